What follows belongs to an exercise in optimizing a design on an open flow for small area, a short achievable clock period and few clock cycles; a production flow would make more cautious choices.
RTL that was checked went through simulation tests only; none was proved equivalent to the original.
Runs are listed by start time; runs that overlapped did not see each other's results, and the first one shown may already differ from the original design.
Not every run is shown, and edits may drop behaviour that the tests do not exercise.
Function not checked in runs 2 to 4, 6 to 11, 13, 22 to 24 and 31: the RTL went through the layout flow alone.

===== config.mk =====
export PLATFORM = sky130hd
export DESIGN_NAME = sctp_dec
export DESIGN_NICKNAME = sctp_dec
export VERILOG_FILES = /design/flow/design.v
export SDC_FILE = /design/flow/constraint.sdc
export NUM_CORES = 4
export LEC_CHECK = 0
export CAP_MARGIN = 20
export CORE_MARGIN = 2
export CORE_UTILIZATION = 40
export SLEW_MARGIN = 20

===== constraint.sdc =====
create_clock -name core_clock -period 6.0 [get_ports {clk}]
set_input_delay 1.2000 -clock core_clock [delete_from_list [all_inputs] [get_ports {clk}]]
set_output_delay 1.2000 -clock core_clock [all_outputs]
set_load 0.01 [all_outputs]

===== design.v =====
module sctp_dec (
    input  wire        clk,
    input  wire        rst,
    input  wire        in_valid,
    output wire        in_ready,
    input  wire [63:0] in_data,
    input  wire        in_last,
    input  wire [3:0]  in_cnt,
    output reg         ev_valid,
    input  wire        ev_ready,
    output reg  [3:0]  ev_type,
    output reg  [1:0]  ev_refk,
    output reg  [31:0] ev_off,
    output reg  [63:0] ev_value,
    output reg  [31:0] ev_size,
    output reg         ev_fault,
    output reg  [2:0]  ev_cause
);
    localparam [1:0] REF_NULL  = 2'd0;
    localparam [1:0] REF_INBUF = 2'd1;
    localparam [1:0] REF_TEMP  = 2'd2;
    localparam [2:0] C_TRUNCATED = 3'd1;
    localparam [2:0] C_OVERFLOW  = 3'd2;
    localparam [2:0] C_UNKNOWN   = 3'd5;
    localparam [2:0] S_HDR   = 3'd0;   
    localparam [2:0] S_FIX   = 3'd1;   
    localparam [2:0] S_LEB   = 3'd2;   
    localparam [2:0] S_VLEN  = 3'd3;   
    localparam [2:0] S_VSKIP = 3'd4;   
    localparam [2:0] S_DRAIN = 3'd5;   
    reg        bq_valid;
    reg [63:0] bq_data;
    reg [3:0]  bq_cnt;
    reg        bq_last;
    reg [3:0]  bq_idx;
    assign in_ready = !bq_valid;
    wire       have_byte = bq_valid && (bq_idx < bq_cnt);
    wire       at_end    = bq_valid && bq_last && (bq_idx >= bq_cnt);
    wire [7:0] cur_byte  = bq_data[bq_idx[2:0]*8 +: 8];
    wire       slot_free = !ev_valid || ev_ready;
    wire       take_byte = have_byte && slot_free;
    wire       take_end  = at_end && slot_free;
    reg [2:0]  state;
    reg [31:0] pos;         
    reg [31:0] hdr_pos;     
    reg [3:0]  ftype;       
    reg [3:0]  fwidth;      
    reg [3:0]  cnt;         
    reg [63:0] acc;         
    reg [63:0] remain;      
    reg [31:0] vstart;      
    reg [31:0] vlen;        
    wire [3:0] h_type = cur_byte[3:0];
    wire [3:0] h_meta = cur_byte[7:4];
    function [3:0] fixed_width(input [3:0] t);
        case (t)
            4'd0, 4'd1:   fixed_width = 4'd1;
            4'd2, 4'd3:   fixed_width = 4'd2;
            4'd4, 4'd5:   fixed_width = 4'd4;
            4'd10:        fixed_width = 4'd4;
            default:      fixed_width = 4'd8;
        endcase
    endfunction
    reg [63:0] fix_raw;
    reg [63:0] fix_val;
    always @(*) begin
        fix_raw = acc;
        fix_raw[cnt[2:0]*8 +: 8] = cur_byte;
        case (ftype)
            4'd0:    fix_val = {{56{fix_raw[7]}},  fix_raw[7:0]};
            4'd2:    fix_val = {{48{fix_raw[15]}}, fix_raw[15:0]};
            4'd4:    fix_val = {{32{fix_raw[31]}}, fix_raw[31:0]};
            4'd1:    fix_val = {56'd0, fix_raw[7:0]};
            4'd3:    fix_val = {48'd0, fix_raw[15:0]};
            4'd5, 4'd10: fix_val = {32'd0, fix_raw[31:0]};
            default: fix_val = fix_raw;
        endcase
    end
    reg [69:0] leb_wide;
    reg [63:0] leb_acc;
    reg [63:0] leb_sval;
    reg [6:0]  leb_shift;    
    always @(*) begin
        leb_wide  = {6'd0, acc} | ({63'd0, cur_byte[6:0]} << (cnt * 7));
        leb_acc   = leb_wide[63:0];
        leb_shift = (cnt + 7'd1) * 7;
        leb_sval  = leb_acc;
        if (leb_shift < 7'd64 && cur_byte[6])
            leb_sval = leb_acc | ({64{1'b1}} << leb_shift);
    end
    wire leb_more     = cur_byte[7];
    wire leb_overflow = leb_more && (cnt == 4'd9);    
    task emit(input [3:0] t, input [1:0] rk, input [31:0] off,
              input [63:0] val, input [31:0] sz);
        begin
            ev_valid <= 1'b1;
            ev_type  <= t;
            ev_refk  <= rk;
            ev_off   <= off;
            ev_value <= val;
            ev_size  <= sz;
            ev_fault <= 1'b0;
            ev_cause <= 3'd0;
        end
    endtask
    task emit_fault(input [2:0] cause, input [31:0] off);
        begin
            ev_valid <= 1'b1;
            ev_type  <= 4'd0;
            ev_refk  <= REF_NULL;
            ev_off   <= off;
            ev_value <= 64'd0;
            ev_size  <= 32'd0;
            ev_fault <= 1'b1;
            ev_cause <= cause;
        end
    endtask
    always @(posedge clk) begin
        if (rst) begin
            bq_valid <= 1'b0;
            bq_data  <= 64'd0;
            bq_cnt   <= 4'd0;
            bq_last  <= 1'b0;
            bq_idx   <= 4'd0;
            state    <= S_HDR;
            pos      <= 32'd0;
            hdr_pos  <= 32'd0;
            ftype    <= 4'd0;
            fwidth   <= 4'd0;
            cnt      <= 4'd0;
            acc      <= 64'd0;
            remain   <= 64'd0;
            vstart   <= 32'd0;
            vlen     <= 32'd0;
            ev_valid <= 1'b0;
            ev_type  <= 4'd0;
            ev_refk  <= 2'd0;
            ev_off   <= 32'd0;
            ev_value <= 64'd0;
            ev_size  <= 32'd0;
            ev_fault <= 1'b0;
            ev_cause <= 3'd0;
        end else begin
            if (ev_valid && ev_ready)
                ev_valid <= 1'b0;
            if (in_valid && in_ready) begin
                bq_valid <= 1'b1;
                bq_data  <= in_data;
                bq_cnt   <= in_last ? ((in_cnt > 4'd8) ? 4'd8 : in_cnt) : 4'd8;
                bq_last  <= in_last;
                bq_idx   <= 4'd0;
            end
            if (take_byte) begin
                bq_idx <= bq_idx + 4'd1;
                if (!bq_last && bq_idx == bq_cnt - 4'd1)
                    bq_valid <= 1'b0;
                pos <= pos + 32'd1;
                case (state)
                    S_HDR: begin
                        hdr_pos <= pos;
                        ftype   <= h_type;
                        cnt     <= 4'd0;
                        acc     <= 64'd0;
                        case (h_type)
                            4'd8, 4'd9: state <= S_LEB;
                            4'd12: emit(4'd12, REF_INBUF, pos, {60'd0, h_meta}, 32'd1);
                            4'd13: begin
                                if (h_meta == 4'd15) begin
                                    state <= S_VLEN;
                                end else if (h_meta == 4'd0) begin
                                    emit(4'd13, REF_INBUF, pos + 32'd1,
                                         {32'd0, pos + 32'd1}, 32'd0);
                                end else begin
                                    state  <= S_VSKIP;
                                    remain <= {60'd0, h_meta};
                                    vstart <= pos + 32'd1;
                                    vlen   <= {28'd0, h_meta};
                                end
                            end
                            4'd14: begin
                                emit_fault(C_UNKNOWN, pos);
                                state <= S_DRAIN;
                            end
                            4'd15: begin
                                emit(4'd15, REF_NULL, 32'd0, 64'd0, 32'd0);
                                state <= S_DRAIN;
                            end
                            default: begin
                                state  <= S_FIX;
                                fwidth <= fixed_width(h_type);
                            end
                        endcase
                    end
                    S_FIX: begin
                        acc <= fix_raw;
                        cnt <= cnt + 4'd1;
                        if (cnt + 4'd1 == fwidth) begin
                            emit(ftype, REF_INBUF, hdr_pos + 32'd1, fix_val, {28'd0, fwidth});
                            state <= S_HDR;
                        end
                    end
                    S_LEB: begin
                        acc <= leb_acc;
                        cnt <= cnt + 4'd1;
                        if (leb_overflow) begin
                            emit_fault(C_OVERFLOW, hdr_pos);
                            state <= S_DRAIN;
                        end else if (!leb_more) begin
                            emit(ftype, REF_TEMP, 32'd0,
                                 (ftype == 4'd9) ? leb_sval : leb_acc, 32'd8);
                            state <= S_HDR;
                        end
                    end
                    S_VLEN: begin
                        acc <= leb_acc;
                        cnt <= cnt + 4'd1;
                        if (leb_overflow) begin
                            emit_fault(C_OVERFLOW, hdr_pos);
                            state <= S_DRAIN;
                        end else if (!leb_more) begin
                            if (leb_acc == 64'd0) begin
                                emit(4'd13, REF_INBUF, pos + 32'd1,
                                     {32'd0, pos + 32'd1}, 32'd0);
                                state <= S_HDR;
                            end else begin
                                state  <= S_VSKIP;
                                remain <= leb_acc;
                                vstart <= pos + 32'd1;
                                vlen   <= leb_acc[31:0];
                            end
                        end
                    end
                    S_VSKIP: begin
                        remain <= remain - 64'd1;
                        if (remain == 64'd1) begin
                            emit(4'd13, REF_INBUF, vstart, {32'd0, vstart}, vlen);
                            state <= S_HDR;
                        end
                    end
                    default: ;   
                endcase
            end
            else if (take_end) begin
                bq_valid <= 1'b0;
                pos      <= 32'd0;
                state    <= S_HDR;
                case (state)
                    S_HDR:   emit(4'd15, REF_NULL, 32'd0, 64'd0, 32'd0);    
                    S_DRAIN: ;
                    default: emit_fault(C_TRUNCATED, hdr_pos);
                endcase
            end
        end
    end
endmodule

===== run.sh =====
#!/bin/bash
# synth_recipe.tcl (not shown) runs the flow's synth.tcl, then flattens the netlist and writes it again
# the make line also repeats each setting of config.mk as NAME=value (left out here)
make -C /OpenROAD-flow-scripts/flow DESIGN_CONFIG=/design/flow/config.mk WORK_HOME=/design/flow/orfs CLKGATE_MAP_FILE= SYNTH_SCRIPT=/design/flow/synth_recipe.tcl finish

==> results of run 1 <==
## cells by family (layout without fill, tap and decap cells)
logic type                 Yosys count  count (layout)
AOI/OAI and AO/OA                 1467            1467
and+or+nand+nor                   1244            1244
DFF                                484             484
buffers and inverters              421             507
muxes                               68              68
xor gates and xnor gates            65              65
adders and majority gates           29              29
other                                0               9
## final cells by class
| class | instances | area share |
|---|---|---|
| Antenna cell | 9 | 0.000672 |
| Multi-Input combinational cell | 2873 | 0.512 |
| Clock buffer | 75 | 0.0473 |
| Tap cell | 940 | 0.0351 |
| Clock inverter | 28 | 0.0102 |
| Sequential cell | 484 | 0.289 |
| Inverter | 38 | 0.00440 |
| Timing Repair Buffer | 366 | 0.101 |
## cell usage in the layout (no fill, tap or decap), types with 14 or more instances in the layout
cell type / n
a311oi_1: 16
and2_1: 22
xnor2_1: 41
o22ai_1: 36
clkbuf_16: 57
o221ai_1: 27
or4_1: 18
nand3_1: 117
a31oi_1: 51
nor2_1: 303
a21o_1: 27
inv_1: 36
clkdlybuf4s50_1: 211
buf_4: 145
nor3_1: 100
a32oi_1: 18
xor2_1: 21
and3_1: 18
a22oi_1: 110
nand2_1: 471
a211oi_1: 120
ha_1: 23
a21oi_1: 401
o2111ai_1: 53
nor4_1: 35
or3_1: 27
a221oi_1: 32
nand4_1: 43
a22o_1: 14
a211o_1: 28
o21ai_0: 286
mux2i_1: 61
dfxtp_1: 483
o31ai_1: 71
nand2b_1: 15
o211ai_1: 53
o211a_1: 23
## layer usage
metal,GRT usage,up-vias,share of wire
li1,-,14229,-
met2,0.505,2209,0.42
met3,0.109,510,0.12
met5,0,-,0.00085
met1,0.468,15441,0.40
met4,0.181,14,0.058
## through the flow
stage               worst slack (ns)  cell area (um^2)  std cells  hold WS [ns]
floorplan                       1.77             28300       3778         0.433
global placement               0.990             31600       4701         0.441
detailed placement             0.801             31600       4701         0.446
CTS                            0.788             33500       4804         0.454
global route                   0.476             33500       4804         0.467
finish                         0.634             33500       4813         0.453
## state kept, by name, summed over array words and instances (netlist names), 32 cells and up
signal,flops
acc,64
bq_data,64
ev_value,64
remain,64
ev_off,32
ev_size,32
hdr_pos,32
pos,32
vlen,32
vstart,32
## worst register-to-register path: stages (launching register included)
cell and delay, ns:
dfxtp_1 0.70, nand3_1 0.16, xor2_1 0.54, inv_1 0.14, fa_1 0.56, inv_1 0.07
fa_1 1.19, nor2b_1 0.73, nand2_1 0.32, o31ai_1 0.29, a211o_1 0.16, nand4_1 0.11
nor3_1 0.21, a31o_2 0.13
## worst paths after layout
check / to / cells past startpoint / slack (ns) / startpoint
max: ev_value[0]$_SDFFE_PP0P_ / 13 / 0.63 / cnt[2]$_SDFFE_PP0P_
min: bq_data[52]$_SDFFE_PP0P_ / 2 / 0.45 / bq_data[52]$_SDFFE_PP0P_
max reg2reg: ev_value[0]$_SDFFE_PP0P_ / 13 / 0.63 / cnt[2]$_SDFFE_PP0P_
min reg2reg: bq_data[52]$_SDFFE_PP0P_ / 2 / 0.45 / bq_data[52]$_SDFFE_PP0P_
==> flow_summary.yaml, run 1 <==
finish:
  area_growth_syn_to_layout_pct: 18.4
  drive_gt1_frac: 0.0844
  regArea_um2: 9690
  multiInputGateArea_um2: 17200
  fill_cells: 7024
  nets: 3920
  fin_util: 0.479
clocking:
  cts_made_buffers: 57
  clk_latency_ns: 0.65
  cts.sinks: 484
  cts_tree: "done"
  clock_path_buffers: 3
  post_cts_buffers: 0
  cts-resized-gates: 0
  clk_pin_slew_ns: 0.06
  root_buffer: "clkbuf_16"
  ctsHoldBuffers: 0
  htreeDepth: 2
routing:
  vias: 32403
  routed_via_density: 6.73
  drt-pass1-iter-count: 8
  drtIter0Drc: 4993
  wl_per_cell_um: 27.9
  drt_wl_total_um: 134000
  drc: 0
  ant_nets: 0
worst_setup_path:
  cp-end-kind: "flip-flop"
  critPathArrivalTime_ns: 5.96
  critPathMaxStageDelay_ns: 1.19
  worstPathMaxFanout: 24
  slowest_stage: "fa_1"
  critPathRequiredTime_ns: 6.59
  crit_buf_inv: 2
  cp-start-kind: "flip-flop"
  path_class: "flip-flop to flip-flop"
  path_cells: "nand3_1 > xor2_1 > inv_1 > fa_1 > inv_1 > fa_1 > nor2b_1 > nand2_1 > o31ai_1 > a211o_1 > nand4_1 > nor3_1 > a31o_2"
  crit_family: "adder cells"
global_routing:
  grt_pass1_wl_um: 197000
  antenna_found_initial: 9
  grt_max_degree: 188
  overflow: 0
  grtUsageTotal: 0.350
  grt_pass1_vias: 29522
synthesis:
  yosysSeqAreaShare: 0.342
  yosysMostFrequentCell: "dfxtp_1"
  synth_edf_count: 0
  syn_inst: 3778
  synth_top_area_share: 0.342
  synthFlopType: "dfxtp_1"
  syn_nets: 3878
  synth_comb_area_leader: "compound AO/OA/AOI/OAI gates"
  yosys.area.top_type: "dfxtp_1"
  ys_top_cells_by_count: "dfxtp_1 (484), nand2_1 (476), a21oi_1 (401)"
  synthArstFlopShare: 0
  muxShareOfSynthArea: 0.0256
  synth_compound_area_frac: 0.340
  synth_adder_area_share: 0.0137
  synth_xor_area_frac: 0.0201
  yosysWarnings: 1
  netlist_area_um2: 28300
  synthSimpleGateAreaFrac: 0.199
  synth_seq_cells: 484
  syn_avg_cell_area_um2: 7.49
  synth_cell_types: 87
  yosys-top-cells-area: "dfxtp_1 (34%), a21oi_1 (7.1%), nand2_1 (6.3%)"
die:
  die_w_um: 270
  start_util: 0.404
  core-area_um2: 70000
  io_pins: 213
  fp.dieH_um: 270
  rows: 97
  dieArea_um2: 72900
place:
  portBuffers: 212
  place.gp.congestion: 1.07
  hpwlAfterDp_um: 90700
status:
  status: "no timing/DRC/antenna violations"
sta:
  skew_ns: 0.0221
  worst_slew_pin_slew_ns: 1.12
  finalSetupViolCount: 0
  period_minus_slack_ns: 5.37
  rsz0062_at_grt: "no"
  hold_viol: 0
  finalSetupTns_ns: 0
  drv_slew: 0
  timing.slew.headroom: 0.250
  post-route-period-util: 0.894
  max_freq_ghz: 0.186
min_path:
  hp-class: "flip-flop to flip-flop"
flow_run:
  cap_violations: 0
Testbench counts, summed over its fixed seeds: cycles 96,159.
Power of run 1 is not shown: the default activity estimate is doubtful for this run.
==> inputs of run 2 (changes only) <==
==> design.v (replaced) <==
module sctp_dec (
    input  wire        clk,
    input  wire        rst,
    input  wire        in_valid,
    output wire        in_ready,
    input  wire [63:0] in_data,
    input  wire        in_last,
    input  wire [3:0]  in_cnt,
    output reg         ev_valid,
    input  wire        ev_ready,
    output reg  [3:0]  ev_type,
    output reg  [1:0]  ev_refk,
    output reg  [31:0] ev_off,
    output reg  [63:0] ev_value,
    output reg  [31:0] ev_size,
    output reg         ev_fault,
    output reg  [2:0]  ev_cause
);
    localparam [1:0] REF_NULL  = 2'd0;
    localparam [1:0] REF_INBUF = 2'd1;
    localparam [1:0] REF_TEMP  = 2'd2;
    localparam [2:0] C_TRUNCATED = 3'd1;
    localparam [2:0] C_OVERFLOW  = 3'd2;
    localparam [2:0] C_UNKNOWN   = 3'd5;
    localparam [1:0] M_HDR   = 2'd0;    
    localparam [1:0] M_SKIP  = 2'd1;    
    localparam [1:0] M_DRAIN = 2'd2;    
    reg        e0v, e1v;         
    reg        e0l, e1l;         
    reg [3:0]  e0c, e1c;         
    reg [63:0] e0d, e1d;
    reg [23:0] pb;               
    reg        pl;               
    reg [1:0]  pend;             
    reg [1:0]  mode;
    reg [32:0] o;                
    reg [28:0] bpos;             
    assign in_ready = !e1v;
    wire inacc = in_valid && !e1v;
    wire slot_free = !ev_valid || ev_ready;
    reg [4:0] vend;
    always @(*) begin
        if (pl)        vend = {3'd0, pend};
        else if (!e0v) vend = 5'd3;
        else if (e0l)  vend = 5'd3 + {1'b0, e0c};
        else if (e1v)  vend = 5'd11 + {1'b0, e1c};
        else           vend = 5'd11;
    end
    wire ek = pl || (e0v && (e0l || (e1v && e1l)));
    wire [151:0] win = {e1d, e0d, pb};
    wire [87:0]  x   = win >> {o[2:0], 3'b000};
    wire [7:0]   xb0 = x[7:0];
    wire [3:0]   t   = xb0[3:0];
    wire [3:0]   m   = xb0[7:4];
    reg [10:0] pres;
    integer j;
    always @(*) begin
        for (j = 0; j <= 10; j = j + 1)
            pres[j] = ({2'b00, o[2:0]} + j[4:0]) < vend;
    end
    reg [10:0] keep;             
    reg [10:1] term;             
    reg [3:0]  nb;               
    reg        lsign;
    reg [63:0] lval;
    reg        fill;
    integer k;
    always @(*) begin
        keep[0] = 1'b1;
        for (k = 1; k <= 10; k = k + 1)
            keep[k] = keep[k-1] & x[8*k+7];
        nb = 4'd0;
        lsign = 1'b0;
        for (k = 1; k <= 10; k = k + 1) begin
            term[k] = keep[k-1] & !x[8*k+7] & pres[k];
            if (term[k]) begin
                nb = k[3:0];
                lsign = x[8*k+6];
            end
        end
        fill = (t == 4'd9) && lsign;
        for (k = 0; k < 9; k = k + 1)
            lval[7*k +: 7] = keep[k] ? x[8*(k+1) +: 7] : {7{fill}};
        lval[63] = keep[9] ? x[80] : fill;
    end
    wire lfound = |term;
    wire lovf   = keep[10] & pres[10];
    reg [3:0]  fw;
    reg        fsig;
    reg [63:0] fval;
    reg        fbit;
    always @(*) begin
        case (t)
            4'd0, 4'd1:        fw = 4'd1;
            4'd2, 4'd3:        fw = 4'd2;
            4'd4, 4'd5, 4'd10: fw = 4'd4;
            default:           fw = 4'd8;
        endcase
        case (t)
            4'd0:    fbit = x[15];
            4'd2:    fbit = x[23];
            4'd4:    fbit = x[39];
            default: fbit = 1'b0;
        endcase
        for (k = 0; k < 8; k = k + 1)
            fval[8*k +: 8] = (k < fw) ? x[8*(k+1) +: 8] : {8{fbit}};
    end
    wire [31:0] base = {bpos, 3'b000};
    wire [31:0] hpos = base + {{29{1'b0}}, o[2:0]} - 32'd3;       
    wire        vlong = (m == 4'd15);
    wire [3:0]  vhl   = vlong ? (4'd1 + nb) : 4'd1;
    wire [63:0] vlen  = vlong ? lval : {60'd0, m};
    wire        vhuge = |vlen[63:32];
    wire [32:0] vend_off = {30'd0, o[2:0]} + {29'd0, vhl} + {1'b0, vlen[31:0]};
    wire [32:0] vnext = vhuge ? {33{1'b1}} : vend_off;
    wire        vfits = !vhuge && (vend_off <= {28'd0, vend});
    wire [31:0] qpos  = hpos + {28'd0, vhl};
    reg        act;              
    reg        emit;             
    reg        load;             
    reg        term_ev;          
    reg        to_skip;
    reg [32:0] n;                
    reg [3:0]  r_type;
    reg [1:0]  r_refk;
    reg [31:0] r_off;
    reg [63:0] r_value;
    reg [31:0] r_size;
    reg        r_fault;
    reg [2:0]  r_cause;
    always @(*) begin
        act = 1'b0; emit = 1'b0; load = 1'b0; term_ev = 1'b0; to_skip = 1'b0;
        n = o;
        r_type = 4'd0; r_refk = REF_NULL; r_off = 32'd0; r_value = 64'd0;
        r_size = 32'd0; r_fault = 1'b0; r_cause = 3'd0;
        case (mode)
            M_HDR: begin
                if (!pres[0]) begin
                    if (ek) begin                        
                        act = 1'b1; emit = 1'b1; term_ev = 1'b1;
                        r_type = 4'd15;
                    end
                end else begin
                    case (t)
                        4'd12: begin
                            act = 1'b1; emit = 1'b1;
                            n = {30'd0, o[2:0]} + 33'd1;
                            r_type = 4'd12; r_refk = REF_INBUF; r_off = hpos;
                            r_value = {60'd0, m}; r_size = 32'd1;
                        end
                        4'd14: begin
                            act = 1'b1; emit = 1'b1; term_ev = 1'b1;
                            r_fault = 1'b1; r_cause = C_UNKNOWN; r_off = hpos;
                        end
                        4'd15: begin
                            act = 1'b1; emit = 1'b1; term_ev = 1'b1;
                            r_type = 4'd15;
                        end
                        4'd8, 4'd9: begin
                            if (lfound) begin
                                act = 1'b1; emit = 1'b1;
                                n = {30'd0, o[2:0]} + {29'd0, nb} + 33'd1;
                                r_type = t; r_refk = REF_TEMP; r_value = lval; r_size = 32'd8;
                            end else if (lovf) begin
                                act = 1'b1; emit = 1'b1; term_ev = 1'b1;
                                r_fault = 1'b1; r_cause = C_OVERFLOW; r_off = hpos;
                            end else if (ek) begin
                                act = 1'b1; emit = 1'b1; term_ev = 1'b1;
                                r_fault = 1'b1; r_cause = C_TRUNCATED; r_off = hpos;
                            end
                        end
                        4'd13: begin
                            if (vlong && !lfound) begin
                                if (lovf || ek) begin
                                    act = 1'b1; emit = 1'b1; term_ev = 1'b1;
                                    r_fault = 1'b1; r_off = hpos;
                                    r_cause = lovf ? C_OVERFLOW : C_TRUNCATED;
                                end
                            end else if (vfits) begin
                                act = 1'b1; emit = 1'b1;
                                n = vnext;
                                r_type = 4'd13; r_refk = REF_INBUF; r_off = qpos;
                                r_value = {32'd0, qpos}; r_size = vlen[31:0];
                            end else if (ek) begin
                                act = 1'b1; emit = 1'b1; term_ev = 1'b1;
                                r_fault = 1'b1; r_cause = C_TRUNCATED; r_off = hpos;
                            end else begin
                                act = 1'b1; load = 1'b1; to_skip = 1'b1;
                                n = vnext;
                                r_type = 4'd13; r_refk = REF_INBUF; r_off = qpos;
                                r_value = {hpos, qpos}; r_size = vlen[31:0];
                            end
                        end
                        default: begin                   
                            if (pres[fw]) begin
                                act = 1'b1; emit = 1'b1;
                                n = {30'd0, o[2:0]} + {29'd0, fw} + 33'd1;
                                r_type = t; r_refk = REF_INBUF; r_off = hpos + 32'd1;
                                r_value = fval; r_size = {28'd0, fw};
                            end else if (ek) begin
                                act = 1'b1; emit = 1'b1; term_ev = 1'b1;
                                r_fault = 1'b1; r_cause = C_TRUNCATED; r_off = hpos;
                            end
                        end
                    endcase
                end
            end
            M_SKIP: begin
                act = 1'b1;
                if (o <= {28'd0, vend}) begin            
                    emit = 1'b1;
                    r_type = ev_type; r_refk = ev_refk; r_off = ev_off;
                    r_value = {32'd0, ev_value[31:0]}; r_size = ev_size;
                end else if (ek) begin
                    emit = 1'b1; term_ev = 1'b1;
                    r_fault = 1'b1; r_cause = C_TRUNCATED; r_off = ev_value[63:32];
                end
            end
            default: ;
        endcase
    end
    wire ge16 = |n[32:4];
    wire ge8  = |n[32:3];
    wire pop2 = !pl && e0v && e1v && !e0l && ge16;
    wire pop1 = !pl && e0v && ge8 && !pop2;
    wire step = act && (mode == M_DRAIN || slot_free);
    wire [3:0] icnt = in_last ? ((in_cnt > 4'd8) ? 4'd8 : in_cnt) : 4'd8;
    reg        q_pop1, q_pop2, q_newbuf;
    always @(*) begin
        q_pop1 = 1'b0; q_pop2 = 1'b0; q_newbuf = 1'b0;
        if (mode == M_DRAIN) begin
            if (e0v) begin
                q_pop1 = 1'b1;
                q_newbuf = e0l;
            end
        end else if (act && slot_free) begin
            if (term_ev) begin
                if (pl) begin
                    q_newbuf = 1'b1;
                end else if (e0v && e0l) begin
                    q_pop1 = 1'b1; q_newbuf = 1'b1;
                end else if (e0v && e1v && e1l) begin
                    q_pop2 = 1'b1; q_newbuf = 1'b1;
                end else if (e0v && e1v) begin
                    q_pop2 = 1'b1;
                end else if (e0v) begin
                    q_pop1 = 1'b1;
                end
            end else begin
                q_pop1 = pop1;
                q_pop2 = pop2;
            end
        end
    end
    always @(posedge clk) begin
        if (rst) begin
            e0v <= 1'b0; e1v <= 1'b0; e0l <= 1'b0; e1l <= 1'b0;
            e0c <= 4'd0; e1c <= 4'd0;
            pl <= 1'b0; pend <= 2'd0;
            mode <= M_HDR;
            o <= 33'd3;
            bpos <= 29'd0;
            ev_valid <= 1'b0;
        end else begin
            if (q_pop2) begin
                pb  <= e1d[63:40];
                e0v <= 1'b0;
                e1v <= 1'b0;
            end else if (q_pop1) begin
                pb <= e0d[63:40];
                if (e1v) begin
                    e0v <= 1'b1; e0l <= e1l; e0c <= e1c; e0d <= e1d;
                    e1v <= 1'b0;
                end else begin
                    e0v <= inacc; e0l <= in_last; e0c <= icnt; e0d <= in_data;
                end
            end else if (inacc) begin
                if (e0v) begin
                    e1v <= 1'b1; e1l <= in_last; e1c <= icnt; e1d <= in_data;
                end else begin
                    e0v <= 1'b1; e0l <= in_last; e0c <= icnt; e0d <= in_data;
                end
            end
            if (ev_valid && ev_ready)
                ev_valid <= 1'b0;
            if (q_newbuf) begin
                mode <= M_HDR;
                o <= 33'd3;
                bpos <= 29'd0;
                pl <= 1'b0;
                if (mode == M_DRAIN)
                    ;
            end else if (step) begin
                if (mode == M_SKIP && emit)
                    mode <= M_HDR;
                else if (term_ev)
                    mode <= M_DRAIN;
                else if (to_skip)
                    mode <= M_SKIP;
                o <= n - (q_pop2 ? 33'd16 : q_pop1 ? 33'd8 : 33'd0);
                bpos <= bpos + (q_pop2 ? 29'd2 : q_pop1 ? 29'd1 : 29'd0);
                if (q_pop1 && e0l) begin
                    pl <= 1'b1; pend <= vend[1:0] - 2'd0;
                end
                if (q_pop2 && e1l) begin
                    pl <= 1'b1; pend <= vend[1:0];
                end
            end
            if (slot_free && (emit || load) && mode != M_DRAIN) begin
                ev_valid <= emit;
                ev_type  <= r_type;
                ev_refk  <= r_refk;
                ev_off   <= r_off;
                ev_value <= r_value;
                ev_size  <= r_size;
                ev_fault <= r_fault;
                ev_cause <= r_cause;
            end
        end
    end
endmodule
==> run 2 against run 1 <==
Now fails the layout checks on negative setup slack. Synthesized cell count fell by 19%. Setup slack got worse by 5.0 ns. Non-clock buffer count rose by 850. Global-route usage rose by 4.4 points. Sequential share of layout area fell by 3.6 points. First-iteration DRC count fell by 32%. Area after synthesis fell by 0.98%. Die area fell by 0.96%.
==> flow_summary.yaml, run 2 <==
status:
  status: "failed layout checks"
  failed_checks: "negative setup slack"
routing:
  drt_wl_total_um: 145000
  drtIter0Drc: 3375
  wl_per_cell_um: 28.2
  routed_via_density: 6.01
  drc: 0
  drt-pass1-iter-count: 8
  ant_nets: 0
  vias: 30893
finish:
  regArea_um2: 10300
  layout_common_cells: "buf_4 (956), nand2_1 (391), nor2_1 (290), edfxtp_1 (290), o21ai_0 (213)"
  largestRegisters: "e0d x64, e1d x64, ev_value x64"
  drive_gt1_frac: 0.338
  nets: 4301
  fill_cells: 6188
  final_common_cell: "buf_4"
  area_growth_syn_to_layout_pct: 45.7
  multiInputGateArea_um2: 17500
  fin_util: 0.586
place:
  place.gp.congestion: 1.12
  hpwlAfterDp_um: 118000
  portBuffers: 212
  dpl_worst_slack_ns: -4.90
clocking:
  clk_pin_slew_ns: 0.06
  cts.sinks: 370
  clk_latency_ns: 0.60
  root_buffer: "clkbuf_16"
  htreeDepth: 2
  ctsHoldBuffers: 0
  cts_tree: "done"
  cts_made_buffers: 43
  clock_path_buffers: 3
synthesis:
  synth_top_area_share: 0.311
  synth_adder_area_share: 0.0332
  synth_cell_types: 105
  ys_top_cells_by_count: "nand2_1 (402), nor2_1 (301), edfxtp_1 (290)"
  synthSimpleGateAreaFrac: 0.185
  yosys.area.top_type: "edfxtp_1"
  synth_comb_area_leader: "compound AO/OA/AOI/OAI gates"
  synthArstFlopShare: 0
  synth_compound_area_frac: 0.190
  yosysSeqAreaShare: 0.368
  synth_edf_count: 290
  netlist_area_um2: 28000
  muxShareOfSynthArea: 0.141
  syn_inst: 3078
  yosysWarnings: 1
  yosysMostFrequentCell: "nand2_1"
  synth_seq_cells: 370
  yosys-top-cells-area: "edfxtp_1 (31%), dfxtp_1 (5.7%), nand2_1 (5.4%)"
  synthFlopType: "edfxtp_1"
  synth_xor_area_frac: 0.0422
  syn_avg_cell_area_um2: 9.10
  syn_nets: 3219
die:
  core-area_um2: 69700
  rows: 97
  io_pins: 213
  dieArea_um2: 72200
  fp.dieH_um: 269
  die_w_um: 269
  start_util: 0.402
min_path:
  hp-class: "flip-flop to flip-flop"
  worst_hold_path.endpoint: "pend[1]$_SDFFE_PP0P_"
  min_from: "pend[1]$_SDFFE_PP0P_"
  whs_path_depth: 2
worst_setup_path:
  critPathArrivalTime_ns: 10.89
  reg2reg_from: "e0c[1]$_SDFFE_PP0P_"
  cp-start-kind: "flip-flop"
  worstPathMaxFanout: 7
  slowest_stage: "or4_4"
  worstRegToRegCells: 55
  path_class: "flip-flop to flip-flop"
  rrSetupSlack_ns: -4.41
  r2r-end: "o[27]$_SDFFE_PP0P_"
  cp-end-kind: "flip-flop"
  critPathRequiredTime_ns: 6.48
  critPathMaxStageDelay_ns: 0.63
  crit_top_cell: "buf_4"
sta:
  finalSetupViolCount: 592
  worst_slack_ns: -4.41
  drv_slew: 0
  period_minus_slack_ns: 10.41
  hold_viol: 0
  hold_ws_ns: 0.484
  post-route-period-util: 1.74
  worst_slew_pin_slew_ns: 1.25
  timing.slew.headroom: 0.160
  rsz0062_at_grt: "yes"
  skew_ns: 0.0367
  max_freq_ghz: 0.0961
global_routing:
  grt_pass1_vias: 30341
  grt_max_degree: 111
  overflow: 0
  antenna_found_initial: 4
  grt_pass1_wl_um: 206000
  grtUsageTotal: 0.395
flow_run:
  cap_violations: 0
## run 2: cell count changes in the layout (fill, tap and decap cells not counted), sizes merged, moves of 62 or more
cell / change
a211oi: -72
a21oi: -204
a22oi: -92
mux2i: +62
nand2: -73
edfxtp: +290
mux2: +125
dfxtp: -404
buf: +849
## run 2: timing repair
action,in CTS,in global routing
endpoints found under the setup margin,592,592
setup buffers,54,19
pin swaps,63,79
gates resized for setup,92,93
hold endpoints to repair,0,0
gates cloned,0,0
## run 2: stage by stage
step	TNS (ns)	instances	cell area [um^2]
floorplan	-2444.98	3078	28400
global placement	-1797.23	4983	38100
detailed placement	-1959.98	4983	38100
CTS	-1852.48	5117	40300
global route	-2029.27	5136	40800
finish	-1862.37	5139	40800
## run 2: per-layer routing
metal / vias up / global-route usage / routed length, um
met5: - / 0 / 0
met4: 0 / 0.227 / 9810
met3: 373 / 0.0698 / 11500
met2: 1652 / 0.646 / 67100
met1: 15085 / 0.491 / 56500
li1: 13783 / - / -
## run 2: cell families (layout without fill, tap and decap cells)
kind of cell,count (synthesis),in the layout
other,0,4
buffers and inverters,256,1373
XOR/XNOR,135,135
AND/OR/NAND/NOR,1121,1121
adder cells (fa/ha/maj),70,70
flip-flops,370,370
AO/OA/AOI/OAI,818,818
multiplexers,308,308
## run 2: worst max-delay path by stage
stage,start,endpoint,slack [ns],cells after the start
global route,e0c[1]$_SDFFE_PP0P_,o[30]$_SDFFE_PP0P_,-4.77,55
finish,e0c[1]$_SDFFE_PP0P_,o[27]$_SDFFE_PP0P_,-4.41,55
CTS,e1c[0]$_SDFFE_PP0P_,o[29]$_SDFFE_PP0P_,-4.39,52
global placement,e1c[0]$_SDFFE_PP0P_,o[30]$_SDFFE_PP0P_,-4.52,51
detailed placement,e1c[1]$_SDFFE_PP0P_,o[30]$_SDFFE_PP0P_,-4.90,49
floorplan,o[1]$_SDFFE_PP1P_,e1d[0]$_DFFE_PP_,-5.50,49
## run 2: final cells by class
type | count | share of cell area
antenna | 4 | 0.000245
clock buffer | 53 | 0.0278
clock inverter | 27 | 0.00818
inverter | 77 | 0.00729
multi-input combinational | 2452 | 0.429
sequential | 370 | 0.253
tap | 940 | 0.0288
timing repair buffer | 1216 | 0.246
## run 2: worst max-delay path, delay by kind of cell, from the launching register on
family / cells / cell delay [ns]
buffers and inverters: 14 / 1.66
AOI/OAI and AO/OA: 17 / 2.81
DFF: 1 / 0.33
and+or+nand+nor: 16 / 3.33
adders and majority gates: 8 / 2.15
Power of run 2 is not shown: the default activity estimate is doubtful for this run.
==> inputs of run 3 (changes only) <==
==> design.v (replaced) <==
module sctp_dec (
    input  wire        clk,
    input  wire        rst,
    input  wire        in_valid,
    output wire        in_ready,
    input  wire [63:0] in_data,
    input  wire        in_last,
    input  wire [3:0]  in_cnt,
    output reg         ev_valid,
    input  wire        ev_ready,
    output reg  [3:0]  ev_type,
    output reg  [1:0]  ev_refk,
    output reg  [31:0] ev_off,
    output reg  [63:0] ev_value,
    output reg  [31:0] ev_size,
    output reg         ev_fault,
    output reg  [2:0]  ev_cause
);
    localparam [1:0] REF_NULL  = 2'd0;
    localparam [1:0] REF_INBUF = 2'd1;
    localparam [1:0] REF_TEMP  = 2'd2;
    localparam [2:0] C_TRUNCATED = 3'd1;
    localparam [2:0] C_OVERFLOW  = 3'd2;
    localparam [2:0] C_UNKNOWN   = 3'd5;
    reg        e0v, e1v;         
    reg        e0l, e1l;         
    reg [3:0]  e0c, e1c;         
    reg [63:0] e0d, e1d;
    reg [23:0] pb;               
    reg        pl;               
    reg [1:0]  pc;               
    reg        skip;             
    reg        drain;            
    reg [2:0]  o;                
    reg [32:0] se;               
    reg [28:0] bpos;             
    assign in_ready = !e1v;
    wire inacc = in_valid && !e1v;
    wire slot_free = !ev_valid || ev_ready;
    wire e0w = e0v && !pl;
    wire e1w = e0w && !e0l && e1v;
    wire ek  = pl || (e0v && (e0l || (e1v && e1l)));    
    function [7:0] therm8(input [3:0] c);
        integer i;
        for (i = 0; i < 8; i = i + 1)
            therm8[i] = (i < c);
    endfunction
    wire [2:0]  pmask = pl ? {pc == 2'd3, pc >= 2'd2, pc != 2'd0} : 3'b111;
    wire [18:0] mw = {therm8(e1c) & {8{e1w}}, therm8(e0c) & {8{e0w}}, pmask};
    reg [4:0] vend;
    always @(*) begin
        if (pl)        vend = {3'd0, pc};
        else if (!e0v) vend = 5'd3;
        else if (e0l)  vend = 5'd3 + {1'b0, e0c};
        else if (e1v)  vend = 5'd11 + {1'b0, e1c};
        else           vend = 5'd11;
    end
    wire [151:0] win  = {e1d, e0d, pb};
    wire [87:0]  x    = win >> {o, 3'b000};
    wire [14:0]  pres = {14'd0, mw} >> o;      
    wire [3:0]   t    = x[3:0];
    wire [3:0]   m    = x[7:4];
    reg [10:0] keep;             
    reg [10:1] term;             
    reg [3:0]  nb;               
    reg        lsign;
    reg [63:0] lval;
    reg        fill;
    integer k;
    always @(*) begin
        keep[0] = 1'b1;
        for (k = 1; k <= 10; k = k + 1)
            keep[k] = keep[k-1] & x[8*k+7];
        for (k = 1; k <= 10; k = k + 1)
            term[k] = keep[k-1] & !x[8*k+7] & pres[k];
        nb = 4'd0;
        lsign = 1'b0;
        for (k = 1; k <= 10; k = k + 1) begin
            if (term[k]) nb = nb | k[3:0];
            if (term[k] && k < 10) lsign = lsign | x[8*k+6];
        end
        fill = t[0] && !t[2] && lsign;       
        for (k = 0; k < 9; k = k + 1)
            lval[7*k +: 7] = keep[k] ? x[8*(k+1) +: 7] : {7{fill}};
        lval[63] = keep[9] ? x[80] : fill;
    end
    wire lfound = |term;
    wire lovf   = keep[10] & pres[10];
    reg [3:0]  fw;
    reg        fok;
    reg [63:0] fval;
    reg        fbit;
    always @(*) begin
        case (t)
            4'd0, 4'd1:        begin fw = 4'd1; fok = pres[1]; end
            4'd2, 4'd3:        begin fw = 4'd2; fok = pres[2]; end
            4'd4, 4'd5, 4'd10: begin fw = 4'd4; fok = pres[4]; end
            default:           begin fw = 4'd8; fok = pres[8]; end
        endcase
        case (t)
            4'd0:    fbit = x[15];
            4'd2:    fbit = x[23];
            4'd4:    fbit = x[39];
            default: fbit = 1'b0;
        endcase
        for (k = 0; k < 8; k = k + 1)
            fval[8*k +: 8] = (k < fw) ? x[8*(k+1) +: 8] : {8{fbit}};
    end
    wire [28:0] bm1 = bpos - 29'd1;
    wire [28:0] bp1 = bpos + 29'd1;
    wire [28:0] bp2 = bpos + 29'd2;
    wire [2:0]  plo  = o - 3'd3;
    wire [31:0] hpos = {(o < 3'd3) ? bm1 : bpos, plo};
    wire        vlong = (m == 4'd15);
    wire [3:0]  hl    = (t == 4'd13 && vlong) ? (4'd1 + nb) : 4'd1;
    wire [4:0]  qd    = {2'b00, o} + {1'b0, hl} + 5'd29;       
    reg  [28:0] qhi;
    always @(*) begin
        case (qd[4:3])
            2'd3:    qhi = bm1;      
            2'd0:    qhi = bpos;
            default: qhi = bp1;
        endcase
    end
    wire [31:0] qpos = {qhi, qd[2:0]};
    localparam [2:0] A_NONE = 3'd0, A_EMIT = 3'd1, A_TERM = 3'd2, A_SKIP = 3'd3;
    reg [2:0]  act;
    reg [4:0]  len;              
    reg        vl_skip;          
    reg [3:0]  r_type;
    reg [1:0]  r_refk;
    reg [31:0] r_off;
    reg [63:0] r_value;
    reg [31:0] r_size;
    reg        r_fault;
    reg [2:0]  r_cause;
    always @(*) begin
        act = A_NONE; len = 5'd0; vl_skip = 1'b0;
        r_type = 4'd0; r_refk = REF_NULL; r_off = 32'd0; r_value = 64'd0;
        r_size = 32'd0; r_fault = 1'b0; r_cause = 3'd0;
        if (!pres[0]) begin
            if (ek) begin                                
                act = A_TERM; r_type = 4'd15;
            end
        end else begin
            case (t)
                4'd12: begin
                    act = A_EMIT; len = 5'd1;
                    r_type = 4'd12; r_refk = REF_INBUF; r_off = hpos;
                    r_value = {60'd0, m}; r_size = 32'd1;
                end
                4'd14: begin
                    act = A_TERM;
                    r_fault = 1'b1; r_cause = C_UNKNOWN; r_off = hpos;
                end
                4'd15: begin
                    act = A_TERM; r_type = 4'd15;
                end
                4'd8, 4'd9: begin
                    if (lfound) begin
                        act = A_EMIT; len = {1'b0, nb} + 5'd1;
                        r_type = t; r_refk = REF_TEMP; r_value = lval; r_size = 32'd8;
                    end else if (lovf || ek) begin
                        act = A_TERM;
                        r_fault = 1'b1; r_off = hpos;
                        r_cause = lovf ? C_OVERFLOW : C_TRUNCATED;
                    end
                end
                4'd13: begin
                    if (vlong) begin
                        if (lfound) begin
                            act = A_SKIP; vl_skip = 1'b1;
                            r_type = 4'd13; r_refk = REF_INBUF; r_off = qpos;
                            r_value = {hpos, qpos}; r_size = lval[31:0];
                        end else if (lovf || ek) begin
                            act = A_TERM;
                            r_fault = 1'b1; r_off = hpos;
                            r_cause = lovf ? C_OVERFLOW : C_TRUNCATED;
                        end
                    end else begin
                        len = {1'b0, m} + 5'd1;
                        if (pres[m]) begin
                            act = A_EMIT;
                            r_type = 4'd13; r_refk = REF_INBUF; r_off = qpos;
                            r_value = {32'd0, qpos}; r_size = {28'd0, m};
                        end else if (ek) begin
                            act = A_TERM;
                            r_fault = 1'b1; r_cause = C_TRUNCATED; r_off = hpos;
                        end else begin
                            act = A_SKIP;
                            r_type = 4'd13; r_refk = REF_INBUF; r_off = qpos;
                            r_value = {hpos, qpos}; r_size = {28'd0, m};
                        end
                    end
                end
                default: begin                           
                    if (fok) begin
                        act = A_EMIT; len = {1'b0, fw} + 5'd1;
                        r_type = t; r_refk = REF_INBUF; r_off = qpos;
                        r_value = fval; r_size = {28'd0, fw};
                    end else if (ek) begin
                        act = A_TERM;
                        r_fault = 1'b1; r_cause = C_TRUNCATED; r_off = hpos;
                    end
                end
            endcase
        end
    end
    wire [3:0]  vl_hl   = 4'd1 + nb;
    wire [4:0]  vl_s    = {2'b00, o} + {1'b0, vl_hl};
    wire        vl_huge = |lval[63:32];
    wire [32:0] vl_end  = vl_huge ? {33{1'b1}} : ({1'b0, lval[31:0]} + {28'd0, vl_s});
    wire s_fit  = (se[32:5] == 28'd0) && (se[4:0] <= vend);
    wire s_ge8  = |se[32:3];
    wire s_ge16 = |se[32:4];
    wire [4:0] n     = {2'b00, o} + len;        
    wire       hstep = !skip && !drain && slot_free;
    reg        pop1, pop2, newbuf;
    reg        go_skip, go_drain, leave_skip;
    reg        ev_load, ev_set, sk_emit, sk_fault;
    always @(*) begin
        pop1 = 1'b0; pop2 = 1'b0; newbuf = 1'b0;
        go_skip = 1'b0; go_drain = 1'b0; leave_skip = 1'b0;
        ev_load = 1'b0; ev_set = 1'b0; sk_emit = 1'b0; sk_fault = 1'b0;
        if (drain) begin
            if (e0v) begin
                pop1 = 1'b1;
                newbuf = e0l;
            end
        end else if (skip) begin
            if (s_fit) begin
                sk_emit = 1'b1; leave_skip = 1'b1;
                pop2 = s_ge16 && e1w;
                pop1 = s_ge8 && e0w && !pop2;
            end else if (ek) begin
                sk_fault = 1'b1; leave_skip = 1'b1;
                if (pl) newbuf = 1'b1;
                else if (e0l) begin pop1 = 1'b1; newbuf = 1'b1; end
                else begin pop2 = 1'b1; newbuf = 1'b1; end
            end else begin
                pop2 = s_ge16 && e1w;
                pop1 = s_ge8 && e0w && !pop2;
            end
        end else if (slot_free) begin
            case (act)
                A_EMIT: begin
                    ev_load = 1'b1; ev_set = 1'b1;
                    pop2 = n[4] && e1w;
                    pop1 = (n[4] | n[3]) && e0w && !pop2;
                end
                A_SKIP: begin
                    ev_load = 1'b1; go_skip = 1'b1;
                    if (!vl_skip) begin
                        pop2 = n[4] && e1w;
                        pop1 = (n[4] | n[3]) && e0w && !pop2;
                    end
                end
                A_TERM: begin
                    ev_load = 1'b1; ev_set = 1'b1;
                    if (pl) newbuf = 1'b1;
                    else if (e0v && e0l) begin pop1 = 1'b1; newbuf = 1'b1; end
                    else if (e0v && e1v && e1l) begin pop2 = 1'b1; newbuf = 1'b1; end
                    else begin
                        go_drain = 1'b1;
                        if (e0v && e1v) pop2 = 1'b1;
                        else if (e0v) pop1 = 1'b1;
                    end
                end
                default: ;
            endcase
        end
    end
    wire [3:0] icnt = in_last ? ((in_cnt > 4'd8) ? 4'd8 : in_cnt) : 4'd8;
    always @(posedge clk) begin
        if (rst) begin
            e0v <= 1'b0; e1v <= 1'b0; e0l <= 1'b0; e1l <= 1'b0;
            e0c <= 4'd0; e1c <= 4'd0;
            pl <= 1'b0; pc <= 2'd0;
            skip <= 1'b0; drain <= 1'b0;
            o <= 3'd3;
            se <= 33'd0;
            bpos <= 29'd0;
            ev_valid <= 1'b0;
        end else begin
            if (pop2) begin
                pb  <= e1d[63:40];
                e0v <= 1'b0;
                e1v <= 1'b0;
            end else if (pop1) begin
                pb <= e0d[63:40];
                if (e1v) begin
                    e0v <= 1'b1; e0l <= e1l; e0c <= e1c; e0d <= e1d;
                    e1v <= 1'b0;
                end else begin
                    e0v <= inacc; e0l <= in_last; e0c <= icnt; e0d <= in_data;
                end
            end else if (inacc) begin
                if (e0v) begin
                    e1v <= 1'b1; e1l <= in_last; e1c <= icnt; e1d <= in_data;
                end else begin
                    e0v <= 1'b1; e0l <= in_last; e0c <= icnt; e0d <= in_data;
                end
            end
            if (newbuf) begin
                pl <= 1'b0;
                bpos <= 29'd0;
            end else if (pop2) begin
                bpos <= bp2;
                pl <= e1l;
                pc <= e1c[1:0] - 2'd1;           
            end else if (pop1) begin
                bpos <= bp1;
                pl <= e0l;
                pc <= e0c[1:0] - 2'd1;           
            end
            if (newbuf) begin
                skip <= 1'b0; drain <= 1'b0;
                o <= 3'd3;
            end else if (drain) begin
                ;
            end else if (skip) begin
                if (leave_skip) skip <= 1'b0;
                o  <= se[2:0];
                se <= {se[32:3] - (pop2 ? 30'd2 : pop1 ? 30'd1 : 30'd0), se[2:0]};
            end else if (slot_free) begin
                if (go_drain) drain <= 1'b1;
                if (act == A_EMIT) o <= n[2:0];
                if (go_skip) begin
                    skip <= 1'b1;
                    se <= vl_skip ? vl_end : {28'd0, n[4:3] - (pop2 ? 2'd2 : pop1 ? 2'd1 : 2'd0), n[2:0]};
                end
            end
            if (ev_valid && ev_ready)
                ev_valid <= 1'b0;
            if (ev_load) begin
                ev_valid <= ev_set;
                ev_type  <= r_type;
                ev_refk  <= r_refk;
                ev_off   <= r_off;
                ev_value <= r_value;
                ev_size  <= r_size;
                ev_fault <= r_fault;
                ev_cause <= r_cause;
            end else if (sk_emit) begin
                ev_valid <= 1'b1;
                ev_value[63:32] <= 32'd0;
            end else if (sk_fault) begin
                ev_valid <= 1'b1;
                ev_type  <= 4'd0;
                ev_refk  <= REF_NULL;
                ev_off   <= ev_value[63:32];
                ev_value <= 64'd0;
                ev_size  <= 32'd0;
                ev_fault <= 1'b1;
                ev_cause <= C_TRUNCATED;
            end
        end
    end
endmodule
==> run 3 against run 2 <==
Register-to-register slack better by 3.4 ns. Clock skew is 0.0039 ns higher. Wire length decreased by 6.8%. Synthesized cell count increased by 9.5%. First-iteration DRC count is 27% higher. Highest routed layer is now met5. Non-clock buffer count fell by 313. Flip-flop and latch count grew 3. Cell count decreased by 1.6%. Sequential share of layout area is 0.52 points higher. Area after synthesis grew 2.6%. Critical path depth down 22. Worst hold slack better by 0.013 ns. Still fails the layout checks on negative setup slack.
==> flow_summary.yaml, run 3 <==
die:
  core-area_um2: 71400
  dieArea_um2: 74000
  rows: 98
  die_w_um: 272
  start_util: 0.403
  fp.dieH_um: 272
  io_pins: 213
sta:
  worst_slack_ns: -1.02
  worst_slew_pin_slew_ns: 1.32
  rsz0062_at_grt: "yes"
  skew_ns: 0.0406
  hold_viol: 0
  timing.slew.headroom: 0.110
  period_minus_slack_ns: 7.02
  max_freq_ghz: 0.142
  drv_slew: 0
  finalSetupViolCount: 40
  post-route-period-util: 1.17
global_routing:
  grt_pass1_vias: 28968
  overflow: 0
  grt_pass1_wl_um: 195000
  grtUsageTotal: 0.352
  antenna_found_initial: 9
  grt_max_degree: 65
worst_setup_path:
  slowest_stage: "mux4_2"
  critPathArrivalTime_ns: 7.49
  critPathMaxStageDelay_ns: 0.51
  critPathRequiredTime_ns: 6.47
  cp-end-kind: "flip-flop"
  crit_top_cell: "buf_4"
  cp-start-kind: "flip-flop"
  worstPathMaxFanout: 8
  path_class: "flip-flop to flip-flop"
finish:
  nets: 4191
  largestRegisters: "e0d x64, e1d x64, ev_value x64"
  final_common_cell: "buf_4"
  area_growth_syn_to_layout_pct: 39.9
  fill_cells: 6533
  drive_gt1_frac: 0.310
  layout_common_cells: "buf_4 (597), nand2_1 (587), edfxtp_1 (290)"
synthesis:
  yosysWarnings: 1
  ys_top_cells_by_count: "nand2_1 (609), edfxtp_1 (290), nor2_1 (279)"
  synth_seq_cells: 373
  synth_top_area_share: 0.303
  yosys-top-cells-area: "edfxtp_1 (30%), nand2_1 (7.9%), dfxtp_1 (5.8%)"
  yosys.area.top_type: "edfxtp_1"
  syn_avg_cell_area_um2: 8.54
  synthFlopType: "edfxtp_1"
  yosysSeqAreaShare: 0.361
  syn_nets: 3491
  synthArstFlopShare: 0
  netlist_area_um2: 28800
  yosysMostFrequentCell: "nand2_1"
  synth_cell_types: 106
  synth_edf_count: 290
  syn_inst: 3369
routing:
  drt_wl_total_um: 135000
  drc: 0
  drtIter0Drc: 4286
  ant_nets: 0
  wl_per_cell_um: 26.7
  routed_via_density: 6.20
  vias: 31341
  drt-pass1-iter-count: 9
clocking:
  htreeDepth: 2
  cts.sinks: 373
  ctsHoldBuffers: 0
  clk_pin_slew_ns: 0.07
  cts_tree: "done"
  clock_path_buffers: 3
  cts_made_buffers: 42
  clk_latency_ns: 0.62
  root_buffer: "clkbuf_16"
flow_run:
  cap_violations: 0
status:
  status: "failed layout checks"
  failed_checks: "negative setup slack"
place:
  dpl_worst_slack_ns: -1.30
  portBuffers: 212
  hpwlAfterDp_um: 106000
  place.gp.congestion: 1.06
min_path:
  hp-class: "flip-flop to flip-flop"
==> run 3: logic make-up (layout without fill, tap and decap cells) <==
kind of cell	count (synthesis)	count (layout)	share of synthesized area
AOI/OAI and AO/OA	970	970	0.216
buffers and inverters	312	1046	0.0507
DFF	373	373	0.361
other	0	3	0
adders and majority gates	50	50	0.0232
muxes	238	238	0.112
xor gates and xnor gates	76	76	0.0231
and+or+nand+nor	1350	1350	0.214
==> run 3: through the flow <==
stage / std cells / instance area [um^2] / hold WS (ns) / setup TNS [ns] / utilization
finish: 5056 / 40200 / 0.497 / -13.41 / 0.564
global route: 5053 / 40200 / 0.519 / -28.12 / 0.564
CTS: 5017 / 38700 / 0.496 / -11.36 / 0.542
detailed placement: 4879 / 35900 / 0.474 / -41.70 / 0.503
global placement: 4879 / 35900 / 0.471 / -42.20 / 0.503
floorplan: 3369 / 29100 / 0.445 / -50.95 / -
==> run 3: repair_timing <==
action | in CTS | in global routing
gates cloned | 2 | 0
setup buffers | 69 | 50
pin swaps | 90 | 182
resized for setup | 192 | 315
endpoints found under the setup margin | 95 | 214
==> run 3: critical path: cells and delay by family (launching register included) <==
family	cells	cell delay, ns
adder cells (fa/ha/maj)	3	0.80
flip-flops	1	0.46
AND/OR/NAND/NOR	14	2.70
buffers and inverters	6	0.84
multiplexers	2	0.83
AO/OA/AOI/OAI	8	1.27
==> run 3: worst paths after layout <==
kind                       from             endpoint  slack [ns]  cells past startpoint
max           o[1]$_SDFFE_PP1P_  se[29]$_SDFFE_PP0P_       -1.02                     33
min          se[1]$_SDFFE_PP0P_   se[1]$_SDFFE_PP0P_        0.50                      2
max reg2reg   o[1]$_SDFFE_PP1P_  se[29]$_SDFFE_PP0P_       -1.02                     33
min reg2reg  se[1]$_SDFFE_PP0P_   se[1]$_SDFFE_PP0P_        0.50                      2
==> run 3: routing by layer <==
metal  part of all wire  vias up  wire (um)  GRT usage
li1                   -    13943          -          -
met1               0.41    15111      55700      0.490
met2               0.43     1891      57600      0.530
met3               0.11      386      14600     0.0767
met4              0.052       10       7000      0.147
met5            0.00048        -         65          0
==> run 3: layout make-up <==
cell class              count  area, um^2  area share
multi-input cells        2684       19000       0.473
clock inverters            26         375     0.00933
diodes                      3        7.51    0.000187
flip-flops and latches    373       10400       0.258
inverters                  65         256     0.00638
repair buffers            903        7920       0.197
well taps                 950        1190      0.0295
clock buffers              52        1090      0.0271
Power of run 3 is not shown: the default activity estimate is doubtful for this run.
==> inputs of run 4 (changes only) <==
==> design.v (replaced) <==
module sctp_dec (
    input  wire        clk,
    input  wire        rst,
    input  wire        in_valid,
    output wire        in_ready,
    input  wire [63:0] in_data,
    input  wire        in_last,
    input  wire [3:0]  in_cnt,
    output reg         ev_valid,
    input  wire        ev_ready,
    output reg  [3:0]  ev_type,
    output reg  [1:0]  ev_refk,
    output reg  [31:0] ev_off,
    output reg  [63:0] ev_value,
    output reg  [31:0] ev_size,
    output reg         ev_fault,
    output reg  [2:0]  ev_cause
);
    localparam [1:0] REF_NULL  = 2'd0;
    localparam [1:0] REF_INBUF = 2'd1;
    localparam [1:0] REF_TEMP  = 2'd2;
    localparam [2:0] C_TRUNCATED = 3'd1;
    localparam [2:0] C_OVERFLOW  = 3'd2;
    localparam [2:0] C_UNKNOWN   = 3'd5;
    reg        e0v, e1v;         
    reg        e0l, e1l;         
    reg [7:0]  e0m, e1m;         
    reg [63:0] e0d, e1d;
    reg [23:0] pb;               
    reg        pl;               
    reg [2:0]  pm;               
    reg        skip;             
    reg        drain;            
    reg [2:0]  o;                
    reg [32:0] se;               
    reg [28:0] bpos;             
    assign in_ready = !e1v;
    wire inacc = in_valid && !e1v;
    wire slot_free = !ev_valid || ev_ready;
    wire e0w = e0v && !pl;
    wire e1w = e0w && !e0l && e1v;
    wire ek  = pl || (e0v && (e0l || (e1v && e1l)));    
    wire [18:0]  mw  = {e1m & {8{e1w}}, e0m & {8{e0w}}, pm};    
    wire [151:0] win = {e1d, e0d, pb};
    wire [18:0] cb;              
    genvar gi;
    generate
        for (gi = 0; gi < 19; gi = gi + 1) begin : g_cb
            assign cb[gi] = win[8*gi+7];
        end
    endgenerate
    localparam [1:0] A_NONE = 2'd0, A_EMIT = 2'd1, A_TERM = 2'd2, A_SKIP = 2'd3;
    reg [1:0]  pa_act  [0:7];
    reg [2:0]  pa_no   [0:7];    
    reg        pa_ge8  [0:7];    
    reg        pa_ge16 [0:7];    
    reg        pa_vl   [0:7];    
    reg [3:0]  pa_nb   [0:7];    
    reg        pa_sg   [0:7];    
    reg [2:0]  pa_cs   [0:7];    
    reg [7:0]  ph;
    reg [3:0]  pt, pmt;
    reg [10:0] pkeep;
    reg [10:1] pterm;
    reg [3:0]  pnb;
    reg [4:0]  pn;
    reg        pfound, povf, pok, pvfit, psg;
    integer i, k;
    always @(*) begin
        for (i = 0; i < 8; i = i + 1) begin
            ph  = win[8*i +: 8];
            pt  = ph[3:0];
            pmt = ph[7:4];
            pkeep[0] = 1'b1;
            for (k = 1; k <= 10; k = k + 1)
                pkeep[k] = pkeep[k-1] & cb[i+k];
            pnb = 4'd0;
            psg = 1'b0;
            for (k = 1; k <= 10; k = k + 1) begin
                pterm[k] = pkeep[k-1] & !cb[i+k];
                if (pterm[k]) pnb = pnb | k[3:0];
                if (pterm[k] && k < 10) psg = psg | win[8*(i+k)+6];
            end
            pfound = 1'b0;
            for (k = 1; k <= 10; k = k + 1)
                pfound = pfound | (!cb[i+k] & mw[i+k]);
            povf = pkeep[10] & mw[i+10];
            pvfit = 1'b0;
            for (k = 0; k < 15; k = k + 1)
                if (pmt == k && i + k < 19) pvfit = mw[i+k];
            case (pt)
                4'd0, 4'd1:        pok = mw[i+1];
                4'd2, 4'd3:        pok = mw[i+2];
                4'd4, 4'd5, 4'd10: pok = mw[i+4];
                default:           pok = mw[i+8];
            endcase
            case (pt)
                4'd0, 4'd1:        pn = i + 2;
                4'd2, 4'd3:        pn = i + 3;
                4'd4, 4'd5, 4'd10: pn = i + 5;
                4'd12:             pn = i + 1;
                4'd8, 4'd9:        pn = i + 1 + pnb;
                4'd13:             pn = i + 1 + pmt;
                default:           pn = i + 9;
            endcase
            pa_no[i]   = pn[2:0];
            pa_ge8[i]  = pn[4] | pn[3];
            pa_ge16[i] = pn[4];
            pa_vl[i]   = (pmt == 4'd15);
            pa_nb[i]   = pnb;
            pa_sg[i]   = psg;
            pa_act[i]  = A_NONE;
            pa_cs[i]   = 3'd0;
            if (!mw[i]) begin
                if (ek) pa_act[i] = A_TERM;              
            end else begin
                case (pt)
                    4'd12: pa_act[i] = A_EMIT;
                    4'd14: begin pa_act[i] = A_TERM; pa_cs[i] = C_UNKNOWN; end
                    4'd15: pa_act[i] = A_TERM;
                    4'd8, 4'd9: begin
                        if (pfound) pa_act[i] = A_EMIT;
                        else if (povf) begin pa_act[i] = A_TERM; pa_cs[i] = C_OVERFLOW; end
                        else if (ek) begin pa_act[i] = A_TERM; pa_cs[i] = C_TRUNCATED; end
                    end
                    4'd13: begin
                        if (pmt == 4'd15) begin
                            if (pfound) pa_act[i] = A_SKIP;
                            else if (povf) begin pa_act[i] = A_TERM; pa_cs[i] = C_OVERFLOW; end
                            else if (ek) begin pa_act[i] = A_TERM; pa_cs[i] = C_TRUNCATED; end
                        end else begin
                            if (pvfit) pa_act[i] = A_EMIT;
                            else if (ek) begin pa_act[i] = A_TERM; pa_cs[i] = C_TRUNCATED; end
                            else pa_act[i] = A_SKIP;
                        end
                    end
                    default: begin
                        if (pok) pa_act[i] = A_EMIT;
                        else if (ek) begin pa_act[i] = A_TERM; pa_cs[i] = C_TRUNCATED; end
                    end
                endcase
            end
        end
    end
    wire [1:0] act   = pa_act[o];
    wire [2:0] no    = pa_no[o];
    wire       ge8   = pa_ge8[o];
    wire       ge16  = pa_ge16[o];
    wire       vl    = pa_vl[o];
    wire [3:0] nb    = pa_nb[o];
    wire       lsign = pa_sg[o];
    wire [2:0] cause = pa_cs[o];
    wire [87:0] x = win >> {o, 3'b000};
    wire [3:0]  t = x[3:0];
    wire [3:0]  m = x[7:4];
    reg [9:0]  keep;
    reg [63:0] lval;
    reg        fill;
    always @(*) begin
        keep[0] = 1'b1;
        for (k = 1; k < 10; k = k + 1)
            keep[k] = keep[k-1] & x[8*k+7];
        fill = t[0] && !t[2] && lsign;       
        for (k = 0; k < 9; k = k + 1)
            lval[7*k +: 7] = keep[k] ? x[8*(k+1) +: 7] : {7{fill}};
        lval[63] = keep[9] ? x[80] : fill;
    end
    reg [3:0]  fw;
    reg        fbit;
    reg [63:0] fval;
    always @(*) begin
        case (t)
            4'd0, 4'd1:        fw = 4'd1;
            4'd2, 4'd3:        fw = 4'd2;
            4'd4, 4'd5, 4'd10: fw = 4'd4;
            default:           fw = 4'd8;
        endcase
        case (t)
            4'd0:    fbit = x[15];
            4'd2:    fbit = x[23];
            4'd4:    fbit = x[39];
            default: fbit = 1'b0;
        endcase
        for (k = 0; k < 8; k = k + 1)
            fval[8*k +: 8] = (k < fw) ? x[8*(k+1) +: 8] : {8{fbit}};
    end
    wire [28:0] bm1 = bpos - 29'd1;
    wire [28:0] bp1 = bpos + 29'd1;
    wire [28:0] bp2 = bpos + 29'd2;
    wire [2:0]  plo  = o - 3'd3;
    wire [31:0] hpos = {(o < 3'd3) ? bm1 : bpos, plo};
    wire [3:0]  hl   = (t == 4'd13 && vl) ? (4'd1 + nb) : 4'd1;
    wire [4:0]  qd   = {2'b00, o} + {1'b0, hl} + 5'd29;       
    reg  [28:0] qhi;
    always @(*) begin
        case (qd[4:3])
            2'd3:    qhi = bm1;
            2'd0:    qhi = bpos;
            default: qhi = bp1;
        endcase
    end
    wire [31:0] qpos = {qhi, qd[2:0]};
    wire [4:0]  vl_s    = {2'b00, o} + {1'b0, hl};
    wire        vl_huge = |lval[63:32];
    wire [5:0]  vl_lo   = {1'b0, vl_s} + {1'b0, lval[4:0]};
    wire [27:0] vl_hi   = {1'b0, lval[31:5]} + {27'd0, vl_lo[5]};
    wire [32:0] vl_end  = vl_huge ? {33{1'b1}} : {vl_hi, vl_lo[4:0]};
    reg [3:0]  r_type;
    reg [1:0]  r_refk;
    reg [31:0] r_off;
    reg [63:0] r_value;
    reg [31:0] r_size;
    always @(*) begin
        r_type = t; r_refk = REF_INBUF; r_off = qpos; r_value = fval; r_size = {28'd0, fw};
        if (act == A_TERM) begin
            r_type = (cause == 3'd0) ? 4'd15 : 4'd0; r_refk = REF_NULL;
            r_off = (cause == 3'd0) ? 32'd0 : hpos;
            r_value = 64'd0; r_size = 32'd0;
        end else begin
            case (t)
                4'd12: begin
                    r_off = hpos; r_value = {60'd0, m}; r_size = 32'd1;
                end
                4'd8, 4'd9: begin
                    r_refk = REF_TEMP; r_off = 32'd0; r_value = lval; r_size = 32'd8;
                end
                4'd13: begin
                    r_value = {(act == A_SKIP) ? hpos : 32'd0, qpos};
                    r_size = vl ? lval[31:0] : {28'd0, m};
                end
                default: ;
            endcase
        end
    end
    wire [19:0] mw1   = {mw, 1'b1};
    wire        s_fit = (se[32:5] == 28'd0) && (se[4:0] < 5'd20) && mw1[se[4:0]];
    wire        s_ge8  = |se[32:3];
    wire        s_ge16 = |se[32:4];
    wire hdr = !skip && !drain;
    reg pop1, pop2, newbuf, go_drain, ev_set, sk_emit, sk_fault;
    always @(*) begin
        pop1 = 1'b0; pop2 = 1'b0; newbuf = 1'b0; go_drain = 1'b0;
        ev_set = 1'b0; sk_emit = 1'b0; sk_fault = 1'b0;
        if (drain) begin
            pop1 = e0v;
            newbuf = e0v && e0l;
        end else if (skip) begin
            if (s_fit) begin
                sk_emit = 1'b1;
                pop2 = s_ge16 && e1w;
                pop1 = s_ge8 && e0w && !pop2;
            end else if (ek) begin
                sk_fault = 1'b1;
                newbuf = 1'b1;
                pop1 = !pl && e0l;
                pop2 = !pl && !e0l;
            end else begin
                pop2 = s_ge16 && e1w;
                pop1 = s_ge8 && e0w && !pop2;
            end
        end else if (slot_free) begin
            case (act)
                A_EMIT, A_SKIP: begin
                    ev_set = (act == A_EMIT);
                    if (!(act == A_SKIP && vl)) begin
                        pop2 = ge16 && e1w;
                        pop1 = ge8 && e0w && !pop2;
                    end
                end
                A_TERM: begin
                    ev_set = 1'b1;
                    if (pl) newbuf = 1'b1;
                    else if (e0v && e0l) begin pop1 = 1'b1; newbuf = 1'b1; end
                    else if (e0v && e1v && e1l) begin pop2 = 1'b1; newbuf = 1'b1; end
                    else begin
                        go_drain = 1'b1;
                        pop2 = e0v && e1v;
                        pop1 = e0v && !e1v;
                    end
                end
                default: ;
            endcase
        end
    end
    wire [7:0] imask = in_last ? therm8(in_cnt) : 8'hff;
    function [7:0] therm8(input [3:0] c);
        integer j;
        for (j = 0; j < 8; j = j + 1)
            therm8[j] = (j < c);
    endfunction
    always @(posedge clk) begin
        if (!e1v)
            e1d <= in_data;
        if (pop1 && e1v)
            e0d <= e1d;
        else if (pop1 || !e0v)
            e0d <= in_data;
        if (pop2)
            pb <= e1d[63:40];
        else if (pop1)
            pb <= e0d[63:40];
        if (rst) begin
            e0v <= 1'b0; e1v <= 1'b0; e0l <= 1'b0; e1l <= 1'b0;
            e0m <= 8'd0; e1m <= 8'd0;
            pl <= 1'b0; pm <= 3'b111;
            skip <= 1'b0; drain <= 1'b0;
            o <= 3'd3;
            se <= 33'd0;
            bpos <= 29'd0;
            ev_valid <= 1'b0;
        end else begin
            if (pop2) begin
                e0v <= 1'b0;
                e1v <= 1'b0;
            end else if (pop1) begin
                if (e1v) begin
                    e0v <= 1'b1; e0l <= e1l; e0m <= e1m;
                    e1v <= 1'b0;
                end else begin
                    e0v <= inacc; e0l <= in_last; e0m <= imask;
                end
            end else if (inacc) begin
                if (e0v) begin
                    e1v <= 1'b1; e1l <= in_last; e1m <= imask;
                end else begin
                    e0v <= 1'b1; e0l <= in_last; e0m <= imask;
                end
            end
            if (newbuf) begin
                pl <= 1'b0;
                pm <= 3'b111;
                bpos <= 29'd0;
            end else if (pop2) begin
                bpos <= bp2;
                pl <= e1l;
                pm <= e1m[7:5];
            end else if (pop1) begin
                bpos <= bp1;
                pl <= e0l;
                pm <= e0m[7:5];
            end
            if (newbuf) begin
                skip <= 1'b0; drain <= 1'b0;
                o <= 3'd3;
            end else if (skip) begin
                if (sk_emit) skip <= 1'b0;
                o  <= se[2:0];
                se <= {se[32:3] - {28'd0, pop2, pop1}, se[2:0]};
            end else if (hdr && slot_free) begin
                if (go_drain) drain <= 1'b1;
                if (act == A_EMIT) o <= no;
                if (act == A_SKIP) begin
                    skip <= 1'b1;
                    se <= vl ? vl_end : {28'd0, {ge16, ge8 & !ge16} - {pop2, pop1}, no};
                end
            end
            if (ev_valid && ev_ready)
                ev_valid <= 1'b0;
            if (hdr && slot_free) begin
                ev_valid <= ev_set;
                ev_type  <= r_type;
                ev_refk  <= r_refk;
                ev_off   <= r_off;
                ev_value <= r_value;
                ev_size  <= r_size;
                ev_fault <= (act == A_TERM) && (cause != 3'd0);
                ev_cause <= (act == A_TERM) ? cause : 3'd0;
            end else if (sk_emit) begin
                ev_valid <= 1'b1;
                ev_value[63:32] <= 32'd0;
            end else if (sk_fault) begin
                ev_valid <= 1'b1;
                ev_type  <= 4'd0;
                ev_refk  <= REF_NULL;
                ev_off   <= ev_value[63:32];
                ev_value <= 64'd0;
                ev_size  <= 32'd0;
                ev_fault <= 1'b1;
                ev_cause <= C_TRUNCATED;
            end
        end
    end
endmodule
==> run 4 against run 3 <==
The layout still fails its checks (negative setup slack). Critical path type unchanged. Worst hold slack better by 0.021 ns. Flip-flop and latch count up 9. Global-route usage up 8.3 points. Maximum frequency down 4.3%. Wire length up 43%. Clock-buffer cell count up 6. Critical path depth unchanged. Cell count up 18%. Non-clock buffer count up 266. Critical endpoint is now se[27]$_SDFFE_PP0P_. Final area up 16%. Register-to-register slack worse by 0.32 ns. Die area up 16%.
==> flow_summary.yaml, run 4 <==
synthesis:
  ys_top_cells_by_count: "nand2_1 (476), nor2_1 (319), o21ai_0 (302)"
  yosysWarnings: 15
  synth_seq_cells: 382
  yosysMostFrequentCell: "nand2_1"
  netlist_area_um2: 33300
  synth_top_area_share: 0.261
  syn_nets: 4088
  syn_avg_cell_area_um2: 8.38
  yosys.area.top_type: "edfxtp_1"
  yosys-top-cells-area: "edfxtp_1 (26%), dfxtp_1 (5.5%), nand2_1 (5.4%)"
  yosysSeqAreaShare: 0.317
  synthArstFlopShare: 0
  syn_inst: 3973
  synth_cell_types: 106
  synthFlopType: "edfxtp_1"
  synth_edf_count: 290
routing:
  drtIter0Drc: 5141
  drt_wl_total_um: 193000
  drc: 0
  wl_per_cell_um: 32.6
  vias: 39274
  ant_nets: 0
  drt-pass1-iter-count: 7
  routed_via_density: 6.61
place:
  hpwlAfterDp_um: 155000
  placed_area_um2: 43000
  place.gp.congestion: 1.16
  portBuffers: 212
die:
  rows: 105
  core-area_um2: 82200
  start_util: 0.405
  fp.dieH_um: 293
  die_w_um: 293
  io_pins: 213
  dieArea_um2: 85600
global_routing:
  grt_pass1_vias: 36230
  overflow: 0
  grt_pass1_wl_um: 268000
  antenna_found_initial: 16
  grt_max_degree: 84
  grtUsageTotal: 0.436
clocking:
  clk_latency_ns: 0.63
  cts_made_buffers: 43
  cts.sinks: 382
  htreeDepth: 2
  cts_tree: "done"
  clock_path_buffers: 3
  clk_pin_slew_ns: 0.07
  root_buffer: "clkbuf_16"
finish:
  largestRegisters: "e0d x64, e1d x64, ev_value x64"
  final_common_cell: "buf_4"
  area_growth_syn_to_layout_pct: 40.6
  nets: 4944
  drive_gt1_frac: 0.331
  layout_common_cells: "buf_4 (830), nand2_1 (450), nor2_1 (294)"
  postLayoutCellArea_um2: 46800
worst_setup_path:
  cp-startpoint: "e0l$_SDFFE_PP0P_"
  critPathRequiredTime_ns: 6.49
  cp-start-kind: "flip-flop"
  reg2reg_from: "e0l$_SDFFE_PP0P_"
  path_class: "flip-flop to flip-flop"
  critPathMaxStageDelay_ns: 0.50
  worstPathMaxFanout: 6
  slowest_stage: "or4b_4"
  critPathArrivalTime_ns: 7.83
  cp-end-kind: "flip-flop"
sta:
  skew_ns: 0.0333
  post-route-period-util: 1.22
  finalSetupViolCount: 77
  rsz0062_at_grt: "yes"
  worst_slew_pin_slew_ns: 1.33
  hold_viol: 0
  drv_slew: 0
  max_freq_ghz: 0.136
  period_minus_slack_ns: 7.34
  timing.slew.headroom: 0.104
  hold_ws_ns: 0.518
  worst_slack_ns: -1.34
min_path:
  min_from: "se[15]$_SDFFE_PP0P_"
  hp-class: "flip-flop to flip-flop"
status:
  status: "failed layout checks"
  failed_checks: "negative setup slack"
flow_run:
  cap_violations: 0
==> run 4: cell types whose count changed after synthesis, moves of 34 or more <==
cell and delta:
o21ai_0 +34, mux2_2 +42, nor2_1 +40, a31oi_1 +45, clkbuf_1 +102, nand3_1 +64, nand2_1 -133
==> run 4: area by class of cell <==
class	instances	area (um^2)
antenna	10	25.0
fill	7437	35400
tap	1070	1340
clock inverter	20	181
clock buffer	58	1170
sequential	382	10600
timing repair buffer	1169	10200
multi-input combinational	3139	23000
inverter	94	358
==> run 4: routing by layer <==
metal / global-route usage / part of all wire / vias to the layer above
met5: 0 / 0.00048 / -
met4: 0.314 / 0.092 / 8
met3: 0.0930 / 0.11 / 678
met2: 0.657 / 0.42 / 2792
met1: 0.553 / 0.38 / 18928
li1: - / - / 16868
==> run 4: metrics by stage <==
| step | cells | setup WS, ns | utilization | setup TNS (ns) |
|---|---|---|---|---|
| after floorplan | 3973 | -1.31 | - | -16.53 |
| after global placement | 5803 | -1.41 | 0.522 | -48.76 |
| after detailed placement | 5803 | -1.50 | 0.522 | -48.97 |
| after CTS | 5900 | -1.20 | 0.553 | -18.77 |
| after global routing | 5934 | -1.56 | 0.569 | -35.18 |
| final | 5942 | -1.34 | 0.570 | -23.02 |
==> run 4: critical path: cells and delay by family (launching register included) <==
| kind | cells | cell delay [ns] |
|---|---|---|
| AO/OA/AOI/OAI | 14 | 2.28 |
| flip-flops | 1 | 0.36 |
| AND/OR/NAND/NOR | 10 | 3.03 |
| buffers and inverters | 6 | 0.66 |
| adder cells (fa/ha/maj) | 3 | 0.85 |
==> run 4: timing repair <==
action / CTS / global route
setup buffers: 31 / 43
pin swaps: 130 / 157
gates cloned: 2 / 0
hold buffers: 0 / 0
setup endpoints to repair: 87 / 125
resized for setup: 260 / 253
==> run 4: cells by family (layout without fill, tap and decap cells) <==
family,count (synthesis),after routing,synth area share
compound gates,1181,1181,0.238
xor+xnor,62,62,0.0163
fa+ha+maj,42,42,0.0165
buf+inv,453,1341,0.0546
flops,382,382,0.317
mux,324,324,0.130
other cells,0,10,0
simple gates,1529,1530,0.228
==> run 4: worst paths after layout <==
path / slack (ns) / cells after the start / end
hold reg to reg: 0.52 / 2 / se[15]$_SDFFE_PP0P_
hold / removal: 0.52 / 2 / se[15]$_SDFFE_PP0P_
setup / recovery: -1.34 / 33 / se[27]$_SDFFE_PP0P_
setup reg to reg: -1.34 / 33 / se[27]$_SDFFE_PP0P_
Power of run 4 is not shown: the default activity estimate is doubtful for this run.
==> inputs of run 5 (changes only) <==
--- a/design.v
+++ b/design.v
@@ -33,6 +33,8 @@
     reg        drain;            
     reg [2:0]  o;                
     reg [32:0] se;               
+    reg [4:0]  sof;
+    reg [3:0]  shl;              
     reg [28:0] bpos;             
     assign in_ready = !e1v;
     wire inacc = in_valid && !e1v;
@@ -58,12 +60,13 @@
     reg [3:0]  pa_nb   [0:7];    
     reg        pa_sg   [0:7];    
     reg [2:0]  pa_cs   [0:7];    
+    reg [4:0]  pa_vs   [0:7];    
     reg [7:0]  ph;
     reg [3:0]  pt, pmt;
     reg [10:0] pkeep;
     reg [10:1] pterm;
     reg [3:0]  pnb;
-    reg [4:0]  pn;
+    reg [4:0]  pn, pvs, pvn;
     reg        pfound, povf, pok, pvfit, psg;
     integer i, k;
     always @(*) begin
@@ -76,9 +79,11 @@
                 pkeep[k] = pkeep[k-1] & cb[i+k];
             pnb = 4'd0;
             psg = 1'b0;
+            pvs = 5'd0;
             for (k = 1; k <= 10; k = k + 1) begin
                 pterm[k] = pkeep[k-1] & !cb[i+k];
                 if (pterm[k]) pnb = pnb | k[3:0];
+                if (pterm[k]) pvs = pvs | (i + 1 + k);
                 if (pterm[k] && k < 10) psg = psg | win[8*(i+k)+6];
             end
             pfound = 1'b0;
@@ -94,13 +99,16 @@
                 4'd4, 4'd5, 4'd10: pok = mw[i+4];
                 default:           pok = mw[i+8];
             endcase
+            pvn = 5'd0;
+            for (k = 0; k < 16; k = k + 1)
+                if (pmt == k) pvn = i + 1 + k;
             case (pt)
                 4'd0, 4'd1:        pn = i + 2;
                 4'd2, 4'd3:        pn = i + 3;
                 4'd4, 4'd5, 4'd10: pn = i + 5;
                 4'd12:             pn = i + 1;
-                4'd8, 4'd9:        pn = i + 1 + pnb;
-                4'd13:             pn = i + 1 + pmt;
+                4'd8, 4'd9:        pn = pvs;
+                4'd13:             pn = pvn;
                 default:           pn = i + 9;
             endcase
             pa_no[i]   = pn[2:0];
@@ -108,6 +116,7 @@
             pa_ge16[i] = pn[4];
             pa_vl[i]   = (pmt == 4'd15);
             pa_nb[i]   = pnb;
+            pa_vs[i]   = pvs;
             pa_sg[i]   = psg;
             pa_act[i]  = A_NONE;
             pa_cs[i]   = 3'd0;
@@ -150,6 +159,7 @@
     wire [3:0] nb    = pa_nb[o];
     wire       lsign = pa_sg[o];
     wire [2:0] cause = pa_cs[o];
+    wire [4:0] vs    = pa_vs[o];
     wire [87:0] x = win >> {o, 3'b000};
     wire [3:0]  t = x[3:0];
     wire [3:0]  m = x[7:4];
@@ -184,27 +194,30 @@
         for (k = 0; k < 8; k = k + 1)
             fval[8*k +: 8] = (k < fw) ? x[8*(k+1) +: 8] : {8{fbit}};
     end
-    wire [28:0] bm1 = bpos - 29'd1;
-    wire [28:0] bp1 = bpos + 29'd1;
-    wire [28:0] bp2 = bpos + 29'd2;
+    function [28:0] inc29(input [28:0] a);
+        integer j;
+        for (j = 0; j < 29; j = j + 1)
+            inc29[j] = a[j] ^ ((a & ((29'd1 << j) - 29'd1)) == ((29'd1 << j) - 29'd1));
+    endfunction
+    function [28:0] dec29(input [28:0] a);
+        integer j;
+        for (j = 0; j < 29; j = j + 1)
+            dec29[j] = a[j] ^ ((a & ((29'd1 << j) - 29'd1)) == 29'd0);
+    endfunction
+    wire [28:0] bm1 = dec29(bpos);
+    wire [28:0] bp1 = inc29(bpos);
+    wire [28:0] bp2 = {inc29({1'b0, bpos[28:1]}), bpos[0]};
     wire [2:0]  plo  = o - 3'd3;
     wire [31:0] hpos = {(o < 3'd3) ? bm1 : bpos, plo};
-    wire [3:0]  hl   = (t == 4'd13 && vl) ? (4'd1 + nb) : 4'd1;
-    wire [4:0]  qd   = {2'b00, o} + {1'b0, hl} + 5'd29;       
-    reg  [28:0] qhi;
+    wire [2:0]  qlo  = o - 3'd2;
+    wire [31:0] qpos = {(o < 3'd2) ? bm1 : bpos, qlo};
+    wire        vl_huge = |lval[63:32];
+    reg [1:0]   vs_hi;
     always @(*) begin
-        case (qd[4:3])
-            2'd3:    qhi = bm1;
-            2'd0:    qhi = bpos;
-            default: qhi = bp1;
-        endcase
+        if (ge16)     vs_hi = e1w ? 2'd0 : e0w ? 2'd1 : 2'd2;
+        else if (ge8) vs_hi = e0w ? 2'd0 : 2'd1;
+        else          vs_hi = 2'd0;
     end
-    wire [31:0] qpos = {qhi, qd[2:0]};
-    wire [4:0]  vl_s    = {2'b00, o} + {1'b0, hl};
-    wire        vl_huge = |lval[63:32];
-    wire [5:0]  vl_lo   = {1'b0, vl_s} + {1'b0, lval[4:0]};
-    wire [27:0] vl_hi   = {1'b0, lval[31:5]} + {27'd0, vl_lo[5]};
-    wire [32:0] vl_end  = vl_huge ? {33{1'b1}} : {vl_hi, vl_lo[4:0]};
     reg [3:0]  r_type;
     reg [1:0]  r_refk;
     reg [31:0] r_off;
@@ -225,17 +238,22 @@
                     r_refk = REF_TEMP; r_off = 32'd0; r_value = lval; r_size = 32'd8;
                 end
                 4'd13: begin
-                    r_value = {(act == A_SKIP) ? hpos : 32'd0, qpos};
+                    if (act == A_SKIP) r_off = hpos;
+                    r_value = {32'd0, qpos};
                     r_size = vl ? lval[31:0] : {28'd0, m};
                 end
                 default: ;
             endcase
         end
     end
-    wire [19:0] mw1   = {mw, 1'b1};
-    wire        s_fit = (se[32:5] == 28'd0) && (se[4:0] < 5'd20) && mw1[se[4:0]];
-    wire        s_ge8  = |se[32:3];
-    wire        s_ge16 = |se[32:4];
+    wire        s_small = (se[32:5] == 28'd0);
+    wire [5:0]  s_es    = {1'b0, se[4:0]} + {1'b0, sof};
+    wire [20:0] mw1     = {1'b0, mw, 1'b1};
+    wire        s_fit   = s_small && (s_es < 6'd20) && mw1[s_es[4:0]];
+    wire        s_ge8   = !s_small || (s_es[5:3] != 3'd0);
+    wire        s_ge16  = !s_small || (s_es[5:4] != 2'd0);
+    wire [31:0] s_q     = ev_off + {28'd0, shl};
+    wire [29:0] se_dec  = se[32:3] - 30'd1;
     wire hdr = !skip && !drain;
     reg pop1, pop2, newbuf, go_drain, ev_set, sk_emit, sk_fault;
     always @(*) begin
@@ -255,8 +273,7 @@
                 pop1 = !pl && e0l;
                 pop2 = !pl && !e0l;
             end else begin
-                pop2 = s_ge16 && e1w;
-                pop1 = s_ge8 && e0w && !pop2;
+                pop1 = s_ge8 && e0w;
             end
         end else if (slot_free) begin
             case (act)
@@ -306,6 +323,8 @@
             skip <= 1'b0; drain <= 1'b0;
             o <= 3'd3;
             se <= 33'd0;
+            sof <= 5'd0;
+            shl <= 4'd0;
             bpos <= 29'd0;
             ev_valid <= 1'b0;
         end else begin
@@ -344,14 +363,27 @@
                 o <= 3'd3;
             end else if (skip) begin
                 if (sk_emit) skip <= 1'b0;
-                o  <= se[2:0];
-                se <= {se[32:3] - {28'd0, pop2, pop1}, se[2:0]};
+                o  <= s_es[2:0];
+                if (s_small) begin
+                    se  <= {27'd0, s_es - {1'b0, pop2, pop1, 3'b000}};
+                    sof <= 5'd0;
+                end else begin
+                    if (pop1) se <= {se_dec, se[2:0]};
+                end
             end else if (hdr && slot_free) begin
                 if (go_drain) drain <= 1'b1;
                 if (act == A_EMIT) o <= no;
                 if (act == A_SKIP) begin
                     skip <= 1'b1;
-                    se <= vl ? vl_end : {28'd0, {ge16, ge8 & !ge16} - {pop2, pop1}, no};
+                    if (vl) begin
+                        se  <= vl_huge ? {33{1'b1}} : {1'b0, lval[31:0]};
+                        sof <= vs;
+                        shl <= nb + 4'd1;
+                    end else begin
+                        se  <= {28'd0, vs_hi, no};
+                        sof <= 5'd0;
+                        shl <= 4'd1;
+                    end
                 end
             end
             if (ev_valid && ev_ready)
@@ -367,12 +399,12 @@
                 ev_cause <= (act == A_TERM) ? cause : 3'd0;
             end else if (sk_emit) begin
                 ev_valid <= 1'b1;
-                ev_value[63:32] <= 32'd0;
+                ev_off   <= s_q;
+                ev_value <= {32'd0, s_q};
             end else if (sk_fault) begin
                 ev_valid <= 1'b1;
                 ev_type  <= 4'd0;
                 ev_refk  <= REF_NULL;
-                ev_off   <= ev_value[63:32];
                 ev_value <= 64'd0;
                 ev_size  <= 32'd0;
                 ev_fault <= 1'b1;
--- a/config.mk
+++ b/config.mk
@@ -8,4 +8,5 @@
 export CAP_MARGIN = 20
 export CORE_MARGIN = 2
 export CORE_UTILIZATION = 40
+export SETUP_SLACK_MARGIN = 1.5
 export SLEW_MARGIN = 20
==> run 5 against run 4 <==
Now clean on timing, DRC and antenna. Worst hold slack worse by 0.057 ns. First-iteration DRC count up 4.5%. Clock-buffer cell count increased by 1. Maximum frequency is 39% higher. Via count fell by 3.3%. Wire length down 2.4%. Global-route usage fell by 0.23 points.
==> flow_summary.yaml, run 5 <==
routing:
  ant_nets: 0
  vias: 37959
  wl_per_cell_um: 33.6
  routed_via_density: 6.76
  drt_wl_total_um: 189000
  drtIter0Drc: 5372
  drt-pass1-iter-count: 9
  drc: 0
flow_run:
  cap_violations: 0
sta:
  finalSetupViolCount: 0
  rsz0062_at_grt: "yes"
  drv_slew: 0
  worst_slew_pin_slew_ns: 1.22
  timing.slew.headroom: 0.181
  skew_ns: 0.0200
  post-route-period-util: 0.879
  finalSetupTns_ns: 0
  hold_viol: 0
  period_minus_slack_ns: 5.27
  max_freq_ghz: 0.190
finish:
  fill_cells: 7565
  regArea_um2: 10800
  multiInputGateArea_um2: 21400
  area_growth_syn_to_layout_pct: 34.5
  drive_gt1_frac: 0.235
  layout_common_cells: "nand2_1 (697), buf_4 (420), nor2_1 (304)"
  final_common_cell: "nand2_1"
  largestRegisters: "e0d x64, e1d x64, ev_value x64"
  nets: 4637
die:
  rows: 104
  io_pins: 213
  start_util: 0.403
  core-area_um2: 80200
  dieArea_um2: 83000
  fp.dieH_um: 288
  die_w_um: 288
clocking:
  clk_pin_slew_ns: 0.06
  cts_made_buffers: 47
  cts.sinks: 391
  clock_path_buffers: 3
  cts_tree: "done"
  clk_latency_ns: 0.62
  root_buffer: "clkbuf_16"
  htreeDepth: 2
synthesis:
  yosys-top-cells-area: "edfxtp_1 (27%), nand2_1 (8.5%), dfxtp_1 (6.3%)"
  yosys.area.top_type: "edfxtp_1"
  yosysWarnings: 16
  yosysMostFrequentCell: "nand2_1"
  yosysSeqAreaShare: 0.332
  syn_nets: 4152
  ys_top_cells_by_count: "nand2_1 (731), nor2_1 (316), edfxtp_1 (290)"
  synthFlopType: "edfxtp_1"
  synth_edf_count: 290
  synth_seq_cells: 391
  synth_top_area_share: 0.270
  synth_cell_types: 106
  netlist_area_um2: 32300
  syn_avg_cell_area_um2: 8.01
  syn_inst: 4028
  synthArstFlopShare: 0
min_path:
  worst_hold_path.endpoint: "shl[3]$_SDFFE_PP0P_"
  whs_path_depth: 2
  hp-class: "flip-flop to flip-flop"
  min_from: "shl[3]$_SDFFE_PP0P_"
global_routing:
  grt_pass1_vias: 34793
  antenna_found_initial: 5
  grt_pass1_wl_um: 258000
  grt_max_degree: 130
  grtUsageTotal: 0.433
  overflow: 0
worst_setup_path:
  worstPathMaxFanout: 8
  path_class: "flip-flop to flip-flop"
  slowest_stage: "edfxtp_1"
  cp-start-kind: "flip-flop"
  crit_family: "compound AO/OA/AOI/OAI gates"
  critPathRequiredTime_ns: 6.47
  critPathMaxStageDelay_ns: 0.41
  critPathArrivalTime_ns: 5.75
  worstRegToRegCells: 29
  cp-end-kind: "flip-flop"
  rrSetupSlack_ns: 0.73
  crit_buf_inv: 12
  reg2reg_from: "e0d[47]$_DFFE_PP_"
  r2r-end: "se[16]$_SDFFE_PP0P_"
place:
  hpwlAfterDp_um: 138000
  place.gp.congestion: 1.12
  portBuffers: 212
status:
  status: "no timing/DRC/antenna violations"
## run 5: metal layers
layer / GRT usage / vias up / part of all wire
li1: - / 16020 / -
met1: 0.522 / 18208 / 0.36
met2: 0.650 / 2863 / 0.42
met3: 0.121 / 864 / 0.12
met4: 0.343 / 4 / 0.11
met5: 0.00291 / - / 0.00013
## run 5: cell type report
| cell class | count | area share |
|---|---|---|
| Tap cell | 1060 | 0.0305 |
| Clock inverter | 28 | 0.00830 |
| Clock buffer | 59 | 0.0286 |
| Antenna cell | 6 | 0.000346 |
| Multi-Input combinational cell | 3201 | 0.494 |
| Inverter | 89 | 0.00856 |
| Sequential cell | 391 | 0.248 |
| Timing Repair Buffer | 783 | 0.182 |
## run 5: worst min-delay path: stages (launching register included)
cell     delay, ns
dfxtp_1       0.31
nand2_1       0.05
a21oi_1       0.05
## run 5: worst max path at each step
stage / depth (start not counted) / to / slack [ns] / startpoint
finish: 29 / se[16]$_SDFFE_PP0P_ / 0.73 / e0d[47]$_DFFE_PP_
global placement: 20 / bpos[25]$_SDFFE_PP0P_ / 0.30 / e0d[4]$_DFFE_PP_
floorplan: 31 / se[5]$_SDFFE_PP0P_ / 0.91 / o[1]$_SDFFE_PP1P_
detailed placement: 25 / bpos[26]$_SDFFE_PP0P_ / 0.31 / e0v$_SDFFE_PP0N_
global route: 32 / se[10]$_SDFFE_PP0P_ / 0.57 / e0d[6]$_DFFE_PP_
CTS: 22 / se[4]$_SDFFE_PP0P_ / 1.00 / e0d[47]$_DFFE_PP_
## run 5: what timing repair did
action                                 4_1_cts  5_1_grt
gates cloned                                16       17
setup buffers                              139       74
hold buffers                                 0        0
setup endpoints to repair                  423      390
endpoints found under the hold margin        0        0
resized for setup                          245      200
pin swaps                                   73       94
## run 5: cell families (layout without fill, tap and decap cells)
family                     count (synthesis)  after routing  share of synthesized area
muxes                                    181            181                     0.0860
adders and majority gates                 51             51                     0.0205
buffers and inverters                    441            959                     0.0554
DFF                                      391            391                      0.332
and+or+nand+nor                         1707           1709                      0.248
other                                      0              6                          0
AOI/OAI and AO/OA                       1158           1161                      0.231
xor gates and xnor gates                  99             99                     0.0269
## run 5: stage by stage
step                setup slack [ns]  cell area [um^2]  instances   util  hold slack (ns)
floorplan                      0.906             32800       4028      -            0.436
global placement               0.297             37300       5277  0.466            0.446
detailed placement             0.311             37300       5277  0.466            0.453
CTS                             1.00             41500       5519  0.517            0.460
global route                   0.569             43400       5611  0.541            0.476
finish                         0.727             43400       5617  0.542            0.460
Testbench counts for the RTL of run 5, summed over its fixed seeds: cycles 17,726.
Power of run 5 is not shown: the default activity estimate is doubtful for this run.
==> inputs of run 6 (changes only) <==
==> design.v (replaced) <==
module sctp_dec (
    input  wire        clk,
    input  wire        rst,
    input  wire        in_valid,
    output wire        in_ready,
    input  wire [63:0] in_data,
    input  wire        in_last,
    input  wire [3:0]  in_cnt,
    output reg         ev_valid,
    input  wire        ev_ready,
    output reg  [3:0]  ev_type,
    output reg  [1:0]  ev_refk,
    output reg  [31:0] ev_off,
    output reg  [63:0] ev_value,
    output reg  [31:0] ev_size,
    output reg         ev_fault,
    output reg  [2:0]  ev_cause
);
    localparam [1:0] REF_NULL  = 2'd0;
    localparam [1:0] REF_INBUF = 2'd1;
    localparam [1:0] REF_TEMP  = 2'd2;
    localparam [2:0] C_TRUNCATED = 3'd1;
    localparam [2:0] C_OVERFLOW  = 3'd2;
    localparam [2:0] C_UNKNOWN   = 3'd5;
    reg        e0v, e1v;         
    reg        e0l, e1l;         
    reg [7:0]  e0m, e1m;         
    reg [63:0] e0d, e1d;
    reg [23:0] pb;               
    reg        pl;               
    reg [2:0]  pm;               
    reg        skip;             
    reg        drain;            
    reg [7:0]  oh;               
    reg [32:0] se;               
    reg [4:0]  sof;
    reg [3:0]  shl;              
    reg [28:0] bpos;             
    assign in_ready = !e1v;
    wire inacc = in_valid && !e1v;
    wire slot_free = !ev_valid || ev_ready;
    wire e0w = e0v && !pl;
    wire e1w = e0w && !e0l && e1v;
    wire ek  = pl || (e0v && (e0l || (e1v && e1l)));    
    wire [18:0]  mw  = {e1m & {8{e1w}}, e0m & {8{e0w}}, pm};    
    wire [151:0] win = {e1d, e0d, pb};
    wire [18:0] cb;              
    genvar gi;
    generate
        for (gi = 0; gi < 19; gi = gi + 1) begin : g_cb
            assign cb[gi] = win[8*gi+7];
        end
    endgenerate
    reg [7:0]  v_adv;            
    reg [7:0]  v_emit;           
    reg [7:0]  v_term;           
    reg [7:0]  v_vlsk;           
    reg [7:0]  v_p1, v_p2;       
    reg [7:0]  v_sg;             
    reg [7:0]  v_ohn [0:7];      
    reg [3:0]  v_nb  [0:7];      
    reg [4:0]  v_vs  [0:7];      
    reg [2:0]  v_cs  [0:7];      
    reg [1:0]  v_vh  [0:7];      
    reg [7:0]  ph;
    reg [3:0]  pt, pmt;
    reg [10:0] pkeep;
    reg [10:1] pterm;
    reg [3:0]  pnb;
    reg [4:0]  pn, pvs, pvn;
    reg        pfound, povf, pok, pvfit, psg, phv;
    reg        c_short, c_fix, c_leb, c_vs, c_vl, c_14, c_15;
    integer i, k;
    always @(*) begin
        for (i = 0; i < 8; i = i + 1) begin
            ph  = win[8*i +: 8];
            pt  = ph[3:0];
            pmt = ph[7:4];
            phv = mw[i];
            c_short = (pt == 4'd12);
            c_14    = (pt == 4'd14);
            c_15    = (pt == 4'd15);
            c_leb   = (pt == 4'd8) || (pt == 4'd9);
            c_vs    = (pt == 4'd13) && (pmt != 4'd15);
            c_vl    = (pt == 4'd13) && (pmt == 4'd15);
            c_fix   = !(c_short || c_14 || c_15 || c_leb || pt == 4'd13);
            pkeep[0] = 1'b1;
            for (k = 1; k <= 10; k = k + 1)
                pkeep[k] = pkeep[k-1] & cb[i+k];
            pnb = 4'd0;
            psg = 1'b0;
            pvs = 5'd0;
            for (k = 1; k <= 10; k = k + 1) begin
                pterm[k] = pkeep[k-1] & !cb[i+k];
                if (pterm[k]) pnb = pnb | k[3:0];
                if (pterm[k]) pvs = pvs | (i + 1 + k);
                if (pterm[k] && k < 10) psg = psg | win[8*(i+k)+6];
            end
            pfound = 1'b0;
            for (k = 1; k <= 10; k = k + 1)
                pfound = pfound | (!cb[i+k] & mw[i+k]);
            povf = pkeep[10] & mw[i+10];
            pvfit = 1'b0;
            pvn = 5'd0;
            for (k = 0; k < 15; k = k + 1)
                if (pmt == k) begin
                    pvfit = (i + k < 19) ? mw[i+k] : 1'b0;
                    pvn = i + 1 + k;
                end
            case (pt)
                4'd0, 4'd1:        begin pok = mw[i+1]; pn = i + 2; end
                4'd2, 4'd3:        begin pok = mw[i+2]; pn = i + 3; end
                4'd4, 4'd5, 4'd10: begin pok = mw[i+4]; pn = i + 5; end
                4'd12:             begin pok = 1'b1;    pn = i + 1; end
                4'd8, 4'd9:        begin pok = 1'b1;    pn = pvs;   end
                4'd13:             begin pok = 1'b1;    pn = pvn;   end
                default:           begin pok = mw[i+8]; pn = i + 9; end
            endcase
            v_emit[i] = phv && (c_short || (c_fix && pok) || (c_leb && pfound) || (c_vs && pvfit));
            v_adv[i]  = phv && (c_short || (c_fix && pok) || (c_leb && pfound) || (c_vs && (pvfit || !ek)));
            v_vlsk[i] = phv && c_vl && pfound;
            v_term[i] = (!phv && ek) ||
                        (phv && (c_14 || c_15 ||
                                 ((c_leb || c_vl) && !pfound && (povf || ek)) ||
                                 (c_fix && !pok && ek) ||
                                 (c_vs && !pvfit && ek)));
            v_cs[i] = (!phv || c_15) ? 3'd0 :
                      c_14 ? C_UNKNOWN :
                      ((c_leb || c_vl) && povf) ? C_OVERFLOW : C_TRUNCATED;
            v_p1[i]  = pn[4] | pn[3];
            v_p2[i]  = pn[4];
            v_ohn[i] = 8'd1 << pn[2:0];
            v_nb[i]  = pnb;
            v_vs[i]  = pvs;
            v_sg[i]  = psg;
            v_vh[i]  = pn[4] ? (e1w ? 2'd0 : e0w ? 2'd1 : 2'd2) :
                       pn[3] ? (e0w ? 2'd0 : 2'd1) : 2'd0;
        end
    end
    wire adv   = |(oh & v_adv);
    wire emit  = |(oh & v_emit);
    wire term  = |(oh & v_term);
    wire vlsk  = |(oh & v_vlsk);
    wire a_p1  = |(oh & v_p1);
    wire a_p2  = |(oh & v_p2);
    wire lsign = |(oh & v_sg);
    reg [7:0] ohn;
    reg [3:0] nb;
    reg [4:0] vs;
    reg [2:0] cause;
    reg [1:0] vs_hi;
    reg [2:0] o;                 
    always @(*) begin
        ohn = 8'd0; nb = 4'd0; vs = 5'd0; cause = 3'd0; vs_hi = 2'd0; o = 3'd0;
        for (i = 0; i < 8; i = i + 1)
            if (oh[i]) begin
                ohn   = ohn   | v_ohn[i];
                nb    = nb    | v_nb[i];
                vs    = vs    | v_vs[i];
                cause = cause | v_cs[i];
                vs_hi = vs_hi | v_vh[i];
                o     = o     | i[2:0];
            end
    end
    reg [87:0] x;
    always @(*) begin
        x = 88'd0;
        for (i = 0; i < 8; i = i + 1)
            if (oh[i]) x = x | win[8*i +: 88];
    end
    wire [3:0]  t = x[3:0];
    wire [3:0]  m = x[7:4];
    wire        vl = (m == 4'd15);
    reg [9:0]  keep;
    reg [63:0] lval;
    reg        fill;
    always @(*) begin
        keep[0] = 1'b1;
        for (k = 1; k < 10; k = k + 1)
            keep[k] = keep[k-1] & x[8*k+7];
        fill = t[0] && !t[2] && lsign;       
        for (k = 0; k < 9; k = k + 1)
            lval[7*k +: 7] = keep[k] ? x[8*(k+1) +: 7] : {7{fill}};
        lval[63] = keep[9] ? x[80] : fill;
    end
    reg [3:0]  fw;
    reg        fbit;
    reg [63:0] fval;
    always @(*) begin
        case (t)
            4'd0, 4'd1:        fw = 4'd1;
            4'd2, 4'd3:        fw = 4'd2;
            4'd4, 4'd5, 4'd10: fw = 4'd4;
            default:           fw = 4'd8;
        endcase
        case (t)
            4'd0:    fbit = x[15];
            4'd2:    fbit = x[23];
            4'd4:    fbit = x[39];
            default: fbit = 1'b0;
        endcase
        for (k = 0; k < 8; k = k + 1)
            fval[8*k +: 8] = (k < fw) ? x[8*(k+1) +: 8] : {8{fbit}};
    end
    function [28:0] inc29(input [28:0] a);
        integer j;
        for (j = 0; j < 29; j = j + 1)
            inc29[j] = a[j] ^ ((a & ((29'd1 << j) - 29'd1)) == ((29'd1 << j) - 29'd1));
    endfunction
    function [28:0] dec29(input [28:0] a);
        integer j;
        for (j = 0; j < 29; j = j + 1)
            dec29[j] = a[j] ^ ((a & ((29'd1 << j) - 29'd1)) == 29'd0);
    endfunction
    wire [28:0] bm1 = dec29(bpos);
    wire [28:0] bp1 = inc29(bpos);
    wire [28:0] bp2 = {inc29({1'b0, bpos[28:1]}), bpos[0]};
    wire [31:0] hpos = {(oh[0] | oh[1] | oh[2]) ? bm1 : bpos, o - 3'd3};
    wire [31:0] qpos = {(oh[0] | oh[1]) ? bm1 : bpos, o - 3'd2};
    wire        vl_huge = |lval[63:32];
    reg [3:0]  r_type;
    reg [1:0]  r_refk;
    reg [31:0] r_off;
    reg [63:0] r_value;
    reg [31:0] r_size;
    always @(*) begin
        r_type = t; r_refk = REF_INBUF; r_off = qpos; r_value = fval; r_size = {28'd0, fw};
        if (term) begin
            r_type = (cause == 3'd0) ? 4'd15 : 4'd0; r_refk = REF_NULL;
            r_off = (cause == 3'd0) ? 32'd0 : hpos;
            r_value = 64'd0; r_size = 32'd0;
        end else begin
            case (t)
                4'd12: begin
                    r_off = hpos; r_value = {60'd0, m}; r_size = 32'd1;
                end
                4'd8, 4'd9: begin
                    r_refk = REF_TEMP; r_off = 32'd0; r_value = lval; r_size = 32'd8;
                end
                4'd13: begin
                    if (!emit) r_off = hpos;
                    r_value = {32'd0, qpos};
                    r_size = vl ? lval[31:0] : {28'd0, m};
                end
                default: ;
            endcase
        end
    end
    wire        s_small = (se[32:5] == 28'd0);
    wire [5:0]  s_es    = {1'b0, se[4:0]} + {1'b0, sof};
    wire [20:0] mw1     = {1'b0, mw, 1'b1};
    wire        s_fit   = s_small && (s_es < 6'd20) && mw1[s_es[4:0]];
    wire        s_ge8   = !s_small || (s_es[5:3] != 3'd0);
    wire        s_ge16  = !s_small || (s_es[5:4] != 2'd0);
    wire [31:0] s_q     = ev_off + {28'd0, shl};
    wire [29:0] se_dec  = se[32:3] - 30'd1;
    wire hdr   = !skip && !drain;
    wire hstep = hdr && slot_free;
    wire t_nb  = pl || (e0v && e0l) || (e0v && e1v && e1l);
    wire t_p2  = !pl && e0v && e1v && !e0l;
    wire t_p1  = !pl && e0v && (e0l || !e1v);
    wire h_p2  = e1w && a_p2;
    wire h_p1  = e0w && a_p1 && !h_p2;
    reg pop1, pop2, newbuf, sk_emit, sk_fault;
    always @(*) begin
        pop1 = 1'b0; pop2 = 1'b0; newbuf = 1'b0; sk_emit = 1'b0; sk_fault = 1'b0;
        if (drain) begin
            pop1 = e0v;
            newbuf = e0v && e0l;
        end else if (skip) begin
            if (s_fit) begin
                sk_emit = 1'b1;
                pop2 = s_ge16 && e1w;
                pop1 = s_ge8 && e0w && !pop2;
            end else if (ek) begin
                sk_fault = 1'b1;
                newbuf = 1'b1;
                pop1 = !pl && e0l;
                pop2 = !pl && !e0l;
            end else begin
                pop1 = s_ge8 && e0w;
            end
        end else if (slot_free) begin
            pop2   = (adv && h_p2) || (term && t_p2);
            pop1   = (adv && h_p1) || (term && t_p1);
            newbuf = term && t_nb;
        end
    end
    wire [7:0] imask = in_last ? therm8(in_cnt) : 8'hff;
    function [7:0] therm8(input [3:0] c);
        integer j;
        for (j = 0; j < 8; j = j + 1)
            therm8[j] = (j < c);
    endfunction
    always @(posedge clk) begin
        if (!e1v)
            e1d <= in_data;
        if (pop1 && e1v)
            e0d <= e1d;
        else if (pop1 || !e0v)
            e0d <= in_data;
        if (pop2)
            pb <= e1d[63:40];
        else if (pop1)
            pb <= e0d[63:40];
        if (rst) begin
            e0v <= 1'b0; e1v <= 1'b0; e0l <= 1'b0; e1l <= 1'b0;
            e0m <= 8'd0; e1m <= 8'd0;
            pl <= 1'b0; pm <= 3'b111;
            skip <= 1'b0; drain <= 1'b0;
            oh <= 8'b0000_1000;
            se <= 33'd0;
            sof <= 5'd0;
            shl <= 4'd0;
            bpos <= 29'd0;
            ev_valid <= 1'b0;
        end else begin
            if (pop2) begin
                e0v <= 1'b0;
                e1v <= 1'b0;
            end else if (pop1) begin
                if (e1v) begin
                    e0v <= 1'b1; e0l <= e1l; e0m <= e1m;
                    e1v <= 1'b0;
                end else begin
                    e0v <= inacc; e0l <= in_last; e0m <= imask;
                end
            end else if (inacc) begin
                if (e0v) begin
                    e1v <= 1'b1; e1l <= in_last; e1m <= imask;
                end else begin
                    e0v <= 1'b1; e0l <= in_last; e0m <= imask;
                end
            end
            if (newbuf) begin
                pl <= 1'b0;
                pm <= 3'b111;
                bpos <= 29'd0;
            end else if (pop2) begin
                bpos <= bp2;
                pl <= e1l;
                pm <= e1m[7:5];
            end else if (pop1) begin
                bpos <= bp1;
                pl <= e0l;
                pm <= e0m[7:5];
            end
            if (newbuf) begin
                skip <= 1'b0; drain <= 1'b0;
                oh <= 8'b0000_1000;
            end else if (skip) begin
                if (sk_emit) skip <= 1'b0;
                oh <= 8'd1 << s_es[2:0];
                if (s_small) begin
                    se  <= {27'd0, s_es - {1'b0, pop2, pop1, 3'b000}};
                    sof <= 5'd0;
                end else begin
                    if (pop1) se <= {se_dec, se[2:0]};
                end
            end else if (hstep) begin
                if (term) drain <= 1'b1;
                if (adv) oh <= ohn;
                if (adv && !emit) begin          
                    skip <= 1'b1;
                    se   <= {28'd0, vs_hi, ohn[7] | ohn[6] | ohn[5] | ohn[4],
                             ohn[7] | ohn[6] | ohn[3] | ohn[2],
                             ohn[7] | ohn[5] | ohn[3] | ohn[1]};
                    sof  <= 5'd0;
                    shl  <= 4'd1;
                end
                if (vlsk) begin                  
                    skip <= 1'b1;
                    se   <= vl_huge ? {33{1'b1}} : {1'b0, lval[31:0]};
                    sof  <= vs;
                    shl  <= nb + 4'd1;
                end
            end
            if (ev_valid && ev_ready)
                ev_valid <= 1'b0;
            if (hstep) begin
                ev_valid <= emit || term;
                ev_type  <= r_type;
                ev_refk  <= r_refk;
                ev_off   <= r_off;
                ev_value <= r_value;
                ev_size  <= r_size;
                ev_fault <= term && (cause != 3'd0);
                ev_cause <= term ? cause : 3'd0;
            end else if (sk_emit) begin
                ev_valid <= 1'b1;
                ev_off   <= s_q;
                ev_value <= {32'd0, s_q};
            end else if (sk_fault) begin
                ev_valid <= 1'b1;
                ev_type  <= 4'd0;
                ev_refk  <= REF_NULL;
                ev_value <= 64'd0;
                ev_size  <= 32'd0;
                ev_fault <= 1'b1;
                ev_cause <= C_TRUNCATED;
            end
        end
    end
endmodule
==> run 6 against run 5 <==
Die area increased by 0.77%. Area after synthesis increased by 0.78%. Wire length increased by 1.5%. Maximum frequency increased by 14%. Cell count decreased by 4.6%. Via count increased by 0.74%. Register-to-register slack improved by 0.64 ns. Sequential share of layout area increased by 2.1 points. Synthesized cell count decreased by 0.57%. Highest routed layer unchanged.
==> flow_summary.yaml, run 6 <==
flow_run:
  cap_violations: 0
finish:
  layout_common_cells: "buf_4 (351), nor2_1 (328), nand2_1 (327)"
  largestRegisters: "e0d x64, e1d x64, ev_value x64"
  drive_gt1_frac: 0.183
  nets: 4359
  area_growth_syn_to_layout_pct: 24.1
  final_common_cell: "buf_4"
worst_setup_path:
  crit_top_cell: "buf_4"
  critPathMaxStageDelay_ns: 0.56
  worstPathMaxFanout: 25
  crit_cells: 15
  cp-end-kind: "flip-flop"
  path_class: "flip-flop to flip-flop"
  slowest_stage: "nand2_1"
  critPathArrivalTime_ns: 5.09
  path_cells: "buf_4 > nand3b_1 > buf_4 > nor2_1 > and3_1 > a221oi_1 > nand2_1 > nor4_1 > nand3_1 > nand2_1 > buf_4 > nor2b_1 > buf_4 > nor4_1 > nor3_1"
  critPathRequiredTime_ns: 6.46
  cp-start-kind: "flip-flop"
  rrSetupSlack_ns: 1.37
  worstRegToRegCells: 15
  crit_buf_inv: 4
  crit_family: "simple AND/OR/NAND/NOR gates"
global_routing:
  grt_pass1_wl_um: 264000
  antenna_found_initial: 11
  grt_max_degree: 66
  overflow: 0
  grt_pass1_vias: 34777
  grtUsageTotal: 0.439
synthesis:
  yosysMostFrequentCell: "nor2_1"
  synth_top_area_share: 0.268
  synth_edf_count: 290
  syn_avg_cell_area_um2: 8.12
  synth_seq_cells: 396
  yosys.area.top_type: "edfxtp_1"
  yosysSeqAreaShare: 0.333
  synth_cell_types: 99
  synthArstFlopShare: 0
  netlist_area_um2: 32500
  yosysWarnings: 6
  synthFlopType: "edfxtp_1"
  syn_inst: 4005
  syn_nets: 4114
  yosys-top-cells-area: "edfxtp_1 (27%), a22oi_1 (7.4%), dfxtp_1 (6.5%)"
  ys_top_cells_by_count: "nor2_1 (336), nand2_1 (334), clkbuf_1 (325)"
routing:
  drt_wl_total_um: 192000
  drtIter0Drc: 6444
  wl_per_cell_um: 35.8
  drt-pass1-iter-count: 8
  drc: 0
  ant_nets: 0
  vias: 38238
  routed_via_density: 7.14
die:
  dieArea_um2: 83600
  io_pins: 213
  fp.dieH_um: 289
  rows: 104
  die_w_um: 289
  core-area_um2: 80500
  start_util: 0.404
sta:
  skew_ns: 0.0540
  finalSetupTns_ns: 0
  worst_slew_pin_slew_ns: 1.42
  max_freq_ghz: 0.216
  drv_slew: 0
  period_minus_slack_ns: 4.63
  hold_ws_ns: 0.469
  finalSetupViolCount: 0
  rsz0062_at_grt: "yes"
  hold_viol: 0
  timing.slew.headroom: 0.0535
  post-route-period-util: 0.772
clocking:
  clk_pin_slew_ns: 0.06
  cts_tree: "done"
  root_buffer: "clkbuf_16"
  htreeDepth: 2
  ctsHoldBuffers: 0
  clk_latency_ns: 0.64
  cts.sinks: 396
  clock_path_buffers: 3
  cts_made_buffers: 47
place:
  place.gp.congestion: 1.10
  portBuffers: 212
  hpwlAfterDp_um: 142000
min_path:
  whs_path_depth: 2
  hp-class: "flip-flop to flip-flop"
status:
  status: "no timing/DRC/antenna violations"
[run 6: changes by cell type after synthesis, moves of 57 or more]
cell,delta
clkbuf_1,+63
nand4_1,+81
a22oi_1,+296
mux2i_1,-57
mux4_2,-69
mux2_2,+74
nand2_1,-397
[run 6: cell families (layout without fill, tap and decap cells)]
kind of cell             Yosys count  in the layout  share of synthesized area
AND/OR/NAND/NOR                 1425           1428                      0.223
AO/OA/AOI/OAI                   1385           1385                      0.291
buffers and inverters            529            809                     0.0641
flip-flops                       396            396                      0.333
multiplexers                     129            129                     0.0457
XOR/XNOR                         105            105                     0.0283
adder cells (fa/ha/maj)           36             36                     0.0145
other                              0              8                          0
[run 6: worst paths after layout]
kind                       startpoint                  end
setup / recovery      pl$_SDFFE_PP0P_  se[12]$_SDFFE_PP0P_
hold / removal    shl[0]$_SDFFE_PP0P_  shl[0]$_SDFFE_PP0P_
setup reg to reg      pl$_SDFFE_PP0P_  se[12]$_SDFFE_PP0P_
hold reg to reg   shl[0]$_SDFFE_PP0P_  shl[0]$_SDFFE_PP0P_
[run 6: final cells by class]
| cell class | instances | area [um^2] |
|---|---|---|
| Fill cell | 7798 | 40200 |
| Timing Repair Buffer | 619 | 5660 |
| Sequential cell | 396 | 10900 |
| Antenna cell | 8 | 20.0 |
| Multi-Input combinational cell | 3083 | 20600 |
| Inverter | 103 | 398 |
| Clock inverter | 33 | 340 |
| Clock buffer | 54 | 1200 |
| Tap cell | 1060 | 1330 |
[run 6: per-stage QoR]
| stage | std cells | setup WS [ns] | utilization | cell area (um^2) |
|---|---|---|---|---|
| 6_report | 5356 | 1.37 | 0.501 | 40400 |
| 5_1_grt | 5349 | 1.37 | 0.501 | 40400 |
| 4_1_cts | 5258 | 1.43 | 0.483 | 38900 |
| 3_5_place_dp | 5080 | 0.704 | 0.449 | 36200 |
| 3_3_place_gp | 5079 | 0.643 | 0.449 | 36100 |
| 2_1_floorplan | 4005 | 1.20 | - | 32500 |
[run 6: timing repair]
action / in CTS / in global routing
pin swaps: 12 / 37
setup buffers: 89 / 81
gates cloned: 2 / 8
gates resized for setup: 87 / 128
endpoints found under the setup margin: 405 / 331
[run 6: worst reg2reg max path, cell delays in order (launching register included)]
cell	delay, ns
dfxtp_1	0.34
buf_4	0.24
nand3b_1	0.32
buf_4	0.25
nor2_1	0.10
and3_1	0.22
a221oi_1	0.31
nand2_1	0.14
nor4_1	0.53
nand3_1	0.49
nand2_1	0.57
buf_4	0.34
nor2b_1	0.07
buf_4	0.23
nor4_1	0.29
nor3_1	0.07
[run 6: layer usage]
layer | share of wire | track usage
met5 | 0.0012 | 0.0153
met4 | 0.076 | 0.260
met3 | 0.14 | 0.143
met2 | 0.41 | 0.643
met1 | 0.37 | 0.561
Power of run 6 is not shown: the default activity estimate is doubtful for this run.
==> inputs of run 7 (changes only) <==
--- a/design.v
+++ b/design.v
@@ -32,6 +32,7 @@
     reg        skip;             
     reg        drain;            
     reg [7:0]  oh;               
+    reg [2:0]  o;                
     reg [32:0] se;               
     reg [4:0]  sof;
     reg [3:0]  shl;              
@@ -39,10 +40,10 @@
     assign in_ready = !e1v;
     wire inacc = in_valid && !e1v;
     wire slot_free = !ev_valid || ev_ready;
-    wire e0w = e0v && !pl;
-    wire e1w = e0w && !e0l && e1v;
-    wire ek  = pl || (e0v && (e0l || (e1v && e1l)));    
-    wire [18:0]  mw  = {e1m & {8{e1w}}, e0m & {8{e0w}}, pm};    
+    reg        e0w;              
+    reg        e1w;              
+    reg        ek;               
+    reg [18:0] mw;               
     wire [151:0] win = {e1d, e0d, pb};
     wire [18:0] cb;              
     genvar gi;
@@ -56,19 +57,15 @@
     reg [7:0]  v_term;           
     reg [7:0]  v_vlsk;           
     reg [7:0]  v_p1, v_p2;       
-    reg [7:0]  v_sg;             
     reg [7:0]  v_ohn [0:7];      
-    reg [3:0]  v_nb  [0:7];      
-    reg [4:0]  v_vs  [0:7];      
     reg [2:0]  v_cs  [0:7];      
     reg [1:0]  v_vh  [0:7];      
     reg [7:0]  ph;
     reg [3:0]  pt, pmt;
     reg [10:0] pkeep;
     reg [10:1] pterm;
-    reg [3:0]  pnb;
     reg [4:0]  pn, pvs, pvn;
-    reg        pfound, povf, pok, pvfit, psg, phv;
+    reg        pfound, povf, pok, pvfit, phv;
     reg        c_short, c_fix, c_leb, c_vs, c_vl, c_14, c_15;
     integer i, k;
     always @(*) begin
@@ -87,14 +84,10 @@
             pkeep[0] = 1'b1;
             for (k = 1; k <= 10; k = k + 1)
                 pkeep[k] = pkeep[k-1] & cb[i+k];
-            pnb = 4'd0;
-            psg = 1'b0;
             pvs = 5'd0;
             for (k = 1; k <= 10; k = k + 1) begin
                 pterm[k] = pkeep[k-1] & !cb[i+k];
-                if (pterm[k]) pnb = pnb | k[3:0];
                 if (pterm[k]) pvs = pvs | (i + 1 + k);
-                if (pterm[k] && k < 10) psg = psg | win[8*(i+k)+6];
             end
             pfound = 1'b0;
             for (k = 1; k <= 10; k = k + 1)
@@ -130,9 +123,6 @@
             v_p1[i]  = pn[4] | pn[3];
             v_p2[i]  = pn[4];
             v_ohn[i] = 8'd1 << pn[2:0];
-            v_nb[i]  = pnb;
-            v_vs[i]  = pvs;
-            v_sg[i]  = psg;
             v_vh[i]  = pn[4] ? (e1w ? 2'd0 : e0w ? 2'd1 : 2'd2) :
                        pn[3] ? (e0w ? 2'd0 : 2'd1) : 2'd0;
         end
@@ -143,41 +133,40 @@
     wire vlsk  = |(oh & v_vlsk);
     wire a_p1  = |(oh & v_p1);
     wire a_p2  = |(oh & v_p2);
-    wire lsign = |(oh & v_sg);
     reg [7:0] ohn;
-    reg [3:0] nb;
-    reg [4:0] vs;
     reg [2:0] cause;
     reg [1:0] vs_hi;
-    reg [2:0] o;                 
     always @(*) begin
-        ohn = 8'd0; nb = 4'd0; vs = 5'd0; cause = 3'd0; vs_hi = 2'd0; o = 3'd0;
+        ohn = 8'd0; cause = 3'd0; vs_hi = 2'd0;
         for (i = 0; i < 8; i = i + 1)
             if (oh[i]) begin
                 ohn   = ohn   | v_ohn[i];
-                nb    = nb    | v_nb[i];
-                vs    = vs    | v_vs[i];
                 cause = cause | v_cs[i];
                 vs_hi = vs_hi | v_vh[i];
-                o     = o     | i[2:0];
             end
     end
-    reg [87:0] x;
-    always @(*) begin
-        x = 88'd0;
-        for (i = 0; i < 8; i = i + 1)
-            if (oh[i]) x = x | win[8*i +: 88];
-    end
+    wire [119:0] xs4 = o[2] ? win[151:32] : win[119:0];
+    wire [103:0] xs2 = o[1] ? xs4[119:16] : xs4[103:0];
+    wire [87:0]  x   = o[0] ? xs2[95:8]   : xs2[87:0];
     wire [3:0]  t = x[3:0];
     wire [3:0]  m = x[7:4];
     wire        vl = (m == 4'd15);
     reg [9:0]  keep;
     reg [63:0] lval;
     reg        fill;
+    reg        lsign;
+    reg [3:0]  nb;               
     always @(*) begin
         keep[0] = 1'b1;
         for (k = 1; k < 10; k = k + 1)
             keep[k] = keep[k-1] & x[8*k+7];
+        nb = 4'd0;
+        lsign = 1'b0;
+        for (k = 1; k <= 10; k = k + 1)
+            if (keep[k-1] && !x[8*k+7]) begin
+                nb = nb | k[3:0];
+                if (k < 10) lsign = lsign | x[8*k+6];
+            end
         fill = t[0] && !t[2] && lsign;       
         for (k = 0; k < 9; k = k + 1)
             lval[7*k +: 7] = keep[k] ? x[8*(k+1) +: 7] : {7{fill}};
@@ -202,21 +191,12 @@
         for (k = 0; k < 8; k = k + 1)
             fval[8*k +: 8] = (k < fw) ? x[8*(k+1) +: 8] : {8{fbit}};
     end
-    function [28:0] inc29(input [28:0] a);
-        integer j;
-        for (j = 0; j < 29; j = j + 1)
-            inc29[j] = a[j] ^ ((a & ((29'd1 << j) - 29'd1)) == ((29'd1 << j) - 29'd1));
-    endfunction
-    function [28:0] dec29(input [28:0] a);
-        integer j;
-        for (j = 0; j < 29; j = j + 1)
-            dec29[j] = a[j] ^ ((a & ((29'd1 << j) - 29'd1)) == 29'd0);
-    endfunction
-    wire [28:0] bm1 = dec29(bpos);
-    wire [28:0] bp1 = inc29(bpos);
-    wire [28:0] bp2 = {inc29({1'b0, bpos[28:1]}), bpos[0]};
-    wire [31:0] hpos = {(oh[0] | oh[1] | oh[2]) ? bm1 : bpos, o - 3'd3};
-    wire [31:0] qpos = {(oh[0] | oh[1]) ? bm1 : bpos, o - 3'd2};
+    wire [28:0] bm1 = bpos - 29'd1;
+    wire [28:0] bp1 = bpos + 29'd1;
+    wire [27:0] bh1 = bpos[28:1] + 28'd1;
+    wire [28:0] bp2 = {bh1, bpos[0]};
+    wire [31:0] hpos = {(o < 3'd3) ? bm1 : bpos, o - 3'd3};
+    wire [31:0] qpos = {(o < 3'd2) ? bm1 : bpos, o - 3'd2};
     wire        vl_huge = |lval[63:32];
     reg [3:0]  r_type;
     reg [1:0]  r_refk;
@@ -254,6 +234,7 @@
     wire        s_ge16  = !s_small || (s_es[5:4] != 2'd0);
     wire [31:0] s_q     = ev_off + {28'd0, shl};
     wire [29:0] se_dec  = se[32:3] - 30'd1;
+    wire [5:0]  s_es_m8 = s_es - 6'd8;
     wire hdr   = !skip && !drain;
     wire hstep = hdr && slot_free;
     wire t_nb  = pl || (e0v && e0l) || (e0v && e1v && e1l);
@@ -292,6 +273,44 @@
         for (j = 0; j < 8; j = j + 1)
             therm8[j] = (j < c);
     endfunction
+    reg       n_e0v, n_e1v, n_e0l, n_e1l, n_pl;
+    reg [7:0] n_e0m, n_e1m;
+    reg [2:0] n_pm;
+    always @(*) begin
+        n_e0v = e0v; n_e1v = e1v; n_e0l = e0l; n_e1l = e1l;
+        n_e0m = e0m; n_e1m = e1m; n_pl = pl; n_pm = pm;
+        if (pop2) begin
+            n_e0v = 1'b0;
+            n_e1v = 1'b0;
+        end else if (pop1) begin
+            if (e1v) begin
+                n_e0v = 1'b1; n_e0l = e1l; n_e0m = e1m;
+                n_e1v = 1'b0;
+            end else begin
+                n_e0v = inacc; n_e0l = in_last; n_e0m = imask;
+            end
+        end else if (inacc) begin
+            if (e0v) begin
+                n_e1v = 1'b1; n_e1l = in_last; n_e1m = imask;
+            end else begin
+                n_e0v = 1'b1; n_e0l = in_last; n_e0m = imask;
+            end
+        end
+        if (newbuf) begin
+            n_pl = 1'b0;
+            n_pm = 3'b111;
+        end else if (pop2) begin
+            n_pl = e1l;
+            n_pm = e1m[7:5];
+        end else if (pop1) begin
+            n_pl = e0l;
+            n_pm = e0m[7:5];
+        end
+    end
+    wire        n_e0w = n_e0v && !n_pl;
+    wire        n_e1w = n_e0w && !n_e0l && n_e1v;
+    wire        n_ek  = n_pl || (n_e0v && (n_e0l || (n_e1v && n_e1l)));
+    wire [18:0] n_mw  = {n_e1m & {8{n_e1w}}, n_e0m & {8{n_e0w}}, n_pm};
     always @(posedge clk) begin
         if (!e1v)
             e1d <= in_data;
@@ -307,59 +326,47 @@
             e0v <= 1'b0; e1v <= 1'b0; e0l <= 1'b0; e1l <= 1'b0;
             e0m <= 8'd0; e1m <= 8'd0;
             pl <= 1'b0; pm <= 3'b111;
+            e0w <= 1'b0; e1w <= 1'b0; ek <= 1'b0; mw <= 19'b111;
             skip <= 1'b0; drain <= 1'b0;
             oh <= 8'b0000_1000;
+            o <= 3'd3;
             se <= 33'd0;
             sof <= 5'd0;
             shl <= 4'd0;
             bpos <= 29'd0;
             ev_valid <= 1'b0;
         end else begin
-            if (pop2) begin
-                e0v <= 1'b0;
-                e1v <= 1'b0;
-            end else if (pop1) begin
-                if (e1v) begin
-                    e0v <= 1'b1; e0l <= e1l; e0m <= e1m;
-                    e1v <= 1'b0;
-                end else begin
-                    e0v <= inacc; e0l <= in_last; e0m <= imask;
-                end
-            end else if (inacc) begin
-                if (e0v) begin
-                    e1v <= 1'b1; e1l <= in_last; e1m <= imask;
-                end else begin
-                    e0v <= 1'b1; e0l <= in_last; e0m <= imask;
-                end
-            end
-            if (newbuf) begin
-                pl <= 1'b0;
-                pm <= 3'b111;
+            e0v <= n_e0v; e1v <= n_e1v; e0l <= n_e0l; e1l <= n_e1l;
+            e0m <= n_e0m; e1m <= n_e1m; pl <= n_pl; pm <= n_pm;
+            e0w <= n_e0w; e1w <= n_e1w; ek <= n_ek; mw <= n_mw;
+            if (newbuf)
                 bpos <= 29'd0;
-            end else if (pop2) begin
+            else if (pop2)
                 bpos <= bp2;
-                pl <= e1l;
-                pm <= e1m[7:5];
-            end else if (pop1) begin
+            else if (pop1)
                 bpos <= bp1;
-                pl <= e0l;
-                pm <= e0m[7:5];
-            end
             if (newbuf) begin
                 skip <= 1'b0; drain <= 1'b0;
                 oh <= 8'b0000_1000;
+                o <= 3'd3;
             end else if (skip) begin
                 if (sk_emit) skip <= 1'b0;
                 oh <= 8'd1 << s_es[2:0];
+                o <= s_es[2:0];
                 if (s_small) begin
-                    se  <= {27'd0, s_es - {1'b0, pop2, pop1, 3'b000}};
+                    se  <= {27'd0, pop1 ? s_es_m8 : s_es};
                     sof <= 5'd0;
                 end else begin
                     if (pop1) se <= {se_dec, se[2:0]};
                 end
             end else if (hstep) begin
                 if (term) drain <= 1'b1;
-                if (adv) oh <= ohn;
+                if (adv) begin
+                    oh <= ohn;
+                    o  <= {ohn[7] | ohn[6] | ohn[5] | ohn[4],
+                           ohn[7] | ohn[6] | ohn[3] | ohn[2],
+                           ohn[7] | ohn[5] | ohn[3] | ohn[1]};
+                end
                 if (adv && !emit) begin          
                     skip <= 1'b1;
                     se   <= {28'd0, vs_hi, ohn[7] | ohn[6] | ohn[5] | ohn[4],
@@ -371,7 +378,7 @@
                 if (vlsk) begin                  
                     skip <= 1'b1;
                     se   <= vl_huge ? {33{1'b1}} : {1'b0, lval[31:0]};
-                    sof  <= vs;
+                    sof  <= {2'b00, o} + {1'b0, nb} + 5'd1;
                     shl  <= nb + 4'd1;
                 end
             end
--- a/config.mk
+++ b/config.mk
@@ -8,5 +8,5 @@
 export CAP_MARGIN = 20
 export CORE_MARGIN = 2
 export CORE_UTILIZATION = 40
-export SETUP_SLACK_MARGIN = 1.5
+export SETUP_SLACK_MARGIN = 1
 export SLEW_MARGIN = 20
==> run 7 against run 6 <==
Critical path depth decreased by 2. Wire length decreased by 18%. Maximum frequency decreased by 7.6%. Via count decreased by 13%. Area after synthesis decreased by 0.30%. Flip-flop and latch count increased by 22. Critical path type unchanged. Largest cell class unchanged. Highest routed layer unchanged. Die area decreased by 0.30%.
==> flow_summary.yaml, run 7 <==
status:
  status: "no timing/DRC/antenna violations"
finish:
  fill_cells: 7840
  instances_no_fill: 4986
  area_growth_syn_to_layout_pct: 16.8
  postLayoutCellArea_um2: 37900
  nets: 3992
  largestRegisters: "e0d x64, e1d x64, ev_value x64"
  multiInputGateArea_um2: 19700
  regArea_um2: 11300
  final_common_cell: "nand2_1"
  drive_gt1_frac: 0.141
  layout_common_cells: "nand2_1 (418), nor2_1 (321), edfxtp_1 (290)"
place:
  place.gp.congestion: 1.10
  dp_cells: 4891
  portBuffers: 212
  hpwlAfterDp_um: 123000
  placed_area_um2: 36200
synthesis:
  synthArstFlopShare: 0
  synthSimpleGateAreaFrac: 0.208
  yosysSeqAreaShare: 0.347
  synth_top_area_share: 0.268
  yosysMostFrequentCell: "nand2_1"
  yosys-top-cells-area: "edfxtp_1 (27%), dfxtp_1 (7.9%), mux2_2 (5.0%)"
  synthFlopType: "edfxtp_1"
  synth_cell_types: 95
  ys_top_cells_by_count: "nand2_1 (421), nor2_1 (325), edfxtp_1 (290)"
  yosys.area.top_type: "edfxtp_1"
  synth_seq_cells: 418
  syn_nets: 3867
  synth_comb_area_leader: "compound AO/OA/AOI/OAI gates"
  synth_adder_area_share: 0.0130
  synth_edf_count: 290
  synth_compound_area_frac: 0.226
  syn_avg_cell_area_um2: 8.62
  yosysWarnings: 4
  synth_xor_area_frac: 0.0297
  muxShareOfSynthArea: 0.125
  syn_inst: 3762
  netlist_area_um2: 32400
routing:
  routed_via_density: 6.70
  drtIter0Drc: 4705
  drt-pass1-iter-count: 6
  drc: 0
  ant_nets: 0
  wl_per_cell_um: 31.7
  vias: 33416
  drt_wl_total_um: 158000
global_routing:
  use_met1: 0.524
  overflow: 0
  grt_pass1_wl_um: 224000
  grt.busiest_layer: "met1"
  grtUsageTotal: 0.370
  antenna_found_initial: 7
  grt_pass1_vias: 30605
  met2_usage: 0.512
  grt_max_degree: 65
  met3_usage: 0.0987
sta:
  hold_viol: 0
  timing.slew.headroom: 0.223
  max_freq_ghz: 0.199
  skew_ns: 0.0297
  rsz0062_at_grt: "no"
  period_minus_slack_ns: 5.02
  finalSetupTns_ns: 0
  post-route-period-util: 0.836
  finalSetupViolCount: 0
  drv_slew: 0
  worst_slew_pin_slew_ns: 1.16
worst_setup_path:
  critPathRequiredTime_ns: 6.38
  worstPathMaxFanout: 31
  critPathArrivalTime_ns: 5.39
  cp-end-kind: "flip-flop"
  cp-start-kind: "flip-flop"
  path_class: "flip-flop to flip-flop"
  critPathMaxStageDelay_ns: 0.79
  path_cells: "nor2b_1 > a221oi_2 > buf_4 > nand4_1 > nand4_1 > a2bb2oi_1 > and4_1 > and2_2 > buf_4 > nor2_1 > nor2_1 > o221ai_1 > a31o_2"
  slowest_stage: "dfxtp_1"
die:
  core-area_um2: 80400
  fp.dieH_um: 289
  die_w_um: 289
  io_pins: 213
  start_util: 0.403
  dieArea_um2: 83400
  rows: 104
min_path:
  hp-class: "flip-flop to flip-flop"
clocking:
  clk_latency_ns: 0.64
  clk_pin_slew_ns: 0.07
  clock_path_buffers: 3
  htreeDepth: 2
  root_buffer: "clkbuf_16"
  cts_tree: "done"
  cts.sinks: 418
  cts_made_buffers: 48
flow_run:
  cap_violations: 0
-- run 7: changes by cell type after synthesis, sizes merged, moves of 31 or more --
| cell | previous run | this run |
|---|---|---|
| nand2 | 334 | 421 |
| clkbuf | 327 | 249 |
| a22oi | 322 | 25 |
| mux2i | 28 | 119 |
| nand4 | 130 | 49 |
| a21oi | 251 | 220 |
| mux2 | 95 | 144 |
| mux4 | 6 | 55 |
-- run 7: kinds of logic (layout without fill, tap and decap cells) --
| logic type | Yosys count | count (layout) |
|---|---|---|
| AOI/OAI and AO/OA | 1085 | 1086 |
| xor gates and xnor gates | 110 | 110 |
| adders and majority gates | 32 | 32 |
| buffers and inverters | 417 | 579 |
| DFF | 418 | 418 |
| muxes | 318 | 318 |
| other | 0 | 1 |
| and+or+nand+nor | 1382 | 1382 |
-- run 7: metrics by stage --
| step | utilization | setup WS (ns) | hold slack (ns) |
|---|---|---|---|
| 6_report | 0.471 | 0.984 | 0.466 |
| 5_1_grt | 0.471 | 1.01 | 0.484 |
| 4_1_cts | 0.470 | 0.966 | 0.470 |
| 3_5_place_dp | 0.450 | 0.666 | 0.461 |
| 3_3_place_gp | 0.450 | 0.549 | 0.448 |
| 2_1_floorplan | - | 1.11 | 0.436 |
-- run 7: layout make-up --
cell class / count / area share
inverter: 91 / 0.00905
tap: 1060 / 0.0350
sequential: 418 / 0.298
clock buffer: 58 / 0.0335
multi-input combinational: 2928 / 0.520
clock inverter: 30 / 0.00885
antenna: 1 / 0.0000660
timing repair buffer: 400 / 0.0961
-- run 7: critical path: cells and delay by family, from the launching register on --
kind | cells | cell delay (ns)
AOI/OAI and AO/OA | 4 | 1.09
and+or+nand+nor | 7 | 2.24
buffers and inverters | 2 | 0.61
DFF | 1 | 0.79
-- run 7: repair_timing --
action	4_1_cts	5_1_grt
resized for setup	2	11
setup buffers	2	3
hold endpoints to repair	0	0
endpoints found under the setup margin	47	71
hold buffers	0	0
pin swaps	1	2
cloned	0	1
-- run 7: layer usage --
layer / vias to the layer above / wire (um) / share of wire
met5: - / 31 / 0.00020
met4: 4 / 9810 / 0.062
met3: 453 / 18500 / 0.12
met2: 2211 / 63200 / 0.40
met1: 16172 / 66400 / 0.42
li1: 14576 / - / -
-- run 7: worst paths after layout --
check | cells after the start | from | end | slack, ns
setup / recovery | 13 | mw[11]$_SDFF_PP0_ | ev_off[2]$_DFFE_PP_ | 0.98
hold / removal | 2 | sof[0]$_SDFFE_PP0P_ | sof[0]$_SDFFE_PP0P_ | 0.47
setup reg to reg | 13 | mw[11]$_SDFF_PP0_ | ev_off[2]$_DFFE_PP_ | 0.98
hold reg to reg | 2 | sof[0]$_SDFFE_PP0P_ | sof[0]$_SDFFE_PP0P_ | 0.47
Power of run 7 is not shown: the default activity estimate is doubtful for this run.
==> inputs of run 8 (changes only) <==
--- a/config.mk
+++ b/config.mk
@@ -8,5 +8,5 @@
 export CAP_MARGIN = 20
 export CORE_MARGIN = 2
 export CORE_UTILIZATION = 40
-export SETUP_SLACK_MARGIN = 1
+export SETUP_SLACK_MARGIN = 2
 export SLEW_MARGIN = 20
==> run 8 against run 7 <==
Still clean on timing, DRC and antenna. Flip-flop and latch count unchanged. Wire length rose by 11%. Sequential share of layout area down 3.2 points. Critical path depth increased by 1. Clock-buffer cell count increased by 1. Critical path type unchanged. Largest cell class unchanged. Highest routed layer unchanged.
==> flow_summary.yaml, run 8 <==
synthesis:
  yosysSeqAreaShare: 0.347
  yosysWarnings: 4
  synthFlopType: "edfxtp_1"
  ys_top_cells_by_count: "nand2_1 (421), nor2_1 (325), edfxtp_1 (290)"
  netlist_area_um2: 32400
  muxShareOfSynthArea: 0.125
  yosys-top-cells-area: "edfxtp_1 (27%), dfxtp_1 (7.9%), mux2_2 (5.0%)"
  syn_avg_cell_area_um2: 8.62
  yosysMostFrequentCell: "nand2_1"
  synth_compound_area_frac: 0.226
  synthSimpleGateAreaFrac: 0.208
  synth_edf_count: 290
  synth_xor_area_frac: 0.0297
  syn_nets: 3867
  synth_top_area_share: 0.268
  synth_seq_cells: 418
  synth_adder_area_share: 0.0130
  synth_cell_types: 95
  yosys.area.top_type: "edfxtp_1"
  syn_inst: 3762
  synthArstFlopShare: 0
  synth_comb_area_leader: "compound AO/OA/AOI/OAI gates"
place:
  place.gp.congestion: 1.11
  dpl_worst_slack_ns: 0.862
  portBuffers: 212
  hpwlAfterDp_um: 130000
worst_setup_path:
  worstRegToRegCells: 14
  worstPathMaxFanout: 11
  cp-start-kind: "flip-flop"
  cp-end-kind: "flip-flop"
  crit_path_end: "se[7]$_SDFFE_PP0P_"
  critPathRequiredTime_ns: 6.49
  rrSetupSlack_ns: 1.83
  reg2reg_from: "o[1]$_SDFFE_PP1P_"
  critPathArrivalTime_ns: 4.66
  path_class: "flip-flop to flip-flop"
  cp-startpoint: "o[1]$_SDFFE_PP1P_"
  r2r-end: "se[7]$_SDFFE_PP0P_"
sta:
  drv_slew: 0
  worst_slew_pin_slew_ns: 1.25
  max_freq_ghz: 0.240
  finalSetupViolCount: 0
  post-route-period-util: 0.696
  rsz0062_at_grt: "yes"
  period_minus_slack_ns: 4.17
  skew_ns: 0.0352
  timing.slew.headroom: 0.163
  worst_slack_ns: 1.83
  hold_viol: 0
  finalSetupTns_ns: 0
routing:
  drt-pass1-iter-count: 6
  vias: 35599
  routed_via_density: 6.75
  drt_wl_total_um: 175000
  wl_per_cell_um: 33.3
  drc: 0
  ant_nets: 0
  drtIter0Drc: 5481
finish:
  area_growth_syn_to_layout_pct: 31.4
  nets: 4269
  drive_gt1_frac: 0.265
  layout_common_cells: "nand2_1 (409), buf_4 (364), nor2_1 (293)"
  fill_cells: 7500
  final_common_cell: "nand2_1"
  largestRegisters: "e0d x64, e1d x64, ev_value x64"
clocking:
  cts_made_buffers: 49
  clk_latency_ns: 0.64
  clock_path_buffers: 3
  root_buffer: "clkbuf_16"
  clk_pin_slew_ns: 0.07
  cts_tree: "done"
  cts.sinks: 418
  ctsHoldBuffers: 0
  htreeDepth: 2
global_routing:
  grt_pass1_vias: 31397
  overflow: 0
  antenna_found_initial: 7
  grt_pass1_wl_um: 239000
  grtUsageTotal: 0.399
  grt_max_degree: 65
flow_run:
  cap_violations: 0
die:
  dieArea_um2: 83400
  start_util: 0.403
  fp.dieH_um: 289
  rows: 104
  die_w_um: 289
  core-area_um2: 80400
  io_pins: 213
min_path:
  hp-class: "flip-flop to flip-flop"
status:
  status: "no timing/DRC/antenna violations"
==> run 8: what timing repair did <==
item,in CTS,in global routing
hold endpoints to repair,0,0
pin swaps,34,102
setup endpoints to repair,566,447
gates cloned,7,16
setup buffers,155,106
gates resized for setup,165,352
==> run 8: worst min-delay path by stage <==
stage / cells past startpoint / to / start / slack (ns)
after global routing: 2 / shl[2]$_SDFFE_PP0P_ / shl[2]$_SDFFE_PP0P_ / 0.49
after global placement: 2 / sof[2]$_SDFFE_PP0P_ / sof[2]$_SDFFE_PP0P_ / 0.45
final: 2 / shl[0]$_SDFFE_PP0P_ / shl[0]$_SDFFE_PP0P_ / 0.47
after CTS: 2 / sof[2]$_SDFFE_PP0P_ / sof[2]$_SDFFE_PP0P_ / 0.47
after detailed placement: 2 / sof[0]$_SDFFE_PP0P_ / sof[0]$_SDFFE_PP0P_ / 0.46
after floorplan: 2 / shl[0]$_SDFFE_PP0P_ / shl[0]$_SDFFE_PP0P_ / 0.44
==> run 8: layout make-up <==
| cell class | instances | area (um^2) | share of cell area |
|---|---|---|---|
| Tap cell | 1060 | 1330 | 0.0311 |
| Sequential cell | 418 | 11300 | 0.265 |
| Clock buffer | 59 | 1310 | 0.0306 |
| Inverter | 91 | 358 | 0.00840 |
| Antenna cell | 10 | 25.0 | 0.000587 |
| Multi-Input combinational cell | 2933 | 21500 | 0.505 |
| Clock inverter | 31 | 379 | 0.00890 |
| Timing Repair Buffer | 671 | 6400 | 0.150 |
==> run 8: per-stage QoR <==
step                hold slack [ns]   util  std cells  cell area [um^2]
finish                        0.469  0.530       5273             42600
global route                  0.486  0.530       5263             42600
CTS                           0.468  0.496       5141             39900
detailed placement            0.459  0.449       4889             36100
global placement              0.446  0.449       4889             36100
floorplan                     0.436      -       3762             32500
==> run 8: logic make-up after synthesis <==
group | count (synthesis)
flip-flops | 418
adder cells (fa/ha/maj) | 32
buffers and inverters | 417
XOR/XNOR | 110
AO/OA/AOI/OAI | 1085
AND/OR/NAND/NOR | 1382
multiplexers | 318
==> run 8: routing by layer <==
metal  vias up  track usage  wire, um
met5         -            0       112
met4         4        0.201     11700
met3       510        0.103     22000
met2      2645        0.553     69800
met1     17280        0.569     71800
li1      15160            -         -
==> run 8: critical path, cell delays in order, from the launching register on <==
cell and delay (ns):
dfxtp_4 0.42, buf_12 0.12, buf_16 0.14, mux2i_1 0.93
a221oi_1 0.38, nor4_1 0.35, a21oi_1 0.14, nor4_2 0.36
o21a_4 0.26, buf_4 0.13, a21boi_4 0.18, buf_6 0.15
o32ai_2 0.10, nor4_2 0.28, nor3_1 0.07
Power of run 8 is not shown: the default activity estimate is doubtful for this run.
==> inputs of run 9 (changes only) <==
--- a/design.v
+++ b/design.v
@@ -106,7 +106,7 @@
                 4'd4, 4'd5, 4'd10: begin pok = mw[i+4]; pn = i + 5; end
                 4'd12:             begin pok = 1'b1;    pn = i + 1; end
                 4'd8, 4'd9:        begin pok = 1'b1;    pn = pvs;   end
-                4'd13:             begin pok = 1'b1;    pn = pvn;   end
+                4'd13:             begin pok = 1'b1;    pn = (pmt == 4'd15) ? pvs : pvn; end
                 default:           begin pok = mw[i+8]; pn = i + 9; end
             endcase
             v_emit[i] = phv && (c_short || (c_fix && pok) || (c_leb && pfound) || (c_vs && pvfit));
@@ -262,8 +262,8 @@
                 pop1 = s_ge8 && e0w;
             end
         end else if (slot_free) begin
-            pop2   = (adv && h_p2) || (term && t_p2);
-            pop1   = (adv && h_p1) || (term && t_p1);
+            pop2   = ((adv || vlsk) && h_p2) || (term && t_p2);
+            pop1   = ((adv || vlsk) && h_p1) || (term && t_p1);
             newbuf = term && t_nb;
         end
     end
@@ -378,7 +378,9 @@
                 if (vlsk) begin                  
                     skip <= 1'b1;
                     se   <= vl_huge ? {33{1'b1}} : {1'b0, lval[31:0]};
-                    sof  <= {2'b00, o} + {1'b0, nb} + 5'd1;
+                    sof  <= {vs_hi, ohn[7] | ohn[6] | ohn[5] | ohn[4],
+                             ohn[7] | ohn[6] | ohn[3] | ohn[2],
+                             ohn[7] | ohn[5] | ohn[3] | ohn[1]};
                     shl  <= nb + 4'd1;
                 end
             end
--- a/config.mk
+++ b/config.mk
@@ -7,6 +7,6 @@
 export LEC_CHECK = 0
 export CAP_MARGIN = 20
 export CORE_MARGIN = 2
-export CORE_UTILIZATION = 40
+export CORE_UTILIZATION = 65
 export SETUP_SLACK_MARGIN = 2
 export SLEW_MARGIN = 20
==> run 9 against run 8 <==
The run now fails in global routing. Synthesized cell count decreased by 2.0%. Area after synthesis fell by 0.62%.
==> flow_summary.yaml, run 9 <==
synthesis:
  synthSimpleGateAreaFrac: 0.218
  yosys.area.top_type: "edfxtp_1"
  yosysWarnings: 4
  synth_edf_count: 290
  synth_compound_area_frac: 0.205
  synth_comb_area_leader: "simple AND/OR/NAND/NOR gates"
  synth_adder_area_share: 0.0113
  synthArstFlopShare: 0
  syn_avg_cell_area_um2: 8.74
  synth_xor_area_frac: 0.0345
  synth_seq_cells: 418
  synth_cell_types: 111
  ys_top_cells_by_count: "nand2_1 (496), nor2_1 (349), edfxtp_1 (290)"
  syn_nets: 3787
  synth_top_area_share: 0.270
  muxShareOfSynthArea: 0.132
  yosys-top-cells-area: "edfxtp_1 (27%), dfxtp_1 (8.0%), mux4_2 (6.4%)"
  synthFlopType: "edfxtp_1"
  yosysSeqAreaShare: 0.350
  syn_inst: 3686
  yosysMostFrequentCell: "nand2_1"
  netlist_area_um2: 32200
place:
  placed_area_um2: 34900
  portBuffers: 212
  dp_cells: 4363
  place.gp.congestion: 1.22
  hpwlAfterDp_um: 104000
global_routing:
  grt_pass1_wl_um: 262000
  grtUsageTotal: 0.702
  overflow: 4
  grt_pass1_vias: 39071
  grt_max_degree: 72
status:
  error: "[ERROR GRT-0116] Global routing finished with congestion. Check the congestion regions in the DRC Viewer."
  lastStage: "global routing"
  status: "did not finish"
die:
  rows: 81
  start_util: 0.658
  io_pins: 213
  die_w_um: 227
  fp.dieH_um: 227
clocking:
  cts_made_buffers: 44
  cts.sinks: 418
  root_buffer: "clkbuf_16"
  ctsHoldBuffers: 0
  htreeDepth: 2
  clock_path_buffers: 3
[run 9: changes by cell type after synthesis, sizes merged, moves of 33 or more]
cell,change
a211oi,-33
a21oi,-50
clkbuf,-35
mux2,-36
mux4,+37
nand2,+76
o22ai,+36
[run 9: how the worst max path moves through the flow]
stage / slack, ns / endpoint / cells after the start / startpoint
CTS: 1.85 / e0d[36]$_DFFE_PP_ / 17 / sof[0]$_SDFFE_PP0P_
detailed placement: 0.82 / ev_off[25]$_DFFE_PP_ / 14 / e0d[7]$_DFFE_PP_
global placement: 0.94 / ev_value[20]$_DFFE_PP_ / 11 / o[1]$_SDFFE_PP1P_
floorplan: 2.00 / ev_value[0]$_DFFE_PP_ / 11 / se[0]$_SDFFE_PP0P_
[run 9: timing repair]
item / CTS
endpoints found under the hold margin: 0
cloned: 18
setup endpoints to repair: 578
setup buffers: 214
resized for setup: 248
pin swaps: 65
[run 9: through the flow]
| stage | hold slack, ns | setup WS [ns] | utilization |
|---|---|---|---|
| floorplan | 0.436 | 2.00 | - |
| global placement | 0.446 | 0.935 | 0.712 |
| detailed placement | 0.453 | 0.824 | 0.712 |
| CTS | 0.460 | 1.85 | 0.808 |
[run 9: metal layers]
metal,global-route usage,overflow
met1,0.715,0
met4,0.672,3
met3,0.532,0
met5,0.196,0
met2,0.882,1
[run 9: cell families after synthesis]
family / count (synthesis)
XOR/XNOR: 127
flip-flops: 418
adder cells (fa/ha/maj): 28
buffers and inverters: 390
AND/OR/NAND/NOR: 1453
multiplexers: 297
AO/OA/AOI/OAI: 973
==> inputs of run 10 (changes only) <==
--- a/design.v
+++ b/design.v
@@ -8,14 +8,24 @@
     input  wire [3:0]  in_cnt,
     output reg         ev_valid,
     input  wire        ev_ready,
-    output reg  [3:0]  ev_type,
-    output reg  [1:0]  ev_refk,
+    output wire [3:0]  ev_type,
+    output wire [1:0]  ev_refk,
     output reg  [31:0] ev_off,
-    output reg  [63:0] ev_value,
-    output reg  [31:0] ev_size,
+    output wire [63:0] ev_value,
+    output wire [31:0] ev_size,
     output reg         ev_fault,
     output reg  [2:0]  ev_cause
 );
+    reg [3:0]  ev_ty;
+    reg [1:0]  ev_rk;
+    reg        ev_vq;
+    reg [63:0] ev_v;
+    reg [31:0] ev_sz;
+    reg        ev_z;
+    assign ev_type  = ev_z ? (ev_fault ? 4'd0 : 4'd15) : ev_ty;
+    assign ev_refk  = ev_z ? 2'd0 : ev_rk;
+    assign ev_value = ev_z ? 64'd0 : {ev_v[63:32], ev_vq ? ev_off : ev_v[31:0]};
+    assign ev_size  = ev_z ? 32'd0 : ev_sz;
     localparam [1:0] REF_NULL  = 2'd0;
     localparam [1:0] REF_INBUF = 2'd1;
     localparam [1:0] REF_TEMP  = 2'd2;
@@ -198,33 +208,28 @@
     wire [31:0] hpos = {(o < 3'd3) ? bm1 : bpos, o - 3'd3};
     wire [31:0] qpos = {(o < 3'd2) ? bm1 : bpos, o - 3'd2};
     wire        vl_huge = |lval[63:32];
-    reg [3:0]  r_type;
     reg [1:0]  r_refk;
-    reg [31:0] r_off;
     reg [63:0] r_value;
     reg [31:0] r_size;
+    reg [31:0] r_off;
+    reg        r_vq;
     always @(*) begin
-        r_type = t; r_refk = REF_INBUF; r_off = qpos; r_value = fval; r_size = {28'd0, fw};
-        if (term) begin
-            r_type = (cause == 3'd0) ? 4'd15 : 4'd0; r_refk = REF_NULL;
-            r_off = (cause == 3'd0) ? 32'd0 : hpos;
-            r_value = 64'd0; r_size = 32'd0;
-        end else begin
-            case (t)
-                4'd12: begin
-                    r_off = hpos; r_value = {60'd0, m}; r_size = 32'd1;
-                end
-                4'd8, 4'd9: begin
-                    r_refk = REF_TEMP; r_off = 32'd0; r_value = lval; r_size = 32'd8;
-                end
-                4'd13: begin
-                    if (!emit) r_off = hpos;
-                    r_value = {32'd0, qpos};
-                    r_size = vl ? lval[31:0] : {28'd0, m};
-                end
-                default: ;
-            endcase
-        end
+        r_refk = REF_INBUF; r_value = fval; r_size = {28'd0, fw}; r_off = qpos; r_vq = 1'b0;
+        case (t)
+            4'd12: begin
+                r_value = {60'd0, m}; r_size = 32'd1; r_off = hpos;
+            end
+            4'd8, 4'd9: begin
+                r_refk = REF_TEMP; r_value = lval; r_size = 32'd8; r_off = 32'd0;
+            end
+            4'd13: begin
+                r_value = 64'd0; r_vq = 1'b1;
+                r_size = vl ? lval[31:0] : {28'd0, m};
+                if (!emit) r_off = hpos;
+            end
+            default: ;
+        endcase
+        if (term) r_off = (cause == 3'd0) ? 32'd0 : hpos;
     end
     wire        s_small = (se[32:5] == 28'd0);
     wire [5:0]  s_es    = {1'b0, se[4:0]} + {1'b0, sof};
@@ -232,8 +237,8 @@
     wire        s_fit   = s_small && (s_es < 6'd20) && mw1[s_es[4:0]];
     wire        s_ge8   = !s_small || (s_es[5:3] != 3'd0);
     wire        s_ge16  = !s_small || (s_es[5:4] != 2'd0);
-    wire [31:0] s_q     = ev_off + {28'd0, shl};
     wire [29:0] se_dec  = se[32:3] - 30'd1;
+    wire [31:0] s_q     = ev_off + {28'd0, shl};
     wire [5:0]  s_es_m8 = s_es - 6'd8;
     wire hdr   = !skip && !drain;
     wire hstep = hdr && slot_free;
@@ -377,34 +382,32 @@
                 end
                 if (vlsk) begin                  
                     skip <= 1'b1;
+                    shl  <= nb + 4'd1;
                     se   <= vl_huge ? {33{1'b1}} : {1'b0, lval[31:0]};
                     sof  <= {vs_hi, ohn[7] | ohn[6] | ohn[5] | ohn[4],
                              ohn[7] | ohn[6] | ohn[3] | ohn[2],
                              ohn[7] | ohn[5] | ohn[3] | ohn[1]};
-                    shl  <= nb + 4'd1;
                 end
             end
             if (ev_valid && ev_ready)
                 ev_valid <= 1'b0;
             if (hstep) begin
                 ev_valid <= emit || term;
-                ev_type  <= r_type;
-                ev_refk  <= r_refk;
+                ev_ty    <= t;
+                ev_rk    <= r_refk;
                 ev_off   <= r_off;
-                ev_value <= r_value;
-                ev_size  <= r_size;
+                ev_vq    <= r_vq;
+                ev_v     <= r_value;
+                ev_sz    <= r_size;
+                ev_z     <= term;
                 ev_fault <= term && (cause != 3'd0);
                 ev_cause <= term ? cause : 3'd0;
             end else if (sk_emit) begin
                 ev_valid <= 1'b1;
                 ev_off   <= s_q;
-                ev_value <= {32'd0, s_q};
             end else if (sk_fault) begin
                 ev_valid <= 1'b1;
-                ev_type  <= 4'd0;
-                ev_refk  <= REF_NULL;
-                ev_value <= 64'd0;
-                ev_size  <= 32'd0;
+                ev_z     <= 1'b1;
                 ev_fault <= 1'b1;
                 ev_cause <= C_TRUNCATED;
             end
--- a/config.mk
+++ b/config.mk
@@ -7,6 +7,6 @@
 export LEC_CHECK = 0
 export CAP_MARGIN = 20
 export CORE_MARGIN = 2
-export CORE_UTILIZATION = 65
+export CORE_UTILIZATION = 40
 export SETUP_SLACK_MARGIN = 2
 export SLEW_MARGIN = 20
==> run 10 against run 9 <==
The run now finishes clean. Synthesized cell count grew 1.7%. Area after synthesis shrank 1.0%.
==> flow_summary.yaml, run 10 <==
worst_setup_path:
  reg2reg_from: "mw[7]$_SDFF_PP0_"
  path_cells: "buf_4 > nor2b_2 > a221o_2 > o31a_1 > a41oi_2 > o311a_1 > and3_2 > a31oi_4 > a211oi_4 > buf_6 > buf_6 > buf_8 > nor2b_4 > a21oi_4 > clkbuf_16 > o31ai_4 > a21oi_1"
  crit_buf_inv: 5
  cp-start-kind: "flip-flop"
  slowest_stage: "a221o_2"
  r2r-end: "bpos[22]$_SDFFE_PP0P_"
  rrSetupSlack_ns: 1.75
  critPathMaxStageDelay_ns: 0.41
  crit_family: "compound AO/OA/AOI/OAI gates"
  crit_top_cell: "buf_6"
  critPathRequiredTime_ns: 6.55
  worstRegToRegCells: 17
  critPathArrivalTime_ns: 4.80
  cp-end-kind: "flip-flop"
  worstPathMaxFanout: 6
  path_class: "flip-flop to flip-flop"
global_routing:
  antenna_found_initial: 8
  grt_pass1_vias: 31509
  overflow: 0
  grtUsageTotal: 0.365
  grt_max_degree: 87
  grt_pass1_wl_um: 222000
routing:
  drtIter0Drc: 5110
  vias: 34499
  routed_via_density: 6.55
  drt-pass1-iter-count: 9
  wl_per_cell_um: 29.9
  drc: 0
  drt_wl_total_um: 157000
  ant_nets: 0
clocking:
  clk_pin_slew_ns: 0.07
  cts_made_buffers: 48
  ctsHoldBuffers: 0
  root_buffer: "clkbuf_16"
  cts_tree: "done"
  cts.sinks: 420
  clock_path_buffers: 3
  htreeDepth: 2
  clk_latency_ns: 0.64
synthesis:
  synthFlopType: "edfxtp_1"
  yosysWarnings: 4
  synth_seq_cells: 420
  syn_inst: 3749
  synth_top_area_share: 0.275
  yosysSeqAreaShare: 0.355
  yosys.area.top_type: "edfxtp_1"
  synthArstFlopShare: 0
  yosysMostFrequentCell: "nand2_1"
  netlist_area_um2: 31900
  synth_edf_count: 292
  syn_avg_cell_area_um2: 8.51
  synth_cell_types: 99
  syn_nets: 3850
  yosys-top-cells-area: "edfxtp_1 (27%), dfxtp_1 (8.0%), nand2_1 (5.3%)"
  ys_top_cells_by_count: "nand2_1 (447), nor2_1 (376), edfxtp_1 (292)"
min_path:
  whs_path_depth: 2
  worst_hold_path.endpoint: "mw[3]$_SDFF_PP0_"
  hp-class: "flip-flop to flip-flop"
  min_from: "e0m[0]$_SDFF_PP0_"
finish:
  fin_util: 0.545
  postLayoutCellArea_um2: 43100
  drive_gt1_frac: 0.270
  layout_common_cells: "nand2_1 (427), nor2_1 (347), buf_4 (336)"
  area_growth_syn_to_layout_pct: 35.1
  final_common_cell: "nand2_1"
  largestRegisters: "e0d x64, e1d x64, ev_v x64"
  nets: 4278
die:
  start_util: 0.404
  fp.dieH_um: 286
  die_w_um: 286
  io_pins: 213
  core-area_um2: 79000
  rows: 103
  dieArea_um2: 82000
sta:
  period_minus_slack_ns: 4.25
  skew_ns: 0.0611
  finalSetupViolCount: 0
  rsz0062_at_grt: "yes"
  finalSetupTns_ns: 0
  worst_slew_pin_slew_ns: 1.21
  post-route-period-util: 0.708
  max_freq_ghz: 0.236
  hold_viol: 0
  timing.slew.headroom: 0.183
  drv_slew: 0
place:
  place.gp.congestion: 1.07
  portBuffers: 212
  hpwlAfterDp_um: 109000
  placed_area_um2: 35200
flow_run:
  cap_violations: 0
status:
  status: "no timing/DRC/antenna violations"
run 10: changes by cell type after synthesis, sizes merged, moves of 20 or more:
cell   change
a21oi    +105
a31oi     -26
mux2i     +56
mux4      -26
nand2     -49
nor2      +28
nor2b     +55
nor3      +20
o21ai     +29
o22ai     -51
or4       +20
xnor2     -24
run 10: kinds of logic after synthesis:
family / share of synthesized area
AO/OA/AOI/OAI: 0.200
XOR/XNOR: 0.0231
adder cells (fa/ha/maj): 0.0115
buffers and inverters: 0.0504
flip-flops: 0.355
multiplexers: 0.127
AND/OR/NAND/NOR: 0.233
run 10: layout make-up:
cell class	instances	area [um^2]
antenna	4	10.0
clock buffer	60	1270
inverter	94	374
fill	7146	35900
tap	1050	1310
clock inverter	29	347
sequential	420	11400
timing repair buffer	680	6880
multi-input combinational	2933	21500
run 10: timing repair:
| action | 4_1_cts | 5_1_grt |
|---|---|---|
| pin swaps | 60 | 189 |
| setup endpoints to repair | 440 | 402 |
| gates resized for setup | 301 | 398 |
| gates cloned | 23 | 12 |
| setup buffers | 210 | 106 |
run 10: stage by stage:
step	hold slack (ns)	setup slack, ns	std cells
after floorplan	0.431	2.01	3749
after global placement	0.447	0.648	4826
after detailed placement	0.455	0.604	4826
after CTS	0.401	1.76	5148
after global routing	0.487	1.65	5268
final	0.444	1.75	5270
run 10: worst max path at each step:
stage	slack [ns]	end	depth (start not counted)	start
after detailed placement	0.60	mw[11]$_SDFF_PP0_	13	e0d[12]$_DFFE_PP_
after floorplan	2.01	mw[3]$_SDFF_PP0_	12	e0d[12]$_DFFE_PP_
after CTS	1.76	e0d[42]$_DFFE_PP_	14	e0d[12]$_DFFE_PP_
final	1.75	bpos[22]$_SDFFE_PP0P_	17	mw[7]$_SDFF_PP0_
after global placement	0.65	mw[11]$_SDFF_PP0_	13	pb[12]$_DFFE_PP_
after global routing	1.65	bpos[22]$_SDFFE_PP0P_	18	e0d[23]$_DFFE_PP_
run 10: worst reg2reg max path, stage by stage (launching register included):
cell	delay, ns
dfxtp_4	0.40
buf_4	0.18
nor2b_2	0.19
a221o_2	0.41
o31a_1	0.37
a41oi_2	0.37
o311a_1	0.30
and3_2	0.35
a31oi_4	0.17
a211oi_4	0.28
buf_6	0.17
buf_6	0.09
buf_8	0.12
nor2b_4	0.05
a21oi_4	0.28
clkbuf_16	0.23
o31ai_4	0.05
a21oi_1	0.21
run 10: routing by layer:
| metal | routed length [um] | track usage | up-vias |
|---|---|---|---|
| met3 | 17800 | 0.0877 | 622 |
| met5 | 73 | 0 | - |
| li1 | - | - | 14904 |
| met2 | 67400 | 0.550 | 2379 |
| met1 | 58800 | 0.468 | 16588 |
| met4 | 13300 | 0.241 | 6 |
Power of run 10 is not shown: the default activity estimate is doubtful for this run.
==> inputs of run 11 (changes only) <==
--- a/design.v
+++ b/design.v
@@ -10,7 +10,7 @@
     input  wire        ev_ready,
     output wire [3:0]  ev_type,
     output wire [1:0]  ev_refk,
-    output reg  [31:0] ev_off,
+    output wire [31:0] ev_off,
     output wire [63:0] ev_value,
     output wire [31:0] ev_size,
     output reg         ev_fault,
@@ -18,13 +18,20 @@
 );
     reg [3:0]  ev_ty;
     reg [1:0]  ev_rk;
-    reg        ev_vq;
+    reg [31:0] ev_hp;            
+    reg [3:0]  ev_ad;            
+    reg        ev_oz;            
+    reg        ev_vq;            
     reg [63:0] ev_v;
     reg [31:0] ev_sz;
-    reg        ev_z;
+    reg        ev_z;             
+    wire [4:0]  ev_ql = {1'b0, ev_hp[3:0]} + {1'b0, ev_ad};
+    wire [27:0] ev_qi = ev_hp[31:4] + 28'd1;
+    wire [31:0] ev_q  = {ev_ql[4] ? ev_qi : ev_hp[31:4], ev_ql[3:0]};
     assign ev_type  = ev_z ? (ev_fault ? 4'd0 : 4'd15) : ev_ty;
     assign ev_refk  = ev_z ? 2'd0 : ev_rk;
-    assign ev_value = ev_z ? 64'd0 : {ev_v[63:32], ev_vq ? ev_off : ev_v[31:0]};
+    assign ev_off   = ev_oz ? 32'd0 : ev_q;
+    assign ev_value = ev_z ? 64'd0 : {ev_v[63:32], ev_vq ? ev_q : ev_v[31:0]};
     assign ev_size  = ev_z ? 32'd0 : ev_sz;
     localparam [1:0] REF_NULL  = 2'd0;
     localparam [1:0] REF_INBUF = 2'd1;
@@ -45,7 +52,6 @@
     reg [2:0]  o;                
     reg [32:0] se;               
     reg [4:0]  sof;
-    reg [3:0]  shl;              
     reg [28:0] bpos;             
     assign in_ready = !e1v;
     wire inacc = in_valid && !e1v;
@@ -211,25 +217,24 @@
     reg [1:0]  r_refk;
     reg [63:0] r_value;
     reg [31:0] r_size;
-    reg [31:0] r_off;
-    reg        r_vq;
+    reg [3:0]  r_ad;
+    reg        r_oz, r_vq;
     always @(*) begin
-        r_refk = REF_INBUF; r_value = fval; r_size = {28'd0, fw}; r_off = qpos; r_vq = 1'b0;
+        r_refk = REF_INBUF; r_value = fval; r_size = {28'd0, fw}; r_ad = 4'd1; r_oz = 1'b0; r_vq = 1'b0;
         case (t)
             4'd12: begin
-                r_value = {60'd0, m}; r_size = 32'd1; r_off = hpos;
+                r_value = {60'd0, m}; r_size = 32'd1; r_ad = 4'd0;
             end
             4'd8, 4'd9: begin
-                r_refk = REF_TEMP; r_value = lval; r_size = 32'd8; r_off = 32'd0;
+                r_refk = REF_TEMP; r_value = lval; r_size = 32'd8; r_oz = 1'b1;
             end
             4'd13: begin
                 r_value = 64'd0; r_vq = 1'b1;
                 r_size = vl ? lval[31:0] : {28'd0, m};
-                if (!emit) r_off = hpos;
+                r_ad = vl ? nb + 4'd1 : 4'd1;
             end
             default: ;
         endcase
-        if (term) r_off = (cause == 3'd0) ? 32'd0 : hpos;
     end
     wire        s_small = (se[32:5] == 28'd0);
     wire [5:0]  s_es    = {1'b0, se[4:0]} + {1'b0, sof};
@@ -238,7 +243,6 @@
     wire        s_ge8   = !s_small || (s_es[5:3] != 3'd0);
     wire        s_ge16  = !s_small || (s_es[5:4] != 2'd0);
     wire [29:0] se_dec  = se[32:3] - 30'd1;
-    wire [31:0] s_q     = ev_off + {28'd0, shl};
     wire [5:0]  s_es_m8 = s_es - 6'd8;
     wire hdr   = !skip && !drain;
     wire hstep = hdr && slot_free;
@@ -337,7 +341,6 @@
             o <= 3'd3;
             se <= 33'd0;
             sof <= 5'd0;
-            shl <= 4'd0;
             bpos <= 29'd0;
             ev_valid <= 1'b0;
         end else begin
@@ -378,11 +381,9 @@
                              ohn[7] | ohn[6] | ohn[3] | ohn[2],
                              ohn[7] | ohn[5] | ohn[3] | ohn[1]};
                     sof  <= 5'd0;
-                    shl  <= 4'd1;
                 end
                 if (vlsk) begin                  
                     skip <= 1'b1;
-                    shl  <= nb + 4'd1;
                     se   <= vl_huge ? {33{1'b1}} : {1'b0, lval[31:0]};
                     sof  <= {vs_hi, ohn[7] | ohn[6] | ohn[5] | ohn[4],
                              ohn[7] | ohn[6] | ohn[3] | ohn[2],
@@ -395,7 +396,9 @@
                 ev_valid <= emit || term;
                 ev_ty    <= t;
                 ev_rk    <= r_refk;
-                ev_off   <= r_off;
+                ev_hp    <= hpos;
+                ev_ad    <= term ? 4'd0 : r_ad;
+                ev_oz    <= term ? (cause == 3'd0) : r_oz;
                 ev_vq    <= r_vq;
                 ev_v     <= r_value;
                 ev_sz    <= r_size;
@@ -404,9 +407,9 @@
                 ev_cause <= term ? cause : 3'd0;
             end else if (sk_emit) begin
                 ev_valid <= 1'b1;
-                ev_off   <= s_q;
             end else if (sk_fault) begin
                 ev_valid <= 1'b1;
+                ev_ad    <= 4'd0;
                 ev_z     <= 1'b1;
                 ev_fault <= 1'b1;
                 ev_cause <= C_TRUNCATED;
==> run 11 against run 10 <==
Still clean. Flip-flop and latch count increased by 1. Critical path depth decreased by 2. Clock skew decreased by 0.033 ns. Via count decreased by 4.8%. Worst hold slack improved by 0.036 ns. Register-to-register slack got worse by 0.22 ns. First-iteration DRC count decreased by 5.5%. Global-route usage decreased by 2.4 points. Cell count decreased by 5.1%. Area after synthesis decreased by 1.8%. Non-clock buffer count decreased by 10. Clock-buffer cell count decreased by 1. Critical path type is now flip-flop to primary output. Critical endpoint is now ev_value[28]. Highest routed layer unchanged.
==> flow_summary.yaml, run 11 <==
routing:
  drc: 0
  wl_per_cell_um: 29.4
  routed_via_density: 6.57
  drtIter0Drc: 4831
  vias: 32830
  drt_wl_total_um: 147000
  drt-pass1-iter-count: 7
  ant_nets: 0
sta:
  drv_slew: 0
  finalSetupViolCount: 0
  rsz0062_at_grt: "yes"
  max_freq_ghz: 0.217
  post-route-period-util: 0.768
  hold_viol: 0
  hold_ws_ns: 0.480
  timing.slew.headroom: 0.0968
  skew_ns: 0.0286
  period_minus_slack_ns: 4.61
  worst_slew_pin_slew_ns: 1.35
  finalSetupTns_ns: 0
place:
  hpwlAfterDp_um: 95200
  portBuffers: 212
  place.gp.congestion: 1.06
  placed_area_um2: 34300
synthesis:
  yosysWarnings: 4
  syn_avg_cell_area_um2: 9.02
  yosysSeqAreaShare: 0.364
  synth_seq_cells: 421
  synth_cell_types: 104
  synth_edf_count: 297
  netlist_area_um2: 31300
  synthArstFlopShare: 0
  synth_top_area_share: 0.285
  syn_inst: 3475
  yosys-top-cells-area: "edfxtp_1 (28%), dfxtp_1 (7.9%), mux4_2 (5.2%)"
  yosysMostFrequentCell: "nand2_1"
  synthFlopType: "edfxtp_1"
  yosys.area.top_type: "edfxtp_1"
  ys_top_cells_by_count: "nand2_1 (373), nor2_1 (341), edfxtp_1 (297)"
  syn_nets: 3575
clocking:
  root_buffer: "clkbuf_16"
  cts_made_buffers: 48
  cts.sinks: 421
  cts_tree: "done"
  clock_path_buffers: 3
  clk_latency_ns: 0.62
  htreeDepth: 2
  clk_pin_slew_ns: 0.06
worst_setup_path:
  cp-start-kind: "flip-flop"
  rrSetupSlack_ns: 1.53
  cp-end-kind: "primary output"
  critPathRequiredTime_ns: 4.80
  worstRegToRegCells: 21
  reg2reg_from: "e0d[31]$_DFFE_PP_"
  r2r-end: "se[15]$_SDFFE_PP0P_"
  worstPathMaxFanout: 5
  critPathArrivalTime_ns: 3.41
  path_class: "flip-flop to primary output"
global_routing:
  grt_pass1_wl_um: 207000
  grt_pass1_vias: 30137
  grtUsageTotal: 0.342
  overflow: 0
  antenna_found_initial: 3
  grt_max_degree: 77
finish:
  fin_util: 0.555
  layout_common_cells: "nand2_1 (326), buf_4 (310), nor2_1 (303)"
  area_growth_syn_to_layout_pct: 37.3
  postLayoutCellArea_um2: 43000
  largestRegisters: "e0d x64, e1d x64, ev_v x64"
  final_common_cell: "nand2_1"
  nets: 4020
  drive_gt1_frac: 0.309
min_path:
  min_from: "se[29]$_SDFFE_PP0P_"
  whs_path_depth: 2
  hp-class: "flip-flop to flip-flop"
  worst_hold_path.endpoint: "se[29]$_SDFFE_PP0P_"
die:
  rows: 102
  start_util: 0.404
  fp.dieH_um: 284
  core-area_um2: 77500
  io_pins: 213
  die_w_um: 284
  dieArea_um2: 80600
flow_run:
  cap_violations: 0
status:
  status: "no timing/DRC/antenna violations"
run 11: cell count changes after synthesis, sizes merged, moves of 21 or more:
cell	delta
a211oi	+52
nand2	-75
a21oi	-130
mux2	+21
nor3	-43
o221ai	+30
o21ai	-77
clkbuf	-23
o22ai	-28
nor2	-28
run 11: critical path: stages (launching register included):
cell      delay, ns
edfxtp_1       0.38
ha_2           0.21
fa_2           0.34
a21o_1         0.19
a21oi_4        0.26
nand2b_4       0.21
nor2_4         0.04
and3_4         0.14
nor2b_4        0.13
nand2_4        0.12
nor2_4         0.07
nand3_2        0.10
xor2_2         0.21
buf_4          0.16
a211oi_2       0.05
buf_2          0.17
run 11: area by class of cell:
class | count | area, um^2
Fill cell | 6736 | 34500
Multi-Input combinational cell | 2685 | 21500
Sequential cell | 421 | 11400
Timing Repair Buffer | 670 | 6750
Clock buffer | 59 | 1320
Tap cell | 1040 | 1300
Inverter | 94 | 373
Clock inverter | 29 | 295
Antenna cell | 2 | 5.00
run 11: per-layer routing:
metal | routed length [um] | GRT usage | share of wire
met1 | 55100 | 0.442 | 0.37
met2 | 62900 | 0.513 | 0.43
met3 | 18100 | 0.0965 | 0.12
met4 | 11000 | 0.191 | 0.075
met5 | 47 | 0.00179 | 0.00032
run 11: worst max path at each step:
stage | from | endpoint | slack (ns) | depth (start not counted)
6_report | ev_hp[0]$_DFFE_PP_ | ev_value[28] | 1.39 | 15
5_1_grt | ev_hp[0]$_DFFE_PP_ | ev_value[28] | 1.30 | 15
4_1_cts | ev_hp[0]$_DFFE_PP_ | ev_value[28] | 1.39 | 15
2_1_floorplan | rst | ev_hp[0]$_DFFE_PP_ | 1.82 | 5
3_3_place_gp | e0d[39]$_DFFE_PP_ | e1m[7]$_SDFF_PP0_ | 0.96 | 14
3_5_place_dp | e0d[39]$_DFFE_PP_ | bpos[27]$_SDFFE_PP0P_ | 0.89 | 13
run 11: stage by stage:
step	cells	setup WS (ns)
after global routing	4998	1.30
after detailed placement	4523	0.891
final	5000	1.39
after floorplan	3475	1.82
after global placement	4523	0.960
after CTS	4910	1.39
run 11: logic make-up after synthesis:
family,count (synthesis),synth area share
flops,421,0.364
mux,326,0.137
xor+xnor,90,0.0252
buf+inv,383,0.0507
compound gates,827,0.184
simple gates,1401,0.228
fa+ha+maj,27,0.0113
run 11: what timing repair did:
action / in CTS / in global routing
resized for setup: 678 / 311
hold buffers: 0 / 0
cloned: 32 / 12
endpoints found under the setup margin: 455 / 419
setup buffers: 267 / 76
pin swaps: 108 / 139
Power of run 11 is not shown: the default activity estimate is doubtful for this run.
==> inputs of run 12 (changes only) <==
--- a/design.v
+++ b/design.v
@@ -25,9 +25,7 @@
     reg [63:0] ev_v;
     reg [31:0] ev_sz;
     reg        ev_z;             
-    wire [4:0]  ev_ql = {1'b0, ev_hp[3:0]} + {1'b0, ev_ad};
-    wire [27:0] ev_qi = ev_hp[31:4] + 28'd1;
-    wire [31:0] ev_q  = {ev_ql[4] ? ev_qi : ev_hp[31:4], ev_ql[3:0]};
+    wire [31:0] ev_q = ev_hp + {28'd0, ev_ad};
     assign ev_type  = ev_z ? (ev_fault ? 4'd0 : 4'd15) : ev_ty;
     assign ev_refk  = ev_z ? 2'd0 : ev_rk;
     assign ev_off   = ev_oz ? 32'd0 : ev_q;
==> run 12 against run 11 <==
Still clean. First-iteration DRC count down 3.8%. Core utilization shrank 2.2 points. Clock skew is 0.012 ns higher. Area after synthesis hardly changed. Sequential share of layout area is 1.1 points higher. Synthesized cell count rose by 2.8%. Critical path type unchanged.
==> flow_summary.yaml, run 12 <==
sta:
  drv_slew: 0
  post-route-period-util: 0.727
  rsz0062_at_grt: "yes"
  finalSetupTns_ns: 0
  worst_slew_pin_slew_ns: 1.12
  max_freq_ghz: 0.229
  finalSetupViolCount: 0
  timing.slew.headroom: 0.245
  hold_viol: 0
  period_minus_slack_ns: 4.36
  skew_ns: 0.0406
finish:
  drive_gt1_frac: 0.262
  largestRegisters: "e0d x64, e1d x64, ev_v x64"
  nets: 4057
  final_common_cell: "nand2_1"
  area_growth_syn_to_layout_pct: 31.8
  layout_common_cells: "nand2_1 (387), nor2_1 (327), buf_4 (302)"
synthesis:
  yosysMostFrequentCell: "nand2_1"
  ys_top_cells_by_count: "nand2_1 (405), nor2_1 (347), edfxtp_1 (297)"
  yosysSeqAreaShare: 0.364
  syn_inst: 3571
  synth_cell_types: 100
  synth_top_area_share: 0.284
  synth_edf_count: 297
  syn_avg_cell_area_um2: 8.78
  netlist_area_um2: 31400
  syn_nets: 3670
  yosys.area.top_type: "edfxtp_1"
  yosysWarnings: 4
  yosys-top-cells-area: "edfxtp_1 (28%), dfxtp_1 (7.9%), nand2_1 (4.8%)"
  synthArstFlopShare: 0
  synthFlopType: "edfxtp_1"
  synth_seq_cells: 421
routing:
  drc: 0
  routed_via_density: 6.47
  drtIter0Drc: 4647
  ant_nets: 0
  drt-pass1-iter-count: 8
  vias: 32623
  drt_wl_total_um: 143000
  wl_per_cell_um: 28.3
clocking:
  htreeDepth: 2
  cts_made_buffers: 48
  cts.sinks: 421
  clock_path_buffers: 3
  clk_pin_slew_ns: 0.06
  clk_latency_ns: 0.64
  cts_tree: "done"
  root_buffer: "clkbuf_16"
worst_setup_path:
  worstPathMaxFanout: 4
  critPathArrivalTime_ns: 3.16
  path_class: "flip-flop to primary output"
  cp-start-kind: "flip-flop"
  worstRegToRegCells: 18
  cp-startpoint: "ev_ad[1]$_SDFFCE_PP0P_"
  critPathRequiredTime_ns: 4.80
  crit_cells: 13
  rrSetupSlack_ns: 1.77
  path_cells: "ha_1 > a21o_1 > a21o_1 > a21oi_4 > nor4b_4 > nand2_2 > nor2_4 > buf_4 > buf_6 > nand2_2 > xor2_4 > a211oi_2 > buf_2"
  reg2reg_from: "sof[0]$_SDFFE_PP0P_"
  crit_family: "simple AND/OR/NAND/NOR gates"
  slowest_stage: "edfxtp_1"
  critPathMaxStageDelay_ns: 0.39
  cp-end-kind: "primary output"
  crit_buf_inv: 3
die:
  core-area_um2: 77500
  die_w_um: 284
  io_pins: 213
  fp.dieH_um: 284
  dieArea_um2: 80600
  start_util: 0.405
  rows: 102
min_path:
  min_from: "sof[4]$_SDFFE_PP0P_"
  hp-class: "flip-flop to flip-flop"
  whs_path_depth: 2
place:
  portBuffers: 212
  place.gp.congestion: 1.08
  hpwlAfterDp_um: 97200
global_routing:
  grt_max_degree: 133
  overflow: 0
  grt_pass1_wl_um: 198000
  grt_pass1_vias: 29324
  grtUsageTotal: 0.325
  antenna_found_initial: 3
flow_run:
  cap_violations: 0
status:
  status: "no timing/DRC/antenna violations"
==> run 12: cell count changes after synthesis, moves of 13 or more <==
| cell | delta |
|---|---|
| a21oi_1 | +49 |
| nor3_1 | +47 |
| o21ai_0 | +46 |
| nand2_1 | +32 |
| o22ai_1 | -21 |
| o221ai_1 | -20 |
| a211oi_1 | -17 |
| buf_2 | -17 |
| mux2_2 | -16 |
| o211a_1 | -16 |
| clkbuf_1 | +15 |
| nor4_1 | +14 |
| nand2b_1 | -13 |
==> run 12: final timing paths <==
check / endpoint
worst max-delay path: ev_value[27]
worst max register to register: mw[14]$_SDFF_PP0_
worst min register to register: sof[4]$_SDFFE_PP0P_
worst min-delay path: sof[4]$_SDFFE_PP0P_
==> run 12: final cells by class <==
class / count / area [um^2]
Tap cell: 1040 / 1300
Sequential cell: 421 / 11400
Multi-Input combinational cell: 2767 / 20600
Clock buffer: 58 / 1260
Clock inverter: 31 / 363
Timing Repair Buffer: 624 / 6020
Inverter: 96 / 378
Fill cell: 6957 / 36100
Antenna cell: 2 / 5.00
==> run 12: worst register-to-register path: cells and delay by family (launching register included) <==
family / cells / cell delay, ns
fa+ha+maj: 2 / 0.76
mux: 1 / 0.24
compound gates: 6 / 1.34
buf+inv: 5 / 0.71
simple gates: 4 / 0.76
flops: 1 / 0.34
==> run 12: what timing repair did <==
item,CTS,global route
gates resized for setup,334,434
cloned,8,25
pin swaps,45,123
setup buffers,173,115
setup endpoints to repair,441,399
hold buffers,0,0
==> run 12: kinds of logic (layout without fill, tap and decap cells) <==
kind of cell,count (synthesis),in the layout,synth area share
AND/OR/NAND/NOR,1465,1471,0.233
AO/OA/AOI/OAI,884,885,0.192
flip-flops,421,421,0.364
buffers and inverters,390,809,0.0512
multiplexers,304,304,0.127
XOR/XNOR,81,81,0.0226
adder cells (fa/ha/maj),26,26,0.0109
other,0,2,0
==> run 12: per-layer routing <==
metal	share of wire	wire length [um]	track usage	vias to the layer above
li1	-	-	-	14180
met3	0.13	18100	0.103	553
met4	0.073	10400	0.172	2
met5	0.000091	13	0	-
met2	0.42	60300	0.487	2351
met1	0.38	54100	0.417	15537
==> run 12: stage by stage <==
| step | hold slack (ns) | utilization | cells | area [um^2] | worst slack (ns) |
|---|---|---|---|---|---|
| final | 0.466 | 0.533 | 5039 | 41300 | 1.64 |
| after detailed placement | 0.454 | 0.444 | 4624 | 34400 | 1.17 |
| after CTS | 0.464 | 0.494 | 4894 | 38300 | 1.65 |
| after global routing | 0.474 | 0.533 | 5037 | 41300 | 1.45 |
| after global placement | 0.448 | 0.444 | 4624 | 34400 | 1.23 |
| after floorplan | 0.436 | - | 3571 | 31400 | 0.721 |
Testbench counts for the RTL of run 12, summed over its fixed seeds: cycles 17,586.
Power of run 12 is not shown: the default activity estimate is doubtful for this run.
==> inputs of run 13 (changes only) <==
--- a/design.v
+++ b/design.v
@@ -25,7 +25,9 @@
     reg [63:0] ev_v;
     reg [31:0] ev_sz;
     reg        ev_z;             
-    wire [31:0] ev_q = ev_hp + {28'd0, ev_ad};
+    wire [4:0]  ev_ql = {1'b0, ev_hp[3:0]} + {1'b0, ev_ad};
+    wire [27:0] ev_qi = ev_hp[31:4] + 28'd1;
+    wire [31:0] ev_q  = {ev_ql[4] ? ev_qi : ev_hp[31:4], ev_ql[3:0]};
     assign ev_type  = ev_z ? (ev_fault ? 4'd0 : 4'd15) : ev_ty;
     assign ev_refk  = ev_z ? 2'd0 : ev_rk;
     assign ev_off   = ev_oz ? 32'd0 : ev_q;
@@ -49,7 +51,8 @@
     reg [7:0]  oh;               
     reg [2:0]  o;                
     reg [32:0] se;               
-    reg [4:0]  sof;
+    reg [4:0]  sof;              
+    reg        sprep;            
     reg [28:0] bpos;             
     assign in_ready = !e1v;
     wire inacc = in_valid && !e1v;
@@ -235,7 +238,15 @@
         endcase
     end
     wire        s_small = (se[32:5] == 28'd0);
-    wire [5:0]  s_es    = {1'b0, se[4:0]} + {1'b0, sof};
+    wire [5:0]  s_es    = {1'b0, se[4:0]};
+    wire        sp_pop  = e0w && (se[32:3] != 30'd0);
+    wire [6:0]  sp_l0   = {2'b00, se[4:0]} + {2'b00, sof};
+    wire [6:0]  sp_l1   = {2'b00, se[4:0]} + ({2'b00, sof} - 7'd8);
+    wire [6:0]  sp_lo   = sp_pop ? sp_l1 : sp_l0;
+    wire [27:0] sp_inc  = se[32:5] + 28'd1;
+    wire [27:0] sp_dec  = ~(~se[32:5] + 28'd1);
+    wire [27:0] sp_hi   = sp_lo[6] ? sp_dec : sp_lo[5] ? sp_inc : se[32:5];
+    wire [32:0] se_prep = se[32] ? se : {sp_hi, sp_lo[4:0]};
     wire [20:0] mw1     = {1'b0, mw, 1'b1};
     wire        s_fit   = s_small && (s_es < 6'd20) && mw1[s_es[4:0]];
     wire        s_ge8   = !s_small || (s_es[5:3] != 3'd0);
@@ -255,6 +266,8 @@
         if (drain) begin
             pop1 = e0v;
             newbuf = e0v && e0l;
+        end else if (sprep) begin
+            pop1 = sp_pop;
         end else if (skip) begin
             if (s_fit) begin
                 sk_emit = 1'b1;
@@ -339,6 +352,7 @@
             o <= 3'd3;
             se <= 33'd0;
             sof <= 5'd0;
+            sprep <= 1'b0;
             bpos <= 29'd0;
             ev_valid <= 1'b0;
         end else begin
@@ -352,16 +366,19 @@
             else if (pop1)
                 bpos <= bp1;
             if (newbuf) begin
-                skip <= 1'b0; drain <= 1'b0;
+                skip <= 1'b0; drain <= 1'b0; sprep <= 1'b0;
                 oh <= 8'b0000_1000;
                 o <= 3'd3;
+            end else if (sprep) begin
+                sprep <= 1'b0;
+                se    <= se_prep;
+                sof   <= 5'd0;
             end else if (skip) begin
                 if (sk_emit) skip <= 1'b0;
                 oh <= 8'd1 << s_es[2:0];
                 o <= s_es[2:0];
                 if (s_small) begin
                     se  <= {27'd0, pop1 ? s_es_m8 : s_es};
-                    sof <= 5'd0;
                 end else begin
                     if (pop1) se <= {se_dec, se[2:0]};
                 end
@@ -382,6 +399,7 @@
                 end
                 if (vlsk) begin                  
                     skip <= 1'b1;
+                    sprep <= 1'b1;
                     se   <= vl_huge ? {33{1'b1}} : {1'b0, lval[31:0]};
                     sof  <= {vs_hi, ohn[7] | ohn[6] | ohn[5] | ohn[4],
                              ohn[7] | ohn[6] | ohn[3] | ohn[2],
==> run 13 against run 12 <==
Final area rose by 3.6%. Clock skew fell by 0.0010 ns. Worst hold slack improved by 0.027 ns. Setup slack got worse by 0.15 ns. Maximum frequency fell by 3.3%. Flip-flop and latch count rose by 1. Via count rose by 4.9%. Area after synthesis rose by 4.3%. Critical path depth rose by 1. Critical path type is now flip-flop to flip-flop. Register-to-register slack got worse by 0.28 ns. Non-clock buffer count rose by 19. Global-route usage rose by 0.93 points.
==> flow_summary.yaml, run 13 <==
status:
  status: "no timing/DRC/antenna violations"
clocking:
  root_buffer: "clkbuf_16"
  htreeDepth: 2
  clock_path_buffers: 3
  cts_made_buffers: 49
  cts.sinks: 422
  ctsHoldBuffers: 0
  cts_tree: "done"
  clk_latency_ns: 0.62
  clk_pin_slew_ns: 0.06
worst_setup_path:
  cp-start-kind: "flip-flop"
  critPathRequiredTime_ns: 6.46
  cp-end-kind: "flip-flop"
  critPathArrivalTime_ns: 4.97
  r2r-end: "e1m[5]$_SDFF_PP0_"
  reg2reg_from: "se[28]$_SDFFE_PP0P_"
  worstPathMaxFanout: 5
  worstRegToRegCells: 14
  path_class: "flip-flop to flip-flop"
  rrSetupSlack_ns: 1.49
global_routing:
  grtUsageTotal: 0.334
  grt_pass1_vias: 30648
  grt.busiest_layer: "met2"
  grt_pass1_wl_um: 211000
  met2_usage: 0.520
  antenna_found_initial: 3
  use_met1: 0.428
  grt_max_degree: 96
  met3_usage: 0.0821
  overflow: 0
sta:
  skew_ns: 0.0395
  rsz0062_at_grt: "yes"
  drv_slew: 0
  finalSetupTns_ns: 0
  worst_slew_pin_slew_ns: 1.18
  post-route-period-util: 0.752
  max_freq_ghz: 0.222
  period_minus_slack_ns: 4.51
  timing.slew.headroom: 0.189
  finalSetupViolCount: 0
  hold_viol: 0
die:
  rows: 104
  fp.dieH_um: 290
  die_w_um: 290
  dieArea_um2: 84000
  start_util: 0.405
  io_pins: 213
  core-area_um2: 80700
synthesis:
  synthFlopType: "edfxtp_1"
  yosys.area.top_type: "edfxtp_1"
  netlist_area_um2: 32700
  synth_edf_count: 297
  yosysWarnings: 4
  syn_inst: 3766
  ys_top_cells_by_count: "nor2_1 (443), nand2_1 (393), edfxtp_1 (297)"
  synth_top_area_share: 0.273
  yosysMostFrequentCell: "nor2_1"
  syn_nets: 3872
  yosysSeqAreaShare: 0.349
  yosys-top-cells-area: "edfxtp_1 (27%), dfxtp_1 (7.7%), mux2i_1 (5.7%)"
  synth_seq_cells: 422
  syn_avg_cell_area_um2: 8.68
  synth_cell_types: 107
  synthArstFlopShare: 0
flow_run:
  cap_violations: 0
finish:
  postLayoutCellArea_um2: 42800
  drive_gt1_frac: 0.267
  n_antenna_cell: 0
  layout_common_cells: "nor2_1 (407), nand2_1 (377), buf_4 (322)"
  largestRegisters: "e0d x64, e1d x64, ev_v x64"
  nets: 4250
  final_common_cell: "nor2_1"
  area_growth_syn_to_layout_pct: 30.9
  instances_no_fill: 5243
routing:
  drc: 0
  drt_wl_total_um: 152000
  wl_per_cell_um: 28.9
  drtIter0Drc: 5125
  drt-pass1-iter-count: 10
  vias: 34225
  ant_nets: 0
  routed_via_density: 6.53
place:
  dp_cells: 4845
  placed_area_um2: 36000
  hpwlAfterDp_um: 106000
  place.gp.congestion: 1.07
  portBuffers: 212
min_path:
  whs_path_depth: 2
  worst_hold_path.endpoint: "bpos[28]$_SDFFE_PP0P_"
  min_from: "bpos[28]$_SDFFE_PP0P_"
  hp-class: "flip-flop to flip-flop"
run 13: cell count changes after synthesis, sizes merged, moves of 24 or more:
cell,delta
clkbuf,+34
nand3,+30
o211ai,-24
mux2i,+45
o21ai,-52
nor2,+96
o22ai,+42
run 13: cell families after synthesis:
| logic type | after synthesis | share of synthesized area |
|---|---|---|
| AND/OR/NAND/NOR | 1574 | 0.236 |
| AO/OA/AOI/OAI | 877 | 0.189 |
| flip-flops | 422 | 0.349 |
| buffers and inverters | 411 | 0.0511 |
| multiplexers | 351 | 0.134 |
| XOR/XNOR | 98 | 0.0263 |
| adder cells (fa/ha/maj) | 33 | 0.0131 |
run 13: layout make-up:
| class | count | area (um^2) |
|---|---|---|
| clock buffers | 65 | 1380 |
| multi-input cells | 2939 | 21800 |
| fillers | 7391 | 37900 |
| repair buffers | 643 | 6130 |
| inverters | 89 | 348 |
| clock inverters | 25 | 337 |
| flip-flops and latches | 422 | 11500 |
| well taps | 1060 | 1330 |
run 13: worst max path at each step:
stage	start	slack [ns]	end	depth (start not counted)
2_1_floorplan	se[26]$_SDFFE_PP0P_	1.55	se[15]$_SDFFE_PP0P_	17
3_3_place_gp	se[26]$_SDFFE_PP0P_	1.15	mw[18]$_SDFF_PP0_	13
3_5_place_dp	e0d[31]$_DFFE_PP_	0.99	mw[14]$_SDFF_PP0_	13
4_1_cts	se[26]$_SDFFE_PP0P_	1.48	e1m[5]$_SDFF_PP0_	14
5_1_grt	ev_hp[0]$_DFFE_PP_	1.41	ev_value[29]	12
6_report	se[28]$_SDFFE_PP0P_	1.49	e1m[5]$_SDFF_PP0_	14
run 13: stage by stage:
stage	setup WS, ns	hold WS (ns)	utilization
finish	1.49	0.494	0.531
global route	1.41	0.532	0.531
CTS	1.48	0.498	0.494
detailed placement	0.993	0.490	0.447
global placement	1.15	0.482	0.447
floorplan	1.55	0.458	-
run 13: repair_timing:
item                                    CTS  global route
endpoints found under the setup margin  448           418
hold endpoints to repair                  0             0
gates cloned                              9            21
setup buffers                           144           133
pin swaps                                69            95
gates resized for setup                 416           336
run 13: worst max-delay path, cell delays in order (launching register included):
cell and delay, ns:
dfxtp_4 0.34, or4_4 0.52, or3_4 0.36, or4b_4 0.60
a2111oi_4 0.29, mux2_4 0.34, a22o_4 0.22, mux2_4 0.26
a31o_4 0.25, or2_4 0.26, buf_12 0.15, nor3_4 0.23
buf_6 0.21, mux2i_1 0.25, nor2_1 0.07
run 13: routing by layer:
layer  vias to the layer above  wire length (um)  share of wire
met2                      2374             66300           0.44
met1                     16470             57200           0.38
li1                      14818                 -              -
met3                       563             17200           0.11
met4                         0             11000          0.073
met5                         -                 0              0
Power of run 13 is not shown: the default activity estimate is doubtful for this run.
==> inputs of run 14 (changes only) <==
==> design.v: back to that of run 12 <==
--- a/config.mk
+++ b/config.mk
@@ -7,6 +7,6 @@
 export LEC_CHECK = 0
 export CAP_MARGIN = 20
 export CORE_MARGIN = 2
-export CORE_UTILIZATION = 40
+export CORE_UTILIZATION = 50
 export SETUP_SLACK_MARGIN = 2
 export SLEW_MARGIN = 20
==> run 14 against run 13 <==
Now fails the layout checks on max-capacitance violations, max-slew violations. Synthesized cell count decreased by 5.2%. Via count increased by 0.18%. Worst hold slack got worse by 0.023 ns. Setup slack improved by 0.022 ns. Highest routed layer is now met5. First-iteration DRC count increased by 15%. Clock-buffer cell count unchanged. Final area decreased by 3.8%. Critical path depth decreased by 1. Clock skew decreased by 0.017 ns. Area after synthesis decreased by 4.1%.
==> flow_summary.yaml, run 14 <==
status:
  status: "failed layout checks"
  failed_checks: "max-capacitance violations, max-slew violations"
routing:
  drc: 0
  drt-pass1-iter-count: 13
  wl_per_cell_um: 31.6
  routed_via_density: 7.04
  ant_nets: 0
  vias: 34286
  drt_wl_total_um: 154000
  drtIter0Drc: 5906
sta:
  hold_viol: 0
  timing.slew.headroom: -0.0695
  finalSetupViolCount: 0
  drv_slew: 18
  period_minus_slack_ns: 4.49
  post-route-period-util: 0.748
  rsz0062_at_grt: "yes"
  max_freq_ghz: 0.223
  worst_slew_pin_slew_ns: 1.60
  skew_ns: 0.0228
  finalSetupTns_ns: 0
  worst_slack_ns: 1.51
worst_setup_path:
  critPathRequiredTime_ns: 4.80
  cp-start-kind: "flip-flop"
  critPathMaxStageDelay_ns: 0.37
  crit_buf_inv: 2
  worstPathMaxFanout: 3
  rrSetupSlack_ns: 1.56
  critPathArrivalTime_ns: 3.29
  worstRegToRegCells: 14
  crit_top_cell: "nor2_4"
  cp-startpoint: "ev_hp[0]$_DFFE_PP_"
  crit_family: "adder cells"
  crit_cells: 13
  path_cells: "ha_2 > fa_2 > a21o_1 > a21oi_4 > nor2_4 > nand2_2 > nor2_4 > and2_4 > nand2b_4 > xor2_2 > buf_4 > a211oi_2 > buf_2"
  reg2reg_from: "ek$_SDFF_PP0_"
  cp-end-kind: "primary output"
  path_class: "flip-flop to primary output"
  slowest_stage: "edfxtp_1"
synthesis:
  ys_top_cells_by_count: "nand2_1 (405), nor2_1 (347), edfxtp_1 (297)"
  synth_cell_types: 100
  yosys-top-cells-area: "edfxtp_1 (28%), dfxtp_1 (7.9%), nand2_1 (4.8%)"
  syn_avg_cell_area_um2: 8.78
  synth_seq_cells: 421
  synthArstFlopShare: 0
  netlist_area_um2: 31400
  yosysWarnings: 4
  synthFlopType: "edfxtp_1"
  synth_edf_count: 297
  yosysSeqAreaShare: 0.364
  syn_nets: 3670
  syn_inst: 3571
  yosys.area.top_type: "edfxtp_1"
  yosysMostFrequentCell: "nand2_1"
  synth_top_area_share: 0.284
place:
  placed_area_um2: 34200
  portBuffers: 212
  hpwlAfterDp_um: 101000
  place.gp.congestion: 1.07
  dpl_worst_slack_ns: 1.02
finish:
  fill_cells: 4791
  postLayoutCellArea_um2: 41200
  area_growth_syn_to_layout_pct: 31.4
  nets: 4094
  final_common_cell: "nand2_1"
  drive_gt1_frac: 0.267
  fin_util: 0.666
  largestRegisters: "e0d x64, e1d x64, ev_v x64"
  layout_common_cells: "nand2_1 (388), nor2_1 (330), buf_4 (330)"
clocking:
  ctsHoldBuffers: 0
  clk_pin_slew_ns: 0.06
  cts_made_buffers: 47
  root_buffer: "clkbuf_16"
  htreeDepth: 2
  clock_path_buffers: 3
  cts.sinks: 421
  cts_tree: "done"
  clk_latency_ns: 0.63
die:
  io_pins: 213
  start_util: 0.507
  dieArea_um2: 64700
  core-area_um2: 61800
  die_w_um: 254
  rows: 91
  fp.dieH_um: 254
global_routing:
  grt_pass1_vias: 30303
  overflow: 0
  grt_max_degree: 137
  grtUsageTotal: 0.429
  grt_pass1_wl_um: 203000
  antenna_found_initial: 5
min_path:
  whs_path_depth: 2
  min_from: "sof[4]$_SDFFE_PP0P_"
  hp-class: "flip-flop to flip-flop"
flow_run:
  cap_violations: 1
-- run 14: changes by cell type after synthesis, moves of 13 or more --
cell,delta
a211oi_2,-19
a21oi_1,+13
clkbuf_1,-35
mux2i_1,-45
nand3_1,-30
nor2_1,-96
o211ai_1,+23
o21ai_0,+46
o22ai_1,-42
xnor2_1,-16
-- run 14: final timing paths --
| path | end |
|---|---|
| min reg2reg | sof[4]$_SDFFE_PP0P_ |
| min | sof[4]$_SDFFE_PP0P_ |
| max reg2reg | e0d[9]$_DFFE_PP_ |
| max | ev_value[26] |
-- run 14: cell families (layout without fill, tap and decap cells) --
family          count (synthesis)  in the layout  share of synthesized area
flops                         421            421                      0.364
xor+xnor                       81             81                     0.0226
fa+ha+maj                      26             26                     0.0109
mux                           304            304                      0.127
other cells                     0              3                          0
buf+inv                       390            844                     0.0512
simple gates                 1465           1471                      0.233
compound gates                884            884                      0.192
-- run 14: area by class of cell --
class | instances | area (um^2) | area share
repair buffers | 663 | 6290 | 0.153
well taps | 837 | 1050 | 0.0254
clock inverters | 20 | 260 | 0.00632
multi-input cells | 2766 | 20400 | 0.496
diodes | 3 | 7.51 | 0.000182
clock buffers | 65 | 1340 | 0.0324
flip-flops and latches | 421 | 11500 | 0.278
inverters | 96 | 373 | 0.00905
-- run 14: per-layer routing --
layer,global-route usage,vias up,routed length [um]
met5,0,-,72
met4,0.297,2,15400
met3,0.117,833,20100
met2,0.653,2995,65100
met1,0.531,16208,53000
li1,-,14248,-
-- run 14: stage by stage --
| step | hold WS (ns) | std cells |
|---|---|---|
| final | 0.471 | 4871 |
| after global routing | 0.490 | 4868 |
| after CTS | 0.469 | 4689 |
| after detailed placement | 0.461 | 4429 |
| after global placement | 0.447 | 4429 |
| after floorplan | 0.436 | 3571 |
-- run 14: worst min-delay path, cell delays in order (launching register included) --
cell and delay [ns]:
dfxtp_1 0.31, nand2_1 0.05, a21oi_1 0.06
-- run 14: timing repair --
action / 4_1_cts / 5_1_grt
pin swaps: 48 / 123
gates cloned: 5 / 27
setup endpoints to repair: 438 / 405
setup buffers: 170 / 152
resized for setup: 351 / 371
Testbench counts for the RTL of run 14, summed over its fixed seeds: cycles 17,586.
Power of run 14 is not shown: the default activity estimate is doubtful for this run.
==> inputs of run 15 (changes only) <==
--- a/config.mk
+++ b/config.mk
@@ -7,6 +7,6 @@
 export LEC_CHECK = 0
 export CAP_MARGIN = 20
 export CORE_MARGIN = 2
-export CORE_UTILIZATION = 50
-export SETUP_SLACK_MARGIN = 2
+export CORE_UTILIZATION = 40
+export SETUP_SLACK_MARGIN = 1.5
 export SLEW_MARGIN = 20
==> run 15 against run 14 <==
The run now finishes clean. Register-to-register slack worse by 0.13 ns. Cell count down 2.1%. Final area down 9.9%. Global-route usage down 12 points. Clock skew about the same. Critical path depth unchanged. Maximum frequency down 1.7%.
==> flow_summary.yaml, run 15 <==
finish:
  area_growth_syn_to_layout_pct: 18.4
  postLayoutCellArea_um2: 37100
  instances_no_fill: 4770
  largestRegisters: "e0d x64, e1d x64, ev_v x64"
  layout_common_cells: "nand2_1 (401), nor2_1 (339), edfxtp_1 (297)"
  nets: 3791
  final_common_cell: "nand2_1"
  drive_gt1_frac: 0.143
global_routing:
  grt_max_degree: 104
  grtUsageTotal: 0.313
  met2_usage: 0.473
  grt_pass1_vias: 28435
  overflow: 0
  grt_pass1_wl_um: 191000
  antenna_found_initial: 4
  use_met1: 0.425
  grt.busiest_layer: "met2"
  met3_usage: 0.0682
place:
  portBuffers: 212
  dp_cells: 4620
  placed_area_um2: 34400
  dpl_worst_slack_ns: 0.961
  hpwlAfterDp_um: 98600
  place.gp.congestion: 1.05
synthesis:
  syn_inst: 3571
  yosys-top-cells-area: "edfxtp_1 (28%), dfxtp_1 (7.9%), nand2_1 (4.8%)"
  synth_seq_cells: 421
  yosysMostFrequentCell: "nand2_1"
  netlist_area_um2: 31400
  synthArstFlopShare: 0
  syn_nets: 3670
  syn_avg_cell_area_um2: 8.78
  synthFlopType: "edfxtp_1"
  synth_cell_types: 100
  synth_edf_count: 297
  yosysSeqAreaShare: 0.364
  yosysWarnings: 4
  yosys.area.top_type: "edfxtp_1"
  synth_top_area_share: 0.284
  ys_top_cells_by_count: "nand2_1 (405), nor2_1 (347), edfxtp_1 (297)"
clocking:
  clk_latency_ns: 0.62
  htreeDepth: 2
  cts.sinks: 421
  clk_pin_slew_ns: 0.07
  clock_path_buffers: 3
  cts_made_buffers: 47
  root_buffer: "clkbuf_16"
  cts_tree: "done"
routing:
  drt_wl_total_um: 131000
  routed_via_density: 6.42
  wl_per_cell_um: 27.5
  drc: 0
  ant_nets: 0
  drtIter0Drc: 4263
  drt-pass1-iter-count: 7
  vias: 30634
worst_setup_path:
  critPathMaxStageDelay_ns: 0.62
  critPathArrivalTime_ns: 5.04
  path_cells: "buf_4 > nand4_1 > buf_4 > nor3_2 > a211oi_1 > o21a_1 > a2bb2oi_1 > nor2_1 > a22o_1 > nor3_1 > nand4_1 > o21ai_0 > a311oi_1"
  cp-end-kind: "flip-flop"
  path_class: "flip-flop to flip-flop"
  worstPathMaxFanout: 11
  cp-start-kind: "flip-flop"
  slowest_stage: "a211oi_1"
  critPathRequiredTime_ns: 6.47
sta:
  timing.slew.headroom: 0.290
  worst_slew_pin_slew_ns: 1.05
  finalSetupTns_ns: 0
  max_freq_ghz: 0.219
  skew_ns: 0.0227
  finalSetupViolCount: 0
  drv_slew: 0
  hold_viol: 0
  rsz0062_at_grt: "yes"
  post-route-period-util: 0.761
  period_minus_slack_ns: 4.57
  worst_slack_ns: 1.43
min_path:
  hp-class: "flip-flop to flip-flop"
die:
  io_pins: 213
  core-area_um2: 77500
  die_w_um: 284
  fp.dieH_um: 284
  rows: 102
  dieArea_um2: 80600
  start_util: 0.405
status:
  status: "no timing/DRC/antenna violations"
flow_run:
  cap_violations: 0
run 15: cell counts after synthesis:
No cell type changed its count.
run 15: area by class of cell:
| class | count | area [um^2] |
|---|---|---|
| diodes | 1 | 2.50 |
| clock buffers | 56 | 1220 |
| clock inverters | 30 | 493 |
| fillers | 7410 | 40300 |
| inverters | 96 | 362 |
| multi-input cells | 2760 | 18800 |
| flip-flops and latches | 421 | 11400 |
| well taps | 1040 | 1300 |
| repair buffers | 366 | 3490 |
run 15: path summary, 6_finish.rpt:
path | slack, ns | to | from | depth (start not counted)
max | 1.43 | se[1]$_SDFFE_PP0P_ | e0d[55]$_DFFE_PP_ | 13
max reg2reg | 1.43 | se[1]$_SDFFE_PP0P_ | e0d[55]$_DFFE_PP_ | 13
min | 0.46 | sof[0]$_SDFFE_PP0P_ | sof[0]$_SDFFE_PP0P_ | 2
min reg2reg | 0.46 | sof[0]$_SDFFE_PP0P_ | sof[0]$_SDFFE_PP0P_ | 2
run 15: cell families (layout without fill, tap and decap cells):
family	Yosys count	count (layout)	synth area share
compound gates	884	884	0.192
xor+xnor	81	81	0.0226
fa+ha+maj	26	26	0.0109
buf+inv	390	548	0.0512
flops	421	421	0.364
mux	304	304	0.127
other cells	0	1	0
simple gates	1465	1465	0.233
run 15: per-stage QoR:
step,util,hold slack (ns)
after floorplan,-,0.436
after global placement,0.444,0.446
after detailed placement,0.444,0.452
after CTS,0.472,0.462
after global routing,0.479,0.492
final,0.479,0.462
run 15: critical path: cells and delay by family (launching register included):
family,cells,cell delay [ns]
AOI/OAI and AO/OA,6,2.05
buffers and inverters,2,0.50
and+or+nand+nor,5,1.37
DFF,1,0.51
run 15: routing by layer:
layer	vias up	routed length, um
li1	13614	-
met1	14632	52100
met2	2023	56900
met3	365	14800
met4	0	7460
met5	-	0
run 15: repair_timing:
action / 4_1_cts / 5_1_grt
pin swaps: 6 / 13
setup buffers: 34 / 28
hold buffers: 0 / 0
endpoints found under the setup margin: 343 / 327
endpoints found under the hold margin: 0 / 0
gates resized for setup: 69 / 68
Power of run 15 is not shown: the default activity estimate is doubtful for this run.
==> inputs of run 16 (changes only) <==
--- a/design.v
+++ b/design.v
@@ -22,15 +22,15 @@
     reg [3:0]  ev_ad;            
     reg        ev_oz;            
     reg        ev_vq;            
-    reg [63:0] ev_v;
-    reg [31:0] ev_sz;
+    reg [63:0] ev_v;             
+    reg [3:0]  ev_sz;            
     reg        ev_z;             
     wire [31:0] ev_q = ev_hp + {28'd0, ev_ad};
     assign ev_type  = ev_z ? (ev_fault ? 4'd0 : 4'd15) : ev_ty;
     assign ev_refk  = ev_z ? 2'd0 : ev_rk;
     assign ev_off   = ev_oz ? 32'd0 : ev_q;
-    assign ev_value = ev_z ? 64'd0 : {ev_v[63:32], ev_vq ? ev_q : ev_v[31:0]};
-    assign ev_size  = ev_z ? 32'd0 : ev_sz;
+    assign ev_value = ev_z ? 64'd0 : {ev_vq ? 32'd0 : ev_v[63:32], ev_vq ? ev_q : ev_v[31:0]};
+    assign ev_size  = ev_z ? 32'd0 : ev_vq ? ev_v[63:32] : {28'd0, ev_sz};
     localparam [1:0] REF_NULL  = 2'd0;
     localparam [1:0] REF_INBUF = 2'd1;
     localparam [1:0] REF_TEMP  = 2'd2;
@@ -227,8 +227,7 @@
                 r_refk = REF_TEMP; r_value = lval; r_size = 32'd8; r_oz = 1'b1;
             end
             4'd13: begin
-                r_value = 64'd0; r_vq = 1'b1;
-                r_size = vl ? lval[31:0] : {28'd0, m};
+                r_value = {vl ? lval[31:0] : {28'd0, m}, 32'd0}; r_vq = 1'b1;
                 r_ad = vl ? nb + 4'd1 : 4'd1;
             end
             default: ;
@@ -399,7 +398,7 @@
                 ev_oz    <= term ? (cause == 3'd0) : r_oz;
                 ev_vq    <= r_vq;
                 ev_v     <= r_value;
-                ev_sz    <= r_size;
+                ev_sz    <= r_size[3:0];
                 ev_z     <= term;
                 ev_fault <= term && (cause != 3'd0);
                 ev_cause <= term ? cause : 3'd0;
--- a/config.mk
+++ b/config.mk
@@ -8,5 +8,5 @@
 export CAP_MARGIN = 20
 export CORE_MARGIN = 2
 export CORE_UTILIZATION = 40
-export SETUP_SLACK_MARGIN = 1.5
+export SETUP_SLACK_MARGIN = 1.75
 export SLEW_MARGIN = 20
==> run 16 against run 15 <==
Critical path type unchanged. Die area decreased by 3.8%. Register-to-register slack improved by 0.17 ns. Sequential share of layout area decreased by 3.1 points. Final area increased by 3.2%. Non-clock buffer count increased by 167. Wire length increased by 1.7%. Setup slack improved by 0.17 ns. Core utilization increased by 3.5 points. Via count increased by 0.62%. Area after synthesis decreased by 3.8%. First-iteration DRC count increased by 0.26%.
==> flow_summary.yaml, run 16 <==
status:
  status: "no timing/DRC/antenna violations"
min_path:
  hp-class: "flip-flop to flip-flop"
synthesis:
  synth_top_area_share: 0.268
  synthFlopType: "edfxtp_1"
  yosys.area.top_type: "edfxtp_1"
  netlist_area_um2: 30200
  yosysSeqAreaShare: 0.350
  syn_inst: 3476
  syn_avg_cell_area_um2: 8.68
  synth_edf_count: 269
  syn_nets: 3575
  synth_seq_cells: 393
  synth_cell_types: 99
  synthArstFlopShare: 0
  ys_top_cells_by_count: "nand2_1 (369), nor2_1 (346), edfxtp_1 (269)"
  yosys-top-cells-area: "edfxtp_1 (27%), dfxtp_1 (8.2%), mux2i_1 (5.2%)"
  yosysMostFrequentCell: "nand2_1"
  yosysWarnings: 4
sta:
  hold_viol: 0
  rsz0062_at_grt: "yes"
  finalSetupViolCount: 0
  hold_ws_ns: 0.483
  skew_ns: 0.0606
  drv_slew: 0
  max_freq_ghz: 0.227
  finalSetupTns_ns: 0
  worst_slack_ns: 1.60
  timing.slew.headroom: 0.279
  period_minus_slack_ns: 4.40
  post-route-period-util: 0.733
  worst_slew_pin_slew_ns: 1.08
routing:
  drc: 0
  ant_nets: 0
  drt_wl_total_um: 134000
  drt-pass1-iter-count: 7
  drtIter0Drc: 4274
  routed_via_density: 6.44
  wl_per_cell_um: 27.9
  vias: 30825
global_routing:
  antenna_found_initial: 2
  grt_max_degree: 79
  met3_usage: 0.0674
  met2_usage: 0.500
  grtUsageTotal: 0.324
  use_met1: 0.428
  overflow: 0
  grt_pass1_wl_um: 188000
  grt.busiest_layer: "met2"
  grt_pass1_vias: 27451
die:
  core-area_um2: 74600
  io_pins: 213
  die_w_um: 279
  dieArea_um2: 77600
  rows: 100
  fp.dieH_um: 279
  start_util: 0.404
worst_setup_path:
  cp-end-kind: "flip-flop"
  worstPathMaxFanout: 8
  cp-start-kind: "flip-flop"
  critPathArrivalTime_ns: 4.72
  path_class: "flip-flop to flip-flop"
  critPathRequiredTime_ns: 6.32
finish:
  area_growth_syn_to_layout_pct: 27.1
  final_common_cell: "nand2_1"
  fill_cells: 6914
  multiInputGateArea_um2: 19400
  regArea_um2: 10600
  postLayoutCellArea_um2: 38300
  largestRegisters: "e0d x64, e1d x64, ev_v x64"
  layout_common_cells: "nand2_1 (364), nor2_1 (337), edfxtp_1 (269)"
  drive_gt1_frac: 0.216
  nets: 3879
clocking:
  cts.sinks: 393
  cts_tree: "done"
  ctsHoldBuffers: 0
  clock_path_buffers: 3
  root_buffer: "clkbuf_16"
  clk_latency_ns: 0.63
  clk_pin_slew_ns: 0.06
  htreeDepth: 2
  cts_made_buffers: 45
flow_run:
  cap_violations: 0
place:
  place.gp.congestion: 1.07
  dpl_worst_slack_ns: 0.768
  hpwlAfterDp_um: 94900
  portBuffers: 212
  placed_area_um2: 33200
run 16: stage by stage:
stage               instances   util
finish                   4784  0.514
CTS                      4677  0.489
global route             4783  0.514
global placement         4461  0.445
detailed placement       4461  0.445
floorplan                3476      -
run 16: worst max-delay path, stage by stage, from the launching register on:
cell and delay (ns):
dfxtp_4 0.34, or4_4 0.53, or4_4 0.44, or4_4 0.54, a311oi_2 0.30, o21ai_2 0.15, nand2_1 0.15, mux2_4 0.33
o32ai_4 0.14, buf_6 0.15, o21ai_4 0.06, buf_12 0.17, buf_6 0.11, buf_6 0.11, buf_12 0.12, buf_16 0.15
mux2_4 0.29
run 16: layout make-up:
type	count	area share
diodes	1	0.0000653
clock buffers	54	0.0305
clock inverters	27	0.00757
inverters	100	0.0100
multi-input cells	2707	0.506
flip-flops and latches	393	0.277
well taps	969	0.0316
repair buffers	533	0.137
run 16: kinds of logic (layout without fill, tap and decap cells):
group,Yosys count,after routing,share of synthesized area
xor+xnor,101,101,0.0293
mux,333,336,0.139
buf+inv,381,714,0.0501
other cells,0,1,0
fa+ha+maj,26,26,0.0113
simple gates,1363,1365,0.226
flops,393,393,0.350
compound gates,879,879,0.194
run 16: per-layer routing:
| metal | vias up | share of wire | wire [um] |
|---|---|---|---|
| met1 | 14871 | 0.39 | 51900 |
| met3 | 438 | 0.11 | 14200 |
| li1 | 13569 | - | - |
| met4 | 2 | 0.070 | 9390 |
| met5 | - | 0.00010 | 14 |
| met2 | 1945 | 0.43 | 58000 |
run 16: what timing repair did:
item	4_1_cts	5_1_grt
setup endpoints to repair	414	359
setup buffers	126	95
pin swaps	37	76
hold endpoints to repair	0	0
resized for setup	195	258
gates cloned	9	11
run 16: path summary, 6_finish.rpt:
kind	start	endpoint	slack [ns]	cells past startpoint
max	se[25]$_SDFFE_PP0P_	e0d[9]$_DFFE_PP_	1.60	16
min	sof[2]$_SDFFE_PP0P_	sof[2]$_SDFFE_PP0P_	0.48	2
max reg2reg	se[25]$_SDFFE_PP0P_	e0d[9]$_DFFE_PP_	1.60	16
min reg2reg	sof[2]$_SDFFE_PP0P_	sof[2]$_SDFFE_PP0P_	0.48	2
Testbench counts for the RTL of run 16, summed over its fixed seeds: cycles 17,586.
Power of run 16 is not shown: the default activity estimate is doubtful for this run.
==> inputs of run 17 (changes only) <==
--- a/config.mk
+++ b/config.mk
@@ -8,5 +8,6 @@
 export CAP_MARGIN = 20
 export CORE_MARGIN = 2
 export CORE_UTILIZATION = 40
-export SETUP_SLACK_MARGIN = 1.75
+export CTS_BUF_LIST = sky130_fd_sc_hd__clkbuf_8
+export SETUP_SLACK_MARGIN = 1.5
 export SLEW_MARGIN = 20
==> run 17 against run 16 <==
Setup slack got worse by 0.18 ns. Area after synthesis is the same. Critical path type unchanged. Final area fell by 4.7%. Via count decreased by 2.7%. Register-to-register slack got worse by 0.18 ns. Die area unchanged. Critical path depth is 1 lower. Largest cell class unchanged. First-iteration DRC count shrank 8.3%. Flip-flop and latch count unchanged. Non-clock buffer count down 104. Synthesized cell count is the same.
==> flow_summary.yaml, run 17 <==
finish:
  area_growth_syn_to_layout_pct: 21.1
  largestRegisters: "e0d x64, e1d x64, ev_v x64"
  postLayoutCellArea_um2: 36500
  nets: 3799
  instances_no_fill: 4733
  final_common_cell: "nand2_1"
  layout_common_cells: "nand2_1 (366), nor2_1 (338), edfxtp_1 (269)"
  drive_gt1_frac: 0.181
die:
  start_util: 0.404
  rows: 100
  dieArea_um2: 77600
  core-area_um2: 74600
  fp.dieH_um: 279
  io_pins: 213
  die_w_um: 279
clocking:
  clk_latency_ns: 0.69
  clk_pin_slew_ns: 0.06
  clock_path_buffers: 3
  cts_made_buffers: 72
  cts_tree: "done"
  htreeDepth: 3
  cts.sinks: 393
  root_buffer: "clkbuf_8"
  ctsHoldBuffers: 0
synthesis:
  synthArstFlopShare: 0
  yosys.area.top_type: "edfxtp_1"
  yosys-top-cells-area: "edfxtp_1 (27%), dfxtp_1 (8.2%), mux2i_1 (5.2%)"
  syn_avg_cell_area_um2: 8.68
  yosysSeqAreaShare: 0.350
  synthFlopType: "edfxtp_1"
  yosysWarnings: 4
  ys_top_cells_by_count: "nand2_1 (369), nor2_1 (346), edfxtp_1 (269)"
  syn_inst: 3476
  synth_seq_cells: 393
  synth_cell_types: 99
  yosysMostFrequentCell: "nand2_1"
  syn_nets: 3575
  synth_edf_count: 269
  netlist_area_um2: 30200
  synth_top_area_share: 0.268
routing:
  drt-pass1-iter-count: 6
  routed_via_density: 6.34
  drc: 0
  ant_nets: 0
  drtIter0Drc: 3919
  wl_per_cell_um: 27.5
  drt_wl_total_um: 130000
  vias: 29990
place:
  placed_area_um2: 33200
  portBuffers: 212
  place.gp.congestion: 1.05
  hpwlAfterDp_um: 96200
  dp_cells: 4468
sta:
  drv_slew: 0
  timing.slew.headroom: 0.187
  hold_viol: 0
  post-route-period-util: 0.764
  skew_ns: 0.0486
  finalSetupTns_ns: 0
  worst_slew_pin_slew_ns: 1.21
  finalSetupViolCount: 0
  period_minus_slack_ns: 4.58
  rsz0062_at_grt: "yes"
  max_freq_ghz: 0.218
min_path:
  hp-class: "flip-flop to flip-flop"
  whs_path_depth: 2
global_routing:
  antenna_found_initial: 4
  grt_pass1_vias: 27531
  grt_max_degree: 109
  grt_pass1_wl_um: 187000
  overflow: 0
  grtUsageTotal: 0.324
worst_setup_path:
  critPathArrivalTime_ns: 5.17
  cp-start-kind: "flip-flop"
  cp-end-kind: "flip-flop"
  path_class: "flip-flop to flip-flop"
  worstRegToRegCells: 15
  rrSetupSlack_ns: 1.42
  critPathRequiredTime_ns: 6.59
  worstPathMaxFanout: 12
status:
  status: "no timing/DRC/antenna violations"
flow_run:
  cap_violations: 0
## run 17: cell types whose count changed in the layout (fill, tap and decap cells not counted), moves of 9 or more
cell / previous run / this run
buf_6: 22 / 5
o21ai_1: 13 / 4
o21ai_2: 16 / 3
clkbuf_16: 53 / 0
buf_12: 31 / 14
clkdlybuf4s50_1: 157 / 175
clkbuf_8: 1 / 77
mux2_2: 77 / 116
buf_4: 244 / 195
mux2_4: 44 / 3
inv_1: 94 / 110
o21ai_0: 206 / 229
## run 17: what timing repair did
item / 4_1_cts / 5_1_grt
pin swaps: 14 / 12
setup buffers: 66 / 59
resized for setup: 76 / 112
gates cloned: 1 / 1
setup endpoints to repair: 344 / 293
## run 17: final cells by class
cell class	count	area [um^2]
fillers	7208	38100
multi-input cells	2704	18800
flip-flops and latches	393	10600
repair buffers	429	3940
well taps	969	1210
clock buffers	77	1060
clock inverters	54	536
inverters	100	380
diodes	7	17.5
## run 17: path summary, 6_finish.rpt
kind | start | to
setup reg to reg | mw[10]$_SDFF_PP0_ | bpos[10]$_SDFFE_PP0P_
setup / recovery | mw[10]$_SDFF_PP0_ | bpos[10]$_SDFFE_PP0P_
hold / removal | se[32]$_SDFFE_PP0P_ | se[32]$_SDFFE_PP0P_
hold reg to reg | se[32]$_SDFFE_PP0P_ | se[32]$_SDFFE_PP0P_
## run 17: logic make-up after synthesis
family | Yosys count | synth area share
buffers and inverters | 381 | 0.0501
AOI/OAI and AO/OA | 879 | 0.194
muxes | 333 | 0.139
DFF | 393 | 0.350
and+or+nand+nor | 1363 | 0.226
xor gates and xnor gates | 101 | 0.0293
adders and majority gates | 26 | 0.0113
## run 17: critical path: stages, from the launching register on
cell and delay (ns):
dfxtp_1 0.56, buf_4 0.37, mux2i_1 0.12, a31oi_1 0.21, a31oi_2 0.20, a211o_1 0.34
nor4_1 0.35, nand4_1 0.21, nor4_4 0.29, buf_4 0.21, nor3b_4 0.06, a311oi_4 0.36
buf_6 0.19, mux2_4 0.36, or4_1 0.52, a21oi_1 0.15
## run 17: per-layer routing
layer | part of all wire | GRT usage | vias to the layer above
met2 | 0.43 | 0.492 | 1868
li1 | - | - | 13404
met3 | 0.11 | 0.0759 | 463
met5 | 0.00010 | 0 | -
met1 | 0.39 | 0.421 | 14253
met4 | 0.069 | 0.188 | 2
## run 17: metrics by stage
step,worst slack (ns),util,hold slack [ns]
after floorplan,1.50,-,0.449
after global placement,0.915,0.445,0.462
after detailed placement,0.877,0.445,0.470
after CTS,1.31,0.477,0.479
after global routing,1.39,0.489,0.494
final,1.42,0.490,0.474
Power of run 17 is not shown: the default activity estimate is doubtful for this run.
==> inputs of run 18 (changes only) <==
--- a/config.mk
+++ b/config.mk
@@ -8,6 +8,5 @@
 export CAP_MARGIN = 20
 export CORE_MARGIN = 2
 export CORE_UTILIZATION = 40
-export CTS_BUF_LIST = sky130_fd_sc_hd__clkbuf_8
-export SETUP_SLACK_MARGIN = 1.5
+export SETUP_SLACK_MARGIN = 1.25
 export SLEW_MARGIN = 20
==> run 18 against run 17 <==
Still clean. Cell count down 2.5%. Via count down 1.5%. Flip-flop and latch count did not move. Maximum frequency shrank 3.2%. Clock skew fell by 0.011 ns. Die area unchanged. Synthesized cell count did not move. Critical path depth shrank 1.
==> flow_summary.yaml, run 18 <==
status:
  status: "no timing/DRC/antenna violations"
routing:
  ant_nets: 0
  drt_wl_total_um: 127000
  routed_via_density: 6.40
  drt-pass1-iter-count: 7
  drtIter0Drc: 4141
  wl_per_cell_um: 27.5
  drc: 0
  vias: 29548
worst_setup_path:
  cp-start-kind: "flip-flop"
  worstRegToRegCells: 14
  crit_buf_inv: 2
  crit_family: "compound AO/OA/AOI/OAI gates"
  critPathRequiredTime_ns: 6.50
  crit_cells: 14
  slowest_stage: "or4_1"
  worstPathMaxFanout: 13
  rrSetupSlack_ns: 1.27
  reg2reg_from: "mw[8]$_SDFF_PP0_"
  crit_path_end: "bpos[10]$_SDFFE_PP0P_"
  cp-end-kind: "flip-flop"
  path_class: "flip-flop to flip-flop"
  critPathMaxStageDelay_ns: 0.52
  path_cells: "buf_4 > mux4_2 > or2_2 > a31oi_1 > a211oi_1 > a221oi_2 > and4b_1 > and3b_2 > nand2_1 > a311oi_4 > buf_6 > mux2_4 > or4_1 > a21oi_1"
  critPathArrivalTime_ns: 5.23
  cp-startpoint: "mw[8]$_SDFF_PP0_"
  r2r-end: "bpos[10]$_SDFFE_PP0P_"
clocking:
  clock_path_buffers: 3
  root_buffer: "clkbuf_16"
  clk_latency_ns: 0.60
  cts_tree: "done"
  cts.sinks: 393
  clk_pin_slew_ns: 0.06
  htreeDepth: 2
  cts_made_buffers: 44
  ctsHoldBuffers: 0
synthesis:
  yosys-top-cells-area: "edfxtp_1 (27%), dfxtp_1 (8.2%), mux2i_1 (5.2%)"
  syn_nets: 3575
  yosysWarnings: 4
  synthFlopType: "edfxtp_1"
  synthArstFlopShare: 0
  synth_edf_count: 269
  syn_inst: 3476
  yosysMostFrequentCell: "nand2_1"
  synth_top_area_share: 0.268
  synth_cell_types: 99
  syn_avg_cell_area_um2: 8.68
  yosys.area.top_type: "edfxtp_1"
  netlist_area_um2: 30200
  yosysSeqAreaShare: 0.350
  synth_seq_cells: 393
  ys_top_cells_by_count: "nand2_1 (369), nor2_1 (346), edfxtp_1 (269)"
die:
  io_pins: 213
  start_util: 0.404
  core-area_um2: 74600
  fp.dieH_um: 279
  rows: 100
  dieArea_um2: 77600
  die_w_um: 279
finish:
  regArea_um2: 10600
  drive_gt1_frac: 0.137
  fill_cells: 7287
  area_growth_syn_to_layout_pct: 17.6
  nets: 3710
  instances_no_fill: 4615
  layout_common_cells: "nand2_1 (368), nor2_1 (340), edfxtp_1 (269)"
  multiInputGateArea_um2: 18400
  final_common_cell: "nand2_1"
  largestRegisters: "e0d x64, e1d x64, ev_v x64"
sta:
  skew_ns: 0.0373
  hold_viol: 0
  period_minus_slack_ns: 4.73
  timing.slew.headroom: 0.273
  drv_slew: 0
  finalSetupTns_ns: 0
  rsz0062_at_grt: "yes"
  max_freq_ghz: 0.211
  hold_ws_ns: 0.474
  finalSetupViolCount: 0
  post-route-period-util: 0.788
  worst_slew_pin_slew_ns: 1.09
global_routing:
  overflow: 0
  antenna_found_initial: 5
  grt_pass1_vias: 26690
  grt_max_degree: 109
  grt_pass1_wl_um: 183000
  grtUsageTotal: 0.316
place:
  portBuffers: 212
  dp_cells: 4468
  place.gp.congestion: 1.05
  hpwlAfterDp_um: 96200
flow_run:
  cap_violations: 0
min_path:
  hp-class: "flip-flop to flip-flop"
run 18: cell counts after synthesis:
No cell type changed its count.
run 18: metrics by stage:
stage | instance area, um^2 | util | setup WS [ns]
after global routing | 35500 | 0.475 | 1.18
after global placement | 33200 | 0.445 | 0.915
final | 35500 | 0.475 | 1.27
after detailed placement | 33200 | 0.445 | 0.877
after floorplan | 30200 | - | 1.50
after CTS | 34800 | 0.467 | 1.24
run 18: how the worst min path moves through the flow:
stage / startpoint / to / cells past startpoint
final: se[32]$_SDFFE_PP0P_ / se[32]$_SDFFE_PP0P_ / 2
after CTS: se[32]$_SDFFE_PP0P_ / se[32]$_SDFFE_PP0P_ / 2
after floorplan: sof[0]$_SDFFE_PP0P_ / sof[0]$_SDFFE_PP0P_ / 2
after detailed placement: se[32]$_SDFFE_PP0P_ / se[32]$_SDFFE_PP0P_ / 2
after global routing: se[32]$_SDFFE_PP0P_ / se[32]$_SDFFE_PP0P_ / 2
after global placement: sof[0]$_SDFFE_PP0P_ / sof[0]$_SDFFE_PP0P_ / 2
run 18: cells by family (layout without fill, tap and decap cells):
| family | count (synthesis) | count (layout) | share of synthesized area |
|---|---|---|---|
| buf+inv | 381 | 549 | 0.0501 |
| flops | 393 | 393 | 0.350 |
| compound gates | 879 | 879 | 0.194 |
| simple gates | 1363 | 1363 | 0.226 |
| xor+xnor | 101 | 101 | 0.0293 |
| other cells | 0 | 1 | 0 |
| mux | 333 | 334 | 0.139 |
| fa+ha+maj | 26 | 26 | 0.0113 |
run 18: timing repair:
action / in CTS / in global routing
setup buffers: 19 / 45
gates cloned: 0 / 2
hold endpoints to repair: 0 / 0
endpoints found under the setup margin: 240 / 241
pin swaps: 0 / 9
resized for setup: 17 / 40
run 18: layer usage:
layer / wire [um] / GRT usage
met1: 50600 / 0.421
met2: 55200 / 0.483
met3: 12900 / 0.0653
met4: 8380 / 0.166
met5: 15 / 0
run 18: layout make-up:
cell class,count,share of cell area
tap,969,0.0342
multi-input combinational,2703,0.519
clock buffer,58,0.0345
timing repair buffer,369,0.0981
antenna,1,0.0000706
inverter,100,0.0107
sequential,393,0.298
clock inverter,22,0.00540
run 18: worst min-delay path: stages, from the launching register on:
cell and delay, ns:
dfxtp_1 0.31, o21ai_0 0.07, a21oi_1 0.06
Power of run 18 is not shown: the default activity estimate is doubtful for this run.
==> inputs of run 19 (changes only) <==
--- a/config.mk
+++ b/config.mk
@@ -8,5 +8,6 @@
 export CAP_MARGIN = 20
 export CORE_MARGIN = 2
 export CORE_UTILIZATION = 40
-export SETUP_SLACK_MARGIN = 1.25
+export SETUP_SLACK_MARGIN = 1.5
 export SLEW_MARGIN = 20
+export TNS_END_PERCENT = 30
==> run 19 against run 18 <==
Still clean. Wire length rose by 1.8%. Synthesized cell count stayed put. Sequential share of layout area down 0.67 points. Cell count increased by 1.4%. Clock skew increased by 0.0013 ns. Die area did not move. First-iteration DRC count shrank 2.8%. Via count is 1.4% higher. Non-clock buffer count up 63. Largest cell class unchanged.
==> flow_summary.yaml, run 19 <==
min_path:
  whs_path_depth: 2
  min_from: "se[32]$_SDFFE_PP0P_"
  worst_hold_path.endpoint: "se[32]$_SDFFE_PP0P_"
  hp-class: "flip-flop to flip-flop"
place:
  place.gp.congestion: 1.05
  hpwlAfterDp_um: 96200
  portBuffers: 212
synthesis:
  yosysMostFrequentCell: "nand2_1"
  synth_edf_count: 269
  synthArstFlopShare: 0
  yosysSeqAreaShare: 0.350
  synth_top_area_share: 0.268
  yosys-top-cells-area: "edfxtp_1 (27%), dfxtp_1 (8.2%), mux2i_1 (5.2%)"
  yosysWarnings: 4
  yosys.area.top_type: "edfxtp_1"
  ys_top_cells_by_count: "nand2_1 (369), nor2_1 (346), edfxtp_1 (269)"
  synth_seq_cells: 393
  syn_inst: 3476
  synthFlopType: "edfxtp_1"
  syn_nets: 3575
  synth_cell_types: 99
  netlist_area_um2: 30200
  syn_avg_cell_area_um2: 8.68
sta:
  rsz0062_at_grt: "yes"
  hold_viol: 0
  post-route-period-util: 0.769
  drv_slew: 0
  worst_slew_pin_slew_ns: 1.05
  period_minus_slack_ns: 4.61
  finalSetupTns_ns: 0
  skew_ns: 0.0386
  finalSetupViolCount: 0
  max_freq_ghz: 0.217
  timing.slew.headroom: 0.297
worst_setup_path:
  path_class: "flip-flop to primary output"
  worstPathMaxFanout: 6
  path_cells: "ha_1 > a21o_1 > a21oi_1 > inv_1 > a21oi_1 > buf_4 > nor3_4 > and2_4 > nand3_1 > xor2_2 > a211oi_1 > clkdlybuf4s50_1"
  r2r-end: "bpos[10]$_SDFFE_PP0P_"
  cp-end-kind: "primary output"
  crit_top_cell: "a21oi_1"
  critPathArrivalTime_ns: 3.41
  cp-start-kind: "flip-flop"
  rrSetupSlack_ns: 1.43
  slowest_stage: "clkdlybuf4s50_1"
  worstRegToRegCells: 14
  crit_buf_inv: 3
  reg2reg_from: "e0d[28]$_DFFE_PP_"
  crit_family: "buffers and inverters"
  critPathMaxStageDelay_ns: 0.58
  critPathRequiredTime_ns: 4.80
routing:
  drc: 0
  drt-pass1-iter-count: 8
  routed_via_density: 6.40
  ant_nets: 0
  drtIter0Drc: 4024
  wl_per_cell_um: 27.6
  drt_wl_total_um: 129000
  vias: 29947
global_routing:
  antenna_found_initial: 6
  grt_pass1_vias: 26943
  grt_max_degree: 109
  grtUsageTotal: 0.318
  grt_pass1_wl_um: 185000
  overflow: 0
clocking:
  cts.sinks: 393
  root_buffer: "clkbuf_16"
  cts_tree: "done"
  cts_made_buffers: 44
  clk_pin_slew_ns: 0.06
  ctsHoldBuffers: 0
  clock_path_buffers: 3
  clk_latency_ns: 0.61
  htreeDepth: 2
finish:
  nets: 3775
  fill_cells: 7213
  largestRegisters: "e0d x64, e1d x64, ev_v x64"
  final_common_cell: "nand2_1"
  drive_gt1_frac: 0.167
  layout_common_cells: "nand2_1 (366), nor2_1 (339), edfxtp_1 (269)"
  area_growth_syn_to_layout_pct: 20.3
die:
  dieArea_um2: 77600
  io_pins: 213
  fp.dieH_um: 279
  start_util: 0.404
  core-area_um2: 74600
  die_w_um: 279
  rows: 100
status:
  status: "no timing/DRC/antenna violations"
flow_run:
  cap_violations: 0
==> run 19: cell counts after synthesis <==
No cell type changed its count.
==> run 19: tightest hold or removal path: cells and delay by family (launching register included) <==
kind / cells / cell delay (ns)
flops: 1 / 0.31
compound gates: 2 / 0.13
==> run 19: logic make-up (layout without fill, tap and decap cells) <==
| family | count (synthesis) | in the layout | share of synthesized area |
|---|---|---|---|
| adder cells (fa/ha/maj) | 26 | 26 | 0.0113 |
| XOR/XNOR | 101 | 101 | 0.0293 |
| other | 0 | 2 | 0 |
| buffers and inverters | 381 | 612 | 0.0501 |
| AND/OR/NAND/NOR | 1363 | 1363 | 0.226 |
| flip-flops | 393 | 393 | 0.350 |
| multiplexers | 333 | 336 | 0.139 |
| AO/OA/AOI/OAI | 879 | 879 | 0.194 |
==> run 19: routing by layer <==
layer | part of all wire | global-route usage | wire length [um] | vias up
li1 | - | - | - | 13362
met1 | 0.40 | 0.424 | 51300 | 14282
met2 | 0.43 | 0.486 | 55800 | 1888
met3 | 0.10 | 0.0654 | 13200 | 413
met4 | 0.070 | 0.170 | 8990 | 2
met5 | 0.000085 | 0 | 11 | -
==> run 19: how the worst max path moves through the flow <==
stage / end / from / slack (ns) / cells after the start
floorplan: e0d[0]$_DFFE_PP_ / se[24]$_SDFFE_PP0P_ / 1.50 / 12
global placement: bpos[10]$_SDFFE_PP0P_ / e0d[47]$_DFFE_PP_ / 0.91 / 13
detailed placement: bpos[10]$_SDFFE_PP0P_ / e0d[47]$_DFFE_PP_ / 0.88 / 13
CTS: ev_value[23] / ev_hp[1]$_DFFE_PP_ / 1.35 / 12
global route: ev_value[23] / ev_hp[4]$_DFFE_PP_ / 1.26 / 9
finish: ev_value[23] / ev_hp[1]$_DFFE_PP_ / 1.39 / 12
==> run 19: layout make-up <==
type | count | area [um^2] | share of cell area
antenna | 2 | 5.00 | 0.000138
clock buffer | 58 | 1220 | 0.0338
clock inverter | 22 | 191 | 0.00527
inverter | 100 | 380 | 0.0105
multi-input combinational | 2705 | 18700 | 0.515
sequential | 393 | 10600 | 0.292
tap | 969 | 1210 | 0.0334
timing repair buffer | 432 | 4000 | 0.110
==> run 19: stage by stage <==
step / worst slack (ns) / util / std cells / area (um^2) / hold WS [ns]
after floorplan: 1.50 / - / 3476 / 30200 / 0.449
after CTS: 1.35 / 0.471 / 4588 / 35100 / 0.478
after global routing: 1.26 / 0.487 / 4679 / 36300 / 0.492
after global placement: 0.915 / 0.445 / 4468 / 33200 / 0.462
final: 1.39 / 0.487 / 4681 / 36300 / 0.476
after detailed placement: 0.877 / 0.445 / 4468 / 33200 / 0.470
==> run 19: what timing repair did <==
action                     in CTS  in global routing
pin swaps                       7                 42
setup endpoints to repair     346                340
gates cloned                    1                  3
setup buffers                  39                 88
resized for setup              40                 97
Power of run 19 is not shown: the default activity estimate is doubtful for this run.
==> inputs of run 20 (changes only) <==
--- a/config.mk
+++ b/config.mk
@@ -8,6 +8,6 @@
 export CAP_MARGIN = 20
 export CORE_MARGIN = 2
 export CORE_UTILIZATION = 40
+export PLACE_DENSITY = 0.75
 export SETUP_SLACK_MARGIN = 1.5
 export SLEW_MARGIN = 20
-export TNS_END_PERCENT = 30
==> run 20 against run 19 <==
Setup slack better by 0.041 ns. Synthesized cell count stayed put. Critical endpoint is now e0d[17]$_DFFE_PP_. Die area stayed put. Area after synthesis stayed put. Clock skew is 0.015 ns lower. Wire length is 0.85% higher. Worst hold slack hardly changed. Global-route usage is 0.063 points lower. Flip-flop and latch count stayed put. Clock-buffer cell count is 4 lower. Critical path depth is 1 higher.
==> flow_summary.yaml, run 20 <==
status:
  status: "no timing/DRC/antenna violations"
routing:
  ant_nets: 0
  drc: 0
  vias: 30472
  drtIter0Drc: 4381
  drt-pass1-iter-count: 6
  wl_per_cell_um: 27.9
  routed_via_density: 6.52
  drt_wl_total_um: 130000
global_routing:
  grt_pass1_vias: 27687
  antenna_found_initial: 4
  grtUsageTotal: 0.318
  overflow: 0
  grt_max_degree: 71
  grt_pass1_wl_um: 185000
place:
  portBuffers: 212
  place.gp.congestion: 1.10
  hpwlAfterDp_um: 95300
  placed_area_um2: 33200
clocking:
  root_buffer: "clkbuf_16"
  ctsHoldBuffers: 0
  cts_tree: "done"
  clk_latency_ns: 0.61
  htreeDepth: 2
  clock_path_buffers: 3
  clk_pin_slew_ns: 0.06
  cts.sinks: 393
  cts_made_buffers: 44
worst_setup_path:
  path_class: "flip-flop to flip-flop"
  crit_family: "compound AO/OA/AOI/OAI gates"
  reg2reg_from: "e1d[15]$_DFFE_PN_"
  worstPathMaxFanout: 14
  path_cells: "buf_4 > and4_1 > a21oi_1 > o31a_1 > o21ai_0 > o2111ai_1 > o311ai_1 > o21ai_0 > buf_4 > o21ai_4 > buf_12 > buf_4 > mux2_2"
  slowest_stage: "o311ai_1"
  critPathMaxStageDelay_ns: 0.59
  critPathRequiredTime_ns: 6.34
  crit_top_cell: "buf_4"
  cp-start-kind: "flip-flop"
  cp-end-kind: "flip-flop"
  critPathArrivalTime_ns: 4.92
  crit_buf_inv: 4
  cp-startpoint: "e1d[15]$_DFFE_PN_"
finish:
  final_common_cell: "nand2_1"
  largestRegisters: "e0d x64, e1d x64, ev_v x64"
  drive_gt1_frac: 0.164
  nets: 3763
  layout_common_cells: "nand2_1 (368), nor2_1 (342), edfxtp_1 (269)"
  area_growth_syn_to_layout_pct: 20.6
  fin_util: 0.488
  postLayoutCellArea_um2: 36400
sta:
  hold_viol: 0
  post-route-period-util: 0.762
  finalSetupViolCount: 0
  max_freq_ghz: 0.219
  drv_slew: 0
  period_minus_slack_ns: 4.57
  skew_ns: 0.0235
  rsz0062_at_grt: "yes"
  worst_slew_pin_slew_ns: 1.27
  finalSetupTns_ns: 0
  timing.slew.headroom: 0.142
synthesis:
  synth_seq_cells: 393
  synth_cell_types: 99
  yosys-top-cells-area: "edfxtp_1 (27%), dfxtp_1 (8.2%), mux2i_1 (5.2%)"
  synth_top_area_share: 0.268
  syn_inst: 3476
  ys_top_cells_by_count: "nand2_1 (369), nor2_1 (346), edfxtp_1 (269)"
  netlist_area_um2: 30200
  syn_avg_cell_area_um2: 8.68
  syn_nets: 3575
  yosys.area.top_type: "edfxtp_1"
  synthArstFlopShare: 0
  yosysWarnings: 4
  synth_edf_count: 269
  yosysMostFrequentCell: "nand2_1"
  yosysSeqAreaShare: 0.350
  synthFlopType: "edfxtp_1"
die:
  rows: 100
  fp.dieH_um: 279
  dieArea_um2: 77600
  start_util: 0.404
  io_pins: 213
  core-area_um2: 74600
  die_w_um: 279
min_path:
  hp-class: "flip-flop to flip-flop"
  min_from: "sof[2]$_SDFFE_PP0P_"
flow_run:
  cap_violations: 0
run 20: changes by cell type in the layout (fill, tap and decap cells not counted), moves of 10 or more:
cell | before | now
or4_1 | 10 | 20
xor2_1 | 32 | 21
dlymetal6s2s_1 | 4 | 21
clkdlybuf4s50_1 | 202 | 175
or4_4 | 13 | 3
o31ai_1 | 13 | 23
xor2_2 | 3 | 14
buf_4 | 194 | 181
run 20: what timing repair did:
action,4_1_cts,5_1_grt
gates resized for setup,63,102
endpoints found under the setup margin,358,387
pin swaps,10,17
cloned,1,4
endpoints found under the hold margin,0,0
setup buffers,50,60
run 20: kinds of logic after synthesis:
kind of cell	Yosys count	synth area share
compound gates	879	0.194
xor+xnor	101	0.0293
fa+ha+maj	26	0.0113
buf+inv	381	0.0501
flops	393	0.350
mux	333	0.139
simple gates	1363	0.226
run 20: per-stage QoR:
step	worst slack, ns	instances	hold slack [ns]
CTS	1.45	4603	0.474
detailed placement	0.893	4470	0.466
global placement	0.957	4470	0.459
global route	1.41	4669	0.499
finish	1.43	4671	0.476
floorplan	1.50	3476	0.449
run 20: per-layer routing:
layer | global-route usage | share of wire
met5 | 0 | 0.000069
met3 | 0.0945 | 0.13
met2 | 0.481 | 0.43
met1 | 0.405 | 0.38
met4 | 0.176 | 0.070
run 20: path summary, 6_finish.rpt:
kind                            depth (start not counted)  slack [ns]             endpoint
worst max-delay path                                   13        1.43    e0d[17]$_DFFE_PP_
worst min-delay path                                    2        0.48  sof[2]$_SDFFE_PP0P_
worst max register to register                         13        1.43    e0d[17]$_DFFE_PP_
worst min register to register                          2        0.48  sof[2]$_SDFFE_PP0P_
run 20: area by class of cell:
class / count / area [um^2]
Antenna cell: 2 / 5.00
Clock buffer: 54 / 1190
Multi-Input combinational cell: 2704 / 18700
Fill cell: 6959 / 38200
Clock inverter: 28 / 313
Tap cell: 969 / 1210
Inverter: 100 / 375
Timing Repair Buffer: 421 / 4030
Sequential cell: 393 / 10600
run 20: tightest hold or removal path: stages (launching register included):
cell and delay, ns:
dfxtp_1 0.31, nand2b_1 0.06, a21oi_1 0.05
Power of run 20 is not shown: the default activity estimate is doubtful for this run.
==> inputs of run 21 (changes only) <==
--- a/config.mk
+++ b/config.mk
@@ -8,6 +8,5 @@
 export CAP_MARGIN = 20
 export CORE_MARGIN = 2
 export CORE_UTILIZATION = 40
-export PLACE_DENSITY = 0.75
 export SETUP_SLACK_MARGIN = 1.5
 export SLEW_MARGIN = 20
==> run 21 against run 20 <==
Via count down 2.2%. Worst hold slack about the same. Final area about the same. Still clean. First-iteration DRC count down 12%. Non-clock buffer count up 1. Clock-buffer cell count up 4. Critical path type unchanged. Wire length down 0.97%. Core utilization about the same. Synthesized cell count unchanged. Die area unchanged.
==> flow_summary.yaml, run 21 <==
routing:
  ant_nets: 0
  dr_wl_met3_um: 13400
  top_layer: "met5"
  drtIter0Drc: 3871
  drt_wl_total_um: 129000
  routed_via_density: 6.38
  drc: 0
  drt-pass1-iter-count: 7
  wl_met2_um: 56200
  wl_met1_um: 51100
  wl_per_cell_um: 27.7
  vias: 29812
synthesis:
  yosysWarnings: 4
  synthFlopType: "edfxtp_1"
  muxShareOfSynthArea: 0.139
  syn_nets: 3575
  synth_xor_area_frac: 0.0293
  synth_cell_types: 99
  synth_top_area_share: 0.268
  synth_edf_count: 269
  yosysSeqAreaShare: 0.350
  synth_adder_area_share: 0.0113
  synth_seq_cells: 393
  synthSimpleGateAreaFrac: 0.225
  synth_compound_area_frac: 0.194
  ys_top_cells_by_count: "nand2_1 (369), nor2_1 (346), edfxtp_1 (269)"
  synthArstFlopShare: 0
  syn_inst: 3476
  yosys.area.top_type: "edfxtp_1"
  synth_comb_area_leader: "simple AND/OR/NAND/NOR gates"
  yosysMostFrequentCell: "nand2_1"
  netlist_area_um2: 30200
  yosys-top-cells-area: "edfxtp_1 (27%), dfxtp_1 (8.2%), mux2i_1 (5.2%)"
  syn_avg_cell_area_um2: 8.68
sta:
  post-route-period-util: 0.755
  finalSetupTns_ns: 0
  finalSetupViolCount: 0
  hold_viol: 0
  rsz0062_at_grt: "yes"
  skew_ns: 0.0399
  worst_slew_pin_slew_ns: 1.07
  max_freq_ghz: 0.221
  period_minus_slack_ns: 4.53
  timing.slew.headroom: 0.283
  drv_slew: 0
clocking:
  ctsHoldBuffers: 0
  cts_tree: "done"
  clk_latency_ns: 0.61
  htreeDepth: 2
  cts.sinks: 393
  clk_pin_slew_ns: 0.06
  cts_made_buffers: 44
  clock_path_buffers: 3
  root_buffer: "clkbuf_16"
min_path:
  hp-class: "flip-flop to flip-flop"
  min_from: "se[32]$_SDFFE_PP0P_"
  worst_hold_path.endpoint: "se[32]$_SDFFE_PP0P_"
  whs_path_depth: 2
finish:
  largestRegisters: "e0d x64, e1d x64, ev_v x64"
  drive_gt1_frac: 0.170
  layout_common_cells: "nand2_1 (366), nor2_1 (339), edfxtp_1 (269)"
  final_common_cell: "nand2_1"
  nets: 3765
  area_growth_syn_to_layout_pct: 20.7
die:
  fp.dieH_um: 279
  io_pins: 213
  core-area_um2: 74600
  rows: 100
  dieArea_um2: 77600
  die_w_um: 279
  start_util: 0.404
worst_setup_path:
  worstRegToRegCells: 14
  rrSetupSlack_ns: 1.47
  cp-end-kind: "flip-flop"
  critPathMaxStageDelay_ns: 0.53
  slowest_stage: "edfxtp_1"
  path_cells: "buf_4 > mux2_2 > or3_1 > a41oi_1 > o21ai_0 > a221oi_2 > and4b_1 > and3b_2 > nand2_2 > a311oi_4 > buf_6 > mux2_4 > or4_4 > a21oi_2"
  worstPathMaxFanout: 13
  critPathRequiredTime_ns: 6.51
  cp-start-kind: "flip-flop"
  reg2reg_from: "e0d[28]$_DFFE_PP_"
  critPathArrivalTime_ns: 5.04
  path_class: "flip-flop to flip-flop"
  r2r-end: "bpos[10]$_SDFFE_PP0P_"
global_routing:
  grt_max_degree: 109
  grt_pass1_wl_um: 185000
  grt_pass1_vias: 26965
  antenna_found_initial: 6
  grtUsageTotal: 0.318
  overflow: 0
place:
  place.gp.congestion: 1.05
  hpwlAfterDp_um: 96200
  portBuffers: 212
flow_run:
  cap_violations: 0
status:
  status: "no timing/DRC/antenna violations"
-- run 21: cell types whose count changed in the layout (fill, tap and decap cells not counted), sizes merged --
cell | previous run | this run
inv | 104 | 100
clkbuf | 61 | 60
mux2 | 120 | 121
buf | 207 | 210
bufinv | 5 | 2
clkdlybuf4s50 | 175 | 180
dlygate4sd2 | 11 | 9
diode | 2 | 1
clkinv | 17 | 18
-- run 21: per-stage QoR --
step,instance area (um^2),worst slack (ns),cells,util,hold WS (ns)
3_5_place_dp,33200,0.877,4468,0.445,0.470
4_1_cts,35100,1.41,4588,0.471,0.478
5_1_grt,36400,1.37,4669,0.488,0.492
6_report,36400,1.47,4670,0.488,0.476
2_1_floorplan,30200,1.50,3476,-,0.449
3_3_place_gp,33200,0.915,4468,0.445,0.462
-- run 21: layer usage --
| metal | global-route usage | vias to the layer above |
|---|---|---|
| met3 | 0.0659 | 389 |
| met1 | 0.424 | 14254 |
| met2 | 0.489 | 1839 |
| met5 | 0 | - |
| met4 | 0.164 | 2 |
| li1 | - | 13328 |
-- run 21: area by class of cell --
type / instances / area, um^2
inverters: 100 / 380
repair buffers: 422 / 3980
flip-flops and latches: 393 / 10600
clock buffers: 58 / 1220
well taps: 969 / 1210
diodes: 1 / 2.50
clock inverters: 22 / 191
multi-input cells: 2705 / 18800
fillers: 7186 / 38200
-- run 21: cell families after synthesis --
group                    after synthesis
AO/OA/AOI/OAI                        879
buffers and inverters                381
flip-flops                           393
XOR/XNOR                             101
adder cells (fa/ha/maj)               26
AND/OR/NAND/NOR                     1363
multiplexers                         333
-- run 21: timing repair --
action / 4_1_cts / 5_1_grt
pin swaps: 7 / 44
endpoints found under the hold margin: 0 / 0
endpoints found under the setup margin: 346 / 337
resized for setup: 52 / 127
setup buffers: 39 / 79
cloned: 1 / 2
-- run 21: worst max-delay path, delay by kind of cell, from the launching register on --
kind	cells	cell delay (ns)
AO/OA/AOI/OAI	5	1.29
buffers and inverters	2	0.47
flip-flops	1	0.53
multiplexers	2	0.70
AND/OR/NAND/NOR	5	1.45
-- run 21: worst max path at each step --
stage	from	endpoint	slack [ns]
after global placement	e0d[47]$_DFFE_PP_	bpos[10]$_SDFFE_PP0P_	0.91
final	e0d[28]$_DFFE_PP_	bpos[10]$_SDFFE_PP0P_	1.47
after detailed placement	e0d[47]$_DFFE_PP_	bpos[10]$_SDFFE_PP0P_	0.88
after global routing	e0d[55]$_DFFE_PP_	bpos[10]$_SDFFE_PP0P_	1.37
after floorplan	se[24]$_SDFFE_PP0P_	e0d[0]$_DFFE_PP_	1.50
after CTS	ev_hp[0]$_DFFE_PP_	ev_value[22]	1.41
Power of run 21 is not shown: the default activity estimate is doubtful for this run.
==> inputs of run 22 (changes only) <==
--- a/design.v
+++ b/design.v
@@ -73,7 +73,6 @@
     reg [7:0]  v_p1, v_p2;       
     reg [7:0]  v_ohn [0:7];      
     reg [2:0]  v_cs  [0:7];      
-    reg [1:0]  v_vh  [0:7];      
     reg [7:0]  ph;
     reg [3:0]  pt, pmt;
     reg [10:0] pkeep;
@@ -137,8 +136,6 @@
             v_p1[i]  = pn[4] | pn[3];
             v_p2[i]  = pn[4];
             v_ohn[i] = 8'd1 << pn[2:0];
-            v_vh[i]  = pn[4] ? (e1w ? 2'd0 : e0w ? 2'd1 : 2'd2) :
-                       pn[3] ? (e0w ? 2'd0 : 2'd1) : 2'd0;
         end
     end
     wire adv   = |(oh & v_adv);
@@ -149,14 +146,14 @@
     wire a_p2  = |(oh & v_p2);
     reg [7:0] ohn;
     reg [2:0] cause;
-    reg [1:0] vs_hi;
+    wire [1:0] vs_hi = a_p2 ? (e1w ? 2'd0 : e0w ? 2'd1 : 2'd2) :
+                       a_p1 ? (e0w ? 2'd0 : 2'd1) : 2'd0;
     always @(*) begin
-        ohn = 8'd0; cause = 3'd0; vs_hi = 2'd0;
+        ohn = 8'd0; cause = 3'd0;
         for (i = 0; i < 8; i = i + 1)
             if (oh[i]) begin
                 ohn   = ohn   | v_ohn[i];
                 cause = cause | v_cs[i];
-                vs_hi = vs_hi | v_vh[i];
             end
     end
     wire [119:0] xs4 = o[2] ? win[151:32] : win[119:0];
--- a/config.mk
+++ b/config.mk
@@ -10,3 +10,4 @@
 export CORE_UTILIZATION = 40
 export SETUP_SLACK_MARGIN = 1.5
 export SLEW_MARGIN = 20
+export TNS_END_PERCENT = 10
==> run 22 against run 21 <==
Maximum frequency down 0.83%. Setup slack got worse by 0.038 ns. Via count down 0.35%. Die area decreased by 0.75%. First-iteration DRC count grew 12%. Core utilization shrank 0.27 points. Worst hold slack got worse by 0.00055 ns. Critical path depth shrank 3. Wire length shrank 0.65%. Area after synthesis is 0.76% lower. Critical endpoint is now ev_value[16].
==> flow_summary.yaml, run 22 <==
routing:
  ant_nets: 0
  drtIter0Drc: 4353
  drt-pass1-iter-count: 8
  wl_per_cell_um: 27.9
  vias: 29709
  routed_via_density: 6.47
  drt_wl_total_um: 128000
  drc: 0
die:
  core-area_um2: 74200
  start_util: 0.403
  rows: 100
  die_w_um: 278
  dieArea_um2: 77000
  fp.dieH_um: 278
  io_pins: 213
place:
  portBuffers: 212
  hpwlAfterDp_um: 96000
  dp_cells: 4383
  place.gp.congestion: 1.09
  placed_area_um2: 33000
flow_run:
  cap_violations: 0
synthesis:
  muxShareOfSynthArea: 0.145
  yosys-top-cells-area: "edfxtp_1 (27%), dfxtp_1 (8.3%), mux4_2 (5.5%)"
  synth_edf_count: 269
  syn_inst: 3383
  ys_top_cells_by_count: "nor2_1 (359), nand2_1 (328), edfxtp_1 (269)"
  synth_adder_area_share: 0.0114
  synthSimpleGateAreaFrac: 0.226
  syn_nets: 3482
  synth_xor_area_frac: 0.0281
  synth_cell_types: 99
  yosys.area.top_type: "edfxtp_1"
  yosysMostFrequentCell: "nor2_1"
  synth_top_area_share: 0.270
  synth_compound_area_frac: 0.188
  yosysSeqAreaShare: 0.353
  synth_comb_area_leader: "simple AND/OR/NAND/NOR gates"
  synthArstFlopShare: 0
  synth_seq_cells: 393
  yosysWarnings: 3
  syn_avg_cell_area_um2: 8.85
  netlist_area_um2: 29900
  synthFlopType: "edfxtp_1"
clocking:
  cts_made_buffers: 44
  ctsHoldBuffers: 0
  clk_latency_ns: 0.62
  clock_path_buffers: 3
  cts_tree: "done"
  cts.sinks: 393
  clk_pin_slew_ns: 0.06
  root_buffer: "clkbuf_16"
  htreeDepth: 2
sta:
  finalSetupViolCount: 0
  timing.slew.headroom: 0.319
  max_freq_ghz: 0.219
  finalSetupTns_ns: 0
  worst_slew_pin_slew_ns: 1.02
  rsz0062_at_grt: "yes"
  period_minus_slack_ns: 4.57
  skew_ns: 0.0451
  drv_slew: 0
  hold_viol: 0
  post-route-period-util: 0.761
finish:
  instances_no_fill: 4592
  fill_cells: 7109
  area_growth_syn_to_layout_pct: 20.3
  postLayoutCellArea_um2: 36000
  nets: 3688
  final_common_cell: "nor2_1"
  largestRegisters: "e0d x64, e1d x64, ev_v x64"
  drive_gt1_frac: 0.176
  layout_common_cells: "nor2_1 (353), nand2_1 (325), edfxtp_1 (269)"
global_routing:
  grtUsageTotal: 0.318
  overflow: 0
  grt_pass1_wl_um: 184000
  grt_pass1_vias: 26900
  antenna_found_initial: 7
  met3_usage: 0.0719
  met2_usage: 0.476
  grt.busiest_layer: "met2"
  use_met1: 0.421
  grt_max_degree: 109
status:
  status: "no timing/DRC/antenna violations"
worst_setup_path:
  worstPathMaxFanout: 3
  cp-end-kind: "primary output"
  cp-start-kind: "flip-flop"
  path_class: "flip-flop to primary output"
  critPathRequiredTime_ns: 4.80
  critPathArrivalTime_ns: 3.37
min_path:
  hp-class: "flip-flop to flip-flop"
run 22: cell count changes after synthesis, sizes merged, moves of 15 or more:
cell,before,now
inv,98,67
xor2,35,52
mux4,57,73
xnor2,66,44
mux2i,158,131
o21ai,237,198
a211oi,38,55
o221ai,54,39
nor3,81,96
nand2,371,328
buf,57,77
run 22: timing repair:
action | in CTS | in global routing
resized for setup | 51 | 79
setup endpoints to repair | 287 | 274
pin swaps | 8 | 13
setup buffers | 32 | 94
gates cloned | 0 | 2
run 22: per-stage QoR:
stage	hold slack [ns]	worst slack, ns	utilization
3_3_place_gp	0.467	1.03	0.445
2_1_floorplan	0.445	1.38	-
4_1_cts	0.477	1.36	0.470
6_report	0.476	1.43	0.485
5_1_grt	0.513	1.21	0.485
3_5_place_dp	0.465	1.01	0.445
run 22: cell families after synthesis:
| group | after synthesis |
|---|---|
| buffers and inverters | 357 |
| adders and majority gates | 26 |
| and+or+nand+nor | 1344 |
| DFF | 393 |
| xor gates and xnor gates | 96 |
| muxes | 328 |
| AOI/OAI and AO/OA | 839 |
run 22: path summary, 6_finish.rpt:
kind	slack, ns	startpoint	cells past startpoint	endpoint
max	1.43	ev_hp[4]$_DFFE_PP_	11	ev_value[16]
min	0.48	se[15]$_SDFFE_PP0P_	2	se[15]$_SDFFE_PP0P_
max reg2reg	1.53	e0d[47]$_DFFE_PP_	14	se[0]$_SDFFE_PP0P_
min reg2reg	0.48	se[15]$_SDFFE_PP0P_	2	se[15]$_SDFFE_PP0P_
run 22: routing by layer:
metal	vias up	wire length, um	share of wire
met5	-	92	0.00072
met4	2	8720	0.068
met3	455	13700	0.11
met2	1935	54900	0.43
met1	14186	50800	0.40
li1	13131	-	-
run 22: area by class of cell:
class	instances	area, um^2	area share
clock buffer	57	1200	0.0334
tap	969	1210	0.0337
multi-input combinational	2634	18400	0.511
sequential	393	10600	0.294
inverter	69	260	0.00723
timing repair buffer	447	4140	0.115
clock inverter	20	198	0.00549
antenna	3	7.51	0.000209
run 22: critical path: stages, from the launching register on:
cell and delay, ns:
edfxtp_1 0.41, and3_1 0.20, and3_1 0.20, nand3_1 0.13
nor2_2 0.14, nand3_2 0.16, buf_4 0.18, nor2_1 0.15
nand3_1 0.11, xor2_1 0.42, a211oi_1 0.14, clkdlybuf4s50_1 0.50
Power of run 22 is not shown: the default activity estimate is doubtful for this run.
==> inputs of run 23 (changes only) <==
--- a/config.mk
+++ b/config.mk
@@ -10,4 +10,3 @@
 export CORE_UTILIZATION = 40
 export SETUP_SLACK_MARGIN = 1.5
 export SLEW_MARGIN = 20
-export TNS_END_PERCENT = 10
==> run 23 against run 22 <==
Critical path depth grew 2. Global-route usage grew 0.43 points. Cell count is the same. Synthesized cell count is the same. Final area grew 0.78%. Critical endpoint is now se[1]$_SDFFE_PP0P_.
==> flow_summary.yaml, run 23 <==
status:
  status: "no timing/DRC/antenna violations"
sta:
  rsz0062_at_grt: "yes"
  finalSetupViolCount: 0
  finalSetupTns_ns: 0
  period_minus_slack_ns: 4.48
  drv_slew: 0
  post-route-period-util: 0.746
  worst_slew_pin_slew_ns: 1.21
  max_freq_ghz: 0.223
  skew_ns: 0.0363
  timing.slew.headroom: 0.186
  hold_viol: 0
synthesis:
  synthArstFlopShare: 0
  synthSimpleGateAreaFrac: 0.226
  synth_seq_cells: 393
  syn_inst: 3383
  synth_top_area_share: 0.270
  netlist_area_um2: 29900
  synth_adder_area_share: 0.0114
  yosys-top-cells-area: "edfxtp_1 (27%), dfxtp_1 (8.3%), mux4_2 (5.5%)"
  synth_xor_area_frac: 0.0281
  yosysWarnings: 3
  synth_cell_types: 99
  yosys.area.top_type: "edfxtp_1"
  synth_compound_area_frac: 0.188
  syn_nets: 3482
  synth_comb_area_leader: "simple AND/OR/NAND/NOR gates"
  yosysSeqAreaShare: 0.353
  syn_avg_cell_area_um2: 8.85
  synth_edf_count: 269
  muxShareOfSynthArea: 0.145
  ys_top_cells_by_count: "nor2_1 (359), nand2_1 (328), edfxtp_1 (269)"
  yosysMostFrequentCell: "nor2_1"
  synthFlopType: "edfxtp_1"
clocking:
  clk_latency_ns: 0.61
  clk_pin_slew_ns: 0.06
  cts.sinks: 393
  cts_tree: "done"
  cts_made_buffers: 45
  root_buffer: "clkbuf_16"
  htreeDepth: 2
  clock_path_buffers: 3
  ctsHoldBuffers: 0
worst_setup_path:
  path_class: "flip-flop to flip-flop"
  worstPathMaxFanout: 17
  critPathArrivalTime_ns: 4.95
  cp-start-kind: "flip-flop"
  cp-end-kind: "flip-flop"
  critPathRequiredTime_ns: 6.48
  worstRegToRegCells: 13
die:
  dieArea_um2: 77000
  io_pins: 213
  core-area_um2: 74200
  fp.dieH_um: 278
  start_util: 0.403
  rows: 100
  die_w_um: 278
place:
  place.gp.congestion: 1.08
  portBuffers: 212
  hpwlAfterDp_um: 96200
global_routing:
  antenna_found_initial: 2
  grtUsageTotal: 0.322
  overflow: 0
  grt_max_degree: 101
  grt_pass1_wl_um: 186000
  grt_pass1_vias: 27260
routing:
  routed_via_density: 6.46
  wl_per_cell_um: 28.3
  vias: 29658
  drtIter0Drc: 4107
  drt-pass1-iter-count: 6
  ant_nets: 0
  drt_wl_total_um: 130000
  drc: 0
finish:
  fin_util: 0.489
  n_antenna_cell: 0
  drive_gt1_frac: 0.183
  layout_common_cells: "nor2_1 (353), nand2_1 (324), edfxtp_1 (269)"
  final_common_cell: "nor2_1"
  largestRegisters: "e0d x64, e1d x64, ev_v x64"
  area_growth_syn_to_layout_pct: 21.2
  nets: 3686
min_path:
  hp-class: "flip-flop to flip-flop"
  whs_path_depth: 2
flow_run:
  cap_violations: 0
-- run 23: worst paths after layout --
check	slack [ns]	start	to
max	1.52	e0d[31]$_DFFE_PP_	se[1]$_SDFFE_PP0P_
min	0.48	se[15]$_SDFFE_PP0P_	se[15]$_SDFFE_PP0P_
min reg2reg	0.48	se[15]$_SDFFE_PP0P_	se[15]$_SDFFE_PP0P_
max reg2reg	1.52	e0d[31]$_DFFE_PP_	se[1]$_SDFFE_PP0P_
-- run 23: routing by layer --
metal  share of wire  routed length (um)  vias up  track usage
li1                -                   -    13126            -
met1            0.39               51000    14223        0.423
met2            0.43               56400     1889        0.499
met3            0.10               13500      416       0.0662
met4           0.068                8820        4        0.174
met5         0.00022                  28        -      0.00188
-- run 23: final cells by class --
type / instances / area, um^2
inverter: 69 / 260
timing repair buffer: 440 / 4110
sequential: 393 / 10600
tap: 969 / 1210
fill: 7054 / 37900
multi-input combinational: 2638 / 18600
clock buffer: 52 / 1190
clock inverter: 31 / 358
-- run 23: critical path, stage by stage (launching register included) --
cell and delay, ns:
edfxtp_1 0.62, buf_4 0.36, nand2_1 0.21, a31oi_1 0.42, o21ai_0 0.14, a21oi_1 0.25
o21ai_0 0.35, inv_1 0.18, o311ai_0 0.19, or3_1 0.38, or4b_1 0.66, o221a_2 0.30
a211oi_1 0.22, nor3_1 0.07
-- run 23: timing repair --
| action | in CTS | in global routing |
|---|---|---|
| hold endpoints to repair | 0 | 0 |
| gates resized for setup | 73 | 108 |
| setup endpoints to repair | 338 | 285 |
| setup buffers | 62 | 69 |
| cloned | 1 | 5 |
| pin swaps | 10 | 25 |
-- run 23: stage by stage --
step / hold WS, ns / setup slack, ns / std cells / area [um^2]
final: 0.479 / 1.52 / 4592 / 36300
after global routing: 0.490 / 1.35 / 4592 / 36300
after CTS: 0.475 / 1.37 / 4518 / 35200
after detailed placement: 0.466 / 0.921 / 4372 / 32900
after global placement: 0.457 / 0.989 / 4371 / 32900
after floorplan: 0.445 / 1.38 / 3383 / 30000
-- run 23: logic make-up after synthesis --
group                    after synthesis
AND/OR/NAND/NOR                     1344
AO/OA/AOI/OAI                        839
flip-flops                           393
buffers and inverters                357
multiplexers                         328
XOR/XNOR                              96
adder cells (fa/ha/maj)               26
Power of run 23 is not shown: the default activity estimate is doubtful for this run.
==> inputs of run 24 (changes only) <==
--- a/design.v
+++ b/design.v
@@ -41,9 +41,9 @@
     reg        e0l, e1l;         
     reg [7:0]  e0m, e1m;         
     reg [63:0] e0d, e1d;
-    reg [23:0] pb;               
+    reg [39:0] pb;               
     reg        pl;               
-    reg [2:0]  pm;               
+    reg [4:0]  pm;               
     reg        skip;             
     reg        drain;            
     reg [7:0]  oh;               
@@ -57,12 +57,12 @@
     reg        e0w;              
     reg        e1w;              
     reg        ek;               
-    reg [18:0] mw;               
+    reg [20:0] mw;               
     wire [151:0] win = {e1d, e0d, pb};
-    wire [18:0] cb;              
+    wire [20:0] cb;              
     genvar gi;
     generate
-        for (gi = 0; gi < 19; gi = gi + 1) begin : g_cb
+        for (gi = 0; gi < 21; gi = gi + 1) begin : g_cb
             assign cb[gi] = win[8*gi+7];
         end
     endgenerate
@@ -110,7 +110,7 @@
             pvn = 5'd0;
             for (k = 0; k < 15; k = k + 1)
                 if (pmt == k) begin
-                    pvfit = (i + k < 19) ? mw[i+k] : 1'b0;
+                    pvfit = (i + k < 21) ? mw[i+k] : 1'b0;
                     pvn = i + 1 + k;
                 end
             case (pt)
@@ -156,8 +156,8 @@
                 cause = cause | v_cs[i];
             end
     end
-    wire [119:0] xs4 = o[2] ? win[151:32] : win[119:0];
-    wire [103:0] xs2 = o[1] ? xs4[119:16] : xs4[103:0];
+    wire [111:0] xs4 = o[2] ? win[143:32] : win[111:0];
+    wire [95:0]  xs2 = o[1] ? xs4[111:16] : xs4[95:0];
     wire [87:0]  x   = o[0] ? xs2[95:8]   : xs2[87:0];
     wire [3:0]  t = x[3:0];
     wire [3:0]  m = x[7:4];
@@ -206,7 +206,7 @@
     wire [28:0] bp1 = bpos + 29'd1;
     wire [27:0] bh1 = bpos[28:1] + 28'd1;
     wire [28:0] bp2 = {bh1, bpos[0]};
-    wire [31:0] hpos = {(o < 3'd3) ? bm1 : bpos, o - 3'd3};
+    wire [31:0] hpos = {(o < 3'd5) ? bm1 : bpos, o - 3'd5};
     wire [31:0] qpos = {(o < 3'd2) ? bm1 : bpos, o - 3'd2};
     wire        vl_huge = |lval[63:32];
     reg [1:0]  r_refk;
@@ -232,8 +232,8 @@
     end
     wire        s_small = (se[32:5] == 28'd0);
     wire [5:0]  s_es    = {1'b0, se[4:0]} + {1'b0, sof};
-    wire [20:0] mw1     = {1'b0, mw, 1'b1};
-    wire        s_fit   = s_small && (s_es < 6'd20) && mw1[s_es[4:0]];
+    wire [22:0] mw1     = {1'b0, mw, 1'b1};
+    wire        s_fit   = s_small && (s_es < 6'd22) && mw1[s_es[4:0]];
     wire        s_ge8   = !s_small || (s_es[5:3] != 3'd0);
     wire        s_ge16  = !s_small || (s_es[5:4] != 2'd0);
     wire [29:0] se_dec  = se[32:3] - 30'd1;
@@ -278,7 +278,7 @@
     endfunction
     reg       n_e0v, n_e1v, n_e0l, n_e1l, n_pl;
     reg [7:0] n_e0m, n_e1m;
-    reg [2:0] n_pm;
+    reg [4:0] n_pm;
     always @(*) begin
         n_e0v = e0v; n_e1v = e1v; n_e0l = e0l; n_e1l = e1l;
         n_e0m = e0m; n_e1m = e1m; n_pl = pl; n_pm = pm;
@@ -301,19 +301,19 @@
         end
         if (newbuf) begin
             n_pl = 1'b0;
-            n_pm = 3'b111;
+            n_pm = {5{1'b1}};
         end else if (pop2) begin
             n_pl = e1l;
-            n_pm = e1m[7:5];
+            n_pm = e1m[7:3];
         end else if (pop1) begin
             n_pl = e0l;
-            n_pm = e0m[7:5];
+            n_pm = e0m[7:3];
         end
     end
     wire        n_e0w = n_e0v && !n_pl;
     wire        n_e1w = n_e0w && !n_e0l && n_e1v;
     wire        n_ek  = n_pl || (n_e0v && (n_e0l || (n_e1v && n_e1l)));
-    wire [18:0] n_mw  = {n_e1m & {8{n_e1w}}, n_e0m & {8{n_e0w}}, n_pm};
+    wire [20:0] n_mw  = {n_e1m & {8{n_e1w}}, n_e0m & {8{n_e0w}}, n_pm};
     always @(posedge clk) begin
         if (!e1v)
             e1d <= in_data;
@@ -322,17 +322,17 @@
         else if (pop1 || !e0v)
             e0d <= in_data;
         if (pop2)
-            pb <= e1d[63:40];
+            pb <= e1d[63:24];
         else if (pop1)
-            pb <= e0d[63:40];
+            pb <= e0d[63:24];
         if (rst) begin
             e0v <= 1'b0; e1v <= 1'b0; e0l <= 1'b0; e1l <= 1'b0;
             e0m <= 8'd0; e1m <= 8'd0;
-            pl <= 1'b0; pm <= 3'b111;
-            e0w <= 1'b0; e1w <= 1'b0; ek <= 1'b0; mw <= 19'b111;
+            pl <= 1'b0; pm <= {5{1'b1}};
+            e0w <= 1'b0; e1w <= 1'b0; ek <= 1'b0; mw <= {16'd0, {5{1'b1}}};
             skip <= 1'b0; drain <= 1'b0;
-            oh <= 8'b0000_1000;
-            o <= 3'd3;
+            oh <= 8'd32;
+            o <= 3'd5;
             se <= 33'd0;
             sof <= 5'd0;
             bpos <= 29'd0;
@@ -349,8 +349,8 @@
                 bpos <= bp1;
             if (newbuf) begin
                 skip <= 1'b0; drain <= 1'b0;
-                oh <= 8'b0000_1000;
-                o <= 3'd3;
+                oh <= 8'd32;
+                o <= 3'd5;
             end else if (skip) begin
                 if (sk_emit) skip <= 1'b0;
                 oh <= 8'd1 << s_es[2:0];
==> run 24 against run 23 <==
Wire length up 21%. Core utilization increased by 0.12 points. Final area is 6.7% higher. Critical path depth decreased by 1. Register-to-register slack lost 0.06 ns. Clock-buffer cell count up 12. Clock skew fell by 0.010 ns. Flip-flop and latch count up 18. Area after synthesis up 6.6%. Sequential share of layout area decreased by 0.50 points. Worst hold slack worse by 0.019 ns. Critical path type is now flip-flop to primary output.
==> flow_summary.yaml, run 24 <==
status:
  status: "no timing/DRC/antenna violations"
sta:
  worst_slack_ns: 1.45
  drv_slew: 0
  period_minus_slack_ns: 4.55
  finalSetupTns_ns: 0
  worst_slew_pin_slew_ns: 1.07
  hold_viol: 0
  finalSetupViolCount: 0
  rsz0062_at_grt: "yes"
  timing.slew.headroom: 0.280
  max_freq_ghz: 0.220
  post-route-period-util: 0.758
  skew_ns: 0.0258
clocking:
  cts_tree: "done"
  clk_pin_slew_ns: 0.06
  cts.sinks: 411
  htreeDepth: 2
  ctsHoldBuffers: 0
  clk_latency_ns: 0.63
  root_buffer: "clkbuf_16"
  clock_path_buffers: 3
  cts_made_buffers: 48
worst_setup_path:
  path_class: "flip-flop to primary output"
  cp-start-kind: "flip-flop"
  critPathArrivalTime_ns: 3.35
  cp-end-kind: "primary output"
  critPathRequiredTime_ns: 4.80
  worstPathMaxFanout: 6
routing:
  wl_per_cell_um: 31.6
  drt-pass1-iter-count: 9
  drt_wl_total_um: 157000
  ant_nets: 0
  drtIter0Drc: 4571
  drc: 0
  routed_via_density: 6.55
  vias: 32591
synthesis:
  syn_nets: 3748
  yosysSeqAreaShare: 0.347
  syn_avg_cell_area_um2: 8.75
  yosys-top-cells-area: "edfxtp_1 (27%), dfxtp_1 (7.9%), mux2i_1 (5.1%)"
  synth_edf_count: 285
  synthFlopType: "edfxtp_1"
  yosys.area.top_type: "edfxtp_1"
  yosysMostFrequentCell: "nand2_1"
  netlist_area_um2: 31900
  synth_top_area_share: 0.268
  synth_cell_types: 102
  yosysWarnings: 5
  synth_seq_cells: 411
  synthArstFlopShare: 0
  ys_top_cells_by_count: "nand2_1 (372), nor2_1 (311), edfxtp_1 (285)"
  syn_inst: 3649
die:
  dieArea_um2: 82100
  rows: 103
  core-area_um2: 79000
  start_util: 0.404
  die_w_um: 286
  fp.dieH_um: 286
  io_pins: 213
finish:
  multiInputGateArea_um2: 19800
  final_common_cell: "nand2_1"
  largestRegisters: "e0d x64, e1d x64, ev_v x64"
  drive_gt1_frac: 0.181
  regArea_um2: 11100
  nets: 3984
  fill_cells: 7552
  layout_common_cells: "nand2_1 (368), nor2_1 (308), edfxtp_1 (285)"
  area_growth_syn_to_layout_pct: 21.3
global_routing:
  antenna_found_initial: 7
  grt_max_degree: 68
  grt_pass1_vias: 29621
  overflow: 0
  grtUsageTotal: 0.369
  grt_pass1_wl_um: 220000
flow_run:
  cap_violations: 0
place:
  portBuffers: 212
  dpl_worst_slack_ns: 0.569
  place.gp.congestion: 1.11
  hpwlAfterDp_um: 120000
min_path:
  hp-class: "flip-flop to flip-flop"
==> run 24: final timing paths <==
check                 startpoint                  end  slack (ns)  depth (start not counted)
max reg2reg    o[1]$_SDFFE_PP0P_   se[9]$_SDFFE_PP0P_        1.46                         11
min reg2reg  sof[4]$_SDFFE_PP0P_  sof[4]$_SDFFE_PP0P_        0.46                          2
min          sof[4]$_SDFFE_PP0P_  sof[4]$_SDFFE_PP0P_        0.46                          2
max           ev_hp[1]$_DFFE_PP_           ev_off[29]        1.45                         12
==> run 24: timing repair <==
action	4_1_cts	5_1_grt
gates cloned	1	3
pin swaps	10	18
setup buffers	45	65
endpoints found under the setup margin	366	328
resized for setup	76	88
==> run 24: critical path, cell delays in order, from the launching register on <==
cell and delay [ns]:
edfxtp_1 0.42, ha_1 0.30, a21o_1 0.15, a21oi_4 0.09, nor2b_1 0.11, nor2_1 0.05
buf_4 0.16, nor3_4 0.22, and2_4 0.24, nand3_1 0.14, xor2_2 0.19, nor2_1 0.09
clkdlybuf4s50_1 0.55
==> run 24: final cells by class <==
class                           count  share of cell area
Antenna cell                        3            0.000194
Clock buffer                       64              0.0331
Clock inverter                     26             0.00740
Inverter                           89             0.00866
Multi-Input combinational cell   2840               0.511
Sequential cell                   411               0.287
Tap cell                         1050              0.0339
Timing Repair Buffer              495               0.119
==> run 24: metal layers <==
layer	global-route usage	wire, um
met3	0.113	19100
met5	0.0110	154
met1	0.497	63100
met4	0.205	11300
met2	0.523	63700
==> run 24: cells by family after synthesis <==
family	Yosys count	share of synthesized area
compound gates	913	0.195
mux	359	0.140
fa+ha+maj	26	0.0107
flops	411	0.347
buf+inv	399	0.0506
simple gates	1457	0.234
xor+xnor	84	0.0231
==> run 24: per-stage QoR <==
stage	instances	instance area, um^2	hold WS (ns)	util
3_3_place_gp	4770	35600	0.447	0.450
2_1_floorplan	3649	31900	0.436	-
5_1_grt	4975	38700	0.488	0.490
4_1_cts	4906	37800	0.462	0.478
6_report	4978	38700	0.460	0.490
3_5_place_dp	4770	35600	0.453	0.450
Power of run 24 is not shown: the default activity estimate is doubtful for this run.
==> inputs of run 25 (changes only) <==
--- a/design.v
+++ b/design.v
@@ -41,9 +41,9 @@
     reg        e0l, e1l;         
     reg [7:0]  e0m, e1m;         
     reg [63:0] e0d, e1d;
-    reg [39:0] pb;               
+    reg [55:0] pb;               
     reg        pl;               
-    reg [4:0]  pm;               
+    reg [6:0]  pm;               
     reg        skip;             
     reg        drain;            
     reg [7:0]  oh;               
@@ -57,12 +57,12 @@
     reg        e0w;              
     reg        e1w;              
     reg        ek;               
-    reg [20:0] mw;               
+    reg [22:0] mw;               
     wire [151:0] win = {e1d, e0d, pb};
-    wire [20:0] cb;              
+    wire [22:0] cb;              
     genvar gi;
     generate
-        for (gi = 0; gi < 21; gi = gi + 1) begin : g_cb
+        for (gi = 0; gi < 23; gi = gi + 1) begin : g_cb
             assign cb[gi] = win[8*gi+7];
         end
     endgenerate
@@ -110,7 +110,7 @@
             pvn = 5'd0;
             for (k = 0; k < 15; k = k + 1)
                 if (pmt == k) begin
-                    pvfit = (i + k < 21) ? mw[i+k] : 1'b0;
+                    pvfit = (i + k < 23) ? mw[i+k] : 1'b0;
                     pvn = i + 1 + k;
                 end
             case (pt)
@@ -206,7 +206,7 @@
     wire [28:0] bp1 = bpos + 29'd1;
     wire [27:0] bh1 = bpos[28:1] + 28'd1;
     wire [28:0] bp2 = {bh1, bpos[0]};
-    wire [31:0] hpos = {(o < 3'd5) ? bm1 : bpos, o - 3'd5};
+    wire [31:0] hpos = {(o < 3'd7) ? bm1 : bpos, o - 3'd7};
     wire [31:0] qpos = {(o < 3'd2) ? bm1 : bpos, o - 3'd2};
     wire        vl_huge = |lval[63:32];
     reg [1:0]  r_refk;
@@ -232,8 +232,8 @@
     end
     wire        s_small = (se[32:5] == 28'd0);
     wire [5:0]  s_es    = {1'b0, se[4:0]} + {1'b0, sof};
-    wire [22:0] mw1     = {1'b0, mw, 1'b1};
-    wire        s_fit   = s_small && (s_es < 6'd22) && mw1[s_es[4:0]];
+    wire [24:0] mw1     = {1'b0, mw, 1'b1};
+    wire        s_fit   = s_small && (s_es < 6'd24) && mw1[s_es[4:0]];
     wire        s_ge8   = !s_small || (s_es[5:3] != 3'd0);
     wire        s_ge16  = !s_small || (s_es[5:4] != 2'd0);
     wire [29:0] se_dec  = se[32:3] - 30'd1;
@@ -278,7 +278,7 @@
     endfunction
     reg       n_e0v, n_e1v, n_e0l, n_e1l, n_pl;
     reg [7:0] n_e0m, n_e1m;
-    reg [4:0] n_pm;
+    reg [6:0] n_pm;
     always @(*) begin
         n_e0v = e0v; n_e1v = e1v; n_e0l = e0l; n_e1l = e1l;
         n_e0m = e0m; n_e1m = e1m; n_pl = pl; n_pm = pm;
@@ -301,19 +301,19 @@
         end
         if (newbuf) begin
             n_pl = 1'b0;
-            n_pm = {5{1'b1}};
+            n_pm = {7{1'b1}};
         end else if (pop2) begin
             n_pl = e1l;
-            n_pm = e1m[7:3];
+            n_pm = e1m[7:1];
         end else if (pop1) begin
             n_pl = e0l;
-            n_pm = e0m[7:3];
+            n_pm = e0m[7:1];
         end
     end
     wire        n_e0w = n_e0v && !n_pl;
     wire        n_e1w = n_e0w && !n_e0l && n_e1v;
     wire        n_ek  = n_pl || (n_e0v && (n_e0l || (n_e1v && n_e1l)));
-    wire [20:0] n_mw  = {n_e1m & {8{n_e1w}}, n_e0m & {8{n_e0w}}, n_pm};
+    wire [22:0] n_mw  = {n_e1m & {8{n_e1w}}, n_e0m & {8{n_e0w}}, n_pm};
     always @(posedge clk) begin
         if (!e1v)
             e1d <= in_data;
@@ -322,17 +322,17 @@
         else if (pop1 || !e0v)
             e0d <= in_data;
         if (pop2)
-            pb <= e1d[63:24];
+            pb <= e1d[63:8];
         else if (pop1)
-            pb <= e0d[63:24];
+            pb <= e0d[63:8];
         if (rst) begin
             e0v <= 1'b0; e1v <= 1'b0; e0l <= 1'b0; e1l <= 1'b0;
             e0m <= 8'd0; e1m <= 8'd0;
-            pl <= 1'b0; pm <= {5{1'b1}};
-            e0w <= 1'b0; e1w <= 1'b0; ek <= 1'b0; mw <= {16'd0, {5{1'b1}}};
+            pl <= 1'b0; pm <= {7{1'b1}};
+            e0w <= 1'b0; e1w <= 1'b0; ek <= 1'b0; mw <= {16'd0, {7{1'b1}}};
             skip <= 1'b0; drain <= 1'b0;
-            oh <= 8'd32;
-            o <= 3'd5;
+            oh <= 8'd128;
+            o <= 3'd7;
             se <= 33'd0;
             sof <= 5'd0;
             bpos <= 29'd0;
@@ -349,8 +349,8 @@
                 bpos <= bp1;
             if (newbuf) begin
                 skip <= 1'b0; drain <= 1'b0;
-                oh <= 8'd32;
-                o <= 3'd5;
+                oh <= 8'd128;
+                o <= 3'd7;
             end else if (skip) begin
                 if (sk_emit) skip <= 1'b0;
                 oh <= 8'd1 << s_es[2:0];
==> run 25 against run 24 <==
Still clean. Critical path depth grew 2. Clock-buffer cell count is 5 lower. Core utilization shrank 0.75 points. Critical path type is now flip-flop to flip-flop. Critical endpoint is now mw[14]$_SDFF_PP0_. Largest cell class unchanged.
==> flow_summary.yaml, run 25 <==
status:
  status: "no timing/DRC/antenna violations"
finish:
  largestRegisters: "e0d x64, e1d x64, ev_v x64"
  multiInputGateArea_um2: 19200
  layout_common_cells: "nand2_1 (362), nor2_1 (322), edfxtp_1 (301)"
  drive_gt1_frac: 0.170
  regArea_um2: 11600
  final_common_cell: "nand2_1"
  nets: 3883
  area_growth_syn_to_layout_pct: 19.4
  fill_cells: 7696
clocking:
  clk_pin_slew_ns: 0.07
  cts_tree: "done"
  root_buffer: "clkbuf_16"
  ctsHoldBuffers: 0
  htreeDepth: 2
  cts_made_buffers: 49
  cts.sinks: 429
  clk_latency_ns: 0.61
  clock_path_buffers: 3
synthesis:
  synth_xor_area_frac: 0.0271
  netlist_area_um2: 32000
  synthSimpleGateAreaFrac: 0.225
  muxShareOfSynthArea: 0.146
  synth_cell_types: 100
  synth_compound_area_frac: 0.180
  yosysWarnings: 7
  syn_avg_cell_area_um2: 8.91
  yosysSeqAreaShare: 0.363
  synth_edf_count: 301
  yosys.area.top_type: "edfxtp_1"
  ys_top_cells_by_count: "nand2_1 (368), nor2_1 (328), edfxtp_1 (301)"
  synth_comb_area_leader: "simple AND/OR/NAND/NOR gates"
  synth_adder_area_share: 0.0106
  synthArstFlopShare: 0
  yosys-top-cells-area: "edfxtp_1 (28%), dfxtp_1 (8.0%), mux2_2 (5.3%)"
  synth_seq_cells: 429
  yosysMostFrequentCell: "nand2_1"
  syn_nets: 3691
  syn_inst: 3592
  synth_top_area_share: 0.282
  synthFlopType: "edfxtp_1"
worst_setup_path:
  cp-start-kind: "flip-flop"
  worstPathMaxFanout: 20
  path_class: "flip-flop to flip-flop"
  critPathRequiredTime_ns: 6.55
  cp-end-kind: "flip-flop"
  critPathArrivalTime_ns: 5.00
routing:
  drc: 0
  drt-pass1-iter-count: 7
  routed_via_density: 6.51
  wl_per_cell_um: 30.3
  drtIter0Drc: 4701
  ant_nets: 0
  drt_wl_total_um: 147000
  vias: 31720
global_routing:
  grt_pass1_vias: 29075
  grt_max_degree: 83
  antenna_found_initial: 4
  grtUsageTotal: 0.346
  grt_pass1_wl_um: 208000
  overflow: 0
die:
  io_pins: 213
  start_util: 0.404
  rows: 103
  die_w_um: 287
  fp.dieH_um: 287
  core-area_um2: 79100
  dieArea_um2: 82300
place:
  portBuffers: 212
  hpwlAfterDp_um: 112000
  place.gp.congestion: 1.08
sta:
  finalSetupViolCount: 0
  rsz0062_at_grt: "yes"
  skew_ns: 0.0252
  finalSetupTns_ns: 0
  max_freq_ghz: 0.225
  drv_slew: 0
  hold_viol: 0
  period_minus_slack_ns: 4.45
  timing.slew.headroom: 0.232
  post-route-period-util: 0.742
  worst_slew_pin_slew_ns: 1.14
min_path:
  hp-class: "flip-flop to flip-flop"
flow_run:
  cap_violations: 0
-- run 25: worst paths after layout --
check | start | endpoint | slack [ns] | cells past startpoint
min reg2reg | se[32]$_SDFFE_PP0P_ | se[32]$_SDFFE_PP0P_ | 0.49 | 2
max | pb[55]$_DFFE_PP_ | mw[14]$_SDFF_PP0_ | 1.55 | 14
max reg2reg | pb[55]$_DFFE_PP_ | mw[14]$_SDFF_PP0_ | 1.55 | 14
min | se[32]$_SDFFE_PP0P_ | se[32]$_SDFFE_PP0P_ | 0.49 | 2
-- run 25: kinds of logic (layout without fill, tap and decap cells) --
family	Yosys count	after routing
fa+ha+maj	26	26
other cells	0	2
simple gates	1419	1420
mux	369	369
flops	429	429
xor+xnor	99	99
compound gates	855	855
buf+inv	395	621
-- run 25: repair_timing --
| item | in CTS | in global routing |
|---|---|---|
| pin swaps | 9 | 16 |
| setup buffers | 41 | 62 |
| cloned | 1 | 1 |
| endpoints found under the setup margin | 408 | 357 |
| gates resized for setup | 53 | 78 |
-- run 25: cell type report --
cell class,instances,area share
diodes,2,0.000131
clock buffers,59,0.0344
clock inverters,27,0.00619
inverters,99,0.00986
multi-input cells,2769,0.504
flip-flops and latches,429,0.304
well taps,1050,0.0344
repair buffers,436,0.107
-- run 25: routing by layer --
| metal | vias up | wire length [um] | track usage |
|---|---|---|---|
| met3 | 451 | 17400 | 0.105 |
| met5 | - | 29 | 0 |
| met1 | 15386 | 56500 | 0.440 |
| met2 | 1973 | 63500 | 0.526 |
| met4 | 4 | 10000 | 0.187 |
| li1 | 13906 | - | - |
-- run 25: stage by stage --
step / util / hold WS, ns / std cells / area [um^2] / setup slack, ns
2_1_floorplan: - / 0.455 / 3592 / 32000 / 1.58
3_3_place_gp: 0.447 / 0.469 / 4678 / 35400 / 1.10
3_5_place_dp: 0.447 / 0.479 / 4678 / 35400 / 0.980
4_1_cts: 0.472 / 0.488 / 4806 / 37400 / 1.39
5_1_grt: 0.483 / 0.524 / 4869 / 38200 / 1.43
6_report: 0.483 / 0.488 / 4871 / 38200 / 1.55
-- run 25: critical path, stage by stage (launching register included) --
cell       delay [ns]
edfxtp_1         0.48
buf_4            0.28
and4_1           0.19
a21boi_0         0.32
o21ai_0          0.15
o21ai_0          0.46
o2111ai_1        0.30
nor4_2           0.43
nor3_2           0.09
buf_4            0.17
a311oi_4         0.38
mux2_2           0.42
a2111oi_4        0.34
buf_4            0.22
and3b_1          0.16
Testbench counts for the RTL of run 25, summed over its fixed seeds: cycles 16,207.
Power of run 25 is not shown: the default activity estimate is doubtful for this run.
==> inputs of run 26 (changes only) <==
--- a/config.mk
+++ b/config.mk
@@ -8,5 +8,5 @@
 export CAP_MARGIN = 20
 export CORE_MARGIN = 2
 export CORE_UTILIZATION = 40
-export SETUP_SLACK_MARGIN = 1.5
+export SETUP_SLACK_MARGIN = 1.75
 export SLEW_MARGIN = 20
==> run 26 against run 25 <==
Critical path depth shrank 1. Global-route usage grew 0.79 points. Register-to-register slack gained 0.14 ns. Clock skew grew 0.0011 ns. Flip-flop and latch count is the same. Final area grew 3.9%. Non-clock buffer count grew 114. Area after synthesis is the same. Critical path type is now flip-flop to primary output. Largest cell class unchanged.
==> flow_summary.yaml, run 26 <==
status:
  status: "no timing/DRC/antenna violations"
worst_setup_path:
  crit_top_cell: "nor2_4"
  cp-startpoint: "ev_hp[1]$_DFFE_PP_"
  cp-end-kind: "primary output"
  critPathArrivalTime_ns: 3.14
  reg2reg_from: "pb[25]$_DFFE_PP_"
  critPathMaxStageDelay_ns: 0.40
  path_class: "flip-flop to primary output"
  critPathRequiredTime_ns: 4.80
  slowest_stage: "edfxtp_1"
  path_cells: "ha_1 > a21o_1 > a21oi_2 > nor2b_2 > nor2_4 > nor3_4 > and4_4 > inv_4 > nor2_4 > nand3_4 > xor2_4 > a211oi_2 > buf_2"
  cp-start-kind: "flip-flop"
  worstPathMaxFanout: 5
synthesis:
  yosysMostFrequentCell: "nand2_1"
  synth_edf_count: 301
  synthArstFlopShare: 0
  yosys-top-cells-area: "edfxtp_1 (28%), dfxtp_1 (8.0%), mux2_2 (5.3%)"
  syn_avg_cell_area_um2: 8.91
  netlist_area_um2: 32000
  yosys.area.top_type: "edfxtp_1"
  synth_top_area_share: 0.282
  yosysSeqAreaShare: 0.363
  synthFlopType: "edfxtp_1"
  synth_cell_types: 100
  yosysWarnings: 7
  ys_top_cells_by_count: "nand2_1 (368), nor2_1 (328), edfxtp_1 (301)"
  synth_seq_cells: 429
  syn_inst: 3592
  syn_nets: 3691
die:
  dieArea_um2: 82300
  rows: 103
  fp.dieH_um: 287
  io_pins: 213
  die_w_um: 287
  core-area_um2: 79100
  start_util: 0.404
finish:
  layout_common_cells: "nand2_1 (360), nor2_1 (320), edfxtp_1 (301)"
  final_common_cell: "nand2_1"
  nets: 4000
  area_growth_syn_to_layout_pct: 24.1
  drive_gt1_frac: 0.217
  largestRegisters: "e0d x64, e1d x64, ev_v x64"
  fill_cells: 7598
clocking:
  clk_pin_slew_ns: 0.06
  cts.sinks: 429
  cts_made_buffers: 49
  clk_latency_ns: 0.61
  cts_tree: "done"
  root_buffer: "clkbuf_16"
  ctsHoldBuffers: 0
  htreeDepth: 2
  clock_path_buffers: 3
place:
  hpwlAfterDp_um: 112000
  portBuffers: 212
  place.gp.congestion: 1.08
sta:
  timing.slew.headroom: 0.265
  post-route-period-util: 0.723
  rsz0062_at_grt: "yes"
  hold_viol: 0
  max_freq_ghz: 0.230
  drv_slew: 0
  period_minus_slack_ns: 4.34
  finalSetupViolCount: 0
  finalSetupTns_ns: 0
  skew_ns: 0.0263
  worst_slew_pin_slew_ns: 1.09
routing:
  ant_nets: 0
  vias: 32431
  drt-pass1-iter-count: 6
  wl_per_cell_um: 30.3
  drt_wl_total_um: 151000
  routed_via_density: 6.50
  drtIter0Drc: 4529
  drc: 0
global_routing:
  antenna_found_initial: 5
  grt_max_degree: 83
  use_met1: 0.445
  overflow: 0
  grt_pass1_wl_um: 212000
  met2_usage: 0.532
  met3_usage: 0.110
  grtUsageTotal: 0.354
  grt.busiest_layer: "met2"
  grt_pass1_vias: 29739
min_path:
  min_from: "se[32]$_SDFFE_PP0P_"
  hp-class: "flip-flop to flip-flop"
flow_run:
  cap_violations: 0
[run 26: cell count changes in the layout (fill, tap and decap cells not counted), moves of 7 or more]
cell,delta
buf_4,+87
clkdlybuf4s50_1,-18
buf_6,+14
dlygate4sd2_1,+12
buf_12,+11
o21ai_0,-10
a21oi_1,-7
dfxtp_1,-7
dfxtp_2,+7
[run 26: path summary, 6_finish.rpt]
| check | slack, ns | to | cells past startpoint |
|---|---|---|---|
| worst min-delay path | 0.49 | se[32]$_SDFFE_PP0P_ | 2 |
| worst max register to register | 1.69 | ev_ad[3]$_SDFFCE_PP0P_ | 14 |
| worst max-delay path | 1.66 | ev_value[31] | 13 |
| worst min register to register | 0.49 | se[32]$_SDFFE_PP0P_ | 2 |
[run 26: metal layers]
layer	share of wire	routed length [um]
met5	0.00059	89
met4	0.077	11700
met3	0.12	18100
met2	0.42	63800
met1	0.38	57200
[run 26: cell type report]
| cell class | instances | area (um^2) | area share |
|---|---|---|---|
| multi-input cells | 2772 | 19700 | 0.496 |
| flip-flops and latches | 429 | 11600 | 0.293 |
| repair buffers | 550 | 5110 | 0.129 |
| clock buffers | 59 | 1320 | 0.0331 |
| well taps | 1050 | 1310 | 0.0331 |
| inverters | 99 | 380 | 0.00958 |
| clock inverters | 27 | 236 | 0.00596 |
| diodes | 2 | 5.00 | 0.000126 |
[run 26: worst max-delay path: cells and delay by family (launching register included)]
family / cells / cell delay (ns)
xor gates and xnor gates: 1 / 0.18
and+or+nand+nor: 6 / 0.99
adders and majority gates: 1 / 0.31
AOI/OAI and AO/OA: 3 / 0.46
buffers and inverters: 2 / 0.20
DFF: 1 / 0.40
[run 26: kinds of logic (layout without fill, tap and decap cells)]
family,count (synthesis),in the layout,synth area share
simple gates,1419,1421,0.225
mux,369,369,0.146
compound gates,855,857,0.180
fa+ha+maj,26,26,0.0106
buf+inv,395,735,0.0485
flops,429,429,0.363
xor+xnor,99,99,0.0271
other cells,0,2,0
[run 26: what timing repair did]
item / 4_1_cts / 5_1_grt
endpoints found under the setup margin: 514 / 386
setup buffers: 122 / 93
cloned: 4 / 3
resized for setup: 158 / 151
pin swaps: 27 / 28
[run 26: through the flow]
step,instances,utilization,cell area [um^2],hold slack (ns),setup WS [ns]
5_1_grt,4986,0.502,39700,0.524,1.55
2_1_floorplan,3592,-,32000,0.455,1.58
4_1_cts,4890,0.485,38400,0.488,1.65
6_report,4988,0.502,39700,0.490,1.66
3_3_place_gp,4678,0.447,35400,0.469,1.10
3_5_place_dp,4678,0.447,35400,0.479,0.980
Power of run 26 is not shown: the default activity estimate is doubtful for this run.
==> inputs of run 27 (changes only) <==
--- a/config.mk
+++ b/config.mk
@@ -8,5 +8,6 @@
 export CAP_MARGIN = 20
 export CORE_MARGIN = 2
 export CORE_UTILIZATION = 40
-export SETUP_SLACK_MARGIN = 1.75
+export SETUP_SLACK_MARGIN = 1.5
 export SLEW_MARGIN = 20
+export TNS_END_PERCENT = 10
==> run 27 against run 26 <==
Global-route usage shrank 0.69 points. Core utilization shrank 2.0 points. First-iteration DRC count rose by 6.2%. Non-clock buffer count shrank 138. Clock-buffer cell count down 4. Clock skew increased by 0.011 ns. Worst hold slack got worse by 0.0086 ns. Final area fell by 4.1%. Critical path type is now flip-flop to flip-flop. Register-to-register slack worse by 0.45 ns. Area after synthesis stayed put.
==> flow_summary.yaml, run 27 <==
routing:
  routed_via_density: 6.60
  drt-pass1-iter-count: 9
  vias: 32032
  drtIter0Drc: 4810
  wl_per_cell_um: 30.4
  drt_wl_total_um: 148000
  ant_nets: 0
  drc: 0
die:
  dieArea_um2: 82300
  rows: 103
  die_w_um: 287
  io_pins: 213
  start_util: 0.404
  core-area_um2: 79100
  fp.dieH_um: 287
synthesis:
  yosys.area.top_type: "edfxtp_1"
  synthArstFlopShare: 0
  synth_top_area_share: 0.282
  syn_avg_cell_area_um2: 8.91
  synth_xor_area_frac: 0.0271
  syn_nets: 3691
  yosysMostFrequentCell: "nand2_1"
  synth_adder_area_share: 0.0106
  synthFlopType: "edfxtp_1"
  synth_compound_area_frac: 0.180
  synth_seq_cells: 429
  yosysWarnings: 7
  synth_edf_count: 301
  yosysSeqAreaShare: 0.363
  syn_inst: 3592
  synthSimpleGateAreaFrac: 0.225
  netlist_area_um2: 32000
  synth_comb_area_leader: "simple AND/OR/NAND/NOR gates"
  yosys-top-cells-area: "edfxtp_1 (28%), dfxtp_1 (8.0%), mux2_2 (5.3%)"
  muxShareOfSynthArea: 0.146
  synth_cell_types: 100
  ys_top_cells_by_count: "nand2_1 (368), nor2_1 (328), edfxtp_1 (301)"
sta:
  worst_slack_ns: 1.24
  finalSetupViolCount: 0
  max_freq_ghz: 0.210
  timing.slew.headroom: 0.197
  hold_viol: 0
  worst_slew_pin_slew_ns: 1.19
  drv_slew: 0
  hold_ws_ns: 0.481
  period_minus_slack_ns: 4.76
  finalSetupTns_ns: 0
  post-route-period-util: 0.794
  skew_ns: 0.0374
  rsz0062_at_grt: "yes"
worst_setup_path:
  cp-startpoint: "e0d[7]$_DFFE_PP_"
  critPathRequiredTime_ns: 6.35
  reg2reg_from: "e0d[7]$_DFFE_PP_"
  path_class: "flip-flop to flip-flop"
  rrSetupSlack_ns: 1.24
  critPathArrivalTime_ns: 5.12
  r2r-end: "e0d[3]$_DFFE_PP_"
  cp-start-kind: "flip-flop"
  cp-end-kind: "flip-flop"
  worstPathMaxFanout: 22
  worstRegToRegCells: 14
  crit_path_end: "e0d[3]$_DFFE_PP_"
finish:
  area_growth_syn_to_layout_pct: 19.0
  largestRegisters: "e0d x64, e1d x64, ev_v x64"
  drive_gt1_frac: 0.162
  final_common_cell: "nand2_1"
  nets: 3858
  layout_common_cells: "nand2_1 (363), nor2_1 (324), edfxtp_1 (301)"
  postLayoutCellArea_um2: 38100
flow_run:
  cap_violations: 0
global_routing:
  antenna_found_initial: 3
  grt_max_degree: 83
  grtUsageTotal: 0.347
  grt_pass1_wl_um: 209000
  grt_pass1_vias: 29162
  overflow: 0
status:
  status: "no timing/DRC/antenna violations"
place:
  placed_area_um2: 35300
  portBuffers: 212
  place.gp.congestion: 1.10
  dpl_worst_slack_ns: 0.993
  hpwlAfterDp_um: 112000
min_path:
  hp-class: "flip-flop to flip-flop"
clocking:
  clk_pin_slew_ns: 0.07
  htreeDepth: 2
  root_buffer: "clkbuf_16"
  cts_made_buffers: 49
  cts_tree: "done"
  clk_latency_ns: 0.63
  ctsHoldBuffers: 0
  clock_path_buffers: 3
  cts.sinks: 429
==> run 27: per-layer routing <==
| layer | wire length (um) | track usage | vias up | share of wire |
|---|---|---|---|---|
| li1 | - | - | 13830 | - |
| met1 | 56600 | 0.448 | 15393 | 0.38 |
| met2 | 63000 | 0.530 | 2279 | 0.43 |
| met3 | 17000 | 0.0826 | 530 | 0.12 |
| met4 | 11100 | 0.203 | 0 | 0.075 |
| met5 | 0 | 0 | - | 0 |
==> run 27: repair_timing <==
action	in CTS	in global routing
setup buffers	43	39
pin swaps	4	7
resized for setup	27	48
setup endpoints to repair	362	340
==> run 27: logic make-up (layout without fill, tap and decap cells) <==
kind of cell | count (synthesis) | in the layout
AO/OA/AOI/OAI | 855 | 855
XOR/XNOR | 99 | 99
adder cells (fa/ha/maj) | 26 | 26
buffers and inverters | 395 | 602
flip-flops | 429 | 429
multiplexers | 369 | 369
other | 0 | 4
AND/OR/NAND/NOR | 1419 | 1419
==> run 27: worst min path at each step <==
stage,startpoint,to,slack (ns),depth (start not counted)
floorplan,se[32]$_SDFFE_PP0P_,se[32]$_SDFFE_PP0P_,0.45,2
global placement,se[32]$_SDFFE_PP0P_,se[32]$_SDFFE_PP0P_,0.47,2
detailed placement,se[32]$_SDFFE_PP0P_,se[32]$_SDFFE_PP0P_,0.48,2
CTS,se[32]$_SDFFE_PP0P_,se[32]$_SDFFE_PP0P_,0.48,2
global route,se[32]$_SDFFE_PP0P_,se[32]$_SDFFE_PP0P_,0.53,2
finish,se[32]$_SDFFE_PP0P_,se[32]$_SDFFE_PP0P_,0.48,2
==> run 27: cell type report <==
cell class                 count  area [um^2]
clock buffer                  55         1260
timing repair buffer         412         3910
multi-input combinational   2768        19100
inverter                      99          377
antenna                        4         10.0
clock inverter                36          447
tap                         1050         1310
sequential                   429        11600
fill                        7687        41100
==> run 27: critical path: stages, from the launching register on <==
cell,delay (ns)
edfxtp_1,0.47
buf_4,0.16
buf_4,0.18
and4_1,0.66
nand3_1,0.15
a221o_1,0.36
nand4_1,0.24
nor2_1,0.11
nor2b_1,0.47
nor3_2,0.14
a311o_1,0.42
nand2_4,0.27
buf_12,0.26
buf_4,0.22
mux2_2,0.35
==> run 27: stage by stage <==
| stage | util | instances |
|---|---|---|
| 2_1_floorplan | - | 3592 |
| 3_3_place_gp | 0.446 | 4676 |
| 3_5_place_dp | 0.446 | 4676 |
| 4_1_cts | 0.473 | 4810 |
| 5_1_grt | 0.481 | 4849 |
| 6_report | 0.481 | 4853 |
Power of run 27 is not shown: the default activity estimate is doubtful for this run.
==> inputs of run 28 (changes only) <==
--- a/design.v
+++ b/design.v
@@ -58,7 +58,7 @@
     reg        e1w;              
     reg        ek;               
     reg [22:0] mw;               
-    wire [151:0] win = {e1d, e0d, pb};
+    wire [183:0] win = {e1d, e0d, pb};
     wire [22:0] cb;              
     genvar gi;
     generate
--- a/config.mk
+++ b/config.mk
@@ -7,7 +7,6 @@
 export LEC_CHECK = 0
 export CAP_MARGIN = 20
 export CORE_MARGIN = 2
-export CORE_UTILIZATION = 40
+export CORE_UTILIZATION = 45
 export SETUP_SLACK_MARGIN = 1.5
 export SLEW_MARGIN = 20
-export TNS_END_PERCENT = 10
==> run 28 against run 27 <==
Still clean. Clock-buffer cell count grew 2. Synthesized cell count is the same. Non-clock buffer count grew 52.
==> flow_summary.yaml, run 28 <==
routing:
  wl_per_cell_um: 33.3
  dr_wl_met3_um: 19700
  drtIter0Drc: 5343
  drt_wl_total_um: 160000
  wl_met1_um: 58000
  wl_met2_um: 68400
  drc: 0
  top_layer: "met5"
  vias: 33373
  ant_nets: 0
  drt-pass1-iter-count: 10
  routed_via_density: 6.95
finish:
  drive_gt1_frac: 0.180
  layout_common_cells: "nand2_1 (363), nor2_1 (321), edfxtp_1 (301)"
  area_growth_syn_to_layout_pct: 20.5
  fill_cells: 6325
  nets: 3910
  final_common_cell: "nand2_1"
  largestRegisters: "e0d x64, e1d x64, ev_v x64"
worst_setup_path:
  path_class: "flip-flop to flip-flop"
  slowest_stage: "dfxtp_1"
  critPathMaxStageDelay_ns: 0.71
  critPathRequiredTime_ns: 6.55
  critPathArrivalTime_ns: 5.09
  worstPathMaxFanout: 8
  path_cells: "buf_4 > mux2_2 > nor4b_1 > nor4_1 > a211oi_1 > nor3_1 > and4b_2 > a21oi_1 > a311oi_4 > mux2_2 > a2111oi_4 > buf_4 > o211a_1"
  cp-start-kind: "flip-flop"
  cp-end-kind: "flip-flop"
clocking:
  cts.sinks: 429
  clk_pin_slew_ns: 0.06
  ctsHoldBuffers: 0
  htreeDepth: 2
  root_buffer: "clkbuf_16"
  cts_tree: "done"
  clock_path_buffers: 3
  cts_made_buffers: 46
  clk_latency_ns: 0.62
synthesis:
  yosysMostFrequentCell: "nand2_1"
  synthFlopType: "edfxtp_1"
  syn_avg_cell_area_um2: 8.91
  ys_top_cells_by_count: "nand2_1 (368), nor2_1 (328), edfxtp_1 (301)"
  yosys.area.top_type: "edfxtp_1"
  syn_inst: 3592
  syn_nets: 3691
  synth_edf_count: 301
  netlist_area_um2: 32000
  synthArstFlopShare: 0
  yosys-top-cells-area: "edfxtp_1 (28%), dfxtp_1 (8.0%), mux2_2 (5.3%)"
  yosysWarnings: 3
  synth_seq_cells: 429
  synth_top_area_share: 0.282
  synth_cell_types: 100
  yosysSeqAreaShare: 0.363
sta:
  period_minus_slack_ns: 4.54
  hold_viol: 0
  skew_ns: 0.0309
  finalSetupTns_ns: 0
  finalSetupViolCount: 0
  drv_slew: 0
  timing.slew.headroom: 0.183
  max_freq_ghz: 0.220
  worst_slew_pin_slew_ns: 1.19
  post-route-period-util: 0.757
  rsz0062_at_grt: "yes"
status:
  status: "no timing/DRC/antenna violations"
global_routing:
  antenna_found_initial: 21
  overflow: 0
  grtUsageTotal: 0.419
  grt_max_degree: 75
  grt_pass1_wl_um: 222000
  grt_pass1_vias: 30459
die:
  io_pins: 213
  core-area_um2: 70300
  dieArea_um2: 73300
  start_util: 0.455
  rows: 97
  die_w_um: 271
  fp.dieH_um: 271
min_path:
  hp-class: "flip-flop to flip-flop"
place:
  portBuffers: 212
  hpwlAfterDp_um: 121000
  place.gp.congestion: 1.09
flow_run:
  cap_violations: 0
run 28: cell counts after synthesis:
Identical to the previous run, type by type.
run 28: worst paths after layout:
check / from / end / slack, ns / cells past startpoint
setup / recovery: mw[10]$_SDFF_PP0_ / mw[10]$_SDFF_PP0_ / 1.46 / 13
hold / removal: se[32]$_SDFFE_PP0P_ / se[32]$_SDFFE_PP0P_ / 0.49 / 2
setup reg to reg: mw[10]$_SDFF_PP0_ / mw[10]$_SDFF_PP0_ / 1.46 / 13
hold reg to reg: se[32]$_SDFFE_PP0P_ / se[32]$_SDFFE_PP0P_ / 0.49 / 2
run 28: cell type report:
type | instances | area, um^2 | share of cell area
inverter | 99 | 378 | 0.00980
clock inverter | 28 | 452 | 0.0117
sequential | 429 | 11600 | 0.301
antenna | 17 | 42.5 | 0.00110
timing repair buffer | 464 | 4340 | 0.112
tap | 940 | 1180 | 0.0305
clock buffer | 57 | 1240 | 0.0323
multi-input combinational | 2771 | 19300 | 0.501
run 28: metal layers:
layer  vias to the layer above  GRT usage
met5                         -    0.00592
met4                         6      0.277
met3                       652      0.117
met2                      2687      0.635
met1                     16053      0.522
li1                      13975          -
run 28: repair_timing:
action / CTS / global route
gates resized for setup: 80 / 56
setup endpoints to repair: 444 / 358
cloned: 1 / 2
setup buffers: 70 / 61
pin swaps: 9 / 11
run 28: logic make-up (layout without fill, tap and decap cells):
group	count (synthesis)	after routing	share of synthesized area
AOI/OAI and AO/OA	855	857	0.180
xor gates and xnor gates	99	99	0.0271
adders and majority gates	26	26	0.0106
buffers and inverters	395	648	0.0485
DFF	429	429	0.363
muxes	369	369	0.146
other	0	17	0
and+or+nand+nor	1419	1420	0.225
run 28: stage by stage:
stage                     hold WS (ns)  cells  instance area [um^2]  setup slack (ns)   util
after floorplan                  0.455   3592                 32000              1.58      -
after global placement           0.465   4567                 35200             0.691  0.502
after detailed placement         0.472   4568                 35300             0.681  0.502
after CTS                        0.480   4724                 37700              1.43  0.537
after global routing             0.527   4800                 38500              1.41  0.549
final                            0.488   4805                 38600              1.46  0.549
run 28: worst max-delay path, delay by kind of cell (launching register included):
| family | cells | cell delay, ns |
|---|---|---|
| DFF | 1 | 0.71 |
| muxes | 2 | 0.62 |
| buffers and inverters | 2 | 0.58 |
| AOI/OAI and AO/OA | 5 | 1.32 |
| and+or+nand+nor | 4 | 1.24 |
Testbench counts for the RTL of run 28, summed over its fixed seeds: cycles 16,207.
Power of run 28 is not shown: the default activity estimate is doubtful for this run.
==> inputs of run 29 (changes only) <==
--- a/config.mk
+++ b/config.mk
@@ -7,6 +7,6 @@
 export LEC_CHECK = 0
 export CAP_MARGIN = 20
 export CORE_MARGIN = 2
-export CORE_UTILIZATION = 45
-export SETUP_SLACK_MARGIN = 1.5
+export CORE_UTILIZATION = 40
+export SETUP_SLACK_MARGIN = 1.6
 export SLEW_MARGIN = 20
==> run 29 against run 28 <==
Still clean. Final area rose by 0.43%. Worst hold slack got worse by 0.0017 ns. Via count fell by 4.1%. Core utilization fell by 5.9 points. First-iteration DRC count fell by 15%. Critical path type is now flip-flop to primary output. Highest routed layer unchanged.
==> flow_summary.yaml, run 29 <==
global_routing:
  grt_max_degree: 83
  grt_pass1_vias: 29183
  grtUsageTotal: 0.347
  overflow: 0
  antenna_found_initial: 4
  grt_pass1_wl_um: 208000
finish:
  fill_cells: 7689
  largestRegisters: "e0d x64, e1d x64, ev_v x64"
  instances_no_fill: 4916
  layout_common_cells: "nand2_1 (362), nor2_1 (321), edfxtp_1 (301)"
  regArea_um2: 11600
  nets: 3929
  drive_gt1_frac: 0.189
  multiInputGateArea_um2: 19400
  area_growth_syn_to_layout_pct: 21.0
  final_common_cell: "nand2_1"
flow_run:
  cap_violations: 0
clocking:
  htreeDepth: 2
  cts.sinks: 429
  clk_pin_slew_ns: 0.06
  cts_tree: "done"
  clock_path_buffers: 3
  root_buffer: "clkbuf_16"
  clk_latency_ns: 0.61
  cts_made_buffers: 49
  ctsHoldBuffers: 0
synthesis:
  netlist_area_um2: 32000
  synth_comb_area_leader: "simple AND/OR/NAND/NOR gates"
  yosysSeqAreaShare: 0.363
  synth_seq_cells: 429
  ys_top_cells_by_count: "nand2_1 (368), nor2_1 (328), edfxtp_1 (301)"
  syn_inst: 3592
  muxShareOfSynthArea: 0.146
  synthSimpleGateAreaFrac: 0.225
  yosys-top-cells-area: "edfxtp_1 (28%), dfxtp_1 (8.0%), mux2_2 (5.3%)"
  synthArstFlopShare: 0
  yosysWarnings: 3
  synth_edf_count: 301
  synth_cell_types: 100
  synth_adder_area_share: 0.0106
  syn_nets: 3691
  yosysMostFrequentCell: "nand2_1"
  synth_xor_area_frac: 0.0271
  synth_compound_area_frac: 0.180
  syn_avg_cell_area_um2: 8.91
  synth_top_area_share: 0.282
  yosys.area.top_type: "edfxtp_1"
  synthFlopType: "edfxtp_1"
status:
  status: "no timing/DRC/antenna violations"
worst_setup_path:
  cp-end-kind: "primary output"
  worstPathMaxFanout: 4
  path_class: "flip-flop to primary output"
  critPathRequiredTime_ns: 4.80
  cp-start-kind: "flip-flop"
  critPathArrivalTime_ns: 3.17
  slowest_stage: "edfxtp_1"
  path_cells: "ha_4 > a21o_1 > a21oi_2 > nor2b_1 > nor2_2 > nor3_4 > and4_4 > inv_2 > nor2_4 > nand3_2 > xor2_2 > buf_4 > nor2_1 > buf_2"
  critPathMaxStageDelay_ns: 0.45
routing:
  drt_wl_total_um: 148000
  drtIter0Drc: 4566
  routed_via_density: 6.51
  wl_per_cell_um: 30.1
  drt-pass1-iter-count: 8
  ant_nets: 0
  vias: 32005
  drc: 0
sta:
  post-route-period-util: 0.728
  max_freq_ghz: 0.229
  worst_slew_pin_slew_ns: 1.11
  period_minus_slack_ns: 4.37
  timing.slew.headroom: 0.252
  finalSetupTns_ns: 0
  hold_viol: 0
  skew_ns: 0.0277
  rsz0062_at_grt: "yes"
  drv_slew: 0
  finalSetupViolCount: 0
  hold_ws_ns: 0.486
min_path:
  hp-class: "flip-flop to flip-flop"
place:
  hpwlAfterDp_um: 112000
  place.gp.congestion: 1.08
  portBuffers: 212
  dp_cells: 4678
die:
  rows: 103
  start_util: 0.404
  io_pins: 213
  dieArea_um2: 82300
  fp.dieH_um: 287
  core-area_um2: 79100
  die_w_um: 287
## run 29: routing by layer
metal / routed length [um] / vias to the layer above / global-route usage
met4: 10100 / 8 / 0.184
met3: 17400 / 459 / 0.105
met1: 56700 / 15523 / 0.441
li1: - / 13987 / -
met2: 63600 / 2028 / 0.531
met5: 86 / - / 0
## run 29: area by class of cell
type,count,share of cell area
multi-input combinational,2770,0.501
sequential,429,0.300
timing repair buffer,481,0.115
clock buffer,59,0.0340
tap,1050,0.0339
inverter,99,0.00979
clock inverter,27,0.00611
antenna,1,0.0000646
## run 29: path summary, 6_finish.rpt
kind	startpoint	to	slack, ns	depth (start not counted)
min reg2reg	se[32]$_SDFFE_PP0P_	se[32]$_SDFFE_PP0P_	0.49	2
max reg2reg	pb[31]$_DFFE_PP_	e0d[26]$_DFFE_PP_	1.64	13
max	ev_ad[1]$_SDFFCE_PP0P_	ev_off[31]	1.63	14
min	se[32]$_SDFFE_PP0P_	se[32]$_SDFFE_PP0P_	0.49	2
## run 29: kinds of logic (layout without fill, tap and decap cells)
group	count (synthesis)	count (layout)
muxes	369	369
other	0	1
DFF	429	429
xor gates and xnor gates	99	99
buffers and inverters	395	666
AOI/OAI and AO/OA	855	856
and+or+nand+nor	1419	1420
adders and majority gates	26	26
## run 29: metrics by stage
stage                     cell area (um^2)  setup slack (ns)  utilization
after global routing                 38700              1.51        0.489
after detailed placement             35400             0.980        0.447
after global placement               35400              1.10        0.447
final                                38700              1.63        0.489
after CTS                            37600              1.46        0.475
after floorplan                      32000              1.58            -
## run 29: worst max-delay path: cells and delay by family (launching register included)
family | cells | cell delay [ns]
simple gates | 7 | 1.07
flops | 1 | 0.45
buf+inv | 3 | 0.34
fa+ha+maj | 1 | 0.30
compound gates | 2 | 0.20
xor+xnor | 1 | 0.18
## run 29: timing repair
item	4_1_cts	5_1_grt
setup endpoints to repair	437	346
resized for setup	85	110
cloned	1	2
setup buffers	54	94
pin swaps	14	29
Power of run 29 is not shown: the default activity estimate is doubtful for this run.
==> inputs of run 30 (changes only) <==
--- a/config.mk
+++ b/config.mk
@@ -5,8 +5,8 @@
 export SDC_FILE = /design/flow/constraint.sdc
 export NUM_CORES = 4
 export LEC_CHECK = 0
-export CAP_MARGIN = 20
+export CAP_MARGIN = 5
 export CORE_MARGIN = 2
 export CORE_UTILIZATION = 40
 export SETUP_SLACK_MARGIN = 1.6
-export SLEW_MARGIN = 20
+export SLEW_MARGIN = 5
==> run 30 against run 29 <==
Highest routed layer unchanged. Cell count about the same. Wire length about the same. Largest cell class unchanged. Critical endpoint unchanged. Worst hold slack improved by 0.0016 ns. Maximum frequency about the same. Flip-flop and latch count unchanged. Clock-buffer cell count unchanged.
==> flow_summary.yaml, run 30 <==
die:
  core-area_um2: 79100
  rows: 103
  die_w_um: 287
  io_pins: 213
  start_util: 0.404
  fp.dieH_um: 287
  dieArea_um2: 82300
synthesis:
  yosys-top-cells-area: "edfxtp_1 (28%), dfxtp_1 (8.0%), mux2_2 (5.3%)"
  yosysMostFrequentCell: "nand2_1"
  synth_edf_count: 301
  ys_top_cells_by_count: "nand2_1 (368), nor2_1 (328), edfxtp_1 (301)"
  synthArstFlopShare: 0
  synth_top_area_share: 0.282
  yosysSeqAreaShare: 0.363
  yosys.area.top_type: "edfxtp_1"
  synthFlopType: "edfxtp_1"
  yosysWarnings: 3
  synth_cell_types: 100
  synth_seq_cells: 429
  syn_inst: 3592
  syn_avg_cell_area_um2: 8.91
  syn_nets: 3691
  netlist_area_um2: 32000
sta:
  worst_slew_pin_slew_ns: 1.22
  finalSetupViolCount: 0
  period_minus_slack_ns: 4.37
  post-route-period-util: 0.728
  drv_slew: 0
  skew_ns: 0.0245
  hold_viol: 0
  rsz0062_at_grt: "yes"
  timing.slew.headroom: 0.183
  max_freq_ghz: 0.229
  hold_ws_ns: 0.488
  finalSetupTns_ns: 0
place:
  hpwlAfterDp_um: 112000
  portBuffers: 212
  place.gp.congestion: 1.08
finish:
  drive_gt1_frac: 0.189
  layout_common_cells: "nand2_1 (362), nor2_1 (321), edfxtp_1 (301)"
  nets: 3929
  final_common_cell: "nand2_1"
  area_growth_syn_to_layout_pct: 21.1
  largestRegisters: "e0d x64, e1d x64, ev_v x64"
  fin_util: 0.490
worst_setup_path:
  slowest_stage: "edfxtp_1"
  path_cells: "ha_4 > a21o_1 > a21oi_2 > nor2b_1 > nor2_2 > nor3_4 > and4_4 > inv_2 > nor2_4 > nand3_2 > xor2_2 > buf_4 > nor2_1 > buf_2"
  reg2reg_from: "pb[55]$_DFFE_PP_"
  rrSetupSlack_ns: 1.65
  r2r-end: "bpos[27]$_SDFFE_PP0P_"
  worstRegToRegCells: 14
  worstPathMaxFanout: 4
  cp-end-kind: "primary output"
  cp-start-kind: "flip-flop"
  critPathMaxStageDelay_ns: 0.45
  critPathRequiredTime_ns: 4.80
  path_class: "flip-flop to primary output"
  critPathArrivalTime_ns: 3.17
routing:
  routed_via_density: 6.50
  drtIter0Drc: 4349
  drt-pass1-iter-count: 6
  wl_per_cell_um: 30.1
  ant_nets: 0
  drt_wl_total_um: 148000
  drc: 0
  vias: 31948
min_path:
  whs_path_depth: 2
  hp-class: "flip-flop to flip-flop"
  worst_hold_path.endpoint: "se[32]$_SDFFE_PP0P_"
  min_from: "se[32]$_SDFFE_PP0P_"
status:
  status: "no timing/DRC/antenna violations"
clocking:
  cts_tree: "done"
  cts_made_buffers: 49
  clk_latency_ns: 0.61
  clock_path_buffers: 3
  root_buffer: "clkbuf_16"
  htreeDepth: 2
  clk_pin_slew_ns: 0.06
  cts.sinks: 429
  ctsHoldBuffers: 0
global_routing:
  use_met1: 0.441
  grt_pass1_wl_um: 208000
  met3_usage: 0.105
  grt_pass1_vias: 29183
  grt.busiest_layer: "met2"
  antenna_found_initial: 4
  grt_max_degree: 83
  grtUsageTotal: 0.347
  met2_usage: 0.531
  overflow: 0
flow_run:
  cap_violations: 0
## run 30: worst max-delay path by stage
stage	startpoint	to	slack, ns
5_1_grt	ev_ad[1]$_SDFFCE_PP0P_	ev_off[31]	1.51
3_5_place_dp	e0d[15]$_DFFE_PP_	mw[14]$_SDFF_PP0_	0.98
4_1_cts	ev_hp[1]$_DFFE_PP_	ev_value[31]	1.46
6_report	ev_ad[1]$_SDFFCE_PP0P_	ev_off[31]	1.63
3_3_place_gp	e0d[15]$_DFFE_PP_	mw[14]$_SDFF_PP0_	1.10
2_1_floorplan	se[0]$_SDFFE_PP0P_	e0d[0]$_DFFE_PP_	1.58
## run 30: timing repair
item | 4_1_cts | 5_1_grt
setup buffers | 54 | 94
endpoints found under the setup margin | 437 | 346
gates resized for setup | 85 | 113
pin swaps | 14 | 30
cloned | 1 | 2
## run 30: worst max-delay path, delay by kind of cell (launching register included)
kind | cells | cell delay, ns
and+or+nand+nor | 7 | 1.07
DFF | 1 | 0.45
buffers and inverters | 3 | 0.34
adders and majority gates | 1 | 0.30
AOI/OAI and AO/OA | 2 | 0.20
xor gates and xnor gates | 1 | 0.18
## run 30: metrics by stage
step / area (um^2) / std cells / setup WS [ns]
6_report: 38700 / 4917 / 1.63
3_5_place_dp: 35400 / 4678 / 0.980
4_1_cts: 37600 / 4819 / 1.46
3_3_place_gp: 35400 / 4678 / 1.10
5_1_grt: 38700 / 4915 / 1.51
2_1_floorplan: 32000 / 3592 / 1.58
## run 30: layout make-up
cell class / count / area (um^2)
fillers: 7684 / 40400
well taps: 1050 / 1310
repair buffers: 481 / 4470
clock buffers: 59 / 1320
clock inverters: 27 / 236
multi-input cells: 2770 / 19400
diodes: 2 / 5.00
inverters: 99 / 379
flip-flops and latches: 429 / 11600
## run 30: per-layer routing
layer,routed length [um],part of all wire
met1,56800,0.38
met2,63700,0.43
met3,17300,0.12
met4,10200,0.069
met5,109,0.00074
## run 30: logic make-up (layout without fill, tap and decap cells)
logic type / after synthesis / in the layout / share of synthesized area
and+or+nand+nor: 1419 / 1420 / 0.225
AOI/OAI and AO/OA: 855 / 856 / 0.180
DFF: 429 / 429 / 0.363
buffers and inverters: 395 / 666 / 0.0485
muxes: 369 / 369 / 0.146
xor gates and xnor gates: 99 / 99 / 0.0271
adders and majority gates: 26 / 26 / 0.0106
other: 0 / 2 / 0
Power of run 30 is not shown: the default activity estimate is doubtful for this run.
==> inputs of run 31 (changes only) <==
--- a/design.v
+++ b/design.v
@@ -57,7 +57,7 @@
     reg        e0w;              
     reg        e1w;              
     reg        ek;               
-    reg [22:0] mw;               
+    wire [22:0] mw = {e1m & {8{e1w}}, e0m & {8{e0w}}, pm};    
     wire [183:0] win = {e1d, e0d, pb};
     wire [22:0] cb;              
     genvar gi;
@@ -313,7 +313,6 @@
     wire        n_e0w = n_e0v && !n_pl;
     wire        n_e1w = n_e0w && !n_e0l && n_e1v;
     wire        n_ek  = n_pl || (n_e0v && (n_e0l || (n_e1v && n_e1l)));
-    wire [22:0] n_mw  = {n_e1m & {8{n_e1w}}, n_e0m & {8{n_e0w}}, n_pm};
     always @(posedge clk) begin
         if (!e1v)
             e1d <= in_data;
@@ -329,7 +328,7 @@
             e0v <= 1'b0; e1v <= 1'b0; e0l <= 1'b0; e1l <= 1'b0;
             e0m <= 8'd0; e1m <= 8'd0;
             pl <= 1'b0; pm <= {7{1'b1}};
-            e0w <= 1'b0; e1w <= 1'b0; ek <= 1'b0; mw <= {16'd0, {7{1'b1}}};
+            e0w <= 1'b0; e1w <= 1'b0; ek <= 1'b0;
             skip <= 1'b0; drain <= 1'b0;
             oh <= 8'd128;
             o <= 3'd7;
@@ -340,7 +339,7 @@
         end else begin
             e0v <= n_e0v; e1v <= n_e1v; e0l <= n_e0l; e1l <= n_e1l;
             e0m <= n_e0m; e1m <= n_e1m; pl <= n_pl; pm <= n_pm;
-            e0w <= n_e0w; e1w <= n_e1w; ek <= n_ek; mw <= n_mw;
+            e0w <= n_e0w; e1w <= n_e1w; ek <= n_ek;
             if (newbuf)
                 bpos <= 29'd0;
             else if (pop2)
--- a/config.mk
+++ b/config.mk
@@ -5,8 +5,8 @@
 export SDC_FILE = /design/flow/constraint.sdc
 export NUM_CORES = 4
 export LEC_CHECK = 0
-export CAP_MARGIN = 5
+export CAP_MARGIN = 20
 export CORE_MARGIN = 2
 export CORE_UTILIZATION = 40
 export SETUP_SLACK_MARGIN = 1.6
-export SLEW_MARGIN = 5
+export SLEW_MARGIN = 20
==> run 31 against run 30 <==
Synthesized cell count rose by 4.2%. Critical endpoint is now ev_value[30]. Clock skew rose by 0.017 ns. Critical path type unchanged. Still clean on timing, DRC and antenna. Via count rose by 3.8%. Flip-flop and latch count fell by 16. Sequential share of layout area fell by 1.2 points.
==> flow_summary.yaml, run 31 <==
finish:
  layout_common_cells: "nand2_1 (526), nor2_1 (372), edfxtp_1 (301)"
  nets: 4118
  multiInputGateArea_um2: 19800
  largestRegisters: "e0d x64, e1d x64, ev_v x64"
  final_common_cell: "nand2_1"
  drive_gt1_frac: 0.183
  fill_cells: 7544
  regArea_um2: 11300
  area_growth_syn_to_layout_pct: 23.4
place:
  portBuffers: 212
  place.gp.congestion: 1.11
  hpwlAfterDp_um: 112000
synthesis:
  netlist_area_um2: 31900
  yosys.area.top_type: "edfxtp_1"
  synth_cell_types: 102
  synthFlopType: "edfxtp_1"
  synthArstFlopShare: 0
  yosys-top-cells-area: "edfxtp_1 (28%), dfxtp_1 (7.0%), nand2_1 (6.3%)"
  yosysWarnings: 3
  syn_inst: 3742
  yosysSeqAreaShare: 0.354
  synth_top_area_share: 0.283
  ys_top_cells_by_count: "nand2_1 (531), nor2_1 (381), edfxtp_1 (301)"
  synth_seq_cells: 413
  synth_edf_count: 301
  syn_nets: 3841
  syn_avg_cell_area_um2: 8.52
  yosysMostFrequentCell: "nand2_1"
status:
  status: "no timing/DRC/antenna violations"
sta:
  drv_slew: 0
  rsz0062_at_grt: "yes"
  timing.slew.headroom: 0.266
  period_minus_slack_ns: 4.47
  hold_viol: 0
  finalSetupViolCount: 0
  post-route-period-util: 0.745
  hold_ws_ns: 0.485
  worst_slew_pin_slew_ns: 1.08
  max_freq_ghz: 0.224
  finalSetupTns_ns: 0
  skew_ns: 0.0412
global_routing:
  overflow: 0
  grt_pass1_wl_um: 215000
  grt_max_degree: 109
  antenna_found_initial: 7
  grt_pass1_vias: 29982
  grtUsageTotal: 0.359
routing:
  drtIter0Drc: 4814
  drt_wl_total_um: 154000
  ant_nets: 0
  vias: 33157
  drc: 0
  wl_per_cell_um: 30.1
  routed_via_density: 6.49
  drt-pass1-iter-count: 6
min_path:
  worst_hold_path.endpoint: "se[32]$_SDFFE_PP0P_"
  whs_path_depth: 2
  min_from: "se[32]$_SDFFE_PP0P_"
  hp-class: "flip-flop to flip-flop"
die:
  start_util: 0.404
  rows: 103
  io_pins: 213
  die_w_um: 286
  core-area_um2: 79000
  dieArea_um2: 82000
  fp.dieH_um: 286
clocking:
  cts_made_buffers: 47
  clk_pin_slew_ns: 0.06
  root_buffer: "clkbuf_16"
  cts_tree: "done"
  cts.sinks: 413
  clock_path_buffers: 3
  clk_latency_ns: 0.63
  htreeDepth: 2
worst_setup_path:
  critPathArrivalTime_ns: 3.27
  worstPathMaxFanout: 4
  critPathRequiredTime_ns: 4.80
  worstRegToRegCells: 15
  path_class: "flip-flop to primary output"
  cp-end-kind: "primary output"
  rrSetupSlack_ns: 1.58
  cp-start-kind: "flip-flop"
  reg2reg_from: "e0m[1]$_SDFFE_PP0P_"
  r2r-end: "e0d[11]$_DFFE_PP_"
flow_run:
  cap_violations: 0
[run 31: cell count changes after synthesis, moves of 25 or more]
cell / before / now
nand2_1: 368 / 531
mux2_2: 152 / 90
nor2_1: 328 / 381
o21ai_0: 179 / 219
clkbuf_1: 226 / 200
o221ai_1: 50 / 25
[run 31: area by class of cell]
type / instances / share of cell area
timing repair buffer: 518 / 0.125
clock buffer: 53 / 0.0310
multi-input combinational: 2945 / 0.504
tap: 1050 / 0.0334
sequential: 413 / 0.287
clock inverter: 35 / 0.00995
inverter: 94 / 0.00906
antenna: 2 / 0.000127
[run 31: worst max path at each step]
stage | from | to | slack (ns)
final | ev_ad[1]$_SDFFCE_PP0P_ | ev_value[30] | 1.53
after global routing | ev_hp[1]$_DFFE_PP_ | ev_value[29] | 1.40
after CTS | ev_ad[1]$_SDFFCE_PP0P_ | ev_value[30] | 1.45
after detailed placement | o[1]$_SDFFE_PP1P_ | se[24]$_SDFFE_PP0P_ | 1.07
after global placement | o[1]$_SDFFE_PP1P_ | se[24]$_SDFFE_PP0P_ | 1.11
after floorplan | se[0]$_SDFFE_PP0P_ | pb[0]$_DFFE_PN_ | 1.60
[run 31: worst max-delay path, stage by stage, from the launching register on]
cell and delay [ns]:
edfxtp_1 0.42, buf_4 0.16, fa_2 0.36, a21o_1 0.18, a21oi_2 0.20, nor2_2 0.07, and3_4 0.20, and4_4 0.19
and3_4 0.20, nand2_4 0.08, xor2_4 0.08, buf_4 0.15, a211oi_1 0.20, buf_2 0.16
[run 31: cells by family after synthesis]
kind of cell             synth area share
AND/OR/NAND/NOR                     0.243
AO/OA/AOI/OAI                       0.196
flip-flops                          0.354
buffers and inverters              0.0489
multiplexers                        0.123
XOR/XNOR                           0.0247
adder cells (fa/ha/maj)            0.0107
[run 31: repair_timing]
item / in CTS / in global routing
setup buffers: 118 / 48
hold buffers: 0 / 0
setup endpoints to repair: 391 / 321
gates resized for setup: 149 / 123
cloned: 2 / 2
endpoints found under the hold margin: 0 / 0
pin swaps: 18 / 16
[run 31: layer usage]
layer | share of wire | wire [um] | vias up | global-route usage
met4 | 0.077 | 11800 | 10 | 0.209
met2 | 0.43 | 66300 | 2216 | 0.551
met5 | 0.00042 | 65 | - | 0
li1 | - | - | 14457 | -
met3 | 0.11 | 16400 | 528 | 0.0792
met1 | 0.38 | 59100 | 15946 | 0.467
[run 31: through the flow]
stage | instances | cell area [um^2] | worst slack (ns) | utilization
final | 5110 | 39400 | 1.53 | 0.498
after global routing | 5109 | 39400 | 1.40 | 0.498
after global placement | 4850 | 35400 | 1.11 | 0.448
after CTS | 5058 | 38500 | 1.45 | 0.487
after detailed placement | 4850 | 35400 | 1.07 | 0.448
after floorplan | 3742 | 32000 | 1.60 | -
Power of run 31 is not shown: the default activity estimate is doubtful for this run.
==> inputs of run 32 (changes only) <==
--- a/design.v
+++ b/design.v
@@ -57,7 +57,7 @@
     reg        e0w;              
     reg        e1w;              
     reg        ek;               
-    wire [22:0] mw = {e1m & {8{e1w}}, e0m & {8{e0w}}, pm};    
+    reg [22:0] mw;               
     wire [183:0] win = {e1d, e0d, pb};
     wire [22:0] cb;              
     genvar gi;
@@ -313,6 +313,7 @@
     wire        n_e0w = n_e0v && !n_pl;
     wire        n_e1w = n_e0w && !n_e0l && n_e1v;
     wire        n_ek  = n_pl || (n_e0v && (n_e0l || (n_e1v && n_e1l)));
+    wire [22:0] n_mw  = {n_e1m & {8{n_e1w}}, n_e0m & {8{n_e0w}}, n_pm};
     always @(posedge clk) begin
         if (!e1v)
             e1d <= in_data;
@@ -328,7 +329,7 @@
             e0v <= 1'b0; e1v <= 1'b0; e0l <= 1'b0; e1l <= 1'b0;
             e0m <= 8'd0; e1m <= 8'd0;
             pl <= 1'b0; pm <= {7{1'b1}};
-            e0w <= 1'b0; e1w <= 1'b0; ek <= 1'b0;
+            e0w <= 1'b0; e1w <= 1'b0; ek <= 1'b0; mw <= {16'd0, {7{1'b1}}};
             skip <= 1'b0; drain <= 1'b0;
             oh <= 8'd128;
             o <= 3'd7;
@@ -339,7 +340,7 @@
         end else begin
             e0v <= n_e0v; e1v <= n_e1v; e0l <= n_e0l; e1l <= n_e1l;
             e0m <= n_e0m; e1m <= n_e1m; pl <= n_pl; pm <= n_pm;
-            e0w <= n_e0w; e1w <= n_e1w; ek <= n_ek;
+            e0w <= n_e0w; e1w <= n_e1w; ek <= n_ek; mw <= n_mw;
             if (newbuf)
                 bpos <= 29'd0;
             else if (pop2)
--- a/config.mk
+++ b/config.mk
@@ -8,5 +8,6 @@
 export CAP_MARGIN = 20
 export CORE_MARGIN = 2
 export CORE_UTILIZATION = 40
+export PLACE_DENSITY = 0.5
 export SETUP_SLACK_MARGIN = 1.6
 export SLEW_MARGIN = 20
==> run 32 against run 31 <==
Worst hold slack got worse by 0.0016 ns. Still clean. Cell count fell by 3.7%. Critical endpoint is now mw[14]$_SDFF_PP0_. Critical path depth stayed put. Global-route usage shrank 0.17 points. Via count decreased by 3.4%. Largest cell class unchanged. Setup slack gained 0.073 ns. Wire length down 0.85%.
==> flow_summary.yaml, run 32 <==
finish:
  layout_common_cells: "nand2_1 (363), nor2_1 (321), edfxtp_1 (301)"
  nets: 3929
  drive_gt1_frac: 0.197
  largestRegisters: "e0d x64, e1d x64, ev_v x64"
  fin_util: 0.493
  final_common_cell: "nand2_1"
  area_growth_syn_to_layout_pct: 21.9
  instances_no_fill: 4920
routing:
  drt_wl_total_um: 152000
  drc: 0
  drtIter0Drc: 3911
  vias: 32041
  ant_nets: 0
  wl_per_cell_um: 31.0
  drt-pass1-iter-count: 6
  routed_via_density: 6.51
synthesis:
  yosys-top-cells-area: "edfxtp_1 (28%), dfxtp_1 (8.0%), mux2_2 (5.3%)"
  syn_nets: 3691
  synth_edf_count: 301
  netlist_area_um2: 32000
  synthArstFlopShare: 0
  synth_cell_types: 100
  syn_inst: 3592
  synthFlopType: "edfxtp_1"
  synth_top_area_share: 0.282
  yosysMostFrequentCell: "nand2_1"
  yosys.area.top_type: "edfxtp_1"
  syn_avg_cell_area_um2: 8.91
  synth_seq_cells: 429
  yosysSeqAreaShare: 0.363
  ys_top_cells_by_count: "nand2_1 (368), nor2_1 (328), edfxtp_1 (301)"
  yosysWarnings: 3
clocking:
  clk_latency_ns: 0.66
  cts.sinks: 429
  cts_made_buffers: 49
  cts_tree: "done"
  clock_path_buffers: 3
  root_buffer: "clkbuf_16"
  clk_pin_slew_ns: 0.06
  ctsHoldBuffers: 0
  htreeDepth: 2
place:
  hpwlAfterDp_um: 115000
  portBuffers: 212
  place.gp.congestion: 1.06
  dp_cells: 4683
  dpl_worst_slack_ns: 1.02
sta:
  timing.slew.headroom: 0.246
  max_freq_ghz: 0.227
  finalSetupTns_ns: 0
  drv_slew: 0
  hold_viol: 0
  post-route-period-util: 0.733
  worst_slack_ns: 1.60
  skew_ns: 0.0761
  worst_slew_pin_slew_ns: 1.13
  period_minus_slack_ns: 4.40
  rsz0062_at_grt: "yes"
  finalSetupViolCount: 0
flow_run:
  cap_violations: 0
global_routing:
  grt_max_degree: 83
  grt_pass1_wl_um: 215000
  overflow: 0
  grt_pass1_vias: 29960
  antenna_found_initial: 4
  grtUsageTotal: 0.358
worst_setup_path:
  path_class: "flip-flop to flip-flop"
  worstPathMaxFanout: 10
  cp-start-kind: "flip-flop"
  critPathArrivalTime_ns: 4.92
  cp-end-kind: "flip-flop"
  critPathRequiredTime_ns: 6.52
  rrSetupSlack_ns: 1.60
die:
  io_pins: 213
  fp.dieH_um: 287
  core-area_um2: 79100
  die_w_um: 287
  rows: 103
  dieArea_um2: 82300
  start_util: 0.404
status:
  status: "no timing/DRC/antenna violations"
min_path:
  hp-class: "flip-flop to flip-flop"
==> run 32: cell types whose count changed in the layout (fill, tap and decap cells not counted), moves of 14 or more <==
cell      previous run  this run
nand2_1            526       363
mux2_2              77       151
nor2_1             372       321
o21ai_0            214       170
nand3_1             81       105
o221ai_1            24        48
nand4_1             38        60
buf_4              260       239
o211ai_1            39        18
dfxtp_1             95       115
a21oi_1            208       191
xor2_1              21        35
==> run 32: final timing paths <==
check                           start                   to  cells past startpoint
setup / recovery     pb[16]$_DFFE_PP_    mw[14]$_SDFF_PP0_                     13
hold / removal    se[32]$_SDFFE_PP0P_  se[32]$_SDFFE_PP0P_                      2
setup reg to reg     pb[16]$_DFFE_PP_    mw[14]$_SDFF_PP0_                     13
hold reg to reg   se[32]$_SDFFE_PP0P_  se[32]$_SDFFE_PP0P_                      2
==> run 32: stage by stage <==
step	instance area, um^2	hold slack [ns]
2_1_floorplan	32000	0.455
3_5_place_dp	35400	0.470
6_report	39000	0.484
3_3_place_gp	35400	0.466
5_1_grt	39000	0.498
4_1_cts	38100	0.480
==> run 32: cell families (layout without fill, tap and decap cells) <==
kind of cell	Yosys count	after routing	synth area share
simple gates	1419	1420	0.225
compound gates	855	856	0.180
flops	429	429	0.363
buf+inv	395	670	0.0485
mux	369	369	0.146
xor+xnor	99	99	0.0271
fa+ha+maj	26	26	0.0106
other cells	0	1	0
==> run 32: critical path: stages (launching register included) <==
cell	delay [ns]
edfxtp_1	0.70
and4b_1	0.45
nand4b_1	0.27
o311a_1	0.21
nand4_1	0.29
nand4b_1	0.35
nor4_4	0.21
buf_4	0.17
nor3_2	0.06
a311oi_4	0.45
mux2_2	0.42
a2111oi_4	0.33
buf_4	0.20
and3b_1	0.16
==> run 32: what timing repair did <==
| item | in CTS | in global routing |
|---|---|---|
| setup buffers | 79 | 64 |
| endpoints found under the hold margin | 0 | 0 |
| resized for setup | 108 | 126 |
| endpoints found under the setup margin | 459 | 371 |
| gates cloned | 2 | 1 |
| pin swaps | 14 | 24 |
==> run 32: area by class of cell <==
class,count,area [um^2]
fill,7441,40100
multi-input combinational,2770,19600
sequential,429,11600
timing repair buffer,481,4440
tap,1050,1310
clock buffer,63,1310
inverter,99,378
clock inverter,27,344
antenna,1,2.50
==> run 32: routing by layer <==
layer,up-vias,GRT usage,part of all wire
met5,-,0,0.00022
met4,6,0.193,0.065
met3,417,0.0677,0.094
met2,1950,0.566,0.45
met1,15691,0.463,0.39
li1,13977,-,-
Testbench counts for the RTL of run 32, summed over its fixed seeds: cycles 16,207.
Power of run 32 is not shown: the default activity estimate is doubtful for this run.
==> inputs of run 33 (changes only) <==
--- a/config.mk
+++ b/config.mk
@@ -8,6 +8,6 @@
 export CAP_MARGIN = 20
 export CORE_MARGIN = 2
 export CORE_UTILIZATION = 40
-export PLACE_DENSITY = 0.5
+export GPL_ROUTABILITY_DRIVEN = 0
 export SETUP_SLACK_MARGIN = 1.6
 export SLEW_MARGIN = 20
==> run 33 against run 32 <==
Still clean on timing, DRC and antenna. Global-route usage decreased by 4.4 points. Setup slack improved by 0.019 ns. Critical path depth increased by 2. First-iteration DRC count increased by 24%. Final area decreased by 2.3%. Synthesized cell count unchanged. Sequential share of layout area increased by 0.68 points. Register-to-register slack improved by 0.02 ns. Area after synthesis unchanged. Cell count decreased by 1.3%. Wire length decreased by 12%. Highest routed layer unchanged.
==> flow_summary.yaml, run 33 <==
status:
  status: "no timing/DRC/antenna violations"
global_routing:
  grt_pass1_wl_um: 193000
  grt_max_degree: 109
  grtUsageTotal: 0.314
  overflow: 0
  antenna_found_initial: 10
  grt_pass1_vias: 28782
synthesis:
  synth_edf_count: 301
  synth_top_area_share: 0.282
  yosysMostFrequentCell: "nand2_1"
  ys_top_cells_by_count: "nand2_1 (368), nor2_1 (328), edfxtp_1 (301)"
  synth_seq_cells: 429
  synthArstFlopShare: 0
  yosysSeqAreaShare: 0.363
  syn_inst: 3592
  yosys.area.top_type: "edfxtp_1"
  yosysWarnings: 3
  syn_avg_cell_area_um2: 8.91
  syn_nets: 3691
  yosys-top-cells-area: "edfxtp_1 (28%), dfxtp_1 (8.0%), mux2_2 (5.3%)"
  synthFlopType: "edfxtp_1"
  synth_cell_types: 100
  netlist_area_um2: 32000
worst_setup_path:
  path_class: "flip-flop to flip-flop"
  reg2reg_from: "e0d[47]$_DFFE_PP_"
  crit_top_cell: "buf_4"
  cp-end-kind: "flip-flop"
  cp-startpoint: "e0d[47]$_DFFE_PP_"
  critPathArrivalTime_ns: 4.92
  slowest_stage: "o31ai_2"
  cp-start-kind: "flip-flop"
  worstPathMaxFanout: 12
  path_cells: "buf_4 > nand4_1 > buf_4 > nor2_2 > nor3_1 > o31ai_2 > o2111ai_1 > nor4_4 > nor3_2 > a311oi_4 > buf_4 > mux2_2 > a2111oi_4 > buf_4 > nor2b_1"
  critPathMaxStageDelay_ns: 0.42
  critPathRequiredTime_ns: 6.54
die:
  io_pins: 213
  core-area_um2: 79100
  rows: 103
  fp.dieH_um: 287
  dieArea_um2: 82300
  start_util: 0.404
  die_w_um: 287
finish:
  layout_common_cells: "nand2_1 (364), nor2_1 (322), edfxtp_1 (301)"
  fill_cells: 7628
  largestRegisters: "e0d x64, e1d x64, ev_v x64"
  area_growth_syn_to_layout_pct: 19.2
  multiInputGateArea_um2: 19200
  final_common_cell: "nand2_1"
  nets: 3865
  regArea_um2: 11600
  drive_gt1_frac: 0.170
sta:
  max_freq_ghz: 0.228
  period_minus_slack_ns: 4.38
  worst_slack_ns: 1.62
  worst_slew_pin_slew_ns: 1.14
  skew_ns: 0.0263
  rsz0062_at_grt: "yes"
  drv_slew: 0
  finalSetupTns_ns: 0
  timing.slew.headroom: 0.230
  finalSetupViolCount: 0
  hold_viol: 0
  post-route-period-util: 0.730
clocking:
  htreeDepth: 2
  clock_path_buffers: 3
  clk_pin_slew_ns: 0.06
  clk_latency_ns: 0.62
  root_buffer: "clkbuf_16"
  cts_tree: "done"
  cts_made_buffers: 48
  cts.sinks: 429
routing:
  drt_wl_total_um: 134000
  vias: 31608
  drtIter0Drc: 4858
  drt-pass1-iter-count: 13
  drc: 0
  routed_via_density: 6.51
  wl_per_cell_um: 27.7
  ant_nets: 0
place:
  dpl_worst_slack_ns: 1.17
  portBuffers: 212
  hpwlAfterDp_um: 101000
min_path:
  hp-class: "flip-flop to flip-flop"
  min_from: "se[32]$_SDFFE_PP0P_"
flow_run:
  cap_violations: 0
-- run 33: cell type report --
class,instances,share of cell area
diodes,3,0.000197
clock buffers,57,0.0332
clock inverters,32,0.00932
inverters,99,0.00998
multi-input cells,2768,0.504
flip-flops and latches,429,0.305
well taps,1050,0.0345
repair buffers,420,0.104
-- run 33: worst max-delay path: cells and delay by family, from the launching register on --
family                 cells  cell delay [ns]
AOI/OAI and AO/OA          4             1.31
buffers and inverters      4             0.89
DFF                        1             0.33
muxes                      1             0.38
and+or+nand+nor            6             1.40
-- run 33: timing repair --
item                                    4_1_cts  5_1_grt
endpoints found under the setup margin      355      372
endpoints found under the hold margin         0        0
hold buffers                                  0        0
gates resized for setup                      70       80
pin swaps                                     9        9
setup buffers                                29       63
-- run 33: metal layers --
layer  share of wire  track usage  vias to the layer above
met5          0.0018            0                        -
met4           0.068        0.160                       18
met3            0.13        0.107                      575
met2            0.42        0.468                     2195
met1            0.38        0.405                    14946
li1                -            -                    13874
-- run 33: kinds of logic after synthesis --
group	count (synthesis)	synth area share
multiplexers	369	0.146
buffers and inverters	395	0.0485
XOR/XNOR	99	0.0271
flip-flops	429	0.363
adder cells (fa/ha/maj)	26	0.0106
AO/OA/AOI/OAI	855	0.180
AND/OR/NAND/NOR	1419	0.225
-- run 33: final timing paths --
kind                            slack (ns)             endpoint  cells after the start
worst min register to register        0.50  se[32]$_SDFFE_PP0P_                      2
worst max-delay path                  1.62     mw[7]$_SDFF_PP0_                     15
worst max register to register        1.62     mw[7]$_SDFF_PP0_                     15
worst min-delay path                  0.50  se[32]$_SDFFE_PP0P_                      2
-- run 33: per-stage QoR --
| step | hold WS (ns) | instances | util | area (um^2) |
|---|---|---|---|---|
| 2_1_floorplan | 0.455 | 3592 | - | 32000 |
| 3_3_place_gp | 0.470 | 4674 | 0.446 | 35300 |
| 3_5_place_dp | 0.489 | 4674 | 0.446 | 35300 |
| 4_1_cts | 0.497 | 4792 | 0.471 | 37300 |
| 5_1_grt | 0.531 | 4855 | 0.482 | 38100 |
| 6_report | 0.495 | 4858 | 0.482 | 38100 |
Power of run 33 is not shown: the default activity estimate is doubtful for this run.

==> what the ideal ports hide <==
Ports are ideal in the flow. The routed layouts listed here were re-timed in OpenROAD.
Step 1, drivers: a clkbuf_16 drives clk and a buf_2 each remaining input, both assumed.
Step 2, shift: input delay + t, output delay - t, t = (earliest + latest rising clock arrival at the registers) / 2. This alone moves slack from input paths to output paths.
a / b / c = ideal / step 1 / step 2; a / b = the first two.
run	t, ns	setup WS [ns]	worst setup path at the end
run 1	0.709	0.634 / 0.634 / 0.634	register to register
run 2	0.655	-4.411 / -4.411 / -4.411	register to register
run 3	0.667	-1.023 / -1.023 / -1.023	register to register
run 4	0.688	-1.341 / -1.341 / -1.341	register to register
run 5	0.685	0.727 / 0.727 / 0.727	register to register
run 6	0.680	1.367 / 1.367 / 1.367	register to register
run 7	0.701	0.984 / 0.984 / 0.984	register to register
run 8	0.693	1.826 / 1.826 / 1.481	input to register
run 10	0.686	1.755 / 1.755 / 1.498	input to register
run 11	0.682	1.390 / 1.318 / 1.155	input to register
run 12	0.684	1.639 / 1.572 / 1.690	input to register
run 13	0.674	1.488 / 1.483 / 1.488	register to register
run 14	0.676	1.511 / 1.449 / 1.340	input to register
run 15	0.674	1.431 / 1.431 / 1.431	register to register
run 16	0.660	1.603 / 1.603 / 1.529	input to register
run 17	0.727	1.419 / 1.419 / 1.419	register to register
run 18	0.651	1.269 / 1.269 / 1.269	register to register
run 19	0.659	1.388 / 1.320 / 1.431	register to register
run 20	0.666	1.429 / 1.429 / 1.429	register to register
run 21	0.657	1.471 / 1.471 / 1.471	register to register
run 22	0.661	1.433 / 1.365 / 1.293	input to register
run 23	0.659	1.524 / 1.467 / 1.042	input to register
run 24	0.684	1.455 / 1.385 / 1.464	register to register
run 25	0.665	1.550 / 1.503 / 1.465	input to register
run 26	0.665	1.660 / 1.590 / 1.456	input to register
run 27	0.675	1.237 / 1.237 / 1.237	register to register
run 28	0.677	1.457 / 1.457 / 1.457	register to register
run 29	0.662	1.633 / 1.566 / 1.465	input to register
run 30	0.661	1.632 / 1.565 / 1.450	input to register
run 31	0.681	1.529 / 1.461 / 1.582	register to register
run 32	0.689	1.602 / 1.576 / 1.602	register to register
run 33	0.665	1.621 / 1.595 / 1.621	register to register
For run 23, which loses most, drivers alone change the setup slack by -0.057 ns; drivers and shift together by -0.482 ns.
